This is an optimization exercise on Yosys and OpenROAD, whose aim is small area, a short achievable clock period and few clock cycles, not a production implementation. Where RTL was checked, it was by simulation tests only, not by an equivalence proof against the original. The runs stand in the order in which they began. Some may have run side by side, so a run need not build on the results above it, and the first need not be the original design. Not every run is shown, and edits may drop behaviour that the tests do not exercise. The RTL of runs 3, 4, 6, 9 to 20, 23, 24, 28 to 30, 33 to 35, 41, 42, 47, 49, 52 and 53 was laid out without a check of its function.

**flow/run.sh**
```bash
#!/bin/bash
# synth_recipe.tcl (not shown) runs the flow's synth.tcl, then flattens the netlist and writes it again
# the make line also repeats each setting of config.mk as NAME=value (left out here)
make -C /OpenROAD-flow-scripts/flow DESIGN_CONFIG=/design/flow/config.mk WORK_HOME=/design/flow/orfs CLKGATE_MAP_FILE= SYNTH_SCRIPT=/design/flow/synth_recipe.tcl finish
```
**flow/config.mk**
```make
export PLATFORM = sky130hd
export DESIGN_NAME = st7032_encoder
export DESIGN_NICKNAME = st7032_encoder
export VERILOG_FILES = /design/flow/design.v
export SDC_FILE = /design/flow/constraint.sdc
export NUM_CORES = 4
export LEC_CHECK = 0
export CAP_MARGIN = 20
export CORE_MARGIN = 2
export CORE_UTILIZATION = 40
export SLEW_MARGIN = 20
```
**flow/constraint.sdc**
```tcl
create_clock -name core_clock -period 4.0 [get_ports {clk}]
set_input_delay 0.8000 -clock core_clock [delete_from_list [all_inputs] [get_ports {clk}]]
set_output_delay 0.8000 -clock core_clock [all_outputs]
set_load 0.01 [all_outputs]
```
**flow/design.v**
```verilog
module st7032_encoder (
    input  wire        clk,
    input  wire        rst,         
    input  wire        cmd_valid,
    output wire        cmd_ready,
    input  wire [15:0] cmd_word,
    input  wire [15:0] cmd_len,
    input  wire        pay_valid,
    output wire        pay_ready,
    input  wire [7:0]  pay_data,
    output reg         rsp_valid,
    output reg  [2:0]  rsp_result,
    output reg  [7:0]  rsp_data,
    output reg  [3:0]  rsp_step,
    output reg         ev_valid,
    input  wire        ev_ready,
    output reg  [2:0]  ev_kind,
    output reg  [7:0]  ev_data,
    input  wire        ev_ok,
    input  wire [7:0]  ev_rdata
);
    localparam [2:0] EV_CFG   = 3'd0;
    localparam [2:0] EV_BEGIN = 3'd1;
    localparam [2:0] EV_WRITE = 3'd2;
    localparam [2:0] EV_END   = 3'd3;
    localparam [2:0] EV_REQ   = 3'd4;
    localparam [2:0] EV_WAIT  = 3'd5;
    localparam [7:0] W_SETTLE = 8'd1;
    localparam [7:0] W_FSGAP  = 8'd2;
    localparam [7:0] W_TAIL   = 8'd3;
    localparam [2:0] R_OK        = 3'd0;
    localparam [2:0] R_IGNORED   = 3'd1;
    localparam [2:0] R_NOT_READY = 3'd2;
    localparam [2:0] R_BUS_ERROR = 3'd3;
    localparam [2:0] R_READ_FAIL = 3'd4;
    localparam [2:0] R_INVALID   = 3'd5;
    localparam [3:0] OP_INIT      = 4'h0;
    localparam [3:0] OP_AVAIL     = 4'h1;
    localparam [3:0] OP_PBYTE     = 4'h2;
    localparam [3:0] OP_PSEQ      = 4'h3;
    localparam [3:0] OP_CLEAR     = 4'h4;
    localparam [3:0] OP_HOME      = 4'h5;
    localparam [3:0] OP_ENTRY     = 4'h6;
    localparam [3:0] OP_ONOFF     = 4'h7;
    localparam [3:0] OP_SSHIFT    = 4'h8;
    localparam [3:0] OP_CSHIFT    = 4'h9;
    localparam [3:0] OP_ADDR      = 4'hA;
    localparam [3:0] OP_ADDR_CR   = 4'hB;
    localparam [3:0] OP_STATUS    = 4'hC;
    localparam [3:0] OP_BUSY      = 4'hD;
    localparam [3:0] OP_GETADDR   = 4'hE;
    localparam [1:0] F_UNINIT = 2'd0;
    localparam [1:0] F_INITING = 2'd1;
    localparam [1:0] F_READY  = 2'd2;
    localparam [6:0] DEV_ADDR = 7'h3E;
    localparam [7:0] SEL_IR   = 8'h00;
    localparam [7:0] SEL_DR   = 8'h40;
    localparam [3:0] S_IDLE    = 4'd0;
    localparam [3:0] S_DECODE  = 4'd1;
    localparam [3:0] S_CFG     = 4'd2;
    localparam [3:0] S_BEGIN   = 4'd3;
    localparam [3:0] S_SEL     = 4'd4;
    localparam [3:0] S_PAYGET  = 4'd5;
    localparam [3:0] S_BYTE    = 4'd6;
    localparam [3:0] S_END     = 4'd7;
    localparam [3:0] S_SETTLE  = 4'd8;
    localparam [3:0] S_FSGAP   = 4'd9;
    localparam [3:0] S_TAIL    = 4'd10;
    localparam [3:0] S_REQ     = 4'd11;
    reg [3:0]  state;
    reg [1:0]  fsm;         
    reg        lines2;      
    reg [3:0]  seq;         
    reg        err;         
    reg [15:0] cmd_q;       
    reg [15:0] len_q;       
    reg [7:0]  byte_q;      
    wire [3:0] op = cmd_q[15:12];
    wire [2:0] f  = cmd_q[10:8];
    wire [7:0] a  = cmd_q[7:0];
    reg invalid;
    always @(*) begin
        case (op)
            OP_INIT:    invalid = cmd_q[11] | (f[2:1] != 2'b00) | (a != 8'h00);
            OP_PBYTE:   invalid = cmd_q[11] | (f != 3'b000);
            OP_ENTRY:   invalid = cmd_q[11] | f[2] | (a != 8'h00);
            OP_ONOFF:   invalid = cmd_q[11] | (a != 8'h00);
            OP_SSHIFT,
            OP_CSHIFT:  invalid = cmd_q[11] | (f[2:1] != 2'b00) | (a != 8'h00);
            OP_ADDR:    invalid = cmd_q[11] | (f != 3'b000) | a[7];
            OP_ADDR_CR: invalid = cmd_q[11] | (f[2:1] != 2'b00);
            OP_AVAIL, OP_PSEQ, OP_CLEAR, OP_HOME,
            OP_STATUS, OP_BUSY, OP_GETADDR:
                        invalid = (cmd_q[11:0] != 12'h000);
            default:    invalid = 1'b1;
        endcase
    end
    reg [7:0] instr_op;
    always @(*) begin
        case (op)
            OP_CLEAR:   instr_op = 8'h01;
            OP_HOME:    instr_op = 8'h02;
            OP_ENTRY:   instr_op = 8'h04 | {6'b0, f[1], f[0]};
            OP_ONOFF:   instr_op = 8'h08 | {5'b0, f[2], f[1], f[0]};
            OP_SSHIFT:  instr_op = 8'h18 | {5'b0, f[0], 2'b00};
            OP_CSHIFT:  instr_op = 8'h10 | {5'b0, f[0], 2'b00};
            OP_ADDR:    instr_op = 8'h80 | {1'b0, a[6:0]};
            OP_ADDR_CR: instr_op = 8'h80 | (a + (f[0] ? 8'h40 : 8'h00));
            default:    instr_op = 8'h00;
        endcase
    end
    reg [7:0] init_byte;
    always @(*) begin
        case (seq)
            4'd1:    init_byte = 8'h38;
            4'd2:    init_byte = 8'h39;
            4'd3:    init_byte = 8'h14;
            4'd4:    init_byte = 8'h79;
            4'd5:    init_byte = 8'h50;
            4'd6:    init_byte = 8'h6C;
            4'd7:    init_byte = 8'h0C;
            4'd8:    init_byte = 8'h01;
            4'd9:    init_byte = 8'h06;
            default: init_byte = 8'h00;
        endcase
    end
    wire is_data = (op == OP_PBYTE) || (op == OP_PSEQ);
    always @(*) begin
        ev_valid = 1'b1;
        ev_kind  = EV_CFG;
        ev_data  = 8'h00;
        case (state)
            S_CFG:    ev_kind = EV_CFG;
            S_BEGIN:  begin ev_kind = EV_BEGIN; ev_data = {1'b0, DEV_ADDR}; end
            S_SEL:    begin ev_kind = EV_WRITE; ev_data = is_data ? SEL_DR : SEL_IR; end
            S_BYTE:   begin ev_kind = EV_WRITE; ev_data = (op == OP_INIT) ? init_byte : byte_q; end
            S_END:    ev_kind = EV_END;
            S_SETTLE: begin ev_kind = EV_WAIT; ev_data = W_SETTLE; end
            S_FSGAP:  begin ev_kind = EV_WAIT; ev_data = W_FSGAP; end
            S_TAIL:   begin ev_kind = EV_WAIT; ev_data = W_TAIL; end
            S_REQ:    begin ev_kind = EV_REQ; ev_data = {1'b0, DEV_ADDR}; end
            default:  ev_valid = 1'b0;
        endcase
    end
    wire ev_fire = ev_valid & ev_ready;
    assign cmd_ready = (state == S_IDLE);
    assign pay_ready = (state == S_PAYGET);
    reg       fin;
    reg [2:0] fin_res;
    reg [7:0] fin_data;
    reg [3:0] fin_step;
    always @(posedge clk) begin
        fin      = 1'b0;
        fin_res  = R_OK;
        fin_data = 8'h00;
        fin_step = 4'd0;
        if (rst) begin
            state     <= S_IDLE;
            fsm       <= F_UNINIT;
            lines2    <= 1'b0;
            seq       <= 4'd0;
            err       <= 1'b0;
            rsp_valid <= 1'b0;
        end else begin
            case (state)
                S_IDLE: begin
                    if (cmd_valid) begin
                        cmd_q     <= cmd_word;
                        len_q     <= cmd_len;
                        rsp_valid <= 1'b0;
                        err       <= 1'b0;
                        state     <= S_DECODE;
                    end
                end
                S_DECODE: begin
                    if (invalid) begin
                        fin = 1'b1; {fin_res, fin_data, fin_step} = {R_INVALID, 8'h00, 4'd0};
                    end else if (op == OP_INIT) begin
                        fsm   <= F_INITING;
                        seq   <= 4'd1;
                        state <= S_CFG;
                    end else if (op == OP_AVAIL) begin
                        state <= S_BEGIN;
                    end else if (fsm != F_READY) begin
                        fin = 1'b1; {fin_res, fin_data, fin_step} = {R_NOT_READY, 8'h00, 4'd0};
                    end else if (op == OP_ADDR_CR && f[0] && !lines2) begin
                        fin = 1'b1; {fin_res, fin_data, fin_step} = {R_IGNORED, 8'h00, 4'd0};
                    end else if (op == OP_STATUS || op == OP_BUSY || op == OP_GETADDR) begin
                        state <= S_REQ;
                    end else begin
                        byte_q <= (op == OP_PBYTE) ? a : instr_op;
                        state  <= S_BEGIN;
                    end
                end
                S_CFG: begin
                    if (ev_fire) state <= S_BEGIN;
                end
                S_BEGIN: begin
                    if (ev_fire) state <= (op == OP_AVAIL) ? S_END : S_SEL;
                end
                S_SEL: begin
                    if (ev_fire) begin
                        if (op == OP_PSEQ)
                            state <= (len_q == 16'd0) ? S_END : S_PAYGET;
                        else
                            state <= S_BYTE;
                    end
                end
                S_PAYGET: begin
                    if (pay_valid) begin
                        byte_q <= pay_data;
                        len_q  <= len_q - 16'd1;
                        state  <= S_BYTE;
                    end
                end
                S_BYTE: begin
                    if (ev_fire) begin
                        if (op == OP_PSEQ && len_q != 16'd0)
                            state <= S_PAYGET;
                        else
                            state <= S_END;
                    end
                end
                S_END: begin
                    if (ev_fire) begin
                        if (op == OP_AVAIL)
                            begin fin = 1'b1; {fin_res, fin_data, fin_step} = {R_OK, {7'b0, ev_ok}, 4'd0}; end
                        else if (is_data)
                            begin fin = 1'b1; {fin_res, fin_data, fin_step} = {ev_ok ? R_OK : R_BUS_ERROR, 8'h00, 4'd0}; end
                        else begin
                            err   <= ~ev_ok;
                            state <= S_SETTLE;
                        end
                    end
                end
                S_SETTLE: begin
                    if (ev_fire) begin
                        if (op != OP_INIT) begin
                            fin = 1'b1; {fin_res, fin_data, fin_step} = {err ? R_BUS_ERROR : R_OK, 8'h00, 4'd0};
                        end else if (err) begin
                            fsm <= F_UNINIT;
                            seq <= 4'd0;
                            begin fin = 1'b1; {fin_res, fin_data, fin_step} = {R_BUS_ERROR, 8'h00, seq}; end
                        end else if (seq == 4'd1) begin
                            state <= S_FSGAP;
                        end else if (seq == 4'd9) begin
                            state <= S_TAIL;
                        end else begin
                            seq   <= seq + 4'd1;
                            state <= S_BEGIN;
                        end
                    end
                end
                S_FSGAP: begin
                    if (ev_fire) begin
                        seq   <= 4'd2;
                        state <= S_BEGIN;
                    end
                end
                S_TAIL: begin
                    if (ev_fire) begin
                        lines2 <= f[0];
                        fsm    <= F_READY;
                        seq    <= 4'd0;
                        begin fin = 1'b1; {fin_res, fin_data, fin_step} = {R_OK, 8'h00, 4'd0}; end
                    end
                end
                S_REQ: begin
                    if (ev_fire) begin
                        if (!ev_ok)
                            begin fin = 1'b1; {fin_res, fin_data, fin_step} = {R_READ_FAIL, 8'h00, 4'd0}; end
                        else if (op == OP_STATUS)
                            begin fin = 1'b1; {fin_res, fin_data, fin_step} = {R_OK, ev_rdata, 4'd0}; end
                        else if (op == OP_BUSY)
                            begin fin = 1'b1; {fin_res, fin_data, fin_step} = {R_OK, {7'b0, ev_rdata[7]}, 4'd0}; end
                        else
                            begin fin = 1'b1; {fin_res, fin_data, fin_step} = {R_OK, {1'b0, ev_rdata[6:0]}, 4'd0}; end
                    end
                end
                default: state <= S_IDLE;
            endcase
            if (fin) begin
                rsp_result <= fin_res;
                rsp_data   <= fin_data;
                rsp_step   <= fin_step;
                rsp_valid  <= 1'b1;
                state      <= S_IDLE;
            end
        end
    end
endmodule
```
==> results of run 1 <==
flip-flops by register name, indices dropped and copies added, names as in the netlist:
name / count
cmd_q: 16
len_q: 16
byte_q: 8
rsp_data: 8
init_byte: 7
rsp_step: 4
seq: 4
state: 4
rsp_result: 3
fsm: 2
err: 1
lines2: 1
rsp_valid: 1
metrics by stage:
| stage | setup slack (ns) | utilization | hold slack (ns) | cells |
|---|---|---|---|---|
| floorplan | 0.9998 | - | 0.4487 | 459 |
| global placement | 0.4824 | 0.5081 | 0.4452 | 663 |
| detailed placement | 0.3878 | 0.5081 | 0.4520 | 663 |
| CTS | 0.4403 | 0.5274 | 0.4645 | 679 |
| global route | 0.2733 | 0.5274 | 0.5182 | 679 |
| finish | 0.4380 | 0.5274 | 0.4613 | 679 |
worst paths after layout:
path / startpoint / end / slack (ns) / cells past startpoint
setup / recovery: cmd_q[15]$_DFFE_PP_ / ev_data[1] / 0.44 / 5
hold reg to reg: rsp_valid$_SDFFE_PP0P_ / rsp_valid$_SDFFE_PP0P_ / 0.46 / 2
setup reg to reg: cmd_q[15]$_DFFE_PP_ / init_byte[5]$_SDFF_PP0_ / 0.75 / 10
hold / removal: rsp_valid$_SDFFE_PP0P_ / rsp_valid$_SDFFE_PP0P_ / 0.46 / 2
tightest hold or removal path: cells and delay by family (launching register included):
family / cells / cell delay, ns
DFF: 1 / 0.32
AOI/OAI and AO/OA: 1 / 0.05
and+or+nand+nor: 1 / 0.05
cells in the final DEF (no fill, tap or decap), types with 12 or more instances in the layout:
cell / count
inv_1: 17
buf_4: 12
nand2_1: 45
edfxtp_1: 55
clkdlybuf4s50_1: 83
nor2_1: 54
o21ai_0: 29
a21oi_1: 33
mux2i_1: 12
dfxtp_1: 20
nor3_1: 19
final cells by class:
type	count	area (um2)	share of cell area
clock buffers	9	123.9	0.02265
flip-flops and latches	75	2052	0.3752
inverters	21	78.83	0.01441
clock inverters	7	76.32	0.01396
well taps	136	170.2	0.03111
repair buffers	95	920.9	0.1684
multi-input cells	336	2047	0.3743
per-layer routing:
| layer | up-vias | wire length [um] | global-route usage |
|---|---|---|---|
| met5 | - | 0 | 0 |
| met4 | 0 | 284 | 0.09158 |
| met3 | 22 | 828 | 0.03087 |
| met2 | 186 | 5604 | 0.3401 |
| met1 | 1819 | 5088 | 0.2910 |
| li1 | 1851 | - | - |
kinds of logic (layout without fill, tap and decap cells):
family	Yosys count	after routing	synth area share
adder cells (fa/ha/maj)	7	7	0.02036
buffers and inverters	48	132	0.04712
multiplexers	13	13	0.03054
XOR/XNOR	12	12	0.02443
flip-flops	75	75	0.4770
AO/OA/AOI/OAI	127	127	0.1958
AND/OR/NAND/NOR	177	177	0.2048
==> impl_results.md, run 1 <==
- CP bufs+invs: 2
- Synth-to-Final Area Change: 27.14%
- Worst-path fanout max: 16
- Gpl congestion: 0.9244
- CTS resizes: 0
- CTS sink cnt: 75
- Slowest stage cell on the critical path: edfxtp_1
- Setup tns final: 0 ns
- Sequential-to-total area share from yosys stat: 0.4770
- Number of global-route vias before repair: 3766
- Cell taking the most area after synthesis: edfxtp_1
- Fin. Hold Viols: 0
- Filler cell count: 983
- Syn Area/Cell: 9.372 um2
- Synth area leaders: edfxtp_1 (38%), dfxtp_1 (9.3%), nor2_1 (4.7%)
- Core footprint: 10370 um2
- Detailed placer's ending HPWL: 8711 um
- RSZ-0062 raised after global routing: no
- Die area: 11600 um2
- Top Family by Delay on Critical Path: buffers and inverters
- Post-synth EDFFs: 55
- Cell area after synthesis: 4302 um2
- Top cell type's share of synthesized area: 0.3839
- Cts hold-fix bufs: 0
- Slew @ Worst Pin: 0.7691 ns
- Fin area: 5469 um2
- TritonCTS clock tree: built
- Grt ovf: 0
- Insertion delay to the later sink of the worst-skew pair: 0.37 ns
- Final setup vio count: 0
- Initial antenna violation count: 0
- Max-Cap Viols: 0
- Drc violations: 0
- DRT Pass-1 Iters: 5
- Setup CP Type: reg -> out
- Final period util: 0.8905
- Iter 0 DRT Violations: 220
- Peak Freq: 280.7 MHz
- Reg clk slew, reported paths: 0.08 ns
- Routed Antenna Nets: 0
- Die Height: 107.7 um
- Proportion of layout cells with a drive suffix above 1: 0.09392
- IO buf count: 83
- Global-route total usage across every layer: 0.2141
- Most common library cells after synthesis: edfxtp_1 (55), nor2_1 (54), nand2_1 (45)
- Endpoint type of the worst setup path: output port
- First-pass GRT wire length: 19200 um
- Ports: 84
- Pins Over Slew Limit: 0
- Tightest Hold Check Type: reg -> reg
- Cell count after synthesis: 459
- DIE WIDTH: 107.7 um
- Crit-path max cell delay: 0.64 ns
- Synth Warn #: 1
- Clk root buf: clkbuf_8
- Vias per cell: 5.711
- Maximum number of pins on one net before global-route repair: 28
- H-tree level count: 3
- Worst Clk Skew: 0.01231 ns
- Placement row count: 37
- Slew HR: 0.4873
- CTS Buf Count: 9
- CP arrival: 2.76 ns
- Main synth FF type: edfxtp_1
- CP startpoint kind: register
- Outcome: timing/DRC/antenna clean
- Nets: 599
- Post-synthesis cell type count: 66
- WL per Instance: 17.39 um
- Clock Tree Buf Depth: 2
- Number of synthesized register bits: 75
- Syn nets: 520
- Count leader, synth: edfxtp_1
- CP Cell Sequence: nor4_4, buf_4, mux2i_1, o22ai_1, clkdlybuf4s50_1
- Cell Area, Placed: 5269 um2
- Setup bufs post-CTS: 0
- Total routed wirelength: 11810 um
- Vias post-DR: 3878
- WP data required: 3.20 ns
- Initial Utilization: 0.4148
- Async S/R FF share, synth: 0
- Crit path time final: 3.562 ns
- Inserted Diodes: 0
Testbench counts, summed over its fixed seeds: cycles 9,999.
Power of run 1 is not shown: the default activity estimate is doubtful for this run.
==> run 2: changes to the inputs <==
==> flow/design.v (replaced) <==
module st7032_encoder (
    input  wire        clk,
    input  wire        rst,         
    input  wire        cmd_valid,
    output wire        cmd_ready,
    input  wire [15:0] cmd_word,
    input  wire [15:0] cmd_len,
    input  wire        pay_valid,
    output wire        pay_ready,
    input  wire [7:0]  pay_data,
    output reg         rsp_valid,
    output reg  [2:0]  rsp_result,
    output wire [7:0]  rsp_data,
    output wire [3:0]  rsp_step,
    output wire        ev_valid,
    input  wire        ev_ready,
    output wire [2:0]  ev_kind,
    output reg  [7:0]  ev_data,
    input  wire        ev_ok,
    input  wire [7:0]  ev_rdata
);
    localparam [2:0] EV_CFG   = 3'd0;
    localparam [2:0] EV_BEGIN = 3'd1;
    localparam [2:0] EV_WRITE = 3'd2;
    localparam [2:0] EV_END   = 3'd3;
    localparam [2:0] EV_REQ   = 3'd4;
    localparam [2:0] EV_WAIT  = 3'd5;
    localparam [2:0] R_OK        = 3'd0;
    localparam [2:0] R_IGNORED   = 3'd1;
    localparam [2:0] R_NOT_READY = 3'd2;
    localparam [2:0] R_BUS_ERROR = 3'd3;
    localparam [2:0] R_READ_FAIL = 3'd4;
    localparam [2:0] R_INVALID   = 3'd5;
    localparam [4:0] S_CFG   = {2'd0, EV_CFG};
    localparam [4:0] S_BEGIN = {2'd0, EV_BEGIN};
    localparam [4:0] S_WSEL  = {2'd0, EV_WRITE};
    localparam [4:0] S_WBYTE = {2'd1, EV_WRITE};
    localparam [4:0] S_END   = {2'd0, EV_END};
    localparam [4:0] S_REQ   = {2'd0, EV_REQ};
    localparam [4:0] S_WAIT1 = {2'd1, EV_WAIT};
    localparam [4:0] S_WAIT2 = {2'd2, EV_WAIT};
    localparam [4:0] S_WAIT3 = {2'd3, EV_WAIT};
    reg        busy;        
    reg [4:0]  st;          
    reg [3:0]  op;          
    reg        ready;       
    reg        lines2;      
    reg [7:0]  b;           
    reg        bv;          
    reg [15:0] c;           
    assign cmd_ready = ~busy;
    assign ev_kind   = st[2:0];
    assign rsp_data  = b;
    assign rsp_step  = (op == 4'h0 && rsp_result[1]) ? ~c[3:0] : 4'd0;
    wire is_init  = (op == 4'h0);
    wire is_avail = (op == 4'h1);
    wire is_pseq  = (op == 4'h3);
    wire is_data  = (op == 4'h2) || (op == 4'h3);
    wire pmore = is_pseq && (c != 16'd0);
    wire in_wbyte = (st == S_WBYTE);
    assign ev_valid  = busy && !(in_wbyte && !bv);
    assign pay_ready = busy && pmore && (!bv || (in_wbyte && ev_ready));
    wire fire = ev_valid && ev_ready;
    wire take = pay_valid && pay_ready;
    always @(*) begin
        case (st[2:0])
            EV_WRITE: ev_data = st[3] ? b : {1'b0, is_data, 6'b0};
            EV_WAIT:  ev_data = {6'b0, st[4:3]};
            default:  ev_data = 8'h3E;
        endcase
    end
    wire [3:0] w_op = cmd_word[15:12];
    wire [2:0] w_f  = cmd_word[10:8];
    wire [7:0] w_a  = cmd_word[7:0];
    reg w_invalid;
    always @(*) begin
        case (w_op)
            4'h0:       w_invalid = (cmd_word & 16'h0EFF) != 16'd0;
            4'h2:       w_invalid = (cmd_word & 16'h0F00) != 16'd0;
            4'h6:       w_invalid = (cmd_word & 16'h0CFF) != 16'd0;
            4'h7:       w_invalid = (cmd_word & 16'h08FF) != 16'd0;
            4'h8, 4'h9: w_invalid = (cmd_word & 16'h0EFF) != 16'd0;
            4'hA:       w_invalid = (cmd_word & 16'h0F80) != 16'd0;
            4'hB:       w_invalid = (cmd_word & 16'h0E00) != 16'd0;
            4'hF:       w_invalid = 1'b1;
            default:    w_invalid = (cmd_word & 16'h0FFF) != 16'd0;
        endcase
    end
    reg [7:0] w_byte;
    always @(*) begin
        case (w_op)
            4'h0:    w_byte = 8'h38;
            4'h2:    w_byte = w_a;
            4'h4:    w_byte = 8'h01;
            4'h5:    w_byte = 8'h02;
            4'h6:    w_byte = {6'b000001, w_f[1:0]};
            4'h7:    w_byte = {5'b00001, w_f};
            4'h8:    w_byte = {5'b00011, w_f[0], 2'b00};
            4'h9:    w_byte = {5'b00010, w_f[0], 2'b00};
            4'hA:    w_byte = {1'b1, w_a[6:0]};
            4'hB:    w_byte = {1'b1, w_a[6] ^ w_f[0], w_a[5:0]};
            default: w_byte = 8'h00;
        endcase
    end
    wire w_open   = (w_op == 4'h0) || (w_op == 4'h1);    
    wire w_notrdy = !w_open && !ready;
    wire w_ignore = (w_op == 4'hB) && w_f[0] && !lines2;
    wire w_run    = !w_invalid && !w_notrdy && !w_ignore;
    wire [2:0] w_res = w_invalid ? R_INVALID : w_notrdy ? R_NOT_READY :
                       w_ignore ? R_IGNORED : R_OK;
    wire [4:0] w_st  = (w_op == 4'h0) ? S_CFG : (w_op[3:2] == 2'b11) ? S_REQ : S_BEGIN;
    reg [7:0] init_next;
    always @(*) begin
        case (~c[3:0])
            4'd1:    init_next = 8'h39;
            4'd2:    init_next = 8'h14;
            4'd3:    init_next = 8'h79;
            4'd4:    init_next = 8'h50;
            4'd5:    init_next = 8'h6C;
            4'd6:    init_next = 8'h0C;
            4'd7:    init_next = 8'h01;
            default: init_next = 8'h06;
        endcase
    end
    wire step1 = (c[3:0] == ~4'd1);
    wire step9 = (c[3:0] == ~4'd9);
    wire err   = rsp_result[0];           
    always @(posedge clk) begin
        if (rst) begin
            busy      <= 1'b0;
            rsp_valid <= 1'b0;
            ready     <= 1'b0;
        end else if (!busy) begin
            if (cmd_valid) begin
                op         <= w_op;
                st         <= w_st;
                busy       <= w_run;
                rsp_valid  <= !w_run;
                rsp_result <= w_res;
                b          <= w_run ? w_byte : 8'h00;
                bv         <= 1'b1;
                c          <= (w_op == 4'h3) ? cmd_len : 16'hFFFE;
                if (w_op == 4'h0 && !w_invalid) begin
                    ready  <= 1'b0;
                    lines2 <= w_f[0];
                end
                if (w_op == 4'h3)
                    bv     <= 1'b0;
            end
        end else begin
            if (take) begin
                b  <= pay_data;
                bv <= 1'b1;
                c  <= c - 16'd1;
            end
            if (fire) begin
                case (st)
                    S_CFG:   st <= S_BEGIN;
                    S_BEGIN: st <= is_avail ? S_END : S_WSEL;
                    S_WSEL:  st <= (bv || pmore) ? S_WBYTE : S_END;
                    S_WBYTE: begin
                        if (!take) bv <= 1'b0;
                        if (!pmore) st <= S_END;
                    end
                    S_END: begin
                        rsp_result <= (is_avail || ev_ok) ? R_OK : R_BUS_ERROR;
                        b          <= {7'b0, is_avail & ev_ok};
                        if (is_avail || is_data) begin
                            busy      <= 1'b0;
                            rsp_valid <= 1'b1;
                        end else begin
                            st <= S_WAIT1;
                        end
                    end
                    S_REQ: begin
                        busy       <= 1'b0;
                        rsp_valid  <= 1'b1;
                        rsp_result <= ev_ok ? R_OK : R_READ_FAIL;
                        if (!ev_ok)
                            b <= 8'h00;
                        else if (op == 4'hC)
                            b <= ev_rdata;
                        else if (op == 4'hD)
                            b <= {7'b0, ev_rdata[7]};
                        else
                            b <= {1'b0, ev_rdata[6:0]};
                    end
                    S_WAIT3: begin
                        busy      <= 1'b0;
                        rsp_valid <= 1'b1;
                        ready     <= 1'b1;
                    end
                    default: begin   
                        if (!is_init || (err && st[3])) begin
                            busy      <= 1'b0;
                            rsp_valid <= 1'b1;
                        end else if (st[3] && step1) begin
                            st <= S_WAIT2;
                        end else if (st[3] && step9) begin
                            st <= S_WAIT3;
                        end else begin
                            st <= S_BEGIN;
                            b  <= init_next;
                            bv <= 1'b1;
                            c  <= c - 16'd1;
                        end
                    end
                endcase
            end
        end
    end
endmodule
==> run 2 against run 1 <==
  * Global-route usage rose by 2.9 points
  * Die area is 23% lower
  * Utilization rose by 0.18 points
  * Worst setup slack better by 0.18 ns
  * Sequential cell count decreased by 34
  * Sequential share of layout area fell by 9.5 points
  * Critical path depth did not move
  * First-iteration DRC count grew 21%
==> impl_results.md, run 2 <==
- RSZ-0062 raised after global routing: no
- Setup CP Type: reg -> out
- Ports: 84 (unchanged)
- Max-Cap Viols: 0 (unchanged)
- IO buf count: 83 (unchanged)
- Synth area leaders: edfxtp_1 (35%), nor2_1 (5.6%), a21oi_1 (4.7%)
- Routed Antenna Nets: 0 (unchanged)
- Slew HR: 0.4714 (-0.01584)
- Top flop regs: c x16, b x8, st x5
- Async S/R FF share, synth: 0 (unchanged)
- CTS Buf Count: 5 (-4)
- Nets: 521 (-13%)
- Cell taking the most area after synthesis: edfxtp_1
- Top cell type's share of synthesized area: 0.3469 (-0.03704)
- Maximum number of pins on one net before global-route repair: 29 (+3.6%)
- WHS Path Cells: 2 (unchanged)
- Worst r2r dst: c[15]$_DFFE_PP_
- Hold EP: rsp_valid$_SDFFE_PP0P_
- Gpl congestion: 0.9587 (+3.7%)
- TritonCTS clock tree: built
- Commonest non-fill, non-tap cell in the layout: clkdlybuf4s50_1
- Hold_sp: rsp_valid$_SDFFE_PP0P_
- Cts hold-fix bufs: 0 (unchanged)
- Number of global-route vias before repair: 3200 (-15%)
- Final period util: 0.8464 (-0.04411)
- Die area: 8965 um2 (-23%)
- Sequential-to-total area share from yosys stat: 0.3652 (-0.1119)
- Detailed placer's ending HPWL: 8148 um (-6.5%)
- Post-synthesis cell type count: 59 (-11%)
- Endpoint type of the worst setup path: output port
- Max FFs per register: 16
- CTS sink cnt: 41 (-45%)
- Placement row count: 33 (-11%)
- Total routed wirelength: 10580 um (-10%)
- Slew @ Worst Pin: 0.7899 ns (+0.02085 ns)
- Vias per cell: 5.839 (+2.2%)
- Initial Utilization: 0.4065 (-0.008354)
- Final setup vio count: 0 (unchanged)
- Setup bufs post-CTS: 0 (unchanged)
- Tightest Hold Check Type: reg -> reg
- Crit path time final: 3.386 ns (-0.1765 ns)
- Most frequent cells in the layout: clkdlybuf4s50_1 (83), nor2_1 (49), edfxtp_1 (38)
- Clk root buf: clkbuf_8
- Insertion delay to the later sink of the worst-skew pair: 0.30 ns (-0.07 ns)
- Initial antenna violation count: 0 (unchanged)
- Die Height: 94.69 um (-12%)
- Largest reg by FF count: c
- Fin. Hold Viols: 0 (unchanged)
- Syn Area/Cell: 8.478 um2 (-9.5%)
- Cell count after synthesis: 388 (-15%)
- Reg2Reg Setup Slack: 0.79 ns (+0.04 ns)
- CP arrival: 2.59 ns (-0.17 ns)
- Worst R2R Start: c[0]$_DFFE_PP_
- Worst Reg-to-Reg Cells: 9 (-1)
- Outcome: timing/DRC/antenna clean
- Vias post-DR: 3299 (-15%)
- Main synth FF type: edfxtp_1
- Syn nets: 450 (-13%)
- Peak Freq: 295.4 MHz (+5.2%)
- Synth-to-Final Area Change: 30.20%
- Number of synthesized register bits: 41 (-45%)
- Pins Over Slew Limit: 0 (unchanged)
- DRT Pass-1 Iters: 4 (-1)
- Setup tns final: 0 ns (unchanged)
- Proportion of layout cells with a drive suffix above 1: 0.05435 (-0.03957)
- Inserted Diodes: 0 (unchanged)
- Count leader, synth: nor2_1
- Reg clk slew, reported paths: 0.08 ns (about the same)
- Most common library cells after synthesis: nor2_1 (49), edfxtp_1 (38), nand2_1 (34)
- Worst Clk Skew: 0.01350 ns (+0.001193 ns)
- CTS resizes: 0 (unchanged)
- CP startpoint kind: register
- Worst-path fanout max: 12 (-4)
- H-tree level count: 2 (-1)
- Clock Tree Buf Depth: 2 (unchanged)
- Synth Warn #: 1 (unchanged)
- First-pass GRT wire length: 16680 um (-13%)
- DIE WIDTH: 94.69 um (-12%)
- Iter 0 DRT Violations: 266 (+21%)
- Post-synth EDFFs: 38 (-31%)
- Drc violations: 0 (unchanged)
- WL per Instance: 18.72 um (+7.7%)
- Global-route total usage across every layer: 0.2428 (+0.02870)
- Cell area after synthesis: 3289 um2 (-24%)
- WP data required: 3.20 ns (about the same)
- Grt ovf: 0 (unchanged)
- Core footprint: 8093 um2 (-22%)
-- run 2: cell types whose count changed in the layout (fill, tap and decap cells not counted), sizes merged, moves of 5 or more --
cell	previous run	this run
nor2	56	49
o21ai	32	24
o22ai	6	1
a211oi	12	0
inv	23	17
nand2	45	34
dfxtp	20	3
nor3	20	14
edfxtp	55	38
nand4	4	9
-- run 2: worst max path at each step --
stage | startpoint | endpoint | slack [ns]
2_1_floorplan | cmd_word[14] | b[2]$_DFFE_PP_ | 1.15
3_3_place_gp | cmd_word[14] | b[2]$_DFFE_PP_ | 0.53
3_5_place_dp | cmd_word[14] | b[2]$_DFFE_PP_ | 0.47
4_1_cts | st[0]$_DFFE_PP_ | ev_data[0] | 0.62
5_1_grt | c[0]$_DFFE_PP_ | pay_ready | 0.50
6_report | st[0]$_DFFE_PP_ | ev_data[0] | 0.61
-- run 2: through the flow --
step | hold WS [ns] | instances | util | instance area (um2) | worst slack (ns)
floorplan | 0.5478 | 388 | - | 3289 | 1.149
global placement | 0.5969 | 557 | 0.5161 | 4177 | 0.5265
detailed placement | 0.5632 | 557 | 0.5161 | 4177 | 0.4742
CTS | 0.5836 | 565 | 0.5292 | 4283 | 0.6204
global route | 0.6239 | 565 | 0.5292 | 4283 | 0.4977
finish | 0.5717 | 565 | 0.5292 | 4283 | 0.6145
-- run 2: area by class of cell --
type | instances | area, um2
multi-input cells | 303 | 1889
clock inverters | 2 | 33.78
clock buffers | 6 | 72.57
fillers | 801 | 3810
well taps | 105 | 131.4
flip-flops and latches | 41 | 1201
inverters | 17 | 63.81
repair buffers | 91 | 890.9
-- run 2: layer usage --
layer,track usage,wire length (um)
met2,0.3824,4768
met5,0,0
met1,0.3465,4884
met3,0.03512,701
met4,0.07005,225
-- run 2: worst max-delay path, cell delays in order (launching register included) --
cell and delay [ns]:
edfxtp_1 0.55, nand2b_1 0.26, nor2_1 0.63, a21oi_1 0.15, nor2b_1 0.14, clkdlybuf4s50_1 0.55
-- run 2: cells by family (layout without fill, tap and decap cells) --
logic type / after synthesis / in the layout / share of synthesized area
AND/OR/NAND/NOR: 169 / 169 / 0.2693
XOR/XNOR: 12 / 12 / 0.03195
buffers and inverters: 44 / 116 / 0.06048
AO/OA/AOI/OAI: 102 / 102 / 0.2054
flip-flops: 41 / 41 / 0.3652
multiplexers: 12 / 12 / 0.03728
adder cells (fa/ha/maj): 8 / 8 / 0.03043
Testbench counts for the RTL of run 2, summed over its fixed seeds: cycles 6,320.
Power of run 2 is not shown: the default activity estimate is doubtful for this run.
==> run 3: changes to the inputs <==
--- a/flow/design.v
+++ b/flow/design.v
@@ -12,3 +12,3 @@
     output reg  [2:0]  rsp_result,
-    output wire [7:0]  rsp_data,
+    output reg  [7:0]  rsp_data,
     output wire [3:0]  rsp_step,
@@ -50,6 +50,2 @@
     reg [15:0] c;           
-    assign cmd_ready = ~busy;
-    assign ev_kind   = st[2:0];
-    assign rsp_data  = b;
-    assign rsp_step  = (op == 4'h0 && rsp_result[1]) ? ~c[3:0] : 4'd0;
     wire is_init  = (op == 4'h0);
@@ -57,9 +53,18 @@
     wire is_pseq  = (op == 4'h3);
-    wire is_data  = (op == 4'h2) || (op == 4'h3);
+    wire is_data  = (op[3:1] == 3'b001);
+    wire in_cfg   = (st == S_CFG);
+    wire in_begin = (st == S_BEGIN);
+    wire in_wsel  = (st == S_WSEL);
+    wire in_wbyte = (st == S_WBYTE);
+    wire in_end   = (st == S_END);
+    wire in_req   = (st == S_REQ);
+    wire in_wait1 = (st == S_WAIT1);
+    wire in_wait2 = (st == S_WAIT2);
+    wire in_wait3 = (st == S_WAIT3);
     wire pmore = is_pseq && (c != 16'd0);
-    wire in_wbyte = (st == S_WBYTE);
+    assign cmd_ready = ~busy;
+    assign ev_kind   = st[2:0];
     assign ev_valid  = busy && !(in_wbyte && !bv);
     assign pay_ready = busy && pmore && (!bv || (in_wbyte && ev_ready));
-    wire fire = ev_valid && ev_ready;
-    wire take = pay_valid && pay_ready;
+    assign rsp_step  = (is_init && rsp_result[1]) ? ~c[3:0] : 4'd0;
     always @(*) begin
@@ -70,2 +75,14 @@
         endcase
+    end
+    always @(*) begin
+        rsp_data = 8'h00;
+        if (rsp_result == R_OK) begin
+            case (op)
+                4'h1: rsp_data = {7'b0, b[0]};
+                4'hC: rsp_data = b;
+                4'hD: rsp_data = {7'b0, b[7]};
+                4'hE: rsp_data = {1'b0, b[6:0]};
+                default: rsp_data = 8'h00;
+            endcase
+        end
     end
@@ -104,3 +121,3 @@
     end
-    wire w_open   = (w_op == 4'h0) || (w_op == 4'h1);    
+    wire w_open   = (w_op[3:1] == 3'b000);    
     wire w_notrdy = !w_open && !ready;
@@ -127,2 +144,21 @@
     wire err   = rsp_result[0];           
+    wire acc  = cmd_valid && !busy;
+    wire fire = ev_valid && ev_ready;
+    wire take = pay_valid && pay_ready;
+    wire init_adv = fire && ((in_wait1 && is_init && !err && !step1 && !step9) || in_wait2);
+    wire done = fire && (in_req || in_wait3 || (in_end && (is_avail || is_data)) ||
+                         (in_wait1 && (!is_init || err)));
+    wire ld_rd = fire && in_req;
+    wire ld_ok = fire && in_end;
+    reg [4:0] st_fire;
+    always @(*) begin
+        st_fire = st;
+        if (in_cfg)   st_fire = S_BEGIN;
+        if (in_begin) st_fire = is_avail ? S_END : S_WSEL;
+        if (in_wsel)  st_fire = (bv || pmore) ? S_WBYTE : S_END;
+        if (in_wbyte) st_fire = pmore ? S_WBYTE : S_END;
+        if (in_end)   st_fire = S_WAIT1;
+        if (in_wait1) st_fire = step1 ? S_WAIT2 : step9 ? S_WAIT3 : S_BEGIN;
+        if (in_wait2) st_fire = S_BEGIN;
+    end
     always @(posedge clk) begin
@@ -131,82 +167,58 @@
             rsp_valid <= 1'b0;
-            ready     <= 1'b0;
-        end else if (!busy) begin
-            if (cmd_valid) begin
-                op         <= w_op;
-                st         <= w_st;
-                busy       <= w_run;
-                rsp_valid  <= !w_run;
-                rsp_result <= w_res;
-                b          <= w_run ? w_byte : 8'h00;
-                bv         <= 1'b1;
-                c          <= (w_op == 4'h3) ? cmd_len : 16'hFFFE;
-                if (w_op == 4'h0 && !w_invalid) begin
-                    ready  <= 1'b0;
-                    lines2 <= w_f[0];
-                end
-                if (w_op == 4'h3)
-                    bv     <= 1'b0;
-            end
-        end else begin
-            if (take) begin
-                b  <= pay_data;
-                bv <= 1'b1;
-                c  <= c - 16'd1;
-            end
-            if (fire) begin
-                case (st)
-                    S_CFG:   st <= S_BEGIN;
-                    S_BEGIN: st <= is_avail ? S_END : S_WSEL;
-                    S_WSEL:  st <= (bv || pmore) ? S_WBYTE : S_END;
-                    S_WBYTE: begin
-                        if (!take) bv <= 1'b0;
-                        if (!pmore) st <= S_END;
-                    end
-                    S_END: begin
-                        rsp_result <= (is_avail || ev_ok) ? R_OK : R_BUS_ERROR;
-                        b          <= {7'b0, is_avail & ev_ok};
-                        if (is_avail || is_data) begin
-                            busy      <= 1'b0;
-                            rsp_valid <= 1'b1;
-                        end else begin
-                            st <= S_WAIT1;
-                        end
-                    end
-                    S_REQ: begin
-                        busy       <= 1'b0;
-                        rsp_valid  <= 1'b1;
-                        rsp_result <= ev_ok ? R_OK : R_READ_FAIL;
-                        if (!ev_ok)
-                            b <= 8'h00;
-                        else if (op == 4'hC)
-                            b <= ev_rdata;
-                        else if (op == 4'hD)
-                            b <= {7'b0, ev_rdata[7]};
-                        else
-                            b <= {1'b0, ev_rdata[6:0]};
-                    end
-                    S_WAIT3: begin
-                        busy      <= 1'b0;
-                        rsp_valid <= 1'b1;
-                        ready     <= 1'b1;
-                    end
-                    default: begin   
-                        if (!is_init || (err && st[3])) begin
-                            busy      <= 1'b0;
-                            rsp_valid <= 1'b1;
-                        end else if (st[3] && step1) begin
-                            st <= S_WAIT2;
-                        end else if (st[3] && step9) begin
-                            st <= S_WAIT3;
-                        end else begin
-                            st <= S_BEGIN;
-                            b  <= init_next;
-                            bv <= 1'b1;
-                            c  <= c - 16'd1;
-                        end
-                    end
-                endcase
-            end
+        end else if (acc) begin
+            busy      <= w_run;
+            rsp_valid <= !w_run;
+        end else if (done) begin
+            busy      <= 1'b0;
+            rsp_valid <= 1'b1;
         end
     end
+    always @(posedge clk) begin
+        if (rst)
+            ready <= 1'b0;
+        else if (acc && w_op == 4'h0 && !w_invalid)
+            ready <= 1'b0;
+        else if (fire && in_wait3)
+            ready <= 1'b1;
+    end
+    always @(posedge clk)
+        if (acc && w_op == 4'h0 && !w_invalid)
+            lines2 <= w_f[0];
+    always @(posedge clk)
+        if (acc) begin
+            op <= w_op;
+            st <= w_st;
+        end else if (fire) begin
+            st <= st_fire;
+        end
+    always @(posedge clk)
+        if (acc)
+            rsp_result <= w_res;
+        else if (ld_rd)
+            rsp_result <= {!ev_ok, 2'b00};
+        else if (ld_ok)
+            rsp_result <= {1'b0, {2{!is_avail && !ev_ok}}};
+    always @(posedge clk)
+        if (acc || take || init_adv)
+            c <= acc ? {cmd_len[15:4], (w_op == 4'h0) ? 4'hE : cmd_len[3:0]} : c - 16'd1;
+    always @(posedge clk)
+        if (acc)
+            bv <= (w_op != 4'h3);
+        else if (take || init_adv)
+            bv <= 1'b1;
+        else if (fire && in_wbyte)
+            bv <= 1'b0;
+    always @(posedge clk) begin
+        if (acc || take || init_adv || ld_rd)
+            b[7:1] <= ({7{acc}}      & w_byte[7:1])   |
+                      ({7{take}}     & pay_data[7:1]) |
+                      ({7{init_adv}} & init_next[7:1]) |
+                      ({7{ld_rd}}    & ev_rdata[7:1]);
+        if (acc || take || init_adv || ld_rd || ld_ok)
+            b[0]   <= (acc      & w_byte[0])   |
+                      (take     & pay_data[0]) |
+                      (init_adv & init_next[0]) |
+                      (ld_rd    & ev_rdata[0]) |
+                      (ld_ok    & ev_ok);
+    end
 endmodule
==> run 3 against run 2 <==
  * Sequential share of layout area is 0.82 points higher
  * Die area is 3.2% lower
  * Clock skew is 0.0051 ns lower
  * Final area is 2.8% lower
  * Synthesized cell count is 5.2% lower
  * Non-clock buffer count is 2 lower
==> impl_results.md, run 3 <==
- Setup bufs post-CTS: 0 (unchanged)
- Clock Tree Buf Depth: 2 (unchanged)
- Simple-gate portion of the synthesized area: 0.2555 (-0.01379)
- Core footprint: 7727 um2 (-4.5%)
- Pins Over Slew Limit: 0 (unchanged)
- Proportion of layout cells with a drive suffix above 1: 0.07014 (+0.01579)
- Setup tns final: 0 ns (unchanged)
- Most common library cells after synthesis: nand2_1 (43), edfxtp_1 (38), nor2_1 (31)
- Final setup vio count: 0 (unchanged)
- First-pass GRT wire length: 15340 um (-8.0%)
- Syn nets: 431 (-4.2%)
- Adder-cell share of the synthesized area: 0.03543 (+0.005003)
- Max FFs per register: 16 (unchanged)
- Final Instance Count excl. Fillers: 544 (-3.7%)
- Sequential-to-total area share from yosys stat: 0.3780 (+0.01279)
- Vias post-DR: 3084 (-6.5%)
- Top flop regs: c x16, b x8, st x5
- CTS resizes: 0 (unchanged)
- Most frequent cells in the layout: clkdlybuf4s50_1 (83), nand2_1 (43), edfxtp_1 (38)
- Worst Clk Skew: 0.008373 ns (-0.005131 ns)
- Cell taking the most area after synthesis: edfxtp_1
- CTS sink cnt: 41 (unchanged)
- Placement row count: 32 (-3.0%)
- Vias per cell: 5.669 (-2.9%)
- Cell area after synthesis: 3178 um2 (-3.4%)
- Number of global-route vias before repair: 2918 (-8.8%)
- WP data required: 3.20 ns (about the same)
- Gpl congestion: 0.9670 (+0.87%)
- CTS Buf Count: 5 (unchanged)
- Xor and xnor area share after synthesis: 0.03583 (+0.003875)
- Synth area leaders: edfxtp_1 (36%), nand2_1 (5.1%), a21oi_1 (4.1%)
- Post-synth EDFFs: 38 (unchanged)
- Main synth FF type: edfxtp_1
- Post-synthesis cell type count: 69 (+17%)
- Synth Warn #: 1 (unchanged)
- Top cell type's share of synthesized area: 0.3591 (+0.01216)
- Commonest non-fill, non-tap cell in the layout: clkdlybuf4s50_1
- CP arrival: 2.72 ns (+0.13 ns)
- Post-synthesis compound-gate area fraction: 0.2303 (+0.02491)
- Filler cell count: 753 (-6.0%)
- Clk root buf: clkbuf_8
- Final period util: 0.8797 (+0.03328)
- Slew @ Worst Pin: 0.7073 ns (-0.08261 ns)
- H-tree level count: 2 (unchanged)
- Number of synthesized register bits: 41 (unchanged)
- Initial Utilization: 0.4113 (+0.004807)
- WL per Instance: 17.88 um (-4.5%)
- IO buf count: 83 (unchanged)
- Endpoint type of the worst setup path: output port
- Slew HR: 0.5273 (+0.05588)
- Inserted Diodes: 0 (unchanged)
- Max-Cap Viols: 0 (unchanged)
- Outcome: timing/DRC/antenna clean
- Count leader, synth: nand2_1
- Async S/R FF share, synth: 0 (unchanged)
- Peak Freq: 284.2 MHz (-3.8%)
- Maximum number of pins on one net before global-route repair: 34 (+17%)
- Initial antenna violation count: 0 (unchanged)
- RSZ-0062 raised after global routing: no
- Cell count after synthesis: 368 (-5.2%)
- Nets: 504 (-3.3%)
- Crit-path max cell delay: 0.52 ns (-0.11 ns)
- Global-route total usage across every layer: 0.2293 (-0.01345)
- Detailed placer's ending HPWL: 7579 um (-7.0%)
- Die Height: 93.14 um (-1.6%)
- Reg clk slew, reported paths: 0.09 ns (about the same)
- Total routed wirelength: 9726 um (-8.1%)
- Top Family by Delay on Critical Path: buffers and inverters
- CP startpoint kind: register
- Syn Area/Cell: 8.636 um2 (+1.9%)
- Die area: 8674 um2 (-3.2%)
- Grt ovf: 0 (unchanged)
- TritonCTS clock tree: built
- Tightest Hold Check Type: reg -> reg
- Cts hold-fix bufs: 0 (unchanged)
- Routed Antenna Nets: 0 (unchanged)
- Ports: 84 (unchanged)
- Iter 0 DRT Violations: 148 (-44%)
- Slowest stage cell on the critical path: edfxtp_1
- CP Cell Sequence: inv_1, ha_1, nor3b_2, nand3_1, o2111a_2, clkdlybuf4s50_1
- Synth-to-Final Area Change: 30.94%
- Insertion delay to the later sink of the worst-skew pair: 0.31 ns (about the same)
- Fin. Hold Viols: 0 (unchanged)
- DRT Pass-1 Iters: 5 (+1)
- Crit path time final: 3.519 ns (+0.1331 ns)
- CP bufs+invs: 2 (+1)
- Largest reg by FF count: c
- Main combinational cell family by area after synthesis: simple AND/OR/NAND/NOR gates
- Worst-path fanout max: 7 (-5)
- DIE WIDTH: 93.14 um (-1.6%)
- Placed cell count: 536 (-3.8%)
- Post-synthesis mux area share: 0.006693 (-0.03058)
- Setup CP Type: reg -> out
- Drc violations: 0 (unchanged)
## run 3: changes by cell type after synthesis, sizes merged, moves of 5 or more
cell / before / now
mux2i: 10 / 1
nor4: 4 / 10
nand4: 9 / 2
nand2: 34 / 43
nor2b: 8 / 2
xnor2: 3 / 8
and2: 4 / 9
nor2: 49 / 32
nor3b: 0 / 6
## run 3: worst register-to-register path, delay by kind of cell (launching register included)
kind                     cells  cell delay (ns)
AND/OR/NAND/NOR              3             1.01
adder cells (fa/ha/maj)      1             0.29
buffers and inverters        1             0.16
AO/OA/AOI/OAI                2             0.61
flip-flops                   1             0.52
## run 3: final timing paths
check                                        from                end  slack, ns  cells after the start
worst max-delay path               c[0]$_DFFE_PP_          pay_ready       0.48                      6
worst max register to register     c[0]$_DFFE_PP_     c[8]$_DFFE_PP_       0.99                      7
worst min-delay path            busy$_SDFFE_PP0P_  busy$_SDFFE_PP0P_       0.58                      2
worst min register to register  busy$_SDFFE_PP0P_  busy$_SDFFE_PP0P_       0.58                      2
## run 3: per-stage QoR
step	setup WS [ns]	hold slack [ns]	util	cell area (um2)
after floorplan	1.560	0.4855	-	3178
after global placement	0.8330	0.5525	0.5274	4075
after detailed placement	0.7847	0.5505	0.5274	4075
after CTS	0.5019	0.5686	0.5385	4161
after global routing	0.3583	0.6120	0.5385	4161
final	0.4813	0.5763	0.5385	4161
## run 3: final cells by class
class                           count  area (um2)  share of cell area
Clock buffer                        5       68.82             0.01654
Clock inverter                      3       17.52            0.004209
Inverter                           21       78.83             0.01894
Multi-Input combinational cell    283        1792              0.4305
Sequential cell                    41        1201              0.2886
Tap cell                          102       127.6             0.03067
Timing Repair Buffer               89       875.8              0.2105
## run 3: cell families (layout without fill, tap and decap cells)
logic type / Yosys count / after routing
fa+ha+maj: 9 / 9
buf+inv: 44 / 118
flops: 41 / 41
simple gates: 153 / 153
xor+xnor: 13 / 13
compound gates: 106 / 106
mux: 2 / 2
## run 3: routing by layer
metal / wire length [um] / global-route usage / up-vias
met2: 4562 / 0.3641 / 81
met3: 455 / 0.04432 / 8
met4: 115 / 0.05637 / 0
met5: 0 / 0 / -
li1: - / - / 1517
met1: 4592 / 0.3229 / 1478
Power of run 3 is not shown: the default activity estimate is doubtful for this run.
==> run 4: changes to the inputs <==
==> flow/design.v (replaced) <==
module st7032_encoder (
    input  wire        clk,
    input  wire        rst,         
    input  wire        cmd_valid,
    output reg         cmd_ready,
    input  wire [15:0] cmd_word,
    input  wire [15:0] cmd_len,
    input  wire        pay_valid,
    output reg         pay_ready,
    input  wire [7:0]  pay_data,
    output reg         rsp_valid,
    output reg  [2:0]  rsp_result,
    output reg  [7:0]  rsp_data,
    output reg  [3:0]  rsp_step,
    output reg         ev_valid,
    input  wire        ev_ready,
    output wire [2:0]  ev_kind,
    output reg  [7:0]  ev_data,
    input  wire        ev_ok,
    input  wire [7:0]  ev_rdata
);
    localparam [2:0] EV_CFG   = 3'd0;
    localparam [2:0] EV_BEGIN = 3'd1;
    localparam [2:0] EV_WRITE = 3'd2;
    localparam [2:0] EV_END   = 3'd3;
    localparam [2:0] EV_REQ   = 3'd4;
    localparam [2:0] EV_WAIT  = 3'd5;
    localparam [2:0] R_OK        = 3'd0;
    localparam [2:0] R_IGNORED   = 3'd1;
    localparam [2:0] R_NOT_READY = 3'd2;
    localparam [2:0] R_BUS_ERROR = 3'd3;
    localparam [2:0] R_READ_FAIL = 3'd4;
    localparam [2:0] R_INVALID   = 3'd5;
    localparam [4:0] S_CFG   = {2'd0, EV_CFG};
    localparam [4:0] S_BEGIN = {2'd0, EV_BEGIN};
    localparam [4:0] S_WSEL  = {2'd0, EV_WRITE};
    localparam [4:0] S_WBYTE = {2'd1, EV_WRITE};
    localparam [4:0] S_END   = {2'd0, EV_END};
    localparam [4:0] S_REQ   = {2'd0, EV_REQ};
    localparam [4:0] S_WAIT1 = {2'd1, EV_WAIT};
    localparam [4:0] S_WAIT2 = {2'd2, EV_WAIT};
    localparam [4:0] S_WAIT3 = {2'd3, EV_WAIT};
    reg [4:0]  st;          
    reg [3:0]  op;          
    reg        ready;       
    reg        lines2;      
    reg        bv;          
    reg [15:0] c;           
    wire [7:0] b = rsp_data;
    wire [3:0] s = rsp_step;
    assign ev_kind = st[2:0];
    wire is_init  = (op == 4'h0);
    wire is_avail = (op == 4'h1);
    wire is_pseq  = (op == 4'h3);
    wire is_data  = (op[3:1] == 3'b001);
    wire in_wsel  = (st == S_WSEL);
    wire in_write = (st[2:0] == EV_WRITE);
    wire in_end   = (st == S_END);
    wire in_req   = (st == S_REQ);
    wire in_wait  = (st[2:0] == EV_WAIT);
    wire [3:0] w_op = cmd_word[15:12];
    wire [2:0] w_f  = cmd_word[10:8];
    wire [7:0] w_a  = cmd_word[7:0];
    reg w_invalid;
    always @(*) begin
        case (w_op)
            4'h0:       w_invalid = (cmd_word & 16'h0EFF) != 16'd0;
            4'h2:       w_invalid = (cmd_word & 16'h0F00) != 16'd0;
            4'h6:       w_invalid = (cmd_word & 16'h0CFF) != 16'd0;
            4'h7:       w_invalid = (cmd_word & 16'h08FF) != 16'd0;
            4'h8, 4'h9: w_invalid = (cmd_word & 16'h0EFF) != 16'd0;
            4'hA:       w_invalid = (cmd_word & 16'h0F80) != 16'd0;
            4'hB:       w_invalid = (cmd_word & 16'h0E00) != 16'd0;
            4'hF:       w_invalid = 1'b1;
            default:    w_invalid = (cmd_word & 16'h0FFF) != 16'd0;
        endcase
    end
    reg [7:0] w_byte;
    always @(*) begin
        case (w_op)
            4'h2:    w_byte = w_a;
            4'h4:    w_byte = 8'h01;
            4'h5:    w_byte = 8'h02;
            4'h6:    w_byte = {6'b000001, w_f[1:0]};
            4'h7:    w_byte = {5'b00001, w_f};
            4'h8:    w_byte = {5'b00011, w_f[0], 2'b00};
            4'h9:    w_byte = {5'b00010, w_f[0], 2'b00};
            4'hA:    w_byte = {1'b1, w_a[6:0]};
            4'hB:    w_byte = {1'b1, w_a[6] ^ w_f[0], w_a[5:0]};
            default: w_byte = 8'h00;
        endcase
    end
    wire w_init   = (w_op == 4'h0) && !w_invalid;
    wire w_open   = (w_op[3:1] == 3'b000);    
    wire w_notrdy = !w_open && !ready;
    wire w_ignore = (w_op == 4'hB) && w_f[0] && !lines2;
    wire w_run    = !w_invalid && !w_notrdy && !w_ignore;
    wire [2:0] w_res = w_invalid ? R_INVALID : w_notrdy ? R_NOT_READY :
                       w_ignore ? R_IGNORED : R_OK;
    wire [4:0] w_st  = (w_op == 4'h0) ? S_CFG : (w_op[3:2] == 2'b11) ? S_REQ : S_BEGIN;
    reg [7:0] init_byte;
    always @(*) begin
        case (s)
            4'd1:    init_byte = 8'h38;
            4'd2:    init_byte = 8'h39;
            4'd3:    init_byte = 8'h14;
            4'd4:    init_byte = 8'h79;
            4'd5:    init_byte = 8'h50;
            4'd6:    init_byte = 8'h6C;
            4'd7:    init_byte = 8'h0C;
            4'd8:    init_byte = 8'h01;
            default: init_byte = 8'h06;
        endcase
    end
    wire err = rsp_result[0];           
    wire acc  = cmd_valid && cmd_ready;
    wire fire = ev_valid && ev_ready;
    wire take = pay_valid && pay_ready;
    wire busy = !cmd_ready;
    wire pmore = is_pseq && (c != 16'd0);
    wire mv   = fire && in_write && !(is_init && in_wsel);
    wire xfer = mv || (busy && !ev_valid);
    wire bv_next = bv ? !mv : (take && !xfer);
    wire c_nz_next = take ? (c[15:1] != 15'd0) : (c != 16'd0);
    always @(posedge clk) begin
        if (rst) begin
            cmd_ready <= 1'b1;
            rsp_valid <= 1'b0;
            ev_valid  <= 1'b0;
            pay_ready <= 1'b0;
            ready     <= 1'b0;
        end else if (acc) begin
            op         <= w_op;
            st         <= w_st;
            cmd_ready  <= !w_run;
            rsp_valid  <= !w_run;
            ev_valid   <= w_run;
            rsp_result <= w_res;
            ev_data    <= 8'h3E;
            rsp_data   <= w_run ? w_byte : 8'h00;
            rsp_step   <= {3'b000, w_init};
            bv         <= (w_op != 4'h3) && (w_op != 4'h0);
            c          <= cmd_len;
            pay_ready  <= w_run && (w_op == 4'h3) && (cmd_len != 16'd0);
            if (w_init) begin
                ready  <= 1'b0;
                lines2 <= w_f[0];
            end
        end else if (busy) begin
            if (take)
                c <= c - 16'd1;
            bv        <= bv_next;
            pay_ready <= is_pseq && c_nz_next && !bv_next;
            if (take && !xfer)
                rsp_data <= pay_data;
            if (!ev_valid && take) begin
                ev_valid <= 1'b1;
                ev_data  <= pay_data;
            end
            if (fire) begin
                case (st[2:0])
                    EV_CFG: st <= S_BEGIN;
                    EV_BEGIN: begin
                        st      <= is_avail ? S_END : S_WSEL;
                        ev_data <= {1'b0, is_data, 6'b0};
                    end
                    EV_WRITE: begin
                        if (is_init && in_wsel) begin
                            st      <= S_WBYTE;
                            ev_data <= init_byte;
                        end else if (bv) begin
                            st      <= S_WBYTE;
                            ev_data <= b;
                        end else if (take) begin
                            st      <= S_WBYTE;
                            ev_data <= pay_data;
                        end else if (pmore) begin
                            st       <= S_WBYTE;
                            ev_valid <= 1'b0;
                        end else begin
                            st <= S_END;
                        end
                    end
                    EV_END: begin
                        rsp_result <= (is_avail || ev_ok) ? R_OK : R_BUS_ERROR;
                        rsp_data   <= {7'b0, is_avail & ev_ok};
                        if (is_avail || is_data) begin
                            cmd_ready <= 1'b1;
                            rsp_valid <= 1'b1;
                            ev_valid  <= 1'b0;
                        end else begin
                            st      <= S_WAIT1;
                            ev_data <= 8'd1;
                        end
                    end
                    EV_REQ: begin
                        cmd_ready  <= 1'b1;
                        rsp_valid  <= 1'b1;
                        ev_valid   <= 1'b0;
                        rsp_result <= ev_ok ? R_OK : R_READ_FAIL;
                        if (!ev_ok)
                            rsp_data <= 8'h00;
                        else if (op == 4'hC)
                            rsp_data <= ev_rdata;
                        else if (op == 4'hD)
                            rsp_data <= {7'b0, ev_rdata[7]};
                        else
                            rsp_data <= {1'b0, ev_rdata[6:0]};
                    end
                    default: begin   
                        if (st[4:3] == 2'd3) begin
                            cmd_ready <= 1'b1;
                            rsp_valid <= 1'b1;
                            ev_valid  <= 1'b0;
                            ready     <= 1'b1;
                            rsp_step  <= 4'd0;
                        end else if (st[4:3] == 2'd1 && (!is_init || err)) begin
                            cmd_ready <= 1'b1;
                            rsp_valid <= 1'b1;
                            ev_valid  <= 1'b0;
                        end else if (st[4:3] == 2'd1 && s == 4'd1) begin
                            st      <= S_WAIT2;
                            ev_data <= 8'd2;
                        end else if (st[4:3] == 2'd1 && s == 4'd9) begin
                            st      <= S_WAIT3;
                            ev_data <= 8'd3;
                        end else begin
                            st       <= S_BEGIN;
                            ev_data  <= 8'h3E;
                            rsp_step <= s + 4'd1;
                        end
                    end
                endcase
            end
        end
    end
endmodule
--- a/flow/config.mk
+++ b/flow/config.mk
@@ -10,2 +10,3 @@
 export CORE_UTILIZATION = 40
+export SETUP_SLACK_MARGIN = 2.0
 export SLEW_MARGIN = 20
==> run 4 against run 3 <==
  * Fmax rose by 51%
  * Still clean
  * Critical path depth up 5
  * Worst setup slack better by 1.2 ns
  * First-iteration DRC count grew to 2.7 times the previous value
  * Synthesized cell count is 35% higher
==> impl_results.md, run 4 <==
- Outcome: timing/DRC/antenna clean
- Grt ovf: 0 (unchanged)
- Inserted Diodes: 0 (unchanged)
- Count leader, synth: nand2_1
- Most frequent cells in the layout: buf_4 (75), nand2_1 (61), edfxtp_1 (50)
- First-pass GRT wire length: 23040 um (+50%)
- Initial Utilization: 0.4148 (+0.003547)
- WP data required: 4.07 ns (+0.87 ns)
- Final setup vio count: 0 (unchanged)
- RSZ-0062 raised after global routing: yes
- IO buf count: 83 (unchanged)
- Cell area after synthesis: 4302 um2 (+35%)
- Cell taking the most area after synthesis: edfxtp_1
- Syn Area/Cell: 8.638 um2 (about the same)
- Placement row count: 37 (+16%)
- Worst Clk Skew: 0.01793 ns (+0.009555 ns)
- Final period util: 0.5815 (-0.2981)
- Maximum number of pins on one net before global-route repair: 22 (-35%)
- Cts hold-fix bufs: 0 (unchanged)
- Post-synthesis cell type count: 74 (+7.2%)
- Total routed wirelength: 15460 um (+59%)
- WL per Instance: 19.77 um (+11%)
- Nets: 712 (+41%)
- Initial antenna violation count: 0 (unchanged)
- Global-route total usage across every layer: 0.2561 (+0.02679)
- Crit-path max cell delay: 0.38 ns (-0.14 ns)
- Filler cell count: 903 (+20%)
- Vias per cell: 5.859 (+3.4%)
- Sequential-to-total area share from yosys stat: 0.3723 (-0.005643)
- CTS Buf Count: 5 (unchanged)
- Endpoint type of the worst setup path: register
- Detailed placer's ending HPWL: 10730 um (+42%)
- Async S/R FF share, synth: 0 (unchanged)
- Synth area leaders: edfxtp_1 (35%), nand2_1 (6.0%), mux2i_1 (4.2%)
- Main synth FF type: edfxtp_1
- CP bufs+invs: 4 (+2)
- Number of global-route vias before repair: 4370 (+50%)
- Iter 0 DRT Violations: 405 (+170%)
- Setup CP Type: in -> reg
- Number of synthesized register bits: 55 (+34%)
- Routed Antenna Nets: 0 (unchanged)
- DIE WIDTH: 107.7 um (+16%)
- Post-synth EDFFs: 50 (+32%)
- Top Family by Delay on Critical Path: compound AO/OA/AOI/OAI gates
- Insertion delay to the later sink of the worst-skew pair: 0.32 ns (about the same)
- Gpl congestion: 0.8884 (-8.1%)
- Most common library cells after synthesis: nand2_1 (69), edfxtp_1 (50), nor2_1 (45)
- Peak Freq: 429.9 MHz (+51%)
- Top cell type's share of synthesized area: 0.3490 (-0.01001)
- Die area: 11600 um2 (+34%)
- Tightest Hold Check Type: reg -> reg
- CP startpoint kind: input port
- Area occupied by registers: 1608 um2 (+34%)
- Die Height: 107.7 um (+16%)
- CTS sink cnt: 55 (+34%)
- Vias post-DR: 4582 (+49%)
- Clock Tree Buf Depth: 2 (unchanged)
- Worst-path fanout max: 5 (-2)
- Slew HR: 0.6223 (+0.09497)
- Synth Warn #: 1 (unchanged)
- Largest reg by FF count: c
- Fin. Hold Viols: 0 (unchanged)
- Drc violations: 0 (unchanged)
- Cell count after synthesis: 498 (+35%)
- Multi-input logic area: 3090 um2 (+72%)
- DRT Pass-1 Iters: 6 (+1)
- Max FFs per register: 16 (unchanged)
- Setup tns final: 0 ns (unchanged)
- Top flop regs: c x16, ev_data x8, rsp_data x8
- CP arrival: 2.40 ns (-0.32 ns)
- Commonest non-fill, non-tap cell in the layout: buf_4
- Slowest stage cell on the critical path: a2111oi_4
- Reg clk slew, reported paths: 0.11 ns (+0.02 ns)
- Pins Over Slew Limit: 0 (unchanged)
- Synth-to-Final Area Change: 53.35%
- Proportion of layout cells with a drive suffix above 1: 0.3266 (+0.2565)
- H-tree level count: 2 (unchanged)
- Syn nets: 565 (+31%)
- Max-Cap Viols: 0 (unchanged)
- Core footprint: 10370 um2 (+34%)
- Crit path time final: 2.326 ns (-1.193 ns)
- Clk root buf: clkbuf_8
- Ports: 84 (unchanged)
- TritonCTS clock tree: built
- Slew @ Worst Pin: 0.5644 ns (-0.1429 ns)
- CP Cell Sequence: buf_12, inv_12, ha_4, a21oi_4, a2111oi_4, a31oi_2, a32oi_2, buf_4, nand2b_4, buf_6, o22ai_2
## run 4: cell count changes in the layout (fill, tap and decap cells not counted), moves of 9 or more
cell,previous run,this run
buf_4,6,75
edfxtp_1,38,50
inv_1,20,11
mux2i_1,1,17
buf_6,0,9
nand2_1,43,61
clkdlybuf4s50_1,83,34
dlygate4sd2_1,0,31
## run 4: path summary, 6_finish.rpt
kind | startpoint | to | slack [ns] | cells past startpoint
worst max-delay path | cmd_word[14] | rsp_step[0]$_DFFE_PP_ | 1.67 | 11
worst min-delay path | cmd_ready$_SDFF_PP1_ | cmd_ready$_SDFF_PP1_ | 0.66 | 2
worst max register to register | op[3]$_DFFE_PP_ | ev_data[6]$_SDFFCE_PP0P_ | 1.70 | 6
worst min register to register | cmd_ready$_SDFF_PP1_ | cmd_ready$_SDFF_PP1_ | 0.66 | 2
## run 4: metal layers
metal  GRT usage  wire length (um)
met1      0.3502              6842
met2      0.4214              7515
met3     0.03329               749
met4     0.07784               352
met5           0                 0
## run 4: cell families after synthesis
logic type / after synthesis / share of synthesized area
muxes: 20 / 0.04712
buffers and inverters: 46 / 0.05439
xor gates and xnor gates: 14 / 0.02850
DFF: 55 / 0.3723
and+or+nand+nor: 208 / 0.2405
adders and majority gates: 13 / 0.03781
AOI/OAI and AO/OA: 142 / 0.2193
## run 4: what timing repair did
item | 4_1_cts | 5_1_grt
hold endpoints to repair | 0 | 0
cloned | 2 | 1
resized for setup | 175 | 44
pin swaps | 36 | 31
endpoints found under the setup margin | 120 | 54
setup buffers | 56 | 20
## run 4: tightest hold or removal path, delay by kind of cell (launching register included)
| family | cells | cell delay, ns |
|---|---|---|
| AO/OA/AOI/OAI | 2 | 0.21 |
| flip-flops | 1 | 0.42 |
## run 4: through the flow
stage / instances / util / area [um2] / setup WS, ns / hold slack (ns)
finish: 782 / 0.6361 / 6596 / 1.674 / 0.6585
global route: 782 / 0.6361 / 6596 / 1.625 / 0.6808
CTS: 761 / 0.6022 / 6245 / 1.691 / 0.6391
detailed placement: 695 / 0.5154 / 5345 / 0.6387 / 0.5722
global placement: 695 / 0.5154 / 5345 / 0.7148 / 0.5943
floorplan: 498 / - / 4488 / 1.574 / 0.5661
## run 4: final cells by class
cell class	instances	share of cell area
Multi-Input combinational cell	398	0.4685
Sequential cell	55	0.2437
Timing Repair Buffer	170	0.2318
Tap cell	136	0.02580
Inverter	15	0.01214
Clock buffer	5	0.01043
Clock inverter	3	0.007587
Power of run 4 is not shown: the default activity estimate is doubtful for this run.
==> run 5: changes to the inputs <==
==> flow/design.v: back to that of run 2 <==
--- a/flow/config.mk
+++ b/flow/config.mk
@@ -10,3 +10,3 @@
 export CORE_UTILIZATION = 40
-export SETUP_SLACK_MARGIN = 2.0
+export SETUP_SLACK_MARGIN = 1.5
 export SLEW_MARGIN = 20
==> run 5 against run 4 <==
  * Cell count is 21% lower
  * Global-route usage is 0.069 points lower
  * Non-clock buffer count is 23 lower
  * Sequential share of layout area is 0.47 points lower
  * Via count is 21% lower
  * Largest cell class unchanged
  * Die area is 23% lower
  * Routed wire length is 25% lower
  * Worst setup slack worse by 0.41 ns
  * Critical path depth is 6 lower
  * Utilization is 1.4 points lower
  * Count of clock-buffer cells in the layout is 2 higher
==> impl_results.md, run 5 <==
- Die Height: 94.69 um (-12%)
- RSZ-0062 raised after global routing: yes
- Setup CP Type: reg -> out
- Fin. Hold Viols: 0 (unchanged)
- Final period util: 0.6841 (+0.1026)
- Maximum number of pins on one net before global-route repair: 29 (+32%)
- Cts hold-fix bufs: 0 (unchanged)
- Worst R2R Start: c[1]$_DFFE_PP_
- Vias post-DR: 3620 (-21%)
- WP data required: 3.20 ns (-0.87 ns)
- Most common library cells after synthesis: nor2_1 (49), edfxtp_1 (38), nand2_1 (34)
- Post-synthesis cell type count: 59 (-20%)
- Max FFs per register: 16 (unchanged)
- Max-Cap Viols: 0 (unchanged)
- Sequential-to-total area share from yosys stat: 0.3652 (-0.007152)
- Area occupied by registers: 1202 um2 (-25%)
- Cell count after synthesis: 388 (-22%)
- Util after Layout: 0.6217 (-0.01442)
- First-pass GRT wire length: 17750 um (-23%)
- Worst Clk Skew: 0.005006 ns (-0.01292 ns)
- Number of global-route vias before repair: 3429 (-22%)
- Setup tns final: 0 ns (unchanged)
- Vias per cell: 5.829 (-0.51%)
- CP startpoint kind: register
- CP arrival: 1.94 ns (-0.46 ns)
- Hold_sp: rsp_valid$_SDFFE_PP0P_
- Multi-input logic area: 2196 um2 (-29%)
- Crit path time final: 2.736 ns (+0.4102 ns)
- Synth area leaders: edfxtp_1 (35%), nor2_1 (5.6%), a21oi_1 (4.7%)
- Worst Reg-to-Reg Cells: 10 (+4)
- Iter 0 DRT Violations: 249 (-39%)
- Initial Utilization: 0.4065 (-0.008354)
- Inserted Diodes: 0 (unchanged)
- Count leader, synth: nor2_1
- Hold_ws: 0.6070 ns (-0.05155 ns)
- Commonest non-fill, non-tap cell in the layout: clkdlybuf4s50_1
- Crit-path max cell delay: 0.55 ns (+0.17 ns)
- Tightest Hold Check Type: reg -> reg
- Most frequent cells in the layout: clkdlybuf4s50_1 (53), buf_4 (52), nor2_1 (44)
- Syn nets: 450 (-20%)
- Clock Tree Buf Depth: 2 (unchanged)
- Top cell type's share of synthesized area: 0.3469 (-0.002140)
- Slowest stage cell on the critical path: or4_4
- Drc violations: 0 (unchanged)
- IO buf count: 83 (unchanged)
- Endpoint type of the worst setup path: output port
- DIE WIDTH: 94.69 um (-12%)
- Number of synthesized register bits: 41 (-25%)
- Async S/R FF share, synth: 0 (unchanged)
- Worst-path fanout max: 2 (-3)
- TritonCTS clock tree: built
- Routed Antenna Nets: 0 (unchanged)
- WL per Instance: 18.76 um (-5.1%)
- Synth Warn #: 1 (unchanged)
- Initial antenna violation count: 0 (unchanged)
- Worst r2r dst: c[15]$_DFFE_PP_
- Pins Over Slew Limit: 0 (unchanged)
- Cell area after synthesis: 3289 um2 (-24%)
- Post-synth EDFFs: 38 (-24%)
- Reg clk slew, reported paths: 0.09 ns (-0.02 ns)
- H-tree level count: 2 (unchanged)
- Reg2Reg Setup Slack: 1.29 ns (-0.41 ns)
- Main synth FF type: edfxtp_1
- Top flop regs: c x16, b x8, st x5
- Crit path from: c[10]$_DFFE_PP_
- Syn Area/Cell: 8.478 um2 (-1.9%)
- Cell taking the most area after synthesis: edfxtp_1
- Placement row count: 33 (-11%)
- CP Cell Sequence: or4_4, and4b_2, or2_2, nor2_2, buf_2
- DRT Pass-1 Iters: 5 (-1)
- Grt ovf: 0 (unchanged)
- Largest reg by FF count: c
- Synth-to-Final Area Change: 52.95%
- CTS sink cnt: 41 (-25%)
- Filler cell count: 713 (-21%)
- Final setup vio count: 0 (unchanged)
- WHS Path Cells: 2 (unchanged)
- CTS Buf Count: 5 (unchanged)
- Clk root buf: clkbuf_8
- Die area: 8965 um2 (-23%)
- Global-route total usage across every layer: 0.2554 (-0.0006861)
- Peak Freq: 365.4 MHz (-15%)
- Gpl congestion: 0.8579 (-3.4%)
- Total routed wirelength: 11650 um (-25%)
- Hold EP: rsp_valid$_SDFFE_PP0P_
- Nets: 577 (-19%)
- Proportion of layout cells with a drive suffix above 1: 0.2636 (-0.06306)
- Ports: 84 (unchanged)
- Detailed placer's ending HPWL: 7792 um (-27%)
- Slew HR: 0.5240 (-0.09826)
- Outcome: timing/DRC/antenna clean
- Core footprint: 8093 um2 (-22%)
- Slew @ Worst Pin: 0.7085 ns (+0.1441 ns)
- Insertion delay to the later sink of the worst-skew pair: 0.30 ns (-0.02 ns)
-- run 5: cell types whose count changed after synthesis, sizes merged, moves of 8 or more --
cell,delta
nor4,-8
a31oi,-8
edfxtp,-12
o21ai,-13
nand2,-35
mux2i,-8
-- run 5: per-stage QoR --
stage | area (um2) | instances | setup slack [ns]
floorplan | 3382 | 388 | 1.341
detailed placement | 4223 | 554 | 0.6178
global placement | 4223 | 554 | 0.7011
CTS | 4806 | 608 | 1.307
global route | 5031 | 621 | 1.198
finish | 5031 | 621 | 1.264
-- run 5: layout make-up --
type / instances / share of cell area
multi-input cells: 303 / 0.4365
repair buffers: 147 / 0.2644
flip-flops and latches: 41 / 0.2390
well taps: 105 / 0.02611
inverters: 17 / 0.01741
clock buffers: 7 / 0.01517
clock inverters: 1 / 0.001492
-- run 5: kinds of logic after synthesis --
kind of cell               Yosys count  share of synthesized area
xor gates and xnor gates            12                    0.03195
AOI/OAI and AO/OA                  102                     0.2054
DFF                                 41                     0.3652
muxes                               12                    0.03728
and+or+nand+nor                    169                     0.2693
adders and majority gates            8                    0.03043
buffers and inverters               44                    0.06048
-- run 5: metal layers --
| metal | vias up | wire (um) | GRT usage |
|---|---|---|---|
| li1 | 1696 | - | - |
| met1 | 1747 | 5338 | 0.3662 |
| met2 | 167 | 5455 | 0.4031 |
| met3 | 10 | 727 | 0.03113 |
| met4 | 0 | 128 | 0.07609 |
| met5 | - | 0 | 0 |
-- run 5: worst max path at each step --
| stage | depth (start not counted) | to |
|---|---|---|
| after floorplan | 10 | c[15]$_DFFE_PP_ |
| after global placement | 10 | b[5]$_DFFE_PP_ |
| after detailed placement | 10 | b[5]$_DFFE_PP_ |
| after CTS | 8 | c[15]$_DFFE_PP_ |
| after global routing | 10 | c[15]$_DFFE_PP_ |
| final | 5 | pay_ready |
-- run 5: what timing repair did --
item                                    in CTS  in global routing
setup buffers                               45                 13
cloned                                       1                  0
resized for setup                           77                 55
endpoints found under the setup margin      51                 40
pin swaps                                   25                 29
hold endpoints to repair                     0                  0
-- run 5: worst max-delay path: cells and delay by family (launching register included) --
kind | cells | cell delay (ns)
AND/OR/NAND/NOR | 4 | 1.08
buffers and inverters | 1 | 0.14
flip-flops | 1 | 0.42
Testbench counts for the RTL of run 5, summed over its fixed seeds: cycles 6,320.
Power of run 5 is not shown: the default activity estimate is doubtful for this run.
==> run 6: changes to the inputs <==
==> flow/design.v: back to that of run 4 <==
==> flow/flow/run.sh (new file) <==
#!/bin/bash
set -euo pipefail
cd "$(dirname "$0")/.."
export BUFFER_PORTS_ARGS="-buffer_cell sky130_fd_sc_hd__buf_1"
bash standard.sh finish > make_finish.log 2>&1
==> flow/standard.sh (new file) <==
#!/bin/bash
# synth_recipe.tcl (not shown) runs the flow's synth.tcl, then flattens the netlist and writes it again
# the make line also repeats each setting of config.mk as NAME=value (left out here)
make -C /OpenROAD-flow-scripts/flow DESIGN_CONFIG=/design/flow/config.mk WORK_HOME=/design/flow/orfs CLKGATE_MAP_FILE= SYNTH_SCRIPT=/design/flow/synth_recipe.tcl "${@:-finish}"
--- a/flow/config.mk
+++ b/flow/config.mk
@@ -10,3 +10,3 @@
 export CORE_UTILIZATION = 40
-export SETUP_SLACK_MARGIN = 1.5
+export SETUP_SLACK_MARGIN = 0
 export SLEW_MARGIN = 20
removed: flow/run.sh
==> run 6 against run 5 <==
  * Clock skew grew 0.0056 ns
  * Cell count up 13%
  * First-iteration DRC count rose by 67%
  * Critical path depth is 4 higher
==> impl_results.md, run 6 <==
- Xor and xnor area share after synthesis: 0.02850 (-0.003446)
- Worst Clk Skew: 0.01065 ns (+0.005644 ns)
- Drc violations: 0 (unchanged)
- Post-synthesis mux area share: 0.04712 (+0.009844)
- Detailed placer's ending HPWL: 10080 um (+29%)
- Clock Tree Buf Depth: 2 (unchanged)
- Critical path depth in cells: 9 (+4)
- Initial Utilization: 0.4148 (+0.008354)
- Top flop regs: c x16, ev_data x8, rsp_data x8
- Endpoint type of the worst setup path: register
- Final period util: 0.7111 (+0.02701)
- Synth area leaders: edfxtp_1 (35%), nand2_1 (6.0%), mux2i_1 (4.2%)
- Sequential-to-total area share from yosys stat: 0.3723 (+0.007152)
- Largest reg by FF count: c
- Core footprint: 10370 um2 (+28%)
- Number of synthesized register bits: 55 (+34%)
- Cts hold-fix bufs: 0 (unchanged)
- Setup bufs post-CTS: 0 (-100%)
- Pins Over Slew Limit: 0 (unchanged)
- Routed Antenna Nets: 0 (unchanged)
- Tightest Hold Check Type: reg -> reg
- Die Height: 107.7 um (+14%)
- Cell taking the most area after synthesis: edfxtp_1
- TritonCTS clock tree: built
- WL per Instance: 18.73 um (-0.16%)
- CTS resizes: 0 (-100%)
- Crit-path max cell delay: 0.67 ns (+0.12 ns)
- Slew @ Worst Pin: 1.037 ns (+0.3283 ns)
- CP startpoint kind: input port
- Peak Freq: 351.6 MHz (-3.8%)
- First-pass GRT wire length: 20750 um (+17%)
- Cell count after synthesis: 498 (+28%)
- Main synth FF type: edfxtp_1
- Initial antenna violation count: 0 (unchanged)
- Synth-to-Final Area Change: 11.05%
- Post-synthesis compound-gate area fraction: 0.2193 (+0.01391)
- Post-synthesis cell type count: 74 (+25%)
- Simple-gate portion of the synthesized area: 0.2405 (-0.02876)
- Main combinational cell family by area after synthesis: simple AND/OR/NAND/NOR gates
- Gpl congestion: 0.9011 (+5.0%)
- Final setup vio count: 0 (unchanged)
- Inserted Diodes: 0 (unchanged)
- Commonest non-fill, non-tap cell in the layout: buf_1
- DIE WIDTH: 107.7 um (+14%)
- Vias per cell: 5.979 (+2.6%)
- Top Family by Delay on Critical Path: compound AO/OA/AOI/OAI gates
- WP data required: 4.20 ns (+1.00 ns)
- IO buf count: 83 (unchanged)
- Placement row count: 37 (+12%)
- Reg clk slew, reported paths: 0.10 ns (about the same)
- Grt ovf: 0 (unchanged)
- Proportion of layout cells with a drive suffix above 1: 0.04965 (-0.2139)
- Cell area after synthesis: 4302 um2 (+31%)
- Nets: 630 (+9.2%)
- Util after Layout: 0.4607 (-0.1610)
- Die area: 11600 um2 (+29%)
- Crit path time final: 2.844 ns (+0.1080 ns)
- Outcome: timing/DRC/antenna clean
- CP bufs+invs: 2 (+1)
- Top cell type's share of synthesized area: 0.3490 (+0.002140)
- DRT Pass-1 Iters: 5 (unchanged)
- Syn nets: 565 (+26%)
- Synth Warn #: 1 (unchanged)
- Worst-path fanout max: 10 (+8)
- Fin. Hold Viols: 0 (unchanged)
- Slowest stage cell on the critical path: nor3_1
- Max FFs per register: 16 (unchanged)
- Async S/R FF share, synth: 0 (unchanged)
- Most common library cells after synthesis: nand2_1 (69), edfxtp_1 (50), nor2_1 (45)
- Max-Cap Viols: 0 (unchanged)
- Ports: 84 (unchanged)
- Count leader, synth: nand2_1
- Iter 0 DRT Violations: 417 (+67%)
- Insertion delay to the later sink of the worst-skew pair: 0.33 ns (+0.03 ns)
- Fin area: 4777 um2 (-5.0%)
- CP Cell Sequence: buf_1, inv_1, ha_1, a21oi_1, a2111oi_0, a31oi_1, a32oi_1, nor3_1, a41o_1
- WHS Path Cells: 2 (unchanged)
- CTS Buf Count: 5 (unchanged)
- Placed cell count: 692 (+25%)
- CTS sink cnt: 55 (+34%)
- Post-synth EDFFs: 50 (+32%)
- Adder-cell share of the synthesized area: 0.03781 (+0.007383)
- Most frequent cells in the layout: buf_1 (83), nand2_1 (69), edfxtp_1 (50)
- Clk root buf: clkbuf_8
- Slew HR: 0.3041 (-0.2199)
- CP arrival: 3.04 ns (+1.10 ns)
- Total routed wirelength: 13110 um (+13%)
- Syn Area/Cell: 8.638 um2 (+1.9%)
- RSZ-0062 raised after global routing: no
- Number of global-route vias before repair: 3940 (+15%)
- H-tree level count: 2 (unchanged)
- Setup CP Type: in -> reg
- Vias post-DR: 4185 (+16%)
- Maximum number of pins on one net before global-route repair: 27 (-6.9%)
- Setup tns final: 0 ns (unchanged)
- Final Instance Count excl. Fillers: 700 (+13%)
- Cell Area, Placed: 4656 um2 (+10%)
- Global-route total usage across every layer: 0.2311 (-0.02432)
- Worst Reg-to-Reg Cells: 6 (-4)
-- run 6: cell count changes after synthesis, sizes merged, moves of 5 or more --
cell and change:
nand2 +35, mux2i +8, o21ai +13, xor2 -5
a211oi +7, edfxtp +12, nor3 +5, ha +5
a31oi +8, o22ai +6, nor4 +8, xnor2 +7
-- run 6: path summary, 6_finish.rpt --
path,slack [ns],end,startpoint
setup / recovery,1.16,rsp_data[5]$_DFFE_PP_,cmd_word[14]
setup reg to reg,1.35,rsp_data[6]$_DFFE_PP_,st[2]$_DFFE_PP_
hold reg to reg,0.62,rsp_valid$_SDFFE_PP0P_,rsp_valid$_SDFFE_PP0P_
hold / removal,0.62,rsp_valid$_SDFFE_PP0P_,rsp_valid$_SDFFE_PP0P_
-- run 6: cells by family after synthesis --
logic type | Yosys count
flops | 55
xor+xnor | 14
mux | 20
fa+ha+maj | 13
compound gates | 142
buf+inv | 46
simple gates | 208
-- run 6: final cells by class --
class	count	area, um2
Inverter	15	56.30
Clock buffer	6	82.58
Fill cell	1057	5593
Clock inverter	2	38.79
Timing Repair Buffer	89	356.6
Tap cell	136	170.2
Multi-Input combinational cell	397	2471
Sequential cell	55	1602
-- run 6: worst register-to-register path: cells and delay by family (launching register included) --
| family | cells | cell delay (ns) |
|---|---|---|
| AND/OR/NAND/NOR | 2 | 0.74 |
| AO/OA/AOI/OAI | 3 | 0.67 |
| flip-flops | 1 | 0.63 |
| multiplexers | 1 | 0.37 |
-- run 6: metal layers --
metal,up-vias,part of all wire,GRT usage
met2,173,0.47,0.3693
met4,0,0.027,0.08974
met3,27,0.064,0.03874
met5,-,0,0
li1,1998,-,-
met1,1987,0.44,0.3119
-- run 6: metrics by stage --
stage	hold WS, ns	worst slack [ns]
final	0.6224	1.156
after global routing	0.6325	0.8993
after CTS	0.6118	1.173
after detailed placement	0.5869	0.8078
after global placement	0.5512	0.8793
after floorplan	0.5337	1.107
Power of run 6 is not shown: the default activity estimate is doubtful for this run.
==> run 7: changes to the inputs <==
==> flow/design.v: back to that of run 2 <==
==> run 7 against run 6 <==
  * Via count shrank 22%
  * Die area is 23% lower
  * Fmax shrank 10%
==> impl_results.md, run 7 <==
- Cell taking the most area after synthesis: edfxtp_1
- Post-synth EDFFs: 38 (-24%)
- Cts hold-fix bufs: 0 (unchanged)
- WP data required: 4.16 ns (-0.04 ns)
- Hold_sp: rsp_valid$_SDFFE_PP0P_
- Outcome: timing/DRC/antenna clean
- Multi-input logic area: 1889 um2 (-24%)
- RSZ-0062 raised after global routing: no
- Most common library cells after synthesis: nor2_1 (49), edfxtp_1 (38), nand2_1 (34)
- Initial antenna violation count: 0 (unchanged)
- Number of global-route vias before repair: 2964 (-25%)
- Synth Warn #: 1 (unchanged)
- First-pass GRT wire length: 15250 um (-27%)
- Reg clk slew, reported paths: 0.09 ns (about the same)
- Vias per cell: 5.829 (-2.5%)
- Top cell type's share of synthesized area: 0.3469 (-0.002140)
- Setup bufs post-CTS: 0 (unchanged)
- Worst-path fanout max: 15 (+5)
- Largest reg by FF count: c
- CTS Buf Count: 5 (unchanged)
- CP arrival: 3.34 ns (+0.30 ns)
- TritonCTS clock tree: built
- Slew @ Worst Pin: 1.001 ns (-0.03570 ns)
- Die area: 8965 um2 (-23%)
- Tightest Hold Check Type: reg -> reg
- Final period util: 0.7944 (+0.08330)
- Most frequent cells in the layout: buf_1 (83), nor2_1 (49), edfxtp_1 (38)
- Area occupied by registers: 1201 um2 (-25%)
- Number of synthesized register bits: 41 (-25%)
- Syn nets: 450 (-20%)
- Clk root buf: clkbuf_8
- Xor and xnor area share after synthesis: 0.03195 (+0.003446)
- Post-synthesis mux area share: 0.03728 (-0.009844)
- Main synth FF type: edfxtp_1
- Placed cell count: 553 (-20%)
- Synth area leaders: edfxtp_1 (35%), nor2_1 (5.6%), a21oi_1 (4.7%)
- Post-synthesis cell type count: 59 (-20%)
- Reg2Reg Setup Slack: 0.82 ns (-0.53 ns)
- Commonest non-fill, non-tap cell in the layout: buf_1
- Adder-cell share of the synthesized area: 0.03043 (-0.007383)
- CTS resizes: 0 (unchanged)
- Routed Antenna Nets: 0 (unchanged)
- Main combinational cell family by area after synthesis: simple AND/OR/NAND/NOR gates
- Final Instance Count excl. Fillers: 561 (-20%)
- Placement row count: 33 (-11%)
- Grt ovf: 0 (unchanged)
- Filler cell count: 864 (-18%)
- Async S/R FF share, synth: 0 (unchanged)
- Inserted Diodes: 0 (unchanged)
- Proportion of layout cells with a drive suffix above 1: 0.04825 (-0.001400)
- Total routed wirelength: 9990 um (-24%)
- Endpoint type of the worst setup path: register
- Ports: 84 (unchanged)
- Worst R2R Start: c[0]$_DFFE_PP_
- Setup tns final: 0 ns (unchanged)
- Die Height: 94.69 um (-12%)
- Nets: 517 (-18%)
- Core footprint: 8093 um2 (-22%)
- H-tree level count: 2 (unchanged)
- Drc violations: 0 (unchanged)
- Vias post-DR: 3270 (-22%)
- Worst Clk Skew: 0.01238 ns (+0.001728 ns)
- Sequential-to-total area share from yosys stat: 0.3652 (-0.007152)
- Syn Area/Cell: 8.478 um2 (-1.9%)
- CTS sink cnt: 41 (-25%)
- Final setup vio count: 0 (unchanged)
- Slew HR: 0.3319 (+0.02770)
- Fin. Hold Viols: 0 (unchanged)
- Peak Freq: 314.7 MHz (-10%)
- Iter 0 DRT Violations: 216 (-48%)
- Gpl congestion: 0.9229 (+2.4%)
- Insertion delay to the later sink of the worst-skew pair: 0.31 ns (-0.02 ns)
- WL per Instance: 17.81 um (-4.9%)
- Cell count after synthesis: 388 (-22%)
- Worst r2r dst: c[15]$_DFFE_PP_
- Detailed placer's ending HPWL: 7585 um (-25%)
- Max FFs per register: 16 (unchanged)
- Clock Tree Buf Depth: 2 (unchanged)
- CP startpoint kind: register
- Count leader, synth: nor2_1
- Synth-to-Final Area Change: 13.66%
- Maximum number of pins on one net before global-route repair: 31 (+15%)
- IO buf count: 83 (unchanged)
- Initial Utilization: 0.4065 (-0.008354)
- Global-route total usage across every layer: 0.2199 (-0.01116)
- Pins Over Slew Limit: 0 (unchanged)
- DRT Pass-1 Iters: 5 (unchanged)
- WHS Path Cells: 2 (unchanged)
- Max-Cap Viols: 0 (unchanged)
- DIE WIDTH: 94.69 um (-12%)
- Simple-gate portion of the synthesized area: 0.2693 (+0.02876)
- Setup CP Type: reg -> reg
- Cell area after synthesis: 3289 um2 (-24%)
- Top flop regs: c x16, b x8, st x5
- Post-synthesis compound-gate area fraction: 0.2054 (-0.01391)
- Crit path time final: 3.178 ns (+0.3332 ns)
- Hold EP: rsp_valid$_SDFFE_PP0P_
- Worst Reg-to-Reg Cells: 9 (+3)
## run 7: changes by cell type in the layout (fill, tap and decap cells not counted), sizes merged, moves of 5 or more
cell    change
a211oi      -7
a31oi       -8
edfxtp     -12
ha          -5
mux2i       -8
nand2      -35
nor3        -5
nor4        -8
o21ai      -13
o22ai       -6
xnor2       -7
xor2        +5
## run 7: critical path: stages, from the launching register on
cell,delay (ns)
edfxtp_1,0.48
inv_1,0.10
ha_1,0.29
nor4b_1,0.17
and4b_1,0.22
or4_4,0.61
o21ai_4,0.23
nand4_4,0.21
or4b_1,0.54
a31oi_1,0.17
## run 7: worst max-delay path by stage
stage              startpoint         endpoint  slack [ns]  depth (start not counted)
5_1_grt        c[0]$_DFFE_PP_  c[15]$_DFFE_PP_        0.65                          9
6_report       c[0]$_DFFE_PP_  c[15]$_DFFE_PP_        0.82                          9
2_1_floorplan    cmd_word[14]   b[2]$_DFFE_PP_        1.15                          8
3_5_place_dp     cmd_word[14]   b[2]$_DFFE_PP_        0.78                          8
3_3_place_gp     cmd_word[14]   b[2]$_DFFE_PP_        0.87                          8
4_1_cts        c[0]$_DFFE_PP_  c[15]$_DFFE_PP_        0.83                          9
## run 7: cell families (layout without fill, tap and decap cells)
| family | after synthesis | count (layout) |
|---|---|---|
| compound gates | 102 | 102 |
| xor+xnor | 12 | 12 |
| fa+ha+maj | 8 | 8 |
| buf+inv | 44 | 112 |
| flops | 41 | 41 |
| mux | 12 | 12 |
| simple gates | 169 | 169 |
## run 7: area by class of cell
class	count	area share
clock buffers	6	0.01941
clock inverters	2	0.01037
inverters	17	0.01707
multi-input cells	303	0.5054
flip-flops and latches	41	0.3213
well taps	105	0.03514
repair buffers	87	0.09137
## run 7: through the flow
stage	instance area, um2	util	worst slack (ns)	hold slack (ns)
floorplan	3289	-	1.149	0.5478
global placement	3627	0.4482	0.8683	0.5821
detailed placement	3627	0.4482	0.7805	0.5883
CTS	3739	0.4620	0.8267	0.6101
global route	3739	0.4620	0.6462	0.6273
finish	3739	0.4620	0.8224	0.6030
## run 7: metal layers
layer	track usage	wire length, um
met5	0	0
met4	0.06280	199
met3	0.02953	855
met2	0.3540	4577
met1	0.3091	4356
Testbench counts for the RTL of run 7, summed over its fixed seeds: cycles 6,320.
Power of run 7 is not shown: the default activity estimate is doubtful for this run.
==> run 8: changes to the inputs <==
--- a/flow/config.mk
+++ b/flow/config.mk
@@ -10,3 +10,3 @@
 export CORE_UTILIZATION = 40
-export SETUP_SLACK_MARGIN = 0
+export SETUP_SLACK_MARGIN = 1.5
 export SLEW_MARGIN = 20
==> run 8 against run 7 <==
  * Still clean on timing, DRC and antenna
  * Via count rose by 6.1%
  * Cell count rose by 7.5%
  * First-iteration DRC count rose by 31%
  * Register-to-register slack improved by 0.57 ns
  * Synthesized cell count did not move
  * Clock skew fell by 0.0035 ns
  * Fmax rose by 17%
  * Critical path depth fell by 4
  * Global-route usage rose by 2.0 points
  * Critical endpoint is now pay_ready
==> impl_results.md, run 8 <==
- Outcome: timing/DRC/antenna clean
- Maximum number of pins on one net before global-route repair: 26 (-16%)
- Sequential-to-total area share from yosys stat: 0.3652 (unchanged)
- CP startpoint kind: register
- CP Cell Sequence: or4_4, and4b_1, or2_4, nor2_4, buf_6
- Commonest non-fill, non-tap cell in the layout: buf_1
- DIE WIDTH: 94.69 um (unchanged)
- Cell taking the most area after synthesis: edfxtp_1
- Tightest Hold Check Type: reg -> reg
- Top sig layer: met4
- Iter 0 DRT Violations: 284 (+31%)
- Proportion of layout cells with a drive suffix above 1: 0.1988 (+0.1505)
- Number of synthesized register bits: 41 (unchanged)
- Syn Area/Cell: 8.478 um2 (unchanged)
- Synth Warn #: 1 (unchanged)
- Post-synth EDFFs: 38 (unchanged)
- Adder-cell share of the synthesized area: 0.03043 (unchanged)
- WP data required: 3.20 ns (-0.96 ns)
- Detailed placer's ending HPWL: 7542 um (-0.57%)
- CP arrival: 1.91 ns (-1.43 ns)
- Post-synthesis compound-gate area fraction: 0.2054 (unchanged)
- Nets: 559 (+8.1%)
- Drc violations: 0 (unchanged)
- Gpl congestion: 0.8849 (-4.1%)
- Main combinational cell family by area after synthesis: simple AND/OR/NAND/NOR gates
- Async S/R FF share, synth: 0 (unchanged)
- Inserted Diodes: 0 (unchanged)
- Reg clk slew, reported paths: 0.09 ns (about the same)
- Met2 Routed Length: 5205 um (+14%)
- Die area: 8965 um2 (unchanged)
- H-tree level count: 2 (unchanged)
- Crit-path max cell delay: 0.56 ns (-0.05 ns)
- Synth area leaders: edfxtp_1 (35%), nor2_1 (5.6%), a21oi_1 (4.7%)
- IO buf count: 83 (unchanged)
- WL per Instance: 17.98 um (+0.99%)
- Xor and xnor area share after synthesis: 0.03195 (unchanged)
- Fin. Hold Viols: 0 (unchanged)
- Endpoint type of the worst setup path: output port
- Max FFs per register: 16 (unchanged)
- Cts hold-fix bufs: 0 (unchanged)
- Main synth FF type: edfxtp_1
- Filler cell count: 826 (-4.4%)
- Setup tns final: 0 ns (unchanged)
- WL met3: 689 um (-19%)
- Global-route total usage across every layer: 0.2401 (+0.02014)
- Initial Utilization: 0.4065 (unchanged)
- Worst-path fanout max: 3 (-12)
- Slowest stage cell on the critical path: or4_4
- Initial antenna violation count: 0 (unchanged)
- Largest reg by FF count: c
- Post-synthesis mux area share: 0.03728 (unchanged)
- Metal1 wirelength: 4689 um (+7.6%)
- Total routed wirelength: 10840 um (+8.5%)
- Top flop regs: c x16, b x8, st x5
- CTS sink cnt: 41 (unchanged)
- Number of global-route vias before repair: 3307 (+12%)
- Final setup vio count: 0 (unchanged)
- Slew HR: 0.4985 (+0.1667)
- Ports: 84 (unchanged)
- Core footprint: 8093 um2 (unchanged)
- DRT Pass-1 Iters: 4 (-1)
- Most common library cells after synthesis: nor2_1 (49), edfxtp_1 (38), nand2_1 (34)
- RSZ-0062 raised after global routing: yes
- Most frequent cells in the layout: buf_1 (78), nor2_1 (45), buf_4 (39)
- CTS Buf Count: 5 (unchanged)
- Vias per cell: 5.755 (-1.3%)
- Synth-to-Final Area Change: 30.47%
- Final period util: 0.6785 (-0.1159)
- Worst Clk Skew: 0.008904 ns (-0.003474 ns)
- Clk root buf: clkbuf_8
- Peak Freq: 368.4 MHz (+17%)
- Vias post-DR: 3470 (+6.1%)
- Setup CP Type: reg -> out
- Cell count after synthesis: 388 (unchanged)
- Simple-gate portion of the synthesized area: 0.2693 (unchanged)
- Cell area after synthesis: 3289 um2 (unchanged)
- Count leader, synth: nor2_1
- Clock Tree Buf Depth: 2 (unchanged)
- Die Height: 94.69 um (unchanged)
- Syn nets: 450 (unchanged)
- Grt ovf: 0 (unchanged)
- Top cell type's share of synthesized area: 0.3469 (unchanged)
- Slew @ Worst Pin: 0.7472 ns (-0.2539 ns)
- Max-Cap Viols: 0 (unchanged)
- Crit path time final: 2.714 ns (-0.4635 ns)
- Post-synthesis cell type count: 59 (unchanged)
- Routed Antenna Nets: 0 (unchanged)
- First-pass GRT wire length: 16680 um (+9.4%)
- Pins Over Slew Limit: 0 (unchanged)
- Insertion delay to the later sink of the worst-skew pair: 0.30 ns (about the same)
- Placement row count: 33 (unchanged)
- TritonCTS clock tree: built
## run 8: cell count changes in the layout (fill, tap and decap cells not counted), sizes merged
cell / change
inv: -1
clkinvlp: +2
buf: +38
clkbuf: +3
## run 8: cells by family after synthesis
| group | Yosys count |
|---|---|
| buffers and inverters | 44 |
| AND/OR/NAND/NOR | 169 |
| XOR/XNOR | 12 |
| multiplexers | 12 |
| AO/OA/AOI/OAI | 102 |
| flip-flops | 41 |
| adder cells (fa/ha/maj) | 8 |
## run 8: through the flow
step,hold slack [ns],area (um2),setup slack (ns),utilization,std cells
floorplan,0.5478,3382,1.341,-,388
global placement,0.5845,3689,0.8907,0.4558,552
detailed placement,0.5710,3689,0.8444,0.4558,552
CTS,0.5908,4113,1.313,0.5082,591
global route,0.6501,4292,1.252,0.5303,603
finish,0.5940,4292,1.286,0.5303,603
## run 8: worst max-delay path: cells and delay by family, from the launching register on
family | cells | cell delay [ns]
simple gates | 4 | 1.09
flops | 1 | 0.40
buf+inv | 1 | 0.12
## run 8: worst paths after layout
kind / from / end / slack, ns / depth (start not counted)
max: c[12]$_DFFE_PP_ / pay_ready / 1.29 / 5
min: rsp_valid$_SDFFE_PP0P_ / rsp_valid$_SDFFE_PP0P_ / 0.59 / 2
max reg2reg: st[1]$_SDFFCE_PN0P_ / b[2]$_DFFE_PP_ / 1.39 / 8
min reg2reg: rsp_valid$_SDFFE_PP0P_ / rsp_valid$_SDFFE_PP0P_ / 0.59 / 2
## run 8: routing by layer
metal	vias up	global-route usage
li1	1661	-
met1	1657	0.3298
met2	137	0.3883
met3	15	0.03192
met4	0	0.08333
met5	-	0
## run 8: area by class of cell
cell class                      instances  area [um2]  share of cell area
Sequential cell                        41        1202              0.2802
Timing Repair Buffer                  128       684.4              0.1595
Tap cell                              105       131.4             0.03061
Multi-Input combinational cell        303        2072              0.4828
Timing Repair inverter                  1       7.507            0.001749
Clock inverter                          2       33.78            0.007872
Clock buffer                            6       72.57             0.01691
Inverter                               17       87.58             0.02041
## run 8: timing repair
item | CTS | global route
pin swaps | 8 | 12
setup buffers | 31 | 11
setup endpoints to repair | 40 | 64
cloned | 0 | 1
resized for setup | 29 | 25
Power of run 8 is not shown: the default activity estimate is doubtful for this run.
==> run 9: changes to the inputs <==
==> flow/design.v: back to that of run 4 <==
--- a/flow/config.mk
+++ b/flow/config.mk
@@ -10,3 +10,3 @@
 export CORE_UTILIZATION = 40
-export SETUP_SLACK_MARGIN = 1.5
+export SETUP_SLACK_MARGIN = 2.0
 export SLEW_MARGIN = 20
==> run 9 against run 8 <==
  * Worst hold slack improved by 0.041 ns
  * Via count increased by 29%
  * Synthesized area rose by 31%
  * Critical path type is now reg -> reg
  * Critical endpoint is now rsp_data[6]$_DFFE_PP_
  * Register-to-register slack improved by 0.37 ns
  * Synthesized cell count rose by 28%
  * Largest cell class unchanged
  * Highest routed layer unchanged
  * Non-clock buffer count up 12
==> impl_results.md, run 9 <==
- CTS sink cnt: 55 (+34%)
- Simple-gate portion of the synthesized area: 0.2405 (-0.02876)
- Post-synth EDFFs: 50 (+32%)
- # Taps: 136 (+30%)
- Number of global-route vias before repair: 4333 (+31%)
- Commonest non-fill, non-tap cell in the layout: buf_1
- Main combinational cell family by area after synthesis: simple AND/OR/NAND/NOR gates
- Setup tns final: 0 ns (unchanged)
- Slowest stage cell on the critical path: or4_4
- Syn Area/Cell: 8.638 um2 (+1.9%)
- RSZ-0062 raised after global routing: yes
- CP bufs+invs: 1 (unchanged)
- Final period util: 0.5588 (-0.1197)
- Non-clk bufs: 140 (+9.4%)
- CP startpoint kind: register
- Worst Clk Skew: 0.01005 ns (+0.001148 ns)
- DIE WIDTH: 107.7 um (+14%)
- CP arrival: 2.31 ns (+0.40 ns)
- Die area: 11600 um2 (+29%)
- Placement row count: 37 (+12%)
- Comb_multi_in: 399 (+32%)
- Detailed placer's ending HPWL: 10000 um (+33%)
- Slew HR: 0.3204 (-0.1781)
- FFs & Latches: 55 (+34%)
- Top flop regs: c x16, ev_data x8, rsp_data x8
- Crit-path max cell delay: 0.61 ns (+0.05 ns)
- Synth area leaders: edfxtp_1 (35%), nand2_1 (6.0%), mux2i_1 (4.2%)
- Synth Warn #: 1 (unchanged)
- Worst Reg-to-Reg Cells: 7 (-1)
- Xor and xnor area share after synthesis: 0.02850 (-0.003446)
- ClkCell Share: 0.01907 (-0.005715)
- Max FFs per register: 16 (unchanged)
- Critical path depth in cells: 7 (+2)
- Cell count after synthesis: 498 (+28%)
- CP Cell Sequence: or4_4, nor3_4, buf_6, o21ai_4, mux2_4, a22oi_2, o22ai_1
- Main synth FF type: edfxtp_1
- Synth-to-Final Area Change: 35.78%
- Vias per cell: 5.932 (+3.1%)
- Endpoint type of the worst setup path: register
- Die Height: 107.7 um (+14%)
- Top class by area: multi-input gates
- Cell area after synthesis: 4302 um2 (+31%)
- Pins Over Slew Limit: 0 (unchanged)
- WL per Instance: 19.19 um (+6.7%)
- Worst-path fanout max: 4 (+1)
- Largest reg by FF count: c
- Gpl congestion: 0.9274 (+4.8%)
- Area occupied by registers: 1602 um2 (+33%)
- DRT Pass-1 Iters: 5 (+1)
- Fin. Hold Viols: 0 (unchanged)
- Insertion delay to the later sink of the worst-skew pair: 0.32 ns (+0.02 ns)
- Initial Utilization: 0.4148 (+0.008354)
- H-tree level count: 2 (unchanged)
- Clock buffers: 6 (unchanged)
- Routed Antenna Nets: 0 (unchanged)
- Tightest Hold Check Type: reg -> reg
- Most common library cells after synthesis: nand2_1 (69), edfxtp_1 (50), nor2_1 (45)
- WP data required: 4.07 ns (+0.87 ns)
- Clock Tree Buf Depth: 2 (unchanged)
- Proportion of layout cells with a drive suffix above 1: 0.2707 (+0.07187)
- Cell taking the most area after synthesis: edfxtp_1
- Maximum number of pins on one net before global-route repair: 28 (+7.7%)
- Post-synthesis compound-gate area fraction: 0.2193 (+0.01391)
- Outcome: timing/DRC/antenna clean
- Initial antenna violation count: 0 (unchanged)
- TritonCTS clock tree: built
- IO buf count: 83 (unchanged)
- Top Family by Delay on Critical Path: simple AND/OR/NAND/NOR gates
- Count leader, synth: nand2_1
- Peak Freq: 447.4 MHz (+21%)
- Most frequent cells in the layout: buf_1 (75), nand2_1 (59), edfxtp_1 (50)
run 9: cell count changes in the layout (fill, tap and decap cells not counted), moves of 5 or more:
cell      before  now
buf_4         39   46
nor4_1         1    6
edfxtp_1      38   50
mux2i_1        8   17
xor2_1         9    4
nor2b_1        7    2
nand2_1       34   59
nand2_2        0   10
a31oi_1        5   10
o21ai_0       14   26
xnor2_1        3   10
run 9: repair_timing:
item | 4_1_cts | 5_1_grt
endpoints found under the hold margin | 0 | 0
resized for setup | 69 | 50
setup buffers | 43 | 10
gates cloned | 2 | 1
hold buffers | 0 | 0
pin swaps | 33 | 22
setup endpoints to repair | 72 | 66
run 9: stage by stage:
step | utilization | cells | worst slack [ns] | cell area (um2) | hold WS [ns]
after floorplan | - | 498 | 1.574 | 4488 | 0.5661
after global placement | 0.4610 | 689 | 1.043 | 4781 | 0.5187
after detailed placement | 0.4610 | 689 | 0.9560 | 4781 | 0.5747
after CTS | 0.5339 | 742 | 1.738 | 5537 | 0.6138
after global routing | 0.5632 | 753 | 1.671 | 5841 | 0.6532
final | 0.5632 | 753 | 1.765 | 5841 | 0.6347
run 9: metal layers:
| layer | vias to the layer above | part of all wire | routed length [um] | GRT usage |
|---|---|---|---|---|
| met4 | 0 | 0.027 | 394 | 0.09341 |
| li1 | 2113 | - | - | - |
| met3 | 36 | 0.062 | 897 | 0.04358 |
| met5 | - | 0 | 0 | 0 |
| met2 | 178 | 0.48 | 6876 | 0.3994 |
| met1 | 2140 | 0.43 | 6279 | 0.3253 |
run 9: worst min-delay path by stage:
stage / startpoint / endpoint / slack (ns) / depth (start not counted)
6_report: rsp_valid$_SDFFE_PP0P_ / rsp_valid$_SDFFE_PP0P_ / 0.63 / 2
5_1_grt: rsp_valid$_SDFFE_PP0P_ / rsp_valid$_SDFFE_PP0P_ / 0.65 / 2
4_1_cts: rsp_valid$_SDFFE_PP0P_ / rsp_valid$_SDFFE_PP0P_ / 0.61 / 2
3_5_place_dp: rsp_valid$_SDFFE_PP0P_ / rsp_valid$_SDFFE_PP0P_ / 0.57 / 2
3_3_place_gp: rsp_valid$_SDFFE_PP0P_ / rsp_valid$_SDFFE_PP0P_ / 0.52 / 2
2_1_floorplan: rsp_valid$_SDFFE_PP0P_ / rsp_valid$_SDFFE_PP0P_ / 0.57 / 2
run 9: tightest hold or removal path, stage by stage, from the launching register on:
cell and delay [ns]:
dfxtp_1 0.36, a211oi_1 0.07, nor3_2 0.16
Power of run 9 is not shown: the default activity estimate is doubtful for this run.
==> run 10: changes to the inputs <==
==> flow/design.v (replaced) <==
module st7032_encoder (
    input  wire        clk,
    input  wire        rst,         
    input  wire        cmd_valid,
    output reg         cmd_ready,
    input  wire [15:0] cmd_word,
    input  wire [15:0] cmd_len,
    input  wire        pay_valid,
    output wire        pay_ready,
    input  wire [7:0]  pay_data,
    output reg         rsp_valid,
    output reg  [2:0]  rsp_result,
    output wire [7:0]  rsp_data,
    output wire [3:0]  rsp_step,
    output wire        ev_valid,
    input  wire        ev_ready,
    output wire [2:0]  ev_kind,
    output reg  [7:0]  ev_data,
    input  wire        ev_ok,
    input  wire [7:0]  ev_rdata
);
    localparam [2:0] EV_CFG   = 3'd0;
    localparam [2:0] EV_BEGIN = 3'd1;
    localparam [2:0] EV_WRITE = 3'd2;
    localparam [2:0] EV_END   = 3'd3;
    localparam [2:0] EV_REQ   = 3'd4;
    localparam [2:0] EV_WAIT  = 3'd5;
    localparam [2:0] R_OK        = 3'd0;
    localparam [2:0] R_IGNORED   = 3'd1;
    localparam [2:0] R_NOT_READY = 3'd2;
    localparam [2:0] R_BUS_ERROR = 3'd3;
    localparam [2:0] R_READ_FAIL = 3'd4;
    localparam [2:0] R_INVALID   = 3'd5;
    localparam [4:0] S_CFG   = {2'd0, EV_CFG};
    localparam [4:0] S_BEGIN = {2'd0, EV_BEGIN};
    localparam [4:0] S_WSELI = {2'd0, EV_WRITE};
    localparam [4:0] S_WSELD = {2'd2, EV_WRITE};
    localparam [4:0] S_WBYTE = {2'd1, EV_WRITE};
    localparam [4:0] S_END   = {2'd0, EV_END};
    localparam [4:0] S_REQ   = {2'd0, EV_REQ};
    localparam [4:0] S_WAIT1 = {2'd1, EV_WAIT};
    localparam [4:0] S_WAIT2 = {2'd2, EV_WAIT};
    localparam [4:0] S_WAIT3 = {2'd3, EV_WAIT};
    reg [4:0]  st;          
    reg [3:0]  op;          
    reg        ready;       
    reg        lines2;      
    reg [7:0]  b;           
    reg        bv;          
    reg [15:0] c;           
    reg        pm;          
    reg        dv;          
    reg        sf;          
    wire busy = !cmd_ready;
    wire is_init  = (op == 4'h0);
    wire is_avail = (op == 4'h1);
    wire is_data  = (op[3:1] == 3'b001);
    wire in_write = (st[2:0] == EV_WRITE);
    wire in_wsel  = in_write && !st[3];
    wire in_wbyte = in_write && st[3];
    wire in_end   = (st[2:0] == EV_END);
    wire in_req   = (st[2:0] == EV_REQ);
    wire in_wait  = (st[2:0] == EV_WAIT);
    assign ev_kind   = st[2:0];
    assign ev_valid  = busy && !(in_wbyte && !bv);
    assign pay_ready = pm && (!bv || (in_wbyte && ev_ready));
    assign rsp_data  = b & {8{dv}};
    assign rsp_step  = ~c[3:0] & {4{sf}};
    always @(*) begin
        case (st)
            S_WBYTE: ev_data = b;
            S_WSELI: ev_data = 8'h00;
            S_WSELD: ev_data = 8'h40;
            S_WAIT1: ev_data = 8'h01;
            S_WAIT2: ev_data = 8'h02;
            S_WAIT3: ev_data = 8'h03;
            default: ev_data = 8'h3E;
        endcase
    end
    wire [3:0] w_op = cmd_word[15:12];
    wire [2:0] w_f  = cmd_word[10:8];
    wire [7:0] w_a  = cmd_word[7:0];
    reg w_invalid;
    always @(*) begin
        case (w_op)
            4'h0:       w_invalid = (cmd_word & 16'h0EFF) != 16'd0;
            4'h2:       w_invalid = (cmd_word & 16'h0F00) != 16'd0;
            4'h6:       w_invalid = (cmd_word & 16'h0CFF) != 16'd0;
            4'h7:       w_invalid = (cmd_word & 16'h08FF) != 16'd0;
            4'h8, 4'h9: w_invalid = (cmd_word & 16'h0EFF) != 16'd0;
            4'hA:       w_invalid = (cmd_word & 16'h0F80) != 16'd0;
            4'hB:       w_invalid = (cmd_word & 16'h0E00) != 16'd0;
            4'hF:       w_invalid = 1'b1;
            default:    w_invalid = (cmd_word & 16'h0FFF) != 16'd0;
        endcase
    end
    reg [7:0] w_byte;
    always @(*) begin
        case (w_op)
            4'h0:    w_byte = 8'h38;
            4'h2:    w_byte = w_a;
            4'h4:    w_byte = 8'h01;
            4'h5:    w_byte = 8'h02;
            4'h6:    w_byte = {6'b000001, w_f[1:0]};
            4'h7:    w_byte = {5'b00001, w_f};
            4'h8:    w_byte = {5'b00011, w_f[0], 2'b00};
            4'h9:    w_byte = {5'b00010, w_f[0], 2'b00};
            4'hA:    w_byte = {1'b1, w_a[6:0]};
            4'hB:    w_byte = {1'b1, w_a[6] ^ w_f[0], w_a[5:0]};
            default: w_byte = 8'h00;
        endcase
    end
    wire w_open   = (w_op[3:1] == 3'b000);    
    wire w_notrdy = !w_open && !ready;
    wire w_ignore = (w_op == 4'hB) && w_f[0] && !lines2;
    wire w_run    = !w_invalid && !w_notrdy && !w_ignore;
    wire [2:0] w_res = w_invalid ? R_INVALID : w_notrdy ? R_NOT_READY :
                       w_ignore ? R_IGNORED : R_OK;
    wire [4:0] w_st  = (w_op == 4'h0) ? S_CFG : (w_op[3:2] == 2'b11) ? S_REQ : S_BEGIN;
    reg [7:0] init_next;
    always @(*) begin
        case (~c[3:0])
            4'd1:    init_next = 8'h39;
            4'd2:    init_next = 8'h14;
            4'd3:    init_next = 8'h79;
            4'd4:    init_next = 8'h50;
            4'd5:    init_next = 8'h6C;
            4'd6:    init_next = 8'h0C;
            4'd7:    init_next = 8'h01;
            default: init_next = 8'h06;
        endcase
    end
    reg [7:0] rd_byte;
    always @(*) begin
        case (op[1:0])
            2'b00:   rd_byte = ev_rdata;                   
            2'b01:   rd_byte = {7'b0, ev_rdata[7]};        
            default: rd_byte = {1'b0, ev_rdata[6:0]};      
        endcase
    end
    wire step1 = (c[3:0] == ~4'd1);
    wire step9 = (c[3:0] == ~4'd9);
    wire err   = rsp_result[0];           
    wire acc  = cmd_valid && cmd_ready;
    wire fire = ev_valid && ev_ready;
    wire take = pay_valid && pay_ready;
    wire init_adv = fire && ((st == S_WAIT1 && is_init && !err && !step1 && !step9) ||
                             st == S_WAIT2);
    wire init_bad = fire && st == S_WAIT1 && is_init && err;
    wire done = fire && (in_req || st == S_WAIT3 || (in_end && (is_avail || is_data)) ||
                         (st == S_WAIT1 && (!is_init || err)));
    wire ld_rd = fire && in_req;
    wire ld_ok = fire && in_end;
    reg [4:0] st_fire;
    always @(*) begin
        st_fire = st;
        case (st)
            S_CFG:   st_fire = S_BEGIN;
            S_BEGIN: st_fire = is_avail ? S_END : is_data ? S_WSELD : S_WSELI;
            S_WSELI, S_WSELD: st_fire = (bv || pm) ? S_WBYTE : S_END;
            S_WBYTE: st_fire = pm ? S_WBYTE : S_END;
            S_END:   st_fire = S_WAIT1;
            S_WAIT1: st_fire = step1 ? S_WAIT2 : step9 ? S_WAIT3 : S_BEGIN;
            S_WAIT2: st_fire = S_BEGIN;
            default: st_fire = st;
        endcase
    end
    always @(posedge clk) begin
        if (rst) begin
            cmd_ready <= 1'b1;
            rsp_valid <= 1'b0;
        end else if (acc) begin
            cmd_ready <= !w_run;
            rsp_valid <= !w_run;
        end else if (done) begin
            cmd_ready <= 1'b1;
            rsp_valid <= 1'b1;
        end
    end
    always @(posedge clk) begin
        if (rst)
            ready <= 1'b0;
        else if (acc && w_op == 4'h0 && !w_invalid)
            ready <= 1'b0;
        else if (fire && st == S_WAIT3)
            ready <= 1'b1;
    end
    always @(posedge clk)
        if (acc && w_op == 4'h0 && !w_invalid)
            lines2 <= w_f[0];
    always @(posedge clk)
        if (acc) begin
            op <= w_op;
            st <= w_st;
        end else if (fire) begin
            st <= st_fire;
        end
    always @(posedge clk)
        if (acc)
            rsp_result <= w_res;
        else if (ld_rd)
            rsp_result <= {!ev_ok, 2'b00};
        else if (ld_ok)
            rsp_result <= {1'b0, {2{!is_avail && !ev_ok}}};
    always @(posedge clk)
        if (acc)
            dv <= 1'b0;
        else if (ld_rd || ld_ok)
            dv <= ev_ok && (ld_rd || is_avail);
    always @(posedge clk)
        if (acc)
            sf <= 1'b0;
        else if (init_bad)
            sf <= 1'b1;
    always @(posedge clk)
        if (rst)
            pm <= 1'b0;
        else if (acc)
            pm <= w_run && (w_op == 4'h3) && (cmd_len != 16'd0);
        else if (take)
            pm <= (c != 16'd1);
    always @(posedge clk)
        if (acc || take || init_adv)
            c <= acc ? {cmd_len[15:4], (w_op == 4'h0) ? 4'hE : cmd_len[3:0]} : c - 16'd1;
    always @(posedge clk)
        if (acc)
            bv <= (w_op != 4'h3);
        else if (take || init_adv)
            bv <= 1'b1;
        else if (fire && in_wbyte)
            bv <= 1'b0;
    always @(posedge clk) begin
        if (acc || take || init_adv || ld_rd)
            b[7:1] <= ({7{acc}}      & w_byte[7:1])   |
                      ({7{take}}     & pay_data[7:1]) |
                      ({7{init_adv}} & init_next[7:1]) |
                      ({7{ld_rd}}    & rd_byte[7:1]);
        if (acc || take || init_adv || ld_rd || ld_ok)
            b[0]   <= (acc      & w_byte[0])   |
                      (take     & pay_data[0]) |
                      (init_adv & init_next[0]) |
                      (ld_rd    & rd_byte[0]) |
                      (ld_ok    & ev_ok);
    end
endmodule
--- a/flow/config.mk
+++ b/flow/config.mk
@@ -10,3 +10,3 @@
 export CORE_UTILIZATION = 40
-export SETUP_SLACK_MARGIN = 2.0
+export SETUP_SLACK_MARGIN = 1.5
 export SLEW_MARGIN = 20
==> run 10 against run 9 <==
  * First-iteration DRC count shrank 51%
  * Non-clock buffer count shrank 35
  * Sequential cell count shrank 11
  * Global-route usage shrank 3.0 points
  * Fmax shrank 10%
  * Still clean
  * Register-to-register slack lost 0.20 ns
  * Largest cell class unchanged
==> impl_results.md, run 10 <==
- Top sig layer: met4
- Ports: 84
- Cell taking the most area after synthesis: edfxtp_1
- DRT Pass-1 Iters: 5 (unchanged)
- Met2 Routed Length: 4943 um (-28%)
- Maximum number of pins on one net before global-route repair: 39 (+39%)
- Vias post-DR: 3403
- Iter 0 DRT Violations: 169
- Max FFs per register: 16 (unchanged)
- Most frequent cells in the layout: buf_1 (78), nand2_1 (41), edfxtp_1 (38)
- Reg clk slew, reported paths: 0.10 ns
- Detailed placer's ending HPWL: 7456 um (-25%)
- Gpl congestion: 0.8860 (-4.5%)
- Clock Tree Buf Depth: 2 (unchanged)
- Tightest Hold Check Type: reg -> reg
- Reg2Reg Setup Slack: 1.56 ns
- Max-Cap Viols: 0
- Metal1 wirelength: 4626 um (-26%)
- Top flop regs: c x16, b x8, st x5
- Peak Freq: 401.5 MHz (-10%)
- Syn Area/Cell: 8.726 um2 (+1.0%)
- Final setup vio count: 0
- Clk root buf: clkbuf_8
- Async S/R FF share, synth: 0
- Die Height: 96.36 um (-11%)
- First-pass GRT wire length: 15140 um
- Slew @ Worst Pin: 0.7578 ns
- Global-route total usage across every layer: 0.2158
- Crit path time final: 2.490 ns
- Core footprint: 8258 um2
- Synth area leaders: edfxtp_1 (33%), nand2_1 (4.6%), o21ai_0 (4.5%)
- Worst Clk Skew: 0.02102 ns (+0.01097 ns)
- WL met3: 607 um (-32%)
- Placement row count: 33 (-11%)
- Final period util: 0.6226 (+0.06381)
- Worst-path fanout max: 5 (+1)
- Initial Utilization: 0.4132 (-0.001635)
- Endpoint type of the worst setup path: output port
- Inserted Diodes: 0
- CTS sink cnt: 44 (-20%)
- TritonCTS clock tree: built
- Pins Over Slew Limit: 0 (unchanged)
- Post-synth EDFFs: 38 (-24%)
- Fin. Hold Viols: 0 (unchanged)
- Sequential-to-total area share from yosys stat: 0.3696
- Die area: 9285 um2 (-20%)
- Drc violations: 0
- WL per Instance: 17.51 um (-8.7%)
- Most common library cells after synthesis: nand2_1 (42), edfxtp_1 (38), nor2_1 (32)
- IO buf count: 83 (unchanged)
- Proportion of layout cells with a drive suffix above 1: 0.1556 (-0.1151)
- Post-synthesis cell type count: 69
- Setup CP Type: reg -> out
- Setup tns final: 0 ns (unchanged)
- Nets: 545
- Main synth FF type: edfxtp_1
- Largest reg by FF count: c
- Cell area after synthesis: 3412 um2 (-21%)
- Top cell type's share of synthesized area: 0.3344
- Cts hold-fix bufs: 0 (unchanged)
- Routed Antenna Nets: 0 (unchanged)
- Number of synthesized register bits: 44
- Number of global-route vias before repair: 2977 (-31%)
- Synth Warn #: 1 (unchanged)
- Commonest non-fill, non-tap cell in the layout: buf_1
- Syn nets: 455
- RSZ-0062 raised after global routing: yes
- Grt ovf: 0
- CTS Buf Count: 5
- Total routed wirelength: 10280 um
- Count leader, synth: nand2_1
- Slew HR: 0.4895 (+0.1690)
- WP data required: 3.20 ns (-0.87 ns)
- Synth-to-Final Area Change: 20.61%
- Insertion delay to the later sink of the worst-skew pair: 0.31 ns (about the same)
- H-tree level count: 2 (unchanged)
- Cell count after synthesis: 391 (-21%)
- Vias per cell: 5.797 (-2.3%)
- DIE WIDTH: 96.36 um (-11%)
- CP arrival: 1.69 ns (-0.62 ns)
- CP startpoint kind: register
- Outcome: timing/DRC/antenna clean
- Initial antenna violation count: 0 (unchanged)
run 10: cell types whose count changed in the layout (fill, tap and decap cells not counted), moves of 9 or more:
cell,before,now
and2_1,1,10
mux2i_1,17,3
nor2_1,42,29
edfxtp_1,50,38
nand2_2,10,1
nand2_1,59,41
buf_4,46,19
nor2b_1,2,12
run 10: routing by layer:
metal	GRT usage	vias up
li1	-	1637
met1	0.3039	1638
met2	0.3524	119
met3	0.02662	9
met4	0.05282	0
met5	0	-
run 10: cell families after synthesis:
group	share of synthesized area
XOR/XNOR	0.03081
buffers and inverters	0.04510
AND/OR/NAND/NOR	0.2754
flip-flops	0.3696
adder cells (fa/ha/maj)	0.03667
multiplexers	0.008801
AO/OA/AOI/OAI	0.2336
run 10: worst max-delay path, stage by stage, from the launching register on:
cell	delay, ns
edfxtp_1	0.47
buf_6	0.16
nor3b_4	0.31
buf_6	0.17
and3_4	0.18
buf_6	0.10
run 10: per-stage QoR:
stage	cell area (um2)	worst slack, ns	instances	utilization	hold slack [ns]
6_report	4115	1.510	587	0.4983	0.6223
5_1_grt	4115	1.447	587	0.4983	0.6632
4_1_cts	4013	1.530	585	0.4859	0.6262
3_5_place_dp	3765	1.246	559	0.4559	0.6032
3_3_place_gp	3765	1.284	559	0.4559	0.5656
2_1_floorplan	3412	1.584	391	-	0.4758
run 10: path summary, 6_finish.rpt:
kind	start	end	depth (start not counted)
worst max register to register	st[4]$_SDFFCE_PP0P_	c[14]$_DFFE_PP_	7
worst min register to register	sf$_SDFFE_PP0P_	sf$_SDFFE_PP0P_	2
worst min-delay path	sf$_SDFFE_PP0P_	sf$_SDFFE_PP0P_	2
worst max-delay path	st[0]$_DFFE_PP_	ev_data[7]	5
run 10: layout make-up:
type | instances | area, um2
tap | 105 | 131.4
clock buffer | 6 | 72.57
sequential | 44 | 1261
clock inverter | 2 | 12.51
fill | 832 | 4143
inverter | 13 | 52.55
multi-input combinational | 312 | 2076
timing repair buffer | 105 | 509.2
run 10: repair_timing:
action	4_1_cts	5_1_grt
resized for setup	4	31
hold endpoints to repair	0	0
setup endpoints to repair	30	42
pin swaps	0	5
setup buffers	18	2
Power of run 10 is not shown: the default activity estimate is doubtful for this run.
==> run 11: changes to the inputs <==
--- a/flow/config.mk
+++ b/flow/config.mk
@@ -10,3 +10,3 @@
 export CORE_UTILIZATION = 40
-export SETUP_SLACK_MARGIN = 1.5
+export SETUP_SLACK_MARGIN = 0
 export SLEW_MARGIN = 20
==> run 11 against run 10 <==
  * Fmax shrank 14%
  * Global-route usage shrank 0.78 points
  * Largest cell class unchanged
  * Sequential share of layout area rose by 2.1 points
  * Clock skew barely moved
  * Worst hold slack got worse by 0.0042 ns
  * Register-to-register slack worse by 0.31 ns
  * Non-clock buffer count decreased by 20
  * Via count down 3.2%
  * Routed wire length down 4.7%
  * Synthesized area unchanged
  * Still clean
  * Count of clock-buffer cells in the layout unchanged
  * Critical path depth decreased by 1
==> impl_results.md, run 11 <==
- First-pass GRT wire length: 14610 um (-3.5%)
- Peak Freq: 345.4 MHz (-14%)
- Post-synthesis cell type count: 69 (unchanged)
- Max-Cap Viols: 0 (unchanged)
- Setup bufs post-CTS: 0 (-18)
- Area occupied by registers: 1261 um2 (unchanged)
- Async S/R FF share, synth: 0 (unchanged)
- Syn nets: 455 (unchanged)
- Metal1 wirelength: 4467 um (-3.4%)
- Crit path time final: 2.895 ns (+0.4044 ns)
- Setup CP Type: reg -> out
- Endpoint type of the worst setup path: output port
- Worst Clk Skew: 0.02140 ns (+0.0003791 ns)
- Multi-input logic area: 1997 um2 (-3.8%)
- Global-route total usage across every layer: 0.2080 (-0.007839)
- Synth area leaders: edfxtp_1 (33%), nand2_1 (4.6%), o21ai_0 (4.5%)
- Outcome: timing/DRC/antenna clean
- Total routed wirelength: 9797 um (-4.7%)
- Initial antenna violation count: 0 (unchanged)
- Main synth FF type: edfxtp_1
- Met2 Routed Length: 4591 um (-7.1%)
- WP data required: 3.20 ns (about the same)
- Syn Area/Cell: 8.726 um2 (unchanged)
- WL met3: 630 um (+3.8%)
- Clk root buf: clkbuf_8
- Maximum number of pins on one net before global-route repair: 39 (unchanged)
- Final period util: 0.7237 (+0.1011)
- Cts hold-fix bufs: 0 (unchanged)
- Util after Layout: 0.4662 (-0.03212)
- Most common library cells after synthesis: nand2_1 (42), edfxtp_1 (38), nor2_1 (32)
- TritonCTS clock tree: built
- Cell area after synthesis: 3412 um2 (unchanged)
- Number of synthesized register bits: 44 (unchanged)
- Final setup vio count: 0 (unchanged)
- Initial Utilization: 0.4132 (unchanged)
- Top flop regs: c x16, b x8, st x5
- Pins Over Slew Limit: 0 (unchanged)
- Proportion of layout cells with a drive suffix above 1: 0.07143 (-0.08417)
- Core footprint: 8258 um2 (unchanged)
- Clock Tree Buf Depth: 2 (unchanged)
- DRT Pass-1 Iters: 5 (unchanged)
- Vias post-DR: 3295 (-3.2%)
- Final Instance Count excl. Fillers: 567 (-3.4%)
- Inserted Diodes: 0 (unchanged)
- Gpl congestion: 0.8860 (unchanged)
- IO buf count: 83 (unchanged)
- CP arrival: 2.09 ns (+0.40 ns)
- Detailed placer's ending HPWL: 7456 um (unchanged)
- Cell taking the most area after synthesis: edfxtp_1
- Setup tns final: 0 ns (unchanged)
- Top cell type's share of synthesized area: 0.3344 (unchanged)
- Worst-path fanout max: 21 (+16)
- CTS resizes: 0 (-4)
- Drc violations: 0 (unchanged)
- Ports: 84 (unchanged)
- Fin. Hold Viols: 0 (unchanged)
- Filler cell count: 844 (+1.4%)
- Synth-to-Final Area Change: 12.83%
- Synth Warn #: 1 (unchanged)
- CTS Buf Count: 5 (unchanged)
- Top sig layer: met4
- Largest reg by FF count: c
- Insertion delay to the later sink of the worst-skew pair: 0.31 ns (about the same)
- Iter 0 DRT Violations: 216 (+28%)
- Reg clk slew, reported paths: 0.10 ns (about the same)
- Tightest Hold Check Type: reg -> reg
- DIE WIDTH: 96.36 um (unchanged)
- Number of global-route vias before repair: 2871 (-3.6%)
- CTS sink cnt: 44 (unchanged)
- Fin area: 3850 um2 (-6.4%)
- CP startpoint kind: register
- Slew @ Worst Pin: 0.8545 ns (+0.09670 ns)
- Cell count after synthesis: 391 (unchanged)
- WL per Instance: 17.28 um (-1.3%)
- Commonest non-fill, non-tap cell in the layout: buf_1
- Cell Area, Placed: 3765 um2 (unchanged)
- Most frequent cells in the layout: buf_1 (83), nand2_1 (42), edfxtp_1 (38)
- H-tree level count: 2 (unchanged)
- Nets: 525 (-3.7%)
- Placed cell count: 559 (unchanged)
- Routed Antenna Nets: 0 (unchanged)
- Slew HR: 0.4303 (-0.05913)
- Grt ovf: 0 (unchanged)
- Sequential-to-total area share from yosys stat: 0.3696 (unchanged)
- Placement row count: 33 (unchanged)
- Count leader, synth: nand2_1
- Max FFs per register: 16 (unchanged)
- Die area: 9285 um2 (unchanged)
- Vias per cell: 5.811 (+0.24%)
- RSZ-0062 raised after global routing: no
- Post-synth EDFFs: 38 (unchanged)
- Die Height: 96.36 um (unchanged)
==> run 11: cell count changes in the layout (fill, tap and decap cells not counted), sizes merged <==
cell,previous run,this run
buf,103,85
clkbuf,8,6
clkinvlp,2,1
inv,11,12
==> run 11: per-layer routing <==
layer,GRT usage,vias up
li1,-,1595
met1,0.2957,1561
met2,0.3351,128
met3,0.02662,11
met4,0.05164,0
met5,0,-
==> run 11: layout make-up <==
type                       count  share of cell area
sequential                    44              0.3276
multi-input combinational    312              0.5187
clock buffer                   6             0.01885
inverter                      13             0.01267
tap                          105             0.03412
timing repair buffer          85             0.08482
clock inverter                 2            0.003250
==> run 11: logic make-up after synthesis <==
family / count (synthesis) / synth area share
xor gates and xnor gates: 12 / 0.03081
adders and majority gates: 10 / 0.03667
DFF: 44 / 0.3696
and+or+nand+nor: 168 / 0.2754
buffers and inverters: 35 / 0.04510
muxes: 3 / 0.008801
AOI/OAI and AO/OA: 119 / 0.2336
==> run 11: final timing paths <==
| kind | start | end | slack, ns | cells past startpoint |
|---|---|---|---|---|
| max reg2reg | st[3]$_SDFFCE_PP0P_ | st[0]$_DFFE_PP_ | 1.25 | 4 |
| min reg2reg | sf$_SDFFE_PP0P_ | sf$_SDFFE_PP0P_ | 0.62 | 2 |
| min | sf$_SDFFE_PP0P_ | sf$_SDFFE_PP0P_ | 0.62 | 2 |
| max | st[3]$_SDFFCE_PP0P_ | ev_data[6] | 1.11 | 4 |
==> run 11: stage by stage <==
stage	hold slack, ns	worst slack [ns]
after floorplan	0.4758	1.584
after global placement	0.5656	1.284
after detailed placement	0.6032	1.246
after CTS	0.6262	1.117
after global routing	0.6638	1.039
final	0.6181	1.105
==> run 11: critical path, stage by stage (launching register included) <==
cell and delay [ns]:
edfxtp_1 0.81, nor2b_1 0.56, a21oi_1 0.14, nor2_1 0.11, buf_1 0.16
Power of run 11 is not shown: the default activity estimate is doubtful for this run.
==> run 12: changes to the inputs <==
--- a/flow/config.mk
+++ b/flow/config.mk
@@ -10,3 +10,3 @@
 export CORE_UTILIZATION = 40
-export SETUP_SLACK_MARGIN = 0
+export SETUP_SLACK_MARGIN = 2.0
 export SLEW_MARGIN = 20
==> run 12 against run 11 <==
  * Still clean
  * Worst hold slack better by 0.013 ns
  * Critical path depth increased by 2
  * Register-to-register slack improved by 0.65 ns
  * Die area unchanged
  * First-iteration DRC count rose by 8.8%
  * Synthesized cell count is the same
  * Routed wire length increased by 16%
  * Critical path type unchanged
  * Critical endpoint is now ev_data[0]
  * Largest cell class unchanged
==> impl_results.md, run 12 <==
- Setup WS pre-CTS: 1.233 ns (-0.01371 ns)
- Synth-to-Final Area Change: 45.65%
- RSZ-0062 raised after global routing: yes
- Cell mode on critical path: buf_6
- CP Cell Sequence: buf_6, nor3b_4, buf_6, nand3b_1, a21boi_2, buf_2
- Post-synthesis cell type count: 69 (unchanged)
- Top flop regs: c x16, b x8, st x5
- Setup CP Type: reg -> out
- Maximum number of pins on one net before global-route repair: 34 (-13%)
- Vias per cell: 5.719 (-1.6%)
- IO buf count: 83 (unchanged)
- Setup bufs post-CTS: 45 (+45)
- Pins Over Slew Limit: 0 (unchanged)
- Filler cell count: 725 (-14%)
- Vias post-DR: 3597 (+9.2%)
- Count leader, synth: nand2_1
- CP bufs+invs: 3 (+2)
- Setup tns final: 0 ns (unchanged)
- First-pass GRT wire length: 16310 um (+12%)
- Xor and xnor area share after synthesis: 0.03080 (unchanged)
- Final setup vio count: 0 (unchanged)
- Syn nets: 455 (unchanged)
- Post-synthesis mux area share: 0.008801 (unchanged)
- Synth Warn #: 1 (unchanged)
- Insertion delay to the later sink of the worst-skew pair: 0.30 ns (about the same)
- CTS Buf Count: 5 (unchanged)
- Max-Cap Viols: 0 (unchanged)
- Crit-path max cell delay: 0.47 ns (-0.34 ns)
- Simple-gate portion of the synthesized area: 0.2754 (unchanged)
- TritonCTS clock tree: built
- Number of global-route vias before repair: 3198 (+11%)
- Iter 0 DRT Violations: 235 (+8.8%)
- Peak Freq: 415.1 MHz (+20%)
- Synth area leaders: edfxtp_1 (33%), nand2_1 (4.6%), o21ai_0 (4.5%)
- Core footprint: 8258 um2 (unchanged)
- Largest reg by FF count: c
- WP data required: 3.20 ns (about the same)
- Total routed wirelength: 11330 um (+16%)
- Inserted Diodes: 0 (unchanged)
- Global-route total usage across every layer: 0.2333 (+0.02535)
- H-tree level count: 2 (unchanged)
- Cell area after synthesis: 3412 um2 (unchanged)
- Number of synthesized register bits: 44 (unchanged)
- Worst-path fanout max: 6 (-71%)
- Commonest non-fill, non-tap cell in the layout: buf_1
- Slew @ Worst Pin: 0.4691 ns (-0.3854 ns)
- Die area: 9285 um2 (unchanged)
- CTS sink cnt: 44 (unchanged)
- Proportion of layout cells with a drive suffix above 1: 0.3435 (+0.2721)
- Drc violations: 0 (unchanged)
- Top cell type's share of synthesized area: 0.3344 (unchanged)
- Initial Utilization: 0.4132 (unchanged)
- WL per Instance: 18.02 um (+4.3%)
- Nets: 587 (+12%)
- Grt ovf: 0 (unchanged)
- Slew HR: 0.6868 (+0.2565)
- Slowest stage cell on the critical path: edfxtp_1
- Final setup margin: 1.591 ns (+0.4859 ns)
- Most frequent cells in the layout: buf_1 (66), buf_4 (49), edfxtp_1 (38)
- Adder-cell share of the synthesized area: 0.03667 (unchanged)
- Endpoint type of the worst setup path: output port
- Initial antenna violation count: 0 (unchanged)
- Placement row count: 33 (unchanged)
- Cell count after synthesis: 391 (unchanged)
- Gpl congestion: 0.9056 (+2.2%)
- Async S/R FF share, synth: 0 (unchanged)
- Main combinational cell family by area after synthesis: simple AND/OR/NAND/NOR gates
- Cell taking the most area after synthesis: edfxtp_1
- Main synth FF type: edfxtp_1
- DIE WIDTH: 96.36 um (unchanged)
- Cts hold-fix bufs: 0 (unchanged)
- CP startpoint kind: register
- Die Height: 96.36 um (unchanged)
- Detailed placer's ending HPWL: 7748 um (+3.9%)
- Top Family by Delay on Critical Path: flip-flops
- Max FFs per register: 16 (unchanged)
- Clk root buf: clkbuf_8
- Crit path time final: 2.409 ns (-0.4859 ns)
- Ports: 84 (unchanged)
- Clock Tree Buf Depth: 2 (unchanged)
- CP arrival: 1.61 ns (-0.48 ns)
- Post-synthesis compound-gate area fraction: 0.2336 (unchanged)
- Worst Clk Skew: 0.004762 ns (-0.01664 ns)
- Syn Area/Cell: 8.726 um2 (unchanged)
- Tightest Hold Check Type: reg -> reg
- Post-synth EDFFs: 38 (unchanged)
- DRT Pass-1 Iters: 6 (+1)
- Final period util: 0.6022 (-0.1215)
- Sequential-to-total area share from yosys stat: 0.3696 (unchanged)
- CTS resizes: 73 (+73)
- Outcome: timing/DRC/antenna clean
- Most common library cells after synthesis: nand2_1 (42), edfxtp_1 (38), nor2_1 (32)
- Fin. Hold Viols: 0 (unchanged)
- Reg clk slew, reported paths: 0.09 ns (about the same)
- Routed Antenna Nets: 0 (unchanged)
-- run 12: cell types whose count changed in the layout (fill, tap and decap cells not counted), sizes merged --
cell,previous run,this run
clkbuf,6,8
buf,85,143
clkinv,2,5
inv,12,11
-- run 12: kinds of logic (layout without fill, tap and decap cells) --
family | count (synthesis) | after routing
AO/OA/AOI/OAI | 119 | 119
multiplexers | 3 | 3
adder cells (fa/ha/maj) | 10 | 10
AND/OR/NAND/NOR | 168 | 168
flip-flops | 44 | 44
buffers and inverters | 35 | 168
XOR/XNOR | 12 | 12
-- run 12: worst reg2reg max path: stages, from the launching register on --
cell and delay (ns):
edfxtp_1 0.46, buf_6 0.17, buf_6 0.12, nor4_4 0.26, a41oi_4 0.21, nor3_4 0.25
nor3_4 0.09, buf_4 0.15, nand2_4 0.12
-- run 12: final timing paths --
kind / startpoint / to / slack (ns) / cells after the start
max: st[0]$_DFFE_PP_ / ev_data[0] / 1.59 / 6
min: sf$_SDFFE_PP0P_ / sf$_SDFFE_PP0P_ / 0.63 / 2
max reg2reg: st[4]$_SDFFCE_PP0P_ / b[7]$_DFFE_PP_ / 1.90 / 8
min reg2reg: sf$_SDFFE_PP0P_ / sf$_SDFFE_PP0P_ / 0.63 / 2
-- run 12: layout make-up --
cell class	count	area, um2	share of cell area
Timing Repair inverter	1	7.507	0.001511
Sequential cell	44	1261	0.2538
Timing Repair Buffer	146	904.6	0.1820
Inverter	13	77.57	0.01561
Clock buffer	5	68.82	0.01385
Multi-Input combinational cell	312	2505	0.5040
Clock inverter	3	13.76	0.002769
Tap cell	105	131.4	0.02644
-- run 12: through the flow --
step / utilization / area [um2] / instances / hold slack, ns
finish: 0.6018 / 4970 / 629 / 0.6313
floorplan: - / 3537 / 391 / 0.4758
global route: 0.6018 / 4970 / 629 / 0.6680
global placement: 0.4673 / 3859 / 559 / 0.6207
CTS: 0.5550 / 4583 / 613 / 0.6328
detailed placement: 0.4673 / 3859 / 559 / 0.6108
-- run 12: routing by layer --
| metal | global-route usage | wire [um] | vias to the layer above | share of wire |
|---|---|---|---|---|
| met5 | 0 | 0 | - | 0 |
| met3 | 0.03367 | 647 | 19 | 0.057 |
| li1 | - | - | 1719 | - |
| met4 | 0.05869 | 190 | 0 | 0.017 |
| met2 | 0.3848 | 5578 | 141 | 0.49 |
| met1 | 0.3219 | 4917 | 1718 | 0.43 |
Power of run 12 is not shown: the default activity estimate is doubtful for this run.
==> run 13: changes to the inputs <==
--- a/flow/config.mk
+++ b/flow/config.mk
@@ -10,3 +10,3 @@
 export CORE_UTILIZATION = 40
-export SETUP_SLACK_MARGIN = 2.0
+export SETUP_SLACK_MARGIN = 2.5
 export SLEW_MARGIN = 20
==> run 13 against run 12 <==
  * Still clean on timing, DRC and antenna
  * Count of clock-buffer cells in the layout rose by 1
  * Cell count increased by 5.4%
  * Via count up 3.9%
  * Synthesized cell count unchanged
  * Sequential share of layout area is 2.9 points lower
  * Worst hold slack worse by 0.089 ns
  * Register-to-register slack got worse by 0.24 ns
  * Non-clock buffer count is 34 higher
  * Global-route usage increased by 1.9 points
  * Final area increased by 14%
  * Clock skew is 0.0060 ns higher
  * Largest cell class unchanged
==> impl_results.md, run 13 <==
- Outcome: timing/DRC/antenna clean
- Worst Reg-to-Reg Cells: 11 (+3)
- Endpoint type of the worst setup path: output port
- Crit path time final: 2.472 ns (+0.06262 ns)
- Die Height: 96.36 um (unchanged)
- WP data required: 3.20 ns (about the same)
- Placement row count: 33 (unchanged)
- Die area: 9285 um2 (unchanged)
- Async S/R FF share, synth: 0 (unchanged)
- DIE WIDTH: 96.36 um (unchanged)
- Worst r2r dst: bv$_DFFE_PP_
- CP Cell Sequence: buf_6, nor3b_4, buf_12, nand3b_1, a21boi_2, buf_2
- Grt ovf: 0 (unchanged)
- Inserted Diodes: 0 (unchanged)
- CTS Buf Count: 5 (unchanged)
- Ports: 84 (unchanged)
- Drc violations: 0 (unchanged)
- RSZ-0062 raised after global routing: yes
- Simple-gate portion of the synthesized area: 0.2754 (unchanged)
- Proportion of layout cells with a drive suffix above 1: 0.4713 (+0.1278)
- IO buf count: 83 (unchanged)
- Worst Clk Skew: 0.01079 ns (+0.006024 ns)
- Post-synth EDFFs: 38 (unchanged)
- CP startpoint kind: register
- Setup CP Type: reg -> out
- Total routed wirelength: 12260 um (+8.2%)
- Most common library cells after synthesis: nand2_1 (42), edfxtp_1 (38), nor2_1 (32)
- Detailed placer's ending HPWL: 7623 um (-1.6%)
- TritonCTS clock tree: built
- Core footprint: 8258 um2 (unchanged)
- Final period util: 0.6179 (+0.01565)
- Setup tns final: 0 ns (unchanged)
- Vias per cell: 5.640 (-1.4%)
- Most frequent cells in the layout: buf_4 (62), buf_1 (50), buf_6 (47)
- Number of global-route vias before repair: 3494 (+9.3%)
- Top cell type's share of synthesized area: 0.3344 (unchanged)
- Xor and xnor area share after synthesis: 0.03080 (unchanged)
- Insertion delay to the later sink of the worst-skew pair: 0.30 ns (about the same)
- Post-synthesis mux area share: 0.008801 (unchanged)
- Nets: 621 (+5.8%)
- Main combinational cell family by area after synthesis: simple AND/OR/NAND/NOR gates
- Slew @ Worst Pin: 0.5891 ns (+0.1200 ns)
- Synth Warn #: 1 (unchanged)
- Slew HR: 0.6030 (-0.08385)
- Cell taking the most area after synthesis: edfxtp_1
- Final setup vio count: 0 (unchanged)
- Synth area leaders: edfxtp_1 (33%), nand2_1 (4.6%), o21ai_0 (4.5%)
- Slowest stage cell on the critical path: edfxtp_1
- Reg clk slew, reported paths: 0.09 ns (about the same)
- Hold_sp: sf$_SDFFE_PP0P_
- Main synth FF type: edfxtp_1
- Count leader, synth: nand2_1
- Post-synthesis compound-gate area fraction: 0.2336 (unchanged)
- Synth-to-Final Area Change: 65.71%
- CP arrival: 1.67 ns (+0.06 ns)
- Clock Tree Buf Depth: 2 (unchanged)
- Gpl congestion: 0.9111 (+0.61%)
- H-tree level count: 2 (unchanged)
- Largest reg by FF count: c
- Reg2Reg Setup Slack: 1.66 ns (-0.24 ns)
- Crit path from: st[2]$_DFFE_PP_
- Cell area after synthesis: 3412 um2 (unchanged)
- Adder-cell share of the synthesized area: 0.03667 (unchanged)
- Max-Cap Viols: 0 (unchanged)
- Vias post-DR: 3739 (+3.9%)
- Post-synthesis cell type count: 69 (unchanged)
- Tightest Hold Check Type: reg -> reg
- Cts hold-fix bufs: 0 (unchanged)
- Worst R2R Start: st[2]$_DFFE_PP_
- Number of synthesized register bits: 44 (unchanged)
- CTS sink cnt: 44 (unchanged)
- Global-route total usage across every layer: 0.2522 (+0.01891)
- First-pass GRT wire length: 17620 um (+8.0%)
- Sequential-to-total area share from yosys stat: 0.3696 (unchanged)
- Initial Utilization: 0.4132 (unchanged)
- Maximum number of pins on one net before global-route repair: 40 (+18%)
- Top flop regs: c x16, b x8, st x5
- Initial antenna violation count: 0 (unchanged)
- Peak Freq: 404.6 MHz (-2.5%)
- Commonest non-fill, non-tap cell in the layout: buf_4
- Syn nets: 455 (unchanged)
- Fin. Hold Viols: 0 (unchanged)
- Pins Over Slew Limit: 0 (unchanged)
- DRT Pass-1 Iters: 4 (-2)
- Critical Path Sink: ev_data[0]
- WL per Instance: 18.49 um (+2.6%)
- Max FFs per register: 16 (unchanged)
- Routed Antenna Nets: 0 (unchanged)
- Clk root buf: clkbuf_8
- Worst-path fanout max: 6 (unchanged)
- Iter 0 DRT Violations: 185 (-21%)
- Hold_ws: 0.5421 ns (-0.08924 ns)
- Syn Area/Cell: 8.726 um2 (unchanged)
- Crit-path max cell delay: 0.47 ns (about the same)
- Cell count after synthesis: 391 (unchanged)
run 13: cell counts after synthesis:
Identical to the previous run, type by type.
run 13: layer usage:
layer  up-vias  wire [um]  track usage
met1      1811       5059       0.3376
met5         -          0            0
met3        24        548      0.02976
met2       114       6338       0.4259
met4         0        316      0.07864
li1       1790          -            -
run 13: timing repair:
item | in CTS | in global routing
pin swaps | 39 | 38
gates cloned | 1 | 0
gates resized for setup | 113 | 75
endpoints found under the setup margin | 104 | 103
setup buffers | 71 | 26
run 13: final cells by class:
class	count	area (um2)
repair buffers	180	1365
well taps	105	131.4
clock inverters	2	38.79
flip-flops and latches	44	1271
clock buffers	6	82.58
fillers	650	2604
repair inverters	1	11.26
multi-input cells	312	2646
inverters	13	107.6
run 13: how the worst min path moves through the flow:
stage / to / slack [ns] / cells after the start
final: sf$_SDFFE_PP0P_ / 0.54 / 2
after global routing: sf$_SDFFE_PP0P_ / 0.60 / 2
after CTS: sf$_SDFFE_PP0P_ / 0.55 / 2
after detailed placement: sf$_SDFFE_PP0P_ / 0.60 / 2
after global placement: sf$_SDFFE_PP0P_ / 0.61 / 2
after floorplan: sf$_SDFFE_PP0P_ / 0.48 / 2
run 13: worst max-delay path, delay by kind of cell, from the launching register on:
| kind | cells | cell delay [ns] |
|---|---|---|
| flip-flops | 1 | 0.47 |
| buffers and inverters | 3 | 0.45 |
| AND/OR/NAND/NOR | 2 | 0.32 |
| AO/OA/AOI/OAI | 1 | 0.12 |
run 13: metrics by stage:
step	instances	area, um2	setup slack (ns)	utilization
floorplan	391	3899	1.685	-
global placement	557	4104	1.257	0.4970
detailed placement	557	4104	1.211	0.4970
CTS	637	5169	1.552	0.6259
global route	663	5654	1.445	0.6847
finish	663	5654	1.528	0.6847
run 13: kinds of logic after synthesis:
| kind of cell | Yosys count |
|---|---|
| simple gates | 168 |
| buf+inv | 35 |
| flops | 44 |
| xor+xnor | 12 |
| mux | 3 |
| compound gates | 119 |
| fa+ha+maj | 10 |
Power of run 13 is not shown: the default activity estimate is doubtful for this run.
==> run 14: changes to the inputs <==
--- a/flow/design.v
+++ b/flow/design.v
@@ -221,5 +221,12 @@
             pm <= (c != 16'd1);
-    always @(posedge clk)
-        if (acc || take || init_adv)
-            c <= acc ? {cmd_len[15:4], (w_op == 4'h0) ? 4'hE : cmd_len[3:0]} : c - 16'd1;
+    wire [16:0] bo;                       
+    assign bo[0] = take || init_adv;
+    genvar gi;
+    generate
+        for (gi = 0; gi < 16; gi = gi + 1) begin : g_borrow
+            assign bo[gi + 1] = bo[gi] && !c[gi];
+        end
+    endgenerate
+    always @(posedge clk)
+        c <= acc ? {cmd_len[15:4], (w_op == 4'h0) ? 4'hE : cmd_len[3:0]} : c ^ bo[15:0];
     always @(posedge clk)
@@ -231,15 +238,10 @@
             bv <= 1'b0;
-    always @(posedge clk) begin
-        if (acc || take || init_adv || ld_rd)
-            b[7:1] <= ({7{acc}}      & w_byte[7:1])   |
-                      ({7{take}}     & pay_data[7:1]) |
-                      ({7{init_adv}} & init_next[7:1]) |
-                      ({7{ld_rd}}    & rd_byte[7:1]);
-        if (acc || take || init_adv || ld_rd || ld_ok)
-            b[0]   <= (acc      & w_byte[0])   |
-                      (take     & pay_data[0]) |
-                      (init_adv & init_next[0]) |
-                      (ld_rd    & rd_byte[0]) |
-                      (ld_ok    & ev_ok);
-    end
+    wire b_hold = !(acc || take || init_adv || ld_rd || ld_ok);
+    always @(posedge clk)
+        b <= ({8{acc}}      & w_byte)    |
+             ({8{take}}     & pay_data)  |
+             ({8{init_adv}} & init_next) |
+             ({8{ld_rd}}    & rd_byte)   |
+             {7'b0, ld_ok & ev_ok}       |
+             ({8{b_hold}}   & b);
 endmodule
--- a/flow/config.mk
+++ b/flow/config.mk
@@ -10,3 +10,3 @@
 export CORE_UTILIZATION = 40
-export SETUP_SLACK_MARGIN = 2.5
+export SETUP_SLACK_MARGIN = 1.0
 export SLEW_MARGIN = 20
==> run 14 against run 13 <==
  * Critical endpoint is now c[15]$_DFF_P_
  * First-iteration DRC count rose by 7.6%
  * Worst hold slack got worse by 0.043 ns
  * Synthesized cell count fell by 2.8%
==> impl_results.md, run 14 <==
- Post-synthesis cell type count: 64 (-7.2%)
- Detailed placer's ending HPWL: 7378 um (-3.2%)
- Largest reg by FF count: c
- Pins Over Slew Limit: 0 (unchanged)
- Cell taking the most area after synthesis: dfxtp_1
- Clk root buf: clkbuf_8
- Die Height: 91.10 um (-5.5%)
- Area occupied by registers: 1023 um2 (-19%)
- Met3 Track Usage GR: 0.03154 (+0.001778)
- Fin area: 3871 um2 (-32%)
- WP data required: 4.19 ns (+0.99 ns)
- Final period util: 0.9291 (+0.3112)
- WL per Instance: 16.43 um (-11%)
- Synth Warn #: 1 (unchanged)
- Routed Antenna Nets: 0 (unchanged)
- Placement row count: 31 (-6.1%)
- Proportion of layout cells with a drive suffix above 1: 0.1398 (-0.3315)
- Count leader, synth: nor2_1
- Grt ovf: 0 (unchanged)
- Tightest Hold Check Type: reg -> reg
- Syn nets: 449 (-1.3%)
- Core footprint: 7292 um2 (-12%)
- Clock Tree Buf Depth: 2 (unchanged)
- Post-synth EDFFs: 14 (-63%)
- Most frequent cells in the layout: buf_1 (83), nor2_1 (33), dfxtp_1 (28)
- Die area: 8298 um2 (-11%)
- Commonest non-fill, non-tap cell in the layout: buf_1
- DIE WIDTH: 91.10 um (-5.5%)
- Initial antenna violation count: 0 (unchanged)
- Syn Area/Cell: 7.985 um2 (-8.5%)
- Endpoint type of the worst setup path: register
- Most common library cells after synthesis: nor2_1 (33), a21oi_1 (32), dfxtp_1 (30)
- CP arrival: 3.91 ns (+2.24 ns)
- Worst Clk Skew: 0.01024 ns (-0.0005422 ns)
- Sequential-to-total area share from yosys stat: 0.3365 (-0.03314)
- CP startpoint kind: register
- Maximum number of pins on one net before global-route repair: 42 (+5.0%)
- Ports: 84 (unchanged)
- Initial Utilization: 0.4161 (+0.002913)
- Worst-path fanout max: 2 (-4)
- Crit path time final: 3.716 ns (+1.245 ns)
- Async S/R FF share, synth: 0 (unchanged)
- Max FFs per register: 16 (unchanged)
- Total routed wirelength: 9382 um (-23%)
- RSZ-0062 raised after global routing: yes
- TritonCTS clock tree: built
- Met2 usage: 0.3710 (-0.05494)
- IO buf count: 83 (unchanged)
- Max-Cap Viols: 0 (unchanged)
- Met1 Use GR: 0.3077 (-0.02989)
- Outcome: timing/DRC/antenna clean
- Cell area after synthesis: 3034 um2 (-11%)
- Vias post-DR: 3160 (-15%)
- CTS sink cnt: 44 (unchanged)
- Inserted Diodes: 0 (unchanged)
- Cell count after synthesis: 380 (-2.8%)
- First-pass GRT wire length: 15040 um (-15%)
- Setup tns final: 0 ns (unchanged)
- Setup CP Type: reg -> reg
- CTS Buf Count: 5 (unchanged)
- Number of global-route vias before repair: 2946 (-16%)
- Final setup vio count: 0 (unchanged)
- Main synth FF type: dfxtp_1
- Cell Area, Placed: 3699 um2 (-9.9%)
- Multi-input logic area: 2028 um2 (-23%)
- H-tree level count: 2 (unchanged)
- Fin. Hold Viols: 0 (unchanged)
- Vias per cell: 5.534 (-1.9%)
- Placed cell count: 555 (-0.36%)
- Slew @ Worst Pin: 0.7959 ns (+0.2068 ns)
- Peak Freq: 269.1 MHz (-33%)
- DRT Pass-1 Iters: 5 (+1)
- Top flop regs: c x16, b x8, st x5
- Insertion delay to the later sink of the worst-skew pair: 0.30 ns (about the same)
- Gpl congestion: 0.8961 (-1.6%)
- Busiest grt layer: met2
- Final Instance Count excl. Fillers: 571 (-14%)
- Global-route total usage across every layer: 0.2277 (-0.02455)
- Synth area leaders: dfxtp_1 (20%), edfxtp_1 (14%), ha_1 (6.2%)
- Iter 0 DRT Violations: 199 (+7.6%)
- Filler cell count: 737 (+13%)
- Reg clk slew, reported paths: 0.09 ns (about the same)
- Synth-to-Final Area Change: 27.59%
- Nets: 540 (-13%)
- Top cell type's share of synthesized area: 0.1979 (-0.1365)
- Slew HR: 0.4694 (-0.1336)
- Drc violations: 0 (unchanged)
- Number of synthesized register bits: 44 (unchanged)
-- run 14: area by class of cell --
cell class | count | area share
flip-flops and latches | 44 | 0.2644
multi-input cells | 285 | 0.5239
well taps | 99 | 0.03200
clock buffers | 7 | 0.02521
inverters | 29 | 0.02812
repair buffers | 106 | 0.1251
clock inverters | 1 | 0.001293
-- run 14: stage by stage --
stage                 util  hold WS (ns)  setup slack, ns
floorplan                -        0.4575           0.1857
global placement    0.5072        0.4888          0.05134
detailed placement  0.5072        0.4876          0.02580
CTS                 0.5257        0.5009           0.2959
global route        0.5309        0.5524           0.1748
finish              0.5309        0.4988           0.2836
-- run 14: worst paths after layout --
| kind | start | endpoint | slack (ns) | depth (start not counted) |
|---|---|---|---|---|
| min | b[7]$_DFF_P_ | b[7]$_DFF_P_ | 0.50 | 2 |
| min reg2reg | b[7]$_DFF_P_ | b[7]$_DFF_P_ | 0.50 | 2 |
| max | op[1]$_DFFE_PP_ | c[15]$_DFF_P_ | 0.28 | 22 |
| max reg2reg | op[1]$_DFFE_PP_ | c[15]$_DFF_P_ | 0.28 | 22 |
-- run 14: kinds of logic after synthesis --
logic type	after synthesis	synth area share
adders and majority gates	15	0.06186
DFF	44	0.3365
xor gates and xnor gates	3	0.008661
and+or+nand+nor	157	0.2804
AOI/OAI and AO/OA	105	0.2243
buffers and inverters	51	0.07175
muxes	5	0.01650
-- run 14: critical path, stage by stage (launching register included) --
cell      delay, ns
edfxtp_1       0.40
or4_4          0.55
o41a_1         0.36
nor2_4         0.13
nor2_4         0.06
inv_2          0.07
ha_4           0.13
ha_4           0.12
ha_4           0.13
ha_4           0.13
ha_4           0.13
ha_4           0.13
ha_4           0.13
ha_4           0.12
ha_4           0.12
ha_4           0.12
ha_4           0.12
ha_4           0.12
ha_4           0.12
ha_4           0.12
ha_4           0.11
xnor2_1        0.11
o21ai_1        0.07
-- run 14: timing repair --
| item | 4_1_cts | 5_1_grt |
|---|---|---|
| hold endpoints to repair | 0 | 0 |
| gates resized for setup | 2 | 1 |
| setup buffers | 4 | 4 |
| pin swaps | 3 | 0 |
| setup endpoints to repair | 8 | 8 |
| hold buffers | 0 | 0 |
-- run 14: layer usage --
layer / share of wire / routed length (um)
met1: 0.46 / 4321
met2: 0.47 / 4365
met3: 0.046 / 427
met4: 0.028 / 267
met5: 0 / 0
Power of run 14 is not shown: the default activity estimate is doubtful for this run.
==> run 15: changes to the inputs <==
--- a/flow/config.mk
+++ b/flow/config.mk
@@ -10,3 +10,3 @@
 export CORE_UTILIZATION = 40
-export SETUP_SLACK_MARGIN = 1.0
+export SETUP_SLACK_MARGIN = 1.5
 export SLEW_MARGIN = 20
==> run 15 against run 14 <==
  * Sequential cell count did not move
  * Synthesized cell count did not move
  * Worst setup slack got worse by 0.0019 ns
  * Via count rose by 2.4%
  * Largest cell class unchanged
  * Critical path type unchanged
  * Die area did not move
  * Non-clock buffer count rose by 4
  * First-iteration DRC count fell by 14%
  * Critical path depth did not move
  * Count of clock-buffer cells in the layout rose by 1
  * Cell count rose by 0.70%
  * Synthesized area did not move
==> impl_results.md, run 15 <==
- Met3 Track Usage GR: 0.04979 (+0.01826)
- CTS sink cnt: 44 (unchanged)
- Met1 Use GR: 0.3185 (+0.01080)
- Crit-path max cell delay: 0.56 ns (about the same)
- Fin area: 4018 um2 (+3.8%)
- Cell taking the most area after synthesis: dfxtp_1
- CP startpoint kind: register
- DIE WIDTH: 91.10 um (unchanged)
- Gpl congestion: 0.9392 (+4.8%)
- Final setup vio count: 0 (unchanged)
- WL per Instance: 16.70 um (+1.6%)
- Number of synthesized register bits: 44 (unchanged)
- Placement row count: 31 (unchanged)
- Cts hold-fix bufs: 0 (unchanged)
- Clk root buf: clkbuf_8
- Met2 usage: 0.3617 (-0.009259)
- Sequential-to-total area share from yosys stat: 0.3365 (unchanged)
- CP Cell Sequence: or4_4, o41a_1, nor2_4, nor2_4, inv_2, ha_4, ha_4, ha_4, ha_4, ha_4, ha_4, ha_4, ha_4, ha_4, ha_4, ha_4, ha_4, ha_4, ha_4, ha_4, xnor2_1, o21ai_1
- Die Height: 91.10 um (unchanged)
- Core footprint: 7292 um2 (unchanged)
- Initial Utilization: 0.4161 (unchanged)
- Slew HR: 0.4188 (-0.05063)
- IO buf count: 83 (unchanged)
- Ports: 84 (unchanged)
- Syn nets: 449 (unchanged)
- Max FFs per register: 16 (unchanged)
- Max-Cap Viols: 0 (unchanged)
- Nets: 544 (+0.74%)
- Commonest non-fill, non-tap cell in the layout: buf_1
- Largest reg by FF count: c
- Iter 0 DRT Violations: 172 (-14%)
- Proportion of layout cells with a drive suffix above 1: 0.1933 (+0.05345)
- Reg clk slew, reported paths: 0.08 ns (about the same)
- Worst Clk Skew: 0.01162 ns (+0.001373 ns)
- Cell Area, Placed: 3720 um2 (+0.58%)
- Busiest grt layer: met2
- Main synth FF type: dfxtp_1
- Peak Freq: 268.9 MHz (about the same)
- Total routed wirelength: 9600 um (+2.3%)
- Fin. Hold Viols: 0 (unchanged)
- CP arrival: 3.92 ns (about the same)
- Endpoint type of the worst setup path: register
- Grt ovf: 0 (unchanged)
- Vias post-DR: 3235 (+2.4%)
- Tightest Hold Check Type: reg -> reg
- Top flop regs: c x16, b x8, st x5
- Top cell type's share of synthesized area: 0.1979 (unchanged)
- Global-route total usage across every layer: 0.2340 (+0.006376)
- Async S/R FF share, synth: 0 (unchanged)
- Cell area after synthesis: 3034 um2 (unchanged)
- Drc violations: 0 (unchanged)
- First-pass GRT wire length: 15300 um (+1.7%)
- Number of global-route vias before repair: 2941 (-0.17%)
- Maximum number of pins on one net before global-route repair: 42 (unchanged)
- Post-synth EDFFs: 14 (unchanged)
- Crit path time final: 3.718 ns (+0.001893 ns)
- Slowest stage cell on the critical path: or4_4
- TritonCTS clock tree: built
- Die area: 8298 um2 (unchanged)
- DRT Pass-1 Iters: 6 (+1)
- Worst-path fanout max: 2 (unchanged)
- Count leader, synth: nor2_1
- Outcome: timing/DRC/antenna clean
- CTS Buf Count: 5 (unchanged)
- Detailed placer's ending HPWL: 7499 um (+1.6%)
- H-tree level count: 2 (unchanged)
- Inserted Diodes: 0 (unchanged)
- CP bufs+invs: 1 (unchanged)
- Cell count after synthesis: 380 (unchanged)
- Cell mode on critical path: ha_4
- Synth Warn #: 1 (unchanged)
- Vias per cell: 5.626 (+1.7%)
- Post-synthesis cell type count: 64 (unchanged)
- Insertion delay to the later sink of the worst-skew pair: 0.31 ns (about the same)
- Routed Antenna Nets: 0 (unchanged)
- Synth-to-Final Area Change: 32.41%
- Syn Area/Cell: 7.985 um2 (unchanged)
- Synth area leaders: dfxtp_1 (20%), edfxtp_1 (14%), ha_1 (6.2%)
- Most frequent cells in the layout: buf_1 (74), nor2_1 (31), dfxtp_1 (29)
- Final period util: 0.9296 (about the same)
- Most common library cells after synthesis: nor2_1 (33), a21oi_1 (32), dfxtp_1 (30)
- Slew @ Worst Pin: 0.8647 ns (+0.06875 ns)
- Pins Over Slew Limit: 0 (unchanged)
- Clock Tree Buf Depth: 2 (unchanged)
- Initial antenna violation count: 0 (unchanged)
- RSZ-0062 raised after global routing: yes
- Hold_ws: 0.5175 ns (+0.01867 ns)
- WP data required: 4.20 ns (about the same)
- Setup CP Type: reg -> reg
- Top Family by Delay on Critical Path: adder cells
-- run 15: worst reg2reg max path: stages, from the launching register on --
cell and delay [ns]:
edfxtp_1 0.39, or4_4 0.56, o41a_1 0.36, nor2_4 0.12, nor2_4 0.05, inv_2 0.07, ha_4 0.13, ha_4 0.12
ha_4 0.12, ha_4 0.13, ha_4 0.13, ha_4 0.13, ha_4 0.13, ha_4 0.12, ha_4 0.12, ha_4 0.12
ha_4 0.12, ha_4 0.13, ha_4 0.13, ha_4 0.13, ha_4 0.11, xnor2_1 0.11, o21ai_1 0.07
-- run 15: final timing paths --
kind | from | to | slack (ns) | cells after the start
worst max-delay path | op[1]$_DFFE_PP_ | c[15]$_DFF_P_ | 0.28 | 22
worst min-delay path | sf$_SDFFE_PP0P_ | sf$_SDFFE_PP0P_ | 0.52 | 2
worst max register to register | op[1]$_DFFE_PP_ | c[15]$_DFF_P_ | 0.28 | 22
worst min register to register | sf$_SDFFE_PP0P_ | sf$_SDFFE_PP0P_ | 0.52 | 2
-- run 15: layout make-up --
class,count,area (um2)
Sequential cell,44,1022
Timing Repair Buffer,110,540.5
Inverter,29,108.9
Multi-Input combinational cell,285,2100
Clock buffer,8,122.6
Fill cell,722,3274
Tap cell,99,123.9
-- run 15: metal layers --
layer / share of wire / up-vias
met3: 0.075 / 14
met2: 0.45 / 143
met1: 0.45 / 1491
li1: - / 1587
met4: 0.028 / 0
met5: 0 / -
-- run 15: repair_timing --
item / CTS / global route
setup endpoints to repair: 23 / 32
gates resized for setup: 10 / 21
pin swaps: 4 / 1
gates cloned: 0 / 0
setup buffers: 6 / 6
-- run 15: logic make-up (layout without fill, tap and decap cells) --
| group | Yosys count | after routing | synth area share |
|---|---|---|---|
| simple gates | 157 | 157 | 0.2804 |
| compound gates | 105 | 105 | 0.2243 |
| buf+inv | 51 | 147 | 0.07175 |
| flops | 44 | 44 | 0.3365 |
| fa+ha+maj | 15 | 15 | 0.06186 |
| mux | 5 | 5 | 0.01650 |
| xor+xnor | 3 | 3 | 0.008661 |
-- run 15: per-stage QoR --
stage | util | setup TNS [ns] | cells | setup slack (ns)
2_1_floorplan | - | 0 | 380 | 0.1857
3_3_place_gp | 0.5101 | 0 | 555 | 0.04764
3_5_place_dp | 0.5101 | -0.01721 | 555 | -0.01721
4_1_cts | 0.5376 | 0 | 569 | 0.2621
5_1_grt | 0.5510 | 0 | 575 | 0.1327
6_report | 0.5510 | 0 | 575 | 0.2817
Power of run 15 is not shown: the default activity estimate is doubtful for this run.
==> run 16: changes to the inputs <==
==> flow/design.v (replaced) <==
module st7032_encoder (
    input  wire        clk,
    input  wire        rst,         
    input  wire        cmd_valid,
    output reg         cmd_ready,
    input  wire [15:0] cmd_word,
    input  wire [15:0] cmd_len,
    input  wire        pay_valid,
    output wire        pay_ready,
    input  wire [7:0]  pay_data,
    output reg         rsp_valid,
    output reg  [2:0]  rsp_result,
    output wire [7:0]  rsp_data,
    output wire [3:0]  rsp_step,
    output reg         ev_valid,
    input  wire        ev_ready,
    output wire [2:0]  ev_kind,
    output wire [7:0]  ev_data,
    input  wire        ev_ok,
    input  wire [7:0]  ev_rdata
);
    localparam [2:0] EV_CFG   = 3'd0;
    localparam [2:0] EV_BEGIN = 3'd1;
    localparam [2:0] EV_WRITE = 3'd2;
    localparam [2:0] EV_END   = 3'd3;
    localparam [2:0] EV_REQ   = 3'd4;
    localparam [2:0] EV_WAIT  = 3'd5;
    localparam [2:0] R_OK        = 3'd0;
    localparam [2:0] R_IGNORED   = 3'd1;
    localparam [2:0] R_NOT_READY = 3'd2;
    localparam [2:0] R_BUS_ERROR = 3'd3;
    localparam [2:0] R_READ_FAIL = 3'd4;
    localparam [2:0] R_INVALID   = 3'd5;
    localparam [3:0] S_CFG   = {1'b0, EV_CFG};
    localparam [3:0] S_BEGIN = {1'b0, EV_BEGIN};
    localparam [3:0] S_WSEL  = {1'b0, EV_WRITE};
    localparam [3:0] S_WBYTE = {1'b1, EV_WRITE};
    localparam [3:0] S_END   = {1'b0, EV_END};
    localparam [3:0] S_REQ   = {1'b0, EV_REQ};
    localparam [3:0] S_WAIT  = {1'b0, EV_WAIT};
    reg [3:0]  st;          
    reg [3:0]  op;          
    reg        ready;       
    reg        lines2;      
    reg [7:0]  b;           
    reg [15:0] c;           
    reg        pm;          
    reg        dv;          
    reg        sf;          
    wire busy = !cmd_ready;
    wire is_init  = (op == 4'h0);
    wire is_avail = (op == 4'h1);
    wire is_pseq  = (op == 4'h3);
    wire is_data  = (op[3:1] == 3'b001);
    wire in_write = (st[2:0] == EV_WRITE);
    assign ev_kind   = st[2:0];
    assign ev_data   = b;
    assign pay_ready = (pm && in_write && ev_ready) || (pm && !ev_valid);
    assign rsp_data  = b & {8{dv}};
    assign rsp_step  = ~c[3:0] & {4{sf}};
    wire [3:0] w_op = cmd_word[15:12];
    wire [2:0] w_f  = cmd_word[10:8];
    wire [7:0] w_a  = cmd_word[7:0];
    reg w_invalid;
    always @(*) begin
        case (w_op)
            4'h0:       w_invalid = (cmd_word & 16'h0EFF) != 16'd0;
            4'h2:       w_invalid = (cmd_word & 16'h0F00) != 16'd0;
            4'h6:       w_invalid = (cmd_word & 16'h0CFF) != 16'd0;
            4'h7:       w_invalid = (cmd_word & 16'h08FF) != 16'd0;
            4'h8, 4'h9: w_invalid = (cmd_word & 16'h0EFF) != 16'd0;
            4'hA:       w_invalid = (cmd_word & 16'h0F80) != 16'd0;
            4'hB:       w_invalid = (cmd_word & 16'h0E00) != 16'd0;
            4'hF:       w_invalid = 1'b1;
            default:    w_invalid = (cmd_word & 16'h0FFF) != 16'd0;
        endcase
    end
    reg [7:0] w_byte;
    always @(*) begin
        case (w_op)
            4'h0:    w_byte = 8'h0E;
            4'h2:    w_byte = w_a;
            4'h4:    w_byte = 8'h01;
            4'h5:    w_byte = 8'h02;
            4'h6:    w_byte = {6'b000001, w_f[1:0]};
            4'h7:    w_byte = {5'b00001, w_f};
            4'h8:    w_byte = {5'b00011, w_f[0], 2'b00};
            4'h9:    w_byte = {5'b00010, w_f[0], 2'b00};
            4'hA:    w_byte = {1'b1, w_a[6:0]};
            4'hB:    w_byte = {1'b1, w_a[6] ^ w_f[0], w_a[5:0]};
            default: w_byte = 8'h00;
        endcase
    end
    wire w_open   = (w_op[3:1] == 3'b000);    
    wire w_notrdy = !w_open && !ready;
    wire w_ignore = (w_op == 4'hB) && w_f[0] && !lines2;
    wire w_run    = !w_invalid && !w_notrdy && !w_ignore;
    wire w_init   = (w_op == 4'h0) && !w_invalid;
    wire [2:0] w_res = w_invalid ? R_INVALID : w_notrdy ? R_NOT_READY :
                       w_ignore ? R_IGNORED : R_OK;
    wire [3:0] w_st  = (w_op == 4'h0) ? S_CFG : (w_op[3:2] == 2'b11) ? S_REQ : S_BEGIN;
    reg [7:0] init_byte;
    always @(*) begin
        case (~c[3:0])
            4'd1:    init_byte = 8'h38;
            4'd2:    init_byte = 8'h39;
            4'd3:    init_byte = 8'h14;
            4'd4:    init_byte = 8'h79;
            4'd5:    init_byte = 8'h50;
            4'd6:    init_byte = 8'h6C;
            4'd7:    init_byte = 8'h0C;
            4'd8:    init_byte = 8'h01;
            default: init_byte = 8'h06;
        endcase
    end
    reg [7:0] rd_byte;
    always @(*) begin
        case (op[1:0])
            2'b00:   rd_byte = ev_rdata;                   
            2'b01:   rd_byte = {7'b0, ev_rdata[7]};        
            default: rd_byte = {1'b0, ev_rdata[6:0]};      
        endcase
    end
    wire step1 = (c[3:0] == ~4'd1);
    wire step9 = (c[3:0] == ~4'd9);
    wire err   = rsp_result[0];           
    wire acc  = cmd_valid && cmd_ready;
    wire fire = ev_valid && ev_ready;
    wire take = pay_valid && pay_ready;
    wire f_cfg   = fire && st == S_CFG;
    wire f_begin = fire && st == S_BEGIN;
    wire f_write = fire && in_write;
    wire f_end   = fire && st == S_END;
    wire f_req   = fire && st == S_REQ;
    wire f_wait  = fire && st == S_WAIT;
    wire f_wait1 = f_wait && b[1:0] == 2'd1;
    wire f_wait2 = f_wait && b[1:0] == 2'd2;
    wire f_wait3 = f_wait && b[1:0] == 2'd3;
    wire f_cbyte   = f_write && !st[3] && !is_pseq;
    wire pay_wait  = f_write && !take && pm;
    wire init_adv  = (f_wait1 && is_init && !err && !step1 && !step9) || f_wait2;
    wire init_bad  = f_wait1 && is_init && err;
    wire done = f_req || f_wait3 || (f_end && (is_avail || is_data)) ||
                (f_wait1 && (!is_init || err));
    always @(posedge clk) begin
        if (rst) begin
            cmd_ready <= 1'b1;
            rsp_valid <= 1'b0;
        end else if (acc) begin
            cmd_ready <= !w_run;
            rsp_valid <= !w_run;
        end else if (done) begin
            cmd_ready <= 1'b1;
            rsp_valid <= 1'b1;
        end
    end
    always @(posedge clk) begin
        if (rst)
            ev_valid <= 1'b0;
        else if (acc)
            ev_valid <= w_run;
        else if (done || pay_wait)
            ev_valid <= 1'b0;
        else if (take)
            ev_valid <= 1'b1;
    end
    always @(posedge clk) begin
        if (rst)
            ready <= 1'b0;
        else if (acc && w_init)
            ready <= 1'b0;
        else if (f_wait3)
            ready <= 1'b1;
    end
    always @(posedge clk)
        if (acc && w_init)
            lines2 <= w_f[0];
    always @(posedge clk)
        if (acc)
            op <= w_op;
    always @(posedge clk)
        if (acc)
            st <= w_st;
        else if (f_cfg || init_adv)
            st <= S_BEGIN;
        else if (f_begin)
            st <= is_avail ? S_END : S_WSEL;
        else if (f_write)
            st <= (take || pm || f_cbyte) ? S_WBYTE : S_END;
        else if (f_end)
            st <= S_WAIT;
    always @(posedge clk)
        if (acc)
            rsp_result <= w_res;
        else if (f_req)
            rsp_result <= {!ev_ok, 2'b00};
        else if (f_end)
            rsp_result <= {1'b0, {2{!is_avail && !ev_ok}}};
    always @(posedge clk)
        if (acc)
            dv <= 1'b0;
        else if (f_req)
            dv <= ev_ok;
        else if (f_end)
            dv <= is_avail;
    always @(posedge clk)
        if (acc)
            sf <= 1'b0;
        else if (init_bad)
            sf <= 1'b1;
    always @(posedge clk)
        if (rst)
            pm <= 1'b0;
        else if (acc)
            pm <= w_run && (w_op == 4'h3) && (cmd_len != 16'd0);
        else if (take)
            pm <= (c != 16'd1);
    wire        dec = take || init_adv;
    reg  [15:0] cz;                       
    integer     ci;
    always @(*) begin
        cz[0] = 1'b1;
        for (ci = 1; ci < 16; ci = ci + 1)
            cz[ci] = ~|(c & ((16'd1 << ci) - 16'd1));
    end
    always @(posedge clk)
        c <= acc ? {cmd_len[15:8], (w_op == 4'h3) ? cmd_len[7:0] : w_byte} : c ^ (cz & {16{dec}});
    wire ld_sel  = f_begin;
    wire ld_3e   = acc || init_adv;
    wire ld_w    = f_end;                 
    wire ld_w23  = f_wait1 && is_init && (step1 || step9);
    wire b_hold  = !(ld_3e || ld_sel || f_cbyte || take || ld_w || ld_w23 || f_req);
    always @(posedge clk)
        b <= ({8{ld_3e}}             & 8'h3E)                     |
             ({8{ld_sel}}            & {1'b0, is_data, 6'b0})     |
             ({8{f_cbyte && is_init}}  & init_byte)               |
             ({8{f_cbyte && !is_init}} & c[7:0])                  |
             ({8{take}}              & pay_data)                  |
             ({8{ld_w}}              & {7'b0, ev_ok || !is_avail}) |
             ({8{ld_w23}}            & {6'b0, 1'b1, step9})      |
             ({8{f_req}}             & rd_byte)                   |
             ({8{b_hold}}            & b);
endmodule
==> run 16 against run 15 <==
  * Still clean
  * Final area down 6.2%
  * Clock skew fell by 0.0080 ns
  * Global-route usage is 1.2 points lower
  * Highest routed layer unchanged
==> impl_results.md, run 16 <==
- Crit path time final: 2.497 ns (-1.221 ns)
- Main synth FF type: dfxtp_1
- Vias post-DR: 3408 (+5.3%)
- Synth Warn #: 1 (unchanged)
- CTS sink cnt: 43 (-2.3%)
- Reg2Reg Setup Slack: 1.57 ns (+1.29 ns)
- Async S/R FF share, synth: 0 (unchanged)
- Nets: 523 (-3.9%)
- Grt ovf: 0 (unchanged)
- Worst Clk Skew: 0.003623 ns (-0.007995 ns)
- CTS Buf Count: 5 (unchanged)
- Crit path from: ev_ready
- Commonest non-fill, non-tap cell in the layout: buf_1
- Cts hold-fix bufs: 0 (unchanged)
- Final setup vio count: 0 (unchanged)
- Number of synthesized register bits: 43 (-2.3%)
- Global-route total usage across every layer: 0.2221 (-0.01200)
- Syn Area/Cell: 8.257 um2 (+3.4%)
- Total routed wirelength: 9854 um (+2.6%)
- Reg clk slew, reported paths: 0.08 ns (about the same)
- H-tree level count: 2 (unchanged)
- IO buf count: 83 (unchanged)
- Vias per cell: 6.064 (+7.8%)
- Syn nets: 448 (-0.22%)
- Worst Reg-to-Reg Cells: 6 (-73%)
- Top flop regs: c x16, b x8
- Detailed placer's ending HPWL: 7511 um (+0.16%)
- Worst R2R Start: st[0]$_DFFE_PP_
- Clk root buf: clkbuf_8
- Setup tns final: 0 ns (unchanged)
- TritonCTS clock tree: built
- Cell count after synthesis: 384 (+1.1%)
- Largest reg by FF count: c
- Cell area after synthesis: 3171 um2 (+4.5%)
- Count leader, synth: dfxtp_1
- RSZ-0062 raised after global routing: yes
- First-pass GRT wire length: 15320 um (+0.18%)
- Tightest Hold Check Type: reg -> reg
- Synth-to-Final Area Change: 18.90%
- Setup CP Type: in -> out
- Pins Over Slew Limit: 0 (unchanged)
- Worst r2r dst: c[15]$_DFF_P_
- CP Cell Sequence: buf_2, or4bb_4, a21boi_2, buf_2
- Max FFs per register: 16 (unchanged)
- Routed Antenna Nets: 0 (unchanged)
- Iter 0 DRT Violations: 159 (-7.6%)
- Ports: 84 (unchanged)
- Insertion delay to the later sink of the worst-skew pair: 0.30 ns (about the same)
- Die Height: 93.03 um (+2.1%)
- Max-Cap Viols: 0 (unchanged)
- Outcome: timing/DRC/antenna clean
- Most common library cells after synthesis: dfxtp_1 (31), nor2_1 (30), nand2_1 (25)
- Slew @ Worst Pin: 0.8213 ns (-0.04337 ns)
- Critical Path Sink: pay_ready
- DIE WIDTH: 93.03 um (+2.1%)
- Fin area: 3770 um2 (-6.2%)
- Proportion of layout cells with a drive suffix above 1: 0.1043 (-0.08893)
- Gpl congestion: 0.9225 (-1.8%)
- Cell Area, Placed: 3541 um2 (-4.8%)
- Cell taking the most area after synthesis: dfxtp_1
- Post-synth EDFFs: 12 (-2)
- Inserted Diodes: 0 (unchanged)
- Most frequent cells in the layout: buf_1 (79), dfxtp_1 (30), nor2_1 (29)
- Top cell type's share of synthesized area: 0.1957 (-0.002200)
- Sequential-to-total area share from yosys stat: 0.3094 (-0.02710)
- Maximum number of pins on one net before global-route repair: 30 (-29%)
- Slowest stage cell on the critical path: or4bb_4
- Initial antenna violation count: 0 (unchanged)
- CP startpoint kind: input port
- WP data required: 3.20 ns (-1.00 ns)
- CP arrival: 1.70 ns (-2.22 ns)
- Post-synthesis cell type count: 64 (unchanged)
- Drc violations: 0 (unchanged)
- Placed cell count: 547 (-1.4%)
- Final period util: 0.6242 (-0.3054)
- Critical path depth in cells: 4 (-82%)
- Cell mode on critical path: buf_2
- DRT Pass-1 Iters: 5 (-1)
- Top Family by Delay on Critical Path: simple AND/OR/NAND/NOR gates
- Endpoint type of the worst setup path: output port
- Final setup margin: 1.503 ns (+1.221 ns)
- Slew HR: 0.4492 (+0.03041)
- Synth area leaders: dfxtp_1 (20%), edfxtp_1 (11%), ha_1 (3.9%)
- Worst-path fanout max: 5 (+3)
- Setup WS pre-CTS: 1.093 ns (+1.110 ns)
- Die area: 8655 um2 (+4.3%)
- Initial Utilization: 0.4124 (-0.003660)
- WL per Instance: 17.53 um (+5.0%)
- Clock Tree Buf Depth: 2 (unchanged)
- Final Instance Count excl. Fillers: 562 (-2.3%)
- Core footprint: 7687 um2 (+5.4%)
- Crit-path max cell delay: 0.50 ns (-0.06 ns)
- Peak Freq: 400.5 MHz (+49%)
- Placement row count: 32 (+3.2%)
- CP bufs+invs: 2 (+1)
- Fin. Hold Viols: 0 (unchanged)
- Number of global-route vias before repair: 3102 (+5.5%)
run 16: cell count changes in the layout (fill, tap and decap cells not counted), moves of 6 or more:
cell / change
a21oi_2: -13
a221o_1: +6
a31oi_1: +11
or4_1: +9
a211o_1: +6
buf_4: -14
ha_1: +9
ha_4: -15
inv_1: -20
or3_1: +6
run 16: timing repair:
action	CTS	global route
endpoints found under the setup margin	19	25
pin swaps	1	2
cloned	0	0
setup buffers	0	7
resized for setup	7	12
run 16: worst min-delay path by stage:
stage | from | to | depth (start not counted)
floorplan | c[10]$_DFF_P_ | c[10]$_DFF_P_ | 2
global placement | b[4]$_DFF_P_ | b[4]$_DFF_P_ | 1
detailed placement | b[4]$_DFF_P_ | b[4]$_DFF_P_ | 1
CTS | c[10]$_DFF_P_ | c[10]$_DFF_P_ | 2
global route | c[10]$_DFF_P_ | c[10]$_DFF_P_ | 2
finish | b[4]$_DFF_P_ | b[4]$_DFF_P_ | 1
run 16: routing by layer:
metal / routed length [um] / part of all wire / track usage / vias up
li1: - / - / - / 1643
met1: 4590 / 0.47 / 0.2983 / 1612
met2: 4454 / 0.45 / 0.3708 / 133
met3: 606 / 0.061 / 0.03143 / 20
met4: 203 / 0.021 / 0.06740 / 0
met5: 0 / 0 / 0 / -
run 16: cell families (layout without fill, tap and decap cells):
logic type                 Yosys count  after routing  share of synthesized area
buffers and inverters               32            108                    0.04499
AOI/OAI and AO/OA                  123            123                     0.2755
xor gates and xnor gates             3              3                   0.008289
muxes                                7              7                    0.02249
adders and majority gates           10             10                    0.03946
DFF                                 43             43                     0.3094
and+or+nand+nor                    166            166                     0.2999
run 16: cell type report:
class | count | area (um2)
Fill cell | 795 | 3918
Clock buffer | 5 | 68.82
Multi-Input combinational cell | 309 | 2128
Inverter | 7 | 26.28
Timing Repair Buffer | 93 | 397.9
Clock inverter | 3 | 38.79
Tap cell | 102 | 127.6
Sequential cell | 43 | 982.2
run 16: through the flow:
step             util  hold WS, ns
3_5_place_dp   0.4606       0.4754
5_1_grt        0.4904       0.5096
6_report       0.4904       0.4908
4_1_cts        0.4774       0.4958
3_3_place_gp   0.4606       0.4672
2_1_floorplan       -       0.4596
Power of run 16 is not shown: the default activity estimate is doubtful for this run.
==> run 17: changes to the inputs <==
--- a/flow/config.mk
+++ b/flow/config.mk
@@ -10,3 +10,3 @@
 export CORE_UTILIZATION = 40
-export SETUP_SLACK_MARGIN = 1.5
+export SETUP_SLACK_MARGIN = 2.0
 export SLEW_MARGIN = 20
==> run 17 against run 16 <==
  * Still clean on timing, DRC and antenna
  * Count of clock-buffer cells in the layout grew 1
  * Critical endpoint unchanged
  * First-iteration DRC count shrank 6.3%
  * Non-clock buffer count increased by 12
  * Clock skew is 0.0067 ns higher
  * Worst hold slack better by 0.0061 ns
==> impl_results.md, run 17 <==
- Post-synth EDFFs: 12 (unchanged)
- Hold_ws: 0.4969 ns (+0.006091 ns)
- Top cell type's share of synthesized area: 0.1957 (unchanged)
- Endpoint type of the worst setup path: output port
- Final period util: 0.5987 (-0.02555)
- Cell count after synthesis: 384 (unchanged)
- CTS sink cnt: 43 (unchanged)
- Total routed wirelength: 9968 um (+1.2%)
- Vias post-DR: 3444 (+1.1%)
- Initial Utilization: 0.4124 (unchanged)
- Peak Freq: 417.6 MHz (+4.3%)
- Insertion delay to the later sink of the worst-skew pair: 0.30 ns (about the same)
- Main synth FF type: dfxtp_1
- Crit-path max cell delay: 0.46 ns (-0.04 ns)
- Final setup vio count: 0 (unchanged)
- DIE WIDTH: 93.03 um (unchanged)
- Cell area after synthesis: 3171 um2 (unchanged)
- Vias per cell: 6.000 (-1.1%)
- Cell Area, Placed: 3626 um2 (+2.4%)
- Syn Area/Cell: 8.257 um2 (unchanged)
- Most common library cells after synthesis: dfxtp_1 (31), nor2_1 (30), nand2_1 (25)
- Slew @ Worst Pin: 0.7477 ns (-0.07361 ns)
- DRT Pass-1 Iters: 5 (unchanged)
- Die area: 8655 um2 (unchanged)
- Setup tns final: 0 ns (unchanged)
- RSZ-0062 raised after global routing: yes
- Maximum number of pins on one net before global-route repair: 39 (+30%)
- Routed Antenna Nets: 0 (unchanged)
- Fin area: 4173 um2 (+11%)
- Crit path time final: 2.395 ns (-0.1022 ns)
- Slew HR: 0.4970 (+0.04778)
- Gpl congestion: 0.8587 (-6.9%)
- Commonest non-fill, non-tap cell in the layout: buf_1
- Setup CP Type: in -> out
- TritonCTS clock tree: built
- Clk root buf: clkbuf_8
- Cts hold-fix bufs: 0 (unchanged)
- Number of synthesized register bits: 43 (unchanged)
- Sequential-to-total area share from yosys stat: 0.3094 (unchanged)
- CP Cell Sequence: buf_8, or4bb_4, a21boi_2, buf_2
- H-tree level count: 2 (unchanged)
- Grt ovf: 0 (unchanged)
- Global-route total usage across every layer: 0.2302 (+0.008179)
- Max FFs per register: 16 (unchanged)
- Count leader, synth: dfxtp_1
- Synth-to-Final Area Change: 31.61%
- Core footprint: 7687 um2 (unchanged)
- Reg clk slew, reported paths: 0.09 ns (about the same)
- Fin. Hold Viols: 0 (unchanged)
- Tightest Hold Check Type: reg -> reg
- Drc violations: 0 (unchanged)
- Ports: 84 (unchanged)
- Synth Warn #: 1 (unchanged)
- Nets: 535 (+2.3%)
- Slowest stage cell on the critical path: or4bb_4
- Outcome: timing/DRC/antenna clean
- Inserted Diodes: 0 (unchanged)
- Die Height: 93.03 um (unchanged)
- Worst-path fanout max: 3 (-2)
- CP bufs+invs: 2 (unchanged)
- Max-Cap Viols: 0 (unchanged)
- Cell taking the most area after synthesis: dfxtp_1
- Top Family by Delay on Critical Path: simple AND/OR/NAND/NOR gates
- Placement row count: 32 (unchanged)
- Syn nets: 448 (unchanged)
- Synth area leaders: dfxtp_1 (20%), edfxtp_1 (11%), ha_1 (3.9%)
- Worst Clk Skew: 0.01029 ns (+0.006670 ns)
- Clock Tree Buf Depth: 2 (unchanged)
- Initial antenna violation count: 0 (unchanged)
- Most frequent cells in the layout: buf_1 (75), nor2_1 (26), dfxtp_1 (25)
- Async S/R FF share, synth: 0 (unchanged)
- WP data required: 3.20 ns (about the same)
- Top flop regs: c x16, b x8
- Iter 0 DRT Violations: 149 (-6.3%)
- CTS Buf Count: 5 (unchanged)
- Number of global-route vias before repair: 3103 (+0.032%)
- WL per Instance: 17.37 um (-0.96%)
- Detailed placer's ending HPWL: 7304 um (-2.8%)
- Post-synthesis cell type count: 64 (unchanged)
- Largest reg by FF count: c
- First-pass GRT wire length: 15920 um (+3.9%)
- CP startpoint kind: input port
- IO buf count: 83 (unchanged)
- Pins Over Slew Limit: 0 (unchanged)
- Proportion of layout cells with a drive suffix above 1: 0.2161 (+0.1118)
- CP arrival: 1.59 ns (-0.11 ns)
## run 17: worst paths after layout
path                       start       endpoint  slack (ns)  cells past startpoint
max                     ev_ready      pay_ready        1.61                      4
min                c[14]$_DFF_P_  c[14]$_DFF_P_        0.50                      2
max reg2reg  st[1]$_SDFFCE_PP0P_  c[15]$_DFF_P_        1.70                      7
min reg2reg        c[14]$_DFF_P_  c[14]$_DFF_P_        0.50                      2
## run 17: area by class of cell
cell class	instances	area, um2
inverters	7	31.28
fillers	748	3515
clock buffers	6	93.84
well taps	102	127.6
flip-flops and latches	43	991.0
clock inverters	2	13.76
repair buffers	105	536.8
multi-input cells	309	2379
## run 17: per-stage QoR
step                      utilization  setup slack [ns]  std cells
after global placement         0.4717             1.171        547
after global routing           0.5428             1.570        574
final                          0.5428             1.605        574
after floorplan                     -             1.507        384
after detailed placement       0.4717             1.137        547
after CTS                      0.5246             1.600        571
## run 17: cells by family (layout without fill, tap and decap cells)
family | Yosys count | count (layout) | synth area share
compound gates | 123 | 123 | 0.2755
flops | 43 | 43 | 0.3094
mux | 7 | 7 | 0.02249
fa+ha+maj | 10 | 10 | 0.03946
xor+xnor | 3 | 3 | 0.008289
simple gates | 166 | 166 | 0.2999
buf+inv | 32 | 120 | 0.04499
## run 17: worst min-delay path, cell delays in order (launching register included)
cell and delay (ns):
dfxtp_1 0.33, o31ai_1 0.06, a31oi_1 0.07
## run 17: timing repair
| item | in CTS | in global routing |
|---|---|---|
| endpoints found under the setup margin | 44 | 44 |
| setup buffers | 16 | 3 |
| pin swaps | 13 | 9 |
| endpoints found under the hold margin | 0 | 0 |
| resized for setup | 43 | 29 |
## run 17: per-layer routing
metal / GRT usage / vias to the layer above / wire length (um)
li1: - / 1668 / -
met1: 0.3313 / 1623 / 4631
met2: 0.3587 / 138 / 4464
met3: 0.03304 / 15 / 676
met4: 0.06740 / 0 / 196
met5: 0 / - / 0
Power of run 17 is not shown: the default activity estimate is doubtful for this run.
==> run 18: changes to the inputs <==
--- a/flow/design.v
+++ b/flow/design.v
@@ -57,3 +57,4 @@
     assign ev_data   = b;
-    assign pay_ready = (pm && in_write && ev_ready) || (pm && !ev_valid);
+    reg        pmw, pmv;
+    assign pay_ready = (pmw && ev_ready) || pmv;
     assign rsp_data  = b & {8{dv}};
@@ -63,16 +64,16 @@
     wire [7:0] w_a  = cmd_word[7:0];
-    reg w_invalid;
-    always @(*) begin
-        case (w_op)
-            4'h0:       w_invalid = (cmd_word & 16'h0EFF) != 16'd0;
-            4'h2:       w_invalid = (cmd_word & 16'h0F00) != 16'd0;
-            4'h6:       w_invalid = (cmd_word & 16'h0CFF) != 16'd0;
-            4'h7:       w_invalid = (cmd_word & 16'h08FF) != 16'd0;
-            4'h8, 4'h9: w_invalid = (cmd_word & 16'h0EFF) != 16'd0;
-            4'hA:       w_invalid = (cmd_word & 16'h0F80) != 16'd0;
-            4'hB:       w_invalid = (cmd_word & 16'h0E00) != 16'd0;
-            4'hF:       w_invalid = 1'b1;
-            default:    w_invalid = (cmd_word & 16'h0FFF) != 16'd0;
-        endcase
-    end
+    wire w_is2  = (w_op == 4'h2);
+    wire w_isA  = (w_op == 4'hA);
+    wire w_isB  = (w_op == 4'hB);
+    wire w_is7  = (w_op == 4'h7);
+    wire w_is6  = (w_op == 4'h6);
+    wire w_use_alo = w_is2 || w_isA || w_isB;                  
+    wire w_use_a7  = w_is2 || w_isB;                           
+    wire w_use_f0  = (w_op == 4'h0) || w_is6 || w_is7 ||
+                     (w_op == 4'h8) || (w_op == 4'h9) || w_isB;
+    wire w_use_f1  = w_is6 || w_is7;
+    wire w_invalid = cmd_word[11] || (w_op == 4'hF) ||
+                     ((|w_a[6:0]) && !w_use_alo) || (w_a[7] && !w_use_a7) ||
+                     (w_f[0] && !w_use_f0) || (w_f[1] && !w_use_f1) ||
+                     (w_f[2] && !w_is7);
     reg [7:0] w_byte;
@@ -156,12 +157,6 @@
     end
-    always @(posedge clk) begin
-        if (rst)
-            ev_valid <= 1'b0;
-        else if (acc)
-            ev_valid <= w_run;
-        else if (done || pay_wait)
-            ev_valid <= 1'b0;
-        else if (take)
-            ev_valid <= 1'b1;
-    end
+    wire v_n = rst ? 1'b0 : acc ? w_run : (done || pay_wait) ? 1'b0 :
+               take ? 1'b1 : ev_valid;
+    always @(posedge clk)
+        ev_valid <= v_n;
     always @(posedge clk) begin
@@ -210,9 +205,9 @@
             sf <= 1'b1;
-    always @(posedge clk)
-        if (rst)
-            pm <= 1'b0;
-        else if (acc)
-            pm <= w_run && (w_op == 4'h3) && (cmd_len != 16'd0);
-        else if (take)
-            pm <= (c != 16'd1);
+    wire pm_n = rst ? 1'b0 : acc ? (w_run && (w_op == 4'h3) && (cmd_len != 16'd0)) :
+                take ? (c != 16'd1) : pm;
+    always @(posedge clk) begin
+        pm  <= pm_n;
+        pmw <= pm_n && !acc && (in_write || f_begin);
+        pmv <= pm_n && !v_n;
+    end
     wire        dec = take || init_adv;
--- a/flow/config.mk
+++ b/flow/config.mk
@@ -10,3 +10,3 @@
 export CORE_UTILIZATION = 40
-export SETUP_SLACK_MARGIN = 2.0
+export SETUP_SLACK_MARGIN = 1.5
 export SLEW_MARGIN = 20
==> run 18 against run 17 <==
  * Final area fell by 10%
  * Critical path depth grew 1
  * Die area increased by 0.90%
  * Non-clock buffer count is 18 lower
  * Synthesized area up 0.95%
  * Utilization fell by 5.8 points
  * Highest routed layer unchanged
  * Register-to-register slack got worse by 0.10 ns
  * Still clean on timing, DRC and antenna
  * Via count fell by 2.4%
  * Count of clock-buffer cells in the layout unchanged
==> impl_results.md, run 18 <==
- Outcome: timing/DRC/antenna clean
- Initial Utilization: 0.4142 (+0.001749)
- Worst Reg-to-Reg Cells: 5 (-2)
- WHS Path Cells: 1 (-1)
- Main combinational cell family by area after synthesis: simple AND/OR/NAND/NOR gates
- CTS sink cnt: 45 (+4.7%)
- Setup tns final: 0 ns (unchanged)
- Final setup vio count: 0 (unchanged)
- Synth area leaders: dfxtp_1 (21%), edfxtp_1 (11%), nor2_1 (3.5%)
- Gpl congestion: 0.8881 (+3.4%)
- Syn nets: 452 (+0.89%)
- Core footprint: 7727 um2 (+0.52%)
- CP startpoint kind: register
- Cell count after synthesis: 392 (+2.1%)
- Worst Clk Skew: 0.007245 ns (-0.003047 ns)
- Routed Antenna Nets: 0 (unchanged)
- Count leader, synth: dfxtp_1
- Largest reg by FF count: c
- Peak Freq: 416.6 MHz (-0.24%)
- Die area: 8733 um2 (+0.90%)
- Reg clk slew, reported paths: 0.08 ns (about the same)
- Clock Tree Buf Depth: 2 (unchanged)
- Simple-gate portion of the synthesized area: 0.3249 (+0.02494)
- Reg2Reg Setup Slack: 1.60 ns (-0.10 ns)
- Adder-cell share of the synthesized area: 0.02346 (-0.01601)
- Crit path time final: 2.401 ns (+0.005830 ns)
- Insertion delay to the later sink of the worst-skew pair: 0.30 ns (about the same)
- Slew @ Worst Pin: 1.047 ns (+0.2988 ns)
- Fin. Hold Viols: 0 (unchanged)
- Final period util: 0.6001 (+0.001458)
- Met3 Track Usage GR: 0.03626 (+0.003223)
- Top flop regs: c x16, b x8
- Initial antenna violation count: 0 (unchanged)
- Main synth FF type: dfxtp_1
- Commonest non-fill, non-tap cell in the layout: buf_1
- Ports: 84 (unchanged)
- H-tree level count: 2 (unchanged)
- Setup CP Type: reg -> reg
- Proportion of layout cells with a drive suffix above 1: 0.07559 (-0.1405)
- Post-synthesis cell type count: 65 (+1.6%)
- Pins Over Slew Limit: 0 (unchanged)
- Post-synthesis mux area share: 0.03479 (+0.01230)
- Grt ovf: 0 (unchanged)
- Async S/R FF share, synth: 0 (unchanged)
- Endpoint type of the worst setup path: register
- TritonCTS clock tree: built
- Inserted Diodes: 0 (unchanged)
- CP arrival: 2.34 ns (+0.75 ns)
- Number of global-route vias before repair: 3098 (-0.16%)
- Tightest Hold Check Type: reg -> reg
- RSZ-0062 raised after global routing: yes
- Max-Cap Viols: 0 (unchanged)
- Vias post-DR: 3362 (-2.4%)
- Hold EP: b[3]$_DFF_P_
- Worst r2r dst: st[2]$_DFFE_PP_
- Nets: 522 (-2.4%)
- CTS Buf Count: 5 (unchanged)
- Hold_sp: b[3]$_DFF_P_
- Total routed wirelength: 9837 um (-1.3%)
- Met1 Use GR: 0.2936 (-0.03770)
- Synth-to-Final Area Change: 16.97%
- Top cell type's share of synthesized area: 0.2064 (+0.01067)
- Sequential-to-total area share from yosys stat: 0.3190 (+0.009607)
- Xor and xnor area share after synthesis: 0.008210 (-0.00007775)
- Global-route total usage across every layer: 0.2252 (-0.004989)
- Met2 usage: 0.3795 (+0.02080)
- Die Height: 93.45 um (+0.45%)
- Most frequent cells in the layout: buf_1 (79), dfxtp_1 (31), nor2_1 (30)
- Post-synthesis compound-gate area fraction: 0.2420 (-0.03347)
- Worst-path fanout max: 10 (+7)
- Cell area after synthesis: 3201 um2 (+0.95%)
- Syn Area/Cell: 8.165 um2 (-1.1%)
- Vias per cell: 5.950 (-0.83%)
- Detailed placer's ending HPWL: 7552 um (+3.4%)
- IO buf count: 83 (unchanged)
- Busiest grt layer: met2
- Clk root buf: clkbuf_8
- DRT Pass-1 Iters: 5 (unchanged)
- First-pass GRT wire length: 15480 um (-2.7%)
- Placement row count: 32 (unchanged)
- WP data required: 3.94 ns (+0.74 ns)
- Slew HR: 0.2976 (-0.1994)
- Drc violations: 0 (unchanged)
- Worst R2R Start: op[0]$_DFFE_PP_
- Number of synthesized register bits: 45 (+4.7%)
- WL per Instance: 17.41 um (+0.26%)
- DIE WIDTH: 93.45 um (+0.45%)
- Post-synth EDFFs: 12 (unchanged)
- Cell taking the most area after synthesis: dfxtp_1
- Maximum number of pins on one net before global-route repair: 32 (-18%)
- Max FFs per register: 16 (unchanged)
- Synth Warn #: 1 (unchanged)
- Iter 0 DRT Violations: 199 (+34%)
- Most common library cells after synthesis: dfxtp_1 (33), nor2_1 (30), nand2_1 (29)
-- run 18: cell types whose count changed after synthesis, moves of 5 or more --
cell,delta
nand4_1,+5
nor2b_1,+7
inv_1,+5
nand3_1,+5
nor3_1,+5
-- run 18: area by class of cell --
type | instances | area (um2)
flip-flops and latches | 45 | 1023
multi-input cells | 311 | 2095
repair buffers | 87 | 346.6
clock buffers | 6 | 72.57
inverters | 12 | 45.04
fillers | 804 | 3984
clock inverters | 2 | 33.78
well taps | 102 | 127.6
-- run 18: logic make-up after synthesis --
group,Yosys count
AO/OA/AOI/OAI,110
adder cells (fa/ha/maj),6
AND/OR/NAND/NOR,181
XOR/XNOR,3
multiplexers,11
flip-flops,45
buffers and inverters,36
-- run 18: through the flow --
step / util / std cells / hold WS [ns] / area, um2 / setup slack, ns
2_1_floorplan: - / 392 / 0.4713 / 3201 / 1.599
3_3_place_gp: 0.4600 / 556 / 0.4650 / 3555 / 1.084
3_5_place_dp: 0.4600 / 556 / 0.4748 / 3555 / 1.025
4_1_cts: 0.4764 / 564 / 0.4957 / 3681 / 1.494
5_1_grt: 0.4845 / 565 / 0.5224 / 3744 / 1.469
6_report: 0.4845 / 565 / 0.4901 / 3744 / 1.599
-- run 18: how the worst max path moves through the flow --
stage                                from                 endpoint  slack (ns)
after floorplan              cmd_word[15]  rsp_result[1]$_DFFE_PP_        1.60
after global placement       cmd_word[13]  rsp_result[1]$_DFFE_PP_        1.08
after detailed placement     cmd_word[12]              pmv$_DFF_P_        1.03
after CTS                    cmd_word[15]              pmv$_DFF_P_        1.49
after global routing      op[1]$_DFFE_PP_            c[14]$_DFF_P_        1.47
final                     op[0]$_DFFE_PP_          st[2]$_DFFE_PP_        1.60
-- run 18: worst max-delay path, stage by stage (launching register included) --
cell	delay [ns]
edfxtp_1	0.54
nor4_4	0.44
a41oi_1	0.30
o21ai_2	0.47
nor2_1	0.07
o21ai_0	0.22
-- run 18: timing repair --
action,in CTS,in global routing
setup endpoints to repair,18,28
pin swaps,0,2
setup buffers,0,1
hold buffers,0,0
resized for setup,6,16
-- run 18: per-layer routing --
| metal | vias up | routed length [um] | part of all wire |
|---|---|---|---|
| met1 | 1572 | 4333 | 0.44 |
| met3 | 23 | 662 | 0.067 |
| met5 | - | 0 | 0 |
| li1 | 1631 | - | - |
| met4 | 0 | 248 | 0.025 |
| met2 | 136 | 4593 | 0.47 |
Power of run 18 is not shown: the default activity estimate is doubtful for this run.
==> run 19: changes to the inputs <==
==> flow/flow/run.sh (replaced) <==
#!/bin/bash
set -euo pipefail
cd "$(dirname "$0")/.."
export BUFFER_PORTS_ARGS="-buffer_cell sky130_fd_sc_hd__buf_1"
DU="sky130_fd_sc_hd__probe_p_8 sky130_fd_sc_hd__probec_p_8 sky130_fd_sc_hd__lpflow_bleeder_1 sky130_fd_sc_hd__lpflow_clkbufkapwr_1 sky130_fd_sc_hd__lpflow_clkbufkapwr_16 sky130_fd_sc_hd__lpflow_clkbufkapwr_2 sky130_fd_sc_hd__lpflow_clkbufkapwr_4 sky130_fd_sc_hd__lpflow_clkbufkapwr_8 sky130_fd_sc_hd__lpflow_clkinvkapwr_1 sky130_fd_sc_hd__lpflow_clkinvkapwr_16 sky130_fd_sc_hd__lpflow_clkinvkapwr_2 sky130_fd_sc_hd__lpflow_clkinvkapwr_4 sky130_fd_sc_hd__lpflow_clkinvkapwr_8 sky130_fd_sc_hd__lpflow_decapkapwr_12 sky130_fd_sc_hd__lpflow_decapkapwr_3 sky130_fd_sc_hd__lpflow_decapkapwr_4 sky130_fd_sc_hd__lpflow_decapkapwr_6 sky130_fd_sc_hd__lpflow_decapkapwr_8 sky130_fd_sc_hd__lpflow_inputiso0n_1 sky130_fd_sc_hd__lpflow_inputiso0p_1 sky130_fd_sc_hd__lpflow_inputiso1n_1 sky130_fd_sc_hd__lpflow_inputiso1p_1 sky130_fd_sc_hd__lpflow_inputisolatch_1 sky130_fd_sc_hd__lpflow_isobufsrc_1 sky130_fd_sc_hd__lpflow_isobufsrc_16 sky130_fd_sc_hd__lpflow_isobufsrc_2 sky130_fd_sc_hd__lpflow_isobufsrc_4 sky130_fd_sc_hd__lpflow_isobufsrc_8 sky130_fd_sc_hd__lpflow_isobufsrckapwr_16 sky130_fd_sc_hd__lpflow_lsbuf_lh_hl_isowell_tap_1 sky130_fd_sc_hd__lpflow_lsbuf_lh_hl_isowell_tap_2 sky130_fd_sc_hd__lpflow_lsbuf_lh_hl_isowell_tap_4 sky130_fd_sc_hd__lpflow_lsbuf_lh_isowell_4 sky130_fd_sc_hd__lpflow_lsbuf_lh_isowell_tap_1 sky130_fd_sc_hd__lpflow_lsbuf_lh_isowell_tap_2 sky130_fd_sc_hd__lpflow_lsbuf_lh_isowell_tap_4"
for c in or4_1 or4_2 or4_4 or4b_1 or4b_2 or4b_4 or4bb_1 or4bb_2 or4bb_4 nor4_1 nor4_2 nor4_4 nor4b_1 nor4b_2 nor4b_4 nor4bb_1 nor4bb_2 nor4bb_4 or3_1 or3_2 or3_4 or3b_1 or3b_2 or3b_4; do
  DU="$DU sky130_fd_sc_hd__$c"
done
bash standard.sh "DONT_USE_CELLS=$DU" finish > make_finish.log 2>&1
==> run 19 against run 18 <==
  * Still clean
  * Synthesized cell count rose by 4.1%
  * Clock skew is 0.0086 ns higher
  * Synthesized area increased by 0.43%
  * Global-route usage fell by 1.2 points
  * Routed wire length is 5.3% lower
  * Non-clock buffer count decreased by 1
  * Cell count up 2.3%
  * Largest cell class unchanged
==> impl_results.md, run 19 <==
- Count leader, synth: nor2_1
- Final setup vio count: 0 (unchanged)
- Synth-to-Final Area Change: 13.70%
- WL per Instance: 16.11 um (-7.5%)
- Die area: 8768 um2 (+0.41%)
- CP arrival: 2.57 ns (+0.23 ns)
- Gpl congestion: 0.9068 (+2.1%)
- Cell area after synthesis: 3214 um2 (+0.43%)
- Cell count after synthesis: 408 (+4.1%)
- Nets: 535 (+2.5%)
- TritonCTS clock tree: built
- CTS sink cnt: 45 (unchanged)
- H-tree level count: 2 (unchanged)
- Reg2Reg Setup Slack: 1.66 ns (+0.06 ns)
- Endpoint type of the worst setup path: register
- Fin. Hold Viols: 0 (unchanged)
- Initial antenna violation count: 0 (unchanged)
- Setup tns final: 0 ns (unchanged)
- First-pass GRT wire length: 14920 um (-3.6%)
- Cts hold-fix bufs: 0 (unchanged)
- Number of synthesized register bits: 45 (unchanged)
- Vias post-DR: 3366 (+0.12%)
- CP startpoint kind: input port
- Filler cell count: 824 (+2.5%)
- Worst Reg-to-Reg Cells: 7 (+2)
- Peak Freq: 424.7 MHz (+2.0%)
- Initial Utilization: 0.4138 (about the same)
- WHS Path Cells: 2 (+1)
- Hold EP: b[7]$_DFF_P_
- Total routed wirelength: 9311 um (-5.3%)
- Ports: 84 (unchanged)
- Final setup margin: 1.646 ns (+0.04620 ns)
- Routed Antenna Nets: 0 (unchanged)
- Syn Area/Cell: 7.878 um2 (-3.5%)
- Global-route total usage across every layer: 0.2133 (-0.01191)
- Largest reg by FF count: c
- Final period util: 0.5886 (-0.01155)
- Pins Over Slew Limit: 0 (unchanged)
- Top cell type's share of synthesized area: 0.2055 (-0.0008838)
- Setup CP Type: in -> reg
- Async S/R FF share, synth: 0 (unchanged)
- Worst Clk Skew: 0.01587 ns (+0.008625 ns)
- Post-synthesis cell type count: 70 (+7.7%)
- Post-synth EDFFs: 12 (unchanged)
- Crit path time final: 2.354 ns (-0.04620 ns)
- Fin area: 3655 um2 (-2.4%)
- Slew HR: 0.5848 (+0.2872)
- Cell Area, Placed: 3540 um2 (-0.42%)
- Hold_sp: b[7]$_DFF_P_
- Clk root buf: clkbuf_8
- Number of global-route vias before repair: 3089 (-0.29%)
- RSZ-0062 raised after global routing: no
- Top flop regs: c x16, b x8
- Proportion of layout cells with a drive suffix above 1: 0.07143 (-0.004165)
- Maximum number of pins on one net before global-route repair: 40 (+25%)
- Reg clk slew, reported paths: 0.09 ns (about the same)
- Vias per cell: 5.824 (-2.1%)
- Most common library cells after synthesis: nor2_1 (45), nand2_1 (36), dfxtp_1 (33)
- Core footprint: 7767 um2 (+0.52%)
- DRT Pass-1 Iters: 5 (unchanged)
- Clock Tree Buf Depth: 2 (unchanged)
- Sequential-to-total area share from yosys stat: 0.3176 (-0.001366)
- Setup WS pre-CTS: 1.080 ns (+0.05462 ns)
- Most frequent cells in the layout: buf_1 (79), nor2_1 (45), nand2_1 (36)
- IO buf count: 83 (unchanged)
- Commonest non-fill, non-tap cell in the layout: buf_1
- Worst R2R Start: c[0]$_DFF_P_
- Insertion delay to the later sink of the worst-skew pair: 0.30 ns (about the same)
- Max-Cap Viols: 0 (unchanged)
- Worst-path fanout max: 13 (+3)
- CTS Buf Count: 5 (unchanged)
- Die Height: 93.64 um (+0.20%)
- Drc violations: 0 (unchanged)
- Worst r2r dst: c[6]$_DFF_P_
- Syn nets: 468 (+3.5%)
- Max FFs per register: 16 (unchanged)
- Synth Warn #: 1 (unchanged)
- Iter 0 DRT Violations: 193 (-3.0%)
- Grt ovf: 0 (unchanged)
- DIE WIDTH: 93.64 um (+0.20%)
- Outcome: timing/DRC/antenna clean
- Cell taking the most area after synthesis: dfxtp_1
- Inserted Diodes: 0 (unchanged)
- Detailed placer's ending HPWL: 7144 um (-5.4%)
- Setup bufs post-CTS: 0 (unchanged)
- WP data required: 4.22 ns (+0.28 ns)
- Main synth FF type: dfxtp_1
- Tightest Hold Check Type: reg -> reg
- Slew @ Worst Pin: 0.6219 ns (-0.4246 ns)
- Placement row count: 32 (unchanged)
- Synth area leaders: dfxtp_1 (21%), edfxtp_1 (11%), nor2_1 (5.3%)
run 19: cell count changes after synthesis, moves of 6 or more:
cell       change
or3_1          -7
or4_1          -6
a221o_1        -6
o2111ai_1      +6
mux2i_1        -7
a211o_1        -7
nand2_1        +7
nor2_1        +15
inv_1          +9
nor4_1         -8
o211ai_1       +6
run 19: stage by stage:
| step | hold WS, ns | utilization | std cells |
|---|---|---|---|
| after detailed placement | 0.4740 | 0.4557 | 570 |
| after CTS | 0.4858 | 0.4700 | 578 |
| final | 0.4877 | 0.4705 | 578 |
| after global placement | 0.4714 | 0.4557 | 570 |
| after global routing | 0.5411 | 0.4705 | 578 |
| after floorplan | 0.4688 | - | 408 |
run 19: repair_timing:
action,4_1_cts,5_1_grt
setup endpoints to repair,4,5
gates resized for setup,3,3
endpoints found under the hold margin,0,0
gates cloned,0,0
pin swaps,0,1
run 19: worst max path at each step:
| stage | startpoint | to | slack (ns) | depth (start not counted) |
|---|---|---|---|---|
| global route | c[0]$_DFF_P_ | st[0]$_DFFE_PP_ | 1.52 | 7 |
| finish | ev_ready | b[1]$_DFF_P_ | 1.65 | 6 |
| CTS | cmd_word[14] | pmv$_DFF_P_ | 1.58 | 6 |
| floorplan | cmd_word[15] | pmv$_DFF_P_ | 1.70 | 6 |
| global placement | cmd_word[13] | pmv$_DFF_P_ | 1.18 | 6 |
| detailed placement | cmd_word[13] | pmv$_DFF_P_ | 1.08 | 6 |
run 19: worst max-delay path, stage by stage:
cell       delay (ns)
buf_1            0.14
a21o_1           0.24
and2_1           0.33
a21oi_1          0.36
nand4_1          0.38
o2111ai_1        0.31
run 19: area by class of cell:
cell class	instances	area, um2	share of cell area
timing repair buffer	86	339.1	0.09278
clock buffer	6	72.57	0.01986
sequential	45	1021	0.2794
tap	102	127.6	0.03492
inverter	21	78.83	0.02157
multi-input combinational	316	1981	0.5419
clock inverter	2	35.03	0.009586
run 19: cell families after synthesis:
logic type / share of synthesized area
adders and majority gates: 0.02335
buffers and inverters: 0.06696
xor gates and xnor gates: 0.008176
and+or+nand+nor: 0.3040
muxes: 0.01285
DFF: 0.3176
AOI/OAI and AO/OA: 0.2670
run 19: layer usage:
metal	up-vias	wire length (um)	track usage
met5	-	0	0
met4	0	112	0.06159
met1	1586	4283	0.2954
met3	10	642	0.03868
li1	1639	-	-
met2	131	4272	0.3399
Power of run 19 is not shown: the default activity estimate is doubtful for this run.
==> run 20: changes to the inputs <==
--- a/flow/config.mk
+++ b/flow/config.mk
@@ -10,3 +10,3 @@
 export CORE_UTILIZATION = 40
-export SETUP_SLACK_MARGIN = 1.5
+export SETUP_SLACK_MARGIN = 2.0
 export SLEW_MARGIN = 20
==> run 20 against run 19 <==
  * Fmax up 15%
  * Die area unchanged
  * Clock skew decreased by 0.0048 ns
  * Worst hold slack gained 0.0065 ns
  * Still clean
  * Routed wire length grew 10%
  * Worst setup slack better by 0.30 ns
  * Synthesized area stayed put
  * Via count grew 3.7%
  * Non-clock buffer count increased by 30
  * Largest cell class unchanged
  * Sequential share of layout area fell by 3.5 points
  * Global-route usage rose by 1.7 points
==> impl_results.md, run 20 <==
- Syn Area/Cell: 7.878 um2 (unchanged)
- CTS resizes: 34 (+31)
- Worst R2R Start: op[3]$_DFFE_PP_
- CP startpoint kind: input port
- Vias post-DR: 3490 (+3.7%)
- Number of synthesized register bits: 45 (unchanged)
- Syn nets: 468 (unchanged)
- Async S/R FF share, synth: 0 (unchanged)
- Endpoint type of the worst setup path: output port
- Reg2Reg Setup Slack: 2.06 ns (+0.40 ns)
- Most frequent cells in the layout: buf_1 (76), nor2_1 (45), nand2_1 (35)
- Number of global-route vias before repair: 3163 (+2.4%)
- Clk root buf: clkbuf_8
- TritonCTS clock tree: built
- Slew HR: 0.5992 (+0.01441)
- Largest reg by FF count: c
- DIE WIDTH: 93.64 um (unchanged)
- Global-route total usage across every layer: 0.2299 (+0.01657)
- Synth area leaders: dfxtp_1 (21%), edfxtp_1 (11%), nor2_1 (5.3%)
- Initial antenna violation count: 0 (unchanged)
- Max FFs per register: 16 (unchanged)
- Setup tns final: 0 ns (unchanged)
- Outcome: timing/DRC/antenna clean
- DRT Pass-1 Iters: 5 (unchanged)
- Reg clk slew, reported paths: 0.08 ns (about the same)
- Grt ovf: 0 (unchanged)
- CTS sink cnt: 45 (unchanged)
- Crit path time final: 2.050 ns (-0.3040 ns)
- Die area: 8768 um2 (unchanged)
- RSZ-0062 raised after global routing: yes
- Pins Over Slew Limit: 0 (unchanged)
- Vias per cell: 5.721 (-1.8%)
- Slew @ Worst Pin: 0.5966 ns (-0.02536 ns)
- Post-synthesis cell type count: 70 (unchanged)
- Slowest stage cell on the critical path: a21o_1
- Routed Antenna Nets: 0 (unchanged)
- Setup bufs post-CTS: 20 (+20)
- Ports: 84 (unchanged)
- Final setup vio count: 0 (unchanged)
- Core footprint: 7767 um2 (unchanged)
- Cell taking the most area after synthesis: dfxtp_1
- Max-Cap Viols: 0 (unchanged)
- H-tree level count: 2 (unchanged)
- IO buf count: 83 (unchanged)
- Top flop regs: c x16, b x8
- CP Cell Sequence: buf_8, a21o_1, buf_2
- Filler cell count: 748 (-9.2%)
- CP arrival: 1.25 ns (-1.32 ns)
- Synth Warn #: 1 (unchanged)
- Cts hold-fix bufs: 0 (unchanged)
- Hold EP: b[7]$_DFF_P_
- WHS Path Cells: 2 (unchanged)
- First-pass GRT wire length: 15910 um (+6.6%)
- Clock Tree Buf Depth: 2 (unchanged)
- Crit-path max cell delay: 0.19 ns (-0.19 ns)
- Peak Freq: 487.7 MHz (+15%)
- Worst-path fanout max: 6 (-7)
- Top cell type's share of synthesized area: 0.2055 (unchanged)
- Gpl congestion: 0.8953 (-1.3%)
- Initial Utilization: 0.4138 (unchanged)
- Cell area after synthesis: 3214 um2 (unchanged)
- Inserted Diodes: 0 (unchanged)
- Main synth FF type: dfxtp_1
- Die Height: 93.64 um (unchanged)
- Total routed wirelength: 10260 um (+10%)
- Drc violations: 0 (unchanged)
- CTS Buf Count: 5 (unchanged)
- Placement row count: 32 (unchanged)
- Fin. Hold Viols: 0 (unchanged)
- Maximum number of pins on one net before global-route repair: 40 (unchanged)
- Worst r2r dst: c[15]$_DFF_P_
- Proportion of layout cells with a drive suffix above 1: 0.2047 (+0.1333)
- Cell count after synthesis: 408 (unchanged)
- Insertion delay to the later sink of the worst-skew pair: 0.31 ns (about the same)
- WL per Instance: 16.81 um (+4.4%)
- Nets: 567 (+6.0%)
- Commonest non-fill, non-tap cell in the layout: buf_1
- Worst Clk Skew: 0.01110 ns (-0.004770 ns)
- Detailed placer's ending HPWL: 7312 um (+2.4%)
- Sequential-to-total area share from yosys stat: 0.3176 (unchanged)
- Post-synth EDFFs: 12 (unchanged)
- WP data required: 3.20 ns (-1.02 ns)
- Worst Reg-to-Reg Cells: 7 (unchanged)
- Tightest Hold Check Type: reg -> reg
- Final period util: 0.5126 (-0.07601)
- Setup CP Type: in -> out
- Count leader, synth: nor2_1
- Iter 0 DRT Violations: 215 (+11%)
- Synth-to-Final Area Change: 31.14%
- Hold_sp: b[7]$_DFF_P_
- Most common library cells after synthesis: nor2_1 (45), nand2_1 (36), dfxtp_1 (33)
[run 20: cell types whose count changed in the layout (fill, tap and decap cells not counted), moves of 3 or more]
| cell | previous run | this run |
|---|---|---|
| buf_4 | 3 | 28 |
| dfxtp_1 | 33 | 29 |
| ha_1 | 6 | 3 |
| a21oi_1 | 24 | 20 |
| nor2b_1 | 12 | 8 |
| nor2b_4 | 0 | 4 |
| buf_6 | 0 | 4 |
| a21oi_4 | 0 | 3 |
| or2_4 | 0 | 3 |
| buf_8 | 0 | 3 |
| buf_1 | 79 | 76 |
| o21ai_0 | 19 | 14 |
| o21ai_1 | 1 | 6 |
| nor3_1 | 17 | 14 |
[run 20: cells by family after synthesis]
family,count (synthesis),synth area share
compound gates,118,0.2670
xor+xnor,3,0.008176
fa+ha+maj,6,0.02335
buf+inv,47,0.06696
flops,45,0.3176
mux,4,0.01285
simple gates,185,0.3040
[run 20: critical path, delay by kind of cell]
family,cells,cell delay (ns)
buffers and inverters,2,0.25
AO/OA/AOI/OAI,1,0.19
[run 20: area by class of cell]
cell class	count	area, um2	share of cell area
repair buffers	116	643.1	0.1526
multi-input cells	318	2227	0.5283
clock buffers	6	72.57	0.01722
flip-flops and latches	45	1031	0.2446
clock inverters	2	35.03	0.008311
well taps	102	127.6	0.03028
inverters	21	78.83	0.01870
[run 20: per-layer routing]
metal | vias up | part of all wire | track usage
li1 | 1727 | - | -
met1 | 1636 | 0.45 | 0.3128
met2 | 113 | 0.47 | 0.3705
met3 | 14 | 0.052 | 0.03626
met4 | 0 | 0.020 | 0.07971
met5 | - | 0 | 0
[run 20: worst max-delay path by stage]
stage | startpoint | end | cells past startpoint
after CTS | ev_ready | pay_ready | 3
final | ev_ready | pay_ready | 3
after floorplan | cmd_word[15] | pmv$_DFF_P_ | 6
after global routing | cmd_word[14] | pmv$_DFF_P_ | 7
after global placement | cmd_word[12] | rsp_result[1]$_DFFE_PP_ | 6
after detailed placement | cmd_word[12] | rsp_result[1]$_DFFE_PP_ | 6
[run 20: per-stage QoR]
step           instance area [um2]  hold WS [ns]  setup WS [ns]  utilization  cells
6_report                      4215        0.4942          1.950       0.5427    610
5_1_grt                       4215        0.5241          1.909       0.5427    610
4_1_cts                       3975        0.4983          1.935       0.5118    600
3_5_place_dp                  3585        0.4891          1.169       0.4615    571
3_3_place_gp                  3585        0.4770          1.199       0.4615    571
2_1_floorplan                 3266        0.4688          1.780            -    408
Power of run 20 is not shown: the default activity estimate is doubtful for this run.
==> run 21: changes to the inputs <==
--- a/flow/design.v
+++ b/flow/design.v
@@ -78,18 +78,2 @@
                      (w_f[2] && !w_is7);
-    reg [7:0] w_byte;
-    always @(*) begin
-        case (w_op)
-            4'h0:    w_byte = 8'h0E;
-            4'h2:    w_byte = w_a;
-            4'h4:    w_byte = 8'h01;
-            4'h5:    w_byte = 8'h02;
-            4'h6:    w_byte = {6'b000001, w_f[1:0]};
-            4'h7:    w_byte = {5'b00001, w_f};
-            4'h8:    w_byte = {5'b00011, w_f[0], 2'b00};
-            4'h9:    w_byte = {5'b00010, w_f[0], 2'b00};
-            4'hA:    w_byte = {1'b1, w_a[6:0]};
-            4'hB:    w_byte = {1'b1, w_a[6] ^ w_f[0], w_a[5:0]};
-            default: w_byte = 8'h00;
-        endcase
-    end
     wire w_open   = (w_op[3:1] == 3'b000);    
@@ -102,14 +86,29 @@
     wire [3:0] w_st  = (w_op == 4'h0) ? S_CFG : (w_op[3:2] == 2'b11) ? S_REQ : S_BEGIN;
-    reg [7:0] init_byte;
+    wire [2:0] c_f = c[10:8];
+    wire [7:0] c_a = c[7:0];
+    reg  [7:0] cbyte;
     always @(*) begin
-        case (~c[3:0])
-            4'd1:    init_byte = 8'h38;
-            4'd2:    init_byte = 8'h39;
-            4'd3:    init_byte = 8'h14;
-            4'd4:    init_byte = 8'h79;
-            4'd5:    init_byte = 8'h50;
-            4'd6:    init_byte = 8'h6C;
-            4'd7:    init_byte = 8'h0C;
-            4'd8:    init_byte = 8'h01;
-            default: init_byte = 8'h06;
+        case (op)
+            4'h0: begin
+                case (~c[3:0])
+                    4'd1:    cbyte = 8'h38;
+                    4'd2:    cbyte = 8'h39;
+                    4'd3:    cbyte = 8'h14;
+                    4'd4:    cbyte = 8'h79;
+                    4'd5:    cbyte = 8'h50;
+                    4'd6:    cbyte = 8'h6C;
+                    4'd7:    cbyte = 8'h0C;
+                    4'd8:    cbyte = 8'h01;
+                    default: cbyte = 8'h06;
+                endcase
+            end
+            4'h2:    cbyte = c_a;
+            4'h4:    cbyte = 8'h01;
+            4'h5:    cbyte = 8'h02;
+            4'h6:    cbyte = {6'b000001, c_f[1:0]};
+            4'h7:    cbyte = {5'b00001, c_f};
+            4'h8:    cbyte = {5'b00011, c_f[0], 2'b00};
+            4'h9:    cbyte = {5'b00010, c_f[0], 2'b00};
+            4'hA:    cbyte = {1'b1, c_a[6:0]};
+            default: cbyte = {1'b1, c_a[6] ^ c_f[0], c_a[5:0]};
         endcase
@@ -213,11 +212,14 @@
     wire        dec = take || init_adv;
-    reg  [15:0] cz;                       
-    integer     ci;
-    always @(*) begin
-        cz[0] = 1'b1;
-        for (ci = 1; ci < 16; ci = ci + 1)
-            cz[ci] = ~|(c & ((16'd1 << ci) - 16'd1));
-    end
-    always @(posedge clk)
-        c <= acc ? {cmd_len[15:8], (w_op == 4'h3) ? cmd_len[7:0] : w_byte} : c ^ (cz & {16{dec}});
+    wire [15:0] cz;                       
+    assign cz[0] = 1'b1;
+    genvar gi;
+    generate
+        for (gi = 1; gi < 16; gi = gi + 1) begin : g_cz
+            assign cz[gi] = cz[gi - 1] && !c[gi - 1];
+        end
+    endgenerate
+    always @(posedge clk)
+        c <= acc ? ((w_op == 4'h3) ? cmd_len :
+                    {cmd_len[15:11], cmd_word[10:4], cmd_word[3:1] | {3{w_op == 4'h0}}, cmd_word[0]}) :
+                   c ^ (cz & {16{dec}});
     wire ld_sel  = f_begin;
@@ -230,4 +232,3 @@
              ({8{ld_sel}}            & {1'b0, is_data, 6'b0})     |
-             ({8{f_cbyte && is_init}}  & init_byte)               |
-             ({8{f_cbyte && !is_init}} & c[7:0])                  |
+             ({8{f_cbyte}}           & cbyte)                     |
              ({8{take}}              & pay_data)                  |
--- a/flow/config.mk
+++ b/flow/config.mk
@@ -10,3 +10,3 @@
 export CORE_UTILIZATION = 40
-export SETUP_SLACK_MARGIN = 2.0
+export SETUP_SLACK_MARGIN = 1.8
 export SLEW_MARGIN = 20
==> run 21 against run 20 <==
  * Routed wire length down 7.6%
  * Still clean on timing, DRC and antenna
  * Critical path depth rose by 4
  * Non-clock buffer count decreased by 10
  * Utilization shrank 4.3 points
  * Synthesized area down 1.2%
  * Synthesized cell count is 4.4% lower
  * Highest routed layer unchanged
  * Cell count down 4.1%
  * Via count decreased by 5.4%
  * First-iteration DRC count down 17%
  * Worst setup slack worse by 0.10 ns
  * Sequential cell count is the same
  * Count of clock-buffer cells in the layout increased by 1
==> impl_results.md, run 21 <==
- Xor and xnor area share after synthesis: 0.03310 (+0.02492)
- Top flop regs: c x16, b x8
- Most common library cells after synthesis: nand2_1 (43), nor2_1 (39), dfxtp_1 (33)
- Placement row count: 32 (unchanged)
- Clock Tree Buf Depth: 2 (unchanged)
- Simple-gate portion of the synthesized area: 0.3018 (-0.002197)
- Cts hold-fix bufs: 0 (unchanged)
- Cell area after synthesis: 3176 um2 (-1.2%)
- Final Instance Count excl. Fillers: 585 (-4.1%)
- RSZ-0062 raised after global routing: no
- Ports: 84 (unchanged)
- H-tree level count: 2 (unchanged)
- Initial Utilization: 0.4109 (-0.002875)
- Iter 0 DRT Violations: 179 (-17%)
- Max FFs per register: 16 (unchanged)
- Die area: 8668 um2 (-1.2%)
- Most frequent cells in the layout: buf_1 (80), nand2_1 (43), nor2_1 (37)
- Maximum number of pins on one net before global-route repair: 32 (-20%)
- DRT Pass-1 Iters: 5 (unchanged)
- Final period util: 0.5376 (+0.02505)
- WP data required: 4.19 ns (+0.99 ns)
- Post-synthesis mux area share: 0.04098 (+0.02813)
- CP startpoint kind: input port
- Detailed placer's ending HPWL: 6907 um (-5.5%)
- CTS sink cnt: 45 (unchanged)
- Async S/R FF share, synth: 0 (unchanged)
- Synth Warn #: 1 (unchanged)
- Worst-path fanout max: 5 (-1)
- WL per Instance: 16.20 um (-3.6%)
- Cell taking the most area after synthesis: dfxtp_1
- Initial antenna violation count: 0 (unchanged)
- Core footprint: 7727 um2 (-0.52%)
- Cell count after synthesis: 390 (-4.4%)
- Total routed wirelength: 9477 um (-7.6%)
- Setup tns final: 0 ns (unchanged)
- Post-synthesis compound-gate area fraction: 0.2309 (-0.03614)
- Vias per cell: 5.641 (-1.4%)
- Crit path time final: 2.151 ns (+0.1002 ns)
- Synth-to-Final Area Change: 21.59%
- CP arrival: 2.34 ns (+1.09 ns)
- Endpoint type of the worst setup path: register
- Filler cell count: 779 (+4.1%)
- DIE WIDTH: 93.10 um (-0.58%)
- Area occupied by registers: 1027 um2 (-0.36%)
- Routed Antenna Nets: 0 (unchanged)
- Synth area leaders: dfxtp_1 (21%), edfxtp_1 (11%), nand2_1 (5.1%)
- Drc violations: 0 (unchanged)
- Multi-input logic area: 2086 um2 (-6.3%)
- Inserted Diodes: 0 (unchanged)
- Gpl congestion: 0.9068 (+1.3%)
- First-pass GRT wire length: 15120 um (-4.9%)
- IO buf count: 83 (unchanged)
- Syn Area/Cell: 8.142 um2 (+3.4%)
- Main synth FF type: dfxtp_1
- Global-route total usage across every layer: 0.2198 (-0.01008)
- Sequential-to-total area share from yosys stat: 0.3215 (+0.003880)
- Number of synthesized register bits: 45 (unchanged)
- TritonCTS clock tree: built
- Fin. Hold Viols: 0 (unchanged)
- Outcome: timing/DRC/antenna clean
- Slew @ Worst Pin: 0.5898 ns (-0.006736 ns)
- Main combinational cell family by area after synthesis: simple AND/OR/NAND/NOR gates
- Count leader, synth: nand2_1
- Grt ovf: 0 (unchanged)
- Top cell type's share of synthesized area: 0.2080 (+0.002510)
- Placed cell count: 555 (-2.8%)
- Reg clk slew, reported paths: 0.09 ns (about the same)
- Number of global-route vias before repair: 2967 (-6.2%)
- Nets: 543 (-4.2%)
- CTS Buf Count: 5 (unchanged)
- Final setup vio count: 0 (unchanged)
- Adder-cell share of the synthesized area: 0.02758 (+0.004225)
- Max-Cap Viols: 0 (unchanged)
- Vias post-DR: 3300 (-5.4%)
- Worst Clk Skew: 0.003101 ns (-0.007998 ns)
- Setup CP Type: in -> reg
- Peak Freq: 465.0 MHz (-4.7%)
- Insertion delay to the later sink of the worst-skew pair: 0.30 ns (about the same)
- Die Height: 93.10 um (-0.58%)
- Post-synth EDFFs: 12 (unchanged)
- Largest reg by FF count: c
- Pins Over Slew Limit: 0 (unchanged)
- Tightest Hold Check Type: reg -> reg
- Commonest non-fill, non-tap cell in the layout: buf_1
- Slew HR: 0.6062 (+0.007013)
- Post-synthesis cell type count: 70 (unchanged)
- Proportion of layout cells with a drive suffix above 1: 0.1615 (-0.04323)
- Syn nets: 451 (-3.6%)
- Clk root buf: clkbuf_8
run 21: cell types whose count changed after synthesis, moves of 6 or more:
cell / before / now
nor3_2: 0 / 8
nand4_1: 12 / 6
inv_1: 21 / 7
a31oi_1: 13 / 6
nand2_1: 36 / 43
xnor2_1: 2 / 11
a221o_1: 0 / 7
mux2_2: 1 / 8
o2111ai_1: 7 / 0
nor2_1: 45 / 39
run 21: critical path, stage by stage:
cell and delay, ns:
buf_4 0.10, and4bb_2 0.29, nand3_4 0.12, a221o_2 0.50, o41a_1 0.33, a21oi_1 0.12, a21oi_1 0.08
run 21: final cells by class:
cell class | count | share of cell area
clock inverters | 1 | 0.001944
multi-input cells | 316 | 0.5402
well taps | 102 | 0.03305
inverters | 8 | 0.007777
flip-flops and latches | 45 | 0.2660
repair buffers | 106 | 0.1312
clock buffers | 7 | 0.01977
run 21: through the flow:
step	setup WS, ns	area (um2)	hold WS (ns)	utilization
final	1.849	3861	0.4849	0.4997
after global routing	1.799	3861	0.5125	0.4997
after CTS	1.790	3755	0.4846	0.4859
after detailed placement	1.308	3522	0.4640	0.4558
after global placement	1.357	3522	0.4689	0.4558
after floorplan	1.813	3178	0.4713	-
run 21: timing repair:
action	in CTS	in global routing
gates cloned	1	0
setup buffers	11	10
pin swaps	3	8
resized for setup	12	14
setup endpoints to repair	32	33
run 21: final timing paths:
check,startpoint,to,slack [ns],cells past startpoint
worst max register to register,st[3]$_SDFFCE_PP0P_,c[5]$_DFF_P_,1.88,6
worst min register to register,b[7]$_DFF_P_,b[7]$_DFF_P_,0.48,1
worst max-delay path,ev_ready,c[5]$_DFF_P_,1.85,7
worst min-delay path,b[7]$_DFF_P_,b[7]$_DFF_P_,0.48,1
run 21: cells by family after synthesis:
family,Yosys count
compound gates,104
mux,12
fa+ha+maj,7
flops,45
buf+inv,30
xor+xnor,12
simple gates,180
run 21: metal layers:
metal | vias to the layer above | track usage | share of wire
met4 | 0 | 0.05147 | 0.011
met2 | 155 | 0.3484 | 0.45
met3 | 11 | 0.03304 | 0.076
li1 | 1616 | - | -
met5 | - | 0 | 0
met1 | 1518 | 0.3157 | 0.46
Testbench counts for the RTL of run 21, summed over its fixed seeds: cycles 6,320.
Power of run 21 is not shown: the default activity estimate is doubtful for this run.
==> run 22: changes to the inputs <==
--- a/flow/config.mk
+++ b/flow/config.mk
@@ -10,3 +10,3 @@
 export CORE_UTILIZATION = 40
-export SETUP_SLACK_MARGIN = 1.8
+export SETUP_SLACK_MARGIN = 2.1
 export SLEW_MARGIN = 20
==> run 22 against run 21 <==
  * Die area did not move
  * Still clean on timing, DRC and antenna
  * Final area rose by 13%
  * Sequential share of layout area fell by 2.7 points
  * Highest routed layer unchanged
  * Worst setup slack improved by 0.055 ns
  * Critical path depth rose by 1
  * Synthesized area did not move
  * Critical path type is now reg -> reg
  * Utilization rose by 6.3 points
==> impl_results.md, run 22 <==
- Largest reg by FF count: c
- Sequential-to-total area share from yosys stat: 0.3215 (unchanged)
- Cell count after synthesis: 390 (unchanged)
- Worst r2r dst: st[3]$_SDFFCE_PP0P_
- Fin. Hold Viols: 0 (unchanged)
- Most frequent cells in the layout: buf_1 (73), nand2_1 (41), buf_4 (40)
- Slew HR: 0.6119 (+0.005673)
- Inserted Diodes: 0 (unchanged)
- Routed Antenna Nets: 0 (unchanged)
- CP arrival: 2.16 ns (-0.18 ns)
- WL per Instance: 17.09 um (+5.5%)
- Tightest Hold Check Type: reg -> reg
- Worst Clk Skew: 0.009257 ns (+0.006156 ns)
- Number of synthesized register bits: 45 (unchanged)
- Endpoint type of the worst setup path: register
- H-tree level count: 2 (unchanged)
- Clk root buf: clkbuf_8
- Outcome: timing/DRC/antenna clean
- Util after Layout: 0.5631 (+0.06347)
- Gpl congestion: 0.9014 (-0.60%)
- Crit path time final: 2.095 ns (-0.05538 ns)
- Vias post-DR: 3468 (+5.1%)
- Final period util: 0.5238 (-0.01384)
- Filler cell count: 755 (-3.1%)
- Final setup vio count: 0 (unchanged)
- Count leader, synth: nand2_1
- Reg clk slew, reported paths: 0.10 ns (about the same)
- Total routed wirelength: 10420 um (+10%)
- Multi-input logic area: 2261 um2 (+8.4%)
- WHS Path Cells: 2 (+1)
- Worst Reg-to-Reg Cells: 8 (+2)
- Synth Warn #: 1 (unchanged)
- CP startpoint kind: register
- Hold EP: rsp_valid$_SDFFE_PP0P_
- Peak Freq: 477.3 MHz (+2.6%)
- Placement row count: 32 (unchanged)
- Initial Utilization: 0.4109 (unchanged)
- Global-route total usage across every layer: 0.2335 (+0.01371)
- TritonCTS clock tree: built
- Slew @ Worst Pin: 0.5748 ns (-0.01500 ns)
- Syn Area/Cell: 8.142 um2 (unchanged)
- WP data required: 4.07 ns (-0.12 ns)
- CTS sink cnt: 45 (unchanged)
- Synth-to-Final Area Change: 37.04%
- Cell taking the most area after synthesis: dfxtp_1
- Maximum number of pins on one net before global-route repair: 32 (unchanged)
- Commonest non-fill, non-tap cell in the layout: buf_1
- Cell area after synthesis: 3176 um2 (unchanged)
- RSZ-0062 raised after global routing: yes
- Number of global-route vias before repair: 3161 (+6.5%)
- Hold_sp: rsp_valid$_SDFFE_PP0P_
- Worst R2R Start: c[0]$_DFF_P_
- DRT Pass-1 Iters: 4 (-1)
- Pins Over Slew Limit: 0 (unchanged)
- CTS Buf Count: 5 (unchanged)
- Setup tns final: 0 ns (unchanged)
- Post-synthesis cell type count: 70 (unchanged)
- Placed cell count: 555 (unchanged)
- Top cell type's share of synthesized area: 0.2080 (unchanged)
- Most common library cells after synthesis: nand2_1 (43), nor2_1 (39), dfxtp_1 (33)
- Proportion of layout cells with a drive suffix above 1: 0.2815 (+0.1200)
- Initial antenna violation count: 0 (unchanged)
- Die Height: 93.10 um (unchanged)
- DIE WIDTH: 93.10 um (unchanged)
- Nets: 568 (+4.6%)
- Clock Tree Buf Depth: 2 (unchanged)
- Worst-path fanout max: 5 (unchanged)
- Post-synth EDFFs: 12 (unchanged)
- Core footprint: 7727 um2 (unchanged)
- Syn nets: 451 (unchanged)
- Max-Cap Viols: 0 (unchanged)
- Iter 0 DRT Violations: 311 (+74%)
- Main synth FF type: dfxtp_1
- Ports: 84 (unchanged)
- Drc violations: 0 (unchanged)
- Top flop regs: c x16, b x8
- Final Instance Count excl. Fillers: 610 (+4.3%)
- IO buf count: 83 (unchanged)
- Area occupied by registers: 1042 um2 (+1.5%)
- Die area: 8668 um2 (unchanged)
- Detailed placer's ending HPWL: 6889 um (-0.25%)
- Setup CP Type: reg -> reg
- First-pass GRT wire length: 16140 um (+6.7%)
- Reg2Reg Setup Slack: 1.90 ns (+0.02 ns)
- Cts hold-fix bufs: 0 (unchanged)
- Vias per cell: 5.685 (+0.78%)
- Synth area leaders: dfxtp_1 (21%), edfxtp_1 (11%), nand2_1 (5.1%)
- Max FFs per register: 16 (unchanged)
- Async S/R FF share, synth: 0 (unchanged)
- Grt ovf: 0 (unchanged)
- Insertion delay to the later sink of the worst-skew pair: 0.31 ns (about the same)
[run 22: cell counts after synthesis]
Identical to the previous run, type by type.
[run 22: worst max path at each step]
stage	slack [ns]	cells past startpoint	to	start
2_1_floorplan	1.81	7	c[7]$_DFF_P_	ev_ready
3_3_place_gp	1.37	7	c[5]$_DFF_P_	ev_ready
3_5_place_dp	1.30	7	c[5]$_DFF_P_	ev_ready
4_1_cts	1.91	7	c[5]$_DFF_P_	ev_ready
5_1_grt	1.79	8	st[0]$_DFFE_PP_	c[0]$_DFF_P_
6_report	1.90	8	st[3]$_SDFFCE_PP0P_	c[0]$_DFF_P_
[run 22: what timing repair did]
item,in CTS,in global routing
cloned,1,0
resized for setup,47,56
setup buffers,29,17
setup endpoints to repair,54,49
pin swaps,20,19
[run 22: kinds of logic after synthesis]
group | count (synthesis) | share of synthesized area
adder cells (fa/ha/maj) | 7 | 0.02758
AO/OA/AOI/OAI | 104 | 0.2309
multiplexers | 12 | 0.04098
buffers and inverters | 30 | 0.04413
flip-flops | 45 | 0.3215
AND/OR/NAND/NOR | 180 | 0.3018
XOR/XNOR | 12 | 0.03310
[run 22: layer usage]
metal / wire (um) / vias to the layer above / GRT usage
met5: 0 / - / 0
met4: 123 / 0 / 0.04902
met3: 749 / 12 / 0.04271
met2: 4877 / 160 / 0.3780
met1: 4671 / 1631 / 0.3263
li1: - / 1665 / -
[run 22: worst max-delay path: stages, from the launching register on]
cell,delay (ns)
dfxtp_4,0.35
inv_2,0.11
ha_4,0.15
a21boi_2,0.06
a41oi_1,0.44
nor2_1,0.15
nor2_4,0.17
o211ai_1,0.13
or2_4,0.29
[run 22: cell type report]
cell class / count / area share
timing repair buffer: 131 / 0.1768
tap: 102 / 0.02933
sequential: 45 / 0.2395
inverter: 8 / 0.008051
multi-input combinational: 316 / 0.5196
clock buffer: 5 / 0.01581
clock inverter: 3 / 0.01093
[run 22: metrics by stage]
stage / hold slack [ns] / cell area [um2] / setup slack [ns]
after floorplan: 0.4713 / 3207 / 1.813
after global placement: 0.4751 / 3541 / 1.370
after detailed placement: 0.4842 / 3541 / 1.298
after CTS: 0.5024 / 4048 / 1.908
after global routing: 0.5216 / 4352 / 1.793
final: 0.5022 / 4352 / 1.905
Power of run 22 is not shown: the default activity estimate is doubtful for this run.
==> run 23: changes to the inputs <==
==> flow/design.v (replaced) <==
module st7032_encoder (
    input  wire        clk,
    input  wire        rst,         
    input  wire        cmd_valid,
    output reg         cmd_ready,
    input  wire [15:0] cmd_word,
    input  wire [15:0] cmd_len,
    input  wire        pay_valid,
    output wire        pay_ready,
    input  wire [7:0]  pay_data,
    output reg         rsp_valid,
    output reg  [2:0]  rsp_result,
    output wire [7:0]  rsp_data,
    output wire [3:0]  rsp_step,
    output reg         ev_valid,
    input  wire        ev_ready,
    output wire [2:0]  ev_kind,
    output wire [7:0]  ev_data,
    input  wire        ev_ok,
    input  wire [7:0]  ev_rdata
);
    localparam [2:0] EV_CFG   = 3'd0;
    localparam [2:0] EV_BEGIN = 3'd1;
    localparam [2:0] EV_WRITE = 3'd2;
    localparam [2:0] EV_END   = 3'd3;
    localparam [2:0] EV_REQ   = 3'd4;
    localparam [2:0] EV_WAIT  = 3'd5;
    localparam [2:0] R_OK        = 3'd0;
    localparam [2:0] R_IGNORED   = 3'd1;
    localparam [2:0] R_NOT_READY = 3'd2;
    localparam [2:0] R_BUS_ERROR = 3'd3;
    localparam [2:0] R_READ_FAIL = 3'd4;
    localparam [2:0] R_INVALID   = 3'd5;
    localparam [3:0] S_CFG   = {1'b0, EV_CFG};
    localparam [3:0] S_BEGIN = {1'b0, EV_BEGIN};
    localparam [3:0] S_WSEL  = {1'b0, EV_WRITE};
    localparam [3:0] S_WBYTE = {1'b1, EV_WRITE};
    localparam [3:0] S_END   = {1'b0, EV_END};
    localparam [3:0] S_REQ   = {1'b0, EV_REQ};
    localparam [3:0] S_WAIT  = {1'b0, EV_WAIT};
    reg [3:0]  st;          
    reg [3:0]  op;          
    reg        ready;       
    reg        lines2;      
    reg [7:0]  b;           
    reg [15:0] c;           
    reg        pm;          
    reg        pmw;         
    reg        pmv;         
    reg        dv;          
    reg        sf;          
    wire idle = cmd_ready;
    wire is_init  = (op == 4'h0);
    wire is_avail = (op == 4'h1);
    wire is_pseq  = (op == 4'h3);
    wire is_data  = (op[3:1] == 3'b001);
    wire in_write = (st[2:0] == EV_WRITE);
    wire in_end   = (st[2:0] == EV_END);
    wire in_req   = (st[2:0] == EV_REQ);
    wire in_wait  = (st[2:0] == EV_WAIT);
    assign ev_kind   = st[2:0];
    assign ev_data   = b;
    assign pay_ready = (pmw && ev_ready) || pmv;
    assign rsp_data  = b & {8{dv}};
    assign rsp_step  = ~c[3:0] & {4{sf}};
    wire [3:0] w_op = cmd_word[15:12];
    wire [2:0] w_f  = cmd_word[10:8];
    wire [7:0] w_a  = cmd_word[7:0];
    wire w_is2  = (w_op == 4'h2);
    wire w_isA  = (w_op == 4'hA);
    wire w_isB  = (w_op == 4'hB);
    wire w_is7  = (w_op == 4'h7);
    wire w_is6  = (w_op == 4'h6);
    wire w_use_alo = w_is2 || w_isA || w_isB;                  
    wire w_use_a7  = w_is2 || w_isB;                           
    wire w_use_f0  = (w_op == 4'h0) || w_is6 || w_is7 ||
                     (w_op == 4'h8) || (w_op == 4'h9) || w_isB;
    wire w_use_f1  = w_is6 || w_is7;
    wire w_invalid = cmd_word[11] || (w_op == 4'hF) ||
                     ((|w_a[6:0]) && !w_use_alo) || (w_a[7] && !w_use_a7) ||
                     (w_f[0] && !w_use_f0) || (w_f[1] && !w_use_f1) ||
                     (w_f[2] && !w_is7);
    wire w_open   = (w_op[3:1] == 3'b000);    
    wire w_notrdy = !w_open && !ready;
    wire w_ignore = w_isB && w_f[0] && !lines2;
    wire w_run    = !w_invalid && !w_notrdy && !w_ignore;
    wire w_init   = (w_op == 4'h0) && !w_invalid;
    wire [2:0] w_res = w_invalid ? R_INVALID : w_notrdy ? R_NOT_READY :
                       w_ignore ? R_IGNORED : R_OK;
    wire [3:0] w_st  = (w_op == 4'h0) ? S_CFG : (w_op[3:2] == 2'b11) ? S_REQ : S_BEGIN;
    wire [15:0] w_c  = (w_op == 4'h3) ? cmd_len :
                       {cmd_len[15:11], cmd_word[10:4], cmd_word[3:1] | {3{w_op == 4'h0}}, cmd_word[0]};
    wire [2:0] c_f = c[10:8];
    wire [7:0] c_a = c[7:0];
    reg  [7:0] cbyte;
    always @(*) begin
        case (op)
            4'h0: begin
                case (~c[3:0])
                    4'd1:    cbyte = 8'h38;
                    4'd2:    cbyte = 8'h39;
                    4'd3:    cbyte = 8'h14;
                    4'd4:    cbyte = 8'h79;
                    4'd5:    cbyte = 8'h50;
                    4'd6:    cbyte = 8'h6C;
                    4'd7:    cbyte = 8'h0C;
                    4'd8:    cbyte = 8'h01;
                    default: cbyte = 8'h06;
                endcase
            end
            4'h2:    cbyte = c_a;
            4'h4:    cbyte = 8'h01;
            4'h5:    cbyte = 8'h02;
            4'h6:    cbyte = {6'b000001, c_f[1:0]};
            4'h7:    cbyte = {5'b00001, c_f};
            4'h8:    cbyte = {5'b00011, c_f[0], 2'b00};
            4'h9:    cbyte = {5'b00010, c_f[0], 2'b00};
            4'hA:    cbyte = {1'b1, c_a[6:0]};
            default: cbyte = {1'b1, c_a[6] ^ c_f[0], c_a[5:0]};
        endcase
    end
    wire step1 = (c[3:0] == ~4'd1);
    wire step9 = (c[3:0] == ~4'd9);
    wire err   = rsp_result[0];           
    wire wt1   = in_wait && b[1:0] == 2'd1;
    wire wt2   = in_wait && b[1:0] == 2'd2;
    wire wt3   = in_wait && b[1:0] == 2'd3;
    wire r_done = in_req || wt3 || (in_end && (is_avail || is_data)) ||
                  (wt1 && (!is_init || err));
    wire r_adv  = (wt1 && is_init && !err && !step1 && !step9) || wt2;
    reg [3:0] r_st;
    always @(*) begin
        case (st[2:0])
            EV_CFG:   r_st = S_BEGIN;
            EV_BEGIN: r_st = is_avail ? S_END : S_WSEL;
            EV_WRITE: r_st = (pm || (!is_pseq && !st[3])) ? S_WBYTE : S_END;
            EV_END:   r_st = S_WAIT;
            default:  r_st = (wt1 && (step1 || step9)) ? S_WAIT : S_BEGIN;
        endcase
    end
    reg [7:0] r_b;
    always @(*) begin
        case (st[2:0])
            EV_BEGIN: r_b = {1'b0, is_data, 6'b0};
            EV_WRITE: r_b = cbyte;
            EV_WAIT:  r_b = !wt1 ? 8'h3E : step1 ? 8'h02 : step9 ? 8'h03 : 8'h3E;
            default:  r_b = 8'h3E;
        endcase
    end
    wire r_pay = in_write && is_pseq;
    wire acc  = cmd_valid && idle;
    wire fire = ev_valid && ev_ready;
    wire take = pay_valid && pay_ready;
    reg [7:0] rd_byte;
    always @(*) begin
        case (op[1:0])
            2'b00:   rd_byte = ev_rdata;                   
            2'b01:   rd_byte = {7'b0, ev_rdata[7]};        
            default: rd_byte = {1'b0, ev_rdata[6:0]};      
        endcase
    end
    wire [7:0] f_b = r_pay  ? pay_data :
                     in_end ? {7'b0, ev_ok || !is_avail} :
                     in_req ? rd_byte : r_b;
    wire [7:0] b_n = idle ? (cmd_valid ? 8'h3E : b) :
                     !ev_valid ? pay_data :
                     ev_ready ? f_b : b;
    wire [3:0] st_n = idle ? (cmd_valid ? w_st : st) :
                      fire ? r_st : st;
    wire done  = fire && r_done;
    wire v_n   = rst ? 1'b0 :
                 idle ? (cmd_valid && w_run) :
                 !ev_valid ? pay_valid :
                 ev_ready ? !(r_done || (r_pay && pm && !pay_valid)) : 1'b1;
    wire pm_n  = rst ? 1'b0 :
                 idle ? (cmd_valid && w_run && (w_op == 4'h3) && (cmd_len != 16'd0)) :
                 take ? (c != 16'd1) : pm;
    wire        dec = take || (fire && r_adv);
    wire [15:0] cz;                       
    assign cz[0] = 1'b1;
    genvar gi;
    generate
        for (gi = 1; gi < 16; gi = gi + 1) begin : g_cz
            assign cz[gi] = cz[gi - 1] && !c[gi - 1];
        end
    endgenerate
    always @(posedge clk) begin
        b        <= b_n;
        st       <= st_n;
        ev_valid <= v_n;
        pm       <= pm_n;
        pmw      <= pm_n && !idle && (in_write || (fire && st[2:0] == EV_BEGIN));
        pmv      <= pm_n && !v_n;
        c        <= acc ? w_c : c ^ (cz & {16{dec}});
    end
    always @(posedge clk) begin
        if (rst) begin
            cmd_ready <= 1'b1;
            rsp_valid <= 1'b0;
        end else if (idle) begin
            if (cmd_valid) begin
                cmd_ready <= !w_run;
                rsp_valid <= !w_run;
            end
        end else if (done) begin
            cmd_ready <= 1'b1;
            rsp_valid <= 1'b1;
        end
    end
    always @(posedge clk) begin
        if (rst)
            ready <= 1'b0;
        else if (acc && w_init)
            ready <= 1'b0;
        else if (fire && wt3)
            ready <= 1'b1;
    end
    always @(posedge clk)
        if (acc && w_init)
            lines2 <= w_f[0];
    always @(posedge clk)
        if (acc)
            op <= w_op;
    always @(posedge clk)
        if (acc)
            rsp_result <= w_res;
        else if (fire && in_req)
            rsp_result <= {!ev_ok, 2'b00};
        else if (fire && in_end)
            rsp_result <= {1'b0, {2{!is_avail && !ev_ok}}};
    always @(posedge clk)
        if (acc)
            dv <= 1'b0;
        else if (fire && in_req)
            dv <= ev_ok;
        else if (fire && in_end)
            dv <= is_avail;
    always @(posedge clk)
        if (acc)
            sf <= 1'b0;
        else if (fire && wt1 && is_init && err)
            sf <= 1'b1;
endmodule
--- a/flow/config.mk
+++ b/flow/config.mk
@@ -10,3 +10,3 @@
 export CORE_UTILIZATION = 40
-export SETUP_SLACK_MARGIN = 2.1
+export SETUP_SLACK_MARGIN = 1.8
 export SLEW_MARGIN = 20
==> run 23 against run 22 <==
  * Still clean
  * Die area increased by 12%
  * Final area fell by 5.5%
  * Global-route usage fell by 1.3 points
  * Synthesized cell count rose by 13%
  * Non-clock buffer count down 33
==> impl_results.md, run 23 <==
- Initial Utilization: 0.4108 (about the same)
- Detailed placer's ending HPWL: 8299 um (+20%)
- Top flop regs: c x16, b x8
- Setup CP Type: in -> reg
- Inserted Diodes: 0 (unchanged)
- Crit path from: cmd_word[14]
- Nets: 577 (+1.6%)
- WP data required: 4.19 ns (+0.12 ns)
- Iter 0 DRT Violations: 261 (-16%)
- Tightest Hold Check Type: reg -> reg
- Final period util: 0.5339 (+0.01008)
- Vias post-DR: 3684 (+6.2%)
- Most frequent cells in the layout: buf_1 (79), nor2_1 (40), a21oi_1 (36)
- Async S/R FF share, synth: 0 (unchanged)
- Clk root buf: clkbuf_8
- Worst R2R Start: st[2]$_DFFE_PP_
- Clock Tree Buf Depth: 2 (unchanged)
- WL per Instance: 17.77 um (+4.0%)
- CP startpoint kind: input port
- Adder-cell share of the synthesized area: 0.02445 (-0.003131)
- Synth Warn #: 1 (unchanged)
- Count leader, synth: nor2_1
- Die Height: 98.64 um (+5.9%)
- IO buf count: 83 (unchanged)
- H-tree level count: 2 (unchanged)
- Fin area: 4113 um2 (-5.5%)
- Ports: 84 (unchanged)
- Gpl congestion: 0.8914 (-1.1%)
- Final setup vio count: 0 (unchanged)
- Core footprint: 8721 um2 (+13%)
- Main combinational cell family by area after synthesis: compound AO/OA/AOI/OAI gates
- Cell Area, Placed: 3869 um2 (+9.3%)
- Hold_sp: c[9]$_DFF_P_
- Syn nets: 502 (+11%)
- Simple-gate portion of the synthesized area: 0.2588 (-0.04299)
- Max FFs per register: 16 (unchanged)
- Total routed wirelength: 11110 um (+6.6%)
- Synth area leaders: edfxtp_1 (17%), dfxtp_1 (14%), a21oi_1 (5.0%)
- Insertion delay to the later sink of the worst-skew pair: 0.30 ns (about the same)
- Commonest non-fill, non-tap cell in the layout: buf_1
- Grt ovf: 0 (unchanged)
- Die area: 9729 um2 (+12%)
- Vias per cell: 5.894 (+3.7%)
- Maximum number of pins on one net before global-route repair: 28 (-13%)
- Worst-path fanout max: 11 (+6)
- Post-synthesis mux area share: 0.01711 (-0.02386)
- Placed cell count: 605 (+9.0%)
- Main synth FF type: dfxtp_1
- Slew HR: 0.5719 (-0.04001)
- Largest reg by FF count: c
- Filler cell count: 869 (+15%)
- Syn Area/Cell: 8.123 um2 (-0.24%)
- Reg clk slew, reported paths: 0.09 ns (about the same)
- Setup tns final: 0 ns (unchanged)
- Area occupied by registers: 1105 um2 (+6.0%)
- Top cell type's share of synthesized area: 0.1677 (-0.04038)
- CP arrival: 2.33 ns (+0.17 ns)
- Outcome: timing/DRC/antenna clean
- CTS Buf Count: 5 (unchanged)
- Endpoint type of the worst setup path: register
- Worst Clk Skew: 0.01653 ns (+0.007269 ns)
- Sequential-to-total area share from yosys stat: 0.3074 (-0.01414)
- Drc violations: 0 (unchanged)
- Max-Cap Viols: 0 (unchanged)
- Final Instance Count excl. Fillers: 625 (+2.5%)
- Most common library cells after synthesis: nor2_1 (42), a21oi_1 (36), nand2_1 (32)
- Placement row count: 34 (+6.3%)
- First-pass GRT wire length: 17400 um (+7.8%)
- Cell taking the most area after synthesis: edfxtp_1
- Multi-input logic area: 2240 um2 (-0.94%)
- RSZ-0062 raised after global routing: yes
- Xor and xnor area share after synthesis: 0.007335 (-0.02576)
- Crit path time final: 2.135 ns (+0.04033 ns)
- Fin. Hold Viols: 0 (unchanged)
- Number of global-route vias before repair: 3354 (+6.1%)
- Slew @ Worst Pin: 0.6354 ns (+0.06059 ns)
- Synth-to-Final Area Change: 14.81%
- Post-synth EDFFs: 20 (+8)
- Initial antenna violation count: 0 (unchanged)
- Proportion of layout cells with a drive suffix above 1: 0.09478 (-0.1867)
- Number of synthesized register bits: 45 (unchanged)
- Cts hold-fix bufs: 0 (unchanged)
- TritonCTS clock tree: built
- Post-synthesis cell type count: 73 (+4.3%)
- CTS sink cnt: 45 (unchanged)
- DRT Pass-1 Iters: 5 (+1)
- Cell area after synthesis: 3582 um2 (+13%)
- Pins Over Slew Limit: 0 (unchanged)
- DIE WIDTH: 98.64 um (+5.9%)
- Cell count after synthesis: 441 (+13%)
- Routed Antenna Nets: 0 (unchanged)
- Post-synthesis compound-gate area fraction: 0.3077 (+0.07683)
- Global-route total usage across every layer: 0.2207 (-0.01287)
- Peak Freq: 468.3 MHz (-1.9%)
run 23: cell count changes after synthesis, moves of 8 or more:
cell,delta
a31oi_1,+12
inv_1,+18
a21oi_1,+17
or2_2,-8
edfxtp_1,+8
dfxtp_1,-8
nand2_1,-11
mux2_2,-8
a211oi_1,+10
xnor2_1,-9
nor3_2,-8
o31a_1,+8
run 23: final timing paths:
check                  endpoint  slack [ns]  cells past startpoint
max                 pmv$_DFF_P_        1.86                      5
min reg2reg        c[9]$_DFF_P_        0.54                      2
max reg2reg  b[3]$_SDFFCE_PP1P_        1.87                      6
min                c[9]$_DFF_P_        0.54                      2
run 23: metal layers:
layer | part of all wire | wire length, um | up-vias | GRT usage
li1 | - | - | 1798 | -
met1 | 0.45 | 5045 | 1735 | 0.3051
met2 | 0.47 | 5200 | 141 | 0.3600
met3 | 0.064 | 706 | 10 | 0.03830
met4 | 0.014 | 155 | 0 | 0.05479
met5 | 0 | 0 | - | 0
run 23: area by class of cell:
class                           instances  area share
Clock buffer                            5     0.01673
Clock inverter                          3     0.01004
Inverter                               25     0.02282
Multi-Input combinational cell        341      0.5446
Sequential cell                        45      0.2686
Tap cell                              108     0.03286
Timing Repair Buffer                   98      0.1044
run 23: kinds of logic after synthesis:
group | count (synthesis)
compound gates | 155
simple gates | 170
buf+inv | 55
mux | 6
flops | 45
xor+xnor | 3
fa+ha+maj | 7
run 23: critical path, cell delays in order:
cell and delay [ns]:
buf_1 0.36, nor3b_1 0.14, a31oi_1 0.38, o2111ai_4 0.25
a2111oi_2 0.40
run 23: through the flow:
| stage | hold slack, ns | util | worst slack [ns] |
|---|---|---|---|
| 2_1_floorplan | 0.4758 | - | 1.853 |
| 3_3_place_gp | 0.5202 | 0.4436 | 1.433 |
| 3_5_place_dp | 0.5239 | 0.4436 | 1.343 |
| 4_1_cts | 0.5362 | 0.4595 | 1.801 |
| 5_1_grt | 0.5906 | 0.4716 | 1.738 |
| 6_report | 0.5353 | 0.4716 | 1.865 |
run 23: what timing repair did:
action                                  4_1_cts  5_1_grt
endpoints found under the setup margin       23       20
resized for setup                             9        8
setup buffers                                 1       11
gates cloned                                  0        0
pin swaps                                     1        2
Power of run 23 is not shown: the default activity estimate is doubtful for this run.
==> run 24: changes to the inputs <==
--- a/flow/config.mk
+++ b/flow/config.mk
@@ -10,3 +10,3 @@
 export CORE_UTILIZATION = 40
-export SETUP_SLACK_MARGIN = 1.8
+export SETUP_SLACK_MARGIN = 1.5
 export SLEW_MARGIN = 20
==> run 24 against run 23 <==
  * Sequential cell count is the same
  * Sequential share of layout area grew 0.80 points
  * Global-route usage shrank 0.18 points
  * First-iteration DRC count shrank 24%
  * Synthesized cell count is the same
  * Register-to-register slack lost 0.23 ns
  * Routed wire length shrank 1.4%
  * Count of clock-buffer cells in the layout is the same
  * Fmax shrank 9.4%
  * Worst hold slack gained 0.0033 ns
  * Via count shrank 0.79%
==> impl_results.md, run 24 <==
- Outcome: timing/DRC/antenna clean
- Gpl congestion: 0.8914 (unchanged)
- Main synth FF type: dfxtp_1
- Placement row count: 34 (unchanged)
- Sequential-to-total area share from yosys stat: 0.3074 (unchanged)
- Post-synth EDFFs: 20 (unchanged)
- Crit-path max cell delay: 0.58 ns (+0.18 ns)
- TritonCTS clock tree: built
- Number of synthesized register bits: 45 (unchanged)
- Worst Reg-to-Reg Cells: 5 (-1)
- Cell count after synthesis: 441 (unchanged)
- Synth Warn #: 1 (unchanged)
- Async S/R FF share, synth: 0 (unchanged)
- Grt ovf: 0 (unchanged)
- Initial antenna violation count: 0 (unchanged)
- Slew @ Worst Pin: 0.8148 ns (+0.1794 ns)
- Die area: 9729 um2 (unchanged)
- Fin. Hold Viols: 0 (unchanged)
- DIE WIDTH: 98.64 um (unchanged)
- Top Family by Delay on Critical Path: compound AO/OA/AOI/OAI gates
- CP bufs+invs: 0 (-1)
- Peak Freq: 424.3 MHz (-9.4%)
- Insertion delay to the later sink of the worst-skew pair: 0.30 ns (about the same)
- First-pass GRT wire length: 17280 um (-0.71%)
- Post-synthesis cell type count: 73 (unchanged)
- Slowest stage cell on the critical path: edfxtp_1
- Syn nets: 502 (unchanged)
- Top cell type's share of synthesized area: 0.1677 (unchanged)
- Worst R2R Start: op[0]$_DFFE_PP_
- Filler cell count: 884 (+1.7%)
- Largest reg by FF count: c
- Inserted Diodes: 0 (unchanged)
- Util after Layout: 0.4564 (-0.01521)
- WHS Path Cells: 2 (unchanged)
- CP Cell Sequence: nor2_1, and4_4, o211a_2, a31oi_1, o31a_1
- Initial Utilization: 0.4108 (unchanged)
- Crit path time final: 2.357 ns (+0.2211 ns)
- Drc violations: 0 (unchanged)
- CP startpoint kind: register
- Tightest Hold Check Type: reg -> reg
- Nets: 565 (-2.1%)
- Hold EP: c[9]$_DFF_P_
- Count leader, synth: nor2_1
- CTS sink cnt: 45 (unchanged)
- Syn Area/Cell: 8.123 um2 (unchanged)
- Vias per cell: 5.962 (+1.2%)
- Fin area: 3980 um2 (-3.2%)
- Endpoint type of the worst setup path: register
- Met2 usage: 0.3522 (-0.007849)
- Core footprint: 8721 um2 (unchanged)
- Final setup vio count: 0 (unchanged)
- Top flop regs: c x16, b x8
- Synth area leaders: edfxtp_1 (17%), dfxtp_1 (14%), a21oi_1 (5.0%)
- Reg2Reg Setup Slack: 1.64 ns (-0.23 ns)
- RSZ-0062 raised after global routing: no
- Slew HR: 0.4548 (-0.1171)
- IO buf count: 83 (unchanged)
- Setup CP Type: reg -> reg
- Clk root buf: clkbuf_8
- Met3 Track Usage GR: 0.03830 (unchanged)
- Most frequent cells in the layout: buf_1 (82), nor2_1 (42), a21oi_1 (36)
- Worst-path fanout max: 19 (+8)
- Maximum number of pins on one net before global-route repair: 28 (unchanged)
- Synth-to-Final Area Change: 11.11%
- Met1 Use GR: 0.3064 (+0.001325)
- DRT Pass-1 Iters: 5 (unchanged)
- Most common library cells after synthesis: nor2_1 (42), a21oi_1 (36), nand2_1 (32)
- CTS Buf Count: 5 (unchanged)
- Cell Area, Placed: 3869 um2 (unchanged)
- Cell area after synthesis: 3582 um2 (unchanged)
- H-tree level count: 2 (unchanged)
- Proportion of layout cells with a drive suffix above 1: 0.05149 (-0.04329)
- Routed Antenna Nets: 0 (unchanged)
- Setup bufs post-CTS: 0 (-1)
- Total routed wirelength: 10950 um (-1.4%)
- Pins Over Slew Limit: 0 (unchanged)
- CP arrival: 2.55 ns (+0.22 ns)
- Hold_ws: 0.5387 ns (+0.003311 ns)
- Vias post-DR: 3655 (-0.79%)
- Final period util: 0.5891 (+0.05527)
- Cts hold-fix bufs: 0 (unchanged)
- Global-route total usage across every layer: 0.2189 (-0.001783)
- Ports: 84 (unchanged)
- Max-Cap Viols: 0 (unchanged)
- Max FFs per register: 16 (unchanged)
- Crit path from: op[0]$_DFFE_PP_
- Worst Clk Skew: 0.01486 ns (-0.001668 ns)
- Reg clk slew, reported paths: 0.09 ns (about the same)
- Commonest non-fill, non-tap cell in the layout: buf_1
- Number of global-route vias before repair: 3336 (-0.54%)
- Cell taking the most area after synthesis: edfxtp_1
- Hold_sp: c[9]$_DFF_P_
- Iter 0 DRT Violations: 198 (-24%)
- WL per Instance: 17.86 um (+0.50%)
- Setup tns final: 0 ns (unchanged)
- WP data required: 4.19 ns (about the same)
- Worst r2r dst: c[15]$_DFF_P_
- Detailed placer's ending HPWL: 8299 um (unchanged)
- Busiest grt layer: met2
- Clock Tree Buf Depth: 2 (unchanged)
- Die Height: 98.64 um (unchanged)
## run 24: cell counts after synthesis
No cell type changed its count.
## run 24: cell type report
type | count | area (um2) | area share
Multi-Input combinational cell | 341 | 2205 | 0.5539
Sequential cell | 45 | 1101 | 0.2766
Clock buffer | 5 | 68.82 | 0.01729
Tap cell | 108 | 135.1 | 0.03395
Timing Repair Buffer | 86 | 335.3 | 0.08425
Inverter | 25 | 93.84 | 0.02358
Clock inverter | 3 | 41.29 | 0.01037
## run 24: stage by stage
step	instances	setup slack, ns
3_3_place_gp	605	1.433
3_5_place_dp	605	1.343
4_1_cts	613	1.549
5_1_grt	613	1.514
2_1_floorplan	441	1.853
6_report	613	1.643
## run 24: worst min-delay path, delay by kind of cell, from the launching register on
kind / cells / cell delay [ns]
DFF: 1 / 0.35
AOI/OAI and AO/OA: 2 / 0.14
## run 24: layer usage
layer / vias up / routed length (um) / share of wire
met4: 0 / 168 / 0.015
met5: - / 0 / 0
met1: 1739 / 5037 / 0.46
met2: 128 / 5044 / 0.46
li1: 1775 / - / -
met3: 13 / 698 / 0.064
## run 24: cells by family (layout without fill, tap and decap cells)
family	after synthesis	in the layout	synth area share
adder cells (fa/ha/maj)	7	7	0.02445
AND/OR/NAND/NOR	170	170	0.2588
buffers and inverters	55	119	0.07719
XOR/XNOR	3	3	0.007336
flip-flops	45	45	0.3074
AO/OA/AOI/OAI	155	155	0.3077
multiplexers	6	6	0.01712
## run 24: worst max path at each step
stage | end | slack [ns] | cells after the start
6_report | c[15]$_DFF_P_ | 1.64 | 5
3_3_place_gp | pmw$_DFF_P_ | 1.43 | 5
3_5_place_dp | pmw$_DFF_P_ | 1.34 | 5
4_1_cts | c[15]$_DFF_P_ | 1.55 | 7
2_1_floorplan | lines2$_DFFE_PP_ | 1.85 | 6
5_1_grt | c[15]$_DFF_P_ | 1.51 | 5
## run 24: timing repair
| item | 4_1_cts | 5_1_grt |
|---|---|---|
| setup endpoints to repair | 0 | 6 |
| gates resized for setup | 0 | 2 |
| hold endpoints to repair | 0 | 0 |
Power of run 24 is not shown: the default activity estimate is doubtful for this run.
==> run 25: changes to the inputs <==
==> flow/design.v: back to that of run 21 <==
--- a/flow/config.mk
+++ b/flow/config.mk
@@ -9,4 +9,4 @@
 export CORE_MARGIN = 2
-export CORE_UTILIZATION = 40
-export SETUP_SLACK_MARGIN = 1.5
+export CORE_UTILIZATION = 65
+export SETUP_SLACK_MARGIN = 1.8
 export SLEW_MARGIN = 20
==> run 25 against run 24 <==
  * Still clean on timing, DRC and antenna
  * Cell count fell by 10%
  * Non-clock buffer count rose by 20
  * Via count shrank 4.0%
  * Critical path depth up 3
  * Global-route usage rose by 13 points
  * Synthesized area shrank 11%
  * Synthesized cell count fell by 12%
  * Register-to-register slack improved by 0.21 ns
  * Sequential share of layout area shrank 0.83 points
==> impl_results.md, run 25 <==
- Most frequent cells in the layout: buf_1 (78), nand2_1 (42), nor2_1 (37)
- Fin. Hold Viols: 0 (unchanged)
- Ports: 84 (unchanged)
- Final Instance Count excl. Fillers: 549 (-10%)
- Post-synth EDFFs: 12 (-40%)
- Synth area leaders: dfxtp_1 (21%), edfxtp_1 (11%), nand2_1 (5.1%)
- Syn nets: 451 (-10%)
- Final setup margin: 1.853 ns (+0.2095 ns)
- Worst Clk Skew: 0.006774 ns (-0.008084 ns)
- Final period util: 0.5368 (-0.05237)
- Drc violations: 0 (unchanged)
- CTS sink cnt: 45 (unchanged)
- Global-route total usage across every layer: 0.3444 (+0.1255)
- Peak Freq: 465.7 MHz (+9.8%)
- Top flop regs: c x16, b x8
- Vias per cell: 6.388 (+7.1%)
- Inserted Diodes: 0 (unchanged)
- Commonest non-fill, non-tap cell in the layout: buf_1
- Grt ovf: 0 (unchanged)
- First-pass GRT wire length: 14400 um (-17%)
- Cell area after synthesis: 3176 um2 (-11%)
- Number of global-route vias before repair: 2991 (-10%)
- Tightest Hold Check Type: reg -> reg
- Cts hold-fix bufs: 0 (unchanged)
- Routed Antenna Nets: 0 (unchanged)
- Syn Area/Cell: 8.142 um2 (+0.24%)
- Setup tns final: 0 ns (unchanged)
- WP data required: 4.07 ns (-0.12 ns)
- Die Height: 73.90 um (-25%)
- TritonCTS clock tree: built
- Pins Over Slew Limit: 0 (unchanged)
- Synth-to-Final Area Change: 20.69%
- Count leader, synth: nand2_1
- Total routed wirelength: 9793 um (-11%)
- Maximum number of pins on one net before global-route repair: 32 (+14%)
- Initial Utilization: 0.6723 (+0.2616)
- Clk root buf: clkbuf_8
- WL per Instance: 17.84 um (-0.13%)
- Proportion of layout cells with a drive suffix above 1: 0.1784 (+0.1269)
- Post-synthesis cell type count: 70 (-4.1%)
- Iter 0 DRT Violations: 529 (+170%)
- Top cell type's share of synthesized area: 0.2080 (+0.04038)
- H-tree level count: 2 (unchanged)
- Cell taking the most area after synthesis: dfxtp_1
- Slew HR: 0.6393 (+0.1845)
- CP arrival: 2.21 ns (-0.34 ns)
- Async S/R FF share, synth: 0 (unchanged)
- Nets: 542 (-4.1%)
- Crit-path max cell delay: 0.36 ns (-0.22 ns)
- WHS Path Cells: 1 (-1)
- Core footprint: 4723 um2 (-46%)
- Max FFs per register: 16 (unchanged)
- Placed cell count: 519 (-14%)
- Synth Warn #: 1 (unchanged)
- Setup WS pre-CTS: 1.196 ns (-0.1474 ns)
- Top Family by Delay on Critical Path: simple AND/OR/NAND/NOR gates
- Vias post-DR: 3507 (-4.0%)
- DRT Pass-1 Iters: 6 (+1)
- Number of synthesized register bits: 45 (unchanged)
- Initial antenna violation count: 0 (unchanged)
- Outcome: timing/DRC/antenna clean
- Util after Layout: 0.8114 (+0.3550)
- Slew @ Worst Pin: 0.5343 ns (-0.2806 ns)
- Cell count after synthesis: 390 (-12%)
- Insertion delay to the later sink of the worst-skew pair: 0.31 ns (about the same)
- CP Cell Sequence: inv_1, ha_2, a21boi_2, a41oi_2, nor2_1, nor2_4, o211ai_1, or2_2
- CTS Buf Count: 5 (unchanged)
- Die area: 5460 um2 (-44%)
- Max-Cap Viols: 0 (unchanged)
- Most common library cells after synthesis: nand2_1 (43), nor2_1 (39), dfxtp_1 (33)
- Setup CP Type: reg -> reg
- Endpoint type of the worst setup path: register
- Filler cell count: 353 (-60%)
- Gpl congestion: 0.9688 (+8.7%)
- DIE WIDTH: 73.90 um (-25%)
- RSZ-0062 raised after global routing: no
- Worst-path fanout max: 5 (-14)
- Final setup vio count: 0 (unchanged)
- Placement row count: 25 (-26%)
- Multi-input logic area: 2101 um2 (-4.7%)
- Clock Tree Buf Depth: 2 (unchanged)
- IO buf count: 83 (unchanged)
- Largest reg by FF count: c
- CP bufs+invs: 1 (+1)
- Main synth FF type: dfxtp_1
- Detailed placer's ending HPWL: 6573 um (-21%)
- Sequential-to-total area share from yosys stat: 0.3215 (+0.01414)
- Critical path depth in cells: 8 (+3)
- Slowest stage cell on the critical path: or2_2
- Reg clk slew, reported paths: 0.09 ns (about the same)
- Worst Reg-to-Reg Cells: 8 (+3)
- CP startpoint kind: register
- Area occupied by registers: 1028 um2 (-6.6%)
- Crit path time final: 2.147 ns (-0.2095 ns)
==> run 25: cell families after synthesis <==
kind of cell             count (synthesis)  share of synthesized area
AND/OR/NAND/NOR                        180                     0.3018
AO/OA/AOI/OAI                          104                     0.2309
flip-flops                              45                     0.3215
buffers and inverters                   30                    0.04413
XOR/XNOR                                12                    0.03310
multiplexers                            12                    0.04098
adder cells (fa/ha/maj)                  7                    0.02758
==> run 25: what timing repair did <==
| item | 4_1_cts | 5_1_grt |
|---|---|---|
| gates resized for setup | 13 | 23 |
| setup buffers | 13 | 9 |
| endpoints found under the setup margin | 31 | 32 |
| pin swaps | 3 | 6 |
==> run 25: metal layers <==
layer / share of wire / track usage / vias to the layer above
met2: 0.47 / 0.5813 / 267
met3: 0.10 / 0.08642 / 51
li1: - / - / 1603
met4: 0.041 / 0.1030 / 0
met1: 0.39 / 0.4319 / 1586
met5: 0 / 0 / -
==> run 25: cell type report <==
class                           count  area share
Clock buffer                        5     0.01796
Clock inverter                      3    0.004571
Inverter                            8    0.008488
Multi-Input combinational cell    315      0.5482
Sequential cell                    45      0.2684
Tap cell                           67     0.02187
Timing Repair Buffer              106      0.1306
==> run 25: final timing paths <==
path                            slack [ns]         endpoint          from
worst max-delay path                  1.85  st[0]$_DFFE_PP_  c[0]$_DFF_P_
worst max register to register        1.85  st[0]$_DFFE_PP_  c[0]$_DFF_P_
worst min-delay path                  0.49     b[7]$_DFF_P_  b[7]$_DFF_P_
worst min register to register        0.49     b[7]$_DFF_P_  b[7]$_DFF_P_
==> run 25: through the flow <==
| step | instance area, um2 | hold WS (ns) |
|---|---|---|
| finish | 3832 | 0.4927 |
| global route | 3832 | 0.5305 |
| CTS | 3695 | 0.4885 |
| detailed placement | 3471 | 0.4698 |
| global placement | 3471 | 0.4484 |
| floorplan | 3178 | 0.4713 |
==> run 25: worst register-to-register path: cells and delay by family, from the launching register on <==
family                   cells  cell delay [ns]
AND/OR/NAND/NOR              3             0.66
AO/OA/AOI/OAI                3             0.53
flip-flops                   1             0.35
adder cells (fa/ha/maj)      1             0.24
buffers and inverters        1             0.13
Testbench counts for the RTL of run 25, summed over its fixed seeds: cycles 6,320.
Power of run 25 is not shown: the default activity estimate is doubtful for this run.
==> run 26: changes to the inputs <==
--- a/flow/config.mk
+++ b/flow/config.mk
@@ -9,3 +9,4 @@
 export CORE_MARGIN = 2
-export CORE_UTILIZATION = 65
+export CORE_UTILIZATION = 40
+export GPL_TIMING_DRIVEN = 1
 export SETUP_SLACK_MARGIN = 1.8
==> run 26 against run 25 <==
  * Highest routed layer unchanged
  * Via count down 5.9%
  * Non-clock buffer count did not move
  * Routed wire length decreased by 3.2%
  * Fmax decreased by 0.16%
  * Cell count grew 6.6%
  * Register-to-register slack improved by 0.03 ns
==> impl_results.md, run 26 <==
- Outcome: timing/DRC/antenna clean
- Top Family by Delay on Critical Path: compound AO/OA/AOI/OAI gates
- DRT Pass-1 Iters: 5 (-1)
- CP startpoint kind: input port
- Cell mode on critical path: a21oi_1
- WP data required: 4.19 ns (+0.12 ns)
- Die Height: 93.10 um (+26%)
- Cell count after synthesis: 390 (unchanged)
- DIE WIDTH: 93.10 um (+26%)
- Top cell type's share of synthesized area: 0.2080 (unchanged)
- CP bufs+invs: 1 (unchanged)
- Pins Over Slew Limit: 0 (unchanged)
- Nets: 543 (+0.18%)
- Crit-path max cell delay: 0.50 ns (+0.14 ns)
- Post-synthesis cell type count: 70 (unchanged)
- Setup tns final: 0 ns (unchanged)
- Cell taking the most area after synthesis: dfxtp_1
- Final period util: 0.5376 (+0.0008600)
- Worst-path fanout max: 5 (unchanged)
- Cts hold-fix bufs: 0 (unchanged)
- Placement row count: 32 (+28%)
- Main synth FF type: dfxtp_1
- RSZ-0062 raised after global routing: no
- Async S/R FF share, synth: 0 (unchanged)
- Slew @ Worst Pin: 0.5898 ns (+0.05558 ns)
- Insertion delay to the later sink of the worst-skew pair: 0.30 ns (about the same)
- Number of global-route vias before repair: 2967 (-0.80%)
- Setup CP Type: in -> reg
- Max FFs per register: 16 (unchanged)
- CP Cell Sequence: buf_4, and4bb_2, nand3_4, a221o_2, o41a_1, a21oi_1, a21oi_1
- CTS Buf Count: 5 (unchanged)
- Top flop regs: c x16, b x8
- Reg clk slew, reported paths: 0.09 ns (about the same)
- H-tree level count: 2 (unchanged)
- Routed Antenna Nets: 0 (unchanged)
- WL per Instance: 16.20 um (-9.2%)
- Crit path time final: 2.151 ns (+0.003440 ns)
- IO buf count: 83 (unchanged)
- Die area: 8668 um2 (+59%)
- First-pass GRT wire length: 15120 um (+5.0%)
- Slew HR: 0.6062 (-0.03307)
- Final setup vio count: 0 (unchanged)
- CP arrival: 2.34 ns (+0.13 ns)
- CTS sink cnt: 45 (unchanged)
- Clock Tree Buf Depth: 2 (unchanged)
- Synth area leaders: dfxtp_1 (21%), edfxtp_1 (11%), nand2_1 (5.1%)
- Number of synthesized register bits: 45 (unchanged)
- Vias per cell: 5.641 (-12%)
- Fin. Hold Viols: 0 (unchanged)
- Maximum number of pins on one net before global-route repair: 32 (unchanged)
- Commonest non-fill, non-tap cell in the layout: buf_1
- Max-Cap Viols: 0 (unchanged)
- Peak Freq: 465.0 MHz (-0.16%)
- Synth Warn #: 1 (unchanged)
- Ports: 84 (unchanged)
- Sequential-to-total area share from yosys stat: 0.3215 (unchanged)
- Synth-to-Final Area Change: 21.59%
- Worst Clk Skew: 0.003101 ns (-0.003673 ns)
- Core footprint: 7727 um2 (+64%)
- Most frequent cells in the layout: buf_1 (80), nand2_1 (43), nor2_1 (37)
- Slowest stage cell on the critical path: a221o_2
- Syn Area/Cell: 8.142 um2 (unchanged)
- Clk root buf: clkbuf_8
- Vias post-DR: 3300 (-5.9%)
- Inserted Diodes: 0 (unchanged)
- Post-synth EDFFs: 12 (unchanged)
- Global-route total usage across every layer: 0.2198 (-0.1246)
- Total routed wirelength: 9477 um (-3.2%)
- Initial Utilization: 0.4109 (-0.2614)
- Proportion of layout cells with a drive suffix above 1: 0.1615 (-0.01693)
- TritonCTS clock tree: built
- Largest reg by FF count: c
- Endpoint type of the worst setup path: register
- Cell area after synthesis: 3176 um2 (unchanged)
- Syn nets: 451 (unchanged)
- Initial antenna violation count: 0 (unchanged)
- Drc violations: 0 (unchanged)
- Tightest Hold Check Type: reg -> reg
- Most common library cells after synthesis: nand2_1 (43), nor2_1 (39), dfxtp_1 (33)
- Gpl congestion: 0.9068 (-6.4%)
- Count leader, synth: nand2_1
- Detailed placer's ending HPWL: 6907 um (+5.1%)
- Grt ovf: 0 (unchanged)
- Iter 0 DRT Violations: 179 (-66%)
==> run 26: cell families after synthesis <==
family,Yosys count,synth area share
AOI/OAI and AO/OA,104,0.2309
adders and majority gates,7,0.02758
and+or+nand+nor,180,0.3018
xor gates and xnor gates,12,0.03310
DFF,45,0.3215
muxes,12,0.04098
buffers and inverters,30,0.04413
==> run 26: timing repair <==
| action | in CTS | in global routing |
|---|---|---|
| setup buffers | 11 | 10 |
| pin swaps | 3 | 8 |
| endpoints found under the setup margin | 32 | 33 |
| gates cloned | 1 | 0 |
| resized for setup | 12 | 14 |
==> run 26: final cells by class <==
type	instances	area (um2)
fillers	779	3866
inverters	8	30.03
flip-flops and latches	45	1027
multi-input cells	316	2086
repair buffers	106	506.7
clock inverters	1	7.507
clock buffers	7	76.32
well taps	102	127.6
==> run 26: layer usage <==
metal	vias to the layer above	track usage	part of all wire
met3	11	0.03304	0.076
met1	1518	0.3157	0.46
met4	0	0.05147	0.011
met5	-	0	0
li1	1616	-	-
met2	155	0.3484	0.45
==> run 26: final timing paths <==
| path | startpoint | end | slack (ns) | cells past startpoint |
|---|---|---|---|---|
| worst max-delay path | ev_ready | c[5]$_DFF_P_ | 1.85 | 7 |
| worst min-delay path | b[7]$_DFF_P_ | b[7]$_DFF_P_ | 0.48 | 1 |
| worst max register to register | st[3]$_SDFFCE_PP0P_ | c[5]$_DFF_P_ | 1.88 | 6 |
| worst min register to register | b[7]$_DFF_P_ | b[7]$_DFF_P_ | 0.48 | 1 |
==> run 26: through the flow <==
stage | hold slack, ns | util | worst slack [ns] | area [um2] | std cells
floorplan | 0.4713 | - | 1.813 | 3178 | 390
global placement | 0.4689 | 0.4558 | 1.357 | 3522 | 555
detailed placement | 0.4640 | 0.4558 | 1.308 | 3522 | 555
CTS | 0.4846 | 0.4859 | 1.790 | 3755 | 575
global route | 0.5125 | 0.4997 | 1.799 | 3861 | 585
finish | 0.4849 | 0.4997 | 1.849 | 3861 | 585
Power of run 26 is not shown: the default activity estimate is doubtful for this run.
==> run 27: changes to the inputs <==
--- a/flow/config.mk
+++ b/flow/config.mk
@@ -10,3 +10,4 @@
 export CORE_UTILIZATION = 40
-export GPL_TIMING_DRIVEN = 1
+export CTS_CLUSTER_DIAMETER = 150
+export CTS_CLUSTER_SIZE = 60
 export SETUP_SLACK_MARGIN = 1.8
==> run 27 against run 26 <==
  * Fmax unchanged
  * Final area unchanged
  * Synthesized cell count unchanged
  * Worst setup slack unchanged
  * Die area unchanged
  * Non-clock buffer count unchanged
  * Cell count unchanged
  * Critical path depth unchanged
  * Count of clock-buffer cells in the layout unchanged
  * Synthesized area unchanged
  * Sequential share of layout area unchanged
  * Utilization unchanged
==> impl_results.md, run 27 <==
- Cell area after synthesis: 3176 um2 (unchanged)
- Main synth FF type: dfxtp_1
- Total routed wirelength: 9477 um (unchanged)
- Syn Area/Cell: 8.142 um2 (unchanged)
- Post-synth EDFFs: 12 (unchanged)
- Max FFs per register: 16 (unchanged)
- Synth area leaders: dfxtp_1 (21%), edfxtp_1 (11%), nand2_1 (5.1%)
- Proportion of layout cells with a drive suffix above 1: 0.1615 (unchanged)
- Cell count after synthesis: 390 (unchanged)
- Inserted Diodes: 0 (unchanged)
- Met1 Use GR: 0.3157 (unchanged)
- WL per Instance: 16.20 um (unchanged)
- DIE WIDTH: 93.10 um (unchanged)
- Slew @ Worst Pin: 0.5898 ns (unchanged)
- First-pass GRT wire length: 15120 um (unchanged)
- Die area: 8668 um2 (unchanged)
- Async S/R FF share, synth: 0 (unchanged)
- Iter 0 DRT Violations: 179 (unchanged)
- Worst Clk Skew: 0.003101 ns (unchanged)
- IO buf count: 83 (unchanged)
- Worst R2R Start: st[3]$_SDFFCE_PP0P_
- Grt ovf: 0 (unchanged)
- Count leader, synth: nand2_1
- Worst-path fanout max: 5 (unchanged)
- Reg2Reg Setup Slack: 1.88 ns (about the same)
- Fin. Hold Viols: 0 (unchanged)
- Die Height: 93.10 um (unchanged)
- Vias per cell: 5.641 (unchanged)
- Setup CP Type: in -> reg
- Hold_sp: b[7]$_DFF_P_
- Ports: 84 (unchanged)
- Area occupied by registers: 1027 um2 (unchanged)
- Tightest Hold Check Type: reg -> reg
- Drc violations: 0 (unchanged)
- Endpoint type of the worst setup path: register
- WHS Path Cells: 1 (unchanged)
- Max-Cap Viols: 0 (unchanged)
- Worst r2r dst: c[5]$_DFF_P_
- Detailed placer's ending HPWL: 6907 um (unchanged)
- Top flop regs: c x16, b x8
- Initial antenna violation count: 0 (unchanged)
- Syn nets: 451 (unchanged)
- Synth-to-Final Area Change: 21.59% (unchanged)
- Core footprint: 7727 um2 (unchanged)
- Outcome: timing/DRC/antenna clean
- Insertion delay to the later sink of the worst-skew pair: 0.30 ns (about the same)
- Vias post-DR: 3300 (unchanged)
- Synth Warn #: 1 (unchanged)
- RSZ-0062 raised after global routing: no
- CP startpoint kind: input port
- Placement row count: 32 (unchanged)
- Most common library cells after synthesis: nand2_1 (43), nor2_1 (39), dfxtp_1 (33)
- Multi-input logic area: 2086 um2 (unchanged)
- Hold EP: b[7]$_DFF_P_
- Sequential-to-total area share from yosys stat: 0.3215 (unchanged)
- Largest reg by FF count: c
- DRT Pass-1 Iters: 5 (unchanged)
- Clock Tree Buf Depth: 2 (unchanged)
- Top cell type's share of synthesized area: 0.2080 (unchanged)
- TritonCTS clock tree: built
- Gpl congestion: 0.9068 (unchanged)
- CP arrival: 2.34 ns (about the same)
- Setup tns final: 0 ns (unchanged)
- Reg clk slew, reported paths: 0.09 ns (about the same)
- CTS Buf Count: 5 (unchanged)
- Final setup vio count: 0 (unchanged)
- Met3 Track Usage GR: 0.03304 (unchanged)
- Routed Antenna Nets: 0 (unchanged)
- Clk root buf: clkbuf_8
- Peak Freq: 465.0 MHz (unchanged)
- WP data required: 4.19 ns (about the same)
- Final period util: 0.5376 (unchanged)
- Busiest grt layer: met2
- Cts hold-fix bufs: 0 (unchanged)
- Number of global-route vias before repair: 2967 (unchanged)
- Filler cell count: 779 (unchanged)
- Most frequent cells in the layout: buf_1 (80), nand2_1 (43), nor2_1 (37)
- Post-synthesis cell type count: 70 (unchanged)
- Maximum number of pins on one net before global-route repair: 32 (unchanged)
- Global-route total usage across every layer: 0.2198 (unchanged)
- Number of synthesized register bits: 45 (unchanged)
- Crit path time final: 2.151 ns (unchanged)
- CTS sink cnt: 45 (unchanged)
- Slew HR: 0.6062 (unchanged)
- Met2 usage: 0.3484 (unchanged)
- Commonest non-fill, non-tap cell in the layout: buf_1
- Pins Over Slew Limit: 0 (unchanged)
- Cell taking the most area after synthesis: dfxtp_1
- Nets: 543 (unchanged)
- Initial Utilization: 0.4109 (unchanged)
- Worst Reg-to-Reg Cells: 6 (unchanged)
- H-tree level count: 2 (unchanged)
-- run 27: cell counts after synthesis --
Identical to the previous run, type by type.
-- run 27: final cells by class --
class | instances | share of cell area
clock buffer | 7 | 0.01977
clock inverter | 1 | 0.001944
inverter | 8 | 0.007777
multi-input combinational | 316 | 0.5402
sequential | 45 | 0.2660
tap | 102 | 0.03305
timing repair buffer | 106 | 0.1312
-- run 27: worst max path at each step --
stage | startpoint | endpoint | slack, ns | depth (start not counted)
floorplan | ev_ready | c[7]$_DFF_P_ | 1.81 | 7
global placement | ev_ready | c[5]$_DFF_P_ | 1.36 | 7
detailed placement | ev_ready | c[5]$_DFF_P_ | 1.31 | 7
CTS | c[0]$_DFF_P_ | b[3]$_DFF_P_ | 1.79 | 8
global route | ev_ready | c[5]$_DFF_P_ | 1.80 | 7
finish | ev_ready | c[5]$_DFF_P_ | 1.85 | 7
-- run 27: metal layers --
metal	vias to the layer above	routed length (um)
met5	-	0
li1	1616	-
met3	11	720
met2	155	4269
met4	0	101
met1	1518	4386
-- run 27: stage by stage --
stage               setup WS, ns  area, um2  hold slack [ns]  instances    util
finish                     1.849       3861           0.4849        585  0.4997
global route               1.799       3861           0.5125        585  0.4997
CTS                        1.790       3755           0.4846        575  0.4859
detailed placement         1.308       3522           0.4640        555  0.4558
global placement           1.357       3522           0.4689        555  0.4558
floorplan                  1.813       3178           0.4713        390       -
-- run 27: cells by family after synthesis --
kind of cell / synth area share
buf+inv: 0.04413
simple gates: 0.3018
xor+xnor: 0.03310
flops: 0.3215
fa+ha+maj: 0.02758
compound gates: 0.2309
mux: 0.04098
-- run 27: what timing repair did --
action,4_1_cts,5_1_grt
gates resized for setup,12,14
endpoints found under the setup margin,32,33
pin swaps,3,8
gates cloned,1,0
setup buffers,11,10
-- run 27: worst max-delay path: stages --
cell      delay, ns
buf_4          0.10
and4bb_2       0.29
nand3_4        0.12
a221o_2        0.50
o41a_1         0.33
a21oi_1        0.12
a21oi_1        0.08
Power of run 27 is not shown: the default activity estimate is doubtful for this run.
==> run 28: changes to the inputs <==
--- a/flow/design.v
+++ b/flow/design.v
@@ -33,10 +33,17 @@
     localparam [2:0] R_INVALID   = 3'd5;
-    localparam [3:0] S_CFG   = {1'b0, EV_CFG};
-    localparam [3:0] S_BEGIN = {1'b0, EV_BEGIN};
-    localparam [3:0] S_WSEL  = {1'b0, EV_WRITE};
-    localparam [3:0] S_WBYTE = {1'b1, EV_WRITE};
-    localparam [3:0] S_END   = {1'b0, EV_END};
-    localparam [3:0] S_REQ   = {1'b0, EV_REQ};
-    localparam [3:0] S_WAIT  = {1'b0, EV_WAIT};
-    reg [3:0]  st;          
+    localparam integer I_CFG   = 0;
+    localparam integer I_BEGIN = 1;
+    localparam integer I_WSEL  = 2;
+    localparam integer I_WBYTE = 3;
+    localparam integer I_END   = 4;
+    localparam integer I_REQ   = 5;
+    localparam integer I_WAIT  = 6;
+    localparam [6:0] S_CFG   = 7'd1 << I_CFG;
+    localparam [6:0] S_BEGIN = 7'd1 << I_BEGIN;
+    localparam [6:0] S_WSEL  = 7'd1 << I_WSEL;
+    localparam [6:0] S_WBYTE = 7'd1 << I_WBYTE;
+    localparam [6:0] S_END   = 7'd1 << I_END;
+    localparam [6:0] S_REQ   = 7'd1 << I_REQ;
+    localparam [6:0] S_WAIT  = 7'd1 << I_WAIT;
+    reg [6:0]  st;          
     reg [3:0]  op;          
@@ -54,4 +61,6 @@
     wire is_data  = (op[3:1] == 3'b001);
-    wire in_write = (st[2:0] == EV_WRITE);
-    assign ev_kind   = st[2:0];
+    wire in_write = st[I_WSEL] || st[I_WBYTE];
+    assign ev_kind   = {st[I_REQ] || st[I_WAIT],
+                        in_write || st[I_END],
+                        st[I_BEGIN] || st[I_END] || st[I_WAIT]};
     assign ev_data   = b;
@@ -85,3 +94,3 @@
                        w_ignore ? R_IGNORED : R_OK;
-    wire [3:0] w_st  = (w_op == 4'h0) ? S_CFG : (w_op[3:2] == 2'b11) ? S_REQ : S_BEGIN;
+    wire [6:0] w_st  = (w_op == 4'h0) ? S_CFG : (w_op[3:2] == 2'b11) ? S_REQ : S_BEGIN;
     wire [2:0] c_f = c[10:8];
@@ -129,8 +138,8 @@
     wire take = pay_valid && pay_ready;
-    wire f_cfg   = fire && st == S_CFG;
-    wire f_begin = fire && st == S_BEGIN;
+    wire f_cfg   = fire && st[I_CFG];
+    wire f_begin = fire && st[I_BEGIN];
     wire f_write = fire && in_write;
-    wire f_end   = fire && st == S_END;
-    wire f_req   = fire && st == S_REQ;
-    wire f_wait  = fire && st == S_WAIT;
+    wire f_end   = fire && st[I_END];
+    wire f_req   = fire && st[I_REQ];
+    wire f_wait  = fire && st[I_WAIT];
     wire f_wait1 = f_wait && b[1:0] == 2'd1;
@@ -138,3 +147,3 @@
     wire f_wait3 = f_wait && b[1:0] == 2'd3;
-    wire f_cbyte   = f_write && !st[3] && !is_pseq;
+    wire f_cbyte   = f_write && st[I_WSEL] && !is_pseq;
     wire pay_wait  = f_write && !take && pm;
--- a/flow/config.mk
+++ b/flow/config.mk
@@ -10,4 +10,2 @@
 export CORE_UTILIZATION = 40
-export CTS_CLUSTER_DIAMETER = 150
-export CTS_CLUSTER_SIZE = 60
 export SETUP_SLACK_MARGIN = 1.8
==> run 28 against run 27 <==
  * Final area about the same
  * Synthesized area up 4.3%
  * Utilization down 2.5 points
  * Highest routed layer unchanged
==> impl_results.md, run 28 <==
- Clock Tree Buf Depth: 2 (unchanged)
- Post-synth EDFFs: 15 (+3)
- TritonCTS clock tree: built
- Simple-gate portion of the synthesized area: 0.2808 (-0.02101)
- Routed Antenna Nets: 0 (unchanged)
- Drc violations: 0 (unchanged)
- Slew HR: 0.5644 (-0.04187)
- Worst r2r dst: b[2]$_DFF_P_
- Cell taking the most area after synthesis: dfxtp_1
- Most frequent cells in the layout: buf_1 (78), nor2_1 (45), nand2_1 (42)
- Critical path depth in cells: 2 (-5)
- Core footprint: 8134 um2 (+5.3%)
- Most common library cells after synthesis: nor2_1 (45), nand2_1 (44), dfxtp_1 (33)
- CP Cell Sequence: nor2b_1, buf_1
- Synth area leaders: dfxtp_1 (20%), edfxtp_1 (14%), nor2_1 (5.1%)
- Ports: 84 (unchanged)
- Peak Freq: 472.4 MHz (+1.6%)
- Cell area after synthesis: 3311 um2 (+4.3%)
- Placed cell count: 564 (+1.6%)
- DIE WIDTH: 94.98 um (+2.0%)
- Fin. Hold Viols: 0 (unchanged)
- Placement row count: 33 (+3.1%)
- Count leader, synth: nor2_1
- DRT Pass-1 Iters: 5 (unchanged)
- Proportion of layout cells with a drive suffix above 1: 0.1524 (-0.009090)
- Synth-to-Final Area Change: 16.55%
- Outcome: timing/DRC/antenna clean
- Xor and xnor area share after synthesis: 0.03175 (-0.001351)
- Sequential-to-total area share from yosys stat: 0.3356 (+0.01409)
- Final Instance Count excl. Fillers: 584 (-0.17%)
- RSZ-0062 raised after global routing: yes
- Post-synthesis mux area share: 0.03893 (-0.002050)
- WL per Instance: 17.01 um (+5.0%)
- Pins Over Slew Limit: 0 (unchanged)
- H-tree level count: 2 (unchanged)
- Inserted Diodes: 0 (unchanged)
- Worst R2R Start: c[0]$_DFF_P_
- CTS sink cnt: 48 (+6.7%)
- Largest reg by FF count: c
- Async S/R FF share, synth: 0 (unchanged)
- Top Family by Delay on Critical Path: flip-flops
- Final period util: 0.5293 (-0.008375)
- Reg clk slew, reported paths: 0.10 ns (about the same)
- Post-synthesis cell type count: 65 (-7.1%)
- Commonest non-fill, non-tap cell in the layout: buf_1
- Tightest Hold Check Type: reg -> reg
- Number of global-route vias before repair: 3154 (+6.3%)
- CTS resizes: 12 (unchanged)
- Critical Path Sink: rsp_step[3]
- Total routed wirelength: 9931 um (+4.8%)
- Setup tns final: 0 ns (unchanged)
- Setup bufs post-CTS: 9 (-2)
- Main combinational cell family by area after synthesis: simple AND/OR/NAND/NOR gates
- Insertion delay to the later sink of the worst-skew pair: 0.31 ns (about the same)
- Syn nets: 459 (+1.8%)
- CP arrival: 1.32 ns (-1.02 ns)
- Synth Warn #: 1 (unchanged)
- CP bufs+invs: 1 (unchanged)
- Number of synthesized register bits: 48 (+6.7%)
- Detailed placer's ending HPWL: 7525 um (+9.0%)
- Cts hold-fix bufs: 0 (unchanged)
- Adder-cell share of the synthesized area: 0.02646 (-0.001126)
- Initial Utilization: 0.4070 (-0.003931)
- Vias post-DR: 3281 (-0.58%)
- Global-route total usage across every layer: 0.2284 (+0.008563)
- Maximum number of pins on one net before global-route repair: 22 (-31%)
- Final setup vio count: 0 (unchanged)
- Die area: 9020 um2 (+4.1%)
- Main synth FF type: dfxtp_1
- Crit path time final: 2.117 ns (-0.03350 ns)
- Reg2Reg Setup Slack: 1.90 ns (+0.02 ns)
- CP startpoint kind: register
- Vias per cell: 5.618 (-0.41%)
- CTS Buf Count: 5 (unchanged)
- Cell count after synthesis: 398 (+2.1%)
- Max-Cap Viols: 0 (unchanged)
- Die Height: 94.98 um (+2.0%)
- Crit path from: c[3]$_DFF_P_
- Top flop regs: c x16, b x8, st x7
- Filler cell count: 820 (+5.3%)
- Setup CP Type: reg -> out
- Max FFs per register: 16 (unchanged)
- Worst-path fanout max: 16 (+11)
- First-pass GRT wire length: 15850 um (+4.8%)
- Syn Area/Cell: 8.318 um2 (+2.2%)
- Initial antenna violation count: 0 (unchanged)
- Crit-path max cell delay: 0.75 ns (+0.25 ns)
- Clk root buf: clkbuf_8
- Endpoint type of the worst setup path: output port
- Grt ovf: 0 (unchanged)
- Gpl congestion: 0.8809 (-2.9%)
- Worst Clk Skew: 0.01384 ns (+0.01074 ns)
- Slew @ Worst Pin: 0.6526 ns (+0.06272 ns)
- Post-synthesis compound-gate area fraction: 0.2294 (-0.001488)
- Slowest stage cell on the critical path: dfxtp_1
- IO buf count: 83 (unchanged)
- Nets: 539 (-0.74%)
- Worst Reg-to-Reg Cells: 8 (+2)
- Iter 0 DRT Violations: 172 (-3.9%)
- Top cell type's share of synthesized area: 0.1995 (-0.008491)
- WP data required: 3.20 ns (-0.99 ns)
## run 28: how the worst min path moves through the flow
stage | to | slack (ns) | cells past startpoint | start
floorplan | sf$_SDFFE_PP0P_ | 0.47 | 2 | sf$_SDFFE_PP0P_
global placement | b[7]$_DFF_P_ | 0.48 | 1 | b[7]$_DFF_P_
detailed placement | b[4]$_DFF_P_ | 0.48 | 1 | b[4]$_DFF_P_
CTS | b[4]$_DFF_P_ | 0.50 | 1 | b[4]$_DFF_P_
global route | b[4]$_DFF_P_ | 0.51 | 1 | b[4]$_DFF_P_
finish | rsp_valid$_SDFFE_PP0P_ | 0.50 | 2 | rsp_valid$_SDFFE_PP0P_
## run 28: worst reg2reg max path, cell delays in order, from the launching register on
cell and delay [ns]:
dfxtp_4 0.38, inv_1 0.17, ha_2 0.25, a21oi_2 0.08, nand4_4 0.16, nand3_2 0.27
a221oi_1 0.36, o21ai_0 0.14, a21o_2 0.20
## run 28: per-stage QoR
step / util / hold slack (ns) / setup slack [ns] / instance area [um2]
2_1_floorplan: - / 0.4713 / 1.801 / 3312
3_3_place_gp: 0.4442 / 0.4848 / 1.251 / 3613
3_5_place_dp: 0.4442 / 0.4766 / 1.206 / 3613
4_1_cts: 0.4675 / 0.4981 / 1.809 / 3802
5_1_grt: 0.4744 / 0.5100 / 1.755 / 3859
6_report: 0.4744 / 0.5008 / 1.883 / 3859
## run 28: final cells by class
class                           instances  area [um2]  share of cell area
Clock buffer                            6       72.57             0.01881
Clock inverter                          2       12.51            0.003243
Inverter                               11       45.04             0.01167
Multi-Input combinational cell        316        2063              0.5347
Sequential cell                        48        1117              0.2896
Tap cell                              105       131.4             0.03405
Timing Repair Buffer                   95       411.6              0.1067
Timing Repair inverter                  1       5.005            0.001297
## run 28: metal layers
| metal | global-route usage | part of all wire | vias to the layer above |
|---|---|---|---|
| met1 | 0.2883 | 0.44 | 1499 |
| li1 | - | - | 1608 |
| met2 | 0.3853 | 0.46 | 149 |
| met3 | 0.03751 | 0.068 | 25 |
| met5 | 0 | 0 | - |
| met4 | 0.09541 | 0.034 | 0 |
## run 28: logic make-up (layout without fill, tap and decap cells)
family,after synthesis,after routing
AOI/OAI and AO/OA,114,114
DFF,48,48
buffers and inverters,34,115
and+or+nand+nor,171,171
muxes,12,12
xor gates and xnor gates,12,12
adders and majority gates,7,7
Power of run 28 is not shown: the default activity estimate is doubtful for this run.
==> run 29: changes to the inputs <==
==> flow/flow/run.sh (replaced) <==
#!/bin/bash
set -euo pipefail
cd "$(dirname "$0")/.."
export BUFFER_PORTS_ARGS="-buffer_cell sky130_fd_sc_hd__buf_1"
DU="sky130_fd_sc_hd__probe_p_8 sky130_fd_sc_hd__probec_p_8 sky130_fd_sc_hd__lpflow_bleeder_1 sky130_fd_sc_hd__lpflow_clkbufkapwr_1 sky130_fd_sc_hd__lpflow_clkbufkapwr_16 sky130_fd_sc_hd__lpflow_clkbufkapwr_2 sky130_fd_sc_hd__lpflow_clkbufkapwr_4 sky130_fd_sc_hd__lpflow_clkbufkapwr_8 sky130_fd_sc_hd__lpflow_clkinvkapwr_1 sky130_fd_sc_hd__lpflow_clkinvkapwr_16 sky130_fd_sc_hd__lpflow_clkinvkapwr_2 sky130_fd_sc_hd__lpflow_clkinvkapwr_4 sky130_fd_sc_hd__lpflow_clkinvkapwr_8 sky130_fd_sc_hd__lpflow_decapkapwr_12 sky130_fd_sc_hd__lpflow_decapkapwr_3 sky130_fd_sc_hd__lpflow_decapkapwr_4 sky130_fd_sc_hd__lpflow_decapkapwr_6 sky130_fd_sc_hd__lpflow_decapkapwr_8 sky130_fd_sc_hd__lpflow_inputiso0n_1 sky130_fd_sc_hd__lpflow_inputiso0p_1 sky130_fd_sc_hd__lpflow_inputiso1n_1 sky130_fd_sc_hd__lpflow_inputiso1p_1 sky130_fd_sc_hd__lpflow_inputisolatch_1 sky130_fd_sc_hd__lpflow_isobufsrc_1 sky130_fd_sc_hd__lpflow_isobufsrc_16 sky130_fd_sc_hd__lpflow_isobufsrc_2 sky130_fd_sc_hd__lpflow_isobufsrc_4 sky130_fd_sc_hd__lpflow_isobufsrc_8 sky130_fd_sc_hd__lpflow_isobufsrckapwr_16 sky130_fd_sc_hd__lpflow_lsbuf_lh_hl_isowell_tap_1 sky130_fd_sc_hd__lpflow_lsbuf_lh_hl_isowell_tap_2 sky130_fd_sc_hd__lpflow_lsbuf_lh_hl_isowell_tap_4 sky130_fd_sc_hd__lpflow_lsbuf_lh_isowell_4 sky130_fd_sc_hd__lpflow_lsbuf_lh_isowell_tap_1 sky130_fd_sc_hd__lpflow_lsbuf_lh_isowell_tap_2 sky130_fd_sc_hd__lpflow_lsbuf_lh_isowell_tap_4"
for c in and4_1 and4_2 and4_4 and4b_1 and4b_2 and4b_4 and4bb_1 and4bb_2 and4bb_4 a2111o_1 a2111o_2 a2111o_4 a2111oi_0 a2111oi_1 a2111oi_2 a2111oi_4 o2111a_1 o2111a_2 o2111a_4 o2111ai_1 o2111ai_2 o2111ai_4 o41a_1 o41a_2 o41a_4 o41ai_1 o41ai_2 o41ai_4 a41o_1 a41o_2 a41o_4 a41oi_1 a41oi_2 a41oi_4 or4_1 or4_2 or4_4 or4b_1 or4b_2 or4b_4 or4bb_1 or4bb_2 or4bb_4 nor4_1 nor4_2 nor4_4 nor4b_1 nor4b_2 nor4b_4 nor4bb_1 nor4bb_2 nor4bb_4 or3_1 or3_2 or3_4 or3b_1 or3b_2 or3b_4; do
  DU="$DU sky130_fd_sc_hd__$c"
done
bash standard.sh "DONT_USE_CELLS=$DU" finish > make_finish.log 2>&1
==> run 29 against run 28 <==
  * Critical path type is now in -> out
  * First-iteration DRC count is 10% higher
  * Routed wire length is 1.1% lower
  * Critical path depth is 1 higher
  * Still clean on timing, DRC and antenna
  * Via count is 7.4% higher
  * Sequential cell count stayed put
  * Global-route usage is 2.8 points lower
  * Synthesized cell count is 8.3% higher
  * Utilization is 0.44 points lower
==> impl_results.md, run 29 <==
- Outcome: timing/DRC/antenna clean
- Vias post-DR: 3525 (+7.4%)
- Insertion delay to the later sink of the worst-skew pair: 0.31 ns (about the same)
- Placed cell count: 599 (+6.2%)
- Filler cell count: 902 (+10%)
- Final Instance Count excl. Fillers: 620 (+6.2%)
- Crit path from: ev_ready
- Global-route total usage across every layer: 0.2007 (-0.02771)
- Tightest Hold Check Type: reg -> reg
- Post-synthesis cell type count: 61 (-6.2%)
- DIE WIDTH: 97.45 um (+2.6%)
- Ports: 84 (unchanged)
- CTS Buf Count: 5 (unchanged)
- Clock Tree Buf Depth: 2 (unchanged)
- Async S/R FF share, synth: 0 (unchanged)
- Inserted Diodes: 0 (unchanged)
- Most frequent cells in the layout: buf_1 (81), nor2_1 (49), dfxtp_1 (31)
- First-pass GRT wire length: 15810 um (-0.22%)
- Crit path time final: 2.134 ns (+0.01698 ns)
- Max-Cap Viols: 0 (unchanged)
- Fin. Hold Viols: 0 (unchanged)
- Post-synth EDFFs: 15 (unchanged)
- Initial Utilization: 0.4065 (-0.0004914)
- Largest reg by FF count: c
- Grt ovf: 0 (unchanged)
- IO buf count: 83 (unchanged)
- Number of global-route vias before repair: 3162 (+0.25%)
- CP arrival: 1.33 ns (about the same)
- Synth area leaders: dfxtp_1 (19%), edfxtp_1 (13%), nor2_1 (5.3%)
- Worst-path fanout max: 9 (-7)
- Placement row count: 34 (+3.0%)
- Setup CP Type: in -> out
- Synth Warn #: 1 (unchanged)
- Detailed placer's ending HPWL: 7476 um (-0.66%)
- Peak Freq: 468.6 MHz (-0.80%)
- WL per Instance: 15.84 um (-6.9%)
- Area occupied by registers: 1114 um2 (-0.34%)
- Most common library cells after synthesis: nor2_1 (49), dfxtp_1 (33), nand2_1 (30)
- Syn Area/Cell: 8.105 um2 (-2.6%)
- WHS Path Cells: 2 (unchanged)
- Slew HR: 0.5892 (+0.02487)
- CP startpoint kind: input port
- Slew @ Worst Pin: 0.6139 ns (-0.03868 ns)
- H-tree level count: 2 (unchanged)
- Core footprint: 8593 um2 (+5.6%)
- Gpl congestion: 0.9400 (+6.7%)
- Setup tns final: 0 ns (unchanged)
- Initial antenna violation count: 0 (unchanged)
- Synth-to-Final Area Change: 15.62%
- Top cell type's share of synthesized area: 0.1891 (-0.01043)
- Die Height: 97.45 um (+2.6%)
- Final setup vio count: 0 (unchanged)
- Worst R2R Start: op[2]$_DFFE_PP_
- Syn nets: 492 (+7.2%)
- Iter 0 DRT Violations: 190 (+10%)
- Total routed wirelength: 9819 um (-1.1%)
- WP data required: 3.20 ns (about the same)
- Routed Antenna Nets: 0 (unchanged)
- Pins Over Slew Limit: 0 (unchanged)
- Top flop regs: c x16, b x8, st x7
- Maximum number of pins on one net before global-route repair: 32 (+45%)
- Clk root buf: clkbuf_8
- Hold EP: rsp_valid$_SDFFE_PP0P_
- Worst r2r dst: b[5]$_DFF_P_
- Reg clk slew, reported paths: 0.10 ns (about the same)
- Proportion of layout cells with a drive suffix above 1: 0.1055 (-0.04693)
- Drc violations: 0 (unchanged)
- Worst Reg-to-Reg Cells: 5 (-3)
- Cell area after synthesis: 3493 um2 (+5.5%)
- Worst Clk Skew: 0.01098 ns (-0.002860 ns)
- Endpoint type of the worst setup path: output port
- Commonest non-fill, non-tap cell in the layout: buf_1
- Max FFs per register: 16 (unchanged)
- Number of synthesized register bits: 48 (unchanged)
- Cell Area, Placed: 3817 um2 (+5.6%)
- Sequential-to-total area share from yosys stat: 0.3181 (-0.01755)
- DRT Pass-1 Iters: 5 (unchanged)
- Cell count after synthesis: 431 (+8.3%)
- Die area: 9497 um2 (+5.3%)
- Final period util: 0.5335 (+0.004245)
- RSZ-0062 raised after global routing: yes
- Count leader, synth: nor2_1
- Cts hold-fix bufs: 0 (unchanged)
- TritonCTS clock tree: built
- Reg2Reg Setup Slack: 1.89 ns (about the same)
- Fin area: 4039 um2 (+4.7%)
- Main synth FF type: dfxtp_1
- Cell taking the most area after synthesis: dfxtp_1
- CTS sink cnt: 48 (unchanged)
- Multi-input logic area: 2178 um2 (+5.6%)
- Vias per cell: 5.685 (+1.2%)
- Hold_sp: rsp_valid$_SDFFE_PP0P_
- Nets: 572 (+6.1%)
-- run 29: worst max path at each step --
stage	to	cells after the start
CTS	c[1]$_DFF_P_	9
finish	pay_ready	3
floorplan	c[1]$_DFF_P_	10
global placement	c[1]$_DFF_P_	8
detailed placement	c[1]$_DFF_P_	8
global route	pmv$_DFF_P_	8
-- run 29: what timing repair did --
| action | CTS | global route |
|---|---|---|
| gates cloned | 0 | 0 |
| setup buffers | 0 | 13 |
| resized for setup | 4 | 8 |
| endpoints found under the setup margin | 27 | 35 |
-- run 29: layout make-up --
class,instances,area share
Tap cell,108,0.03346
Sequential cell,48,0.2757
Timing Repair Buffer,98,0.1056
Clock buffer,5,0.01704
Clock inverter,3,0.005266
Multi-Input combinational cell,335,0.5393
Inverter,23,0.02354
-- run 29: stage by stage --
stage	hold WS [ns]	util	setup slack (ns)
floorplan	0.4748	-	1.778
global placement	0.4826	0.4442	1.302
detailed placement	0.4795	0.4442	1.287
CTS	0.4975	0.4565	1.779
global route	0.5243	0.4700	1.769
finish	0.4923	0.4700	1.866
-- run 29: routing by layer --
metal  GRT usage  vias up  wire [um]
li1            -     1754          -
met2      0.3167      158       4328
met3     0.03094       13        740
met4     0.04594        0        136
met5           0        -          0
met1      0.2899     1600       4615
-- run 29: worst max-delay path: stages --
cell	delay, ns
buf_2	0.16
a21o_1	0.20
clkbuf_2	0.17
-- run 29: logic make-up (layout without fill, tap and decap cells) --
family                   count (synthesis)  in the layout  synth area share
AO/OA/AOI/OAI                          123            123            0.2489
multiplexers                            12             12           0.03653
flip-flops                              48             48            0.3180
XOR/XNOR                                 2              2          0.005015
AND/OR/NAND/NOR                        191            191            0.2994
adder cells (fa/ha/maj)                  7              7           0.02507
buffers and inverters                   48            129           0.06698
Power of run 29 is not shown: the default activity estimate is doubtful for this run.
==> run 30: changes to the inputs <==
==> flow/flow/run.sh (replaced) <==
#!/bin/bash
set -euo pipefail
cd "$(dirname "$0")/.."
export BUFFER_PORTS_ARGS="-buffer_cell sky130_fd_sc_hd__buf_1"
DU="sky130_fd_sc_hd__probe_p_8 sky130_fd_sc_hd__probec_p_8 sky130_fd_sc_hd__lpflow_bleeder_1 sky130_fd_sc_hd__lpflow_clkbufkapwr_1 sky130_fd_sc_hd__lpflow_clkbufkapwr_16 sky130_fd_sc_hd__lpflow_clkbufkapwr_2 sky130_fd_sc_hd__lpflow_clkbufkapwr_4 sky130_fd_sc_hd__lpflow_clkbufkapwr_8 sky130_fd_sc_hd__lpflow_clkinvkapwr_1 sky130_fd_sc_hd__lpflow_clkinvkapwr_16 sky130_fd_sc_hd__lpflow_clkinvkapwr_2 sky130_fd_sc_hd__lpflow_clkinvkapwr_4 sky130_fd_sc_hd__lpflow_clkinvkapwr_8 sky130_fd_sc_hd__lpflow_decapkapwr_12 sky130_fd_sc_hd__lpflow_decapkapwr_3 sky130_fd_sc_hd__lpflow_decapkapwr_4 sky130_fd_sc_hd__lpflow_decapkapwr_6 sky130_fd_sc_hd__lpflow_decapkapwr_8 sky130_fd_sc_hd__lpflow_inputiso0n_1 sky130_fd_sc_hd__lpflow_inputiso0p_1 sky130_fd_sc_hd__lpflow_inputiso1n_1 sky130_fd_sc_hd__lpflow_inputiso1p_1 sky130_fd_sc_hd__lpflow_inputisolatch_1 sky130_fd_sc_hd__lpflow_isobufsrc_1 sky130_fd_sc_hd__lpflow_isobufsrc_16 sky130_fd_sc_hd__lpflow_isobufsrc_2 sky130_fd_sc_hd__lpflow_isobufsrc_4 sky130_fd_sc_hd__lpflow_isobufsrc_8 sky130_fd_sc_hd__lpflow_isobufsrckapwr_16 sky130_fd_sc_hd__lpflow_lsbuf_lh_hl_isowell_tap_1 sky130_fd_sc_hd__lpflow_lsbuf_lh_hl_isowell_tap_2 sky130_fd_sc_hd__lpflow_lsbuf_lh_hl_isowell_tap_4 sky130_fd_sc_hd__lpflow_lsbuf_lh_isowell_4 sky130_fd_sc_hd__lpflow_lsbuf_lh_isowell_tap_1 sky130_fd_sc_hd__lpflow_lsbuf_lh_isowell_tap_2 sky130_fd_sc_hd__lpflow_lsbuf_lh_isowell_tap_4"
for c in or4_1 or4_2 or4_4 or4b_1 or4b_2 or4b_4 or4bb_1 or4bb_2 or4bb_4 nor4_1 nor4_2 nor4_4 nor4b_1 nor4b_2 nor4b_4 nor4bb_1 nor4bb_2 nor4bb_4 or3_1 or3_2 or3_4 or3b_1 or3b_2 or3b_4; do
  DU="$DU sky130_fd_sc_hd__$c"
done
bash standard.sh "DONT_USE_CELLS=$DU" finish > make_finish.log 2>&1
--- a/flow/config.mk
+++ b/flow/config.mk
@@ -10,3 +10,3 @@
 export CORE_UTILIZATION = 40
-export SETUP_SLACK_MARGIN = 1.8
+export SETUP_SLACK_MARGIN = 2.0
 export SLEW_MARGIN = 20
==> run 30 against run 29 <==
  * Still clean
  * Worst hold slack got worse by 0.0079 ns
  * Routed wire length increased by 2.6%
  * Sequential cell count unchanged
  * Via count decreased by 2.4%
  * Cell count down 1.6%
  * Sequential share of layout area shrank 1.1 points
  * Largest cell class unchanged
==> impl_results.md, run 30 <==
- Top cell type's share of synthesized area: 0.1995 (+0.01043)
- Routed Antenna Nets: 0 (unchanged)
- Post-synthesis mux area share: 0.03893 (+0.002394)
- Fin. Hold Viols: 0 (unchanged)
- Multi-input logic area: 2161 um2 (-0.80%)
- Syn Area/Cell: 8.318 um2 (+2.6%)
- IO buf count: 83 (unchanged)
- Async S/R FF share, synth: 0 (unchanged)
- DIE WIDTH: 94.98 um (-2.5%)
- Number of synthesized register bits: 48 (unchanged)
- Cell taking the most area after synthesis: dfxtp_1
- Cts hold-fix bufs: 0 (unchanged)
- Initial antenna violation count: 0 (unchanged)
- Post-synthesis cell type count: 65 (+6.6%)
- Global-route total usage across every layer: 0.2232 (+0.02258)
- Largest reg by FF count: c
- DRT Pass-1 Iters: 5 (unchanged)
- CP arrival: 1.22 ns (-0.11 ns)
- CTS sink cnt: 48 (unchanged)
- Top flop regs: c x16, b x8, st x7
- Post-synthesis compound-gate area fraction: 0.2294 (-0.01952)
- Grt ovf: 0 (unchanged)
- Area occupied by registers: 1122 um2 (+0.79%)
- First-pass GRT wire length: 15780 um (-0.21%)
- Syn nets: 459 (-6.7%)
- Cell count after synthesis: 398 (-7.7%)
- Crit path time final: 2.022 ns (-0.1122 ns)
- Placement row count: 33 (-2.9%)
- Sequential-to-total area share from yosys stat: 0.3356 (+0.01755)
- Reg clk slew, reported paths: 0.09 ns (about the same)
- Synth area leaders: dfxtp_1 (20%), edfxtp_1 (14%), nor2_1 (5.1%)
- Vias per cell: 5.639 (-0.81%)
- Pins Over Slew Limit: 0 (unchanged)
- Gpl congestion: 0.8645 (-8.0%)
- Final setup vio count: 0 (unchanged)
- Slew @ Worst Pin: 0.4095 ns (-0.2043 ns)
- H-tree level count: 2 (unchanged)
- TritonCTS clock tree: built
- Inserted Diodes: 0 (unchanged)
- Max FFs per register: 16 (unchanged)
- Number of global-route vias before repair: 3146 (-0.51%)
- Most common library cells after synthesis: nor2_1 (45), nand2_1 (44), dfxtp_1 (33)
- Worst Clk Skew: 0.008669 ns (-0.002308 ns)
- Tightest Hold Check Type: reg -> reg
- Setup tns final: 0 ns (unchanged)
- Max-Cap Viols: 0 (unchanged)
- Maximum number of pins on one net before global-route repair: 21 (-34%)
- Simple-gate portion of the synthesized area: 0.2808 (-0.01863)
- Clk root buf: clkbuf_8
- Post-synth EDFFs: 15 (unchanged)
- Main synth FF type: dfxtp_1
- Cell area after synthesis: 3311 um2 (-5.2%)
- Detailed placer's ending HPWL: 7138 um (-4.5%)
- Total routed wirelength: 10080 um (+2.6%)
- Xor and xnor area share after synthesis: 0.03175 (+0.02673)
- Peak Freq: 494.6 MHz (+5.5%)
- Insertion delay to the later sink of the worst-skew pair: 0.31 ns (about the same)
- Filler cell count: 788 (-13%)
- Drc violations: 0 (unchanged)
- Clock Tree Buf Depth: 2 (unchanged)
- RSZ-0062 raised after global routing: yes
- Vias post-DR: 3440 (-2.4%)
- WP data required: 3.20 ns (about the same)
- Die Height: 94.98 um (-2.5%)
- Outcome: timing/DRC/antenna clean
- Main combinational cell family by area after synthesis: simple AND/OR/NAND/NOR gates
- Synth Warn #: 1 (unchanged)
- WL per Instance: 16.52 um (+4.3%)
- Commonest non-fill, non-tap cell in the layout: buf_1
- Endpoint type of the worst setup path: output port
- Iter 0 DRT Violations: 207 (+8.9%)
- Proportion of layout cells with a drive suffix above 1: 0.2297 (+0.1242)
- Nets: 565 (-1.2%)
- Final period util: 0.5055 (-0.02805)
- Adder-cell share of the synthesized area: 0.02646 (+0.001383)
- Core footprint: 8134 um2 (-5.3%)
- Count leader, synth: nor2_1
- CP startpoint kind: input port
- Die area: 9020 um2 (-5.0%)
- Initial Utilization: 0.4070 (+0.0004914)
- Ports: 84 (unchanged)
- Worst-path fanout max: 5 (-4)
- Synth-to-Final Area Change: 28.12%
- Setup CP Type: in -> out
- CTS Buf Count: 5 (unchanged)
- Most frequent cells in the layout: buf_1 (76), nor2_1 (41), nand2_1 (40)
- Slew HR: 0.7258 (+0.1365)
-- run 30: final timing paths --
path	startpoint	end	slack [ns]	depth (start not counted)
max	ev_ready	pay_ready	1.98	3
max reg2reg	c[0]$_DFF_P_	b[5]$_DFF_P_	1.98	8
min reg2reg	b[2]$_DFF_P_	b[2]$_DFF_P_	0.48	1
min	b[2]$_DFF_P_	b[2]$_DFF_P_	0.48	1
-- run 30: cell families (layout without fill, tap and decap cells) --
group	after synthesis	in the layout
compound gates	114	114
simple gates	171	171
fa+ha+maj	7	7
xor+xnor	12	12
flops	48	48
buf+inv	34	141
mux	12	12
-- run 30: repair_timing --
action                                  in CTS  in global routing
pin swaps                                   11                  6
gates resized for setup                     35                 24
endpoints found under the setup margin      54                 40
setup buffers                               18                 20
-- run 30: final cells by class --
cell class / instances / share of cell area
well taps: 105 / 0.03097
clock inverters: 3 / 0.01003
flip-flops and latches: 48 / 0.2646
inverters: 11 / 0.01150
repair buffers: 122 / 0.1572
clock buffers: 5 / 0.01622
multi-input cells: 316 / 0.5094
-- run 30: critical path, stage by stage --
cell and delay [ns]:
buf_8 0.10, a21o_1 0.18, buf_2 0.14
-- run 30: metal layers --
layer	global-route usage	share of wire
met5	0	0
met4	0.05556	0.022
met3	0.02873	0.066
met2	0.3735	0.46
met1	0.3049	0.45
-- run 30: through the flow --
stage	util	instances	hold slack (ns)	cell area (um2)	setup WS, ns
finish	0.5215	610	0.4844	4242	1.978
global route	0.5215	610	0.5071	4242	1.920
CTS	0.4925	590	0.4905	4006	1.978
detailed placement	0.4476	564	0.4686	3641	1.333
global placement	0.4476	564	0.4583	3641	1.388
floorplan	-	398	0.4713	3366	1.881
Power of run 30 is not shown: the default activity estimate is doubtful for this run.
==> run 31: changes to the inputs <==
--- a/flow/design.v
+++ b/flow/design.v
@@ -57,2 +57,3 @@
     wire busy = !cmd_ready;
+    wire idle = cmd_ready;
     wire is_init  = (op == 4'h0);
@@ -181,6 +182,6 @@
     always @(posedge clk)
-        if (acc)
+        if (idle)
             op <= w_op;
     always @(posedge clk)
-        if (acc)
+        if (idle)
             st <= w_st;
@@ -229,6 +230,9 @@
     endgenerate
-    always @(posedge clk)
-        c <= acc ? ((w_op == 4'h3) ? cmd_len :
-                    {cmd_len[15:11], cmd_word[10:4], cmd_word[3:1] | {3{w_op == 4'h0}}, cmd_word[0]}) :
-                   c ^ (cz & {16{dec}});
+    wire [15:0] w_c = (w_op == 4'h3) ? cmd_len :
+                      {cmd_len[15:11], cmd_word[10:4], cmd_word[3:1] | {3{w_op == 4'h0}}, cmd_word[0]};
+    wire [15:0] c_dec = c ^ (cz & {16{dec}});
+    always @(posedge clk) begin
+        c[15:4] <= idle ? w_c[15:4] : c_dec[15:4];
+        c[3:0]  <= acc  ? w_c[3:0]  : c_dec[3:0];     
+    end
     wire ld_sel  = f_begin;
--- a/flow/flow/run.sh
+++ b/flow/flow/run.sh
@@ -8,2 +8,2 @@
 done
-bash standard.sh "DONT_USE_CELLS=$DU" finish > make_finish.log 2>&1
+bash standard.sh "DONT_USE_CELLS=$DU" RECOVER_POWER=100 finish > make_finish.log 2>&1
--- a/flow/config.mk
+++ b/flow/config.mk
@@ -10,3 +10,3 @@
 export CORE_UTILIZATION = 40
-export SETUP_SLACK_MARGIN = 2.0
+export SETUP_SLACK_MARGIN = 1.8
 export SLEW_MARGIN = 20
==> run 31 against run 30 <==
  * Via count fell by 6.2%
  * Critical endpoint is now lines2$_DFFE_PP_
  * First-iteration DRC count down 18%
  * Sequential cell count did not move
  * Clock skew grew 0.0019 ns
  * Critical path depth up 3
  * Non-clock buffer count fell by 27
==> impl_results.md, run 31 <==
- Syn Area/Cell: 8.122 um2 (-2.4%)
- Inserted Diodes: 0 (unchanged)
- Synth Warn #: 1 (unchanged)
- Outcome: timing/DRC/antenna clean
- Post-synth EDFFs: 15 (unchanged)
- Detailed placer's ending HPWL: 7293 um (+2.2%)
- Gpl congestion: 0.8812 (+1.9%)
- Core footprint: 7767 um2 (-4.5%)
- TritonCTS clock tree: built
- Worst r2r dst: c[8]$_DFF_P_
- Cell Area, Placed: 3585 um2 (-1.5%)
- Syn nets: 458 (-0.22%)
- Cts hold-fix bufs: 0 (unchanged)
- Cell area after synthesis: 3224 um2 (-2.6%)
- Count leader, synth: nor2_1
- Cell count after synthesis: 397 (-0.25%)
- Sequential-to-total area share from yosys stat: 0.3446 (+0.008986)
- Hold_sp: b[5]$_DFF_P_
- Main synth FF type: dfxtp_1
- Number of synthesized register bits: 48 (unchanged)
- Most frequent cells in the layout: buf_1 (78), nor2_1 (55), nand2_1 (43)
- Post-synthesis cell type count: 61 (-6.2%)
- Slew HR: 0.2241 (-0.5017)
- Setup CP Type: in -> reg
- RSZ-0062 raised after global routing: no
- Nets: 540 (-4.4%)
- Commonest non-fill, non-tap cell in the layout: buf_1
- Synth-to-Final Area Change: 15.33%
- CP arrival: 2.70 ns (+1.48 ns)
- Slowest stage cell on the critical path: a221oi_1
- Total routed wirelength: 9418 um (-6.5%)
- Global-route total usage across every layer: 0.2108 (-0.01245)
- WHS Path Cells: 2 (+1)
- Final period util: 0.6665 (+0.1610)
- Final setup vio count: 0 (unchanged)
- Ports: 84 (unchanged)
- First-pass GRT wire length: 14610 um (-7.4%)
- Top cell type's share of synthesized area: 0.2049 (+0.005343)
- Crit-path max cell delay: 0.77 ns (+0.59 ns)
- Multi-input logic area: 1951 um2 (-9.7%)
- DRT Pass-1 Iters: 6 (+1)
- Iter 0 DRT Violations: 170 (-18%)
- Worst Clk Skew: 0.01055 ns (+0.001877 ns)
- Grt ovf: 0 (unchanged)
- Hold EP: b[5]$_DFF_P_
- Pins Over Slew Limit: 0 (unchanged)
- Peak Freq: 375.1 MHz (-24%)
- CP Cell Sequence: clkbuf_1, inv_1, a2111oi_4, o21bai_2, a221oi_1, and2_2
- Proportion of layout cells with a drive suffix above 1: 0.09167 (-0.1380)
- CP startpoint kind: input port
- Routed Antenna Nets: 0 (unchanged)
- WL per Instance: 16.18 um (-2.1%)
- CP bufs+invs: 2 (unchanged)
- H-tree level count: 2 (unchanged)
- Max FFs per register: 16 (unchanged)
- Fin area: 3719 um2 (-12%)
- Worst-path fanout max: 8 (+3)
- Reg2Reg Setup Slack: 1.60 ns (-0.38 ns)
- Drc violations: 0 (unchanged)
- Clock Tree Buf Depth: 2 (unchanged)
- IO buf count: 83 (unchanged)
- CTS sink cnt: 48 (unchanged)
- Vias per cell: 5.546 (-1.6%)
- Die Height: 93.78 um (-1.3%)
- Filler cell count: 838 (+6.3%)
- Critical path depth in cells: 6 (+3)
- Worst R2R Start: ev_valid$_DFF_P_
- Maximum number of pins on one net before global-route repair: 28 (+33%)
- CTS Buf Count: 5 (unchanged)
- DIE WIDTH: 93.78 um (-1.3%)
- WP data required: 4.04 ns (+0.84 ns)
- Area occupied by registers: 1115 um2 (-0.67%)
- Initial Utilization: 0.4151 (+0.008095)
- Top flop regs: c x16, b x8, st x7
- Synth area leaders: dfxtp_1 (20%), edfxtp_1 (14%), nor2_1 (6.5%)
- Initial antenna violation count: 0 (unchanged)
- Placement row count: 32 (-3.0%)
- Slew @ Worst Pin: 1.164 ns (+0.7544 ns)
- Die area: 8795 um2 (-2.5%)
- Fin. Hold Viols: 0 (unchanged)
- Insertion delay to the later sink of the worst-skew pair: 0.31 ns (about the same)
- Async S/R FF share, synth: 0 (unchanged)
- Top Family by Delay on Critical Path: compound AO/OA/AOI/OAI gates
- Worst Reg-to-Reg Cells: 7 (-1)
- Crit path time final: 2.666 ns (+0.6441 ns)
- Largest reg by FF count: c
- Reg clk slew, reported paths: 0.10 ns (about the same)
- Clk root buf: clkbuf_8
- Endpoint type of the worst setup path: register
- Tightest Hold Check Type: reg -> reg
- Max-Cap Viols: 0 (unchanged)
- Cell taking the most area after synthesis: dfxtp_1
- Most common library cells after synthesis: nor2_1 (56), nand2_1 (43), dfxtp_1 (33)
- Setup tns final: 0 ns (unchanged)
- Number of global-route vias before repair: 2834 (-9.9%)
- Vias post-DR: 3228 (-6.2%)
==> run 31: repair_timing <==
item	in CTS	in global routing
gates resized for setup	5	12
setup buffers	0	9
endpoints found under the setup margin	14	34
hold endpoints to repair	0	0
pin swaps	0	4
==> run 31: per-layer routing <==
| layer | track usage | vias up | wire [um] |
|---|---|---|---|
| li1 | - | 1604 | - |
| met1 | 0.3043 | 1507 | 4534 |
| met2 | 0.3369 | 111 | 4242 |
| met3 | 0.02648 | 6 | 563 |
| met4 | 0.04589 | 0 | 76 |
| met5 | 0 | - | 0 |
==> run 31: cell type report <==
type | count | share of cell area
multi-input combinational | 317 | 0.5246
sequential | 48 | 0.2998
timing repair buffer | 95 | 0.1060
tap | 102 | 0.03432
clock buffer | 5 | 0.01851
inverter | 12 | 0.01211
clock inverter | 3 | 0.004711
==> run 31: stage by stage <==
| stage | hold WS (ns) | setup slack (ns) | utilization | instances |
|---|---|---|---|---|
| 6_report | 0.4960 | 1.334 | 0.4787 | 582 |
| 5_1_grt | 0.5122 | 1.114 | 0.4787 | 582 |
| 4_1_cts | 0.4963 | 1.803 | 0.4736 | 573 |
| 3_5_place_dp | 0.4728 | 1.370 | 0.4615 | 565 |
| 3_3_place_gp | 0.4585 | 1.410 | 0.4615 | 565 |
| 2_1_floorplan | 0.4713 | 1.706 | - | 397 |
==> run 31: worst max-delay path by stage <==
stage | startpoint | endpoint | slack [ns]
detailed placement | cmd_word[12] | pm$_DFF_P_ | 1.37
floorplan | cmd_word[12] | lines2$_DFFE_PP_ | 1.71
global placement | ev_ready | c[8]$_DFF_P_ | 1.41
finish | cmd_word[12] | lines2$_DFFE_PP_ | 1.33
CTS | cmd_word[13] | c[5]$_DFF_P_ | 1.80
global route | cmd_word[12] | pm$_DFF_P_ | 1.11
==> run 31: cell families (layout without fill, tap and decap cells) <==
logic type      count (synthesis)  in the layout  share of synthesized area
simple gates                  184            184                     0.2860
mux                            13             13                    0.04346
buf+inv                        32            115                    0.04579
compound gates                101            101                     0.2204
xor+xnor                       12             12                    0.03260
flops                          48             48                     0.3446
fa+ha+maj                       7              7                    0.02716
==> run 31: worst reg2reg max path, cell delays in order (launching register included) <==
cell and delay, ns:
dfxtp_1 0.40, and2_0 0.47, nand4b_1 0.23, a31oi_1 0.20, clkbuf_1 0.42, nand4b_1 0.24, o21ai_0 0.22, a31oi_1 0.10
Testbench counts for the RTL of run 31, summed over its fixed seeds: cycles 6,320.
Power of run 31 is not shown: the default activity estimate is doubtful for this run.
==> run 32: changes to the inputs <==
--- a/flow/flow/run.sh
+++ b/flow/flow/run.sh
@@ -8,2 +8,2 @@
 done
-bash standard.sh "DONT_USE_CELLS=$DU" RECOVER_POWER=100 finish > make_finish.log 2>&1
+bash standard.sh "DONT_USE_CELLS=$DU" finish > make_finish.log 2>&1
--- a/flow/config.mk
+++ b/flow/config.mk
@@ -10,3 +10,3 @@
 export CORE_UTILIZATION = 40
-export SETUP_SLACK_MARGIN = 1.8
+export SETUP_SLACK_MARGIN = 1.65
 export SLEW_MARGIN = 20
==> run 32 against run 31 <==
  * Still clean on timing, DRC and antenna
  * Clock skew decreased by 0.0034 ns
  * Worst hold slack got worse by 0.0072 ns
  * Fmax increased by 19%
  * Critical path type unchanged
  * Largest cell class unchanged
==> impl_results.md, run 32 <==
- Outcome: timing/DRC/antenna clean
- DRT Pass-1 Iters: 4 (-2)
- Vias post-DR: 3175 (-1.6%)
- Inserted Diodes: 0 (unchanged)
- Core footprint: 7767 um2 (unchanged)
- WL per Instance: 16.02 um (-1.0%)
- Reg2Reg Setup Slack: 1.77 ns (+0.17 ns)
- Cell count after synthesis: 397 (unchanged)
- Slew HR: 0.5918 (+0.3677)
- Insertion delay to the later sink of the worst-skew pair: 0.31 ns (about the same)
- Setup tns final: 0 ns (unchanged)
- Max FFs per register: 16 (unchanged)
- Final period util: 0.5582 (-0.1083)
- Setup CP Type: in -> reg
- Sequential-to-total area share from yosys stat: 0.3446 (unchanged)
- Tightest Hold Check Type: reg -> reg
- CTS sink cnt: 48 (unchanged)
- Grt ovf: 0 (unchanged)
- Vias per cell: 5.522 (-0.44%)
- Most common library cells after synthesis: nor2_1 (56), nand2_1 (43), dfxtp_1 (33)
- Top flop regs: c x16, b x8, st x7
- CTS Buf Count: 5 (unchanged)
- Number of global-route vias before repair: 2921 (+3.1%)
- CP Cell Sequence: buf_1, nor2b_4, a2111oi_4, o21bai_2, a221oi_4, and2_2
- Slew @ Worst Pin: 0.6076 ns (-0.5563 ns)
- H-tree level count: 2 (unchanged)
- Slowest stage cell on the critical path: a221oi_4
- Crit path time final: 2.233 ns (-0.4333 ns)
- Synth area leaders: dfxtp_1 (20%), edfxtp_1 (14%), nor2_1 (6.5%)
- Most frequent cells in the layout: buf_1 (82), nor2_1 (55), nand2_1 (43)
- Detailed placer's ending HPWL: 7176 um (-1.6%)
- Syn nets: 458 (unchanged)
- Crit-path max cell delay: 0.42 ns (-0.35 ns)
- Clk root buf: clkbuf_8
- Maximum number of pins on one net before global-route repair: 29 (+3.6%)
- Reg clk slew, reported paths: 0.10 ns (about the same)
- Count leader, synth: nor2_1
- DIE WIDTH: 93.78 um (unchanged)
- WP data required: 4.04 ns (about the same)
- Worst-path fanout max: 10 (+2)
- Initial Utilization: 0.4151 (unchanged)
- Final setup vio count: 0 (unchanged)
- Drc violations: 0 (unchanged)
- Commonest non-fill, non-tap cell in the layout: buf_1
- Post-synthesis cell type count: 61 (unchanged)
- Gpl congestion: 0.8959 (+1.7%)
- Cell taking the most area after synthesis: dfxtp_1
- Die area: 8795 um2 (unchanged)
- Worst Clk Skew: 0.007170 ns (-0.003376 ns)
- Pins Over Slew Limit: 0 (unchanged)
- Top cell type's share of synthesized area: 0.2049 (unchanged)
- Largest reg by FF count: c
- Proportion of layout cells with a drive suffix above 1: 0.09514 (+0.003471)
- Iter 0 DRT Violations: 211 (+24%)
- Synth Warn #: 1 (unchanged)
- Endpoint type of the worst setup path: register
- CP arrival: 2.27 ns (-0.43 ns)
- Cell area after synthesis: 3224 um2 (unchanged)
- RSZ-0062 raised after global routing: yes
- IO buf count: 83 (unchanged)
- Max-Cap Viols: 0 (unchanged)
- Die Height: 93.78 um (unchanged)
- Main synth FF type: dfxtp_1
- Synth-to-Final Area Change: 16.18%
- Filler cell count: 814 (-2.9%)
- Clock Tree Buf Depth: 2 (unchanged)
- CP bufs+invs: 1 (-1)
- Peak Freq: 447.9 MHz (+19%)
- First-pass GRT wire length: 14840 um (+1.6%)
- Ports: 84 (unchanged)
- TritonCTS clock tree: built
- Placement row count: 32 (unchanged)
- Number of synthesized register bits: 48 (unchanged)
- Routed Antenna Nets: 0 (unchanged)
- Post-synth EDFFs: 15 (unchanged)
- Global-route total usage across every layer: 0.2134 (+0.002623)
- CP startpoint kind: input port
- Initial antenna violation count: 0 (unchanged)
- Top Family by Delay on Critical Path: compound AO/OA/AOI/OAI gates
- Total routed wirelength: 9210 um (-2.2%)
- Nets: 533 (-1.3%)
- Async S/R FF share, synth: 0 (unchanged)
- Syn Area/Cell: 8.122 um2 (unchanged)
- Fin. Hold Viols: 0 (unchanged)
[run 32: cell count changes in the layout (fill, tap and decap cells not counted), moves of 2 or more]
cell / previous run / this run
clkbuf_1: 7 / 0
and2_0: 6 / 0
and2_1: 6 / 11
buf_1: 78 / 82
buf_4: 7 / 4
clkbuf_4: 3 / 0
o21ai_0: 25 / 23
o21ai_1: 0 / 2
[run 32: worst paths after layout]
kind	from	endpoint	depth (start not counted)
hold reg to reg	b[6]$_DFF_P_	b[6]$_DFF_P_	1
setup reg to reg	op[3]$_DFFE_PP_	b[0]$_DFF_P_	6
setup / recovery	cmd_word[15]	lines2$_DFFE_PP_	6
hold / removal	b[6]$_DFF_P_	b[6]$_DFF_P_	1
[run 32: routing by layer]
metal  GRT usage  routed length (um)  vias to the layer above
li1            -                   -                     1593
met1      0.3033                4329                     1465
met2      0.3381                4160                      113
met3     0.04093                 651                        4
met4     0.04227                  68                        0
met5           0                   0                        -
[run 32: cell families after synthesis]
family                     share of synthesized area
adders and majority gates                    0.02716
xor gates and xnor gates                     0.03260
muxes                                        0.04346
AOI/OAI and AO/OA                             0.2204
buffers and inverters                        0.04579
DFF                                           0.3446
and+or+nand+nor                               0.2860
[run 32: repair_timing]
action	in CTS	in global routing
hold buffers	0	0
setup buffers	0	3
resized for setup	0	9
setup endpoints to repair	0	24
[run 32: cell type report]
cell class / count / area (um2) / share of cell area
flip-flops and latches: 48 / 1116 / 0.2979
well taps: 102 / 127.6 / 0.03407
multi-input cells: 317 / 1976 / 0.5274
clock inverters: 3 / 50.05 / 0.01336
clock buffers: 5 / 68.82 / 0.01837
inverters: 12 / 45.04 / 0.01202
repair buffers: 88 / 362.8 / 0.09686
[run 32: per-stage QoR]
step           std cells  instance area [um2]    util  worst slack (ns)  hold slack [ns]
2_1_floorplan        397                 3224       -             1.698           0.4713
3_3_place_gp         564                 3576  0.4604             1.398           0.4601
3_5_place_dp         564                 3576  0.4604             1.380           0.4663
4_1_cts              572                 3695  0.4757             1.681           0.4912
5_1_grt              575                 3746  0.4823             1.639           0.5066
6_report             575                 3746  0.4823             1.767           0.4889
Power of run 32 is not shown: the default activity estimate is doubtful for this run.
==> run 33: changes to the inputs <==
--- a/flow/design.v
+++ b/flow/design.v
@@ -53,3 +53,2 @@
     reg [15:0] c;           
-    reg        pm;          
     reg        dv;          
@@ -67,4 +66,4 @@
     assign ev_data   = b;
-    reg        pmw, pmv;
-    assign pay_ready = (pmw && ev_ready) || pmv;
+    reg        pmw;
+    assign pay_ready = pmw && (ev_ready || !ev_valid);
     assign rsp_data  = b & {8{dv}};
@@ -149,3 +148,3 @@
     wire f_cbyte   = f_write && st[I_WSEL] && !is_pseq;
-    wire pay_wait  = f_write && !take && pm;
+    wire pay_wait  = f_write && !take && pmw;
     wire init_adv  = (f_wait1 && is_init && !err && !step1 && !step9) || f_wait2;
@@ -192,3 +191,3 @@
         else if (f_write)
-            st <= (take || pm || f_cbyte) ? S_WBYTE : S_END;
+            st <= (take || pmw || f_cbyte) ? S_WBYTE : S_END;
         else if (f_end)
@@ -214,8 +213,9 @@
             sf <= 1'b1;
-    wire pm_n = rst ? 1'b0 : acc ? (w_run && (w_op == 4'h3) && (cmd_len != 16'd0)) :
-                take ? (c != 16'd1) : pm;
-    always @(posedge clk) begin
-        pm  <= pm_n;
-        pmw <= pm_n && !acc && (in_write || f_begin);
-        pmv <= pm_n && !v_n;
+    always @(posedge clk) begin
+        if (rst || idle)
+            pmw <= 1'b0;
+        else if (f_begin)
+            pmw <= is_pseq && (c != 16'd0);
+        else if (take)
+            pmw <= (c != 16'd1);
     end
--- a/flow/config.mk
+++ b/flow/config.mk
@@ -10,3 +10,3 @@
 export CORE_UTILIZATION = 40
-export SETUP_SLACK_MARGIN = 1.65
+export SETUP_SLACK_MARGIN = 1.8
 export SLEW_MARGIN = 20
==> run 33 against run 32 <==
  * Still clean
  * Critical path depth is 2 lower
  * First-iteration DRC count is 13% lower
  * Utilization is 0.49 points higher
  * Worst hold slack better by 0.018 ns
  * Die area is 1.4% lower
  * Sequential cell count is 2 lower
  * Worst setup slack better by 0.052 ns
  * Routed wire length is 0.86% lower
  * Synthesized cell count is 4.8% lower
  * Largest cell class unchanged
  * Highest routed layer unchanged
==> impl_results.md, run 33 <==
- Global-route total usage across every layer: 0.2083 (-0.005112)
- CTS sink cnt: 46 (-4.2%)
- TritonCTS clock tree: built
- WL per Instance: 16.16 um (+0.90%)
- Worst-path fanout max: 6 (-4)
- Ports: 84 (unchanged)
- Top flop regs: c x16, b x8, st x7
- Largest reg by FF count: c
- Slew HR: 0.6131 (+0.02126)
- Number of global-route vias before repair: 2860 (-2.1%)
- Inserted Diodes: 0 (unchanged)
- Insertion delay to the later sink of the worst-skew pair: 0.30 ns (about the same)
- Syn nets: 439 (-4.1%)
- Syn Area/Cell: 8.404 um2 (+3.5%)
- Max FFs per register: 16 (unchanged)
- CTS Buf Count: 5 (unchanged)
- Max-Cap Viols: 0 (unchanged)
- Most common library cells after synthesis: nand2_1 (40), dfxtp_1 (31), nor2_1 (31)
- Cell count after synthesis: 378 (-4.8%)
- Die area: 8670 um2 (-1.4%)
- Final setup vio count: 0 (unchanged)
- Proportion of layout cells with a drive suffix above 1: 0.1188 (+0.02365)
- Initial antenna violation count: 0 (unchanged)
- Slew @ Worst Pin: 0.5760 ns (-0.03165 ns)
- Slowest stage cell on the critical path: nand2b_1
- Post-synthesis cell type count: 62 (+1.6%)
- Async S/R FF share, synth: 0 (unchanged)
- CP bufs+invs: 2 (+1)
- Vias post-DR: 3212 (+1.2%)
- Vias per cell: 5.685 (+3.0%)
- Core footprint: 7727 um2 (-0.52%)
- Cell taking the most area after synthesis: dfxtp_1
- DIE WIDTH: 93.12 um (-0.71%)
- First-pass GRT wire length: 14460 um (-2.6%)
- Endpoint type of the worst setup path: output port
- Total routed wirelength: 9131 um (-0.86%)
- Top cell type's share of synthesized area: 0.1954 (-0.009537)
- Detailed placer's ending HPWL: 6754 um (-5.9%)
- Gpl congestion: 0.9133 (+1.9%)
- CP Cell Sequence: buf_2, nand2b_1, and2_1, buf_1
- DRT Pass-1 Iters: 5 (+1)
- Most frequent cells in the layout: buf_1 (79), nand2_1 (38), nor2_1 (29)
- Drc violations: 0 (unchanged)
- Die Height: 93.12 um (-0.71%)
- Peak Freq: 458.7 MHz (+2.4%)
- Synth-to-Final Area Change: 18.51%
- Crit-path max cell delay: 0.17 ns (-0.25 ns)
- Reg clk slew, reported paths: 0.08 ns (-0.02 ns)
- Final period util: 0.5451 (-0.01310)
- Crit path time final: 2.180 ns (-0.05239 ns)
- Synth area leaders: dfxtp_1 (20%), edfxtp_1 (14%), nand2_1 (4.7%)
- Initial Utilization: 0.4111 (-0.004002)
- RSZ-0062 raised after global routing: yes
- Placement row count: 32 (unchanged)
- Count leader, synth: nand2_1
- Clock Tree Buf Depth: 2 (unchanged)
- Sequential-to-total area share from yosys stat: 0.3371 (-0.007446)
- Tightest Hold Check Type: reg -> reg
- Cell area after synthesis: 3177 um2 (-1.5%)
- Setup CP Type: in -> out
- Commonest non-fill, non-tap cell in the layout: buf_1
- Setup tns final: 0 ns (unchanged)
- Nets: 523 (-1.9%)
- Main synth FF type: dfxtp_1
- Cts hold-fix bufs: 0 (unchanged)
- Filler cell count: 779 (-4.3%)
- Routed Antenna Nets: 0 (unchanged)
- CP startpoint kind: input port
- Pins Over Slew Limit: 0 (unchanged)
- Iter 0 DRT Violations: 184 (-13%)
- CP arrival: 1.38 ns (-0.89 ns)
- Synth Warn #: 1 (unchanged)
- WP data required: 3.20 ns (-0.84 ns)
- Worst Clk Skew: 0.009293 ns (+0.002123 ns)
- Number of synthesized register bits: 46 (-4.2%)
- Maximum number of pins on one net before global-route repair: 33 (+14%)
- Top Family by Delay on Critical Path: simple AND/OR/NAND/NOR gates
- Outcome: timing/DRC/antenna clean
- Grt ovf: 0 (unchanged)
- H-tree level count: 2 (unchanged)
- Clk root buf: clkbuf_8
- IO buf count: 83 (unchanged)
- Post-synth EDFFs: 15 (unchanged)
- Fin. Hold Viols: 0 (unchanged)
[run 33: cell count changes after synthesis, sizes merged, moves of 3 or more]
cell / delta
a221o: +6
mux2i: +3
nand2: -4
nand2b: +3
nand3b: +4
nand4b: -3
nor2: -24
o211ai: -3
[run 33: layout make-up]
cell class / instances / area (um2) / share of cell area
Clock inverter: 1 / 30.03 / 0.007976
Inverter: 12 / 45.04 / 0.01196
Sequential cell: 46 / 1075 / 0.2855
Tap cell: 102 / 127.6 / 0.03390
Timing Repair Buffer: 96 / 417.9 / 0.1110
Clock buffer: 7 / 76.32 / 0.02027
Multi-Input combinational cell: 301 / 1993 / 0.5294
[run 33: kinds of logic after synthesis]
kind of cell	synth area share
muxes	0.05002
buffers and inverters	0.04529
adders and majority gates	0.02757
DFF	0.3371
xor gates and xnor gates	0.03584
and+or+nand+nor	0.2769
AOI/OAI and AO/OA	0.2273
[run 33: stage by stage]
step | std cells | hold WS (ns) | util | worst slack (ns) | area, um2
CTS | 560 | 0.5128 | 0.4794 | 1.802 | 3705
floorplan | 378 | 0.4831 | - | 1.772 | 3186
finish | 565 | 0.5066 | 0.4872 | 1.820 | 3765
global route | 565 | 0.5244 | 0.4872 | 1.771 | 3765
global placement | 546 | 0.4806 | 0.4577 | 1.396 | 3537
detailed placement | 546 | 0.4913 | 0.4577 | 1.322 | 3537
[run 33: path summary, 6_finish.rpt]
check / start / to / slack (ns) / cells past startpoint
max: ev_ready / pay_ready / 1.82 / 4
min: rsp_valid$_SDFFE_PP0P_ / rsp_valid$_SDFFE_PP0P_ / 0.51 / 1
max reg2reg: op[2]$_DFFE_PP_ / c[13]$_DFF_P_ / 1.90 / 6
min reg2reg: rsp_valid$_SDFFE_PP0P_ / rsp_valid$_SDFFE_PP0P_ / 0.51 / 1
[run 33: layer usage]
layer,vias to the layer above,wire [um],global-route usage,share of wire
li1,1563,-,-,-
met1,1464,4247,0.2980,0.47
met2,160,3932,0.3194,0.43
met3,25,689,0.03384,0.075
met4,0,261,0.06985,0.029
met5,-,0,0,0
[run 33: what timing repair did]
item / CTS / global route
endpoints found under the setup margin: 33 / 24
pin swaps: 2 / 4
setup buffers: 6 / 5
gates resized for setup: 8 / 9
Power of run 33 is not shown: the default activity estimate is doubtful for this run.
==> run 34: changes to the inputs <==
--- a/flow/design.v
+++ b/flow/design.v
@@ -53,3 +53,2 @@
     reg [15:0] c;           
-    reg        dv;          
     reg        sf;          
@@ -68,3 +67,3 @@
     assign pay_ready = pmw && (ev_ready || !ev_valid);
-    assign rsp_data  = b & {8{dv}};
+    assign rsp_data  = b;
     assign rsp_step  = ~c[3:0] & {4{sf}};
@@ -203,9 +202,2 @@
         if (acc)
-            dv <= 1'b0;
-        else if (f_req)
-            dv <= ev_ok;
-        else if (f_end)
-            dv <= is_avail;
-    always @(posedge clk)
-        if (acc)
             sf <= 1'b0;
@@ -238,6 +230,6 @@
     wire ld_sel  = f_begin;
-    wire ld_3e   = acc || init_adv;
+    wire ld_3e   = (acc && w_run) || init_adv;
     wire ld_w    = f_end;                 
-    wire ld_w23  = f_wait1 && is_init && (step1 || step9);
-    wire b_hold  = !(ld_3e || ld_sel || f_cbyte || take || ld_w || ld_w23 || f_req);
+    wire ld_w23  = f_wait1 && is_init && !err && (step1 || step9);
+    wire b_hold  = !(acc || init_adv || ld_sel || f_cbyte || take || ld_w || f_wait || f_req);
     always @(posedge clk)
@@ -247,5 +239,5 @@
              ({8{take}}              & pay_data)                  |
-             ({8{ld_w}}              & {7'b0, ev_ok || !is_avail}) |
+             ({8{ld_w}}              & {7'b0, is_avail ? ev_ok : !is_data}) |
              ({8{ld_w23}}            & {6'b0, 1'b1, step9})      |
-             ({8{f_req}}             & rd_byte)                   |
+             ({8{f_req && ev_ok}}    & rd_byte)                   |
              ({8{b_hold}}            & b);
==> run 34 against run 33 <==
  * Worst hold slack got worse by 0.0042 ns
  * Die area increased by 0.34%
  * Non-clock buffer count increased by 8
  * Critical path depth unchanged
  * Sequential cell count decreased by 1
  * Routed wire length increased by 7.9%
  * Sequential share of layout area decreased by 0.82 points
  * Count of clock-buffer cells in the layout unchanged
  * Clock skew decreased by 0.0038 ns
  * Critical endpoint unchanged
  * Largest cell class unchanged
==> impl_results.md, run 34 <==
- Slowest stage cell on the critical path: and2b_2
- Most frequent cells in the layout: buf_1 (80), nand2_1 (43), nor2_1 (34)
- Peak Freq: 458.0 MHz (-0.14%)
- CTS Buf Count: 5 (unchanged)
- Syn Area/Cell: 8.030 um2 (-4.4%)
- Insertion delay to the later sink of the worst-skew pair: 0.30 ns (about the same)
- CP arrival: 1.38 ns (about the same)
- Cts hold-fix bufs: 0 (unchanged)
- H-tree level count: 2 (unchanged)
- Util after Layout: 0.4934 (+0.006152)
- Ports: 84 (unchanged)
- CP Cell Sequence: buf_8, and2b_2, nor2b_1, buf_2
- Max-Cap Viols: 0 (unchanged)
- Number of synthesized register bits: 45 (-2.2%)
- Outcome: timing/DRC/antenna clean
- Cell taking the most area after synthesis: dfxtp_1
- Top cell type's share of synthesized area: 0.1884 (-0.006969)
- Tightest Hold Check Type: reg -> reg
- Commonest non-fill, non-tap cell in the layout: buf_1
- Synth-to-Final Area Change: 19.58%
- Setup tns final: 0 ns (unchanged)
- Drc violations: 0 (unchanged)
- Worst-path fanout max: 7 (+1)
- RSZ-0062 raised after global routing: yes
- Top Family by Delay on Critical Path: simple AND/OR/NAND/NOR gates
- Initial antenna violation count: 0 (unchanged)
- Slew @ Worst Pin: 0.6117 ns (+0.03571 ns)
- Fin. Hold Viols: 0 (unchanged)
- Crit path from: ev_ready
- Number of global-route vias before repair: 3041 (+6.3%)
- DRT Pass-1 Iters: 5 (unchanged)
- Met3 Track Usage GR: 0.03143 (-0.002417)
- Crit path time final: 2.183 ns (+0.003000 ns)
- Routed Antenna Nets: 0 (unchanged)
- Sequential-to-total area share from yosys stat: 0.3297 (-0.007470)
- Max FFs per register: 16 (unchanged)
- Grt ovf: 0 (unchanged)
- TritonCTS clock tree: built
- Die Height: 93.28 um (+0.17%)
- First-pass GRT wire length: 15540 um (+7.4%)
- Die area: 8700 um2 (+0.34%)
- Placement row count: 32 (unchanged)
- CP startpoint kind: input port
- Clk root buf: clkbuf_8
- IO buf count: 83 (unchanged)
- Post-synthesis cell type count: 67 (+8.1%)
- Post-synth EDFFs: 15 (unchanged)
- Setup CP Type: in -> out
- Slew HR: 0.5916 (-0.02141)
- Initial Utilization: 0.4126 (+0.001457)
- Nets: 537 (+2.7%)
- Hold_sp: c[13]$_DFF_P_
- DIE WIDTH: 93.28 um (+0.17%)
- Crit-path max cell delay: 0.23 ns (+0.06 ns)
- CTS sink cnt: 45 (-2.2%)
- Busiest grt layer: met2
- Cell area after synthesis: 3188 um2 (+0.35%)
- WL per Instance: 17.02 um (+5.3%)
- Global-route total usage across every layer: 0.2254 (+0.01706)
- Async S/R FF share, synth: 0 (unchanged)
- Count leader, synth: nand2_1
- Inserted Diodes: 0 (unchanged)
- Synth area leaders: dfxtp_1 (19%), edfxtp_1 (14%), nand2_1 (5.1%)
- Proportion of layout cells with a drive suffix above 1: 0.1195 (+0.0007064)
- Endpoint type of the worst setup path: output port
- Core footprint: 7727 um2 (unchanged)
- Top flop regs: c x16, b x8, st x7
- Final period util: 0.5458 (+0.0007500)
- Syn nets: 458 (+4.3%)
- Final setup vio count: 0 (unchanged)
- Pins Over Slew Limit: 0 (unchanged)
- Gpl congestion: 0.9334 (+2.2%)
- Met1 Use GR: 0.3219 (+0.02388)
- Vias post-DR: 3413 (+6.3%)
- Hold_ws: 0.5024 ns (-0.004231 ns)
- Clock Tree Buf Depth: 2 (unchanged)
- Vias per cell: 5.895 (+3.7%)
- Largest reg by FF count: c
- Met2 usage: 0.3585 (+0.03907)
- Iter 0 DRT Violations: 301 (+64%)
- Detailed placer's ending HPWL: 7216 um (+6.8%)
- Filler cell count: 794 (+1.9%)
- Reg clk slew, reported paths: 0.09 ns (about the same)
- Synth Warn #: 1 (unchanged)
- Maximum number of pins on one net before global-route repair: 24 (-27%)
- Worst R2R Start: op[3]$_DFFE_PP_
- Most common library cells after synthesis: nand2_1 (43), nor2_1 (35), dfxtp_1 (30)
- Cell count after synthesis: 397 (+5.0%)
- Total routed wirelength: 9856 um (+7.9%)
- Main synth FF type: dfxtp_1
- Worst Clk Skew: 0.005476 ns (-0.003817 ns)
- CP bufs+invs: 2 (unchanged)
- WP data required: 3.20 ns (about the same)
-- run 34: tightest hold or removal path, stage by stage (launching register included) --
cell and delay [ns]:
dfxtp_1 0.33, o41ai_1 0.06, a31oi_1 0.08
-- run 34: final cells by class --
cell class	count	area, um2	area share
clock inverters	1	7.507	0.001969
inverters	12	52.55	0.01378
well taps	102	127.6	0.03348
multi-input cells	308	1986	0.5208
clock buffers	7	86.33	0.02265
flip-flops and latches	45	1057	0.2773
repair buffers	104	495.5	0.1300
-- run 34: repair_timing --
item,in CTS,in global routing
gates cloned,0,1
setup buffers,8,6
pin swaps,1,5
gates resized for setup,11,20
endpoints found under the setup margin,24,14
-- run 34: path summary, 6_finish.rpt --
| kind | to | slack [ns] | depth (start not counted) |
|---|---|---|---|
| max reg2reg | c[11]$_DFF_P_ | 1.90 | 7 |
| min | c[13]$_DFF_P_ | 0.50 | 2 |
| min reg2reg | c[13]$_DFF_P_ | 0.50 | 2 |
| max | pay_ready | 1.82 | 4 |
-- run 34: kinds of logic after synthesis --
group | synth area share
xor+xnor | 0.005496
mux | 0.01570
fa+ha+maj | 0.02747
simple gates | 0.2798
flops | 0.3297
compound gates | 0.2763
buf+inv | 0.06554
-- run 34: layer usage --
layer	vias up	wire, um
met5	-	0
li1	1657	-
met4	0	99
met1	1571	4625
met2	175	4406
met3	10	725
-- run 34: per-stage QoR --
| stage | setup slack (ns) | std cells | area [um2] |
|---|---|---|---|
| finish | 1.817 | 579 | 3812 |
| global route | 1.733 | 579 | 3812 |
| detailed placement | 1.248 | 556 | 3508 |
| floorplan | 1.855 | 397 | 3188 |
| global placement | 1.287 | 556 | 3508 |
| CTS | 1.816 | 572 | 3687 |
Power of run 34 is not shown: the default activity estimate is doubtful for this run.
==> run 35: changes to the inputs <==
--- a/flow/config.mk
+++ b/flow/config.mk
@@ -10,3 +10,3 @@
 export CORE_UTILIZATION = 40
-export SETUP_SLACK_MARGIN = 1.8
+export SETUP_SLACK_MARGIN = 1.9
 export SLEW_MARGIN = 20
==> run 35 against run 34 <==
  * Cell count increased by 0.35%
  * Synthesized cell count unchanged
  * Final area shrank 0.56%
  * Routed wire length increased by 0.73%
  * Worst hold slack better by 0.0059 ns
  * Utilization is 0.28 points lower
  * Critical path depth unchanged
  * First-iteration DRC count is 17% lower
  * Clock skew rose by 0.0050 ns
  * Via count is 0.67% higher
  * Sequential share of layout area grew 0.19 points
  * Critical endpoint unchanged
==> impl_results.md, run 35 <==
- Count leader, synth: nand2_1
- Sequential-to-total area share from yosys stat: 0.3297 (unchanged)
- Tightest Hold Check Type: reg -> reg
- Die area: 8700 um2 (unchanged)
- Initial antenna violation count: 0 (unchanged)
- Critical Path Sink: pay_ready
- Top cell type's share of synthesized area: 0.1884 (unchanged)
- Inserted Diodes: 0 (unchanged)
- Synth-to-Final Area Change: 18.92%
- Cell taking the most area after synthesis: dfxtp_1
- CP startpoint kind: input port
- Routed Antenna Nets: 0 (unchanged)
- Syn Area/Cell: 8.030 um2 (unchanged)
- Nets: 539 (+0.37%)
- Number of global-route vias before repair: 3076 (+1.2%)
- Main synth FF type: dfxtp_1
- Maximum number of pins on one net before global-route repair: 24 (unchanged)
- Total routed wirelength: 9928 um (+0.73%)
- Setup tns final: 0 ns (unchanged)
- Number of synthesized register bits: 45 (unchanged)
- Worst R2R Start: c[0]$_DFF_P_
- Adder-cell share of the synthesized area: 0.02747 (unchanged)
- Final setup margin: 1.806 ns (-0.01074 ns)
- Vias post-DR: 3436 (+0.67%)
- Setup CP Type: in -> out
- Endpoint type of the worst setup path: output port
- Outcome: timing/DRC/antenna clean
- Crit-path max cell delay: 0.22 ns (about the same)
- IO buf count: 83 (unchanged)
- Fin. Hold Viols: 0 (unchanged)
- Gpl congestion: 0.9109 (-2.4%)
- Top flop regs: c x16, b x8, st x7
- Final Instance Count excl. Fillers: 581 (+0.35%)
- Reg2Reg Setup Slack: 1.96 ns (+0.06 ns)
- Ports: 84 (unchanged)
- Commonest non-fill, non-tap cell in the layout: buf_1
- Simple-gate portion of the synthesized area: 0.2798 (unchanged)
- Detailed placer's ending HPWL: 7259 um (+0.60%)
- Placement row count: 32 (unchanged)
- TritonCTS clock tree: built
- WL per Instance: 17.09 um (+0.38%)
- Synth area leaders: dfxtp_1 (19%), edfxtp_1 (14%), nand2_1 (5.1%)
- Drc violations: 0 (unchanged)
- DRT Pass-1 Iters: 5 (unchanged)
- Slowest stage cell on the critical path: and2b_2
- Most common library cells after synthesis: nand2_1 (43), nor2_1 (35), dfxtp_1 (30)
- CTS sink cnt: 45 (unchanged)
- Post-synthesis cell type count: 67 (unchanged)
- Cell count after synthesis: 397 (unchanged)
- Top Family by Delay on Critical Path: simple AND/OR/NAND/NOR gates
- Main combinational cell family by area after synthesis: simple AND/OR/NAND/NOR gates
- Cts hold-fix bufs: 0 (unchanged)
- Worst Reg-to-Reg Cells: 8 (+1)
- CP bufs+invs: 2 (unchanged)
- Core footprint: 7727 um2 (unchanged)
- Worst r2r dst: c[15]$_DFF_P_
- Slew HR: 0.6283 (+0.03669)
- Post-synth EDFFs: 15 (unchanged)
- Setup WS pre-CTS: 1.360 ns (+0.1111 ns)
- Peak Freq: 455.8 MHz (-0.49%)
- Pins Over Slew Limit: 0 (unchanged)
- CP arrival: 1.39 ns (about the same)
- Global-route total usage across every layer: 0.2255 (about the same)
- CP Cell Sequence: buf_8, and2b_2, nor2b_1, buf_2
- Largest reg by FF count: c
- DIE WIDTH: 93.28 um (unchanged)
- Worst-path fanout max: 6 (-1)
- Initial Utilization: 0.4126 (unchanged)
- Vias per cell: 5.914 (+0.33%)
- Max-Cap Viols: 0 (unchanged)
- Reg clk slew, reported paths: 0.09 ns (about the same)
[run 35: changes by cell type in the layout (fill, tap and decap cells not counted), moves of 2 or more]
cell and change:
ha_2 +2, clkinvlp_4 -2, and3_4 -2, buf_6 -3
buf_4 +6, and3_1 +2, buf_1 -2
[run 35: metal layers]
metal  track usage  part of all wire  vias to the layer above
met3       0.02901             0.068                        8
met2        0.3693              0.46                      155
met1        0.3206              0.47                     1608
met5             0                 0                        -
met4       0.04167            0.0071                        0
li1              -                 -                     1665
[run 35: cells by family after synthesis]
family	after synthesis
AOI/OAI and AO/OA	122
xor gates and xnor gates	2
adders and majority gates	7
buffers and inverters	44
DFF	45
muxes	5
and+or+nand+nor	172
[run 35: timing repair]
action | CTS | global route
setup buffers | 6 | 12
pin swaps | 1 | 1
gates resized for setup | 12 | 20
setup endpoints to repair | 40 | 33
[run 35: worst min path at each step]
| stage | startpoint | endpoint | slack, ns | cells past startpoint |
|---|---|---|---|---|
| floorplan | c[15]$_DFF_P_ | c[15]$_DFF_P_ | 0.46 | 2 |
| global placement | b[4]$_DFF_P_ | b[4]$_DFF_P_ | 0.48 | 2 |
| detailed placement | c[7]$_DFF_P_ | c[7]$_DFF_P_ | 0.49 | 2 |
| CTS | c[13]$_DFF_P_ | c[13]$_DFF_P_ | 0.51 | 2 |
| global route | c[13]$_DFF_P_ | c[13]$_DFF_P_ | 0.51 | 2 |
| finish | c[7]$_DFF_P_ | c[7]$_DFF_P_ | 0.51 | 2 |
[run 35: final cells by class]
class,count,area (um2),share of cell area
multi-input combinational,308,1967,0.5188
sequential,45,1059,0.2792
timing repair buffer,106,504.2,0.1330
tap,102,127.6,0.03366
clock buffer,7,76.32,0.02013
inverter,12,50.05,0.01320
clock inverter,1,7.507,0.001980
[run 35: metrics by stage]
stage          hold WS (ns)  instance area, um2    util
4_1_cts              0.5107                3652  0.4726
6_report             0.5083                3791  0.4906
3_5_place_dp         0.4927                3501  0.4530
2_1_floorplan        0.4590                3189       -
5_1_grt              0.5106                3791  0.4906
3_3_place_gp         0.4780                3501  0.4530
[run 35: worst reg2reg max path: stages, from the launching register on]
cell      delay [ns]
dfxtp_4         0.41
inv_2           0.09
ha_1            0.23
a21oi_1         0.14
and3_1          0.24
a21boi_4        0.12
buf_4           0.19
o41ai_1         0.36
a31oi_1         0.13
Power of run 35 is not shown: the default activity estimate is doubtful for this run.
==> run 36: changes to the inputs <==
==> flow/design.v: back to that of run 31 <==
--- a/flow/config.mk
+++ b/flow/config.mk
@@ -10,3 +10,3 @@
 export CORE_UTILIZATION = 40
-export SETUP_SLACK_MARGIN = 1.9
+export SETUP_SLACK_MARGIN = 1.8
 export SLEW_MARGIN = 20
==> run 36 against run 35 <==
  * Cell count up 0.17%
  * Fmax is 3.8% higher
  * Worst setup slack improved by 0.079 ns
  * Largest cell class unchanged
  * Clock skew down 0.00096 ns
  * Highest routed layer unchanged
  * Count of clock-buffer cells in the layout is 2 lower
==> impl_results.md, run 36 <==
- H-tree level count: 2
- WL per Instance: 16.18 um (-5.3%)
- Worst Clk Skew: 0.009531 ns
- Cell count after synthesis: 397 (unchanged)
- CTS sink cnt: 48 (+6.7%)
- WP data required: 4.04 ns
- Detailed placer's ending HPWL: 7293 um (+0.46%)
- Post-synthesis cell type count: 61 (-9.0%)
- Largest reg by FF count: c
- Post-synth EDFFs: 15 (unchanged)
- CTS Buf Count: 5
- CP startpoint kind: input port
- Cell area after synthesis: 3224 um2
- Number of synthesized register bits: 48 (+6.7%)
- Util after Layout: 0.4845 (-0.006073)
- Inserted Diodes: 0 (unchanged)
- Insertion delay to the later sink of the worst-skew pair: 0.31 ns
- Global-route total usage across every layer: 0.2108 (-0.01467)
- Worst-path fanout max: 8 (+2)
- Endpoint type of the worst setup path: register
- Nets: 540 (+0.19%)
- Total routed wirelength: 9415 um (-5.2%)
- Core footprint: 7767 um2 (+0.52%)
- Synth Warn #: 1
- Pins Over Slew Limit: 0 (unchanged)
- RSZ-0062 raised after global routing: no
- Cell taking the most area after synthesis: dfxtp_1
- Final setup vio count: 0
- Sequential-to-total area share from yosys stat: 0.3446 (+0.01492)
- Number of global-route vias before repair: 2834 (-7.9%)
- Most common library cells after synthesis: nor2_1 (56), nand2_1 (43), dfxtp_1 (33)
- Syn nets: 458
- Final period util: 0.5286
- Slowest stage cell on the critical path: a221oi_4
- Main synth FF type: dfxtp_1
- Iter 0 DRT Violations: 173
- Vias per cell: 5.540 (-6.3%)
- DRT Pass-1 Iters: 4 (-1)
- Peak Freq: 472.9 MHz (+3.8%)
- Gpl congestion: 0.8812 (-3.3%)
- Count leader, synth: nor2_1
- Cts hold-fix bufs: 0 (unchanged)
- Initial Utilization: 0.4151 (+0.002545)
- Multi-input logic area: 1979 um2 (+0.64%)
- Reg clk slew, reported paths: 0.10 ns (about the same)
- Area occupied by registers: 1115 um2 (+5.3%)
- Die area: 8795 um2 (+1.1%)
- Crit path time final: 2.115 ns
- Placement row count: 32 (unchanged)
- Maximum number of pins on one net before global-route repair: 28 (+17%)
- Top cell type's share of synthesized area: 0.2049 (+0.01651)
- Clock Tree Buf Depth: 2
- Fin. Hold Viols: 0 (unchanged)
- Filler cell count: 832
- Max-Cap Viols: 0 (unchanged)
- Outcome: timing/DRC/antenna clean
- IO buf count: 83 (unchanged)
- Routed Antenna Nets: 0 (unchanged)
- Proportion of layout cells with a drive suffix above 1: 0.1146
- Cell Area, Placed: 3585 um2 (+2.4%)
- Final setup margin: 1.885 ns (+0.07938 ns)
- Top flop regs: c x16, b x8, st x7
- Die Height: 93.78 um
- Slew @ Worst Pin: 0.6548 ns
- Setup tns final: 0 ns (unchanged)
- Commonest non-fill, non-tap cell in the layout: buf_1
- CP arrival: 2.16 ns (+0.77 ns)
- Async S/R FF share, synth: 0
- TritonCTS clock tree: built
- Setup WS pre-CTS: 1.370 ns (+0.01080 ns)
- Vias post-DR: 3224 (-6.2%)
- Syn Area/Cell: 8.122 um2 (+1.1%)
- Synth area leaders: dfxtp_1 (20%), edfxtp_1 (14%), nor2_1 (6.5%)
- Synth-to-Final Area Change: 16.72%
- Max FFs per register: 16
- Drc violations: 0 (unchanged)
- Crit-path max cell delay: 0.44 ns (+0.22 ns)
- Tightest Hold Check Type: reg -> reg
- Grt ovf: 0
- First-pass GRT wire length: 14610 um
- DIE WIDTH: 93.78 um (+0.54%)
- Fin area: 3764 um2 (-0.73%)
- Setup CP Type: in -> reg
- CP Cell Sequence: clkbuf_4, nor2b_4, a2111oi_4, o21bai_2, a221oi_4, and2_4
- Most frequent cells in the layout: buf_1 (78), nor2_1 (55), nand2_1 (43)
- Ports: 84 (unchanged)
- Slew HR: 0.5601 (-0.06825)
- Clk root buf: clkbuf_8
- Initial antenna violation count: 0 (unchanged)
run 36: final cells by class:
type                    instances  area share
clock buffers                   5     0.01828
clock inverters                 3    0.004654
inverters                      12     0.01197
multi-input cells             317      0.5259
flip-flops and latches         48      0.2962
well taps                     102     0.03391
repair buffers                 95      0.1090
run 36: kinds of logic (layout without fill, tap and decap cells):
logic type               count (synthesis)  in the layout  synth area share
AND/OR/NAND/NOR                        184            184            0.2860
AO/OA/AOI/OAI                          101            101            0.2204
flip-flops                              48             48            0.3446
buffers and inverters                   32            115           0.04579
multiplexers                            13             13           0.04346
XOR/XNOR                                12             12           0.03260
adder cells (fa/ha/maj)                  7              7           0.02716
run 36: worst max-delay path: cells and delay by family:
kind,cells,cell delay (ns)
AO/OA/AOI/OAI,3,0.84
AND/OR/NAND/NOR,2,0.37
buffers and inverters,1,0.16
run 36: per-stage QoR:
step | std cells | hold WS (ns)
finish | 582 | 0.4963
global route | 582 | 0.5122
CTS | 573 | 0.4963
detailed placement | 565 | 0.4728
global placement | 565 | 0.4585
floorplan | 397 | 0.4713
run 36: final timing paths:
path	startpoint	to	slack, ns	cells after the start
setup / recovery	cmd_word[12]	lines2$_DFFE_PP_	1.89	6
hold / removal	b[5]$_DFF_P_	b[5]$_DFF_P_	0.50	2
setup reg to reg	op[0]$_DFFE_PP_	b[2]$_DFF_P_	1.96	5
hold reg to reg	b[5]$_DFF_P_	b[5]$_DFF_P_	0.50	2
run 36: metal layers:
layer | up-vias | wire length, um | GRT usage
met2 | 123 | 4271 | 0.3369
met5 | - | 0 | 0
li1 | 1603 | - | -
met3 | 6 | 598 | 0.02648
met4 | 0 | 75 | 0.04589
met1 | 1492 | 4470 | 0.3043
run 36: timing repair:
item / CTS / global route
setup buffers: 0 / 9
gates resized for setup: 5 / 12
setup endpoints to repair: 14 / 34
pin swaps: 0 / 4
Testbench counts for the RTL of run 36, summed over its fixed seeds: cycles 6,320.
Power of run 36 is not shown: the default activity estimate is doubtful for this run.
==> run 37: changes to the inputs <==
--- a/flow/config.mk
+++ b/flow/config.mk
@@ -10,3 +10,3 @@
 export CORE_UTILIZATION = 40
-export SETUP_SLACK_MARGIN = 1.8
+export SETUP_SLACK_MARGIN = 1.75
 export SLEW_MARGIN = 20
==> run 37 against run 36 <==
  * Still clean
  * Register-to-register slack worse by 0.07 ns
  * First-iteration DRC count is 2.9% higher
  * Count of clock-buffer cells in the layout is 2 higher
  * Worst hold slack worse by 0.012 ns
  * Fmax hardly changed
==> impl_results.md, run 37 <==
- Outcome: timing/DRC/antenna clean
- Final period util: 0.5284 (about the same)
- Nets: 544 (+0.74%)
- First-pass GRT wire length: 14800 um (+1.3%)
- Gpl congestion: 0.8800 (-0.14%)
- Syn nets: 458 (unchanged)
- Util after Layout: 0.4907 (+0.006121)
- Endpoint type of the worst setup path: register
- Crit path from: ev_ready
- Placement row count: 32 (unchanged)
- Cts hold-fix bufs: 0 (unchanged)
- Setup WS pre-CTS: 1.380 ns (+0.009430 ns)
- Slowest stage cell on the critical path: and4_4
- TritonCTS clock tree: built
- Die Height: 93.78 um (unchanged)
- Peak Freq: 473.1 MHz (about the same)
- Cell area after synthesis: 3224 um2 (unchanged)
- DIE WIDTH: 93.78 um (unchanged)
- Number of global-route vias before repair: 2937 (+3.6%)
- Worst Clk Skew: 0.004504 ns (-0.005028 ns)
- Worst R2R Start: c[0]$_DFF_P_
- WL per Instance: 15.91 um (-1.7%)
- Synth Warn #: 1 (unchanged)
- Top flop regs: c x16, b x8, st x7
- Proportion of layout cells with a drive suffix above 1: 0.1260 (+0.01145)
- Pins Over Slew Limit: 0 (unchanged)
- Detailed placer's ending HPWL: 7105 um (-2.6%)
- Synth-to-Final Area Change: 18.20%
- Worst-path fanout max: 7 (-1)
- Final setup margin: 1.886 ns (+0.0008900 ns)
- Clock Tree Buf Depth: 2 (unchanged)
- CP startpoint kind: input port
- Global-route total usage across every layer: 0.2127 (+0.001937)
- Insertion delay to the later sink of the worst-skew pair: 0.30 ns (about the same)
- Slew HR: 0.6294 (+0.06936)
- Most common library cells after synthesis: nor2_1 (56), nand2_1 (43), dfxtp_1 (33)
- Slew @ Worst Pin: 0.5551 ns (-0.09976 ns)
- Post-synth EDFFs: 15 (unchanged)
- CTS sink cnt: 48 (unchanged)
- Largest reg by FF count: c
- Reg clk slew, reported paths: 0.09 ns (about the same)
- Async S/R FF share, synth: 0 (unchanged)
- WP data required: 3.98 ns (-0.06 ns)
- Tightest Hold Check Type: reg -> reg
- Crit-path max cell delay: 0.25 ns (-0.19 ns)
- Most frequent cells in the layout: buf_1 (79), nor2_1 (55), nand2_1 (43)
- Max FFs per register: 16 (unchanged)
- Vias post-DR: 3259 (+1.1%)
- Fin. Hold Viols: 0 (unchanged)
- Sequential-to-total area share from yosys stat: 0.3446 (unchanged)
- Ports: 84 (unchanged)
- Main synth FF type: dfxtp_1
- Post-synthesis cell type count: 61 (unchanged)
- Commonest non-fill, non-tap cell in the layout: buf_1
- Fin area: 3811 um2 (+1.3%)
- Total routed wirelength: 9323 um (-0.98%)
- Synth area leaders: dfxtp_1 (20%), edfxtp_1 (14%), nor2_1 (6.5%)
- Core footprint: 7767 um2 (unchanged)
- Filler cell count: 772 (-7.2%)
- Initial antenna violation count: 0 (unchanged)
- RSZ-0062 raised after global routing: yes
- Die area: 8795 um2 (unchanged)
- Count leader, synth: nor2_1
- Routed Antenna Nets: 0 (unchanged)
- Cell count after synthesis: 397 (unchanged)
- Cell Area, Placed: 3577 um2 (-0.21%)
- DRT Pass-1 Iters: 4 (unchanged)
- Max-Cap Viols: 0 (unchanged)
- Syn Area/Cell: 8.122 um2 (unchanged)
- Hold_sp: b[6]$_DFF_P_
- H-tree level count: 2 (unchanged)
- Final setup vio count: 0 (unchanged)
- Maximum number of pins on one net before global-route repair: 29 (+3.6%)
- Inserted Diodes: 0 (unchanged)
- IO buf count: 83 (unchanged)
- Top cell type's share of synthesized area: 0.2049 (unchanged)
- Grt ovf: 0 (unchanged)
- Number of synthesized register bits: 48 (unchanged)
- Iter 0 DRT Violations: 178 (+2.9%)
- Drc violations: 0 (unchanged)
- CP arrival: 2.10 ns (-0.06 ns)
- Initial Utilization: 0.4151 (unchanged)
- CTS Buf Count: 5 (unchanged)
- Crit path time final: 2.114 ns (-0.0008900 ns)
- CP Cell Sequence: clkbuf_2, and4_4, nand4_1, buf_4, and3_1, o21a_1, nand2_1
- Setup tns final: 0 ns (unchanged)
- Vias per cell: 5.561 (+0.40%)
- Setup CP Type: in -> reg
- Clk root buf: clkbuf_8
- Cell taking the most area after synthesis: dfxtp_1
-- run 37: cell count changes in the layout (fill, tap and decap cells not counted), moves of 2 or more --
cell / before / now
o21ai_1: 3 / 1
o21ai_0: 22 / 24
buf_4: 12 / 15
clkinvlp_4: 0 / 2
-- run 37: logic make-up after synthesis --
group	count (synthesis)	synth area share
adder cells (fa/ha/maj)	7	0.02716
XOR/XNOR	12	0.03260
flip-flops	48	0.3446
buffers and inverters	32	0.04579
multiplexers	13	0.04346
AND/OR/NAND/NOR	184	0.2860
AO/OA/AOI/OAI	101	0.2204
-- run 37: what timing repair did --
action                                  in CTS  in global routing
cloned                                       0                  1
gates resized for setup                      4                 13
pin swaps                                    0                  5
setup buffers                                0                 13
endpoints found under the setup margin       9                 35
-- run 37: layout make-up --
type                            instances  area, um2  share of cell area
Clock inverter                          1      7.507            0.001970
Inverter                               12      48.80             0.01280
Sequential cell                        48       1116              0.2928
Clock buffer                            7      86.33             0.02265
Timing Repair Buffer                   99      434.2              0.1139
Tap cell                              102      127.6             0.03349
Multi-Input combinational cell        317       1991              0.5223
-- run 37: critical path: cells and delay by family --
family / cells / cell delay [ns]
AND/OR/NAND/NOR: 4 / 0.85
buffers and inverters: 2 / 0.31
AO/OA/AOI/OAI: 1 / 0.13
-- run 37: layer usage --
metal	track usage	wire length, um	share of wire	vias up
met2	0.3339	4025	0.43	150
met5	0	0	0	-
met3	0.03451	699	0.075	12
met4	0.05556	148	0.016	0
met1	0.3030	4449	0.48	1488
li1	-	-	-	1609
-- run 37: final timing paths --
check	endpoint	slack, ns	cells past startpoint
max	st[5]$_SDFFCE_PP0P_	1.89	7
min	b[6]$_DFF_P_	0.48	1
min reg2reg	b[6]$_DFF_P_	0.48	1
max reg2reg	st[5]$_SDFFCE_PP0P_	1.89	8
-- run 37: stage by stage --
stage	hold WS, ns	cells
after floorplan	0.4713	397
after global placement	0.4595	564
after detailed placement	0.4676	564
after CTS	0.4892	572
after global routing	0.5294	586
final	0.4843	586
Power of run 37 is not shown: the default activity estimate is doubtful for this run.
==> run 38: changes to the inputs <==
--- a/flow/config.mk
+++ b/flow/config.mk
@@ -10,3 +10,4 @@
 export CORE_UTILIZATION = 40
-export SETUP_SLACK_MARGIN = 1.75
+export SETUP_SLACK_MARGIN = 1.8
 export SLEW_MARGIN = 20
+export TNS_END_PERCENT = 0
==> run 38 against run 37 <==
  * Still clean
  * Cell count shrank 1.5%
  * Die area is the same
  * Global-route usage is the same
  * Synthesized cell count is the same
  * Register-to-register slack is essentially flat
  * Worst hold slack is essentially flat
  * Final area shrank 2.3%
==> impl_results.md, run 38 <==
- Most frequent cells in the layout: buf_1 (81), nor2_1 (55), nand2_1 (43)
- Worst Clk Skew: 0.004736 ns (+0.0002328 ns)
- Max-Cap Viols: 0 (unchanged)
- Hold_sp: b[6]$_DFF_P_
- Final setup vio count: 0 (unchanged)
- WHS Path Cells: 1 (unchanged)
- Post-synth EDFFs: 15 (unchanged)
- Die Height: 93.78 um (unchanged)
- Sequential-to-total area share from yosys stat: 0.3446 (unchanged)
- Routed Antenna Nets: 0 (unchanged)
- Pins Over Slew Limit: 0 (unchanged)
- Async S/R FF share, synth: 0 (unchanged)
- Inserted Diodes: 0 (unchanged)
- Synth-to-Final Area Change: 15.44%
- Worst-path fanout max: 10 (+3)
- Count leader, synth: nor2_1
- Maximum number of pins on one net before global-route repair: 29 (unchanged)
- H-tree level count: 2 (unchanged)
- Drc violations: 0 (unchanged)
- Largest reg by FF count: c
- Insertion delay to the later sink of the worst-skew pair: 0.30 ns (about the same)
- Core footprint: 7767 um2 (unchanged)
- Slew HR: 0.6034 (-0.02602)
- Slowest stage cell on the critical path: a221oi_4
- Initial antenna violation count: 0 (unchanged)
- Setup tns final: 0 ns (unchanged)
- Most common library cells after synthesis: nor2_1 (56), nand2_1 (43), dfxtp_1 (33)
- Crit-path max cell delay: 0.45 ns (+0.20 ns)
- Synth area leaders: dfxtp_1 (20%), edfxtp_1 (14%), nor2_1 (6.5%)
- Worst Reg-to-Reg Cells: 9 (+1)
- Cell count after synthesis: 397 (unchanged)
- Detailed placer's ending HPWL: 7105 um (unchanged)
- Total routed wirelength: 9204 um (-1.3%)
- Reg2Reg Setup Slack: 1.88 ns (about the same)
- Grt ovf: 0 (unchanged)
- Iter 0 DRT Violations: 249 (+40%)
- Cell area after synthesis: 3224 um2 (unchanged)
- Crit path time final: 2.174 ns (+0.06000 ns)
- Final period util: 0.5434 (+0.01500)
- Clk root buf: clkbuf_8
- CP arrival: 2.20 ns (+0.10 ns)
- Number of global-route vias before repair: 2937 (unchanged)
- Cell taking the most area after synthesis: dfxtp_1
- Global-route total usage across every layer: 0.2127 (unchanged)
- Syn nets: 458 (unchanged)
- Gpl congestion: 0.8800 (unchanged)
- Number of synthesized register bits: 48 (unchanged)
- Reg clk slew, reported paths: 0.09 ns (about the same)
- Endpoint type of the worst setup path: register
- Nets: 535 (-1.7%)
- DRT Pass-1 Iters: 5 (+1)
- Slew @ Worst Pin: 0.5903 ns (+0.03525 ns)
- Vias post-DR: 3195 (-2.0%)
- Initial Utilization: 0.4151 (unchanged)
- Main synth FF type: dfxtp_1
- Ports: 84 (unchanged)
- WL per Instance: 15.95 um (+0.26%)
- CTS sink cnt: 48 (unchanged)
- Tightest Hold Check Type: reg -> reg
- Placement row count: 32 (unchanged)
- Setup CP Type: in -> reg
- CP startpoint kind: input port
- Die area: 8795 um2 (unchanged)
- IO buf count: 83 (unchanged)
- Hold EP: b[6]$_DFF_P_
- Worst R2R Start: c[0]$_DFF_P_
- DIE WIDTH: 93.78 um (unchanged)
- Outcome: timing/DRC/antenna clean
- Peak Freq: 460.0 MHz (-2.8%)
- Filler cell count: 782 (+1.3%)
- Max FFs per register: 16 (unchanged)
- Syn Area/Cell: 8.122 um2 (unchanged)
- Proportion of layout cells with a drive suffix above 1: 0.09684 (-0.02919)
- Vias per cell: 5.537 (-0.43%)
- TritonCTS clock tree: built
- Clock Tree Buf Depth: 2 (unchanged)
- First-pass GRT wire length: 14800 um (unchanged)
- Synth Warn #: 1 (unchanged)
- CTS Buf Count: 5 (unchanged)
- RSZ-0062 raised after global routing: yes
- Commonest non-fill, non-tap cell in the layout: buf_1
- WP data required: 4.03 ns (+0.05 ns)
- CP Cell Sequence: buf_1, nand3b_1, o21ai_0, o21bai_2, a221oi_4, and2_4
- Worst r2r dst: c[15]$_DFF_P_
- Post-synthesis cell type count: 61 (unchanged)
- Top flop regs: c x16, b x8, st x7
- Fin. Hold Viols: 0 (unchanged)
- Top cell type's share of synthesized area: 0.2049 (unchanged)
## run 38: cell counts after synthesis
No cell type changed its count.
## run 38: logic make-up after synthesis
logic type                 share of synthesized area
and+or+nand+nor                               0.2860
AOI/OAI and AO/OA                             0.2204
DFF                                           0.3446
buffers and inverters                        0.04579
muxes                                        0.04346
xor gates and xnor gates                     0.03260
adders and majority gates                    0.02716
## run 38: critical path, delay by kind of cell
family	cells	cell delay (ns)
AOI/OAI and AO/OA	3	0.69
and+or+nand+nor	2	0.34
buffers and inverters	1	0.37
## run 38: layout make-up
class,count,area (um2),area share
repair buffers,90,366.6,0.09849
clock buffers,7,86.33,0.02319
clock inverters,1,7.507,0.002017
inverters,12,45.04,0.01210
flip-flops and latches,48,1114,0.2992
well taps,102,127.6,0.03429
multi-input cells,317,1976,0.5308
## run 38: per-layer routing
metal	vias up	track usage	share of wire
li1	1593	-	-
met1	1458	0.3030	0.48
met2	133	0.3339	0.44
met3	11	0.03451	0.065
met4	0	0.05556	0.015
met5	-	0	0
## run 38: worst max-delay path by stage
stage	depth (start not counted)	endpoint	from
4_1_cts	8	c[8]$_DFF_P_	ev_ready
6_report	6	lines2$_DFFE_PP_	cmd_word[13]
3_5_place_dp	6	lines2$_DFFE_PP_	cmd_word[12]
3_3_place_gp	8	c[7]$_DFF_P_	ev_ready
2_1_floorplan	6	lines2$_DFFE_PP_	cmd_word[12]
5_1_grt	9	c[8]$_DFF_P_	c[0]$_DFF_P_
## run 38: timing repair
action | CTS | global route
hold buffers | 0 | 0
setup buffers | 0 | 5
endpoints found under the setup margin | 23 | 38
resized for setup | 2 | 6
pin swaps | 0 | 0
## run 38: metrics by stage
step	utilization	cell area, um2	hold WS, ns	setup WS, ns	cells
final	0.4792	3722	0.4844	1.826	577
after global routing	0.4792	3722	0.5294	1.656	577
after CTS	0.4729	3674	0.4892	1.719	572
after detailed placement	0.4605	3577	0.4676	1.380	564
after global placement	0.4605	3577	0.4595	1.429	564
after floorplan	-	3226	0.4713	1.706	397
Power of run 38 is not shown: the default activity estimate is doubtful for this run.
==> run 39: changes to the inputs <==
--- a/flow/config.mk
+++ b/flow/config.mk
@@ -7,3 +7,3 @@
 export LEC_CHECK = 0
-export CAP_MARGIN = 20
+export CAP_MARGIN = 0
 export CORE_MARGIN = 2
@@ -11,3 +11,2 @@
 export SETUP_SLACK_MARGIN = 1.8
-export SLEW_MARGIN = 20
-export TNS_END_PERCENT = 0
+export SLEW_MARGIN = 0
==> run 39 against run 38 <==
  * Still clean on timing, DRC and antenna
  * Worst hold slack improved by 0.012 ns
  * Cell count is 0.87% higher
  * Final area is 1.1% higher
  * Sequential share of layout area fell by 0.29 points
  * Routed wire length is 2.3% higher
  * Utilization increased by 0.53 points
  * Worst setup slack improved by 0.059 ns
  * Count of clock-buffer cells in the layout shrank 2
  * Global-route usage is 0.19 points lower
  * Non-clock buffer count increased by 5
  * Via count rose by 0.91%
  * Register-to-register slack better by 0.08 ns
==> impl_results.md, run 39 <==
- Fin area: 3764 um2 (+1.1%)
- Top flop regs: c x16, b x8, st x7
- Met1 Use GR: 0.3043 (+0.001318)
- Drc violations: 0 (unchanged)
- Insertion delay to the later sink of the worst-skew pair: 0.31 ns (about the same)
- Pins Over Slew Limit: 0 (unchanged)
- Worst Clk Skew: 0.009531 ns (+0.004795 ns)
- Reg2Reg Setup Slack: 1.96 ns (+0.08 ns)
- Iter 0 DRT Violations: 173 (-31%)
- Number of global-route vias before repair: 2834 (-3.5%)
- Commonest non-fill, non-tap cell in the layout: buf_1
- Fin. Hold Viols: 0 (unchanged)
- Routed Antenna Nets: 0 (unchanged)
- Setup CP Type: in -> reg
- Endpoint type of the worst setup path: register
- H-tree level count: 2 (unchanged)
- Global-route total usage across every layer: 0.2108 (-0.001937)
- Grt ovf: 0 (unchanged)
- TritonCTS clock tree: built
- Crit path from: cmd_word[12]
- CP Cell Sequence: clkbuf_4, nor2b_4, a2111oi_4, o21bai_2, a221oi_4, and2_4
- Count leader, synth: nor2_1
- Post-synthesis cell type count: 61 (unchanged)
- Cell area after synthesis: 3224 um2 (unchanged)
- Syn nets: 458 (unchanged)
- CP startpoint kind: input port
- Cell taking the most area after synthesis: dfxtp_1
- Vias post-DR: 3224 (+0.91%)
- Top cell type's share of synthesized area: 0.2049 (unchanged)
- Largest reg by FF count: c
- Util after Layout: 0.4845 (+0.005316)
- Most common library cells after synthesis: nor2_1 (56), nand2_1 (43), dfxtp_1 (33)
- Nets: 540 (+0.93%)
- Max-Cap Viols: 0 (unchanged)
- Max FFs per register: 16 (unchanged)
- Post-synth EDFFs: 15 (unchanged)
- Core footprint: 7767 um2 (unchanged)
- Gpl congestion: 0.8812 (+0.14%)
- Number of synthesized register bits: 48 (unchanged)
- First-pass GRT wire length: 14610 um (-1.3%)
- Die area: 8795 um2 (unchanged)
- Placed cell count: 565 (+0.18%)
- Synth-to-Final Area Change: 16.72%
- Slowest stage cell on the critical path: a221oi_4
- CTS Buf Count: 5 (unchanged)
- Inserted Diodes: 0 (unchanged)
- WL per Instance: 16.18 um (+1.4%)
- Cell count after synthesis: 397 (unchanged)
- Slew HR: 0.5601 (-0.04334)
- DRT Pass-1 Iters: 4 (-1)
- Final setup vio count: 0 (unchanged)
- RSZ-0062 raised after global routing: no
- Worst R2R Start: op[0]$_DFFE_PP_
- Multi-input logic area: 1979 um2 (+0.19%)
- Cell Area, Placed: 3585 um2 (+0.21%)
- Main synth FF type: dfxtp_1
- Proportion of layout cells with a drive suffix above 1: 0.1146 (+0.01774)
- Total routed wirelength: 9415 um (+2.3%)
- Worst Reg-to-Reg Cells: 5 (-4)
- Detailed placer's ending HPWL: 7293 um (+2.6%)
- Final period util: 0.5286 (-0.01478)
- Synth Warn #: 1 (unchanged)
- Initial antenna violation count: 0 (unchanged)
- Most frequent cells in the layout: buf_1 (78), nor2_1 (55), nand2_1 (43)
- CP arrival: 2.16 ns (-0.04 ns)
- Vias per cell: 5.540 (about the same)
- Clock Tree Buf Depth: 2 (unchanged)
- IO buf count: 83 (unchanged)
- Final Instance Count excl. Fillers: 582 (+0.87%)
- Crit-path max cell delay: 0.44 ns (about the same)
- Slew @ Worst Pin: 0.6548 ns (+0.06451 ns)
- Reg clk slew, reported paths: 0.10 ns (about the same)
- Area occupied by registers: 1115 um2 (+0.11%)
- Met3 Track Usage GR: 0.02648 (-0.008026)
- Syn Area/Cell: 8.122 um2 (unchanged)
- Ports: 84 (unchanged)
- Async S/R FF share, synth: 0 (unchanged)
- Filler cell count: 832 (+6.4%)
- Initial Utilization: 0.4151 (unchanged)
- Sequential-to-total area share from yosys stat: 0.3446 (unchanged)
- Busiest grt layer: met2
- Met2 usage: 0.3369 (+0.002976)
- Outcome: timing/DRC/antenna clean
- WP data required: 4.04 ns (about the same)
- Crit path time final: 2.115 ns (-0.05911 ns)
- Die Height: 93.78 um (unchanged)
- DIE WIDTH: 93.78 um (unchanged)
- Critical Path Sink: lines2$_DFFE_PP_
- Worst r2r dst: b[2]$_DFF_P_
- CTS sink cnt: 48 (unchanged)
- Clk root buf: clkbuf_8
- Maximum number of pins on one net before global-route repair: 28 (-3.4%)
- Peak Freq: 472.9 MHz (+2.8%)
- Synth area leaders: dfxtp_1 (20%), edfxtp_1 (14%), nor2_1 (6.5%)
- Worst-path fanout max: 8 (-2)
- Tightest Hold Check Type: reg -> reg
- Setup tns final: 0 ns (unchanged)
- Placement row count: 32 (unchanged)
[run 39: cell counts after synthesis]
No cell type changed its count.
[run 39: repair_timing]
item	in CTS	in global routing
setup buffers	0	9
cloned	0	0
pin swaps	0	4
setup endpoints to repair	14	34
gates resized for setup	5	12
hold buffers	0	0
[run 39: area by class of cell]
class,instances,area share
flip-flops and latches,48,0.2962
clock inverters,3,0.004654
multi-input cells,317,0.5259
well taps,102,0.03391
clock buffers,5,0.01828
inverters,12,0.01197
repair buffers,95,0.1090
[run 39: layer usage]
| layer | part of all wire | vias up |
|---|---|---|
| li1 | - | 1603 |
| met1 | 0.47 | 1492 |
| met2 | 0.45 | 123 |
| met3 | 0.064 | 6 |
| met4 | 0.0080 | 0 |
| met5 | 0 | - |
[run 39: how the worst min path moves through the flow]
stage / depth (start not counted) / start / to
5_1_grt: 1 / b[6]$_DFF_P_ / b[6]$_DFF_P_
2_1_floorplan: 2 / sf$_SDFFE_PP0P_ / sf$_SDFFE_PP0P_
4_1_cts: 1 / b[6]$_DFF_P_ / b[6]$_DFF_P_
3_5_place_dp: 1 / b[6]$_DFF_P_ / b[6]$_DFF_P_
6_report: 2 / b[5]$_DFF_P_ / b[5]$_DFF_P_
3_3_place_gp: 1 / b[6]$_DFF_P_ / b[6]$_DFF_P_
[run 39: cells by family after synthesis]
| family | Yosys count | share of synthesized area |
|---|---|---|
| buf+inv | 32 | 0.04579 |
| flops | 48 | 0.3446 |
| compound gates | 101 | 0.2204 |
| fa+ha+maj | 7 | 0.02716 |
| mux | 13 | 0.04346 |
| simple gates | 184 | 0.2860 |
| xor+xnor | 12 | 0.03260 |
[run 39: worst max-delay path, delay by kind of cell]
| kind | cells | cell delay [ns] |
|---|---|---|
| AO/OA/AOI/OAI | 3 | 0.84 |
| buffers and inverters | 1 | 0.16 |
| AND/OR/NAND/NOR | 2 | 0.37 |
[run 39: metrics by stage]
step	hold WS, ns	setup WS [ns]
floorplan	0.4713	1.706
global placement	0.4585	1.410
detailed placement	0.4728	1.370
CTS	0.4963	1.803
global route	0.5122	1.781
finish	0.4963	1.885
Power of run 39 is not shown: the default activity estimate is doubtful for this run.
==> run 40: changes to the inputs <==
--- a/flow/config.mk
+++ b/flow/config.mk
@@ -7,3 +7,3 @@
 export LEC_CHECK = 0
-export CAP_MARGIN = 0
+export CAP_MARGIN = 20
 export CORE_MARGIN = 2
@@ -11,2 +11,3 @@
 export SETUP_SLACK_MARGIN = 1.8
-export SLEW_MARGIN = 0
+export SLEW_MARGIN = 20
+export TNS_END_PERCENT = 50
==> run 40 against run 39 <==
  * Still clean on timing, DRC and antenna
  * Sequential share of layout area shrank 0.62 points
  * Global-route usage grew 0.21 points
  * Fmax shrank 1.2%
  * Non-clock buffer count grew 4
  * Cell count grew 0.69%
  * Die area is the same
  * Clock skew shrank 0.0065 ns
  * Synthesized cell count is the same
  * Worst hold slack lost 0.012 ns
  * Synthesized area is the same
  * Final area grew 2.3%
  * Utilization grew 1.1 points
  * Critical endpoint is now c[6]$_DFF_P_
==> impl_results.md, run 40 <==
- Outcome: timing/DRC/antenna clean
- Global-route total usage across every layer: 0.2129 (+0.002105)
- Max FFs per register: 16 (unchanged)
- Commonest non-fill, non-tap cell in the layout: buf_1
- Main synth FF type: dfxtp_1
- Top flop regs: c x16, b x8, st x7
- Synth Warn #: 1 (unchanged)
- Setup CP Type: in -> reg
- WL per Instance: 15.91 um (-1.6%)
- Final Instance Count excl. Fillers: 586 (+0.69%)
- Core footprint: 7767 um2 (unchanged)
- Post-synthesis cell type count: 61 (unchanged)
- Final period util: 0.5352 (+0.006560)
- H-tree level count: 2 (unchanged)
- Fin. Hold Viols: 0 (unchanged)
- CP startpoint kind: input port
- Crit path time final: 2.141 ns (+0.02624 ns)
- Cell Area, Placed: 3577 um2 (-0.21%)
- TritonCTS clock tree: built
- Final setup margin: 1.859 ns (-0.02624 ns)
- Clock Tree Buf Depth: 2 (unchanged)
- Hold EP: b[6]$_DFF_P_
- CTS Buf Count: 5 (unchanged)
- Sequential-to-total area share from yosys stat: 0.3446 (unchanged)
- Worst Reg-to-Reg Cells: 9 (+4)
- Initial antenna violation count: 0 (unchanged)
- Grt ovf: 0 (unchanged)
- Peak Freq: 467.1 MHz (-1.2%)
- Gpl congestion: 0.8800 (-0.14%)
- WP data required: 4.19 ns (+0.15 ns)
- Most common library cells after synthesis: nor2_1 (56), nand2_1 (43), dfxtp_1 (33)
- Worst Clk Skew: 0.003049 ns (-0.006482 ns)
- Ports: 84 (unchanged)
- Reg clk slew, reported paths: 0.09 ns (about the same)
- Cell taking the most area after synthesis: dfxtp_1
- Vias post-DR: 3212 (-0.37%)
- Slew @ Worst Pin: 0.5670 ns (-0.08784 ns)
- Worst-path fanout max: 5 (-3)
- CP arrival: 2.33 ns (+0.17 ns)
- Hold_sp: b[6]$_DFF_P_
- Placement row count: 32 (unchanged)
- Async S/R FF share, synth: 0 (unchanged)
- Fin area: 3849 um2 (+2.3%)
- Iter 0 DRT Violations: 198 (+14%)
- RSZ-0062 raised after global routing: yes
- Slew HR: 0.6215 (+0.06140)
- Filler cell count: 767 (-7.8%)
- Pins Over Slew Limit: 0 (unchanged)
- Total routed wirelength: 9325 um (-0.96%)
- Synth-to-Final Area Change: 19.36%
- Util after Layout: 0.4955 (+0.01095)
- Setup WS pre-CTS: 1.380 ns (+0.009430 ns)
- DRT Pass-1 Iters: 4 (unchanged)
- Largest reg by FF count: c
- First-pass GRT wire length: 14810 um (+1.4%)
- Proportion of layout cells with a drive suffix above 1: 0.1302 (+0.01558)
- Routed Antenna Nets: 0 (unchanged)
- IO buf count: 83 (unchanged)
- Syn nets: 458 (unchanged)
- Synth area leaders: dfxtp_1 (20%), edfxtp_1 (14%), nor2_1 (6.5%)
- Worst r2r dst: c[6]$_DFF_P_
- Reg2Reg Setup Slack: 1.89 ns (-0.07 ns)
- Cell area after synthesis: 3224 um2 (unchanged)
- Nets: 544 (+0.74%)
- Placed cell count: 564 (-0.18%)
- Final setup vio count: 0 (unchanged)
- CTS sink cnt: 48 (unchanged)
- Die area: 8795 um2 (unchanged)
- Insertion delay to the later sink of the worst-skew pair: 0.30 ns (about the same)
- Inserted Diodes: 0 (unchanged)
- WHS Path Cells: 1 (-1)
- Detailed placer's ending HPWL: 7105 um (-2.6%)
- Cts hold-fix bufs: 0 (unchanged)
- Die Height: 93.78 um (unchanged)
- Multi-input logic area: 2016 um2 (+1.8%)
- Syn Area/Cell: 8.122 um2 (unchanged)
- DIE WIDTH: 93.78 um (unchanged)
- Maximum number of pins on one net before global-route repair: 29 (+3.6%)
- Max-Cap Viols: 0 (unchanged)
- Tightest Hold Check Type: reg -> reg
- Worst R2R Start: c[0]$_DFF_P_
- Clk root buf: clkbuf_8
- Vias per cell: 5.481 (-1.1%)
- Setup tns final: 0 ns (unchanged)
- Number of global-route vias before repair: 2938 (+3.7%)
- Cell count after synthesis: 397 (unchanged)
- Number of synthesized register bits: 48 (unchanged)
- Most frequent cells in the layout: buf_1 (79), nor2_1 (55), nand2_1 (43)
- Endpoint type of the worst setup path: register
- Top cell type's share of synthesized area: 0.2049 (unchanged)
- Hold_ws: 0.4843 ns (-0.01204 ns)
- Drc violations: 0 (unchanged)
- Area occupied by registers: 1116 um2 (+0.11%)
- Post-synth EDFFs: 15 (unchanged)
- Initial Utilization: 0.4151 (unchanged)
- Count leader, synth: nor2_1
run 40: cell types whose count changed in the layout (fill, tap and decap cells not counted), sizes merged:
cell | before | now
clkinv | 2 | 0
buf | 91 | 97
clkdlybuf4s15 | 0 | 1
inv | 13 | 11
clkbuf | 9 | 8
clkinvlp | 0 | 2
run 40: cell families (layout without fill, tap and decap cells):
logic type,after synthesis,count (layout),synth area share
adders and majority gates,7,7,0.02716
buffers and inverters,32,119,0.04579
AOI/OAI and AO/OA,101,101,0.2204
and+or+nand+nor,184,184,0.2860
DFF,48,48,0.3446
muxes,13,13,0.04346
xor gates and xnor gates,12,12,0.03260
run 40: per-layer routing:
| layer | up-vias | global-route usage | part of all wire |
|---|---|---|---|
| li1 | 1610 | - | - |
| met1 | 1467 | 0.3035 | 0.49 |
| met2 | 125 | 0.3339 | 0.44 |
| met3 | 10 | 0.03451 | 0.062 |
| met4 | 0 | 0.05556 | 0.013 |
| met5 | - | 0 | 0 |
run 40: how the worst max path moves through the flow:
stage	slack (ns)	start	cells after the start	endpoint
2_1_floorplan	1.71	cmd_word[12]	6	lines2$_DFFE_PP_
4_1_cts	1.82	op[3]$_DFFE_PP_	5	b[7]$_DFF_P_
3_3_place_gp	1.43	ev_ready	8	c[7]$_DFF_P_
3_5_place_dp	1.38	cmd_word[12]	6	lines2$_DFFE_PP_
6_report	1.86	ev_ready	8	c[6]$_DFF_P_
5_1_grt	1.77	c[0]$_DFF_P_	9	c[5]$_DFF_P_
run 40: layout make-up:
type,instances,share of cell area
Timing Repair Buffer,99,0.1161
Sequential cell,48,0.2900
Inverter,12,0.01268
Multi-Input combinational cell,317,0.5237
Clock inverter,1,0.001951
Clock buffer,7,0.02243
Tap cell,102,0.03316
run 40: critical path: stages:
cell and delay, ns:
buf_4 0.10, and4_4 0.23, nand4_1 0.22, a31oi_4 0.27, clkdlybuf4s15_2 0.30, nand2_1 0.09
o21ai_0 0.21, a31oi_1 0.11
run 40: timing repair:
action                                  in CTS  in global routing
pin swaps                                    0                  5
endpoints found under the setup margin      23                 30
gates resized for setup                      7                 17
gates cloned                                 0                  1
setup buffers                                0                 13
Power of run 40 is not shown: the default activity estimate is doubtful for this run.
==> run 41: changes to the inputs <==
--- a/flow/design.v
+++ b/flow/design.v
@@ -53,3 +53,2 @@
     reg [15:0] c;           
-    reg        pm;          
     reg        dv;          
@@ -67,4 +66,4 @@
     assign ev_data   = b;
-    reg        pmw, pmv;
-    assign pay_ready = (pmw && ev_ready) || pmv;
+    reg        pmw;
+    assign pay_ready = pmw && (ev_ready || !ev_valid);
     assign rsp_data  = b & {8{dv}};
@@ -149,3 +148,3 @@
     wire f_cbyte   = f_write && st[I_WSEL] && !is_pseq;
-    wire pay_wait  = f_write && !take && pm;
+    wire pay_wait  = f_write && !take && pmw;
     wire init_adv  = (f_wait1 && is_init && !err && !step1 && !step9) || f_wait2;
@@ -192,3 +191,3 @@
         else if (f_write)
-            st <= (take || pm || f_cbyte) ? S_WBYTE : S_END;
+            st <= (take || pmw || f_cbyte) ? S_WBYTE : S_END;
         else if (f_end)
@@ -214,8 +213,9 @@
             sf <= 1'b1;
-    wire pm_n = rst ? 1'b0 : acc ? (w_run && (w_op == 4'h3) && (cmd_len != 16'd0)) :
-                take ? (c != 16'd1) : pm;
-    always @(posedge clk) begin
-        pm  <= pm_n;
-        pmw <= pm_n && !acc && (in_write || f_begin);
-        pmv <= pm_n && !v_n;
+    always @(posedge clk) begin
+        if (rst || idle)
+            pmw <= 1'b0;
+        else if (f_begin)
+            pmw <= is_pseq && (c != 16'd0);
+        else if (take)
+            pmw <= (c != 16'd1);
     end
--- a/flow/config.mk
+++ b/flow/config.mk
@@ -10,4 +10,3 @@
 export CORE_UTILIZATION = 40
-export SETUP_SLACK_MARGIN = 1.8
+export SETUP_SLACK_MARGIN = 1.7
 export SLEW_MARGIN = 20
-export TNS_END_PERCENT = 50
==> run 41 against run 40 <==
  * Count of clock-buffer cells in the layout stayed put
  * Worst hold slack better by 0.028 ns
  * Synthesized area is 1.5% lower
  * Clock skew is 0.0023 ns higher
  * Fmax is 1.8% lower
  * First-iteration DRC count is 12% higher
  * Sequential cell count is 2 lower
  * Non-clock buffer count is 5 lower
  * Utilization is 1.6 points lower
  * Global-route usage is 0.54 points lower
  * Sequential share of layout area hardly changed
  * Final area is 3.7% lower
==> impl_results.md, run 41 <==
- Post-synth EDFFs: 15 (unchanged)
- Nets: 521 (-4.2%)
- Core footprint: 7727 um2 (-0.52%)
- Worst-path fanout max: 6 (+1)
- Final setup vio count: 0 (unchanged)
- WP data required: 3.20 ns (-0.99 ns)
- Final period util: 0.5451 (+0.009935)
- TritonCTS clock tree: built
- Endpoint type of the worst setup path: output port
- Syn nets: 439 (-4.1%)
- DRT Pass-1 Iters: 5 (+1)
- Main synth FF type: dfxtp_1
- H-tree level count: 2 (unchanged)
- Filler cell count: 804 (+4.8%)
- Setup CP Type: in -> out
- Initial antenna violation count: 0 (unchanged)
- Inserted Diodes: 0 (unchanged)
- RSZ-0062 raised after global routing: no
- Gpl congestion: 0.9255 (+5.2%)
- Routed Antenna Nets: 0 (unchanged)
- Number of global-route vias before repair: 2882 (-1.9%)
- Cell taking the most area after synthesis: dfxtp_1
- Max FFs per register: 16 (unchanged)
- Drc violations: 0 (unchanged)
- Number of synthesized register bits: 46 (-4.2%)
- Xor and xnor area share after synthesis: 0.03584 (+0.003245)
- Syn Area/Cell: 8.404 um2 (+3.5%)
- Max-Cap Viols: 0 (unchanged)
- Main combinational cell family by area after synthesis: simple AND/OR/NAND/NOR gates
- Grt ovf: 0 (unchanged)
- CTS Buf Count: 5 (unchanged)
- Adder-cell share of the synthesized area: 0.02757 (+0.0004065)
- Die Height: 93.12 um (-0.71%)
- Placement row count: 32 (unchanged)
- Clk root buf: clkbuf_8
- Synth Warn #: 1 (unchanged)
- Global-route total usage across every layer: 0.2075 (-0.005448)
- Top cell type's share of synthesized area: 0.1954 (-0.009537)
- Crit path time final: 2.181 ns (+0.03974 ns)
- Total routed wirelength: 8951 um (-4.0%)
- Vias post-DR: 3185 (-0.84%)
- Simple-gate portion of the synthesized area: 0.2769 (-0.009111)
- Synth area leaders: dfxtp_1 (20%), edfxtp_1 (14%), nand2_1 (4.7%)
- Pins Over Slew Limit: 0 (unchanged)
- Top sig layer: met4
- Initial Utilization: 0.4111 (-0.004002)
- WL met3: 575 um (+0.17%)
- Ports: 84 (unchanged)
- Top flop regs: c x16, b x8, st x7
- Slew HR: 0.4807 (-0.1408)
- Tightest Hold Check Type: reg -> reg
- Die area: 8670 um2 (-1.4%)
- Post-synthesis mux area share: 0.05002 (+0.006558)
- Synth-to-Final Area Change: 16.70%
- WL per Instance: 15.90 um (about the same)
- Slew @ Worst Pin: 0.7773 ns (+0.2103 ns)
- Outcome: timing/DRC/antenna clean
- Metal1 wirelength: 4296 um (-5.2%)
- Async S/R FF share, synth: 0 (unchanged)
- Met2 Routed Length: 3949 um (-3.6%)
- Worst Clk Skew: 0.005387 ns (+0.002338 ns)
- Post-synthesis compound-gate area fraction: 0.2273 (+0.006843)
- Most frequent cells in the layout: buf_1 (80), nand2_1 (40), nor2_1 (29), dfxtp_1 (29), a21oi_1 (24)
- Most common library cells after synthesis: nand2_1 (40), dfxtp_1 (31), nor2_1 (31)
- Maximum number of pins on one net before global-route repair: 33 (+14%)
- Largest reg by FF count: c
- Cell area after synthesis: 3177 um2 (-1.5%)
- Cell count after synthesis: 378 (-4.8%)
- First-pass GRT wire length: 14290 um (-3.5%)
- Cts hold-fix bufs: 0 (unchanged)
- IO buf count: 83 (unchanged)
- Insertion delay to the later sink of the worst-skew pair: 0.30 ns (about the same)
- CP startpoint kind: input port
- Iter 0 DRT Violations: 222 (+12%)
- Setup tns final: 0 ns (unchanged)
- Count leader, synth: nand2_1
- Proportion of layout cells with a drive suffix above 1: 0.1020 (-0.02821)
- CP arrival: 1.38 ns (-0.95 ns)
- DIE WIDTH: 93.12 um (-0.71%)
- Detailed placer's ending HPWL: 6781 um (-4.6%)
- Vias per cell: 5.657 (+3.2%)
- Clock Tree Buf Depth: 2 (unchanged)
- Sequential-to-total area share from yosys stat: 0.3371 (-0.007446)
- Fin. Hold Viols: 0 (unchanged)
- Peak Freq: 458.6 MHz (-1.8%)
- Post-synthesis cell type count: 62 (+1.6%)
- Commonest non-fill, non-tap cell in the layout: buf_1
- CTS sink cnt: 46 (-4.2%)
- Reg clk slew, reported paths: 0.09 ns (about the same)
==> run 41: worst paths after layout <==
kind | start | to | slack [ns] | depth (start not counted)
setup / recovery | ev_ready | pay_ready | 1.82 | 4
hold reg to reg | b[7]$_DFF_P_ | b[7]$_DFF_P_ | 0.51 | 1
hold / removal | b[7]$_DFF_P_ | b[7]$_DFF_P_ | 0.51 | 1
setup reg to reg | c[0]$_DFF_P_ | c[13]$_DFF_P_ | 1.83 | 8
==> run 41: area by class of cell <==
type,count,area (um2),area share
multi-input combinational,301,1979,0.5339
sequential,46,1074,0.2896
inverter,12,45.04,0.01215
timing repair buffer,94,397.9,0.1073
clock buffer,7,76.32,0.02059
tap,102,127.6,0.03442
clock inverter,1,7.507,0.002025
==> run 41: logic make-up after synthesis <==
group / Yosys count
simple gates: 160
compound gates: 106
flops: 46
buf+inv: 31
mux: 15
xor+xnor: 13
fa+ha+maj: 7
==> run 41: timing repair <==
action | in CTS | in global routing
resized for setup | 3 | 8
setup endpoints to repair | 8 | 36
pin swaps | 1 | 3
setup buffers | 3 | 7
==> run 41: stage by stage <==
step / util / area (um2) / hold WS [ns] / std cells / setup WS [ns]
floorplan: - / 3177 / 0.4831 / 378 / 1.701
CTS: 0.4712 / 3641 / 0.5051 / 556 / 1.672
finish: 0.4798 / 3707 / 0.5124 / 563 / 1.819
global placement: 0.4561 / 3525 / 0.4801 / 545 / 1.389
detailed placement: 0.4561 / 3525 / 0.4849 / 545 / 1.308
global route: 0.4798 / 3707 / 0.5315 / 563 / 1.705
==> run 41: metal layers <==
layer / vias to the layer above / global-route usage
li1: 1558 / -
met1: 1466 / 0.2960
met2: 150 / 0.3279
met3: 11 / 0.02740
met4: 0 / 0.06127
met5: - / 0
==> run 41: worst max-delay path, cell delays in order <==
cell and delay, ns:
clkbuf_2 0.12, nand2b_1 0.17, and2_1 0.17, buf_1 0.12
Power of run 41 is not shown: the default activity estimate is doubtful for this run.
==> run 42: changes to the inputs <==
--- a/flow/design.v
+++ b/flow/design.v
@@ -53,2 +53,3 @@
     reg [15:0] c;           
+    reg        pm;          
     reg        dv;          
@@ -56,3 +57,2 @@
     wire busy = !cmd_ready;
-    wire idle = cmd_ready;
     wire is_init  = (op == 4'h0);
@@ -66,4 +66,4 @@
     assign ev_data   = b;
-    reg        pmw;
-    assign pay_ready = pmw && (ev_ready || !ev_valid);
+    reg        pmw, pmv;
+    assign pay_ready = (pmw && ev_ready) || pmv;
     assign rsp_data  = b & {8{dv}};
@@ -148,3 +148,3 @@
     wire f_cbyte   = f_write && st[I_WSEL] && !is_pseq;
-    wire pay_wait  = f_write && !take && pmw;
+    wire pay_wait  = f_write && !take && pm;
     wire init_adv  = (f_wait1 && is_init && !err && !step1 && !step9) || f_wait2;
@@ -181,6 +181,6 @@
     always @(posedge clk)
-        if (idle)
+        if (acc)
             op <= w_op;
     always @(posedge clk)
-        if (idle)
+        if (acc)
             st <= w_st;
@@ -191,3 +191,3 @@
         else if (f_write)
-            st <= (take || pmw || f_cbyte) ? S_WBYTE : S_END;
+            st <= (take || pm || f_cbyte) ? S_WBYTE : S_END;
         else if (f_end)
@@ -213,9 +213,8 @@
             sf <= 1'b1;
+    wire pm_n = rst ? 1'b0 : acc ? (w_run && (w_op == 4'h3) && (cmd_len != 16'd0)) :
+                take ? (c != 16'd1) : pm;
     always @(posedge clk) begin
-        if (rst || idle)
-            pmw <= 1'b0;
-        else if (f_begin)
-            pmw <= is_pseq && (c != 16'd0);
-        else if (take)
-            pmw <= (c != 16'd1);
+        pm  <= pm_n;
+        pmw <= pm_n && !acc && (in_write || f_begin);
+        pmv <= pm_n && !v_n;
     end
@@ -230,9 +229,6 @@
     endgenerate
-    wire [15:0] w_c = (w_op == 4'h3) ? cmd_len :
-                      {cmd_len[15:11], cmd_word[10:4], cmd_word[3:1] | {3{w_op == 4'h0}}, cmd_word[0]};
-    wire [15:0] c_dec = c ^ (cz & {16{dec}});
-    always @(posedge clk) begin
-        c[15:4] <= idle ? w_c[15:4] : c_dec[15:4];
-        c[3:0]  <= acc  ? w_c[3:0]  : c_dec[3:0];     
-    end
+    always @(posedge clk)
+        c <= acc ? ((w_op == 4'h3) ? cmd_len :
+                    {cmd_len[15:11], cmd_word[10:4], cmd_word[3:1] | {3{w_op == 4'h0}}, cmd_word[0]}) :
+                   c ^ (cz & {16{dec}});
     wire ld_sel  = f_begin;
==> run 42 against run 41 <==
  * Still clean on timing, DRC and antenna
  * Non-clock buffer count is 1 higher
  * Die area is 4.0% higher
  * Cell count up 3.6%
  * Sequential share of layout area increased by 0.27 points
  * Sequential cell count rose by 2
  * First-iteration DRC count is 6.3% higher
  * Synthesized cell count increased by 5.3%
==> impl_results.md, run 42 <==
- DIE WIDTH: 94.98 um (+2.0%)
- TritonCTS clock tree: built
- Synth-to-Final Area Change: 15.23%
- Worst Clk Skew: 0.01035 ns (+0.004962 ns)
- CP startpoint kind: register
- Setup CP Type: reg -> reg
- CP arrival: 2.38 ns (+1.00 ns)
- RSZ-0062 raised after global routing: no
- Maximum number of pins on one net before global-route repair: 28 (-15%)
- Top cell type's share of synthesized area: 0.1995 (+0.004194)
- H-tree level count: 2 (unchanged)
- Tightest Hold Check Type: reg -> reg
- Inserted Diodes: 0 (unchanged)
- Top flop regs: c x16, b x8, st x7
- Core footprint: 8134 um2 (+5.3%)
- Max FFs per register: 16 (unchanged)
- Insertion delay to the later sink of the worst-skew pair: 0.30 ns (about the same)
- Final setup vio count: 0 (unchanged)
- Number of synthesized register bits: 48 (+4.3%)
- Initial Utilization: 0.4070 (-0.004093)
- First-pass GRT wire length: 15370 um (+7.5%)
- Post-synth EDFFs: 15 (unchanged)
- Outcome: timing/DRC/antenna clean
- Synth area leaders: dfxtp_1 (20%), edfxtp_1 (14%), nor2_1 (5.1%)
- Initial antenna violation count: 0 (unchanged)
- Routed Antenna Nets: 0 (unchanged)
- Count leader, synth: nor2_1
- Cell Area, Placed: 3613 um2 (+2.5%)
- Endpoint type of the worst setup path: register
- Pins Over Slew Limit: 0 (unchanged)
- Synth Warn #: 1 (unchanged)
- Grt ovf: 0 (unchanged)
- Fin area: 3815 um2 (+2.9%)
- Crit path time final: 2.186 ns (+0.005050 ns)
- Total routed wirelength: 9802 um (+9.5%)
- WL per Instance: 16.81 um (+5.8%)
- Largest reg by FF count: c
- Worst-path fanout max: 8 (+2)
- Drc violations: 0 (unchanged)
- Die area: 9020 um2 (+4.0%)
- Commonest non-fill, non-tap cell in the layout: buf_1
- Most common library cells after synthesis: nor2_1 (45), nand2_1 (44), dfxtp_1 (33)
- CTS Buf Count: 5 (unchanged)
- Post-synthesis cell type count: 65 (+4.8%)
- Most frequent cells in the layout: buf_1 (80), nor2_1 (45), nand2_1 (43)
- Fin. Hold Viols: 0 (unchanged)
- Iter 0 DRT Violations: 236 (+6.3%)
- Async S/R FF share, synth: 0 (unchanged)
- Slew HR: 0.5529 (+0.07217)
- Detailed placer's ending HPWL: 7434 um (+9.6%)
- Global-route total usage across every layer: 0.2211 (+0.01366)
- CTS sink cnt: 48 (+4.3%)
- Syn nets: 459 (+4.6%)
- Slew @ Worst Pin: 0.6697 ns (-0.1076 ns)
- Vias per cell: 5.552 (-1.9%)
- Setup tns final: 0 ns (unchanged)
- Sequential-to-total area share from yosys stat: 0.3356 (-0.001540)
- Gpl congestion: 0.8762 (-5.3%)
- Nets: 538 (+3.3%)
- Reg clk slew, reported paths: 0.09 ns (about the same)
- Die Height: 94.98 um (+2.0%)
- Cell taking the most area after synthesis: dfxtp_1
- Number of global-route vias before repair: 3052 (+5.9%)
- Cts hold-fix bufs: 0 (unchanged)
- Syn Area/Cell: 8.318 um2 (-1.0%)
- Cell area after synthesis: 3311 um2 (+4.2%)
- Clk root buf: clkbuf_8
- Ports: 84 (unchanged)
- DRT Pass-1 Iters: 5 (unchanged)
- Proportion of layout cells with a drive suffix above 1: 0.1276 (+0.02566)
- IO buf count: 83 (unchanged)
- Cell count after synthesis: 398 (+5.3%)
- Placement row count: 33 (+3.1%)
- Vias post-DR: 3237 (+1.6%)
- WP data required: 4.20 ns (+1.00 ns)
- Peak Freq: 457.5 MHz (-0.23%)
- Max-Cap Viols: 0 (unchanged)
- Clock Tree Buf Depth: 2 (unchanged)
- Main synth FF type: dfxtp_1
- Final period util: 0.5464 (+0.001263)
==> run 42: cell types whose count changed after synthesis, moves of 4 or more <==
cell	change
a21oi_1	+5
a221o_1	-7
buf_2	+4
nand2_1	+4
nor2_1	+14
o21ai_0	+8
o31ai_1	+4
==> run 42: cell type report <==
type	instances	area, um2
clock buffers	6	72.57
clock inverters	2	11.26
fillers	821	4319
inverters	11	41.29
multi-input cells	316	2026
flip-flops and latches	48	1115
well taps	105	131.4
repair buffers	95	417.9
==> run 42: path summary, 6_finish.rpt <==
| kind | startpoint | to | slack [ns] | cells past startpoint |
|---|---|---|---|---|
| setup / recovery | c[0]$_DFF_P_ | b[1]$_DFF_P_ | 1.81 | 7 |
| hold / removal | b[4]$_DFF_P_ | b[4]$_DFF_P_ | 0.50 | 1 |
| setup reg to reg | c[0]$_DFF_P_ | b[1]$_DFF_P_ | 1.81 | 7 |
| hold reg to reg | b[4]$_DFF_P_ | b[4]$_DFF_P_ | 0.50 | 1 |
==> run 42: cells by family (layout without fill, tap and decap cells) <==
logic type | after synthesis | in the layout | synth area share
fa+ha+maj | 7 | 7 | 0.02645
buf+inv | 34 | 114 | 0.05706
flops | 48 | 48 | 0.3356
compound gates | 114 | 114 | 0.2294
xor+xnor | 12 | 12 | 0.03175
mux | 12 | 12 | 0.03893
simple gates | 171 | 171 | 0.2808
==> run 42: metal layers <==
metal,track usage,vias to the layer above,wire length [um]
li1,-,1600,-
met1,0.2903,1494,4424
met2,0.3741,125,4607
met5,0,-,0
met4,0.06763,0,199
met3,0.03352,18,571
==> run 42: worst max-delay path, cell delays in order, from the launching register on <==
cell,delay [ns]
dfxtp_2,0.42
inv_1,0.13
ha_1,0.28
a21oi_2,0.20
nand4_4,0.15
nand3_2,0.18
and4b_2,0.31
a2111o_1,0.41
==> run 42: repair_timing <==
item,4_1_cts,5_1_grt
setup buffers,8,3
setup endpoints to repair,25,25
pin swaps,2,0
cloned,0,0
gates resized for setup,5,7
==> run 42: metrics by stage <==
| stage | utilization | hold slack [ns] | setup WS [ns] | instances |
|---|---|---|---|---|
| finish | 0.4690 | 0.4963 | 1.814 | 583 |
| global route | 0.4690 | 0.5321 | 1.700 | 583 |
| CTS | 0.4644 | 0.4993 | 1.723 | 580 |
| detailed placement | 0.4442 | 0.4770 | 1.272 | 564 |
| global placement | 0.4442 | 0.4785 | 1.296 | 564 |
| floorplan | - | 0.4713 | 1.751 | 398 |
Power of run 42 is not shown: the default activity estimate is doubtful for this run.
==> run 43: changes to the inputs <==
--- a/flow/design.v
+++ b/flow/design.v
@@ -57,2 +57,3 @@
     wire busy = !cmd_ready;
+    wire idle = cmd_ready;
     wire is_init  = (op == 4'h0);
@@ -181,6 +182,6 @@
     always @(posedge clk)
-        if (acc)
+        if (idle)
             op <= w_op;
     always @(posedge clk)
-        if (acc)
+        if (idle)
             st <= w_st;
@@ -229,6 +230,9 @@
     endgenerate
-    always @(posedge clk)
-        c <= acc ? ((w_op == 4'h3) ? cmd_len :
-                    {cmd_len[15:11], cmd_word[10:4], cmd_word[3:1] | {3{w_op == 4'h0}}, cmd_word[0]}) :
-                   c ^ (cz & {16{dec}});
+    wire [15:0] w_c = (w_op == 4'h3) ? cmd_len :
+                      {cmd_len[15:11], cmd_word[10:4], cmd_word[3:1] | {3{w_op == 4'h0}}, cmd_word[0]};
+    wire [15:0] c_dec = c ^ (cz & {16{dec}});
+    always @(posedge clk) begin
+        c[15:4] <= idle ? w_c[15:4] : c_dec[15:4];
+        c[3:0]  <= acc  ? w_c[3:0]  : c_dec[3:0];     
+    end
     wire ld_sel  = f_begin;
--- a/flow/config.mk
+++ b/flow/config.mk
@@ -10,3 +10,3 @@
 export CORE_UTILIZATION = 40
-export SETUP_SLACK_MARGIN = 1.7
+export SETUP_SLACK_MARGIN = 1.85
 export SLEW_MARGIN = 20
==> run 43 against run 42 <==
  * Global-route usage is 1.0 points lower
  * Worst setup slack better by 0.088 ns
  * Fmax is 4.2% higher
  * Largest cell class unchanged
  * First-iteration DRC count fell by 6.8%
==> impl_results.md, run 43 <==
- Commonest non-fill, non-tap cell in the layout: buf_1
- Slew HR: 0.6376 (+0.08467)
- Iter 0 DRT Violations: 220 (-6.8%)
- Synth-to-Final Area Change: 18.59%
- Fin area: 3824 um2 (+0.23%)
- Syn Area/Cell: 8.122 um2 (-2.4%)
- Grt ovf: 0 (unchanged)
- Final setup vio count: 0 (unchanged)
- Worst R2R Start: op[1]$_DFFE_PP_
- Vias per cell: 5.558 (+0.10%)
- Number of global-route vias before repair: 2880 (-5.6%)
- Pins Over Slew Limit: 0 (unchanged)
- Synth area leaders: dfxtp_1 (20%), edfxtp_1 (14%), nor2_1 (6.5%)
- Initial antenna violation count: 0 (unchanged)
- Gpl congestion: 0.8919 (+1.8%)
- Adder-cell share of the synthesized area: 0.02716 (+0.0007083)
- Die area: 8795 um2 (-2.5%)
- Setup tns final: 0 ns (unchanged)
- Worst-path fanout max: 7 (-1)
- Endpoint type of the worst setup path: register
- Final setup margin: 1.903 ns (+0.08847 ns)
- Max FFs per register: 16 (unchanged)
- Setup CP Type: in -> reg
- Tightest Hold Check Type: reg -> reg
- WL per Instance: 15.96 um (-5.1%)
- Reg clk slew, reported paths: 0.09 ns (about the same)
- Drc violations: 0 (unchanged)
- Detailed placer's ending HPWL: 7259 um (-2.4%)
- Insertion delay to the later sink of the worst-skew pair: 0.31 ns (about the same)
- Cell count after synthesis: 397 (-0.25%)
- Ports: 84 (unchanged)
- Top cell type's share of synthesized area: 0.2049 (+0.005343)
- Clock Tree Buf Depth: 2 (unchanged)
- Sequential-to-total area share from yosys stat: 0.3446 (+0.008986)
- Vias post-DR: 3257 (+0.62%)
- Top flop regs: c x16, b x8, st x7
- First-pass GRT wire length: 14680 um (-4.4%)
- Critical Path Sink: st[3]$_SDFFCE_PP0P_
- Fin. Hold Viols: 0 (unchanged)
- Crit path time final: 2.097 ns (-0.08847 ns)
- Clk root buf: clkbuf_8
- Synth Warn #: 1 (unchanged)
- Post-synthesis cell type count: 61 (-6.2%)
- Final period util: 0.5243 (-0.02212)
- Maximum number of pins on one net before global-route repair: 28 (unchanged)
- Count leader, synth: nor2_1
- CTS sink cnt: 48 (unchanged)
- CTS Buf Count: 5 (unchanged)
- Slew @ Worst Pin: 0.5429 ns (-0.1268 ns)
- CP arrival: 2.09 ns (-0.29 ns)
- WP data required: 3.99 ns (-0.21 ns)
- Peak Freq: 476.8 MHz (+4.2%)
- CP startpoint kind: input port
- Die Height: 93.78 um (-1.3%)
- Proportion of layout cells with a drive suffix above 1: 0.1364 (+0.008749)
- Worst r2r dst: st[3]$_SDFFCE_PP0P_
- Xor and xnor area share after synthesis: 0.03260 (+0.0008500)
- Initial Utilization: 0.4151 (+0.008095)
- RSZ-0062 raised after global routing: no
- Async S/R FF share, synth: 0 (unchanged)
- Main combinational cell family by area after synthesis: simple AND/OR/NAND/NOR gates
- Routed Antenna Nets: 0 (unchanged)
- Largest reg by FF count: c
- Post-synthesis compound-gate area fraction: 0.2204 (-0.008992)
- IO buf count: 83 (unchanged)
- Worst Clk Skew: 0.004539 ns (-0.005810 ns)
- Setup WS pre-CTS: 1.378 ns (+0.1051 ns)
- Number of synthesized register bits: 48 (unchanged)
- Worst Reg-to-Reg Cells: 6 (-1)
- Post-synth EDFFs: 15 (unchanged)
- Nets: 544 (+1.1%)
- Crit path from: ev_ready
- Outcome: timing/DRC/antenna clean
- H-tree level count: 2 (unchanged)
- Cell Area, Placed: 3585 um2 (-0.80%)
- Cell area after synthesis: 3224 um2 (-2.6%)
- Global-route total usage across every layer: 0.2107 (-0.01043)
- Core footprint: 7767 um2 (-4.5%)
- Total routed wirelength: 9351 um (-4.6%)
- Syn nets: 458 (-0.22%)
- TritonCTS clock tree: built
- Cts hold-fix bufs: 0 (unchanged)
- Main synth FF type: dfxtp_1
- Simple-gate portion of the synthesized area: 0.2860 (+0.005190)
- Cell taking the most area after synthesis: dfxtp_1
- Post-synthesis mux area share: 0.04346 (+0.004535)
- DRT Pass-1 Iters: 6 (+1)
- Inserted Diodes: 0 (unchanged)
- Placement row count: 32 (-3.0%)
- Most frequent cells in the layout: buf_1 (78), nor2_1 (54), nand2_1 (43)
- DIE WIDTH: 93.78 um (-1.3%)
- Util after Layout: 0.4923 (+0.02326)
- Most common library cells after synthesis: nor2_1 (56), nand2_1 (43), dfxtp_1 (33)
- Max-Cap Viols: 0 (unchanged)
- Reg2Reg Setup Slack: 1.93 ns (+0.12 ns)
-- run 43: cell count changes in the layout (fill, tap and decap cells not counted), moves of 4 or more --
cell | previous run | this run
nand4b_1 | 3 | 7
buf_4 | 11 | 15
nor3b_1 | 0 | 5
nor2_1 | 45 | 54
o21ai_0 | 29 | 23
a21oi_1 | 28 | 23
o31ai_1 | 7 | 2
-- run 43: critical path: stages --
cell and delay (ns):
buf_4 0.10, and4_4 0.22, nand4_1 0.20, buf_4 0.20, and3_1 0.18, o21a_1 0.13, nand2_1 0.25
-- run 43: per-layer routing --
| layer | track usage | up-vias | routed length (um) |
|---|---|---|---|
| li1 | - | 1613 | - |
| met1 | 0.3041 | 1497 | 4349 |
| met4 | 0.04589 | 0 | 102 |
| met5 | 0 | - | 0 |
| met3 | 0.02970 | 9 | 654 |
| met2 | 0.3339 | 138 | 4245 |
-- run 43: how the worst min path moves through the flow --
stage                     cells after the start               to  slack (ns)            start
after floorplan                               2  sf$_SDFFE_PP0P_        0.47  sf$_SDFFE_PP0P_
after global placement                        1     b[6]$_DFF_P_        0.46     b[6]$_DFF_P_
after detailed placement                      1     b[6]$_DFF_P_        0.47     b[6]$_DFF_P_
after CTS                                     1     b[6]$_DFF_P_        0.49     b[6]$_DFF_P_
after global routing                          1     b[6]$_DFF_P_        0.53     b[6]$_DFF_P_
final                                         1     b[6]$_DFF_P_        0.49     b[6]$_DFF_P_
-- run 43: timing repair --
| item | in CTS | in global routing |
|---|---|---|
| pin swaps | 1 | 5 |
| resized for setup | 9 | 18 |
| endpoints found under the setup margin | 32 | 28 |
| setup buffers | 6 | 6 |
| gates cloned | 0 | 1 |
-- run 43: cell families after synthesis --
logic type | after synthesis
AND/OR/NAND/NOR | 184
AO/OA/AOI/OAI | 101
flip-flops | 48
buffers and inverters | 32
multiplexers | 13
XOR/XNOR | 12
adder cells (fa/ha/maj) | 7
-- run 43: through the flow --
step	hold slack, ns	cells
floorplan	0.4713	397
CTS	0.4893	579
global placement	0.4591	565
detailed placement	0.4670	565
finish	0.4867	586
global route	0.5295	586
-- run 43: final cells by class --
type                    count  area [um2]
fillers                   790        3944
multi-input cells         317        2004
flip-flops and latches     48        1116
repair buffers             99       444.2
well taps                 102       127.6
clock buffers               5       68.82
inverters                  12       45.04
clock inverters             3       17.52
Testbench counts for the RTL of run 43, summed over its fixed seeds: cycles 6,320.
Power of run 43 is not shown: the default activity estimate is doubtful for this run.
==> run 44: changes to the inputs <==
--- a/flow/config.mk
+++ b/flow/config.mk
@@ -10,3 +10,3 @@
 export CORE_UTILIZATION = 40
-export SETUP_SLACK_MARGIN = 1.85
+export SETUP_SLACK_MARGIN = 2.0
 export SLEW_MARGIN = 20
==> run 44 against run 43 <==
  * Sequential cell count did not move
  * First-iteration DRC count down 4.1%
  * Critical path depth down 4
  * Non-clock buffer count rose by 19
  * Count of clock-buffer cells in the layout is the same
  * Sequential share of layout area shrank 2.2 points
  * Largest cell class unchanged
==> impl_results.md, run 44 <==
- Number of global-route vias before repair: 2954 (+2.6%)
- WL met3: 686 um (+4.9%)
- Drc violations: 0 (unchanged)
- CTS Buf Count: 5 (unchanged)
- Async S/R FF share, synth: 0 (unchanged)
- Reg clk slew, reported paths: 0.09 ns (about the same)
- Clock Tree Buf Depth: 2 (unchanged)
- Vias post-DR: 3381 (+3.8%)
- CP arrival: 1.20 ns (-0.89 ns)
- Setup CP Type: in -> out
- Placement row count: 32 (unchanged)
- Hold_sp: b[4]$_DFF_P_
- Tightest Hold Check Type: reg -> reg
- Nets: 563 (+3.5%)
- Worst r2r dst: c[6]$_DFF_P_
- Most frequent cells in the layout: buf_1 (75), nor2_1 (52), nand2_1 (42)
- WP data required: 3.20 ns (-0.79 ns)
- Max FFs per register: 16 (unchanged)
- Max-Cap Viols: 0 (unchanged)
- Routed Antenna Nets: 0 (unchanged)
- Core footprint: 7767 um2 (unchanged)
- Crit path time final: 2.005 ns (-0.09256 ns)
- Top sig layer: met4
- Total routed wirelength: 9780 um (+4.6%)
- Die area: 8795 um2 (unchanged)
- Sequential-to-total area share from yosys stat: 0.3446 (unchanged)
- WHS Path Cells: 1 (unchanged)
- Detailed placer's ending HPWL: 7050 um (-2.9%)
- Grt ovf: 0 (unchanged)
- Filler cell count: 764 (-3.3%)
- Cell area after synthesis: 3224 um2 (unchanged)
- Proportion of layout cells with a drive suffix above 1: 0.2087 (+0.07238)
- H-tree level count: 2 (unchanged)
- Slew @ Worst Pin: 0.4161 ns (-0.1268 ns)
- Post-synthesis cell type count: 61 (unchanged)
- Synth-to-Final Area Change: 28.79%
- Maximum number of pins on one net before global-route repair: 28 (unchanged)
- RSZ-0062 raised after global routing: yes
- Outcome: timing/DRC/antenna clean
- Hold EP: b[4]$_DFF_P_
- DIE WIDTH: 93.78 um (unchanged)
- Inserted Diodes: 0 (unchanged)
- Synth Warn #: 1 (unchanged)
- Ports: 84 (unchanged)
- Most common library cells after synthesis: nor2_1 (56), nand2_1 (43), dfxtp_1 (33)
- Multi-input logic area: 2087 um2 (+4.1%)
- Final period util: 0.5011 (-0.02314)
- Slew HR: 0.7216 (+0.08403)
- Worst Reg-to-Reg Cells: 9 (+3)
- Main synth FF type: dfxtp_1
- Syn nets: 458 (unchanged)
- Endpoint type of the worst setup path: output port
- CTS sink cnt: 48 (unchanged)
- Syn Area/Cell: 8.122 um2 (unchanged)
- Pins Over Slew Limit: 0 (unchanged)
- Worst R2R Start: c[0]$_DFF_P_
- Initial Utilization: 0.4151 (unchanged)
- Commonest non-fill, non-tap cell in the layout: buf_1
- Area occupied by registers: 1120 um2 (+0.34%)
- Vias per cell: 5.588 (+0.55%)
- Cell count after synthesis: 397 (unchanged)
- Setup tns final: 0 ns (unchanged)
- Final setup vio count: 0 (unchanged)
- Reg2Reg Setup Slack: 2.00 ns (+0.07 ns)
- TritonCTS clock tree: built
- Worst-path fanout max: 4 (-3)
- Post-synth EDFFs: 15 (unchanged)
- Top flop regs: c x16, b x8, st x7
- Gpl congestion: 0.8796 (-1.4%)
- Worst Clk Skew: 0.01027 ns (+0.005730 ns)
- CP startpoint kind: input port
- Top cell type's share of synthesized area: 0.2049 (unchanged)
- Fin. Hold Viols: 0 (unchanged)
- Initial antenna violation count: 0 (unchanged)
- WL per Instance: 16.17 um (+1.3%)
- Cts hold-fix bufs: 0 (unchanged)
- Number of synthesized register bits: 48 (unchanged)
- IO buf count: 83 (unchanged)
- Insertion delay to the later sink of the worst-skew pair: 0.31 ns (about the same)
- Die Height: 93.78 um (unchanged)
- Metal1 wirelength: 4425 um (+1.7%)
- Met2 Routed Length: 4344 um (+2.3%)
- Synth area leaders: dfxtp_1 (20%), edfxtp_1 (14%), nor2_1 (6.5%)
- Peak Freq: 498.9 MHz (+4.6%)
- Cell taking the most area after synthesis: dfxtp_1
- Iter 0 DRT Violations: 211 (-4.1%)
- Global-route total usage across every layer: 0.2163 (+0.005662)
- DRT Pass-1 Iters: 5 (-1)
- Largest reg by FF count: c
- Count leader, synth: nor2_1
- First-pass GRT wire length: 15070 um (+2.6%)
- Clk root buf: clkbuf_8
==> run 44: cell counts after synthesis <==
No cell type changed its count.
==> run 44: final cells by class <==
cell class | instances | share of cell area
clock buffers | 5 | 0.01657
repair buffers | 118 | 0.1513
inverters | 12 | 0.01265
clock inverters | 3 | 0.01657
multi-input cells | 317 | 0.5026
flip-flops and latches | 48 | 0.2697
well taps | 102 | 0.03073
==> run 44: kinds of logic (layout without fill, tap and decap cells) <==
group | count (synthesis) | in the layout | synth area share
buffers and inverters | 32 | 138 | 0.04579
multiplexers | 13 | 13 | 0.04346
AND/OR/NAND/NOR | 184 | 184 | 0.2860
flip-flops | 48 | 48 | 0.3446
XOR/XNOR | 12 | 12 | 0.03260
adder cells (fa/ha/maj) | 7 | 7 | 0.02716
AO/OA/AOI/OAI | 101 | 101 | 0.2204
==> run 44: critical path, stage by stage <==
cell and delay [ns]:
buf_8 0.10, a21o_1 0.17, buf_2 0.14
==> run 44: routing by layer <==
layer,GRT usage,up-vias
li1,-,1650
met1,0.3127,1520
met2,0.3333,178
met3,0.03050,33
met4,0.06643,0
met5,0,-
==> run 44: worst max path at each step <==
stage / to / depth (start not counted) / startpoint
after floorplan: lines2$_DFFE_PP_ / 6 / cmd_word[12]
after global placement: lines2$_DFFE_PP_ / 6 / cmd_word[12]
after detailed placement: lines2$_DFFE_PP_ / 6 / cmd_word[12]
after CTS: pay_ready / 3 / ev_ready
after global routing: pmv$_DFF_P_ / 6 / c[10]$_DFF_P_
final: pay_ready / 3 / ev_ready
==> run 44: what timing repair did <==
| item | CTS | global route |
|---|---|---|
| cloned | 1 | 0 |
| pin swaps | 7 | 8 |
| resized for setup | 23 | 41 |
| setup endpoints to repair | 45 | 37 |
| setup buffers | 18 | 13 |
==> run 44: through the flow <==
step           hold WS [ns]  utilization  setup slack, ns  instances  area (um2)
2_1_floorplan        0.4713            -            1.709        397        3248
3_3_place_gp         0.4596       0.4631            1.440        565        3597
3_5_place_dp         0.4693       0.4631            1.399        565        3597
4_1_cts              0.4928       0.5050            1.971        592        3923
5_1_grt              0.5213       0.5346            1.951        605        4153
6_report             0.4955       0.5346            1.995        605        4153
Power of run 44 is not shown: the default activity estimate is doubtful for this run.
==> run 45: changes to the inputs <==
--- a/flow/config.mk
+++ b/flow/config.mk
@@ -10,3 +10,3 @@
 export CORE_UTILIZATION = 40
-export SETUP_SLACK_MARGIN = 2.0
+export SETUP_SLACK_MARGIN = 1.95
 export SLEW_MARGIN = 20
==> run 45 against run 44 <==
  * Die area unchanged
  * Fmax increased by 0.23%
  * Clock skew decreased by 0.0055 ns
  * Via count decreased by 3.1%
  * Register-to-register slack improved by 0.04 ns
  * Still clean
  * Critical path type unchanged
  * Worst hold slack got worse by 0.0041 ns
  * Cell count decreased by 2.0%
  * Utilization decreased by 2.8 points
  * Critical endpoint unchanged
==> impl_results.md, run 45 <==
- Outcome: timing/DRC/antenna clean
- Most frequent cells in the layout: buf_1 (78), nor2_1 (53), nand2_1 (42)
- Synth area leaders: dfxtp_1 (20%), edfxtp_1 (14%), nor2_1 (6.5%)
- Proportion of layout cells with a drive suffix above 1: 0.1670 (-0.04174)
- Nets: 551 (-2.1%)
- Die Height: 93.78 um (unchanged)
- Inserted Diodes: 0 (unchanged)
- Max-Cap Viols: 0 (unchanged)
- Global-route total usage across every layer: 0.2117 (-0.004639)
- CP arrival: 1.20 ns (about the same)
- Vias post-DR: 3275 (-3.1%)
- Most common library cells after synthesis: nor2_1 (56), nand2_1 (43), dfxtp_1 (33)
- IO buf count: 83 (unchanged)
- Detailed placer's ending HPWL: 7052 um (about the same)
- Setup tns final: 0 ns (unchanged)
- H-tree level count: 2 (unchanged)
- WL per Instance: 15.80 um (-2.3%)
- Ports: 84 (unchanged)
- Maximum number of pins on one net before global-route repair: 29 (+3.6%)
- Slew @ Worst Pin: 0.4360 ns (+0.01993 ns)
- Cell count after synthesis: 397 (unchanged)
- Tightest Hold Check Type: reg -> reg
- Clk root buf: clkbuf_8
- Total routed wirelength: 9368 um (-4.2%)
- Final setup vio count: 0 (unchanged)
- Initial antenna violation count: 0 (unchanged)
- Cell taking the most area after synthesis: dfxtp_1
- Largest reg by FF count: c
- DIE WIDTH: 93.78 um (unchanged)
- Slew HR: 0.7089 (-0.01266)
- Syn Area/Cell: 8.122 um2 (unchanged)
- First-pass GRT wire length: 14810 um (-1.7%)
- Peak Freq: 500.0 MHz (+0.23%)
- Iter 0 DRT Violations: 267 (+27%)
- Endpoint type of the worst setup path: output port
- Number of global-route vias before repair: 2896 (-2.0%)
- Placement row count: 32 (unchanged)
- Clock Tree Buf Depth: 2 (unchanged)
- Commonest non-fill, non-tap cell in the layout: buf_1
- Filler cell count: 785 (+2.7%)
- Synth-to-Final Area Change: 22.04%
- Top flop regs: c x16, b x8, st x7
- RSZ-0062 raised after global routing: yes
- Sequential-to-total area share from yosys stat: 0.3446 (unchanged)
- DRT Pass-1 Iters: 4 (-1)
- Post-synth EDFFs: 15 (unchanged)
- Reg clk slew, reported paths: 0.09 ns (about the same)
- Synth Warn #: 1 (unchanged)
- WP data required: 3.20 ns (about the same)
- Insertion delay to the later sink of the worst-skew pair: 0.30 ns (about the same)
- Multi-input logic area: 2041 um2 (-2.2%)
- Max FFs per register: 16 (unchanged)
- Drc violations: 0 (unchanged)
- Count leader, synth: nor2_1
- Die area: 8795 um2 (unchanged)
- Grt ovf: 0 (unchanged)
- Async S/R FF share, synth: 0 (unchanged)
- CP startpoint kind: input port
- Vias per cell: 5.523 (-1.2%)
- CTS sink cnt: 48 (unchanged)
- Crit path time final: 2.000 ns (-0.004610 ns)
- Worst-path fanout max: 5 (+1)
- Area occupied by registers: 1121 um2 (+0.11%)
- Core footprint: 7767 um2 (unchanged)
- Setup CP Type: in -> out
- Post-synthesis cell type count: 61 (unchanged)
- Worst Clk Skew: 0.004775 ns (-0.005494 ns)
- Number of synthesized register bits: 48 (unchanged)
- Gpl congestion: 0.9045 (+2.8%)
- Fin. Hold Viols: 0 (unchanged)
- Final period util: 0.5000 (-0.001153)
- Main synth FF type: dfxtp_1
- Initial Utilization: 0.4151 (unchanged)
- Routed Antenna Nets: 0 (unchanged)
- TritonCTS clock tree: built
- Pins Over Slew Limit: 0 (unchanged)
- Syn nets: 458 (unchanged)
- Top cell type's share of synthesized area: 0.2049 (unchanged)
- Cell area after synthesis: 3224 um2 (unchanged)
- CTS Buf Count: 5 (unchanged)
-- run 45: changes by cell type in the layout (fill, tap and decap cells not counted), sizes merged --
cell      before  now
buf          117  106
clkbuf         6    5
bufinv         2    0
clkinv         0    2
clkinvlp       0    1
inv           13   12
-- run 45: layout make-up --
type,count,share of cell area
timing repair buffer,106,0.1297
sequential,48,0.2849
inverter,12,0.01240
clock buffer,5,0.01749
multi-input combinational,317,0.5186
tap,102,0.03243
clock inverter,3,0.004452
-- run 45: path summary, 6_finish.rpt --
check,from,depth (start not counted),to,slack [ns]
setup / recovery,ev_ready,3,pay_ready,2.00
hold / removal,b[6]$_DFF_P_,1,b[6]$_DFF_P_,0.49
setup reg to reg,c[3]$_DFF_P_,5,pmv$_DFF_P_,2.04
hold reg to reg,b[6]$_DFF_P_,1,b[6]$_DFF_P_,0.49
-- run 45: kinds of logic (layout without fill, tap and decap cells) --
| logic type | count (synthesis) | in the layout | share of synthesized area |
|---|---|---|---|
| adders and majority gates | 7 | 7 | 0.02716 |
| and+or+nand+nor | 184 | 184 | 0.2860 |
| DFF | 48 | 48 | 0.3446 |
| buffers and inverters | 32 | 126 | 0.04579 |
| AOI/OAI and AO/OA | 101 | 101 | 0.2204 |
| xor gates and xnor gates | 12 | 12 | 0.03260 |
| muxes | 13 | 13 | 0.04346 |
-- run 45: metal layers --
metal,track usage,routed length [um]
met1,0.3039,4348
met2,0.3351,4181
met3,0.03371,738
met4,0.04589,100
met5,0,0
-- run 45: metrics by stage --
step / instances / cell area [um2] / utilization / hold WS (ns) / worst slack [ns]
after floorplan: 397 / 3246 / - / 0.4713 / 1.709
after global placement: 564 / 3587 / 0.4618 / 0.4596 / 1.448
after detailed placement: 564 / 3587 / 0.4618 / 0.4698 / 1.369
after CTS: 587 / 3815 / 0.4911 / 0.4921 / 1.951
after global routing: 593 / 3935 / 0.5066 / 0.5070 / 1.938
final: 593 / 3935 / 0.5066 / 0.4914 / 2.000
-- run 45: critical path, cell delays in order --
cell	delay, ns
buf_8	0.10
a21o_1	0.17
buf_1	0.13
-- run 45: what timing repair did --
| action | 4_1_cts | 5_1_grt |
|---|---|---|
| setup endpoints to repair | 39 | 39 |
| pin swaps | 5 | 5 |
| hold buffers | 0 | 0 |
| gates resized for setup | 14 | 23 |
| gates cloned | 1 | 0 |
| setup buffers | 14 | 6 |
Power of run 45 is not shown: the default activity estimate is doubtful for this run.
==> run 46: changes to the inputs <==
--- a/flow/flow/run.sh
+++ b/flow/flow/run.sh
@@ -8,2 +8,7 @@
 done
+DS="$DU"
+for c in and4_1 and4_2 and4_4 and4b_1 and4b_2 and4b_4 and4bb_1 and4bb_2 and4bb_4 nand4_1 nand4_2 nand4_4 nand4b_1 nand4b_2 nand4b_4 nand4bb_1 nand4bb_2 nand4bb_4 a2111o_1 a2111o_2 a2111o_4 a2111oi_0 a2111oi_1 a2111oi_2 a2111oi_4 o2111a_1 o2111a_2 o2111a_4 o2111ai_1 o2111ai_2 o2111ai_4 o41a_1 o41a_2 o41a_4 o41ai_1 o41ai_2 o41ai_4 a41o_1 a41o_2 a41o_4 a41oi_1 a41oi_2 a41oi_4; do
+  DS="$DS sky130_fd_sc_hd__$c"
+done
+bash standard.sh "DONT_USE_CELLS=$DS" synth > make_synth.log 2>&1
 bash standard.sh "DONT_USE_CELLS=$DU" finish > make_finish.log 2>&1
--- a/flow/config.mk
+++ b/flow/config.mk
@@ -10,3 +10,3 @@
 export CORE_UTILIZATION = 40
-export SETUP_SLACK_MARGIN = 1.95
+export SETUP_SLACK_MARGIN = 1.9
 export SLEW_MARGIN = 20
==> run 46 against run 45 <==
  * Sequential share of layout area is 0.29 points higher
  * Global-route usage fell by 0.41 points
  * Still clean on timing, DRC and antenna
  * Count of clock-buffer cells in the layout is 1 higher
  * Critical endpoint is now lines2$_DFFE_PP_
==> impl_results.md, run 46 <==
- Outcome: timing/DRC/antenna clean
- Cell area after synthesis: 3287 um2 (+1.9%)
- Number of global-route vias before repair: 2886 (-0.35%)
- Worst Clk Skew: 0.01379 ns (+0.009010 ns)
- Final period util: 0.5153 (+0.01535)
- Vias post-DR: 3280 (+0.15%)
- Peak Freq: 485.1 MHz (-3.0%)
- CTS sink cnt: 48 (unchanged)
- Synth-to-Final Area Change: 18.12%
- H-tree level count: 2 (unchanged)
- Post-synth EDFFs: 15 (unchanged)
- Global-route total usage across every layer: 0.2076 (-0.004129)
- Most frequent cells in the layout: buf_1 (79), nor2_1 (44), nand2_1 (43)
- CP Cell Sequence: clkbuf_2, or2_4, a211o_1, a21oi_2, o221ai_4, nor3_2
- Endpoint type of the worst setup path: register
- CP startpoint kind: input port
- Sequential-to-total area share from yosys stat: 0.3380 (-0.006559)
- Clk root buf: clkbuf_8
- Total routed wirelength: 9358 um (-0.11%)
- Initial Utilization: 0.4062 (-0.008956)
- Commonest non-fill, non-tap cell in the layout: buf_1
- Max FFs per register: 16 (unchanged)
- Maximum number of pins on one net before global-route repair: 27 (-6.9%)
- CTS Buf Count: 5 (unchanged)
- Worst-path fanout max: 6 (+1)
- Setup tns final: 0 ns (unchanged)
- Filler cell count: 844 (+7.5%)
- Core footprint: 8093 um2 (+4.2%)
- Grt ovf: 0 (unchanged)
- Slew HR: 0.6507 (-0.05819)
- Main combinational cell family by area after synthesis: simple AND/OR/NAND/NOR gates
- Xor and xnor area share after synthesis: 0.02931 (-0.003285)
- Routed Antenna Nets: 0 (unchanged)
- RSZ-0062 raised after global routing: no
- Async S/R FF share, synth: 0 (unchanged)
- Die area: 8959 um2 (+1.9%)
- Drc violations: 0 (unchanged)
- Area occupied by registers: 1117 um2 (-0.34%)
- Nets: 540 (-2.0%)
- Synth area leaders: dfxtp_1 (20%), edfxtp_1 (14%), nor2_1 (5.3%)
- Top cell type's share of synthesized area: 0.2010 (-0.003900)
- Top flop regs: c x16, b x8, st x7
- Number of synthesized register bits: 48 (unchanged)
- Slowest stage cell on the critical path: or2_4
- Vias per cell: 5.607 (+1.5%)
- First-pass GRT wire length: 14520 um (-1.9%)
- Simple-gate portion of the synthesized area: 0.2904 (+0.004454)
- Clock Tree Buf Depth: 2 (unchanged)
- Main synth FF type: dfxtp_1
- Placement row count: 33 (+3.1%)
- DIE WIDTH: 94.65 um (+0.93%)
- Post-synthesis cell type count: 62 (+1.6%)
- TritonCTS clock tree: built
- Setup CP Type: in -> reg
- Most common library cells after synthesis: nor2_1 (46), nand2_1 (45), dfxtp_1 (33)
- Pins Over Slew Limit: 0 (unchanged)
- Die Height: 94.65 um (+0.93%)
- Post-synthesis compound-gate area fraction: 0.2212 (+0.0007535)
- Insertion delay to the later sink of the worst-skew pair: 0.31 ns (about the same)
- Crit path time final: 2.061 ns (+0.06141 ns)
- Tightest Hold Check Type: reg -> reg
- DRT Pass-1 Iters: 5 (+1)
- Multi-input logic area: 2090 um2 (+2.4%)
- Reg clk slew, reported paths: 0.08 ns (about the same)
- Cell taking the most area after synthesis: dfxtp_1
- Proportion of layout cells with a drive suffix above 1: 0.1479 (-0.01909)
- Detailed placer's ending HPWL: 7194 um (+2.0%)
- Synth Warn #: 1 (unchanged)
- CP arrival: 2.07 ns (+0.87 ns)
- Hold_ws: 0.5105 ns (+0.01913 ns)
- Adder-cell share of the synthesized area: 0.02665 (-0.0005170)
- IO buf count: 83 (unchanged)
- Syn nets: 455 (-0.66%)
- Cts hold-fix bufs: 0 (unchanged)
- Ports: 84 (unchanged)
- Largest reg by FF count: c
- WP data required: 4.01 ns (+0.81 ns)
- Initial antenna violation count: 0 (unchanged)
- Final setup vio count: 0 (unchanged)
- Slew @ Worst Pin: 0.5239 ns (+0.08787 ns)
- Max-Cap Viols: 0 (unchanged)
- Count leader, synth: nor2_1
- Syn Area/Cell: 8.342 um2 (+2.7%)
- Inserted Diodes: 0 (unchanged)
- Post-synthesis mux area share: 0.04987 (+0.006405)
- Iter 0 DRT Violations: 185 (-31%)
- WL per Instance: 16.00 um (+1.3%)
- Fin. Hold Viols: 0 (unchanged)
- Cell count after synthesis: 394 (-0.76%)
- Crit-path max cell delay: 0.27 ns (+0.10 ns)
- Gpl congestion: 0.8680 (-4.0%)
[run 46: cell types whose count changed in the layout (fill, tap and decap cells not counted), sizes merged, moves of 4 or more]
cell    delta
inv        -4
nand3      +5
nand4b     -7
nand4      -7
clkbuf     +5
nor2       -7
nor3       +5
buf       -12
[run 46: what timing repair did]
action                     CTS  global route
setup endpoints to repair   26            41
pin swaps                    1             5
setup buffers                2            12
gates resized for setup      6            18
[run 46: worst paths after layout]
kind	slack [ns]	depth (start not counted)	from	endpoint
setup / recovery	1.94	6	cmd_word[12]	lines2$_DFFE_PP_
hold / removal	0.51	2	rsp_valid$_SDFFE_PP0P_	rsp_valid$_SDFFE_PP0P_
setup reg to reg	2.03	6	op[0]$_DFFE_PP_	b[0]$_DFF_P_
hold reg to reg	0.51	2	rsp_valid$_SDFFE_PP0P_	rsp_valid$_SDFFE_PP0P_
[run 46: cells by family after synthesis]
kind of cell               count (synthesis)
and+or+nand+nor                          181
AOI/OAI and AO/OA                        105
DFF                                       48
buffers and inverters                     28
muxes                                     14
xor gates and xnor gates                  11
adders and majority gates                  7
[run 46: cell type report]
cell class | count | area share
well taps | 105 | 0.03384
flip-flops and latches | 48 | 0.2878
clock buffers | 6 | 0.01869
inverters | 8 | 0.007734
multi-input cells | 318 | 0.5382
repair buffers | 98 | 0.1105
clock inverters | 2 | 0.003223
[run 46: critical path, delay by kind of cell]
kind | cells | cell delay (ns)
AOI/OAI and AO/OA | 3 | 0.63
and+or+nand+nor | 2 | 0.49
buffers and inverters | 1 | 0.14
[run 46: stage by stage]
| step | setup WS [ns] | cells | utilization | cell area, um2 |
|---|---|---|---|---|
| 3_5_place_dp | 1.475 | 563 | 0.4474 | 3621 |
| 5_1_grt | 1.886 | 585 | 0.4797 | 3882 |
| 4_1_cts | 1.913 | 573 | 0.4618 | 3737 |
| 6_report | 1.939 | 585 | 0.4797 | 3882 |
| 3_3_place_gp | 1.516 | 563 | 0.4474 | 3621 |
| 2_1_floorplan | 1.932 | 394 | - | 3287 |
[run 46: metal layers]
| metal | GRT usage | share of wire | up-vias |
|---|---|---|---|
| li1 | - | - | 1605 |
| met1 | 0.2914 | 0.46 | 1514 |
| met2 | 0.3351 | 0.45 | 149 |
| met3 | 0.03272 | 0.073 | 12 |
| met4 | 0.04831 | 0.011 | 0 |
| met5 | 0 | 0 | - |
Power of run 46 is not shown: the default activity estimate is doubtful for this run.
==> run 47: changes to the inputs <==
--- a/flow/design.v
+++ b/flow/design.v
@@ -53,3 +53,2 @@
     reg [15:0] c;           
-    reg        pm;          
     reg        dv;          
@@ -67,4 +66,4 @@
     assign ev_data   = b;
-    reg        pmw, pmv;
-    assign pay_ready = (pmw && ev_ready) || pmv;
+    reg        pmw;
+    assign pay_ready = pmw && (ev_ready || !ev_valid);
     assign rsp_data  = b & {8{dv}};
@@ -149,3 +148,3 @@
     wire f_cbyte   = f_write && st[I_WSEL] && !is_pseq;
-    wire pay_wait  = f_write && !take && pm;
+    wire pay_wait  = f_write && !take && pmw;
     wire init_adv  = (f_wait1 && is_init && !err && !step1 && !step9) || f_wait2;
@@ -192,3 +191,3 @@
         else if (f_write)
-            st <= (take || pm || f_cbyte) ? S_WBYTE : S_END;
+            st <= (take || pmw || f_cbyte) ? S_WBYTE : S_END;
         else if (f_end)
@@ -214,8 +213,9 @@
             sf <= 1'b1;
-    wire pm_n = rst ? 1'b0 : acc ? (w_run && (w_op == 4'h3) && (cmd_len != 16'd0)) :
-                take ? (c != 16'd1) : pm;
-    always @(posedge clk) begin
-        pm  <= pm_n;
-        pmw <= pm_n && !acc && (in_write || f_begin);
-        pmv <= pm_n && !v_n;
+    always @(posedge clk) begin
+        if (rst || idle)
+            pmw <= 1'b0;
+        else if (f_begin)
+            pmw <= is_pseq && (c != 16'd0);
+        else if (take)
+            pmw <= (c != 16'd1);
     end
--- a/flow/flow/run.sh
+++ b/flow/flow/run.sh
@@ -8,7 +8,2 @@
 done
-DS="$DU"
-for c in and4_1 and4_2 and4_4 and4b_1 and4b_2 and4b_4 and4bb_1 and4bb_2 and4bb_4 nand4_1 nand4_2 nand4_4 nand4b_1 nand4b_2 nand4b_4 nand4bb_1 nand4bb_2 nand4bb_4 a2111o_1 a2111o_2 a2111o_4 a2111oi_0 a2111oi_1 a2111oi_2 a2111oi_4 o2111a_1 o2111a_2 o2111a_4 o2111ai_1 o2111ai_2 o2111ai_4 o41a_1 o41a_2 o41a_4 o41ai_1 o41ai_2 o41ai_4 a41o_1 a41o_2 a41o_4 a41oi_1 a41oi_2 a41oi_4; do
-  DS="$DS sky130_fd_sc_hd__$c"
-done
-bash standard.sh "DONT_USE_CELLS=$DS" synth > make_synth.log 2>&1
 bash standard.sh "DONT_USE_CELLS=$DU" finish > make_finish.log 2>&1
==> run 47 against run 46 <==
  * Still clean on timing, DRC and antenna
  * Non-clock buffer count rose by 5
  * Cell count fell by 2.2%
  * Fmax fell by 2.1%
  * Synthesized area fell by 3.3%
  * Count of clock-buffer cells in the layout fell by 1
  * Die area fell by 3.2%
  * Final area rose by 0.93%
  * Worst hold slack got worse by 0.0019 ns
  * Critical path depth fell by 2
  * Global-route usage rose by 0.11 points
  * Critical path type is now in -> out
  * Highest routed layer unchanged
==> impl_results.md, run 47 <==
- Slew HR: 0.4723 (-0.1785)
- Clk root buf: clkbuf_8
- Final setup vio count: 0 (unchanged)
- Post-synth EDFFs: 15 (unchanged)
- Worst r2r dst: cmd_ready$_SDFFE_PP1P_
- Fin. Hold Viols: 0 (unchanged)
- Final Instance Count excl. Fillers: 572 (-2.2%)
- Main synth FF type: dfxtp_1
- CTS Buf Count: 5 (unchanged)
- Insertion delay to the later sink of the worst-skew pair: 0.31 ns (about the same)
- DRT Pass-1 Iters: 5 (unchanged)
- Async S/R FF share, synth: 0 (unchanged)
- Final period util: 0.5261 (+0.01079)
- Peak Freq: 475.2 MHz (-2.1%)
- Met3 Track Usage GR: 0.03546 (+0.002734)
- Top flop regs: c x16, b x8, st x7
- Placement row count: 32 (-3.0%)
- Pins Over Slew Limit: 0 (unchanged)
- Max FFs per register: 16 (unchanged)
- Worst-path fanout max: 5 (-1)
- TritonCTS clock tree: built
- Initial antenna violation count: 0 (unchanged)
- Synth Warn #: 1 (unchanged)
- Vias per cell: 5.628 (+0.37%)
- CP startpoint kind: input port
- Count leader, synth: nand2_1
- Drc violations: 0 (unchanged)
- Top Family by Delay on Critical Path: simple AND/OR/NAND/NOR gates
- CP Cell Sequence: buf_8, nand2b_4, and2_4, buf_6
- Outcome: timing/DRC/antenna clean
- Vias post-DR: 3219 (-1.9%)
- Busiest grt layer: met2
- Syn nets: 439 (-3.5%)
- Reg clk slew, reported paths: 0.09 ns (about the same)
- WP data required: 3.20 ns (-0.81 ns)
- Crit path time final: 2.105 ns (+0.04316 ns)
- Grt ovf: 0 (unchanged)
- Largest reg by FF count: c
- Inserted Diodes: 0 (unchanged)
- Slowest stage cell on the critical path: and2_4
- Tightest Hold Check Type: reg -> reg
- Cell taking the most area after synthesis: dfxtp_1
- Synth area leaders: dfxtp_1 (20%), edfxtp_1 (14%), nand2_1 (4.7%)
- Die Height: 93.12 um (-1.6%)
- Setup tns final: 0 ns (unchanged)
- Gpl congestion: 0.9232 (+6.4%)
- Global-route total usage across every layer: 0.2087 (+0.001110)
- Worst Clk Skew: 0.01088 ns (-0.002904 ns)
- DIE WIDTH: 93.12 um (-1.6%)
- WHS Path Cells: 1 (-1)
- Met1 Use GR: 0.2896 (-0.001814)
- Slew @ Worst Pin: 0.7899 ns (+0.2661 ns)
- RSZ-0062 raised after global routing: yes
- Detailed placer's ending HPWL: 6780 um (-5.8%)
- CP bufs+invs: 2 (+1)
- Synth-to-Final Area Change: 23.36%
- Hold EP: rsp_valid$_SDFFE_PP0P_
- Post-synthesis cell type count: 62 (unchanged)
- Placed cell count: 545 (-3.2%)
- Top cell type's share of synthesized area: 0.1954 (-0.005637)
- Ports: 84 (unchanged)
- Total routed wirelength: 9307 um (-0.54%)
- Most frequent cells in the layout: buf_1 (77), nand2_1 (39), nor2_1 (28)
- H-tree level count: 2 (unchanged)
- Worst R2R Start: op[2]$_DFFE_PP_
- Util after Layout: 0.5071 (+0.02738)
- Proportion of layout cells with a drive suffix above 1: 0.1532 (+0.005275)
- Iter 0 DRT Violations: 159 (-14%)
- CTS sink cnt: 46 (-4.2%)
- Crit path from: ev_ready
- Core footprint: 7727 um2 (-4.5%)
==> run 47: cell count changes after synthesis, moves of 4 or more <==
cell      previous run  this run
nor2_1              46        31
nand2_1             45        40
buf_2                5         1
clkbuf_1             5        12
o21ai_0             17        21
inv_1                8        12
nand4_1              0         8
nor3_1              16        11
mux2i_1              4         8
==> run 47: worst max-delay path by stage <==
stage          cells past startpoint                 endpoint  slack, ns
6_report                           4                pay_ready       1.90
3_3_place_gp                       7            c[13]$_DFF_P_       1.41
3_5_place_dp                       7            c[13]$_DFF_P_       1.34
5_1_grt                            6         lines2$_DFFE_PP_       1.84
2_1_floorplan                      7  rsp_result[0]$_DFFE_PP_       1.77
4_1_cts                            4                pay_ready       1.89
==> run 47: through the flow <==
| stage | hold slack, ns | area [um2] | worst slack [ns] |
|---|---|---|---|
| final | 0.5086 | 3919 | 1.895 |
| after global routing | 0.5402 | 3919 | 1.844 |
| after detailed placement | 0.4885 | 3532 | 1.339 |
| after floorplan | 0.4831 | 3194 | 1.772 |
| after CTS | 0.5105 | 3762 | 1.888 |
| after global placement | 0.4808 | 3532 | 1.407 |
==> run 47: metal layers <==
layer | wire length [um] | up-vias
li1 | - | 1579
met1 | 4377 | 1478
met2 | 4127 | 146
met3 | 621 | 16
met4 | 180 | 0
met5 | 0 | -
==> run 47: repair_timing <==
item                                    in CTS  in global routing
setup buffers                               10                  9
endpoints found under the setup margin      39                 30
pin swaps                                    1                 13
resized for setup                           17                 27
==> run 47: area by class of cell <==
class                           instances  area (um2)
Multi-Input combinational cell        301        2031
Tap cell                              102       127.6
Sequential cell                        46        1080
Clock buffer                            5       68.82
Timing Repair Buffer                  103       523.0
Fill cell                             744        3809
Clock inverter                          3       43.79
Inverter                               12       45.04
==> run 47: cells by family (layout without fill, tap and decap cells) <==
kind of cell | after synthesis | after routing | share of synthesized area
AO/OA/AOI/OAI | 106 | 106 | 0.2273
buffers and inverters | 31 | 123 | 0.04529
AND/OR/NAND/NOR | 160 | 160 | 0.2769
flip-flops | 46 | 46 | 0.3371
adder cells (fa/ha/maj) | 7 | 7 | 0.02757
XOR/XNOR | 13 | 13 | 0.03584
multiplexers | 15 | 15 | 0.05002
==> run 47: worst register-to-register path: stages, from the launching register on <==
cell	delay (ns)
edfxtp_1	0.43
nor2_2	0.35
nand2_1	0.20
o31ai_1	0.24
o2111ai_1	0.21
or2_2	0.33
a21o_1	0.17
Power of run 47 is not shown: the default activity estimate is doubtful for this run.
==> run 48: changes to the inputs <==
--- a/flow/design.v
+++ b/flow/design.v
@@ -53,2 +53,3 @@
     reg [15:0] c;           
+    reg        pm;          
     reg        dv;          
@@ -66,4 +67,4 @@
     assign ev_data   = b;
-    reg        pmw;
-    assign pay_ready = pmw && (ev_ready || !ev_valid);
+    reg        pmw, pmv;
+    assign pay_ready = (pmw && ev_ready) || pmv;
     assign rsp_data  = b & {8{dv}};
@@ -148,3 +149,3 @@
     wire f_cbyte   = f_write && st[I_WSEL] && !is_pseq;
-    wire pay_wait  = f_write && !take && pmw;
+    wire pay_wait  = f_write && !take && pm;
     wire init_adv  = (f_wait1 && is_init && !err && !step1 && !step9) || f_wait2;
@@ -191,3 +192,3 @@
         else if (f_write)
-            st <= (take || pmw || f_cbyte) ? S_WBYTE : S_END;
+            st <= (take || pm || f_cbyte) ? S_WBYTE : S_END;
         else if (f_end)
@@ -213,9 +214,8 @@
             sf <= 1'b1;
-    always @(posedge clk) begin
-        if (rst || idle)
-            pmw <= 1'b0;
-        else if (f_begin)
-            pmw <= is_pseq && (c != 16'd0);
-        else if (take)
-            pmw <= (c != 16'd1);
+    wire pm_n = rst ? 1'b0 : acc ? (w_run && (w_op == 4'h3) && (cmd_len != 16'd0)) :
+                take ? (c != 16'd1) : pm;
+    always @(posedge clk) begin
+        pm  <= pm_n;
+        pmw <= pm_n && !acc && (in_write || f_begin);
+        pmv <= pm_n && !v_n;
     end
==> run 48 against run 47 <==
  * Register-to-register slack better by 0.05 ns
  * Die area grew 1.4%
  * Global-route usage rose by 0.39 points
  * Routed wire length fell by 1.2%
  * Synthesized cell count up 5.0%
  * Still clean
  * Non-clock buffer count shrank 3
==> impl_results.md, run 48 <==
- Count leader, synth: nor2_1
- Setup tns final: 0 ns (unchanged)
- CP startpoint kind: input port
- CP arrival: 2.23 ns
- WP data required: 4.20 ns (+1.00 ns)
- TritonCTS clock tree: built
- Max FFs per register: 16 (unchanged)
- Cell area after synthesis: 3224 um2
- Sequential-to-total area share from yosys stat: 0.3446
- Drc violations: 0 (unchanged)
- Peak Freq: 494.2 MHz (+4.0%)
- DIE WIDTH: 93.78 um (+0.71%)
- Initial Utilization: 0.4151
- Filler cell count: 804 (+8.1%)
- Ports: 84 (unchanged)
- Cell count after synthesis: 397
- Cell taking the most area after synthesis: dfxtp_1
- Proportion of layout cells with a drive suffix above 1: 0.1526 (-0.0006142)
- Clock Tree Buf Depth: 2
- Synth-to-Final Area Change: 20.14%
- Routed Antenna Nets: 0
- Gpl congestion: 0.8711 (-5.6%)
- Synth Warn #: 1 (unchanged)
- Setup bufs post-CTS: 8 (-2)
- Final period util: 0.5059 (-0.02023)
- Nets: 545
- Number of global-route vias before repair: 2871
- WHS Path Cells: 1 (unchanged)
- Endpoint type of the worst setup path: register
- Synth area leaders: dfxtp_1 (20%), edfxtp_1 (14%), nor2_1 (6.5%)
- CTS Buf Count: 5 (unchanged)
- Post-synthesis cell type count: 61 (-1.6%)
- WL per Instance: 15.66 um
- Most frequent cells in the layout: buf_1 (78), nor2_1 (53), nand2_1 (43)
- First-pass GRT wire length: 14790 um
- Slew @ Worst Pin: 0.6184 ns (-0.1715 ns)
- Placement row count: 32 (unchanged)
- Core footprint: 7767 um2 (+0.52%)
- Clk root buf: clkbuf_8
- Syn Area/Cell: 8.122 um2
- Max-Cap Viols: 0
- Post-synth EDFFs: 15 (unchanged)
- Slew HR: 0.5845 (+0.1123)
- Commonest non-fill, non-tap cell in the layout: buf_1
- Inserted Diodes: 0 (unchanged)
- Final setup vio count: 0 (unchanged)
- Cts hold-fix bufs: 0
- IO buf count: 83
- CTS resizes: 14 (-3)
- Vias per cell: 5.528 (-1.8%)
- DRT Pass-1 Iters: 5 (unchanged)
- Async S/R FF share, synth: 0 (unchanged)
- Fin. Hold Viols: 0 (unchanged)
- CTS sink cnt: 48 (+4.3%)
- Insertion delay to the later sink of the worst-skew pair: 0.31 ns (about the same)
- Worst Reg-to-Reg Cells: 5
- Outcome: timing/DRC/antenna clean
- Die Height: 93.78 um (+0.71%)
- Die area: 8795 um2
- Top flop regs: c x16, b x8, st x7
- Multi-input logic area: 2032 um2 (about the same)
- Reg clk slew, reported paths: 0.10 ns (about the same)
- Maximum number of pins on one net before global-route repair: 28
- Iter 0 DRT Violations: 228 (+43%)
- Most common library cells after synthesis: nor2_1 (56), nand2_1 (43), dfxtp_1 (33)
- Setup CP Type: in -> reg
- Largest reg by FF count: c
- Grt ovf: 0 (unchanged)
- Detailed placer's ending HPWL: 6958 um (+2.6%)
- Pins Over Slew Limit: 0 (unchanged)
- RSZ-0062 raised after global routing: yes
- Number of synthesized register bits: 48
- Global-route total usage across every layer: 0.2126 (+0.003925)
- Vias post-DR: 3245 (+0.81%)
- Total routed wirelength: 9191 um (-1.2%)
- H-tree level count: 2 (unchanged)
- Syn nets: 458 (+4.3%)
- Top cell type's share of synthesized area: 0.2049 (+0.009537)
- Worst Clk Skew: 0.01106 ns (+0.0001794 ns)
- Tightest Hold Check Type: reg -> reg
- Initial antenna violation count: 0 (unchanged)
- Worst-path fanout max: 6 (+1)
- Area occupied by registers: 1119 um2 (+3.6%)
- Crit path time final: 2.024 ns (-0.08093 ns)
- Main synth FF type: dfxtp_1
## run 48: changes by cell type after synthesis, moves of 4 or more
| cell | previous run | this run |
|---|---|---|
| nor2_1 | 31 | 56 |
| nand4b_1 | 3 | 7 |
| a221o_1 | 10 | 4 |
| nor3_1 | 11 | 15 |
## run 48: area by class of cell
cell class              count  share of cell area
clock buffers               5             0.01776
clock inverters             3            0.005491
multi-input cells         317              0.5245
well taps                 102             0.03295
flip-flops and latches     48              0.2888
inverters                  12             0.01227
repair buffers            100              0.1182
## run 48: per-layer routing
layer,global-route usage,part of all wire,vias to the layer above
li1,-,-,1615
met1,0.3099,0.46,1469
met2,0.3214,0.44,154
met3,0.04093,0.087,7
met4,0.05435,0.013,0
met5,0,0,-
## run 48: kinds of logic after synthesis
family / count (synthesis) / share of synthesized area
AND/OR/NAND/NOR: 184 / 0.2860
XOR/XNOR: 12 / 0.03260
multiplexers: 13 / 0.04346
AO/OA/AOI/OAI: 101 / 0.2204
flip-flops: 48 / 0.3446
buffers and inverters: 32 / 0.04579
adder cells (fa/ha/maj): 7 / 0.02716
## run 48: critical path, stage by stage
cell and delay [ns]:
buf_4 0.10, and4_4 0.22, nand4_1 0.18, a31oi_2 0.28, buf_4 0.19, nand3_2 0.07
xnor2_1 0.13, mux2_2 0.25
## run 48: stage by stage
| step | std cells | hold slack (ns) | utilization | instance area (um2) | setup slack [ns] |
|---|---|---|---|---|---|
| after floorplan | 397 | 0.4713 | - | 3243 | 1.708 |
| after global placement | 565 | 0.4591 | 0.4625 | 3592 | 1.448 |
| after detailed placement | 565 | 0.4777 | 0.4625 | 3592 | 1.390 |
| after CTS | 582 | 0.5001 | 0.4870 | 3782 | 1.901 |
| after global routing | 587 | 0.5162 | 0.4987 | 3874 | 1.878 |
| final | 587 | 0.4970 | 0.4987 | 3874 | 1.976 |
## run 48: final timing paths
| kind | slack [ns] | endpoint | startpoint |
|---|---|---|---|
| worst max-delay path | 1.98 | c[15]$_DFF_P_ | ev_ready |
| worst min-delay path | 0.50 | b[6]$_DFF_P_ | b[6]$_DFF_P_ |
| worst max register to register | 2.02 | b[2]$_DFF_P_ | op[2]$_DFFE_PP_ |
| worst min register to register | 0.50 | b[6]$_DFF_P_ | b[6]$_DFF_P_ |
Testbench counts for the RTL of run 48, summed over its fixed seeds: cycles 6,320.
Power of run 48 is not shown: the default activity estimate is doubtful for this run.
==> run 49: changes to the inputs <==
--- a/flow/design.v
+++ b/flow/design.v
@@ -67,4 +67,4 @@
     assign ev_data   = b;
-    reg        pmw, pmv;
-    assign pay_ready = (pmw && ev_ready) || pmv;
+    reg        pmw;
+    assign pay_ready = pmw && (ev_ready || !ev_valid);
     assign rsp_data  = b & {8{dv}};
@@ -219,3 +219,2 @@
         pmw <= pm_n && !acc && (in_write || f_begin);
-        pmv <= pm_n && !v_n;
     end
==> run 49 against run 48 <==
  * Global-route usage rose by 0.91 points
  * Still clean
  * Clock skew is 0.0035 ns higher
  * Final area rose by 4.2%
  * Worst setup slack worse by 0.061 ns
  * Via count increased by 3.2%
  * Count of clock-buffer cells in the layout up 2
  * Synthesized area up 0.12%
  * Cell count grew 1.0%
  * Largest cell class unchanged
  * Register-to-register slack is essentially flat
  * Worst hold slack got worse by 0.00067 ns
==> impl_results.md, run 49 <==
- Outcome: timing/DRC/antenna clean
- Count leader, synth: nand2_1
- WP data required: 4.04 ns (-0.16 ns)
- Die Height: 93.84 um (about the same)
- WL per Instance: 16.91 um (+8.0%)
- Placement row count: 32 (unchanged)
- Cell taking the most area after synthesis: dfxtp_1
- Synth Warn #: 1 (unchanged)
- Crit path from: cmd_word[14]
- Setup CP Type: in -> reg
- Syn Area/Cell: 8.131 um2 (+0.12%)
- Initial antenna violation count: 0 (unchanged)
- Insertion delay to the later sink of the worst-skew pair: 0.31 ns (about the same)
- Core footprint: 7767 um2 (unchanged)
- Number of synthesized register bits: 47 (-2.1%)
- Peak Freq: 479.7 MHz (-2.9%)
- Worst Reg-to-Reg Cells: 8 (+3)
- Cell count after synthesis: 397 (unchanged)
- Global-route total usage across every layer: 0.2218 (+0.009145)
- Grt ovf: 0 (unchanged)
- Cts hold-fix bufs: 0 (unchanged)
- Filler cell count: 790 (-1.7%)
- CP Cell Sequence: buf_8, or2_1, or2_0, a21o_1, a221o_2, a41oi_2, o21ai_1
- H-tree level count: 2 (unchanged)
- Routed Antenna Nets: 0 (unchanged)
- CP startpoint kind: input port
- Die area: 8805 um2 (+0.12%)
- Crit-path max cell delay: 0.40 ns (+0.12 ns)
- Cell area after synthesis: 3228 um2 (+0.12%)
- Endpoint type of the worst setup path: register
- Post-synth EDFFs: 15 (unchanged)
- IO buf count: 83 (unchanged)
- Synth-to-Final Area Change: 25.04%
- Fin. Hold Viols: 0 (unchanged)
- First-pass GRT wire length: 15410 um (+4.2%)
- Synth area leaders: dfxtp_1 (20%), edfxtp_1 (14%), nand2_1 (4.4%)
- Post-synthesis cell type count: 62 (+1.6%)
- Clock Tree Buf Depth: 2 (unchanged)
- Critical Path Sink: rsp_result[0]$_DFFE_PP_
- Worst R2R Start: c[0]$_DFF_P_
- CP arrival: 2.12 ns (-0.11 ns)
- RSZ-0062 raised after global routing: yes
- Sequential-to-total area share from yosys stat: 0.3380 (-0.006602)
- TritonCTS clock tree: built
- Slew @ Worst Pin: 0.4974 ns (-0.1210 ns)
- Initial Utilization: 0.4156 (+0.0004833)
- Reg clk slew, reported paths: 0.08 ns (-0.02 ns)
- Async S/R FF share, synth: 0 (unchanged)
- Reg2Reg Setup Slack: 2.01 ns (about the same)
- Largest reg by FF count: c
- Worst Clk Skew: 0.01456 ns (+0.003501 ns)
- Max-Cap Viols: 0 (unchanged)
- Detailed placer's ending HPWL: 7456 um (+7.2%)
- Slew HR: 0.6676 (+0.08306)
- Top cell type's share of synthesized area: 0.1984 (-0.006440)
- Proportion of layout cells with a drive suffix above 1: 0.1752 (+0.02258)
- Pins Over Slew Limit: 0 (unchanged)
- Gpl congestion: 0.8925 (+2.5%)
- DIE WIDTH: 93.84 um (about the same)
- Top flop regs: c x16, b x8, st x7
- CTS sink cnt: 47 (-2.1%)
- Worst r2r dst: c[14]$_DFF_P_
- CTS resizes: 26 (+12)
- Maximum number of pins on one net before global-route repair: 24 (-14%)
- Tightest Hold Check Type: reg -> reg
- Critical path depth in cells: 7 (-1)
- Final setup vio count: 0 (unchanged)
- Max FFs per register: 16 (unchanged)
- Commonest non-fill, non-tap cell in the layout: buf_1
- Iter 0 DRT Violations: 183 (-20%)
- Drc violations: 0 (unchanged)
- Vias per cell: 5.646 (+2.1%)
- Nets: 551 (+1.1%)
- Most common library cells after synthesis: nand2_1 (38), nor2_1 (37), dfxtp_1 (32)
- Number of global-route vias before repair: 3035 (+5.7%)
- Crit path time final: 2.084 ns (+0.06084 ns)
- Clk root buf: clkbuf_8
- Setup bufs post-CTS: 8 (unchanged)
- Worst-path fanout max: 5 (-1)
- Final period util: 0.5211 (+0.01521)
- Setup tns final: 0 ns (unchanged)
- Total routed wirelength: 10030 um (+9.1%)
- Top Family by Delay on Critical Path: compound AO/OA/AOI/OAI gates
- Main synth FF type: dfxtp_1
- Syn nets: 458 (unchanged)
- CTS Buf Count: 5 (unchanged)
- Most frequent cells in the layout: buf_1 (77), nand2_1 (37), nor2_1 (34)
- Vias post-DR: 3348 (+3.2%)
- Slowest stage cell on the critical path: a221o_2
- Ports: 84 (unchanged)
- Inserted Diodes: 0 (unchanged)
- CP bufs+invs: 1 (-1)
- DRT Pass-1 Iters: 4 (-1)
==> run 49: metrics by stage <==
stage / util / area, um2 / worst slack, ns / std cells / hold WS, ns
after floorplan: - / 3239 / 1.643 / 397 / 0.4711
final: 0.5197 / 4036 / 1.916 / 593 / 0.4963
after global placement: 0.4634 / 3600 / 1.456 / 563 / 0.4605
after global routing: 0.5197 / 4036 / 1.847 / 593 / 0.5284
after detailed placement: 0.4634 / 3600 / 1.403 / 563 / 0.4712
after CTS: 0.4952 / 3846 / 1.896 / 579 / 0.4884
==> run 49: worst min-delay path by stage <==
stage / startpoint / slack, ns / cells past startpoint / to
finish: b[2]$_DFF_P_ / 0.50 / 1 / b[2]$_DFF_P_
global route: b[2]$_DFF_P_ / 0.53 / 1 / b[2]$_DFF_P_
CTS: b[6]$_DFF_P_ / 0.49 / 1 / b[6]$_DFF_P_
detailed placement: b[6]$_DFF_P_ / 0.47 / 1 / b[6]$_DFF_P_
global placement: b[6]$_DFF_P_ / 0.46 / 1 / b[6]$_DFF_P_
floorplan: sf$_SDFFE_PP0P_ / 0.47 / 2 / sf$_SDFFE_PP0P_
==> run 49: logic make-up (layout without fill, tap and decap cells) <==
| group | after synthesis | count (layout) | share of synthesized area |
|---|---|---|---|
| simple gates | 172 | 172 | 0.2775 |
| flops | 47 | 47 | 0.3380 |
| buf+inv | 36 | 130 | 0.04651 |
| fa+ha+maj | 7 | 7 | 0.02713 |
| mux | 15 | 15 | 0.05000 |
| compound gates | 109 | 109 | 0.2310 |
| xor+xnor | 11 | 11 | 0.02985 |
==> run 49: layout make-up <==
| class | instances | area (um2) | share of cell area |
|---|---|---|---|
| Timing Repair Buffer | 108 | 554.3 | 0.1373 |
| Tap cell | 102 | 127.6 | 0.03162 |
| Multi-Input combinational cell | 314 | 2102 | 0.5208 |
| Clock buffer | 7 | 86.33 | 0.02139 |
| Sequential cell | 47 | 1101 | 0.2728 |
| Inverter | 14 | 56.30 | 0.01395 |
| Clock inverter | 1 | 8.758 | 0.002170 |
==> run 49: metal layers <==
| metal | part of all wire | GRT usage | up-vias | wire, um |
|---|---|---|---|---|
| met5 | 0 | 0 | - | 0 |
| met4 | 0.0069 | 0.04710 | 0 | 69 |
| met3 | 0.057 | 0.03210 | 8 | 571 |
| met2 | 0.46 | 0.3714 | 120 | 4585 |
| met1 | 0.48 | 0.3037 | 1577 | 4800 |
| li1 | - | - | 1643 | - |
Power of run 49 is not shown: the default activity estimate is doubtful for this run.
==> run 50: changes to the inputs <==
--- a/flow/design.v
+++ b/flow/design.v
@@ -67,4 +67,4 @@
     assign ev_data   = b;
-    reg        pmw;
-    assign pay_ready = pmw && (ev_ready || !ev_valid);
+    reg        pmw, pmv;
+    assign pay_ready = (pmw && ev_ready) || pmv;
     assign rsp_data  = b & {8{dv}};
@@ -219,2 +219,3 @@
         pmw <= pm_n && !acc && (in_write || f_begin);
+        pmv <= pm_n && !v_n;
     end
--- a/flow/config.mk
+++ b/flow/config.mk
@@ -10,2 +10,3 @@
 export CORE_UTILIZATION = 40
+export PLACE_DENSITY = 0.45
 export SETUP_SLACK_MARGIN = 1.9
==> run 50 against run 49 <==
  * Utilization is 1.5 points lower
  * Via count is 2.6% lower
  * Cell count is 0.17% higher
  * Critical path depth is 5 lower
  * Worst hold slack worse by 0.0074 ns
  * Sequential cell count is 1 higher
  * Final area is 2.8% lower
  * Sequential share of layout area is 1.3 points higher
  * Critical endpoint is now ev_kind[2]
  * Largest cell class unchanged
==> impl_results.md, run 50 <==
- Total routed wirelength: 10130 um (+1.0%)
- Core footprint: 7767 um2 (unchanged)
- Number of global-route vias before repair: 3092 (+1.9%)
- Outcome: timing/DRC/antenna clean
- WL per Instance: 17.05 um (+0.84%)
- Vias post-DR: 3262 (-2.6%)
- IO buf count: 83 (unchanged)
- Inserted Diodes: 0 (unchanged)
- Peak Freq: 486.6 MHz (+1.4%)
- Worst Reg-to-Reg Cells: 5 (-3)
- Syn nets: 458 (unchanged)
- Top cell type's share of synthesized area: 0.2049 (+0.006440)
- Worst Clk Skew: 0.01943 ns (+0.004870 ns)
- Met2 Routed Length: 4578 um (-0.15%)
- Nets: 552 (+0.18%)
- Slew @ Worst Pin: 0.4592 ns (-0.03822 ns)
- RSZ-0062 raised after global routing: yes
- Vias per cell: 5.492 (-2.7%)
- DIE WIDTH: 93.78 um (about the same)
- Ports: 84 (unchanged)
- Grt ovf: 0 (unchanged)
- Setup CP Type: reg -> out
- Cell count after synthesis: 397 (unchanged)
- Max FFs per register: 16 (unchanged)
- CP startpoint kind: register
- Detailed placer's ending HPWL: 7529 um (+0.98%)
- Crit path from: st[6]$_SDFFCE_PP0P_
- Max-Cap Viols: 0 (unchanged)
- Final setup vio count: 0 (unchanged)
- Initial Utilization: 0.4151 (-0.0004833)
- Synth-to-Final Area Change: 21.65%
- Tightest Hold Check Type: reg -> reg
- Reg clk slew, reported paths: 0.11 ns (+0.03 ns)
- Sequential-to-total area share from yosys stat: 0.3446 (+0.006602)
- Die Height: 93.78 um (about the same)
- Placement row count: 32 (unchanged)
- Util after Layout: 0.5050 (-0.01466)
- Reg2Reg Setup Slack: 1.99 ns (-0.02 ns)
- WP data required: 3.20 ns (-0.84 ns)
- Critical Path Sink: ev_kind[2]
- Die area: 8795 um2 (-0.12%)
- Global-route total usage across every layer: 0.2374 (+0.01565)
- Final period util: 0.5138 (-0.007305)
- Number of synthesized register bits: 48 (+2.1%)
- Most frequent cells in the layout: buf_1 (77), nor2_1 (54), nand2_1 (43)
- Insertion delay to the later sink of the worst-skew pair: 0.31 ns (about the same)
- DRT Pass-1 Iters: 4 (unchanged)
- Top flop regs: c x16, b x8, st x7
- Cts hold-fix bufs: 0 (unchanged)
- Top sig layer: met4
- Syn Area/Cell: 8.122 um2 (-0.12%)
- Most common library cells after synthesis: nor2_1 (56), nand2_1 (43), dfxtp_1 (33)
- Post-synth EDFFs: 15 (unchanged)
- Maximum number of pins on one net before global-route repair: 29 (+21%)
- Pins Over Slew Limit: 0 (unchanged)
- Count leader, synth: nor2_1
- Post-synthesis cell type count: 61 (-1.6%)
- Drc violations: 0 (unchanged)
- Routed Antenna Nets: 0 (unchanged)
- TritonCTS clock tree: built
- Metal1 wirelength: 4838 um (+0.79%)
- Setup tns final: 0 ns (unchanged)
- CTS sink cnt: 48 (+2.1%)
- Worst R2R Start: op[2]$_DFFE_PP_
- Worst-path fanout max: 4 (-1)
- Iter 0 DRT Violations: 189 (+3.3%)
- Endpoint type of the worst setup path: output port
- Cell taking the most area after synthesis: dfxtp_1
- H-tree level count: 2 (unchanged)
- WL met3: 584 um (+2.3%)
- Largest reg by FF count: c
- Crit path time final: 2.055 ns (-0.02922 ns)
- Clock Tree Buf Depth: 2 (unchanged)
- Gpl congestion: 0.8430 (-5.5%)
- CP arrival: 1.26 ns (-0.86 ns)
- Clk root buf: clkbuf_8
- Async S/R FF share, synth: 0 (unchanged)
- Worst r2r dst: b[7]$_DFF_P_
- Fin. Hold Viols: 0 (unchanged)
- Main synth FF type: dfxtp_1
- Cell area after synthesis: 3224 um2 (-0.12%)
- Synth Warn #: 1 (unchanged)
- Synth area leaders: dfxtp_1 (20%), edfxtp_1 (14%), nor2_1 (6.5%)
- Commonest non-fill, non-tap cell in the layout: buf_1
- Initial antenna violation count: 0 (unchanged)
- First-pass GRT wire length: 16240 um (+5.4%)
- Proportion of layout cells with a drive suffix above 1: 0.1565 (-0.01865)
- CTS Buf Count: 5 (unchanged)
- Slew HR: 0.6927 (+0.02515)
[run 50: worst min-delay path by stage]
stage,start,endpoint,slack [ns],cells past startpoint
floorplan,sf$_SDFFE_PP0P_,sf$_SDFFE_PP0P_,0.47,2
detailed placement,b[6]$_DFF_P_,b[6]$_DFF_P_,0.47,1
CTS,b[6]$_DFF_P_,b[6]$_DFF_P_,0.49,1
global route,b[6]$_DFF_P_,b[6]$_DFF_P_,0.50,1
global placement,b[4]$_DFF_P_,b[4]$_DFF_P_,0.46,1
finish,b[6]$_DFF_P_,b[6]$_DFF_P_,0.49,1
[run 50: repair_timing]
action                     in CTS  in global routing
hold endpoints to repair        0                  0
setup endpoints to repair      40                 38
pin swaps                       2                  9
setup buffers                   8                 14
resized for setup              13                 22
[run 50: through the flow]
| stage | instance area, um2 | setup WS (ns) | hold WS (ns) | std cells |
|---|---|---|---|---|
| 2_1_floorplan | 3243 | 1.708 | 0.4713 | 397 |
| 5_1_grt | 3923 | 1.829 | 0.5043 | 594 |
| 3_5_place_dp | 3585 | 1.364 | 0.4699 | 564 |
| 6_report | 3923 | 1.945 | 0.4888 | 594 |
| 4_1_cts | 3764 | 1.904 | 0.4934 | 580 |
| 3_3_place_gp | 3585 | 1.374 | 0.4601 | 564 |
[run 50: kinds of logic (layout without fill, tap and decap cells)]
family / after synthesis / in the layout / share of synthesized area
compound gates: 101 / 101 / 0.2204
xor+xnor: 12 / 12 / 0.03260
fa+ha+maj: 7 / 7 / 0.02716
buf+inv: 32 / 127 / 0.04579
flops: 48 / 48 / 0.3446
mux: 13 / 13 / 0.04346
simple gates: 184 / 184 / 0.2860
[run 50: area by class of cell]
type	count	area [um2]
fill	839	3845
multi-input combinational	317	2001
sequential	48	1121
timing repair buffer	107	539.3
tap	102	127.6
clock buffer	5	68.82
inverter	12	47.55
clock inverter	3	17.52
[run 50: worst max-delay path, stage by stage (launching register included)]
cell and delay [ns]:
edfxtp_1 0.49, or2_2 0.33, buf_1 0.13
[run 50: metal layers]
layer / track usage / up-vias
met2: 0.3952 / 108
met5: 0 / -
met1: 0.3199 / 1510
met3: 0.03772 / 9
li1: - / 1635
met4: 0.06280 / 0
Testbench counts for the RTL of run 50, summed over its fixed seeds: cycles 6,320.
Power of run 50 is not shown: the default activity estimate is doubtful for this run.
==> run 51: changes to the inputs <==
--- a/flow/config.mk
+++ b/flow/config.mk
@@ -10,3 +10,3 @@
 export CORE_UTILIZATION = 40
-export PLACE_DENSITY = 0.45
+export PLACE_DENSITY = 0.8
 export SETUP_SLACK_MARGIN = 1.9
==> run 51 against run 50 <==
  * Final area barely moved
  * Sequential cell count stayed put
  * Critical path depth grew 6
  * Fmax down 0.30%
  * Synthesized cell count unchanged
  * Register-to-register slack got worse by 0.02 ns
  * Worst setup slack lost 0.0062 ns
  * Utilization is essentially flat
  * Count of clock-buffer cells in the layout grew 1
  * Largest cell class unchanged
==> impl_results.md, run 51 <==
- Number of synthesized register bits: 48 (unchanged)
- Top flop regs: c x16, b x8, st x7
- Vias per cell: 5.860 (+6.7%)
- Slew HR: 0.5685 (-0.1242)
- Cell count after synthesis: 397 (unchanged)
- Insertion delay to the later sink of the worst-skew pair: 0.31 ns (about the same)
- Maximum number of pins on one net before global-route repair: 29 (unchanged)
- Cell area after synthesis: 3224 um2 (unchanged)
- Drc violations: 0 (unchanged)
- Peak Freq: 485.1 MHz (-0.30%)
- Clk root buf: clkbuf_8
- RSZ-0062 raised after global routing: yes
- Placement row count: 32 (unchanged)
- Nets: 549 (-0.54%)
- Inserted Diodes: 0 (unchanged)
- Number of global-route vias before repair: 3061 (-1.0%)
- Most common library cells after synthesis: nor2_1 (56), nand2_1 (43), dfxtp_1 (33)
- Tightest Hold Check Type: reg -> reg
- Fin. Hold Viols: 0 (unchanged)
- Pins Over Slew Limit: 0 (unchanged)
- Core footprint: 7767 um2 (unchanged)
- Endpoint type of the worst setup path: register
- Slew @ Worst Pin: 0.6423 ns (+0.1831 ns)
- Setup WS pre-CTS: 1.373 ns (+0.009200 ns)
- WL per Instance: 16.80 um (-1.5%)
- Final setup margin: 1.939 ns (-0.006160 ns)
- Count leader, synth: nor2_1
- CP startpoint kind: input port
- Iter 0 DRT Violations: 247 (+31%)
- Syn nets: 458 (unchanged)
- Reg clk slew, reported paths: 0.09 ns (-0.02 ns)
- Hold EP: b[5]$_DFF_P_
- Max-Cap Viols: 0 (unchanged)
- Final Instance Count excl. Fillers: 591 (-0.51%)
- Initial Utilization: 0.4151 (unchanged)
- Syn Area/Cell: 8.122 um2 (unchanged)
- DRT Pass-1 Iters: 5 (+1)
- Most frequent cells in the layout: buf_1 (77), nor2_1 (54), nand2_1 (42)
- Worst Clk Skew: 0.006359 ns (-0.01307 ns)
- Top cell type's share of synthesized area: 0.2049 (unchanged)
- TritonCTS clock tree: built
- Placed cell count: 564 (unchanged)
- Cts hold-fix bufs: 0 (unchanged)
- Outcome: timing/DRC/antenna clean
- Detailed placer's ending HPWL: 7257 um (-3.6%)
- Crit-path max cell delay: 0.28 ns (-0.21 ns)
- Post-synth EDFFs: 15 (unchanged)
- Cell taking the most area after synthesis: dfxtp_1
- Sequential-to-total area share from yosys stat: 0.3446 (unchanged)
- CTS Buf Count: 5 (unchanged)
- WHS Path Cells: 2 (+1)
- Synth-to-Final Area Change: 21.69% (about the same)
- Largest reg by FF count: c
- Slowest stage cell on the critical path: a31oi_4
- Synth area leaders: dfxtp_1 (20%), edfxtp_1 (14%), nor2_1 (6.5%)
- Util after Layout: 0.5052 (about the same)
- IO buf count: 83 (unchanged)
- Initial antenna violation count: 0 (unchanged)
- First-pass GRT wire length: 15280 um (-5.9%)
- DIE WIDTH: 93.78 um (unchanged)
- Ports: 84 (unchanged)
- Hold_sp: b[5]$_DFF_P_
- Routed Antenna Nets: 0 (unchanged)
- Reg2Reg Setup Slack: 1.97 ns (-0.02 ns)
- Final period util: 0.5153 (+0.001540)
- Proportion of layout cells with a drive suffix above 1: 0.1575 (+0.0009601)
- Setup CP Type: in -> reg
- Worst Reg-to-Reg Cells: 5 (unchanged)
- Cell mode on critical path: nand4b_1
- Die area: 8795 um2 (unchanged)
- Worst R2R Start: op[3]$_DFFE_PP_
- Global-route total usage across every layer: 0.2199 (-0.01749)
- Post-synthesis cell type count: 61 (unchanged)
- Final setup vio count: 0 (unchanged)
- H-tree level count: 2 (unchanged)
- Main synth FF type: dfxtp_1
- Gpl congestion: 0.9128 (+8.3%)
- Worst-path fanout max: 7 (+3)
- Grt ovf: 0 (unchanged)
- Total routed wirelength: 9929 um (-2.0%)
- Crit path time final: 2.061 ns (+0.006160 ns)
- Setup tns final: 0 ns (unchanged)
- Async S/R FF share, synth: 0 (unchanged)
- WP data required: 4.20 ns (+1.00 ns)
- CP Cell Sequence: clkbuf_2, and2_4, nand4b_1, a31oi_4, buf_6, nand4b_1, xor2_1, o21ai_1
- CTS sink cnt: 48 (unchanged)
- Vias post-DR: 3463 (+6.2%)
- CP arrival: 2.26 ns (+1.00 ns)
- Clock Tree Buf Depth: 2 (unchanged)
- Commonest non-fill, non-tap cell in the layout: buf_1
- Synth Warn #: 1 (unchanged)
- Worst r2r dst: b[2]$_DFF_P_
- Die Height: 93.78 um (unchanged)
- Max FFs per register: 16 (unchanged)
[run 51: changes by cell type in the layout (fill, tap and decap cells not counted), sizes merged]
cell,before,now
clkinvlp,0,1
clkbuf,6,8
inv,13,12
buf,106,102
clkinv,2,1
[run 51: through the flow]
| step | hold WS [ns] | cell area [um2] |
|---|---|---|
| final | 0.4992 | 3924 |
| after CTS | 0.5032 | 3766 |
| after global placement | 0.4602 | 3585 |
| after global routing | 0.5387 | 3924 |
| after detailed placement | 0.4832 | 3585 |
| after floorplan | 0.4713 | 3243 |
[run 51: cell families (layout without fill, tap and decap cells)]
group           Yosys count  count (layout)  synth area share
compound gates          101             101            0.2204
buf+inv                  32             124           0.04579
flops                    48              48            0.3446
mux                      13              13           0.04346
fa+ha+maj                 7               7           0.02716
xor+xnor                 12              12           0.03260
simple gates            184             184            0.2860
[run 51: per-layer routing]
layer	share of wire	up-vias	global-route usage	wire [um]
li1	-	1623	-	-
met1	0.42	1585	0.3006	4136
met2	0.45	224	0.3524	4421
met3	0.11	31	0.04173	1090
met4	0.028	0	0.06522	281
met5	0	-	0	0
[run 51: layout make-up]
| cell class | instances | area (um2) |
|---|---|---|
| clock buffers | 6 | 72.57 |
| clock inverters | 2 | 11.26 |
| fillers | 755 | 3844 |
| inverters | 12 | 51.30 |
| multi-input cells | 317 | 2047 |
| flip-flops and latches | 48 | 1121 |
| well taps | 102 | 127.6 |
| repair buffers | 104 | 493.0 |
[run 51: worst max-delay path by stage]
stage                        to  slack (ns)  depth (start not counted)         start
2_1_floorplan  lines2$_DFFE_PP_        1.71                          6  cmd_word[12]
3_3_place_gp   lines2$_DFFE_PP_        1.45                          6  cmd_word[12]
3_5_place_dp       c[5]$_DFF_P_        1.37                          5  cmd_word[13]
4_1_cts        lines2$_DFFE_PP_        1.89                          6  cmd_word[12]
5_1_grt            c[7]$_DFF_P_        1.83                          9  c[0]$_DFF_P_
6_report           c[7]$_DFF_P_        1.94                          8      ev_ready
[run 51: timing repair]
action / 4_1_cts / 5_1_grt
endpoints found under the hold margin: 0 / 0
endpoints found under the setup margin: 40 / 32
cloned: 1 / 0
setup buffers: 8 / 10
pin swaps: 4 / 10
gates resized for setup: 15 / 25
[run 51: worst max-delay path: cells and delay by family]
kind	cells	cell delay (ns)
AND/OR/NAND/NOR	3	0.60
AO/OA/AOI/OAI	2	0.36
buffers and inverters	2	0.28
XOR/XNOR	1	0.21
Power of run 51 is not shown: the default activity estimate is doubtful for this run.
==> run 52: changes to the inputs <==
--- a/flow/design.v
+++ b/flow/design.v
@@ -33,17 +33,10 @@
     localparam [2:0] R_INVALID   = 3'd5;
-    localparam integer I_CFG   = 0;
-    localparam integer I_BEGIN = 1;
-    localparam integer I_WSEL  = 2;
-    localparam integer I_WBYTE = 3;
-    localparam integer I_END   = 4;
-    localparam integer I_REQ   = 5;
-    localparam integer I_WAIT  = 6;
-    localparam [6:0] S_CFG   = 7'd1 << I_CFG;
-    localparam [6:0] S_BEGIN = 7'd1 << I_BEGIN;
-    localparam [6:0] S_WSEL  = 7'd1 << I_WSEL;
-    localparam [6:0] S_WBYTE = 7'd1 << I_WBYTE;
-    localparam [6:0] S_END   = 7'd1 << I_END;
-    localparam [6:0] S_REQ   = 7'd1 << I_REQ;
-    localparam [6:0] S_WAIT  = 7'd1 << I_WAIT;
-    reg [6:0]  st;          
+    localparam [3:0] S_CFG   = {1'b0, EV_CFG};
+    localparam [3:0] S_BEGIN = {1'b0, EV_BEGIN};
+    localparam [3:0] S_WSEL  = {1'b0, EV_WRITE};
+    localparam [3:0] S_WBYTE = {1'b1, EV_WRITE};
+    localparam [3:0] S_END   = {1'b0, EV_END};
+    localparam [3:0] S_REQ   = {1'b0, EV_REQ};
+    localparam [3:0] S_WAIT  = {1'b0, EV_WAIT};
+    reg [3:0]  st;          
     reg [3:0]  op;          
@@ -62,6 +55,4 @@
     wire is_data  = (op[3:1] == 3'b001);
-    wire in_write = st[I_WSEL] || st[I_WBYTE];
-    assign ev_kind   = {st[I_REQ] || st[I_WAIT],
-                        in_write || st[I_END],
-                        st[I_BEGIN] || st[I_END] || st[I_WAIT]};
+    wire in_write = (st[2:0] == EV_WRITE);
+    assign ev_kind   = st[2:0];
     assign ev_data   = b;
@@ -95,3 +86,3 @@
                        w_ignore ? R_IGNORED : R_OK;
-    wire [6:0] w_st  = (w_op == 4'h0) ? S_CFG : (w_op[3:2] == 2'b11) ? S_REQ : S_BEGIN;
+    wire [3:0] w_st  = (w_op == 4'h0) ? S_CFG : (w_op[3:2] == 2'b11) ? S_REQ : S_BEGIN;
     wire [2:0] c_f = c[10:8];
@@ -139,8 +130,8 @@
     wire take = pay_valid && pay_ready;
-    wire f_cfg   = fire && st[I_CFG];
-    wire f_begin = fire && st[I_BEGIN];
+    wire f_cfg   = fire && st == S_CFG;
+    wire f_begin = fire && st == S_BEGIN;
     wire f_write = fire && in_write;
-    wire f_end   = fire && st[I_END];
-    wire f_req   = fire && st[I_REQ];
-    wire f_wait  = fire && st[I_WAIT];
+    wire f_end   = fire && st == S_END;
+    wire f_req   = fire && st == S_REQ;
+    wire f_wait  = fire && st == S_WAIT;
     wire f_wait1 = f_wait && b[1:0] == 2'd1;
@@ -148,3 +139,3 @@
     wire f_wait3 = f_wait && b[1:0] == 2'd3;
-    wire f_cbyte   = f_write && st[I_WSEL] && !is_pseq;
+    wire f_cbyte   = f_write && !st[3] && !is_pseq;
     wire pay_wait  = f_write && !take && pm;
--- a/flow/config.mk
+++ b/flow/config.mk
@@ -10,3 +10,2 @@
 export CORE_UTILIZATION = 40
-export PLACE_DENSITY = 0.8
 export SETUP_SLACK_MARGIN = 1.9
==> run 52 against run 51 <==
  * Highest routed layer unchanged
  * Final area up 0.67%
  * Cell count is 0.85% higher
  * Via count is 5.6% lower
  * Routed wire length decreased by 4.5%
  * Synthesized cell count fell by 0.76%
  * First-iteration DRC count fell by 31%
  * Clock skew fell by 0.00061 ns
  * Critical endpoint is now b[1]$_DFF_P_
  * Non-clock buffer count is 9 higher
  * Register-to-register slack got worse by 0.04 ns
  * Critical path type is now reg -> reg
==> impl_results.md, run 52 <==
- Outcome: timing/DRC/antenna clean
- Synth-to-Final Area Change: 24.73%
- Count leader, synth: nand2_1
- Peak Freq: 481.9 MHz (-0.66%)
- Top Family by Delay on Critical Path: simple AND/OR/NAND/NOR gates
- Fin. Hold Viols: 0 (unchanged)
- CP arrival: 2.32 ns (+0.06 ns)
- Post-synth EDFFs: 12 (-3)
- Maximum number of pins on one net before global-route repair: 31 (+6.9%)
- Final setup vio count: 0 (unchanged)
- Slowest stage cell on the critical path: a2111o_1
- Main synth FF type: dfxtp_1
- Area occupied by registers: 1027 um2 (-8.4%)
- CP Cell Sequence: nand2b_1, a2111o_1, or2_2, nor3_1, a2111o_1
- Most common library cells after synthesis: nand2_1 (51), nor2_1 (48), dfxtp_1 (33)
- Inserted Diodes: 0 (unchanged)
- Setup CP Type: reg -> reg
- Vias per cell: 5.483 (-6.4%)
- H-tree level count: 2 (unchanged)
- Worst Clk Skew: 0.005747 ns (-0.0006117 ns)
- Iter 0 DRT Violations: 170 (-31%)
- Top flop regs: c x16, b x8
- TritonCTS clock tree: built
- Most frequent cells in the layout: buf_1 (77), nand2_1 (49), nor2_1 (46)
- Die area: 8644 um2 (-1.7%)
- Max-Cap Viols: 0 (unchanged)
- Ports: 84 (unchanged)
- First-pass GRT wire length: 14910 um (-2.4%)
- Setup tns final: 0 ns (unchanged)
- Insertion delay to the later sink of the worst-skew pair: 0.30 ns (about the same)
- Cell taking the most area after synthesis: dfxtp_1
- CTS Buf Count: 5 (unchanged)
- Tightest Hold Check Type: reg -> reg
- CP bufs+invs: 0 (-2)
- Nets: 554 (+0.91%)
- DRT Pass-1 Iters: 4 (-1)
- Detailed placer's ending HPWL: 7109 um (-2.0%)
- Routed Antenna Nets: 0 (unchanged)
- Cell count after synthesis: 394 (-0.76%)
- Grt ovf: 0 (unchanged)
- Cell area after synthesis: 3167 um2 (-1.8%)
- Clock Tree Buf Depth: 2 (unchanged)
- Initial antenna violation count: 0 (unchanged)
- Cell mode on critical path: a2111o_1
- Reg clk slew, reported paths: 0.09 ns (about the same)
- Multi-input logic area: 2087 um2 (+2.0%)
- Endpoint type of the worst setup path: register
- CP startpoint kind: register
- Slew HR: 0.5462 (-0.02237)
- IO buf count: 83 (unchanged)
- Commonest non-fill, non-tap cell in the layout: buf_1
- Final period util: 0.5187 (+0.003397)
- Placement row count: 32 (unchanged)
- Filler cell count: 802 (+6.2%)
- Top cell type's share of synthesized area: 0.2086 (+0.003724)
- Sequential-to-total area share from yosys stat: 0.3224 (-0.02218)
- Initial Utilization: 0.4119 (-0.003163)
- Post-synthesis cell type count: 63 (+3.3%)
- Number of global-route vias before repair: 2992 (-2.3%)
- Pins Over Slew Limit: 0 (unchanged)
- Slew @ Worst Pin: 0.6736 ns (+0.03138 ns)
- RSZ-0062 raised after global routing: yes
- Cts hold-fix bufs: 0 (unchanged)
- Vias post-DR: 3268 (-5.6%)
- Syn nets: 455 (-0.66%)
- Number of synthesized register bits: 45 (-6.3%)
- Gpl congestion: 0.9014 (-1.2%)
- Syn Area/Cell: 8.038 um2 (-1.0%)
- Largest reg by FF count: c
- WP data required: 4.25 ns (+0.05 ns)
- Synth area leaders: dfxtp_1 (21%), edfxtp_1 (11%), nand2_1 (6.0%)
- Global-route total usage across every layer: 0.2176 (-0.002283)
- Crit path time final: 2.075 ns (+0.01359 ns)
- Synth Warn #: 1 (unchanged)
- Worst-path fanout max: 7 (unchanged)
- Crit-path max cell delay: 0.54 ns (+0.26 ns)
- Drc violations: 0 (unchanged)
- Proportion of layout cells with a drive suffix above 1: 0.1781 (+0.02067)
- Total routed wirelength: 9479 um (-4.5%)
- Async S/R FF share, synth: 0 (unchanged)
- DIE WIDTH: 92.98 um (-0.86%)
- Core footprint: 7687 um2 (-1.0%)
- Clk root buf: clkbuf_8
- WL per Instance: 15.90 um (-5.3%)
- Die Height: 92.98 um (-0.86%)
- Max FFs per register: 16 (unchanged)
- CTS sink cnt: 45 (-6.3%)
==> run 52: cell count changes in the layout (fill, tap and decap cells not counted), moves of 5 or more <==
cell | previous run | this run
nand4b_1 | 7 | 2
mux2i_1 | 5 | 12
buf_4 | 21 | 29
nand2b_1 | 3 | 8
nand2_1 | 42 | 49
nor2_1 | 54 | 46
nor3_1 | 14 | 9
o21ai_0 | 22 | 16
==> run 52: timing repair <==
| item | 4_1_cts | 5_1_grt |
|---|---|---|
| setup buffers | 18 | 11 |
| pin swaps | 8 | 12 |
| endpoints found under the hold margin | 0 | 0 |
| setup endpoints to repair | 33 | 31 |
| gates resized for setup | 17 | 21 |
==> run 52: cells by family after synthesis <==
| family | synth area share |
|---|---|
| simple gates | 0.2880 |
| compound gates | 0.2224 |
| flops | 0.3224 |
| buf+inv | 0.05136 |
| mux | 0.05215 |
| xor+xnor | 0.03595 |
| fa+ha+maj | 0.02766 |
==> run 52: cell type report <==
type / count / share of cell area
Sequential cell: 45 / 0.2601
Timing Repair Buffer: 113 / 0.1416
Tap cell: 102 / 0.03231
Inverter: 10 / 0.009503
Multi-Input combinational cell: 318 / 0.5283
Clock buffer: 6 / 0.01837
Clock inverter: 2 / 0.009819
==> run 52: worst paths after layout <==
kind,from,endpoint,slack [ns],depth (start not counted)
setup reg to reg,st[0]$_DFFE_PP_,b[1]$_DFF_P_,1.93,5
setup / recovery,st[0]$_DFFE_PP_,b[1]$_DFF_P_,1.93,5
hold reg to reg,b[4]$_DFF_P_,b[4]$_DFF_P_,0.49,1
hold / removal,b[4]$_DFF_P_,b[4]$_DFF_P_,0.49,1
==> run 52: metrics by stage <==
stage | utilization | setup slack (ns) | cells | area [um2] | hold slack [ns]
global route | 0.5138 | 1.866 | 596 | 3950 | 0.5080
CTS | 0.4945 | 1.857 | 585 | 3801 | 0.4919
floorplan | - | 1.841 | 394 | 3206 | 0.4582
detailed placement | 0.4580 | 1.231 | 559 | 3521 | 0.4761
global placement | 0.4580 | 1.285 | 559 | 3521 | 0.4599
finish | 0.5138 | 1.925 | 596 | 3950 | 0.4888
==> run 52: layer usage <==
layer	vias to the layer above	track usage	routed length (um)
met1	1526	0.2907	4317
met2	110	0.3756	4506
met5	-	0	0
met3	9	0.02901	547
met4	0	0.04779	107
li1	1623	-	-
Power of run 52 is not shown: the default activity estimate is doubtful for this run.
==> run 53: changes to the inputs <==
--- a/flow/config.mk
+++ b/flow/config.mk
@@ -10,3 +10,3 @@
 export CORE_UTILIZATION = 40
-export SETUP_SLACK_MARGIN = 1.9
+export SETUP_SLACK_MARGIN = 1.8
 export SLEW_MARGIN = 20
==> run 53 against run 52 <==
  * Still clean
  * Worst hold slack worse by 0.014 ns
  * Sequential cell count stayed put
  * Critical path depth is 4 higher
  * Critical path type is now in -> reg
  * Critical endpoint is now c[13]$_DFF_P_
  * Largest cell class unchanged
==> impl_results.md, run 53 <==
- Outcome: timing/DRC/antenna clean
- Number of global-route vias before repair: 2942 (-1.7%)
- Cell Area, Placed: 3507 um2 (-0.39%)
- Commonest non-fill, non-tap cell in the layout: buf_1
- Routed Antenna Nets: 0 (unchanged)
- Post-synthesis cell type count: 63 (unchanged)
- Synth-to-Final Area Change: 19.20%
- Endpoint type of the worst setup path: register
- Largest reg by FF count: c
- Async S/R FF share, synth: 0 (unchanged)
- Ports: 84 (unchanged)
- Tightest Hold Check Type: reg -> reg
- Reg clk slew, reported paths: 0.09 ns (about the same)
- Clock Tree Buf Depth: 2 (unchanged)
- Vias post-DR: 3166 (-3.1%)
- Iter 0 DRT Violations: 123 (-28%)
- Worst-path fanout max: 5 (-2)
- Clk root buf: clkbuf_8
- TritonCTS clock tree: built
- Fin. Hold Viols: 0 (unchanged)
- H-tree level count: 2 (unchanged)
- Cell area after synthesis: 3167 um2 (unchanged)
- Setup tns final: 0 ns (unchanged)
- DRT Pass-1 Iters: 5 (+1)
- Pins Over Slew Limit: 0 (unchanged)
- Max FFs per register: 16 (unchanged)
- DIE WIDTH: 92.98 um (unchanged)
- Top cell type's share of synthesized area: 0.2086 (unchanged)
- Worst R2R Start: c[0]$_DFF_P_
- CP startpoint kind: input port
- IO buf count: 83 (unchanged)
- First-pass GRT wire length: 14500 um (-2.7%)
- Most common library cells after synthesis: nand2_1 (51), nor2_1 (48), dfxtp_1 (33)
- CP arrival: 2.31 ns (about the same)
- Met3 Track Usage GR: 0.03465 (+0.005641)
- WL per Instance: 15.76 um (-0.90%)
- Max-Cap Viols: 0 (unchanged)
- Placement row count: 32 (unchanged)
- Initial antenna violation count: 0 (unchanged)
- Peak Freq: 470.0 MHz (-2.5%)
- Nets: 537 (-3.1%)
- Final setup vio count: 0 (unchanged)
- Busiest grt layer: met2
- Insertion delay to the later sink of the worst-skew pair: 0.30 ns (about the same)
- Most frequent cells in the layout: buf_1 (78), nand2_1 (50), nor2_1 (46)
- Inserted Diodes: 0 (unchanged)
- Synth Warn #: 1 (unchanged)
- Worst Reg-to-Reg Cells: 10 (+5)
- Worst r2r dst: c[13]$_DFF_P_
- Hold EP: b[3]$_DFF_P_
- Top flop regs: c x16, b x8
- WHS Path Cells: 2 (+1)
- Reg2Reg Setup Slack: 1.90 ns (-0.03 ns)
- Setup CP Type: in -> reg
- Die Height: 92.98 um (unchanged)
- Slew @ Worst Pin: 0.6460 ns (-0.02764 ns)
- Number of synthesized register bits: 45 (unchanged)
- Met1 Use GR: 0.2949 (+0.004179)
- Proportion of layout cells with a drive suffix above 1: 0.1300 (-0.04816)
- Drc violations: 0 (unchanged)
- Slew HR: 0.5648 (+0.01862)
- Crit path from: ev_ready
- RSZ-0062 raised after global routing: yes
- Synth area leaders: dfxtp_1 (21%), edfxtp_1 (11%), nand2_1 (6.0%)
- Crit path time final: 2.127 ns (+0.05251 ns)
- Main synth FF type: dfxtp_1
- Fin area: 3775 um2 (-4.4%)
- CTS sink cnt: 45 (unchanged)
- Vias per cell: 5.468 (-0.28%)
- Sequential-to-total area share from yosys stat: 0.3224 (unchanged)
- Cell taking the most area after synthesis: dfxtp_1
- Met2 usage: 0.3448 (-0.03080)
- WP data required: 4.18 ns (-0.07 ns)
- Worst Clk Skew: 0.003215 ns (-0.002532 ns)
- Global-route total usage across every layer: 0.2120 (-0.005601)
- Count leader, synth: nand2_1
- Detailed placer's ending HPWL: 7050 um (-0.83%)
- Grt ovf: 0 (unchanged)
- Hold_sp: b[3]$_DFF_P_
- Total routed wirelength: 9126 um (-3.7%)
- Syn Area/Cell: 8.038 um2 (unchanged)
- Die area: 8644 um2 (unchanged)
- Core footprint: 7687 um2 (unchanged)
- Gpl congestion: 0.9054 (+0.44%)
- Maximum number of pins on one net before global-route repair: 31 (unchanged)
- Filler cell count: 787 (-1.9%)
- Post-synth EDFFs: 12 (unchanged)
- CTS Buf Count: 5 (unchanged)
- Final period util: 0.5319 (+0.01313)
- Cell count after synthesis: 394 (unchanged)
- Initial Utilization: 0.4119 (unchanged)
- Syn nets: 455 (unchanged)
- Cts hold-fix bufs: 0 (unchanged)
-- run 53: layout make-up --
cell class | instances | area (um2) | area share
multi-input combinational | 318 | 2048 | 0.5426
sequential | 45 | 1031 | 0.2731
timing repair buffer | 96 | 422.9 | 0.1120
tap | 102 | 127.6 | 0.03381
clock buffer | 6 | 72.57 | 0.01922
inverter | 10 | 37.54 | 0.009944
clock inverter | 2 | 35.03 | 0.009281
-- run 53: routing by layer --
layer / part of all wire / up-vias
li1: - / 1591
met1: 0.48 / 1432
met2: 0.44 / 128
met3: 0.064 / 15
met4: 0.017 / 0
met5: 0 / -
-- run 53: worst max-delay path by stage --
stage | endpoint | slack [ns] | cells past startpoint
floorplan | pmw$_DFF_P_ | 1.80 | 7
global placement | c[11]$_DFF_P_ | 1.30 | 7
detailed placement | c[11]$_DFF_P_ | 1.23 | 7
CTS | c[11]$_DFF_P_ | 1.77 | 6
global route | c[12]$_DFF_P_ | 1.78 | 10
finish | c[13]$_DFF_P_ | 1.87 | 9
-- run 53: cell families after synthesis --
kind of cell / share of synthesized area
flops: 0.3224
buf+inv: 0.05136
mux: 0.05215
fa+ha+maj: 0.02766
compound gates: 0.2224
simple gates: 0.2880
xor+xnor: 0.03595
-- run 53: critical path: stages --
cell,delay (ns)
clkbuf_2,0.12
and4b_2,0.28
nand2_2,0.10
a221oi_4,0.37
buf_4,0.18
buf_6,0.10
nand4_1,0.09
xor2_1,0.17
o21ai_0,0.08
-- run 53: stage by stage --
step / util / setup slack (ns) / cells / hold WS [ns]
global route: 0.4910 / 1.776 / 579 / 0.4963
finish: 0.4910 / 1.873 / 579 / 0.4750
floorplan: - / 1.801 / 394 / 0.4582
global placement: 0.4562 / 1.300 / 559 / 0.4583
detailed placement: 0.4562 / 1.226 / 559 / 0.4577
CTS: 0.4782 / 1.768 / 572 / 0.4783
-- run 53: what timing repair did --
item	4_1_cts	5_1_grt
pin swaps	3	2
gates resized for setup	12	16
hold endpoints to repair	0	0
setup endpoints to repair	45	26
setup buffers	5	7
gates cloned	0	0
Power of run 53 is not shown: the default activity estimate is doubtful for this run.

## static timing again, ports no longer ideal
In the flow no input, the clock included, has a driving cell. The finished layouts below were timed again as built, in two steps.
Step 1 (the two cells are an assumption about what drives the block):
set clk [get_ports {clk}]
set_driving_cell -lib_cell sky130_fd_sc_hd__clkbuf_16 $clk
set_driving_cell -lib_cell sky130_fd_sc_hd__buf_2 [delete_from_list [all_inputs] $clk]
Step 2 adds t to the input delays and takes it off the output delays; t is the mean of the earliest and latest rising clock arrival at the registers after step 1. Input paths then give back, and output paths get back, about the clock's delay inside the block.
a / b / c = ideal ports / drivers / drivers and shift; a / b = the first two.
run	t, ns	slack for setup (ns)	worst hold slack (ns)	worst slew at a driven data input, ns	pins driven straight from the clock port
run 1	0.394	0.438 / 0.406 / 0.361	0.461 / 0.461 / 0.461	0.05	1
run 2	0.326	0.614 / 0.585 / 0.463	0.572 / 0.572 / 0.572	0.04	1
run 3	0.333	0.481 / 0.450 / 0.761	0.576 / 0.576 / 0.576	0.06	1
run 4	0.346	1.674 / 1.658 / 1.312	0.659 / 0.659 / 0.659	0.07	1
run 5	0.327	1.264 / 1.231 / 1.026	0.607 / 0.607 / 0.607	0.05	1
run 6	0.356	1.156 / 1.168 / 0.812	0.622 / 0.622 / 0.622	0.05	1
run 7	0.331	0.822 / 0.822 / 0.770	0.603 / 0.603 / 0.603	0.03	1
run 8	0.331	1.286 / 1.256 / 1.211	0.594 / 0.594 / 0.594	0.03	1
run 9	0.348	1.765 / 1.765 / 1.446	0.635 / 0.635 / 0.635	0.06	1
run 10	0.326	1.510 / 1.480 / 1.294	0.622 / 0.622 / 0.622	0.04	1
run 11	0.326	1.105 / 1.075 / 1.224	0.618 / 0.618 / 0.618	0.04	1
run 12	0.327	1.591 / 1.561 / 1.515	0.631 / 0.631 / 0.631	0.05	1
run 13	0.328	1.528 / 1.498 / 1.514	0.542 / 0.542 / 0.542	0.05	1
run 14	0.328	0.284 / 0.284 / 0.005	0.499 / 0.499 / 0.499	0.03	1
run 15	0.331	0.282 / 0.282 / -0.005	0.517 / 0.517 / 0.517	0.04	1
run 16	0.328	1.503 / 1.483 / 1.224	0.491 / 0.491 / 0.491	0.04	1
run 17	0.333	1.605 / 1.555 / 1.286	0.497 / 0.497 / 0.497	0.05	1
run 18	0.327	1.599 / 1.599 / 1.315	0.490 / 0.490 / 0.490	0.04	1
run 19	0.323	1.646 / 1.650 / 1.327	0.488 / 0.488 / 0.488	0.04	1
run 20	0.330	1.950 / 1.909 / 1.677	0.494 / 0.494 / 0.494	0.06	1
run 21	0.333	1.849 / 1.856 / 1.524	0.485 / 0.485 / 0.485	0.04	1
run 22	0.336	1.905 / 1.894 / 1.559	0.502 / 0.502 / 0.502	0.05	1
run 23	0.325	1.865 / 1.871 / 1.550	0.535 / 0.535 / 0.535	0.04	1
run 24	0.331	1.643 / 1.643 / 1.428	0.539 / 0.539 / 0.539	0.04	1
run 25	0.334	1.853 / 1.853 / 1.530	0.493 / 0.493 / 0.493	0.04	1
run 26	0.333	1.849 / 1.856 / 1.524	0.485 / 0.485 / 0.485	0.04	1
run 27	0.333	1.849 / 1.856 / 1.524	0.485 / 0.485 / 0.485	0.04	1
run 28	0.334	1.883 / 1.849 / 1.560	0.501 / 0.501 / 0.501	0.03	1
run 29	0.335	1.866 / 1.842 / 1.546	0.492 / 0.492 / 0.492	0.03	1
run 30	0.334	1.978 / 1.940 / 1.723	0.484 / 0.484 / 0.484	0.05	1
run 31	0.338	1.334 / 1.344 / 1.006	0.496 / 0.496 / 0.496	0.04	1
run 32	0.343	1.767 / 1.775 / 1.433	0.489 / 0.489 / 0.489	0.04	1
run 33	0.326	1.820 / 1.795 / 1.551	0.507 / 0.507 / 0.507	0.04	1
run 34	0.325	1.817 / 1.764 / 1.493	0.502 / 0.502 / 0.502	0.05	1
run 35	0.332	1.806 / 1.748 / 1.547	0.508 / 0.508 / 0.508	0.06	1
run 36	0.338	1.885 / 1.881 / 1.559	0.496 / 0.496 / 0.496	0.04	1
run 37	0.331	1.886 / 1.870 / 1.557	0.484 / 0.484 / 0.484	0.04	1
run 38	0.329	1.826 / 1.826 / 1.497	0.484 / 0.484 / 0.484	0.04	1
run 39	0.338	1.885 / 1.881 / 1.559	0.496 / 0.496 / 0.496	0.04	1
run 40	0.330	1.859 / 1.865 / 1.535	0.484 / 0.484 / 0.484	0.04	1
run 41	0.331	1.819 / 1.799 / 1.502	0.512 / 0.512 / 0.512	0.04	1
run 42	0.328	1.814 / 1.814 / 1.538	0.496 / 0.496 / 0.496	0.04	1
run 43	0.336	1.903 / 1.911 / 1.576	0.487 / 0.487 / 0.487	0.03	1
run 44	0.338	1.995 / 1.958 / 1.652	0.496 / 0.496 / 0.496	0.06	1
run 45	0.333	2.000 / 1.962 / 1.655	0.491 / 0.491 / 0.491	0.05	1
run 46	0.334	1.939 / 1.947 / 1.613	0.511 / 0.511 / 0.511	0.04	1
run 47	0.336	1.895 / 1.856 / 1.588	0.509 / 0.509 / 0.509	0.06	1
run 48	0.341	1.976 / 1.945 / 1.624	0.497 / 0.497 / 0.497	0.05	1
run 49	0.328	1.916 / 1.892 / 1.579	0.496 / 0.496 / 0.496	0.05	1
run 50	0.337	1.945 / 1.910 / 1.597	0.489 / 0.489 / 0.489	0.07	1
run 51	0.342	1.939 / 1.928 / 1.586	0.499 / 0.499 / 0.499	0.06	1
run 52	0.332	1.925 / 1.923 / 1.643	0.489 / 0.489 / 0.489	0.03	1
run 53	0.325	1.873 / 1.878 / 1.553	0.475 / 0.475 / 0.475	0.03	1
Met with ideal ports but missed after step 2: setup timing in run 15. The setup slack of run 4, which loses most, moves by -0.016 ns with the drivers and by -0.362 ns with both steps.
